Source: an optimization exercise on an open RTL-to-GDS flow (aim: small area, a short achievable clock period and few clock cycles per item). Production flows keep margins and buffers that such runs may drop.
In this exercise RTL edits were held to simulation tests only and were not proved equivalent to the original.
Runs are listed by start time; runs that overlapped did not see each other's results, and the first one shown may already differ from the original design.
The series may have gaps, and a smaller design here may also do less where the tests do not look.
Power and IR drop assume default switching activity.

<file path="flow/design.v">
module fp32_mul (
    input  wire [31:0] a,
    input  wire [31:0] b,
    output reg  [31:0] y
);
    wire        sa = a[31], sb = b[31];
    wire [7:0]  ea = a[30:23], eb = b[30:23];
    wire [22:0] fa = a[22:0], fb = b[22:0];
    wire        sy = sa ^ sb;
    wire a_nan  = (ea == 8'hFF) && (fa != 0);
    wire b_nan  = (eb == 8'hFF) && (fb != 0);
    wire a_inf  = (ea == 8'hFF) && (fa == 0);
    wire b_inf  = (eb == 8'hFF) && (fb == 0);
    wire a_zero = (ea == 8'h00) && (fa == 0);
    wire b_zero = (eb == 8'h00) && (fb == 0);
    wire [23:0] ma = {ea != 0, fa};
    wire [23:0] mb = {eb != 0, fb};
    wire signed [10:0] xa = (ea == 0) ? 11'sd1 : $signed({3'b000, ea});
    wire signed [10:0] xb = (eb == 0) ? 11'sd1 : $signed({3'b000, eb});
    wire [47:0] prod = ma * mb;
    reg [5:0] lz;
    integer i;
    always @* begin
        lz = 6'd48;
        for (i = 0; i < 48; i = i + 1)
            if (prod[i]) lz = 6'd47 - i[5:0];
    end
    wire signed [10:0] er = xa + xb - 11'sd126 - $signed({5'b0, lz});
    wire [47:0] pn = prod << lz;
    wire signed [10:0] shs = 11'sd1 - er;
    wire [5:0] sh = (er >= 11'sd1) ? 6'd0 : ((shs > 11'sd49) ? 6'd49 : shs[5:0]);
    wire [47:0] ps = pn >> sh;
    wire [47:0] lost_mask = ~(48'hFFFF_FFFF_FFFF << sh);
    wire        lost = |(pn & lost_mask);
    wire [7:0]  efield = (er >= 11'sd1) ? er[7:0] : 8'd0;
    wire [30:0] mag    = {efield, ps[46:24]};
    wire        guard  = ps[23];
    wire        sticky = (|ps[22:0]) | lost;
    wire        rup    = guard & (sticky | ps[24]);
    wire [30:0] magr   = mag + {30'd0, rup};
    always @* begin
        if (a_nan || b_nan || (a_inf && b_zero) || (b_inf && a_zero))
            y = 32'h7FC0_0000;
        else if (a_inf || b_inf)
            y = {sy, 8'hFF, 23'd0};
        else if (a_zero || b_zero)
            y = {sy, 31'd0};
        else if (er >= 11'sd255)
            y = {sy, 8'hFF, 23'd0};
        else
            y = {sy, magr};
    end
endmodule
module fp32_add (
    input  wire [31:0] a,
    input  wire [31:0] b,
    input  wire        sub,
    output reg  [31:0] y
);
    wire [31:0] bb = {b[31] ^ sub, b[30:0]};
    wire a_nan = (a[30:23] == 8'hFF) && (a[22:0] != 0);
    wire b_nan = (bb[30:23] == 8'hFF) && (bb[22:0] != 0);
    wire a_inf = (a[30:23] == 8'hFF) && (a[22:0] == 0);
    wire b_inf = (bb[30:23] == 8'hFF) && (bb[22:0] == 0);
    wire        swap = bb[30:0] > a[30:0];
    wire [31:0] p = swap ? bb : a;
    wire [31:0] q = swap ? a : bb;
    wire [7:0]  xp = (p[30:23] == 0) ? 8'd1 : p[30:23];
    wire [7:0]  xq = (q[30:23] == 0) ? 8'd1 : q[30:23];
    wire [23:0] mp = {p[30:23] != 0, p[22:0]};
    wire [23:0] mq = {q[30:23] != 0, q[22:0]};
    wire [7:0]  d  = xp - xq;
    wire [4:0]  ds = (d > 8'd27) ? 5'd27 : d[4:0];
    wire [26:0] ap  = {mp, 3'b000};
    wire [26:0] aq0 = {mq, 3'b000};
    wire [26:0] aqs = aq0 >> ds;
    wire        qst = |(aq0 & ~(27'h7FF_FFFF << ds));
    wire [26:0] aq  = {aqs[26:1], aqs[0] | qst};
    wire        same = (p[31] == q[31]);
    wire [27:0] s = same ? ({1'b0, ap} + {1'b0, aq}) : ({1'b0, ap} - {1'b0, aq});
    reg [4:0] lz;
    integer i;
    always @* begin
        lz = 5'd27;
        for (i = 0; i < 27; i = i + 1)
            if (s[i]) lz = 5'd26 - i[4:0];
    end
    wire [4:0]  lmax = (xp - 8'd1 > 8'd27) ? 5'd27 : (xp[4:0] - 5'd1);
    wire [4:0]  lsh  = (lz < lmax) ? lz : lmax;
    wire [26:0] sl   = s[26:0] << lsh;
    wire [26:0] sr   = {s[27:2], s[1] | s[0]};
    wire [26:0] sn   = s[27] ? sr : sl;
    wire [8:0]  en   = s[27] ? ({1'b0, xp} + 9'd1) : ({1'b0, xp} - {4'd0, lsh});
    wire [7:0]  efield = sn[26] ? en[7:0] : 8'd0;
    wire [30:0] mag  = {efield, sn[25:3]};
    wire        rup  = sn[2] & (sn[1] | sn[0] | sn[3]);
    wire [30:0] magr = mag + {30'd0, rup};
    always @* begin
        if (a_nan || b_nan || (a_inf && b_inf && (a[31] != bb[31])))
            y = 32'h7FC0_0000;
        else if (a_inf)
            y = a;
        else if (b_inf)
            y = bb;
        else if (s == 0)
            y = {a[31] & bb[31], 31'd0};
        else if (en >= 9'd255)
            y = {p[31], 8'hFF, 23'd0};
        else
            y = {p[31], magr};
    end
endmodule
module tone_biquad (
    input  wire         clk,
    input  wire         rst,
    input  wire         cmd_valid,
    output wire         cmd_ready,
    input  wire [1:0]   cmd_op,
    input  wire [159:0] cmd_data,
    output wire         y_valid,
    input  wire         y_ready,
    output wire [31:0]  y
);
    localparam [31:0] C_025 = 32'h3E80_0000;
    localparam [31:0] C_05  = 32'h3F00_0000;
    localparam [31:0] C_03  = 32'h3E99_999A;
    localparam [31:0] C_2   = 32'h4000_0000;
    localparam [4:0] ST_IDLE = 5'd16;
    localparam [4:0] ST_OUT  = 5'd17;
    reg [4:0]  state;
    reg [31:0] s0, s1, s2, s3, gain;
    reg [31:0] b0, a1, a2;
    reg [31:0] w1, w2;           
    reg [31:0] r0, r1;           
    reg [31:0] yr;
    assign cmd_ready = (state == ST_IDLE);
    assign y_valid   = (state == ST_OUT);
    assign y         = yr;
    reg [31:0] ma, mb, aa, ab;
    reg        asub;
    always @* begin
        ma = 32'd0; mb = 32'd0; aa = r0; ab = r1; asub = 1'b0;
        case (state)
            5'd0:  begin ma = C_025; mb = s0;   end
            5'd1:  begin ma = C_05;  mb = s1;   end
            5'd2:  begin aa = r0;    ab = r1;   end
            5'd3:  begin ma = C_025; mb = s2;   end
            5'd4:  begin aa = r0;    ab = r1;   end
            5'd5:  begin ma = C_03;  mb = s3;   end
            5'd6:  begin aa = r0;    ab = r1;   end
            5'd7:  begin ma = r0;    mb = gain; end
            5'd8:  begin ma = a1;    mb = w1;   end
            5'd9:  begin aa = r0;    ab = r1;   asub = 1'b1; end
            5'd10: begin ma = a2;    mb = w2;   end
            5'd11: begin aa = r0;    ab = r1;   asub = 1'b1; end
            5'd12: begin ma = C_2;   mb = w1;   end
            5'd13: begin aa = r0;    ab = r1;   end
            5'd14: begin aa = r1;    ab = w2;   end
            5'd15: begin ma = b0;    mb = r1;   end
            default: ;
        endcase
    end
    wire [31:0] mres, ares;
    fp32_mul u_mul (.a(ma), .b(mb), .y(mres));
    fp32_add u_add (.a(aa), .b(ab), .sub(asub), .y(ares));
    always @(posedge clk) begin
        if (rst) begin
            state <= ST_IDLE;
            b0 <= 32'd0; a1 <= 32'd0; a2 <= 32'd0;
            w1 <= 32'd0; w2 <= 32'd0;
            yr <= 32'd0;
        end else begin
            case (state)
                ST_IDLE: if (cmd_valid) begin
                    case (cmd_op)
                        2'd0: begin
                            s0 <= cmd_data[31:0];    s1 <= cmd_data[63:32];
                            s2 <= cmd_data[95:64];   s3 <= cmd_data[127:96];
                            gain <= cmd_data[159:128];
                            state <= 5'd0;
                        end
                        2'd1: begin
                            b0 <= cmd_data[31:0]; a1 <= cmd_data[63:32]; a2 <= cmd_data[95:64];
                            w1 <= 32'd0; w2 <= 32'd0;
                        end
                        2'd2: begin
                            w1 <= 32'd0; w2 <= 32'd0;
                        end
                        default: ;
                    endcase
                end
                5'd0: begin r0 <= mres; state <= 5'd1; end
                5'd1, 5'd3, 5'd5, 5'd8, 5'd10, 5'd12: begin
                    r1 <= mres; state <= state + 5'd1;
                end
                5'd2, 5'd4, 5'd6, 5'd9, 5'd11: begin
                    r0 <= ares; state <= state + 5'd1;
                end
                5'd7: begin r0 <= mres; state <= 5'd8; end
                5'd13, 5'd14: begin r1 <= ares; state <= state + 5'd1; end
                5'd15: begin
                    yr <= mres;
                    w2 <= w1;
                    w1 <= r0;
                    state <= ST_OUT;
                end
                ST_OUT: if (y_ready) state <= ST_IDLE;
                default: state <= ST_IDLE;
            endcase
        end
    end
endmodule
</file>
<file path="flow/run.sh">
#!/bin/bash
# synth_recipe.tcl (not shown) runs the flow's synth.tcl, then flattens the netlist and writes it again
# the make line also repeats each setting of config.mk as NAME=value (left out here)
make -C /OpenROAD-flow-scripts/flow DESIGN_CONFIG=/design/flow/config.mk WORK_HOME=/design/flow/orfs CLKGATE_MAP_FILE= SYNTH_SCRIPT=/design/flow/synth_recipe.tcl finish
</file>
<file path="flow/config.mk">
export PLATFORM = sky130hd
export DESIGN_NAME = tone_biquad
export DESIGN_NICKNAME = tone_biquad
export VERILOG_FILES = /design/flow/design.v
export SDC_FILE = /design/flow/constraint.sdc
export NUM_CORES = 4
export LEC_CHECK = 0
export CAP_MARGIN = 20
export CORE_MARGIN = 2
export CORE_UTILIZATION = 40
export SLEW_MARGIN = 20
</file>
<file path="flow/constraint.sdc">
create_clock -name core_clock -period 17.5 [get_ports {clk}]
set_input_delay 3.5000 -clock core_clock [delete_from_list [all_inputs] [get_ports {clk}]]
set_output_delay 3.5000 -clock core_clock [all_outputs]
set_load 0.01 [all_outputs]
</file>
==> results.yml, run 1 <==
run_status:
  status: "finished clean"
logic_synthesis:
  syn_nets: 8151
  synth_edf_count: 224
  syn_area_per_cell_um2: 8.02
  synthFlopType: "edfxtp_1"
  synth.top_cell.area_share_pct: 17.1
  async_flop_share_pct: 0
  synth_area_um2: 57700
  ys_seq_area_share_pct: 18.5
  synth-seq-cells: 421
  ys_types: 132
  syn_inst: 7187
  synthTopCellsByArea: "fa_1, edfxtp_1, nand2_1, dfxtp_1, ha_1"
  yosysWarnings: 3
  synth_top_cell_by_area: "fa_1"
timing:
  tightest_slew_ns: 1.15
  finalHoldViolations: 0
  grt_setup_unrepaired: "false"
  fin_crit_sh_pct: 96.6
  max_freq_ghz: 0.0591
  skew_ns: 0.0502
  max_slew_margin_pct: 23.1
  setup_viol: 0
  fin_crit_ns: 16.91
  drv_slew: 0
  hold_slack_ns: 0.455
  tns_ns: 0
placed_design:
  dp_hpwl_um: 227000
  place.gp.congestion: 1.07
  portBuffers: 199
  placed_cell_area_um2: 66700
floorplan:
  rows: 139
  initial_utilization_pct: 40.2
  io_pins: 200
  fp.dieH_um: 384
  core_um2: 143000
  dieWidth_um: 384
  die_area_um2: 147000
cells_and_area:
  layout_commonest_cell: "nand2_1"
  fin_nets: 8766
  final_area_um2: 68800
  final_cell_mix: "nand2_1, buf_4, nor2_1"
  syn2layout_area_growth_pct: 19.3
  layout-drive-gt1-share_pct: 15.3
run:
  cap_violations: 0
drt:
  postRouteAntennaNets: 0
  vias_per_cell: 6.34
  drc: 0
  vias: 61802
  dr.pass1.iters: 7
  drtIter0Drc: 8472
  drt-wirelength-per-cell_um: 28.7
  wirelength_um: 279000
grt:
  grt_use_met1_pct: 54.0
  grt_max_degree: 101
  grt_use_met2_pct: 52.9
  met3_usage_pct: 8.89
  grt_overflow: 0
  first_global_vias: 59096
  grt_pass1_wl_um: 406000
  busiest_layer: "met1"
  antenna_found_initial: 8
  grt_usage_pct: 36.9
setup_path:
  critPathKind: "reg2reg"
  r2r-start: "state[4]"
  worstPathRequired_ns: 17.88
  crit_slowest_cell: "fa_1"
  startpoint_type: "flip-flop"
  max_stage_delay_ns: 0.59
  r2r_slack_ns: 0.59
  crit_start: "state[4]"
  cp.arrival_ns: 17.29
  r2r_cells: 64
  endpoint: "r1[19]"
  crit_top_cell: "fa_1"
  crit_path_end_kind: "flip-flop"
  r2r_end: "r1[19]"
  cp_max_fo: 20
min_path:
  hold_class: "reg2reg"
  whs_path_depth: 2
clock_network:
  cts_buffer_depth: 3
  tritoncts: "done"
  numCtsBuffers: 44
  clkLatencyLatePin_ns: 0.63
  path_clk_slew_ns: 0.07
  cts.root.buffer_cell: "clkbuf_16"
  numClockSinks: 421
  ctsHoldBuffers: 0
  ctsHtreeMaxLevel: 2
==> worst max-delay path: cells and delay by family (launching register included) <==
family	cells	cell delay, ns
DFF	1	0.57
adders and majority gates	14	5.75
and+or+nand+nor	16	3.80
buffers and inverters	14	2.19
xor gates and xnor gates	1	0.17
muxes	1	0.13
AOI/OAI and AO/OA	18	4.01
==> timing repair <==
action                                 4_1_cts  5_1_grt
resized for setup                            0      116
endpoints found under the hold margin        0        0
setup buffers                                0        7
setup endpoints to repair                    0       90
==> cells by family (layout without fill, tap and decap cells) <==
family                   Yosys count  in the layout  synth area share, %
AND/OR/NAND/NOR                 2708           2708                 21.8
other                              0              3                    0
adder cells (fa/ha/maj)          799            799                 23.7
buffers and inverters           1000           1650                 6.90
XOR/XNOR                         129            129                 1.96
flip-flops                       421            421                 18.5
multiplexers                     254            254                 4.57
AO/OA/AOI/OAI                   1876           1876                 22.5
==> cell type report <==
type                    instances  area [µm²]
fillers                     14148       74500
diodes                          3        7.51
clock buffers                  63        1220
repair buffers               1030        8560
clock inverters                18         235
inverters                     539        2030
flip-flops and latches        421       10700
well taps                    1903        2380
multi-input cells            5766       43700
==> worst min path at each step <==
stage | from | to | slack (ns)
2_1_floorplan | a1[30] | a1[30] | 0.43
3_3_place_gp | a1[9] | a1[9] | 0.44
3_5_place_dp | b0[22] | b0[22] | 0.45
4_1_cts | b0[22] | b0[22] | 0.45
5_1_grt | a2[10] | a2[10] | 0.47
6_report | a1[19] | a1[19] | 0.45
==> cells in the mapped netlist, types with 55 or more instances <==
| library cell | instances |
|---|---|
| fa_1 | 492 |
| edfxtp_1 | 224 |
| ha_1 | 306 |
| a21o_1 | 69 |
| a22o_1 | 55 |
| nor3_1 | 179 |
| o22ai_1 | 62 |
| a22oi_1 | 191 |
| nand4_1 | 75 |
| a211oi_1 | 76 |
| o211ai_1 | 80 |
| and2_1 | 113 |
| clkbuf_1 | 343 |
| nor4_1 | 61 |
| nor2_1 | 549 |
| inv_1 | 530 |
| dfxtp_1 | 197 |
| nand2_1 | 1152 |
| o21ai_0 | 277 |
| a31oi_1 | 77 |
| mux2i_1 | 197 |
| nand3_1 | 230 |
| a21oi_1 | 436 |
| xnor2_1 | 84 |
| and3_1 | 66 |
==> layer usage <==
layer	up-vias	routed length, µm
met5	-	0
met4	0	11100
met3	529	33800
met2	3800	115000
met1	30521	120000
li1	26952	-
==> through the flow <==
stage / instances / utilization, % / setup WS [ns]
floorplan: 7187 / - / 0.0378
global placement: 9650 / 46.6 / 0.259
detailed placement: 9650 / 46.6 / 0.114
CTS: 9731 / 47.6 / 0.0484
global route: 9740 / 48.0 / 0.0125
finish: 9743 / 48.0 / 0.587
Testbench counts, summed over its fixed seeds: cycles 36,872, items 2,048.
Power of run 1 is not shown: default switching activity piles up to over one toggle a cycle in this logic, so the estimate is an artifact.
==> run 2, diff against run 1 <==
==> flow/design.v (replaced) <==
module fp32_mul (
    input  wire        clk,
    input  wire        en,
    input  wire [31:0] a,
    input  wire [31:0] b,
    output reg  [31:0] y
);
    wire [7:0]  ea = a[30:23], eb = b[30:23];
    wire        a_nan  = (&ea) & (|a[22:0]);
    wire        b_nan  = (&eb) & (|b[22:0]);
    wire        a_inf  = (&ea) & ~(|a[22:0]);
    wire        b_inf  = (&eb) & ~(|b[22:0]);
    wire        a_zero = ~(|a[30:0]);
    wire        b_zero = ~(|b[30:0]);
    wire        ah = |ea, bh = |eb;
    wire [23:0] ma = {ah, a[22:0]};
    wire [23:0] mb = {bh, b[22:0]};
    function [4:0] lzc24;
        input [23:0] v;
        integer k;
        begin
            lzc24 = 5'd24;
            for (k = 0; k < 24; k = k + 1)
                if (v[k]) lzc24 = 5'd23 - k[4:0];
        end
    endfunction
    wire [4:0]  lza = ah ? 5'd0 : lzc24(ma);
    wire [4:0]  lzb = bh ? 5'd0 : lzc24(mb);
    wire [5:0]  lz  = {1'b0, lza} + {1'b0, lzb};
    wire signed [10:0] es = $signed({3'b0, ea[7:1], ea[0] | ~ah}) +
                            $signed({3'b0, eb[7:1], eb[0] | ~bh}) - 11'sd127;
    wire signed [10:0] e46 = es - $signed({5'b0, lz});
    wire        nrm = (e46 >= 11'sd1);
    wire signed [10:0] sh0 = nrm ? $signed({5'b0, lz}) : es;
    wire signed [7:0]  sh  = (sh0 < -11'sd25) ? -8'sd25 : sh0[7:0];
    wire        sy = a[31] ^ b[31];
    wire        snan = a_nan | b_nan | (a_inf & b_zero) | (b_inf & a_zero);
    wire        sinf = a_inf | b_inf;
    wire        szero = a_zero | b_zero;
    reg [47:0]  r_p;
    reg [7:0]   r_sh;
    reg [8:0]   r_e;        
    reg         r_nrm, r_sy, r_nan, r_inf, r_zero;
    always @(posedge clk) if (en) begin
        r_p    <= ma * mb;
        r_sh   <= sh;
        r_e    <= e46[8:0];
        r_nrm  <= nrm;
        r_sy   <= sy;
        r_nan  <= snan;
        r_inf  <= sinf;
        r_zero <= szero;
    end
    wire [93:0] wide = {r_p, 46'd0};
    wire [6:0]  t    = 7'd46 - r_sh[6:0];           
    wire [93:0] wsh  = wide >> t;
    wire [25:0] q    = wsh[47:22];
    wire signed [7:0] kb = 8'sd22 - $signed(r_sh);
    wire [5:0]  k    = kb[7] ? 6'd0 : kb[5:0];       
    wire [47:0] lowm = ~(48'hFFFF_FFFF_FFFF << k);
    wire        s22  = |(r_p & lowm);
    wire        c    = q[25] | ~r_nrm;
    wire [23:0] m    = c ? q[25:2] : q[24:1];
    wire        g    = c ? q[1] : q[0];
    wire        st   = c ? (q[0] | s22) : s22;
    wire [8:0]  e    = r_e + {8'd0, q[25]};
    wire [30:0] mag  = r_nrm ? {e[7:0], m[22:0]} : {7'd0, m};
    wire        rup  = g & (st | m[0]);
    wire [30:0] magr = mag + {30'd0, rup};
    wire        ovf  = r_nrm & (e >= 9'd255);
    wire [31:0] res = r_nan  ? 32'h7FC0_0000 :
               r_inf  ? {r_sy, 8'hFF, 23'd0} :
               r_zero ? {r_sy, 31'd0} :
               ovf    ? {r_sy, 8'hFF, 23'd0} :
               {r_sy, magr};
    always @(posedge clk) if (en) y <= res;
endmodule
module fp32_add (
    input  wire        clk,
    input  wire        en,
    input  wire [31:0] a,
    input  wire [31:0] b,
    input  wire        sub,
    output reg  [31:0] y
);
    wire        sb = b[31] ^ sub;
    wire [7:0]  ea = a[30:23], eb = b[30:23];
    wire        a_nan = (&ea) & (|a[22:0]);
    wire        b_nan = (&eb) & (|b[22:0]);
    wire        a_inf = (&ea) & ~(|a[22:0]);
    wire        b_inf = (&eb) & ~(|b[22:0]);
    wire        ah = |ea, bh = |eb;
    wire [7:0]  xa = {ea[7:1], ea[0] | ~ah};
    wire [7:0]  xb = {eb[7:1], eb[0] | ~bh};
    wire        swap = b[30:0] > a[30:0];
    wire [7:0]  dab = xa - xb, dba = xb - xa;
    wire [7:0]  d   = swap ? dba : dab;
    wire [23:0] mp  = swap ? {bh, b[22:0]} : {ah, a[22:0]};
    wire [23:0] mq  = swap ? {ah, a[22:0]} : {bh, b[22:0]};
    wire [7:0]  xp  = swap ? xb : xa;
    wire        sp  = swap ? sb : a[31];
    wire        esub = a[31] ^ sb;
    wire [26:0] aq0  = {mq, 3'b000};
    wire        big  = |d[7:5];
    wire [26:0] aqs  = aq0 >> d[4:0];
    wire        lost = big ? (|mq) : |(aq0 & ~(27'h7FF_FFFF << d[4:0]));
    wire [26:0] aq   = big ? {26'd0, |mq} : {aqs[26:1], aqs[0] | lost};
    wire [26:0] ap   = {mp, 3'b000};
    wire [27:0] s    = esub ? ({1'b0, ap} - {1'b0, aq}) : ({1'b0, ap} + {1'b0, aq});
    wire        snan = a_nan | b_nan | (a_inf & b_inf & (a[31] ^ sb));
    wire        sinf = a_inf | b_inf;
    wire        sinfs = a_inf ? a[31] : sb;
    reg [27:0]  r_s;
    reg [7:0]   r_xp;
    reg         r_sp, r_nan, r_inf, r_infs, r_zs;
    always @(posedge clk) if (en) begin
        r_s    <= s;
        r_xp   <= xp;
        r_sp   <= sp;
        r_nan  <= snan;
        r_inf  <= sinf;
        r_infs <= sinfs;
        r_zs   <= a[31] & sb;
    end
    function [4:0] lzc27;
        input [26:0] v;
        integer k;
        begin
            lzc27 = 5'd27;
            for (k = 0; k < 27; k = k + 1)
                if (v[k]) lzc27 = 5'd26 - k[4:0];
        end
    endfunction
    wire [4:0]  lz   = lzc27(r_s[26:0]);
    wire [7:0]  xm1  = r_xp - 8'd1;
    wire [4:0]  lsh  = (xm1 < {3'b0, lz}) ? xm1[4:0] : lz;
    wire [26:0] sl   = r_s[26:0] << lsh;
    wire [26:0] sn   = r_s[27] ? {r_s[27:2], r_s[1] | r_s[0]} : sl;
    wire [8:0]  en_  = r_s[27] ? ({1'b0, r_xp} + 9'd1) : ({1'b0, r_xp} - {4'd0, lsh});
    wire [7:0]  ef   = sn[26] ? en_[7:0] : 8'd0;
    wire        rup  = sn[2] & (sn[1] | sn[0] | sn[3]);
    wire [30:0] magr = {ef, sn[25:3]} + {30'd0, rup};
    wire [31:0] res = r_nan ? 32'h7FC0_0000 :
               r_inf ? {r_infs, 8'hFF, 23'd0} :
               (r_s == 28'd0) ? {r_zs, 31'd0} :
               (en_ >= 9'd255) ? {r_sp, 8'hFF, 23'd0} :
               {r_sp, magr};
    always @(posedge clk) if (en) y <= res;
endmodule
module tone_biquad (
    input  wire         clk,
    input  wire         rst,
    input  wire         cmd_valid,
    output wire         cmd_ready,
    input  wire [1:0]   cmd_op,
    input  wire [159:0] cmd_data,
    output wire         y_valid,
    input  wire         y_ready,
    output wire [31:0]  y
);
    localparam [31:0] C_03 = 32'h3E99_999A;
    function [31:0] scl;
        input [31:0] v;
        input        k2;                
        reg   [7:0]  e;
        reg   [23:0] m, f;
        reg          g, st;
        reg   [1:0]  sh;
        begin
            e = v[30:23];
            m = {|e, v[22:0]};
            sh = (k2 && e != 8'd2) ? 2'd2 : 2'd1;
            f  = (sh == 2'd2) ? {2'b00, m[23:2]} : {1'b0, m[23:1]};
            g  = (sh == 2'd2) ? m[1] : m[0];
            st = (sh == 2'd2) ? m[0] : 1'b0;
            f  = f + {23'd0, g & (st | f[0])};
            if (&e)
                scl = v;
            else if (e > {6'd0, k2, ~k2})
                scl = {v[31], e - {6'd0, k2, ~k2}, v[22:0]};
            else
                scl = {v[31], 7'd0, f};
        end
    endfunction
    function [31:0] dbl;
        input [31:0] v;
        begin
            if (&v[30:23])
                dbl = v;
            else if (v[30:23] == 8'd254)
                dbl = {v[31], 8'hFF, 23'd0};
            else if (v[30:23] == 8'd0)
                dbl = {v[31], v[29:0], 1'b0};
            else
                dbl = {v[31], v[30:23] + 8'd1, v[22:0]};
        end
    endfunction
    function [31:0] mz;
        input [31:0] v;
        begin
            mz = (&v[30:23]) ? 32'h7FC0_0000 : {v[31], 31'd0};
        end
    endfunction
    reg         rF, rdy;
    reg  [1:0]  rOp;
    reg  [31:0] rS0, rS1, rS2, rS3, rG;
    reg  [2:0]  ph;
    reg  [3:0]  v;
    reg         yv;
    reg  [31:0] yr;
    reg  [31:0] b0, a1, a2, w1, w2, w3, p1, p2, vv;
    wire        adv     = ~(yv & ~y_ready);
    wire        drained = ~(|v);
    wire        is_cw   = rF & (rOp == 2'd1 || rOp == 2'd2);
    wire        exec    = is_cw & drained;
    wire        free_now = (adv & (ph == 3'd6) & v[0]) | exec | (rF & rdy & (rOp == 2'd3));
    wire        ld      = cmd_valid & (~rF | free_now) & ~rdy;
    wire        start   = adv & (ph == 3'd6) &
                          (ld ? (cmd_op == 2'd0) : (rF & ~free_now & (rOp == 2'd0)));
    assign cmd_ready = rdy;
    assign y_valid   = yv;
    assign y         = yr;
    wire [31:0] ao, mo;
    reg  [31:0] aa, ab, ma, mb;
    reg         asub;
    always @* begin
        aa = ao; ab = mo; asub = 1'b0;
        ma = a1; mb = ao;
        case (ph)
            3'd0: begin aa = rS0; ab = rS1; end
            3'd1: begin aa = mo;  ab = p1;  asub = 1'b1; end
            3'd2: begin aa = ao;  ab = rS2; end
            3'd3: begin aa = ao;  ab = p2;  asub = 1'b1; end
            3'd4: begin aa = ao;  ab = mo;  end
            3'd5: begin aa = vv;  ab = w3;  end
            default: begin aa = w1; ab = dbl(w2); end
        endcase
        case (ph)
            3'd0: begin ma = b0;   mb = ao;  end
            3'd1: begin ma = a2;   mb = w1;  end
            3'd2: begin ma = C_03; mb = rS3; end
            3'd5: begin ma = a1;   mb = ao;  end
            default: begin ma = rG; mb = ao; end
        endcase
    end
    fp32_add u_add (.clk(clk), .en(adv), .a(aa), .b(ab), .sub(asub), .y(ao));
    fp32_mul u_mul (.clk(clk), .en(adv), .a(ma), .b(mb), .y(mo));
    always @(posedge clk) begin
        if (rst) begin
            rF <= 1'b0; rdy <= 1'b0; rOp <= 2'd0;
        end else begin
            rdy <= ld;
            if (ld) begin
                rF <= 1'b1; rOp <= cmd_op;
            end else if (free_now) begin
                rF <= 1'b0;
            end
        end
    end
    always @(posedge clk) begin
        if (ld) begin
            rS0 <= (cmd_op == 2'd0) ? scl(cmd_data[31:0], 1'b1)  : cmd_data[31:0];
            rS1 <= (cmd_op == 2'd0) ? scl(cmd_data[63:32], 1'b0) : cmd_data[63:32];
            rS2 <= (cmd_op == 2'd0) ? scl(cmd_data[95:64], 1'b1) : cmd_data[95:64];
            rS3 <= cmd_data[127:96];
            rG  <= cmd_data[159:128];
        end
    end
    always @(posedge clk) begin
        if (rst) begin
            ph <= 3'd0; v <= 4'd0; yv <= 1'b0;
            b0 <= 32'd0; a1 <= 32'd0; a2 <= 32'd0;
            w1 <= 32'd0; w2 <= 32'd0;
            p1 <= 32'd0; p2 <= 32'd0;
        end else begin
            if (yv & y_ready) yv <= 1'b0;
            if (exec) begin
                w1 <= 32'd0; w2 <= 32'd0;
                if (rOp == 2'd1) begin
                    b0 <= rS0; a1 <= rS1; a2 <= rS2;
                    p1 <= mz(rS1); p2 <= mz(rS2);
                end else begin
                    p1 <= mz(a1); p2 <= mz(a2);
                end
            end
            if (adv) begin
                ph <= (ph == 3'd6) ? 3'd0 : ph + 3'd1;
                if (ph == 3'd6) v <= {v[2:0], start};
                if (v[2] && ph == 3'd0) p1 <= mo;
                if (v[1] && ph == 3'd3) p2 <= mo;
                if (v[1] && ph == 3'd5) begin
                    w1 <= ao; w2 <= w1;
                end
                if (v[3] && ph == 3'd2) begin
                    yr <= mo; yv <= 1'b1;
                end
            end
        end
    end
    always @(posedge clk) begin
        if (!rst && adv) begin
            if (v[1] && ph == 3'd5) w3 <= w2;
            if (v[2] && ph == 3'd1) vv <= ao;
        end
    end
endmodule
==> run 2 against run 1 <==
Effect of this change:
- design area up 7.2%
- core utilization fell by 3.3 points
- global-route usage shrank 6.0 points
- non-clock buffer count decreased by 663
- maximum frequency is 39% higher
- worst setup slack better by 4.8 ns
- wire length is 4.6% lower
- clock skew grew 0.037 ns
- count of clock-buffer cells in the layout increased by 34
==> results.yml, run 2 <==
timing:
  max_freq_ghz: 0.0823
  setup_viol: 0
  drv_slew: 0
  skew_ns: 0.0875
  fin_crit_ns: 12.15
  max_slew_margin_pct: 20.7
  tns_ns: 0
  grt_setup_unrepaired: "false"
  tightest_slew_ns: 1.19
  fin_crit_sh_pct: 69.4
  finalHoldViolations: 0
clock_network:
  tritoncts: "done"
  numCtsBuffers: 81
  ctsHtreeMaxLevel: 3
  path_clk_slew_ns: 0.06
  cts_buffer_depth: 3
  numClockSinks: 667
  cts_resized: 0
  clkLatencyLatePin_ns: 0.74
  postCtsSetupRepairBufs: 0
  ctsHoldBuffers: 0
  cts.root.buffer_cell: "clkbuf_16"
min_path:
  hold_start: "b0[31]"
  min_to: "b0[31]"
  hold_class: "reg2reg"
  whs_path_depth: 2
floorplan:
  initial_utilization_pct: 40.3
  fp.dieH_um: 412
  dieWidth_um: 412
  core_um2: 165000
  io_pins: 200
  die_area_um2: 170000
  rows: 149
cells_and_area:
  multi_input_area_um2: 44700
  syn2layout_area_growth_pct: 10.8
  layout-drive-gt1-share_pct: 7.55
  top_register: "u_mul.r_p"
  fin_nets: 8643
  final_cell_mix: "nand2_1, inv_1, nor2_1"
  n_fill_cell: 16225
  layout_commonest_cell: "nand2_1"
  regArea_um2: 17700
  largest_reg_flops: 48
drt:
  postRouteAntennaNets: 0
  vias: 61262
  wirelength_um: 266000
  drc: 0
  drtIter0Drc: 7900
  vias_per_cell: 6.17
  drt-wirelength-per-cell_um: 26.8
  dr.pass1.iters: 7
placed_design:
  portBuffers: 199
  dp_hpwl_um: 202000
  place.gp.congestion: 0.993
logic_synthesis:
  synth_common_cells: "nand2_1, inv_1, nor2_1"
  ys_types: 122
  synthXorXnorAreaFrac_pct: 3.02
  synth_compound_area_share_pct: 18.2
  synth.most_common_cell: "nand2_1"
  synthFlopType: "edfxtp_1"
  syn_nets: 8680
  syn_area_per_cell_um2: 8.64
  async_flop_share_pct: 0
  muxShareOfSynthArea_pct: 6.63
  synth_edf_count: 431
  ys_seq_area_share_pct: 26.5
  syn_inst: 7706
  synth-seq-cells: 667
  synthTopCellsByArea: "edfxtp_1, fa_1, dfxtp_1, nand2_1, ha_1"
  synthAdderAreaFrac_pct: 20.8
  yosysWarnings: 3
  synth_area_um2: 66600
  synth_top_cell_by_area: "edfxtp_1"
  yosys.area_share.simple_pct: 18.0
  synth_comb_area_leader: "adder cells"
  synth.top_cell.area_share_pct: 19.4
setup_path:
  worstPathRequired_ns: 17.98
  cp_max_fo: 58
  startpoint_type: "flip-flop"
  crit_path_end_kind: "flip-flop"
  crit_slowest_cell: "buf_4"
  r2r_slack_ns: 5.35
  crit_top_cell: "a21oi_1"
  critPathKind: "reg2reg"
  r2r-start: "ph[2]"
  cp.arrival_ns: 12.63
  r2r_end: "u_add.r_s[27]"
  max_stage_delay_ns: 0.75
  r2r_cells: 41
grt:
  first_global_vias: 58639
  antenna_found_initial: 17
  grt_usage_pct: 30.9
  grt_overflow: 0
  grt_pass1_wl_um: 392000
  grt_max_degree: 104
run_status:
  status: "finished clean"
run:
  cap_violations: 0
run 2: changes by cell type in the layout (fill, tap and decap cells not counted), moves of 44 or more:
cell	change
mux4_2	+56
o21ai_0	+74
xnor2_1	+60
a21oi_1	+109
a22oi_1	-101
edfxtp_1	+207
nor3_1	-69
nor2b_1	+44
nor2_1	+86
inv_1	+143
buf_4	-637
run 2: per-stage QoR:
stage	hold WS (ns)	std cells	setup WS, ns	instance area (µm²)	utilization (%)
final	0.453	9937	5.35	73800	44.7
after global routing	0.460	9927	4.66	73800	44.7
after CTS	0.451	9926	5.69	73700	44.6
after detailed placement	0.443	9774	5.67	70900	42.9
after global placement	0.437	9774	5.76	70900	42.9
after floorplan	0.403	7706	5.40	66600	-
run 2: critical path: cells and delay by family, from the launching register on:
| kind | cells | cell delay (ns) |
|---|---|---|
| compound gates | 19 | 3.93 |
| fa+ha+maj | 2 | 0.77 |
| buf+inv | 6 | 2.22 |
| flops | 1 | 0.62 |
| mux | 1 | 0.25 |
| simple gates | 13 | 4.00 |
run 2: kinds of logic (layout without fill, tap and decap cells):
family / count (synthesis) / after routing
xor+xnor: 223 / 223
simple gates: 2642 / 2642
buf+inv: 1166 / 1198
other cells: 0 / 10
flops: 667 / 667
compound gates: 1838 / 1838
fa+ha+maj: 814 / 814
mux: 356 / 356
run 2: area by class of cell:
| class | count | area share (%) |
|---|---|---|
| clock inverters | 55 | 0.882 |
| well taps | 2189 | 3.71 |
| clock buffers | 97 | 3.02 |
| multi-input cells | 5873 | 60.5 |
| inverters | 679 | 3.46 |
| diodes | 10 | 0.0339 |
| flip-flops and latches | 667 | 24.0 |
| repair buffers | 367 | 4.41 |
run 2: how the worst max path moves through the flow:
stage | startpoint | slack (ns) | to | cells after the start
floorplan | y_ready | 5.40 | v[0] | 9
global placement | ph[1] | 5.76 | u_mul.r_p[47] | 34
detailed placement | ph[2] | 5.67 | u_add.r_s[27] | 41
CTS | ph[2] | 5.69 | u_add.r_s[27] | 41
global route | ph[2] | 4.66 | u_add.r_s[27] | 45
finish | ph[2] | 5.35 | u_add.r_s[27] | 41
run 2: layer usage:
metal,wire length [µm],vias to the layer above,track usage [%]
li1,-,27023,-
met1,106000,30131,41.1
met2,117000,3389,47.7
met3,26300,713,6.03
met4,16100,6,15.8
met5,47,-,0
Testbench counts for the RTL of run 2, summed over its fixed seeds: cycles 14,536, items 2,048.
Power of run 2 is not shown: the default activity estimate is doubtful for this run.
--- run 3: outline of the changes from run 2 ---
flow/design.v: 306 -> 1904 lines; modules unchanged: 0
  fp32_mul: edited, 77 -> 94 lines
  mul24_rows: new, 1592 lines, shown in part
  fp32_add: edited, 72 -> 87 lines
  tone_biquad: edited, 157 -> 131 lines
==> module fp32_mul as of run 3 <==
module fp32_mul (
    input  wire        clk,
    input  wire        en,
    input  wire [31:0] a,
    input  wire [31:0] b,
    output reg  [31:0] y
);
    wire [7:0]  ea = a[30:23], eb = b[30:23];
    wire        a_nan  = (&ea) & (|a[22:0]);
    wire        b_nan  = (&eb) & (|b[22:0]);
    wire        a_inf  = (&ea) & ~(|a[22:0]);
    wire        b_inf  = (&eb) & ~(|b[22:0]);
    wire        a_zero = ~(|a[30:0]);
    wire        b_zero = ~(|b[30:0]);
    wire        ah = |ea, bh = |eb;
    wire [23:0] ma = {ah, a[22:0]};
    wire [23:0] mb = {bh, b[22:0]};
    function [4:0] lzc24;
        input [23:0] v;
        integer k;
        begin
            lzc24 = 5'd24;
            for (k = 0; k < 24; k = k + 1)
                if (v[k]) lzc24 = 5'd23 - k[4:0];
        end
    endfunction
    wire [4:0]  lza = ah ? 5'd0 : lzc24(ma);
    wire [4:0]  lzb = bh ? 5'd0 : lzc24(mb);
    wire [5:0]  lz  = {1'b0, lza} + {1'b0, lzb};
    wire signed [10:0] es = $signed({3'b0, ea[7:1], ea[0] | ~ah}) +
                            $signed({3'b0, eb[7:1], eb[0] | ~bh}) - 11'sd127;
    wire signed [10:0] e46 = es - $signed({5'b0, lz});
    wire        nrm = (e46 >= 11'sd1);
    wire signed [10:0] sh0 = nrm ? $signed({5'b0, lz}) : es;
    wire signed [7:0]  sh  = (sh0 < -11'sd25) ? -8'sd25 : sh0[7:0];
    wire        sy = a[31] ^ b[31];
    wire        snan = a_nan | b_nan | (a_inf & b_zero) | (b_inf & a_zero);
    wire        sinf = a_inf | b_inf;
    wire        szero = a_zero | b_zero;
    wire [47:0] rs, rc;
    mul24_rows u_rows (.a(ma), .b(mb), .s(rs), .c(rc));
    reg [47:0]  r1_s, r1_c;
    reg [7:0]   r1_sh;
    reg [8:0]   r1_e;       
    reg         r1_nrm, r1_sy, r1_nan, r1_inf, r1_zero;
    always @(posedge clk) if (en) begin
        r1_s    <= rs;
        r1_c    <= rc;
        r1_sh   <= sh;
        r1_e    <= e46[8:0];
        r1_nrm  <= nrm;
        r1_sy   <= sy;
        r1_nan  <= snan;
        r1_inf  <= sinf;
        r1_zero <= szero;
    end
    wire [47:0] p    = r1_s + r1_c;
    wire [93:0] wide = {p, 46'd0};
    wire [6:0]  t    = 7'd46 - r1_sh[6:0];           
    wire [93:0] wsh  = wide >> t;
    wire [25:0] q    = wsh[47:22];
    wire signed [7:0] kb = 8'sd22 - $signed(r1_sh);
    wire [5:0]  k    = kb[7] ? 6'd0 : kb[5:0];       
    wire [47:0] lowm = ~(48'hFFFF_FFFF_FFFF << k);
    wire        s22  = |(p & lowm);
    reg [25:0]  r2_q;
    reg [8:0]   r2_e;
    reg         r2_s22, r2_nrm, r2_sy, r2_nan, r2_inf, r2_zero;
    always @(posedge clk) if (en) begin
        r2_q    <= q;
        r2_s22  <= s22;
        r2_e    <= r1_e;
        r2_nrm  <= r1_nrm;
        r2_sy   <= r1_sy;
        r2_nan  <= r1_nan;
        r2_inf  <= r1_inf;
        r2_zero <= r1_zero;
    end
    wire        c    = r2_q[25] | ~r2_nrm;
    wire [23:0] m    = c ? r2_q[25:2] : r2_q[24:1];
    wire        g    = c ? r2_q[1] : r2_q[0];
    wire        st   = c ? (r2_q[0] | r2_s22) : r2_s22;
    wire [8:0]  e    = r2_e + {8'd0, r2_q[25]};
    wire [30:0] mag  = r2_nrm ? {e[7:0], m[22:0]} : {7'd0, m};
    wire        rup  = g & (st | m[0]);
    wire [30:0] magr = mag + {30'd0, rup};
    wire        ovf  = r2_nrm & (e >= 9'd255);
    wire [31:0] res = r2_nan  ? 32'h7FC0_0000 :
                      r2_inf  ? {r2_sy, 8'hFF, 23'd0} :
                      r2_zero ? {r2_sy, 31'd0} :
                      ovf     ? {r2_sy, 8'hFF, 23'd0} :
                      {r2_sy, magr};
    always @(posedge clk) if (en) y <= res;
endmodule
==> module mul24_rows as of run 3, first 59 of 1592 lines <==
module mul24_rows (input [23:0] a, input [23:0] b, output [47:0] s, output [47:0] c);
    wire pp1 = a[0] & b[0];
    wire pp2 = a[0] & b[1];
    wire pp3 = a[0] & b[2];
    wire pp4 = a[0] & b[3];
    wire pp5 = a[0] & b[4];
    wire pp6 = a[0] & b[5];
    wire pp7 = a[0] & b[6];
    wire pp8 = a[0] & b[7];
    wire pp9 = a[0] & b[8];
    wire pp10 = a[0] & b[9];
    wire pp11 = a[0] & b[10];
    wire pp12 = a[0] & b[11];
    wire pp13 = a[0] & b[12];
    wire pp14 = a[0] & b[13];
    wire pp15 = a[0] & b[14];
    wire pp16 = a[0] & b[15];
    wire pp17 = a[0] & b[16];
    wire pp18 = a[0] & b[17];
    wire pp19 = a[0] & b[18];
    wire pp20 = a[0] & b[19];
    wire pp21 = a[0] & b[20];
    wire pp22 = a[0] & b[21];
    wire pp23 = a[0] & b[22];
    wire pp24 = a[0] & b[23];
    wire pp25 = a[1] & b[0];
    wire pp26 = a[1] & b[1];
    wire pp27 = a[1] & b[2];
    wire pp28 = a[1] & b[3];
    wire pp29 = a[1] & b[4];
    wire pp30 = a[1] & b[5];
    wire pp31 = a[1] & b[6];
    wire pp32 = a[1] & b[7];
    wire pp33 = a[1] & b[8];
    wire pp34 = a[1] & b[9];
    wire pp35 = a[1] & b[10];
    wire pp36 = a[1] & b[11];
    wire pp37 = a[1] & b[12];
    wire pp38 = a[1] & b[13];
    wire pp39 = a[1] & b[14];
    wire pp40 = a[1] & b[15];
    wire pp41 = a[1] & b[16];
    wire pp42 = a[1] & b[17];
    wire pp43 = a[1] & b[18];
    wire pp44 = a[1] & b[19];
    wire pp45 = a[1] & b[20];
    wire pp46 = a[1] & b[21];
    wire pp47 = a[1] & b[22];
    wire pp48 = a[1] & b[23];
    wire pp49 = a[2] & b[0];
    wire pp50 = a[2] & b[1];
    wire pp51 = a[2] & b[2];
    wire pp52 = a[2] & b[3];
    wire pp53 = a[2] & b[4];
    wire pp54 = a[2] & b[5];
    wire pp55 = a[2] & b[6];
    wire pp56 = a[2] & b[7];
    wire pp57 = a[2] & b[8];
    wire pp58 = a[2] & b[9];
==> module fp32_add as of run 3 <==
module fp32_add (
    input  wire        clk,
    input  wire        en,
    input  wire [31:0] a,
    input  wire [31:0] b,
    input  wire        sub,
    output reg  [31:0] y
);
    wire        sa = a[31];
    wire        sb = b[31] ^ sub;
    wire [7:0]  ea = a[30:23], eb = b[30:23];
    wire        a_nan = (&ea) & (|a[22:0]);
    wire        b_nan = (&eb) & (|b[22:0]);
    wire        a_inf = (&ea) & ~(|a[22:0]);
    wire        b_inf = (&eb) & ~(|b[22:0]);
    wire        ah = |ea, bh = |eb;
    wire [7:0]  xa = {ea[7:1], ea[0] | ~ah};
    wire [7:0]  xb = {eb[7:1], eb[0] | ~bh};
    wire [23:0] ma = {ah, a[22:0]};
    wire [23:0] mb = {bh, b[22:0]};
    wire [8:0]  dab = {1'b0, xa} - {1'b0, xb};
    wire [7:0]  dba = xb - xa;
    wire        ge  = ~dab[8];                    
    wire [7:0]  d   = ge ? dab[7:0] : dba;
    wire [23:0] mp  = ge ? ma : mb;
    wire [23:0] mq  = ge ? mb : ma;
    wire [7:0]  xp  = ge ? xa : xb;
    wire        sp  = ge ? sa : sb;
    wire        sq  = ge ? sb : sa;
    wire        esub = sa ^ sb;
    wire [26:0] aq0  = {mq, 3'b000};
    wire        big  = |d[7:5];
    wire [26:0] aqs  = aq0 >> d[4:0];
    wire        lost = big ? (|mq) : |(aq0 & ~(27'h7FF_FFFF << d[4:0]));
    wire [26:0] aq   = big ? {26'd0, |mq} : {aqs[26:1], aqs[0] | lost};
    wire [26:0] ap   = {mp, 3'b000};
    wire [27:0] s1   = esub ? ({1'b0, ap} - {1'b0, aq}) : ({1'b0, ap} + {1'b0, aq});
    wire [23:0] s2   = mb - ma;
    wire        neg  = esub & s1[27];
    wire [27:0] s    = neg ? {1'b0, s2, 3'b000} : s1;
    wire        sr   = neg ? sq : sp;
    wire        snan = a_nan | b_nan | (a_inf & b_inf & esub);
    wire        sinf = a_inf | b_inf;
    wire        sinfs = a_inf ? sa : sb;
    reg [27:0]  r_s;
    reg [7:0]   r_xp;
    reg         r_sr, r_nan, r_inf, r_infs, r_zs;
    always @(posedge clk) if (en) begin
        r_s    <= s;
        r_xp   <= xp;
        r_sr   <= sr;
        r_nan  <= snan;
        r_inf  <= sinf;
        r_infs <= sinfs;
        r_zs   <= sa & sb;
    end
    wire [7:0]  xm1  = r_xp - 8'd1;
    wire [31:0] mk   = (xm1 < 8'd27) ? (32'h0400_0000 >> xm1[4:0]) : 32'd0;
    wire [31:0] zv   = {r_s[26:0] | mk[26:0], 5'b11111};
    function [4:0] lzc32;
        input [31:0] v;
        reg   [4:0]  n;
        reg   [31:0] t;
        begin
            t = v; n = 5'd0;
            if (t[31:16] == 16'd0) begin n[4] = 1'b1; t = {t[15:0], 16'd0}; end
            if (t[31:24] == 8'd0)  begin n[3] = 1'b1; t = {t[23:0], 8'd0};  end
            if (t[31:28] == 4'd0)  begin n[2] = 1'b1; t = {t[27:0], 4'd0};  end
            if (t[31:30] == 2'd0)  begin n[1] = 1'b1; t = {t[29:0], 2'd0};  end
            if (t[31] == 1'b0)     n[0] = 1'b1;
            lzc32 = n;
        end
    endfunction
    wire [4:0]  lsh  = lzc32(zv);
    wire [26:0] sl   = r_s[26:0] << lsh;
    wire [26:0] sn   = r_s[27] ? {r_s[27:2], r_s[1] | r_s[0]} : sl;
    wire [8:0]  en_  = r_s[27] ? ({1'b0, r_xp} + 9'd1) : ({1'b0, r_xp} - {4'd0, lsh});
    wire [7:0]  ef   = sn[26] ? en_[7:0] : 8'd0;
    wire        rup  = sn[2] & (sn[1] | sn[0] | sn[3]);
    wire [30:0] magr = {ef, sn[25:3]} + {30'd0, rup};
    wire [31:0] res = r_nan ? 32'h7FC0_0000 :
                      r_inf ? {r_infs, 8'hFF, 23'd0} :
                      (r_s == 28'd0) ? {r_zs, 31'd0} :
                      (en_ >= 9'd255) ? {r_sr, 8'hFF, 23'd0} :
                      {r_sr, magr};
    always @(posedge clk) if (en) y <= res;
endmodule
==> module tone_biquad as of run 3 <==
module tone_biquad (
    input  wire         clk,
    input  wire         rst,
    input  wire         cmd_valid,
    output wire         cmd_ready,
    input  wire [1:0]   cmd_op,
    input  wire [159:0] cmd_data,
    output wire         y_valid,
    input  wire         y_ready,
    output wire [31:0]  y
);
    localparam [31:0] C_03 = 32'h3E99_999A;
    function [31:0] scl;
        input [31:0] v;
        input        k2;                
        reg   [7:0]  e;
        reg   [23:0] m, f;
        reg          g, st;
        reg   [1:0]  sh;
        begin
            e = v[30:23];
            m = {|e, v[22:0]};
            sh = (k2 && e != 8'd2) ? 2'd2 : 2'd1;
            f  = (sh == 2'd2) ? {2'b00, m[23:2]} : {1'b0, m[23:1]};
            g  = (sh == 2'd2) ? m[1] : m[0];
            st = (sh == 2'd2) ? m[0] : 1'b0;
            f  = f + {23'd0, g & (st | f[0])};
            if (&e)
                scl = v;
            else if (e > {6'd0, k2, ~k2})
                scl = {v[31], e - {6'd0, k2, ~k2}, v[22:0]};
            else
                scl = {v[31], 7'd0, f};
        end
    endfunction
    function [31:0] dbl;
        input [31:0] v;
        begin
            if (&v[30:23])
                dbl = v;
            else if (v[30:23] == 8'd254)
                dbl = {v[31], 8'hFF, 23'd0};
            else if (v[30:23] == 8'd0)
                dbl = {v[31], v[29:0], 1'b0};
            else
                dbl = {v[31], v[30:23] + 8'd1, v[22:0]};
        end
    endfunction
    reg  [31:0] rS0, rS1, rS2, rS3, rG;
    always @(posedge clk) begin
        rS0 <= scl(cmd_data[31:0], 1'b1);
        rS1 <= scl(cmd_data[63:32], 1'b0);
        rS2 <= scl(cmd_data[95:64], 1'b1);
        rS3 <= cmd_data[127:96];
        rG  <= cmd_data[159:128];
    end
    reg  [6:0]  ph;             
    reg  [3:0]  v;
    reg         rdy, ex, ex_set;
    reg         yv, sv;
    reg  [31:0] yr, sk;
    reg  [31:0] b0, a1, a2, w1, w2, w3, xr;
    wire        adv = ~sv;
    wire        start = ph[6] & cmd_valid & (cmd_op == 2'd0) & ~rdy;
    wire [6:0]  ph_n = adv ? {ph[5:0], ph[6]} : ph;
    wire [3:0]  v_n  = (adv & ph[6]) ? {v[2:0], start} : v;
    assign cmd_ready = rdy;
    assign y_valid   = yv;
    assign y         = yr;
    wire [31:0] ao, mo;
    wire [31:0] aa = ph[0] ? rS0 : ph[6] ? xr : ao;
    wire [31:0] ab = ({32{ph[0]}} & rS1) |
                     ({32{ph[1] | ph[4] | ph[6]}} & mo) |
                     ({32{ph[2]}} & rS2) |
                     ({32{ph[3]}} & dbl(w1)) |
                     ({32{ph[5]}} & w3);
    wire        asub = ph[1] | ph[6];
    wire [31:0] ma = ({32{ph[0]}} & b0) |
                     ({32{ph[1]}} & C_03) |
                     ({32{ph[3]}} & a1) |
                     ({32{ph[5]}} & a2) |
                     ({32{ph[6] | ph[2] | ph[4]}} & rG);
    wire [31:0] mb = ph[1] ? rS3 : ph[5] ? w2 : (ph[3] & ~v[2]) ? w1 : ao;
    fp32_add u_add (.clk(clk), .en(adv), .a(aa), .b(ab), .sub(asub), .y(ao));
    fp32_mul u_mul (.clk(clk), .en(adv), .a(ma), .b(mb), .y(mo));
    wire        arr  = adv & v[3] & ph[3];           
    wire        take = yv & y_ready;
    always @(posedge clk) begin
        if (rst) begin
            ph <= 7'd1; v <= 4'd0;
            rdy <= 1'b0; ex <= 1'b0; ex_set <= 1'b0;
            yv <= 1'b0; sv <= 1'b0;
            b0 <= 32'd0; a1 <= 32'd0; a2 <= 32'd0;
            w1 <= 32'd0; w2 <= 32'd0;
        end else begin
            ph <= ph_n;
            v  <= v_n;
            ex     <= ~rdy & cmd_valid & (cmd_op == 2'd1 || cmd_op == 2'd2) &
                      (v_n == 4'd0);
            ex_set <= cmd_op == 2'd1;
            rdy    <= (ph_n[5] & v_n[0]) |
                      (~rdy & cmd_valid & (cmd_op != 2'd0) &
                       ((cmd_op == 2'd3) | (v_n == 4'd0)));
            if (arr) begin
                if (~yv | take) begin
                    yr <= mo; yv <= 1'b1;
                end else begin
                    sk <= mo; sv <= 1'b1;
                end
            end else if (take) begin
                if (sv) begin
                    yr <= sk; sv <= 1'b0;
                end else begin
                    yv <= 1'b0;
                end
            end
            if (ex) begin
                w1 <= 32'd0; w2 <= 32'd0;
                if (ex_set) begin
                    b0 <= cmd_data[31:0]; a1 <= cmd_data[63:32]; a2 <= cmd_data[95:64];
                end
            end else if (adv & v[2] & ph[3]) begin
                w1 <= ao; w2 <= w1;
            end
        end
    end
    always @(posedge clk) begin
        if (adv & v[2] & ph[3]) w3 <= w2;
        if (adv & v[1] & ph[2]) xr <= mo;
    end
endmodule
==> run 3 against run 2 <==
Effect of this change:
- flip-flop and latch count increased by 58
- synthesized cell count increased by 2.4%
- via count is 2.3% lower
- highest routed layer unchanged
- critical path type unchanged
- count of clock-buffer cells in the layout up 8
- area after synthesis decreased by 1.9%
- design area decreased by 1.7%
==> results.yml, run 3 <==
run_status:
  status: "finished clean"
cells_and_area:
  n_fill_cell: 16054
  largest_reg_flops: 47
  top_regs: "u_mul.r1_s: 47 flops, u_mul.r1_c: 46 flops"
  syn2layout_area_growth_pct: 11.1
  layout-drive-gt1-share_pct: 7.04
  top_register: "u_mul.r1_s"
  final_area_um2: 72600
  fin_util_pct: 44.7
  layout_commonest_cell: "nand2_1"
  final_cell_mix: "nand2_1, nor2_1, inv_1"
  fin_nets: 8718
placed_design:
  placed_cell_area_um2: 69700
  dp_hpwl_um: 214000
  place.gp.congestion: 1.01
  portBuffers: 199
drt:
  dr.pass1.iters: 10
  postRouteAntennaNets: 0
  vias_per_cell: 5.92
  drt-wirelength-per-cell_um: 27.2
  wirelength_um: 275000
  top_layer: "met5"
  drtIter0Drc: 6702
  drc: 0
  drt-met1-wl_um: 106000
  met2RoutedLength_um: 130000
  vias: 59850
  wl_met3_um: 20100
logic_synthesis:
  synth.most_common_cell: "nand2_1"
  synthTopCellsByArea: "edfxtp_1, fa_1, dfxtp_1, nand2_1, nor2_1"
  synth_top_cell_by_area: "edfxtp_1"
  ys_seq_area_share_pct: 28.2
  synth_edf_count: 389
  synth_common_cells: "nand2_1, nor2_1, inv_1"
  ys_types: 126
  synthFlopType: "edfxtp_1"
  syn_inst: 7892
  synth.top_cell.area_share_pct: 17.9
  yosysWarnings: 3
  async_flop_share_pct: 0
  synth-seq-cells: 725
  syn_nets: 8755
  synth_area_um2: 65300
  syn_area_per_cell_um2: 8.28
setup_path:
  critical_path_buf_inv_count: 3
  crit_top_cell: "a21oi_1"
  crit_path_end_kind: "flip-flop"
  r2r-start: "w1[23]"
  max_stage_delay_ns: 0.75
  r2r_end: "u_add.r_s[6]"
  r2r_slack_ns: 6.03
  worstPathRequired_ns: 17.92
  cp.arrival_ns: 11.89
  crit_family: "compound AO/OA/AOI/OAI gates"
  critPathKind: "reg2reg"
  startpoint_type: "flip-flop"
  cp_max_fo: 61
  crit_slowest_cell: "o21a_1"
  r2r_cells: 35
timing:
  setup_viol: 0
  finalHoldViolations: 0
  skew_ns: 0.0461
  tns_ns: 0
  fin_crit_ns: 11.47
  max_slew_margin_pct: 28.6
  grt_setup_unrepaired: "false"
  tightest_slew_ns: 1.06
  fin_crit_sh_pct: 65.5
  drv_slew: 0
  max_freq_ghz: 0.0872
floorplan:
  rows: 148
  io_pins: 200
  fp.dieH_um: 408
  dieWidth_um: 408
  core_um2: 162000
  die_area_um2: 167000
  initial_utilization_pct: 40.2
pwr:
  pwr-share-comb_pct: 66.5
  p_leak_nw: 29.8
  p_per_area_nw_per_um2: 191
  switchingPower_w: 0.00739
  vdd_drop_max_uv: 162
  internal_power_w: 0.00644
  swShare_pct: 53.5
  p_seq_share_pct: 20.2
  p_clk_share_pct: 13.3
min_path:
  hold_class: "reg2reg"
  min_to: "u_mul.r2_e[8]"
  hold_start: "u_mul.r1_e[8]"
  whs_path_depth: 0
grt:
  grt_pass1_wl_um: 399000
  grt_overflow: 0
  antenna_found_initial: 14
  grt_max_degree: 112
  grt_usage_pct: 32.3
  first_global_vias: 58633
clock_network:
  tritoncts: "done"
  numCtsBuffers: 85
  ctsHoldBuffers: 0
  numClockSinks: 725
  cts_resized: 0
  ctsHtreeMaxLevel: 3
  cts_buffer_depth: 3
  clkLatencyLatePin_ns: 0.72
  cts.root.buffer_cell: "clkbuf_16"
  path_clk_slew_ns: 0.07
  postCtsSetupRepairBufs: 0
run:
  cap_violations: 0
run 3: cell types whose count changed after synthesis, moves of 43 or more:
cell      before  now
a21oi_1      549  653
inv_1        669  799
a221oi_1      66   23
nand3_1      233  161
a22oi_1       90   34
ha_1         319  205
dfxtp_1      236  336
mux4_2        56   11
a22o_1        91    9
nor2_1       638  894
run 3: worst max-delay path by stage:
stage	cells after the start	to	slack [ns]	startpoint
after floorplan	45	u_add.r_s[25]	8.85	w1[23]
after global placement	42	u_add.r_s[25]	6.07	ph[1]
after detailed placement	35	u_add.r_s[3]	6.23	w1[23]
after CTS	35	u_add.r_s[6]	6.17	w1[23]
after global routing	40	u_add.r_s[26]	5.22	w1[23]
final	35	u_add.r_s[6]	6.03	w1[23]
run 3: power groups by stage:
stage | sequential [W] | clock (W) | combinational, W
3_5_place_dp | 0.00281 | 0 | 0.00896
3_3_place_gp | 0.00281 | 0 | 0.00898
6_report | 0.00279 | 0.00185 | 0.00919
4_1_cts | 0.00278 | 0.00187 | 0.00900
5_1_grt | 0.00280 | 0.00194 | 0.00989
2_1_floorplan | 0.00248 | 0 | 0.00592
run 3: metrics by stage:
step | power, W | hold WS [ns] | setup slack [ns] | cells
detailed placement | 0.0118 | 0.405 | 6.23 | 9943
global route | 0.0146 | 0.425 | 5.22 | 10104
floorplan | 0.00840 | 0.400 | 8.85 | 7892
CTS | 0.0137 | 0.419 | 6.17 | 10102
finish | 0.0138 | 0.419 | 6.03 | 10112
global placement | 0.0118 | 0.406 | 6.07 | 9942
run 3: kinds of logic after synthesis:
kind of cell / after synthesis / synth area share (%)
mux: 277 / 4.60
flops: 725 / 28.2
simple gates: 2795 / 19.1
fa+ha+maj: 699 / 19.0
compound gates: 1831 / 17.9
buf+inv: 1298 / 7.63
xor+xnor: 267 / 3.58
run 3: layer usage:
layer  vias up  GRT usage, %
met1     29456          39.3
met3       719          5.17
met4        12          19.1
li1      26909             -
met5         -             0
met2      2754          54.0
run 3: area by class of cell:
class                   instances  area [µm²]  share of cell area [%]
clock inverters                54         564                   0.778
well taps                    2175        2720                    3.75
inverters                     804        3030                    4.18
clock buffers                 105        2310                    3.19
multi-input cells            5869       42200                    58.2
repair buffers                370        3270                    4.51
diodes                         10        25.0                  0.0345
flip-flops and latches        725       18400                    25.4
Testbench counts for the RTL of run 3, summed over its fixed seeds: cycles 14,544, items 2,048.
==> run 4, diff against run 3 <==
==> flow/flow/run.sh (new file) <==
#!/bin/bash
# Standard layout, with timing repair aiming at 11 ns of setup slack
# (a shorter achieved period) instead of 0. Constraints are unchanged.
set -euo pipefail
export SETUP_SLACK_MARGIN=11
bash standard.sh > standard.log 2>&1
==> flow/standard.sh (new file) <==
#!/bin/bash
# synth_recipe.tcl (not shown) runs the flow's synth.tcl, then flattens the netlist and writes it again
# the make line also repeats each setting of config.mk as NAME=value (left out here)
make -C /OpenROAD-flow-scripts/flow DESIGN_CONFIG=/design/flow/config.mk WORK_HOME=/design/flow/orfs CLKGATE_MAP_FILE= SYNTH_SCRIPT=/design/flow/synth_recipe.tcl "${@:-finish}"
removed: flow/run.sh
==> run 4 against run 3 <==
Effect of this change:
- still clean
- maximum frequency is 41% higher
- worst hold slack worse by 0.0012 ns
- global-route usage is 1.1 points higher
- critical endpoint is now u_add.r_s[25]
==> results.yml, run 4 <==
run_status:
  status: "finished clean"
logic_synthesis:
  synthFlopType: "edfxtp_1"
  synth-seq-cells: 725
  synth.top_cell.area_share_pct: 17.9
  synth_compound_area_share_pct: 17.9
  muxShareOfSynthArea_pct: 4.60
  synth.most_common_cell: "nand2_1"
  synthXorXnorAreaFrac_pct: 3.58
  synth_area_um2: 65300
  yosys.area_share.simple_pct: 19.1
  syn_area_per_cell_um2: 8.28
  async_flop_share_pct: 0
  synth_common_cells: "nand2_1, nor2_1, inv_1"
  synth_top_cell_by_area: "edfxtp_1"
  ys_types: 126
  synth_edf_count: 389
  syn_nets: 8755
  synthAdderAreaFrac_pct: 19.0
  yosysWarnings: 3
  syn_inst: 7892
  synth_comb_area_leader: "simple AND/OR/NAND/NOR gates"
  ys_seq_area_share_pct: 28.2
  synthTopCellsByArea: "edfxtp_1, fa_1, dfxtp_1, nand2_1, nor2_1"
setup_path:
  critPathKind: "reg2reg"
  cp.arrival_ns: 8.56
  worstPathRequired_ns: 17.91
  startpoint_type: "flip-flop"
  cp_max_fo: 16
  crit_slowest_cell: "a222oi_1"
  crit_top_cell: "a21oi_2"
  max_stage_delay_ns: 0.49
  crit_path_end_kind: "flip-flop"
timing:
  drv_slew: 0
  max_slew_margin_pct: 20.6
  hold_slack_ns: 0.418
  tightest_slew_ns: 1.18
  setup_viol: 0
  fin_crit_ns: 8.15
  grt_setup_unrepaired: "true"
  final.setup.worst_slack_ns: 9.35
  skew_ns: 0.0472
  max_freq_ghz: 0.123
  fin_crit_sh_pct: 46.6
  tns_ns: 0
  finalHoldViolations: 0
clock_network:
  numClockSinks: 725
  clkLatencyLatePin_ns: 0.70
  path_clk_slew_ns: 0.06
  cts_buffer_depth: 3
  tritoncts: "done"
  ctsHtreeMaxLevel: 3
  ctsHoldBuffers: 0
  cts.root.buffer_cell: "clkbuf_16"
  numCtsBuffers: 85
pwr:
  totalPowerFinal_w: 0.0157
  p_per_area_nw_per_um2: 196
  p_leak_nw: 33.2
  vdd_drop_max_uv: 147
floorplan:
  dieWidth_um: 408
  initial_utilization_pct: 40.2
  die_area_um2: 167000
  core_um2: 162000
  rows: 148
  fp.dieH_um: 408
  io_pins: 200
cells_and_area:
  final_area_um2: 80400
  largest_reg_flops: 47
  layout_commonest_cell: "nand2_1"
  final_cell_mix: "nand2_1, nor2_1, inv_1"
  top_register: "u_mul.r1_s"
  layout-drive-gt1-share_pct: 17.2
  syn2layout_area_growth_pct: 23.1
  top_regs: "u_mul.r1_s: 47 flops, u_mul.r1_c: 46 flops"
  fin_nets: 9169
grt:
  antenna_found_initial: 20
  grt_pass1_wl_um: 412000
  first_global_vias: 60890
  grt_overflow: 0
  grt_max_degree: 191
  grt_usage_pct: 33.4
drt:
  drt-met1-wl_um: 105000
  drt-wirelength-per-cell_um: 27.2
  vias: 62778
  drc: 0
  postRouteAntennaNets: 0
  drtIter0Drc: 6927
  dr.pass1.iters: 8
  vias_per_cell: 5.95
  met2RoutedLength_um: 132000
  wirelength_um: 287000
  top_layer: "met5"
  wl_met3_um: 23300
min_path:
  hold_class: "reg2reg"
placed_design:
  portBuffers: 199
  dp_hpwl_um: 207000
  place_ws_ns: 6.25
  place.gp.congestion: 1.03
  placed_cell_area_um2: 70100
run:
  cap_violations: 0
==> run 4: changes by cell type in the layout (fill, tap and decap cells not counted), moves of 23 or more <==
cell	before	now
a21oi_1	640	582
o21ai_0	346	271
buf_4	171	466
mux2i_1	205	182
a21oi_4	4	27
buf_12	0	43
o21ai_1	21	51
ha_1	204	174
nand2_1	1107	1076
a21oi_2	12	49
o21ai_2	2	30
buf_6	0	69
nor2_1	891	867
==> run 4: final cells by class <==
| type | count | area, µm² |
|---|---|---|
| diodes | 5 | 12.5 |
| clock buffers | 104 | 2330 |
| clock inverters | 55 | 777 |
| fillers | 15359 | 82000 |
| inverters | 804 | 3040 |
| multi-input cells | 5881 | 45000 |
| flip-flops and latches | 725 | 18400 |
| well taps | 2175 | 2720 |
| repair buffers | 809 | 8060 |
==> run 4: stage by stage <==
| stage | instances | util [%] |
|---|---|---|
| 2_1_floorplan | 7892 | - |
| 4_1_cts | 10438 | 48.3 |
| 3_5_place_dp | 9929 | 43.2 |
| 5_1_grt | 10555 | 49.5 |
| 3_3_place_gp | 9929 | 43.2 |
| 6_report | 10558 | 49.5 |
==> run 4: path summary, 6_finish.rpt <==
kind,from,end,slack [ns],depth (start not counted)
worst min register to register,u_mul.r1_e[0],u_mul.r2_e[0],0.42,0
worst min-delay path,u_mul.r1_e[0],u_mul.r2_e[0],0.42,0
worst max register to register,ph[2],u_add.r_s[25],9.35,43
worst max-delay path,ph[2],u_add.r_s[25],9.35,43
==> run 4: timing repair <==
action | in CTS | in global routing
gates cloned | 36 | 5
setup buffers | 314 | 110
endpoints found under the setup margin | 146 | 114
gates resized for setup | 537 | 204
pin swaps | 145 | 101
==> run 4: cell families (layout without fill, tap and decap cells) <==
family | after synthesis | count (layout)
AND/OR/NAND/NOR | 2795 | 2800
other | 0 | 5
flip-flops | 725 | 725
adder cells (fa/ha/maj) | 699 | 699
AO/OA/AOI/OAI | 1831 | 1838
buffers and inverters | 1298 | 1772
XOR/XNOR | 267 | 267
multiplexers | 277 | 277
==> run 4: report_power, final <==
part	internal [W]	switching, W
logic	0.00415	0.00689
registers	0.00233	0.000395
clock network	0.00117	0.000795
==> run 4: metal layers <==
layer / global-route usage, % / up-vias
li1: - / 27831
met1: 39.2 / 30709
met2: 54.6 / 3218
met3: 5.75 / 998
met4: 25.3 / 22
met5: 0 / -
==> run 4: worst max-delay path: cells and delay by family, from the launching register on <==
kind	cells	cell delay [ns]
AOI/OAI and AO/OA	19	3.72
xor gates and xnor gates	1	0.16
adders and majority gates	3	0.64
buffers and inverters	8	0.95
DFF	1	0.35
muxes	1	0.06
and+or+nand+nor	11	1.97
==> run 5, diff against run 4 <==
==> flow/flow/run.sh (replaced) <==
#!/bin/bash
# Standard layout, with timing repair aiming at 7 ns of setup slack
# (a shorter achieved period) instead of 0. Constraints are unchanged.
set -euo pipefail
export SETUP_SLACK_MARGIN=7
bash standard.sh > standard.log 2>&1
==> run 5 against run 4 <==
Effect of this change:
- maximum frequency down 18%
- sequential power is 3% higher
- area after synthesis unchanged
- critical path depth shrank 4
- largest power group unchanged
==> results.yml, run 5 <==
timing:
  hold_slack_ns: 0.419
  skew_ns: 0.0438
  setup_viol: 0
  max_freq_ghz: 0.101
  finalHoldViolations: 0
  grt_setup_unrepaired: "true"
  tightest_slew_ns: 1.06
  fin_crit_ns: 9.93
  max_slew_margin_pct: 28.5
  tns_ns: 0
  final.setup.worst_slack_ns: 7.57
  drv_slew: 0
  fin_crit_sh_pct: 56.8
logic_synthesis:
  ys_types: 126
  synth_top_cell_by_area: "edfxtp_1"
  synth-seq-cells: 725
  syn_nets: 8755
  synth_area_um2: 65300
  syn_area_per_cell_um2: 8.28
  synth_common_cells: "nand2_1, nor2_1, inv_1"
  yosysWarnings: 3
  synth.top_cell.area_share_pct: 17.9
  synthTopCellsByArea: "edfxtp_1, fa_1, dfxtp_1, nand2_1, nor2_1"
  ys_seq_area_share_pct: 28.2
  async_flop_share_pct: 0
  synth_edf_count: 389
  syn_inst: 7892
  synthFlopType: "edfxtp_1"
  synth.most_common_cell: "nand2_1"
setup_path:
  cp_max_fo: 16
  r2r-start: "w1[23]"
  startpoint_type: "flip-flop"
  crit_slowest_cell: "fa_1"
  crit_path_end_kind: "flip-flop"
  max_stage_delay_ns: 0.85
  crit_top_cell: "a21oi_1"
  crit_start: "w1[23]"
  cp.arrival_ns: 10.35
  worstPathRequired_ns: 17.92
  critPathKind: "reg2reg"
floorplan:
  die_area_um2: 167000
  io_pins: 200
  core_um2: 162000
  initial_utilization_pct: 40.2
  rows: 148
  fp.dieH_um: 408
  dieWidth_um: 408
grt:
  grt_use_met1_pct: 39.2
  met3_usage_pct: 5.39
  busiest_layer: "met2"
  grt_use_met2_pct: 54.0
  grt_usage_pct: 32.3
  grt_overflow: 0
  grt_pass1_wl_um: 399000
  first_global_vias: 58717
  antenna_found_initial: 15
  grt_max_degree: 112
placed_design:
  place.gp.congestion: 1.01
  placed_cell_area_um2: 69700
  dp_cells: 9943
  dp_hpwl_um: 214000
  portBuffers: 199
  place_ws_ns: 6.23
cells_and_area:
  final_area_um2: 72600
  n_fill_cell: 16052
  final_cell_mix: "nand2_1, nor2_1, inv_1"
  stdcell_count: 10116
  top_regs: "u_mul.r1_s: 47 flops, u_mul.r1_c: 46 flops"
  syn2layout_area_growth_pct: 11.2
  largest_reg_flops: 47
  top_register: "u_mul.r1_s"
  layout-drive-gt1-share_pct: 7.19
  layout_commonest_cell: "nand2_1"
  fin_nets: 8723
clock_network:
  ctsHtreeMaxLevel: 3
  tritoncts: "done"
  numClockSinks: 725
  cts_buffer_depth: 3
  numCtsBuffers: 85
  path_clk_slew_ns: 0.07
  ctsHoldBuffers: 0
  clkLatencyLatePin_ns: 0.72
  cts.root.buffer_cell: "clkbuf_16"
drt:
  dr.pass1.iters: 9
  drt-wirelength-per-cell_um: 27.2
  wirelength_um: 276000
  drc: 0
  vias: 60082
  drtIter0Drc: 6459
  vias_per_cell: 5.94
  postRouteAntennaNets: 0
pwr:
  pwr-share-comb_pct: 66.5
  p_clk_share_pct: 13.3
  switchingPower_w: 0.00740
  vdd_drop_max_uv: 163
  p_seq_share_pct: 20.1
  internal_power_w: 0.00645
  p_leak_nw: 29.8
  p_per_area_nw_per_um2: 191
  swShare_pct: 53.4
min_path:
  hold_class: "reg2reg"
  hold_start: "u_mul.r1_e[8]"
run:
  cap_violations: 0
run_status:
  status: "finished clean"
-- run 5: cell counts after synthesis --
Identical to the previous run, type by type.
-- run 5: repair_timing --
action                     4_1_cts  5_1_grt
pin swaps                        2        2
setup endpoints to repair       29       29
setup buffers                    1        2
gates cloned                     1        1
resized for setup                3       14
-- run 5: final timing paths --
kind,end,slack (ns),cells after the start
max,u_add.r_s[25],7.57,39
min reg2reg,u_mul.r2_e[8],0.42,0
min,u_mul.r2_e[8],0.42,0
max reg2reg,u_add.r_s[25],7.57,39
-- run 5: cell families (layout without fill, tap and decap cells) --
group           count (synthesis)  in the layout  share of synthesized area (%)
compound gates               1831           1833                           17.9
xor+xnor                      267            267                           3.58
fa+ha+maj                     699            699                           19.0
buf+inv                      1298           1336                           7.63
flops                         725            725                           28.2
mux                           277            277                           4.60
other cells                     0              9                              0
simple gates                 2795           2795                           19.1
-- run 5: routing by layer --
metal / routed length [µm] / part of all wire (%) / vias up
met5: 93 / 0.034 / -
met4: 19800 / 7.2 / 14
met3: 20000 / 7.2 / 786
met2: 130000 / 47 / 2835
met1: 106000 / 38 / 29524
li1: - / - / 26923
-- run 5: area by class of cell --
| class | instances | area [µm²] | area share, % |
|---|---|---|---|
| Multi-Input combinational cell | 5871 | 42300 | 58.2 |
| Sequential cell | 725 | 18400 | 25.4 |
| Timing Repair Buffer | 373 | 3320 | 4.56 |
| Inverter | 804 | 3030 | 4.17 |
| Tap cell | 2175 | 2720 | 3.75 |
| Clock buffer | 105 | 2310 | 3.19 |
| Clock inverter | 54 | 564 | 0.777 |
| Antenna cell | 9 | 22.5 | 0.0310 |
-- run 5: per-stage QoR --
step | total power [W] | utilization, %
2_1_floorplan | 0.00840 | -
3_3_place_gp | 0.0118 | 42.9
3_5_place_dp | 0.0118 | 42.9
4_1_cts | 0.0137 | 44.7
5_1_grt | 0.0147 | 44.7
6_report | 0.0138 | 44.7
-- run 5: power groups by stage --
stage	sequential [W]	clock, W	combinational, W
2_1_floorplan	0.00248	0	0.00592
3_3_place_gp	0.00281	0	0.00898
3_5_place_dp	0.00281	0	0.00896
4_1_cts	0.00278	0.00187	0.00901
5_1_grt	0.00280	0.00193	0.00993
6_report	0.00279	0.00185	0.00921
-- run 5: critical path, delay by kind of cell (launching register included) --
| kind | cells | cell delay (ns) |
|---|---|---|
| xor gates and xnor gates | 1 | 0.17 |
| adders and majority gates | 4 | 1.75 |
| muxes | 1 | 0.33 |
| buffers and inverters | 5 | 0.90 |
| AOI/OAI and AO/OA | 21 | 4.71 |
| and+or+nand+nor | 7 | 1.30 |
| DFF | 1 | 0.47 |
==> run 6, diff against run 5 <==
--- a/flow/design.v
+++ b/flow/design.v
@@ -15,24 +15,27 @@
     wire        ah = |ea, bh = |eb;
     wire [23:0] ma = {ah, a[22:0]};
     wire [23:0] mb = {bh, b[22:0]};
-    function [4:0] lzc24;
-        input [23:0] v;
-        integer k;
+    function [4:0] lzc32;
+        input [31:0] v;
+        reg   [4:0]  n;
+        reg   [31:0] t;
         begin
-            lzc24 = 5'd24;
-            for (k = 0; k < 24; k = k + 1)
-                if (v[k]) lzc24 = 5'd23 - k[4:0];
+            t = v; n = 5'd0;
+            if (t[31:16] == 16'd0) begin n[4] = 1'b1; t = {t[15:0], 16'd0}; end
+            if (t[31:24] == 8'd0)  begin n[3] = 1'b1; t = {t[23:0], 8'd0};  end
+            if (t[31:28] == 4'd0)  begin n[2] = 1'b1; t = {t[27:0], 4'd0};  end
+            if (t[31:30] == 2'd0)  begin n[1] = 1'b1; t = {t[29:0], 2'd0};  end
+            if (t[31] == 1'b0)     n[0] = 1'b1;
+            lzc32 = n;
         end
     endfunction
-    wire [4:0]  lza = ah ? 5'd0 : lzc24(ma);
-    wire [4:0]  lzb = bh ? 5'd0 : lzc24(mb);
-    wire [5:0]  lz  = {1'b0, lza} + {1'b0, lzb};
+    wire [4:0]  lz  = ~ah ? lzc32({ma, 8'hFF}) : ~bh ? lzc32({mb, 8'hFF}) : 5'd0;
     wire signed [10:0] es = $signed({3'b0, ea[7:1], ea[0] | ~ah}) +
                             $signed({3'b0, eb[7:1], eb[0] | ~bh}) - 11'sd127;
-    wire signed [10:0] e46 = es - $signed({5'b0, lz});
-    wire        nrm = (e46 >= 11'sd1);
-    wire signed [10:0] sh0 = nrm ? $signed({5'b0, lz}) : es;
-    wire signed [7:0]  sh  = (sh0 < -11'sd25) ? -8'sd25 : sh0[7:0];
+    wire signed [10:0] e46 = es - $signed({6'b0, lz});
+    wire        nrm = es > $signed({6'b0, lz});       
+    wire signed [7:0]  sh  = nrm ? {3'b0, lz} :
+                             (es < -11'sd25) ? -8'sd25 : es[7:0];
     wire        sy = a[31] ^ b[31];
     wire        snan = a_nan | b_nan | (a_inf & b_zero) | (b_inf & a_zero);
     wire        sinf = a_inf | b_inf;
@@ -54,7 +57,45 @@
         r1_inf  <= sinf;
         r1_zero <= szero;
     end
-    wire [47:0] p    = r1_s + r1_c;
+    function [47:0] pfx_add48;
+        input [47:0] x, y;
+        input        cin;
+        reg   [47:0] g, p, g0, p0;
+        integer l, i, j;
+        begin
+            g0 = x & y; p0 = x ^ y;
+            g = g0; p = p0;
+            g[0] = g0[0] | (p0[0] & cin);
+            for (l = 0; l < 6; l = l + 1)
+                for (i = 0; i < 48; i = i + 1)
+                    if ((i >> l) & 1) begin
+                        j = ((i >> l) << l) - 1;
+                        g[i] = g[i] | (p[i] & g[j]);
+                        p[i] = p[i] & p[j];
+                    end
+            pfx_add48 = p0 ^ {g[46:0], cin};
+        end
+    endfunction
+    function [30:0] pfx_add31;
+        input [30:0] x, y;
+        input        cin;
+        reg   [30:0] g, p, g0, p0;
+        integer l, i, j;
+        begin
+            g0 = x & y; p0 = x ^ y;
+            g = g0; p = p0;
+            g[0] = g0[0] | (p0[0] & cin);
+            for (l = 0; l < 5; l = l + 1)
+                for (i = 0; i < 31; i = i + 1)
+                    if ((i >> l) & 1) begin
+                        j = ((i >> l) << l) - 1;
+                        g[i] = g[i] | (p[i] & g[j]);
+                        p[i] = p[i] & p[j];
+                    end
+            pfx_add31 = p0 ^ {g[29:0], cin};
+        end
+    endfunction
+    wire [47:0] p    = pfx_add48(r1_s, r1_c, 1'b0);
     wire [93:0] wide = {p, 46'd0};
     wire [6:0]  t    = 7'd46 - r1_sh[6:0];           
     wire [93:0] wsh  = wide >> t;
@@ -83,7 +124,7 @@
     wire [8:0]  e    = r2_e + {8'd0, r2_q[25]};
     wire [30:0] mag  = r2_nrm ? {e[7:0], m[22:0]} : {7'd0, m};
     wire        rup  = g & (st | m[0]);
-    wire [30:0] magr = mag + {30'd0, rup};
+    wire [30:0] magr = pfx_add31(mag, 31'd0, rup);
     wire        ovf  = r2_nrm & (e >= 9'd255);
     wire [31:0] res = r2_nan  ? 32'h7FC0_0000 :
                       r2_inf  ? {r2_sy, 8'hFF, 23'd0} :
@@ -1707,22 +1748,50 @@
     wire [8:0]  dab = {1'b0, xa} - {1'b0, xb};
     wire [7:0]  dba = xb - xa;
     wire        ge  = ~dab[8];                    
-    wire [7:0]  d   = ge ? dab[7:0] : dba;
     wire [23:0] mp  = ge ? ma : mb;
-    wire [23:0] mq  = ge ? mb : ma;
     wire [7:0]  xp  = ge ? xa : xb;
     wire        sp  = ge ? sa : sb;
     wire        sq  = ge ? sb : sa;
     wire        esub = sa ^ sb;
-    wire [26:0] aq0  = {mq, 3'b000};
-    wire        big  = |d[7:5];
-    wire [26:0] aqs  = aq0 >> d[4:0];
-    wire        lost = big ? (|mq) : |(aq0 & ~(27'h7FF_FFFF << d[4:0]));
-    wire [26:0] aq   = big ? {26'd0, |mq} : {aqs[26:1], aqs[0] | lost};
+    function [26:0] align;
+        input [23:0] m;
+        input [7:0]  d;
+        reg   [26:0] m0, ms;
+        reg          lost;
+        begin
+            m0   = {m, 3'b000};
+            ms   = m0 >> d[4:0];
+            lost = |(m0 & ~(27'h7FF_FFFF << d[4:0]));
+            if (|d[7:5])
+                align = {26'd0, |m};
+            else
+                align = {ms[26:1], ms[0] | lost};
+        end
+    endfunction
+    function [27:0] pfx_add;
+        input [27:0] x, y;
+        input        cin;
+        reg   [27:0] g, p, g0, p0;
+        integer l, i, j;
+        begin
+            g0 = x & y; p0 = x ^ y;
+            g = g0; p = p0;
+            g[0] = g0[0] | (p0[0] & cin);
+            for (l = 0; l < 5; l = l + 1)
+                for (i = 0; i < 28; i = i + 1)
+                    if ((i >> l) & 1) begin
+                        j = ((i >> l) << l) - 1;
+                        g[i] = g[i] | (p[i] & g[j]);
+                        p[i] = p[i] & p[j];
+                    end
+            pfx_add = p0 ^ {g[26:0], cin};
+        end
+    endfunction
+    wire [26:0] aq   = ge ? align(mb, dab[7:0]) : align(ma, dba);
     wire [26:0] ap   = {mp, 3'b000};
-    wire [27:0] s1   = esub ? ({1'b0, ap} - {1'b0, aq}) : ({1'b0, ap} + {1'b0, aq});
+    wire [27:0] s1   = pfx_add({1'b0, ap}, {1'b0, aq} ^ {28{esub}}, esub);
     wire [23:0] s2   = mb - ma;
-    wire        neg  = esub & s1[27];
+    wire        neg  = esub & (xa == xb) & (mb > ma);
     wire [27:0] s    = neg ? {1'b0, s2, 3'b000} : s1;
     wire        sr   = neg ? sq : sp;
     wire        snan = a_nan | b_nan | (a_inf & b_inf & esub);
@@ -1740,6 +1809,25 @@
         r_infs <= sinfs;
         r_zs   <= sa & sb;
     end
+    function [30:0] pfx_add31;
+        input [30:0] x, y;
+        input        cin;
+        reg   [30:0] g, p, g0, p0;
+        integer l, i, j;
+        begin
+            g0 = x & y; p0 = x ^ y;
+            g = g0; p = p0;
+            g[0] = g0[0] | (p0[0] & cin);
+            for (l = 0; l < 5; l = l + 1)
+                for (i = 0; i < 31; i = i + 1)
+                    if ((i >> l) & 1) begin
+                        j = ((i >> l) << l) - 1;
+                        g[i] = g[i] | (p[i] & g[j]);
+                        p[i] = p[i] & p[j];
+                    end
+            pfx_add31 = p0 ^ {g[29:0], cin};
+        end
+    endfunction
     wire [7:0]  xm1  = r_xp - 8'd1;
     wire [31:0] mk   = (xm1 < 8'd27) ? (32'h0400_0000 >> xm1[4:0]) : 32'd0;
     wire [31:0] zv   = {r_s[26:0] | mk[26:0], 5'b11111};
@@ -1763,7 +1851,7 @@
     wire [8:0]  en_  = r_s[27] ? ({1'b0, r_xp} + 9'd1) : ({1'b0, r_xp} - {4'd0, lsh});
     wire [7:0]  ef   = sn[26] ? en_[7:0] : 8'd0;
     wire        rup  = sn[2] & (sn[1] | sn[0] | sn[3]);
-    wire [30:0] magr = {ef, sn[25:3]} + {30'd0, rup};
+    wire [30:0] magr = pfx_add31({ef, sn[25:3]}, 31'd0, rup);
     wire [31:0] res = r_nan ? 32'h7FC0_0000 :
                       r_inf ? {r_infs, 8'hFF, 23'd0} :
                       (r_s == 28'd0) ? {r_zs, 31'd0} :
@@ -1783,27 +1871,43 @@
     output wire [31:0]  y
 );
     localparam [31:0] C_03 = 32'h3E99_999A;
+    function [23:0] pfx_add24;
+        input [23:0] x, y;
+        input        cin;
+        reg   [23:0] g, p, g0, p0;
+        integer l, i, j;
+        begin
+            g0 = x & y; p0 = x ^ y;
+            g = g0; p = p0;
+            g[0] = g0[0] | (p0[0] & cin);
+            for (l = 0; l < 5; l = l + 1)
+                for (i = 0; i < 24; i = i + 1)
+                    if ((i >> l) & 1) begin
+                        j = ((i >> l) << l) - 1;
+                        g[i] = g[i] | (p[i] & g[j]);
+                        p[i] = p[i] & p[j];
+                    end
+            pfx_add24 = p0 ^ {g[22:0], cin};
+        end
+    endfunction
     function [31:0] scl;
         input [31:0] v;
         input        k2;                
         reg   [7:0]  e;
-        reg   [23:0] m, f;
-        reg          g, st;
-        reg   [1:0]  sh;
+        reg   [23:0] m, f1, f2;
         begin
-            e = v[30:23];
-            m = {|e, v[22:0]};
-            sh = (k2 && e != 8'd2) ? 2'd2 : 2'd1;
-            f  = (sh == 2'd2) ? {2'b00, m[23:2]} : {1'b0, m[23:1]};
-            g  = (sh == 2'd2) ? m[1] : m[0];
-            st = (sh == 2'd2) ? m[0] : 1'b0;
-            f  = f + {23'd0, g & (st | f[0])};
+            e  = v[30:23];
+            m  = {|e, v[22:0]};
+            f1 = pfx_add24({1'b0, m[23:1]}, 24'd0, m[0] & m[1]);
+            f2 = pfx_add24({2'b00, m[23:2]}, 24'd0, m[1] & (m[0] | m[2]));
             if (&e)
                 scl = v;
             else if (e > {6'd0, k2, ~k2})
                 scl = {v[31], e - {6'd0, k2, ~k2}, v[22:0]};
+            else if (k2 && e != 8'd2)
+                scl = {v[31], 7'd0, f2};
             else
-                scl = {v[31], 7'd0, f};
+                scl = {v[31], 7'd0, f1};
         end
     endfunction
     function [31:0] dbl;
@@ -1833,6 +1937,7 @@
     reg         yv, sv;
     reg  [31:0] yr, sk;
     reg  [31:0] b0, a1, a2, w1, w2, w3, xr;
+    reg  [31:0] w1d;            
     wire        adv = ~sv;
     wire        start = ph[6] & cmd_valid & (cmd_op == 2'd0) & ~rdy;
     wire [6:0]  ph_n = adv ? {ph[5:0], ph[6]} : ph;
@@ -1845,7 +1950,7 @@
     wire [31:0] ab = ({32{ph[0]}} & rS1) |
                      ({32{ph[1] | ph[4] | ph[6]}} & mo) |
                      ({32{ph[2]}} & rS2) |
-                     ({32{ph[3]}} & dbl(w1)) |
+                     ({32{ph[3]}} & w1d) |
                      ({32{ph[5]}} & w3);
     wire        asub = ph[1] | ph[6];
     wire [31:0] ma = ({32{ph[0]}} & b0) |
@@ -1864,7 +1969,7 @@
             rdy <= 1'b0; ex <= 1'b0; ex_set <= 1'b0;
             yv <= 1'b0; sv <= 1'b0;
             b0 <= 32'd0; a1 <= 32'd0; a2 <= 32'd0;
-            w1 <= 32'd0; w2 <= 32'd0;
+            w1 <= 32'd0; w2 <= 32'd0; w1d <= 32'd0;
         end else begin
             ph <= ph_n;
             v  <= v_n;
@@ -1888,12 +1993,12 @@
                 end
             end
             if (ex) begin
-                w1 <= 32'd0; w2 <= 32'd0;
+                w1 <= 32'd0; w2 <= 32'd0; w1d <= 32'd0;
                 if (ex_set) begin
                     b0 <= cmd_data[31:0]; a1 <= cmd_data[63:32]; a2 <= cmd_data[95:64];
                 end
             end else if (adv & v[2] & ph[3]) begin
-                w1 <= ao; w2 <= w1;
+                w1 <= ao; w2 <= w1; w1d <= dbl(ao);
             end
         end
     end
==> flow/flow/run.sh (replaced) <==
#!/bin/bash
# Standard layout, with timing repair aiming at 11 ns of setup slack
# (a shorter achieved period) instead of 0. Constraints are unchanged.
set -euo pipefail
export SETUP_SLACK_MARGIN=11
bash standard.sh > standard.log 2>&1
--- a/flow/config.mk
+++ b/flow/config.mk
@@ -5,6 +5,7 @@
 export SDC_FILE = /design/flow/constraint.sdc
 export NUM_CORES = 4
 export LEC_CHECK = 0
+export ABC_AREA = 1
 export CAP_MARGIN = 20
 export CORE_MARGIN = 2
 export CORE_UTILIZATION = 40
==> run 6 against run 5 <==
Effect of this change:
- via count up 2.3%
- core utilization up 2.7 points
- critical path depth down 20
- total power up 6.2%
- final cell count up 7.2%
- critical path type unchanged
- flip-flop and latch count up 31
- global-route usage up 0.62 points
==> results.yml, run 6 <==
run_status:
  status: "finished clean"
logic_synthesis:
  synthFlopType: "edfxtp_1"
  synth_area_um2: 63300
  synth.top_cell.area_share_pct: 18.4
  synth-seq-cells: 756
  yosysWarnings: 3
  synth_edf_count: 389
  syn_area_per_cell_um2: 7.50
  async_flop_share_pct: 0
  synth.most_common_cell: "nand2_1"
  syn_inst: 8442
  synth_top_cell_by_area: "edfxtp_1"
  ys_seq_area_share_pct: 30.0
  synth_common_cells: "nand2_1, inv_1, nor2_1"
  synthTopCellsByArea: "edfxtp_1, fa_1, dfxtp_1, nand2_1, inv_1"
  syn_nets: 9323
  ys_types: 71
pwr:
  pwr-share-comb_pct: 67.8
  swShare_pct: 53.9
  switchingPower_w: 0.00792
  p_seq_share_pct: 19.1
  p_clk_share_pct: 13.1
  p_leak_nw: 33.6
  internal_power_w: 0.00677
  vdd_drop_max_uv: 329
  p_per_area_nw_per_um2: 196
floorplan:
  initial_utilization_pct: 40.1
  dieWidth_um: 402
  core_um2: 158000
  io_pins: 200
  rows: 146
  fp.dieH_um: 402
  die_area_um2: 162000
timing:
  fin_crit_sh_pct: 36.9
  max_freq_ghz: 0.155
  finalHoldViolations: 0
  tns_ns: 0
  setup_viol: 0
  hold_slack_ns: 0.399
  fin_crit_ns: 6.45
  drv_slew: 0
  skew_ns: 0.0690
  grt_setup_unrepaired: "true"
  tightest_slew_ns: 1.19
  max_slew_margin_pct: 19.8
setup_path:
  crit_family: "adder cells"
  crit_path_end_kind: "flip-flop"
  cp_cell_sequence: "buf_12, nor3_4, buf_6, inv_1, buf_8, a21oi_2, buf_4, inv_1, nand2_1, fa_1, fa_1, fa_1, inv_1, fa_1, inv_1, fa_1, fa_1, inv_1, fa_2"
  crit_top_cell: "fa_1"
  cp_max_fo: 23
  critical_path_buf_inv_count: 9
  worstPathRequired_ns: 18.01
  max_stage_delay_ns: 0.75
  r2r_cells: 19
  crit_slowest_cell: "fa_2"
  critPathKind: "reg2reg"
  cp.depth: 19
  cp.arrival_ns: 6.96
  startpoint_type: "flip-flop"
placed_design:
  place.gp.congestion: 1.04
  placed_cell_area_um2: 67600
  dp_hpwl_um: 206000
  dp_cells: 10452
  portBuffers: 199
cells_and_area:
  top_regs: "u_mul.r1_s: 47 flops, u_mul.r1_c: 46 flops"
  stdcell_count: 10841
  syn2layout_area_growth_pct: 18.1
  layout_commonest_cell: "nand2_1"
  top_register: "u_mul.r1_s"
  fin_nets: 9572
  layout-drive-gt1-share_pct: 10.7
  largest_reg_flops: 47
  final_cell_mix: "nand2_1, inv_1, nor2_1"
  final_area_um2: 74800
  fin_util_pct: 47.4
drt:
  wirelength_um: 274000
  drc: 0
  dr.pass1.iters: 7
  postRouteAntennaNets: 0
  drtIter0Drc: 7083
  vias: 61481
  drt-wirelength-per-cell_um: 25.3
  vias_per_cell: 5.67
run:
  cap_violations: 0
clock_network:
  cts_buffer_depth: 3
  tritoncts: "done"
  numCtsBuffers: 88
  numClockSinks: 756
  ctsHoldBuffers: 0
  clkLatencyLatePin_ns: 0.75
  cts.root.buffer_cell: "clkbuf_16"
  path_clk_slew_ns: 0.07
  ctsHtreeMaxLevel: 3
grt:
  grt_pass1_wl_um: 394000
  grt_usage_pct: 33.0
  grt_max_degree: 196
  grt_overflow: 0
  first_global_vias: 59155
  antenna_found_initial: 11
min_path:
  whs_path_depth: 0
  hold_class: "reg2reg"
==> run 6: cell types whose count changed after synthesis, moves of 67 or more <==
cell and delta:
clkbuf_1 -67, nand3_1 +275, nor2_1 +210, inv_1 +471, o21ai_0 +433, a21oi_1 -253
nand2_1 +523, nand2b_1 -68, mux2i_1 -181, xnor2_1 -118
==> run 6: final timing paths <==
check	startpoint	end	slack (ns)
worst min-delay path	u_mul.r1_sy	u_mul.r2_sy	0.40
worst min register to register	u_mul.r1_sy	u_mul.r2_sy	0.40
worst max register to register	ph[6]	u_mul.r1_c[29]	11.05
worst max-delay path	ph[6]	u_mul.r1_c[29]	11.05
==> run 6: logic make-up after synthesis <==
kind of cell | count (synthesis) | synth area share (%)
simple gates | 3471 | 22.7
buf+inv | 1712 | 10.3
fa+ha+maj | 715 | 20.0
flops | 756 | 30.0
compound gates | 1604 | 14.3
mux | 31 | 0.496
xor+xnor | 153 | 2.12
==> run 6: repair_timing <==
item | CTS | global route
gates resized for setup | 275 | 291
pin swaps | 40 | 104
cloned | 18 | 12
setup endpoints to repair | 150 | 110
setup buffers | 74 | 117
==> run 6: cell type report <==
class                      instances  area [µm²]
fill                           15694       83000
timing repair buffer             543        5490
antenna                            3        7.51
tap                             2072        2590
inverter                        1317        5120
clock inverter                    57         627
timing repair inverter             6        35.0
sequential                       756       19000
multi-input combinational       5979       39500
clock buffer                     108        2430
==> run 6: through the flow <==
stage / total power, W / setup WS, ns
2_1_floorplan: 0.00812 / 11.01
3_3_place_gp: 0.0117 / 8.15
3_5_place_dp: 0.0117 / 8.13
4_1_cts: 0.0141 / 11.00
5_1_grt: 0.0156 / 10.84
6_report: 0.0147 / 11.05
==> run 6: power groups by stage <==
| stage | clock [W] | combinational, W | sequential [W] |
|---|---|---|---|
| after global routing | 0.00203 | 0.0108 | 0.00281 |
| after global placement | 0 | 0.00886 | 0.00283 |
| final | 0.00193 | 0.00997 | 0.00280 |
| after floorplan | 0 | 0.00551 | 0.00261 |
| after detailed placement | 0 | 0.00887 | 0.00282 |
| after CTS | 0.00195 | 0.00933 | 0.00279 |
==> run 6: per-layer routing <==
metal,up-vias,wire length (µm),part of all wire (%),GRT usage (%)
li1,27830,-,-,-
met1,29629,104000,38,40.8
met2,3181,122000,45,52.0
met3,839,23100,8.4,5.51
met4,2,24600,9.0,24.2
met5,-,13,0.0047,0
==> run 6: worst register-to-register path, stage by stage, from the launching register on <==
cell and delay [ns]:
dfxtp_4 0.36, buf_12 0.15, nor3_4 0.32, buf_6 0.20, inv_1 0.07, buf_8 0.18
a21oi_2 0.17, buf_4 0.40, inv_1 0.33, nand2_1 0.17, fa_1 0.46, fa_1 0.49
fa_1 0.55, inv_1 0.08, fa_1 0.54, inv_1 0.05, fa_1 0.38, fa_1 0.53
inv_1 0.07, fa_2 0.75
Testbench counts for the RTL of run 6, summed over its fixed seeds: cycles 14,544, items 2,048.
==> run 7, diff against run 6 <==
==> flow/flow/run.sh (replaced) <==
#!/bin/bash
# Standard layout, with timing repair aiming at 12.5 ns of setup slack
# (a shorter achieved period) instead of 0. Constraints are unchanged.
set -euo pipefail
export SETUP_SLACK_MARGIN=12.5
bash standard.sh > standard.log 2>&1
==> run 7 against run 6 <==
Effect of this change:
- via count grew 6.6%
- critical path depth up 21
- design area rose by 13%
- sequential share of layout area shrank 3.0 points
- critical path type unchanged
- total power grew 12%
- clock skew up 0.023 ns
- critical endpoint is now u_add.r_s[17]
- core utilization is 6.4 points higher
- first-iteration DRC count increased by 2.9%
- flip-flop and latch count did not move
- count of clock-buffer cells in the layout is 2 higher
- largest power group unchanged
- clock power hardly changed
- die area is the same
==> results.yml, run 7 <==
run_status:
  status: "finished clean"
logic_synthesis:
  synthFlopType: "edfxtp_1"
  syn_area_per_cell_um2: 7.50
  synth_edf_count: 389
  async_flop_share_pct: 0
  ys_types: 71
  synth_top_cell_by_area: "edfxtp_1"
  ys_seq_area_share_pct: 30.0
  synth_common_cells: "nand2_1, inv_1, nor2_1"
  syn_inst: 8442
  synth-seq-cells: 756
  synth.most_common_cell: "nand2_1"
  synth_area_um2: 63300
  syn_nets: 9323
  synth.top_cell.area_share_pct: 18.4
  yosysWarnings: 3
  synthTopCellsByArea: "edfxtp_1, fa_1, dfxtp_1, nand2_1, inv_1"
timing:
  hold_slack_ns: 0.383
  tns_ns: 0
  setup_viol: 0
  tightest_slew_ns: 1.16
  grt_setup_unrepaired: "true"
  max_freq_ghz: 0.161
  drv_slew: 0
  fin_crit_sh_pct: 35.5
  max_slew_margin_pct: 23.0
  skew_ns: 0.0918
  finalHoldViolations: 0
  final.setup.worst_slack_ns: 11.29
  fin_crit_ns: 6.21
floorplan:
  io_pins: 200
  rows: 146
  fp.dieH_um: 402
  core_um2: 158000
  dieWidth_um: 402
  die_area_um2: 162000
  initial_utilization_pct: 40.1
setup_path:
  max_stage_delay_ns: 0.43
  r2r-start: "ph[0]"
  endpoint: "u_add.r_s[17]"
  startpoint_type: "flip-flop"
  r2r_slack_ns: 11.29
  r2r_cells: 40
  worstPathRequired_ns: 17.98
  cp_max_fo: 6
  r2r_end: "u_add.r_s[17]"
  crit_slowest_cell: "fa_2"
  crit_top_cell: "nand2_2"
  crit_path_end_kind: "flip-flop"
  critPathKind: "reg2reg"
  crit_start: "ph[0]"
  cp.arrival_ns: 6.68
cells_and_area:
  layout_commonest_cell: "nand2_1"
  final_cell_mix: "nand2_1, inv_1, nor2_1"
  layout-drive-gt1-share_pct: 25.8
  fin_nets: 10091
  largest_reg_flops: 47
  top_register: "u_mul.r1_s"
  top_regs: "u_mul.r1_s: 47 flops, u_mul.r1_c: 46 flops"
  multi_input_area_um2: 43700
  regArea_um2: 19100
  n_fill_cell: 14558
  final_area_um2: 84900
  syn2layout_area_growth_pct: 34.1
clock_network:
  ctsHtreeMaxLevel: 3
  numClockSinks: 756
  cts_buffer_depth: 3
  tritoncts: "done"
  numCtsBuffers: 87
  path_clk_slew_ns: 0.07
  clkLatencyLatePin_ns: 0.77
  cts.root.buffer_cell: "clkbuf_16"
pwr:
  totalPowerFinal_w: 0.0165
  p_leak_nw: 37.6
  vdd_drop_max_uv: 354
  p_per_area_nw_per_um2: 194
grt:
  first_global_vias: 63856
  grt_pass1_wl_um: 428000
  antenna_found_initial: 17
  grt_max_degree: 106
  grt_usage_pct: 35.9
  grt_overflow: 0
drt:
  drc: 0
  wirelength_um: 300000
  drtIter0Drc: 7289
  vias: 65547
  drt-wirelength-per-cell_um: 26.4
  vias_per_cell: 5.77
  dr.pass1.iters: 8
  postRouteAntennaNets: 0
placed_design:
  place_ws_ns: 8.93
  place.gp.congestion: 1.00
  dp_hpwl_um: 206000
  placed_cell_area_um2: 68800
  portBuffers: 199
run:
  cap_violations: 0
min_path:
  hold_class: "reg2reg"
run 7: logic make-up (layout without fill, tap and decap cells):
kind of cell,count (synthesis),in the layout,share of synthesized area (%)
AOI/OAI and AO/OA,1604,1604,14.3
xor gates and xnor gates,153,153,2.12
adders and majority gates,715,715,20.0
buffers and inverters,1712,2543,10.3
DFF,756,756,30.0
muxes,31,31,0.496
other,0,9,0
and+or+nand+nor,3471,3483,22.7
run 7: power breakdown:
part           internal [W]  switching (W)  leakage (nW)  total [W]
clock network       0.00107       0.000843          1.43    0.00191
logic               0.00425        0.00752          29.1     0.0118
registers           0.00246       0.000342          7.08    0.00281
run 7: layer usage:
metal | GRT usage, % | vias up | routed length [µm]
li1 | - | 28945 | -
met1 | 42.5 | 31537 | 107000
met2 | 56.8 | 3790 | 134000
met3 | 7.44 | 1261 | 28000
met4 | 28.2 | 14 | 30200
met5 | 0 | - | 89
run 7: worst min path at each step:
stage	end	slack [ns]	depth (start not counted)	start
after floorplan	u_mul.r2_e[0]	0.40	0	u_mul.r1_e[0]
after global placement	u_mul.r2_e[1]	0.40	0	u_mul.r1_e[1]
after detailed placement	u_mul.r2_e[3]	0.40	0	u_mul.r1_e[3]
after CTS	u_mul.r2_zero	0.38	0	u_mul.r1_zero
after global routing	u_mul.r2_zero	0.40	0	u_mul.r1_zero
final	u_mul.r2_zero	0.38	0	u_mul.r1_zero
run 7: final cells by class:
cell class | count | area share, %
clock buffers | 110 | 2.74
clock inverters | 54 | 0.750
repair inverters | 13 | 0.125
well taps | 2072 | 3.05
repair buffers | 1049 | 13.1
diodes | 9 | 0.0265
multi-input cells | 5986 | 51.5
inverters | 1317 | 6.27
flip-flops and latches | 756 | 22.4
run 7: timing repair:
item                        CTS  global route
resized for setup          1220           702
hold buffers                  0             0
gates cloned                 51             8
setup endpoints to repair   347           293
setup buffers               521           172
pin swaps                   369           369
run 7: metrics by stage:
step	std cells	util (%)
after floorplan	8442	-
after global placement	10437	43.5
after detailed placement	10440	43.6
after CTS	11176	51.3
after global routing	11359	53.8
final	11366	53.8
run 7: critical path: cells and delay by family, from the launching register on:
kind	cells	cell delay, ns
simple gates	19	1.87
buf+inv	7	0.74
flops	1	0.41
fa+ha+maj	4	1.17
xor+xnor	3	0.43
compound gates	7	1.28
==> run 8, diff against run 7 <==
--- a/flow/design.v
+++ b/flow/design.v
@@ -1946,19 +1946,25 @@
     assign y_valid   = yv;
     assign y         = yr;
     wire [31:0] ao, mo;
+    reg  [31:0] ma_r, mb_r, ab_r;
+    reg         mb_ao;              
     wire [31:0] aa = ph[0] ? rS0 : ph[6] ? xr : ao;
-    wire [31:0] ab = ({32{ph[0]}} & rS1) |
-                     ({32{ph[1] | ph[4] | ph[6]}} & mo) |
-                     ({32{ph[2]}} & rS2) |
-                     ({32{ph[3]}} & w1d) |
-                     ({32{ph[5]}} & w3);
+    wire [31:0] ab = ph[0] ? rS1 : (ph[1] | ph[4] | ph[6]) ? mo : ab_r;
     wire        asub = ph[1] | ph[6];
-    wire [31:0] ma = ({32{ph[0]}} & b0) |
-                     ({32{ph[1]}} & C_03) |
-                     ({32{ph[3]}} & a1) |
-                     ({32{ph[5]}} & a2) |
-                     ({32{ph[6] | ph[2] | ph[4]}} & rG);
-    wire [31:0] mb = ph[1] ? rS3 : ph[5] ? w2 : (ph[3] & ~v[2]) ? w1 : ao;
+    wire [31:0] ma = ma_r;
+    wire [31:0] mb = mb_ao ? ao : mb_r;
+    always @(posedge clk) begin
+        if (adv) begin
+            ma_r <= ({32{ph_n[0]}} & b0) |
+                    ({32{ph_n[1]}} & C_03) |
+                    ({32{ph_n[3]}} & a1) |
+                    ({32{ph_n[5]}} & a2) |
+                    ({32{ph_n[6] | ph_n[2] | ph_n[4]}} & rG);
+            mb_r <= ph_n[1] ? rS3 : ph_n[5] ? w2 : w1;
+            mb_ao <= ph_n[0] | ph_n[6] | (ph_n[3] & v_n[2]);
+            ab_r <= ph_n[2] ? rS2 : ph_n[3] ? w1d : w3;
+        end
+    end
     fp32_add u_add (.clk(clk), .en(adv), .a(aa), .b(ab), .sub(asub), .y(ao));
     fp32_mul u_mul (.clk(clk), .en(adv), .a(ma), .b(mb), .y(mo));
     wire        arr  = adv & v[3] & ph[3];           
==> flow/flow/run.sh (replaced) <==
#!/bin/bash
# Standard layout, with timing repair aiming at 12 ns of setup slack
# (a shorter achieved period) instead of 0. Constraints are unchanged.
set -euo pipefail
export SETUP_SLACK_MARGIN=12
bash standard.sh > standard.log 2>&1
==> run 8 against run 7 <==
Effect of this change:
- still clean
- worst hold slack gained 0.036 ns
- flip-flop and latch count grew 97
- global-route usage shrank 2.7 points
- first-iteration DRC count grew 5.7%
- largest power group unchanged
- total power decreased by 11%
- design area down 1.3%
- critical endpoint is now u_add.r_s[16]
- wire length decreased by 2.4%
- area after synthesis rose by 5.1%
- critical path depth is 4 lower
- critical path type unchanged
- highest routed layer unchanged
- synthesized cell count up 2.5%
==> results.yml, run 8 <==
floorplan:
  core_um2: 165000
  rows: 149
  io_pins: 200
  fp.dieH_um: 412
  die_area_um2: 170000
  dieWidth_um: 412
  initial_utilization_pct: 40.3
logic_synthesis:
  ys_seq_area_share_pct: 33.0
  synth_area_um2: 66600
  synth_top_cell_by_area: "edfxtp_1"
  synth_compound_area_share_pct: 13.3
  synth.top_cell.area_share_pct: 21.9
  syn_nets: 9538
  synthTopCellsByArea: "edfxtp_1, fa_1, dfxtp_1, nand2_1, inv_1"
  synthXorXnorAreaFrac_pct: 1.93
  ys_types: 70
  syn_inst: 8657
  synth_comb_area_leader: "simple AND/OR/NAND/NOR gates"
  synth_common_cells: "nand2_1, inv_1, nor2_1"
  yosys.area_share.simple_pct: 22.3
  yosysWarnings: 3
  synth.most_common_cell: "nand2_1"
  synthFlopType: "edfxtp_1"
  syn_area_per_cell_um2: 7.69
  synth-seq-cells: 853
  synth_edf_count: 486
  muxShareOfSynthArea_pct: 0.472
  async_flop_share_pct: 0
  synthAdderAreaFrac_pct: 19.0
clock_network:
  ctsHtreeMaxLevel: 3
  path_clk_slew_ns: 0.07
  numClockSinks: 853
  clkLatencyLatePin_ns: 0.73
  ctsHoldBuffers: 0
  tritoncts: "done"
  cts_buffer_depth: 3
  numCtsBuffers: 94
  cts.root.buffer_cell: "clkbuf_16"
timing:
  fin_crit_sh_pct: 36.8
  tns_ns: 0
  fin_crit_ns: 6.44
  hold_slack_ns: 0.419
  max_slew_margin_pct: 15.5
  drv_slew: 0
  skew_ns: 0.0474
  finalHoldViolations: 0
  max_freq_ghz: 0.155
  setup_viol: 0
  tightest_slew_ns: 1.25
  grt_setup_unrepaired: "true"
setup_path:
  cp.arrival_ns: 6.88
  r2r-start: "ph[6]"
  r2r_cells: 36
  worstPathRequired_ns: 17.94
  crit_path_end_kind: "flip-flop"
  startpoint_type: "flip-flop"
  crit_top_cell: "nor2_4"
  critPathKind: "reg2reg"
  cp_max_fo: 7
  r2r_end: "u_add.r_s[16]"
  crit_slowest_cell: "fa_2"
  r2r_slack_ns: 11.06
  max_stage_delay_ns: 0.48
grt:
  grt_use_met2_pct: 48.5
  first_global_vias: 61743
  antenna_found_initial: 21
  busiest_layer: "met2"
  grt_use_met1_pct: 46.2
  met3_usage_pct: 9.39
  grt_usage_pct: 33.2
  grt_max_degree: 159
  grt_pass1_wl_um: 414000
  grt_overflow: 0
min_path:
  hold_start: "u_mul.r1_e[8]"
  hold_class: "reg2reg"
  whs_path_depth: 0
  min_to: "u_mul.r2_e[8]"
run:
  cap_violations: 0
drt:
  drtIter0Drc: 7704
  drc: 0
  wirelength_um: 293000
  drt-wirelength-per-cell_um: 25.4
  dr.pass1.iters: 7
  vias: 65513
  postRouteAntennaNets: 0
  vias_per_cell: 5.69
cells_and_area:
  stdcell_count: 11516
  fin_nets: 10123
  layout_commonest_cell: "nand2_1"
  final_cell_mix: "nand2_1, inv_1, nor2_1"
  layout-drive-gt1-share_pct: 19.2
  final_area_um2: 83800
  top_register: "u_mul.r1_s"
  top_regs: "u_mul.r1_s: 47 flops, u_mul.r1_c: 46 flops"
  syn2layout_area_growth_pct: 25.9
  fin_util_pct: 50.7
  largest_reg_flops: 47
placed_design:
  dp_hpwl_um: 212000
  placed_cell_area_um2: 71200
  portBuffers: 199
  dp_cells: 10743
  place.gp.congestion: 1.05
run_status:
  status: "finished clean"
pwr:
  p_per_area_nw_per_um2: 175
  vdd_drop_max_uv: 130
  p_leak_nw: 36.8
-- run 8: cell type report --
class,count,area [µm²]
Inverter,1320,5230
Timing Repair inverter,8,47.5
Antenna cell,5,12.5
Clock buffer,115,2530
Tap cell,2189,2740
Fill cell,15774,81400
Multi-Input combinational cell,6086,42200
Sequential cell,853,22000
Timing Repair Buffer,879,8490
Clock inverter,61,611
-- run 8: how the worst max path moves through the flow --
stage | slack (ns) | startpoint | to
floorplan | 11.56 | cmd_data[1] | rS0[22]
global placement | 8.70 | ph[0] | u_add.r_s[16]
detailed placement | 8.57 | ph[0] | u_add.r_s[16]
CTS | 11.22 | ph[4] | u_add.r_s[16]
global route | 10.93 | ph[6] | u_add.r_s[16]
finish | 11.06 | ph[6] | u_add.r_s[16]
-- run 8: critical path, delay by kind of cell, from the launching register on --
family | cells | cell delay (ns)
AOI/OAI and AO/OA | 10 | 1.74
xor gates and xnor gates | 1 | 0.29
adders and majority gates | 5 | 1.40
buffers and inverters | 5 | 0.38
DFF | 1 | 0.36
and+or+nand+nor | 15 | 1.95
-- run 8: repair_timing --
action	in CTS	in global routing
gates cloned	35	9
endpoints found under the hold margin	0	0
setup endpoints to repair	168	176
setup buffers	363	185
pin swaps	239	318
resized for setup	689	604
-- run 8: through the flow --
step / setup WS, ns / total power, W
after global routing: 10.93 / 0.0156
final: 11.06 / 0.0147
after detailed placement: 8.57 / 0.0104
after CTS: 11.22 / 0.0137
after global placement: 8.70 / 0.0104
after floorplan: 11.56 / 0.00771
-- run 8: cells by family (layout without fill, tap and decap cells) --
kind of cell,after synthesis,after routing
adder cells (fa/ha/maj),715,715
AND/OR/NAND/NOR,3590,3606
AO/OA/AOI/OAI,1587,1587
buffers and inverters,1734,2383
other,0,5
multiplexers,31,31
XOR/XNOR,147,147
flip-flops,853,853
-- run 8: power breakdown --
part           leakage (nW)  switching (W)  internal (W)
logic                  27.1        0.00623       0.00344
registers              8.17       0.000298       0.00268
clock network          1.52       0.000900       0.00115
-- run 8: metal layers --
| metal | share of wire [%] | wire length (µm) |
|---|---|---|
| met5 | 0.043 | 126 |
| met4 | 4.6 | 13400 |
| met3 | 11 | 33500 |
| met2 | 42 | 123000 |
| met1 | 42 | 122000 |
Testbench counts for the RTL of run 8, summed over its fixed seeds: cycles 14,544, items 2,048.
==> run 9, diff against run 8 <==
--- a/flow/design.v
+++ b/flow/design.v
@@ -1745,8 +1745,27 @@
     wire [7:0]  xb = {eb[7:1], eb[0] | ~bh};
     wire [23:0] ma = {ah, a[22:0]};
     wire [23:0] mb = {bh, b[22:0]};
-    wire [8:0]  dab = {1'b0, xa} - {1'b0, xb};
-    wire [7:0]  dba = xb - xa;
+    function [8:0] pfx_add9;
+        input [8:0] x, y;
+        input       cin;
+        reg   [8:0] g, p, g0, p0;
+        integer l, i, j;
+        begin
+            g0 = x & y; p0 = x ^ y;
+            g = g0; p = p0;
+            g[0] = g0[0] | (p0[0] & cin);
+            for (l = 0; l < 4; l = l + 1)
+                for (i = 0; i < 9; i = i + 1)
+                    if ((i >> l) & 1) begin
+                        j = ((i >> l) << l) - 1;
+                        g[i] = g[i] | (p[i] & g[j]);
+                        p[i] = p[i] & p[j];
+                    end
+            pfx_add9 = p0 ^ {g[7:0], cin};
+        end
+    endfunction
+    wire [8:0]  dab = pfx_add9({1'b0, xa}, {1'b1, ~xb}, 1'b1);     
+    wire [7:0]  dba = pfx_add9({1'b0, xb}, {1'b1, ~xa}, 1'b1);     
     wire        ge  = ~dab[8];                    
     wire [23:0] mp  = ge ? ma : mb;
     wire [7:0]  xp  = ge ? xa : xb;
@@ -1934,11 +1953,10 @@
     reg  [6:0]  ph;             
     reg  [3:0]  v;
     reg         rdy, ex, ex_set;
-    reg         yv, sv;
-    reg  [31:0] yr, sk;
+    reg         yv;
+    reg  [31:0] yr;
     reg  [31:0] b0, a1, a2, w1, w2, w3, xr;
-    reg  [31:0] w1d;            
-    wire        adv = ~sv;
+    wire        adv = ~(v[3] & ph[3] & yv & ~y_ready);
     wire        start = ph[6] & cmd_valid & (cmd_op == 2'd0) & ~rdy;
     wire [6:0]  ph_n = adv ? {ph[5:0], ph[6]} : ph;
     wire [3:0]  v_n  = (adv & ph[6]) ? {v[2:0], start} : v;
@@ -1962,7 +1980,7 @@
                     ({32{ph_n[6] | ph_n[2] | ph_n[4]}} & rG);
             mb_r <= ph_n[1] ? rS3 : ph_n[5] ? w2 : w1;
             mb_ao <= ph_n[0] | ph_n[6] | (ph_n[3] & v_n[2]);
-            ab_r <= ph_n[2] ? rS2 : ph_n[3] ? w1d : w3;
+            ab_r <= ph_n[2] ? rS2 : ph_n[3] ? dbl(w1) : w3;
         end
     end
     fp32_add u_add (.clk(clk), .en(adv), .a(aa), .b(ab), .sub(asub), .y(ao));
@@ -1973,9 +1991,9 @@
         if (rst) begin
             ph <= 7'd1; v <= 4'd0;
             rdy <= 1'b0; ex <= 1'b0; ex_set <= 1'b0;
-            yv <= 1'b0; sv <= 1'b0;
+            yv <= 1'b0;
             b0 <= 32'd0; a1 <= 32'd0; a2 <= 32'd0;
-            w1 <= 32'd0; w2 <= 32'd0; w1d <= 32'd0;
+            w1 <= 32'd0; w2 <= 32'd0;
         end else begin
             ph <= ph_n;
             v  <= v_n;
@@ -1986,25 +2004,17 @@
                       (~rdy & cmd_valid & (cmd_op != 2'd0) &
                        ((cmd_op == 2'd3) | (v_n == 4'd0)));
             if (arr) begin
-                if (~yv | take) begin
-                    yr <= mo; yv <= 1'b1;
-                end else begin
-                    sk <= mo; sv <= 1'b1;
-                end
+                yr <= mo; yv <= 1'b1;
             end else if (take) begin
-                if (sv) begin
-                    yr <= sk; sv <= 1'b0;
-                end else begin
-                    yv <= 1'b0;
-                end
+                yv <= 1'b0;
             end
             if (ex) begin
-                w1 <= 32'd0; w2 <= 32'd0; w1d <= 32'd0;
+                w1 <= 32'd0; w2 <= 32'd0;
                 if (ex_set) begin
                     b0 <= cmd_data[31:0]; a1 <= cmd_data[63:32]; a2 <= cmd_data[95:64];
                 end
             end else if (adv & v[2] & ph[3]) begin
-                w1 <= ao; w2 <= w1; w1d <= dbl(ao);
+                w1 <= ao; w2 <= w1;
             end
         end
     end
==> flow/flow/run.sh (replaced) <==
#!/bin/bash
# Standard layout, with timing repair aiming at 11.5 ns of setup slack
# (a shorter achieved period) instead of 0. Constraints are unchanged.
set -euo pipefail
export SETUP_SLACK_MARGIN=11.5
bash standard.sh > standard.log 2>&1
--- a/flow/config.mk
+++ b/flow/config.mk
@@ -8,5 +8,5 @@
 export ABC_AREA = 1
 export CAP_MARGIN = 20
 export CORE_MARGIN = 2
-export CORE_UTILIZATION = 40
+export CORE_UTILIZATION = 55
 export SLEW_MARGIN = 20
==> run 9 against run 8 <==
Effect of this change:
- still clean on timing, DRC and antenna
- worst setup slack lost 0.13 ns
- maximum frequency fell by 1.9%
- final cell count is 10% lower
- die area fell by 30%
- critical endpoint unchanged
- largest cell class unchanged
- largest power group unchanged
==> results.yml, run 9 <==
run_status:
  status: "finished clean"
drt:
  drc: 0
  vias_per_cell: 6.12
  drt-wirelength-per-cell_um: 25.1
  wl_met3_um: 37600
  drt-met1-wl_um: 99300
  postRouteAntennaNets: 0
  met2RoutedLength_um: 107000
  dr.pass1.iters: 7
  wirelength_um: 259000
  vias: 63266
  drtIter0Drc: 8910
  top_layer: "met5"
logic_synthesis:
  syn_area_per_cell_um2: 7.69
  synthFlopType: "edfxtp_1"
  synth_common_cells: "nand2_1, inv_1, nor2_1"
  synth.most_common_cell: "nand2_1"
  synth_top_cell_by_area: "edfxtp_1"
  ys_types: 69
  async_flop_share_pct: 0
  syn_inst: 8348
  synth-seq-cells: 789
  synth_area_um2: 64200
  yosysWarnings: 3
  synth_edf_count: 454
  ys_seq_area_share_pct: 31.7
  synthTopCellsByArea: "edfxtp_1, fa_1, dfxtp_1, nand2_1, inv_1"
  syn_nets: 9237
  synth.top_cell.area_share_pct: 21.2
clock_network:
  path_clk_slew_ns: 0.07
  cts_buffer_depth: 3
  tritoncts: "done"
  clkLatencyLatePin_ns: 0.73
  numClockSinks: 789
  ctsHoldBuffers: 0
  cts.root.buffer_cell: "clkbuf_16"
  numCtsBuffers: 88
  ctsHtreeMaxLevel: 3
timing:
  skew_ns: 0.0812
  drv_slew: 0
  finalHoldViolations: 0
  tightest_slew_ns: 1.23
  fin_crit_sh_pct: 37.5
  max_slew_margin_pct: 18.0
  tns_ns: 0
  hold_slack_ns: 0.411
  grt_setup_unrepaired: "true"
  max_freq_ghz: 0.152
  setup_viol: 0
  fin_crit_ns: 6.56
cells_and_area:
  syn2layout_area_growth_pct: 20.6
  top_regs: "u_mul.r1_s: 47 flops, u_mul.r1_c: 46 flops"
  final_area_um2: 77400
  top_register: "u_mul.r1_s"
  fin_nets: 9621
  stdcell_count: 10334
  n_fill_cell: 9705
  largest_reg_flops: 47
  layout_commonest_cell: "nand2_1"
  final_cell_mix: "nand2_1, inv_1, nor2_1"
  layout-drive-gt1-share_pct: 13.9
placed_design:
  place.gp.congestion: 1.03
  placed_cell_area_um2: 67700
  dp_hpwl_um: 185000
  dp_cells: 9769
  portBuffers: 199
floorplan:
  rows: 125
  dieWidth_um: 346
  fp.dieH_um: 346
  initial_utilization_pct: 55.3
  die_area_um2: 119000
  core_um2: 116000
  io_pins: 200
pwr:
  p_per_area_nw_per_um2: 170
  totalPowerFinal_w: 0.0131
  vdd_drop_max_uv: 145
  p_leak_nw: 34.8
setup_path:
  r2r_cells: 37
  max_stage_delay_ns: 0.60
  r2r-start: "ph[6]"
  startpoint_type: "flip-flop"
  crit_path_end_kind: "flip-flop"
  r2r_end: "u_add.r_s[16]"
  cp_max_fo: 4
  crit_slowest_cell: "fa_2"
  worstPathRequired_ns: 17.97
  r2r_slack_ns: 10.94
  critPathKind: "reg2reg"
  crit_top_cell: "nor2_4"
  cp.arrival_ns: 7.03
grt:
  grt_usage_pct: 41.4
  grt_max_degree: 166
  grt_pass1_wl_um: 371000
  antenna_found_initial: 31
  grt_overflow: 0
  first_global_vias: 58800
min_path:
  whs_path_depth: 0
  min_to: "u_mul.r2_e[8]"
  hold_start: "u_mul.r1_e[8]"
  hold_class: "reg2reg"
run:
  cap_violations: 0
-- run 9: cell count changes after synthesis, moves of 19 or more --
cell / change
a21oi_1: +28
a31oi_1: -57
edfxtp_1: -32
dfxtp_1: -32
inv_1: -19
o21ai_0: -34
nand3_1: +88
nor2_1: -159
nand2_1: -108
-- run 9: cell type report --
class,instances,area [µm²],share of cell area [%]
clock buffer,115,2420,3.12
sequential,789,20300,26.3
antenna,2,5.00,0.00646
timing repair buffer,679,6800,8.78
clock inverter,51,612,0.790
tap,1524,1910,2.46
multi-input combinational,5865,40200,51.9
inverter,1304,5140,6.64
timing repair inverter,5,48.8,0.0630
-- run 9: worst max-delay path, delay by kind of cell (launching register included) --
family                     cells  cell delay [ns]
adders and majority gates      6             2.01
and+or+nand+nor               14             1.80
AOI/OAI and AO/OA             10             1.41
DFF                            1             0.35
buffers and inverters          7             0.77
-- run 9: per-stage QoR --
stage               worst slack (ns)  utilization, %
finish                         10.94            66.7
global route                   10.72            66.7
CTS                            11.23            64.0
detailed placement              8.78            58.3
global placement                8.96            58.3
floorplan                       6.84               -
-- run 9: worst max path at each step --
stage	start	end	slack, ns	cells after the start
3_5_place_dp	ph[6]	u_add.r_s[17]	8.78	35
6_report	ph[6]	u_add.r_s[16]	10.94	37
4_1_cts	ph[6]	u_add.r_s[17]	11.23	35
2_1_floorplan	y_ready	mb_r[24]	6.84	11
5_1_grt	ph[6]	u_add.r_s[23]	10.72	42
3_3_place_gp	ph[6]	u_add.r_s[17]	8.96	35
-- run 9: power by group --
group          total [W]  switching (W)  internal, W
logic            0.00830        0.00539      0.00291
registers        0.00289       0.000409      0.00248
clock network    0.00193       0.000849      0.00108
-- run 9: kinds of logic (layout without fill, tap and decap cells) --
family | after synthesis | count (layout) | synth area share (%)
xor gates and xnor gates | 162 | 162 | 2.21
DFF | 789 | 789 | 31.7
AOI/OAI and AO/OA | 1551 | 1551 | 13.5
and+or+nand+nor | 3383 | 3396 | 22.0
adders and majority gates | 723 | 723 | 20.0
muxes | 33 | 33 | 0.524
buffers and inverters | 1707 | 2154 | 10.1
other | 0 | 2 | 0
-- run 9: timing repair --
action / 4_1_cts / 5_1_grt
endpoints found under the hold margin: 0 / 0
endpoints found under the setup margin: 264 / 136
gates resized for setup: 358 / 435
setup buffers: 209 / 150
pin swaps: 126 / 185
gates cloned: 25 / 13
-- run 9: metal layers --
metal,vias to the layer above,GRT usage [%]
met5,-,0.360
met1,30122,56.8
met3,899,13.7
met2,4391,59.5
met4,26,18.2
li1,27828,-
Testbench counts for the RTL of run 9, summed over its fixed seeds: cycles 14,544, items 2,048.
==> run 10, diff against run 9 <==
==> flow/design.v (replaced) <==
module fp32_mul (
    input  wire        clk,
    input  wire        en,
    input  wire [31:0] a,
    input  wire [31:0] b,
    output reg  [31:0] y
);
    wire [7:0]  ea = a[30:23], eb = b[30:23];
    wire        a_nan  = (&ea) & (|a[22:0]);
    wire        b_nan  = (&eb) & (|b[22:0]);
    wire        a_inf  = (&ea) & ~(|a[22:0]);
    wire        b_inf  = (&eb) & ~(|b[22:0]);
    wire        a_zero = ~(|a[30:0]);
    wire        b_zero = ~(|b[30:0]);
    wire        ah = |ea, bh = |eb;
    wire [23:0] ma = {ah, a[22:0]};
    wire [23:0] mb = {bh, b[22:0]};
    function [4:0] lzc32;
        input [31:0] v;
        reg   [4:0]  n;
        reg   [31:0] t;
        begin
            t = v; n = 5'd0;
            if (t[31:16] == 16'd0) begin n[4] = 1'b1; t = {t[15:0], 16'd0}; end
            if (t[31:24] == 8'd0)  begin n[3] = 1'b1; t = {t[23:0], 8'd0};  end
            if (t[31:28] == 4'd0)  begin n[2] = 1'b1; t = {t[27:0], 4'd0};  end
            if (t[31:30] == 2'd0)  begin n[1] = 1'b1; t = {t[29:0], 2'd0};  end
            if (t[31] == 1'b0)     n[0] = 1'b1;
            lzc32 = n;
        end
    endfunction
    wire [4:0]  lz  = ~ah ? lzc32({ma, 8'hFF}) : ~bh ? lzc32({mb, 8'hFF}) : 5'd0;
    wire signed [10:0] es = $signed({3'b0, ea[7:1], ea[0] | ~ah}) +
                            $signed({3'b0, eb[7:1], eb[0] | ~bh}) - 11'sd127;
    wire signed [10:0] e46 = es - $signed({6'b0, lz});
    wire        nrm = es > $signed({6'b0, lz});       
    wire signed [7:0]  sh  = nrm ? {3'b0, lz} :
                             (es < -11'sd25) ? -8'sd25 : es[7:0];
    wire        sy = a[31] ^ b[31];
    wire        snan = a_nan | b_nan | (a_inf & b_zero) | (b_inf & a_zero);
    wire        sinf = a_inf | b_inf;
    wire        szero = a_zero | b_zero;
    wire [47:0] rs, rc;
    mul24_rows u_rows (.a(ma), .b(mb), .s(rs), .c(rc));
    reg [47:0]  r1_s, r1_c;
    reg [7:0]   r1_sh;
    reg [8:0]   r1_e;       
    reg         r1_nrm, r1_sy, r1_nan, r1_inf, r1_zero;
    always @(posedge clk) if (en) begin
        r1_s    <= rs;
        r1_c    <= rc;
        r1_sh   <= sh;
        r1_e    <= e46[8:0];
        r1_nrm  <= nrm;
        r1_sy   <= sy;
        r1_nan  <= snan;
        r1_inf  <= sinf;
        r1_zero <= szero;
    end
    function [47:0] pfx_add48;
        input [47:0] x, y;
        input        cin;
        reg   [47:0] g, p, g0, p0;
        integer l, i, j;
        begin
            g0 = x & y; p0 = x ^ y;
            g = g0; p = p0;
            g[0] = g0[0] | (p0[0] & cin);
            for (l = 0; l < 6; l = l + 1)
                for (i = 0; i < 48; i = i + 1)
                    if ((i >> l) & 1) begin
                        j = ((i >> l) << l) - 1;
                        g[i] = g[i] | (p[i] & g[j]);
                        p[i] = p[i] & p[j];
                    end
            pfx_add48 = p0 ^ {g[46:0], cin};
        end
    endfunction
    function [30:0] pfx_add31;
        input [30:0] x, y;
        input        cin;
        reg   [30:0] g, p, g0, p0;
        integer l, i, j;
        begin
            g0 = x & y; p0 = x ^ y;
            g = g0; p = p0;
            g[0] = g0[0] | (p0[0] & cin);
            for (l = 0; l < 5; l = l + 1)
                for (i = 0; i < 31; i = i + 1)
                    if ((i >> l) & 1) begin
                        j = ((i >> l) << l) - 1;
                        g[i] = g[i] | (p[i] & g[j]);
                        p[i] = p[i] & p[j];
                    end
            pfx_add31 = p0 ^ {g[29:0], cin};
        end
    endfunction
    wire [47:0] p    = pfx_add48(r1_s, r1_c, 1'b0);
    wire [93:0] wide = {p, 46'd0};
    wire [6:0]  t    = 7'd46 - r1_sh[6:0];           
    wire [93:0] wsh  = wide >> t;
    wire [25:0] q    = wsh[47:22];
    wire signed [7:0] kb = 8'sd22 - $signed(r1_sh);
    wire [5:0]  k    = kb[7] ? 6'd0 : kb[5:0];       
    wire [47:0] lowm = ~(48'hFFFF_FFFF_FFFF << k);
    wire        s22  = |(p & lowm);
    reg [25:0]  r2_q;
    reg [8:0]   r2_e;
    reg         r2_s22, r2_nrm, r2_sy, r2_nan, r2_inf, r2_zero;
    always @(posedge clk) if (en) begin
        r2_q    <= q;
        r2_s22  <= s22;
        r2_e    <= r1_e;
        r2_nrm  <= r1_nrm;
        r2_sy   <= r1_sy;
        r2_nan  <= r1_nan;
        r2_inf  <= r1_inf;
        r2_zero <= r1_zero;
    end
    wire        c    = r2_q[25] | ~r2_nrm;
    wire [23:0] m    = c ? r2_q[25:2] : r2_q[24:1];
    wire        g    = c ? r2_q[1] : r2_q[0];
    wire        st   = c ? (r2_q[0] | r2_s22) : r2_s22;
    wire [8:0]  e    = r2_e + {8'd0, r2_q[25]};
    wire [30:0] mag  = r2_nrm ? {e[7:0], m[22:0]} : {7'd0, m};
    wire        rup  = g & (st | m[0]);
    wire [30:0] magr = pfx_add31(mag, 31'd0, rup);
    wire        ovf  = r2_nrm & (e >= 9'd255);
    wire [31:0] res = r2_nan  ? 32'h7FC0_0000 :
                      r2_inf  ? {r2_sy, 8'hFF, 23'd0} :
                      r2_zero ? {r2_sy, 31'd0} :
                      ovf     ? {r2_sy, 8'hFF, 23'd0} :
                      {r2_sy, magr};
    always @(posedge clk) if (en) y <= res;
endmodule
module mul24_rows (input [23:0] a, input [23:0] b, output [47:0] s, output [47:0] c);
    wire [26:0] bb = {2'b00, b, 1'b0};
    wire one1 = bb[1] ^ bb[0];
    wire two2 = (bb[2] & ~bb[1] & ~bb[0]) | (~bb[2] & bb[1] & bb[0]);
    wire neg3 = bb[2];
    wire pp4 = ((one1 & a[0]) | (two2 & 1'b0)) ^ neg3;
    wire pp5 = ((one1 & a[1]) | (two2 & a[0])) ^ neg3;
    wire pp6 = ((one1 & a[2]) | (two2 & a[1])) ^ neg3;
    wire pp7 = ((one1 & a[3]) | (two2 & a[2])) ^ neg3;
    wire pp8 = ((one1 & a[4]) | (two2 & a[3])) ^ neg3;
    wire pp9 = ((one1 & a[5]) | (two2 & a[4])) ^ neg3;
    wire pp10 = ((one1 & a[6]) | (two2 & a[5])) ^ neg3;
    wire pp11 = ((one1 & a[7]) | (two2 & a[6])) ^ neg3;
    wire pp12 = ((one1 & a[8]) | (two2 & a[7])) ^ neg3;
    wire pp13 = ((one1 & a[9]) | (two2 & a[8])) ^ neg3;
    wire pp14 = ((one1 & a[10]) | (two2 & a[9])) ^ neg3;
    wire pp15 = ((one1 & a[11]) | (two2 & a[10])) ^ neg3;
    wire pp16 = ((one1 & a[12]) | (two2 & a[11])) ^ neg3;
    wire pp17 = ((one1 & a[13]) | (two2 & a[12])) ^ neg3;
    wire pp18 = ((one1 & a[14]) | (two2 & a[13])) ^ neg3;
    wire pp19 = ((one1 & a[15]) | (two2 & a[14])) ^ neg3;
    wire pp20 = ((one1 & a[16]) | (two2 & a[15])) ^ neg3;
    wire pp21 = ((one1 & a[17]) | (two2 & a[16])) ^ neg3;
    wire pp22 = ((one1 & a[18]) | (two2 & a[17])) ^ neg3;
    wire pp23 = ((one1 & a[19]) | (two2 & a[18])) ^ neg3;
    wire pp24 = ((one1 & a[20]) | (two2 & a[19])) ^ neg3;
    wire pp25 = ((one1 & a[21]) | (two2 & a[20])) ^ neg3;
    wire pp26 = ((one1 & a[22]) | (two2 & a[21])) ^ neg3;
    wire pp27 = ((one1 & a[23]) | (two2 & a[22])) ^ neg3;
    wire pp28 = ((one1 & 1'b0) | (two2 & a[23])) ^ neg3;
    wire pp29 = ((one1 & 1'b0) | (two2 & 1'b0)) ^ neg3;
    wire pp30 = ~neg3;
    wire one31 = bb[3] ^ bb[2];
    wire two32 = (bb[4] & ~bb[3] & ~bb[2]) | (~bb[4] & bb[3] & bb[2]);
    wire neg33 = bb[4];
    wire pp34 = ((one31 & a[0]) | (two32 & 1'b0)) ^ neg33;
    wire pp35 = ((one31 & a[1]) | (two32 & a[0])) ^ neg33;
    wire pp36 = ((one31 & a[2]) | (two32 & a[1])) ^ neg33;
    wire pp37 = ((one31 & a[3]) | (two32 & a[2])) ^ neg33;
    wire pp38 = ((one31 & a[4]) | (two32 & a[3])) ^ neg33;
    wire pp39 = ((one31 & a[5]) | (two32 & a[4])) ^ neg33;
    wire pp40 = ((one31 & a[6]) | (two32 & a[5])) ^ neg33;
    wire pp41 = ((one31 & a[7]) | (two32 & a[6])) ^ neg33;
    wire pp42 = ((one31 & a[8]) | (two32 & a[7])) ^ neg33;
    wire pp43 = ((one31 & a[9]) | (two32 & a[8])) ^ neg33;
    wire pp44 = ((one31 & a[10]) | (two32 & a[9])) ^ neg33;
    wire pp45 = ((one31 & a[11]) | (two32 & a[10])) ^ neg33;
    wire pp46 = ((one31 & a[12]) | (two32 & a[11])) ^ neg33;
    wire pp47 = ((one31 & a[13]) | (two32 & a[12])) ^ neg33;
    wire pp48 = ((one31 & a[14]) | (two32 & a[13])) ^ neg33;
    wire pp49 = ((one31 & a[15]) | (two32 & a[14])) ^ neg33;
    wire pp50 = ((one31 & a[16]) | (two32 & a[15])) ^ neg33;
    wire pp51 = ((one31 & a[17]) | (two32 & a[16])) ^ neg33;
    wire pp52 = ((one31 & a[18]) | (two32 & a[17])) ^ neg33;
    wire pp53 = ((one31 & a[19]) | (two32 & a[18])) ^ neg33;
    wire pp54 = ((one31 & a[20]) | (two32 & a[19])) ^ neg33;
    wire pp55 = ((one31 & a[21]) | (two32 & a[20])) ^ neg33;
    wire pp56 = ((one31 & a[22]) | (two32 & a[21])) ^ neg33;
    wire pp57 = ((one31 & a[23]) | (two32 & a[22])) ^ neg33;
    wire pp58 = ((one31 & 1'b0) | (two32 & a[23])) ^ neg33;
    wire pp59 = ((one31 & 1'b0) | (two32 & 1'b0)) ^ neg33;
    wire pp60 = ~neg33;
    wire one61 = bb[5] ^ bb[4];
    wire two62 = (bb[6] & ~bb[5] & ~bb[4]) | (~bb[6] & bb[5] & bb[4]);
    wire neg63 = bb[6];
    wire pp64 = ((one61 & a[0]) | (two62 & 1'b0)) ^ neg63;
    wire pp65 = ((one61 & a[1]) | (two62 & a[0])) ^ neg63;
    wire pp66 = ((one61 & a[2]) | (two62 & a[1])) ^ neg63;
    wire pp67 = ((one61 & a[3]) | (two62 & a[2])) ^ neg63;
    wire pp68 = ((one61 & a[4]) | (two62 & a[3])) ^ neg63;
    wire pp69 = ((one61 & a[5]) | (two62 & a[4])) ^ neg63;
    wire pp70 = ((one61 & a[6]) | (two62 & a[5])) ^ neg63;
    wire pp71 = ((one61 & a[7]) | (two62 & a[6])) ^ neg63;
    wire pp72 = ((one61 & a[8]) | (two62 & a[7])) ^ neg63;
    wire pp73 = ((one61 & a[9]) | (two62 & a[8])) ^ neg63;
    wire pp74 = ((one61 & a[10]) | (two62 & a[9])) ^ neg63;
    wire pp75 = ((one61 & a[11]) | (two62 & a[10])) ^ neg63;
    wire pp76 = ((one61 & a[12]) | (two62 & a[11])) ^ neg63;
    wire pp77 = ((one61 & a[13]) | (two62 & a[12])) ^ neg63;
    wire pp78 = ((one61 & a[14]) | (two62 & a[13])) ^ neg63;
    wire pp79 = ((one61 & a[15]) | (two62 & a[14])) ^ neg63;
    wire pp80 = ((one61 & a[16]) | (two62 & a[15])) ^ neg63;
    wire pp81 = ((one61 & a[17]) | (two62 & a[16])) ^ neg63;
    wire pp82 = ((one61 & a[18]) | (two62 & a[17])) ^ neg63;
    wire pp83 = ((one61 & a[19]) | (two62 & a[18])) ^ neg63;
    wire pp84 = ((one61 & a[20]) | (two62 & a[19])) ^ neg63;
    wire pp85 = ((one61 & a[21]) | (two62 & a[20])) ^ neg63;
    wire pp86 = ((one61 & a[22]) | (two62 & a[21])) ^ neg63;
    wire pp87 = ((one61 & a[23]) | (two62 & a[22])) ^ neg63;
    wire pp88 = ((one61 & 1'b0) | (two62 & a[23])) ^ neg63;
    wire pp89 = ((one61 & 1'b0) | (two62 & 1'b0)) ^ neg63;
    wire pp90 = ~neg63;
    wire one91 = bb[7] ^ bb[6];
    wire two92 = (bb[8] & ~bb[7] & ~bb[6]) | (~bb[8] & bb[7] & bb[6]);
    wire neg93 = bb[8];
    wire pp94 = ((one91 & a[0]) | (two92 & 1'b0)) ^ neg93;
    wire pp95 = ((one91 & a[1]) | (two92 & a[0])) ^ neg93;
    wire pp96 = ((one91 & a[2]) | (two92 & a[1])) ^ neg93;
    wire pp97 = ((one91 & a[3]) | (two92 & a[2])) ^ neg93;
    wire pp98 = ((one91 & a[4]) | (two92 & a[3])) ^ neg93;
    wire pp99 = ((one91 & a[5]) | (two92 & a[4])) ^ neg93;
    wire pp100 = ((one91 & a[6]) | (two92 & a[5])) ^ neg93;
    wire pp101 = ((one91 & a[7]) | (two92 & a[6])) ^ neg93;
    wire pp102 = ((one91 & a[8]) | (two92 & a[7])) ^ neg93;
    wire pp103 = ((one91 & a[9]) | (two92 & a[8])) ^ neg93;
    wire pp104 = ((one91 & a[10]) | (two92 & a[9])) ^ neg93;
    wire pp105 = ((one91 & a[11]) | (two92 & a[10])) ^ neg93;
    wire pp106 = ((one91 & a[12]) | (two92 & a[11])) ^ neg93;
    wire pp107 = ((one91 & a[13]) | (two92 & a[12])) ^ neg93;
    wire pp108 = ((one91 & a[14]) | (two92 & a[13])) ^ neg93;
    wire pp109 = ((one91 & a[15]) | (two92 & a[14])) ^ neg93;
    wire pp110 = ((one91 & a[16]) | (two92 & a[15])) ^ neg93;
    wire pp111 = ((one91 & a[17]) | (two92 & a[16])) ^ neg93;
    wire pp112 = ((one91 & a[18]) | (two92 & a[17])) ^ neg93;
    wire pp113 = ((one91 & a[19]) | (two92 & a[18])) ^ neg93;
    wire pp114 = ((one91 & a[20]) | (two92 & a[19])) ^ neg93;
    wire pp115 = ((one91 & a[21]) | (two92 & a[20])) ^ neg93;
    wire pp116 = ((one91 & a[22]) | (two92 & a[21])) ^ neg93;
    wire pp117 = ((one91 & a[23]) | (two92 & a[22])) ^ neg93;
    wire pp118 = ((one91 & 1'b0) | (two92 & a[23])) ^ neg93;
    wire pp119 = ((one91 & 1'b0) | (two92 & 1'b0)) ^ neg93;
    wire pp120 = ~neg93;
    wire one121 = bb[9] ^ bb[8];
    wire two122 = (bb[10] & ~bb[9] & ~bb[8]) | (~bb[10] & bb[9] & bb[8]);
    wire neg123 = bb[10];
    wire pp124 = ((one121 & a[0]) | (two122 & 1'b0)) ^ neg123;
    wire pp125 = ((one121 & a[1]) | (two122 & a[0])) ^ neg123;
    wire pp126 = ((one121 & a[2]) | (two122 & a[1])) ^ neg123;
    wire pp127 = ((one121 & a[3]) | (two122 & a[2])) ^ neg123;
    wire pp128 = ((one121 & a[4]) | (two122 & a[3])) ^ neg123;
    wire pp129 = ((one121 & a[5]) | (two122 & a[4])) ^ neg123;
    wire pp130 = ((one121 & a[6]) | (two122 & a[5])) ^ neg123;
    wire pp131 = ((one121 & a[7]) | (two122 & a[6])) ^ neg123;
    wire pp132 = ((one121 & a[8]) | (two122 & a[7])) ^ neg123;
    wire pp133 = ((one121 & a[9]) | (two122 & a[8])) ^ neg123;
    wire pp134 = ((one121 & a[10]) | (two122 & a[9])) ^ neg123;
    wire pp135 = ((one121 & a[11]) | (two122 & a[10])) ^ neg123;
    wire pp136 = ((one121 & a[12]) | (two122 & a[11])) ^ neg123;
    wire pp137 = ((one121 & a[13]) | (two122 & a[12])) ^ neg123;
    wire pp138 = ((one121 & a[14]) | (two122 & a[13])) ^ neg123;
    wire pp139 = ((one121 & a[15]) | (two122 & a[14])) ^ neg123;
    wire pp140 = ((one121 & a[16]) | (two122 & a[15])) ^ neg123;
    wire pp141 = ((one121 & a[17]) | (two122 & a[16])) ^ neg123;
    wire pp142 = ((one121 & a[18]) | (two122 & a[17])) ^ neg123;
    wire pp143 = ((one121 & a[19]) | (two122 & a[18])) ^ neg123;
    wire pp144 = ((one121 & a[20]) | (two122 & a[19])) ^ neg123;
    wire pp145 = ((one121 & a[21]) | (two122 & a[20])) ^ neg123;
    wire pp146 = ((one121 & a[22]) | (two122 & a[21])) ^ neg123;
    wire pp147 = ((one121 & a[23]) | (two122 & a[22])) ^ neg123;
    wire pp148 = ((one121 & 1'b0) | (two122 & a[23])) ^ neg123;
    wire pp149 = ((one121 & 1'b0) | (two122 & 1'b0)) ^ neg123;
    wire pp150 = ~neg123;
    wire one151 = bb[11] ^ bb[10];
    wire two152 = (bb[12] & ~bb[11] & ~bb[10]) | (~bb[12] & bb[11] & bb[10]);
    wire neg153 = bb[12];
    wire pp154 = ((one151 & a[0]) | (two152 & 1'b0)) ^ neg153;
    wire pp155 = ((one151 & a[1]) | (two152 & a[0])) ^ neg153;
    wire pp156 = ((one151 & a[2]) | (two152 & a[1])) ^ neg153;
    wire pp157 = ((one151 & a[3]) | (two152 & a[2])) ^ neg153;
    wire pp158 = ((one151 & a[4]) | (two152 & a[3])) ^ neg153;
    wire pp159 = ((one151 & a[5]) | (two152 & a[4])) ^ neg153;
    wire pp160 = ((one151 & a[6]) | (two152 & a[5])) ^ neg153;
    wire pp161 = ((one151 & a[7]) | (two152 & a[6])) ^ neg153;
    wire pp162 = ((one151 & a[8]) | (two152 & a[7])) ^ neg153;
    wire pp163 = ((one151 & a[9]) | (two152 & a[8])) ^ neg153;
    wire pp164 = ((one151 & a[10]) | (two152 & a[9])) ^ neg153;
    wire pp165 = ((one151 & a[11]) | (two152 & a[10])) ^ neg153;
    wire pp166 = ((one151 & a[12]) | (two152 & a[11])) ^ neg153;
    wire pp167 = ((one151 & a[13]) | (two152 & a[12])) ^ neg153;
    wire pp168 = ((one151 & a[14]) | (two152 & a[13])) ^ neg153;
    wire pp169 = ((one151 & a[15]) | (two152 & a[14])) ^ neg153;
    wire pp170 = ((one151 & a[16]) | (two152 & a[15])) ^ neg153;
    wire pp171 = ((one151 & a[17]) | (two152 & a[16])) ^ neg153;
    wire pp172 = ((one151 & a[18]) | (two152 & a[17])) ^ neg153;
    wire pp173 = ((one151 & a[19]) | (two152 & a[18])) ^ neg153;
    wire pp174 = ((one151 & a[20]) | (two152 & a[19])) ^ neg153;
    wire pp175 = ((one151 & a[21]) | (two152 & a[20])) ^ neg153;
    wire pp176 = ((one151 & a[22]) | (two152 & a[21])) ^ neg153;
    wire pp177 = ((one151 & a[23]) | (two152 & a[22])) ^ neg153;
    wire pp178 = ((one151 & 1'b0) | (two152 & a[23])) ^ neg153;
    wire pp179 = ((one151 & 1'b0) | (two152 & 1'b0)) ^ neg153;
    wire pp180 = ~neg153;
    wire one181 = bb[13] ^ bb[12];
    wire two182 = (bb[14] & ~bb[13] & ~bb[12]) | (~bb[14] & bb[13] & bb[12]);
    wire neg183 = bb[14];
    wire pp184 = ((one181 & a[0]) | (two182 & 1'b0)) ^ neg183;
    wire pp185 = ((one181 & a[1]) | (two182 & a[0])) ^ neg183;
    wire pp186 = ((one181 & a[2]) | (two182 & a[1])) ^ neg183;
    wire pp187 = ((one181 & a[3]) | (two182 & a[2])) ^ neg183;
    wire pp188 = ((one181 & a[4]) | (two182 & a[3])) ^ neg183;
    wire pp189 = ((one181 & a[5]) | (two182 & a[4])) ^ neg183;
    wire pp190 = ((one181 & a[6]) | (two182 & a[5])) ^ neg183;
    wire pp191 = ((one181 & a[7]) | (two182 & a[6])) ^ neg183;
    wire pp192 = ((one181 & a[8]) | (two182 & a[7])) ^ neg183;
    wire pp193 = ((one181 & a[9]) | (two182 & a[8])) ^ neg183;
    wire pp194 = ((one181 & a[10]) | (two182 & a[9])) ^ neg183;
    wire pp195 = ((one181 & a[11]) | (two182 & a[10])) ^ neg183;
    wire pp196 = ((one181 & a[12]) | (two182 & a[11])) ^ neg183;
    wire pp197 = ((one181 & a[13]) | (two182 & a[12])) ^ neg183;
    wire pp198 = ((one181 & a[14]) | (two182 & a[13])) ^ neg183;
    wire pp199 = ((one181 & a[15]) | (two182 & a[14])) ^ neg183;
    wire pp200 = ((one181 & a[16]) | (two182 & a[15])) ^ neg183;
    wire pp201 = ((one181 & a[17]) | (two182 & a[16])) ^ neg183;
    wire pp202 = ((one181 & a[18]) | (two182 & a[17])) ^ neg183;
    wire pp203 = ((one181 & a[19]) | (two182 & a[18])) ^ neg183;
    wire pp204 = ((one181 & a[20]) | (two182 & a[19])) ^ neg183;
    wire pp205 = ((one181 & a[21]) | (two182 & a[20])) ^ neg183;
    wire pp206 = ((one181 & a[22]) | (two182 & a[21])) ^ neg183;
    wire pp207 = ((one181 & a[23]) | (two182 & a[22])) ^ neg183;
    wire pp208 = ((one181 & 1'b0) | (two182 & a[23])) ^ neg183;
    wire pp209 = ((one181 & 1'b0) | (two182 & 1'b0)) ^ neg183;
    wire pp210 = ~neg183;
    wire one211 = bb[15] ^ bb[14];
    wire two212 = (bb[16] & ~bb[15] & ~bb[14]) | (~bb[16] & bb[15] & bb[14]);
    wire neg213 = bb[16];
    wire pp214 = ((one211 & a[0]) | (two212 & 1'b0)) ^ neg213;
    wire pp215 = ((one211 & a[1]) | (two212 & a[0])) ^ neg213;
    wire pp216 = ((one211 & a[2]) | (two212 & a[1])) ^ neg213;
    wire pp217 = ((one211 & a[3]) | (two212 & a[2])) ^ neg213;
    wire pp218 = ((one211 & a[4]) | (two212 & a[3])) ^ neg213;
    wire pp219 = ((one211 & a[5]) | (two212 & a[4])) ^ neg213;
    wire pp220 = ((one211 & a[6]) | (two212 & a[5])) ^ neg213;
    wire pp221 = ((one211 & a[7]) | (two212 & a[6])) ^ neg213;
    wire pp222 = ((one211 & a[8]) | (two212 & a[7])) ^ neg213;
    wire pp223 = ((one211 & a[9]) | (two212 & a[8])) ^ neg213;
    wire pp224 = ((one211 & a[10]) | (two212 & a[9])) ^ neg213;
    wire pp225 = ((one211 & a[11]) | (two212 & a[10])) ^ neg213;
    wire pp226 = ((one211 & a[12]) | (two212 & a[11])) ^ neg213;
    wire pp227 = ((one211 & a[13]) | (two212 & a[12])) ^ neg213;
    wire pp228 = ((one211 & a[14]) | (two212 & a[13])) ^ neg213;
    wire pp229 = ((one211 & a[15]) | (two212 & a[14])) ^ neg213;
    wire pp230 = ((one211 & a[16]) | (two212 & a[15])) ^ neg213;
    wire pp231 = ((one211 & a[17]) | (two212 & a[16])) ^ neg213;
    wire pp232 = ((one211 & a[18]) | (two212 & a[17])) ^ neg213;
    wire pp233 = ((one211 & a[19]) | (two212 & a[18])) ^ neg213;
    wire pp234 = ((one211 & a[20]) | (two212 & a[19])) ^ neg213;
    wire pp235 = ((one211 & a[21]) | (two212 & a[20])) ^ neg213;
    wire pp236 = ((one211 & a[22]) | (two212 & a[21])) ^ neg213;
    wire pp237 = ((one211 & a[23]) | (two212 & a[22])) ^ neg213;
    wire pp238 = ((one211 & 1'b0) | (two212 & a[23])) ^ neg213;
    wire pp239 = ((one211 & 1'b0) | (two212 & 1'b0)) ^ neg213;
    wire pp240 = ~neg213;
    wire one241 = bb[17] ^ bb[16];
    wire two242 = (bb[18] & ~bb[17] & ~bb[16]) | (~bb[18] & bb[17] & bb[16]);
    wire neg243 = bb[18];
    wire pp244 = ((one241 & a[0]) | (two242 & 1'b0)) ^ neg243;
    wire pp245 = ((one241 & a[1]) | (two242 & a[0])) ^ neg243;
    wire pp246 = ((one241 & a[2]) | (two242 & a[1])) ^ neg243;
    wire pp247 = ((one241 & a[3]) | (two242 & a[2])) ^ neg243;
    wire pp248 = ((one241 & a[4]) | (two242 & a[3])) ^ neg243;
    wire pp249 = ((one241 & a[5]) | (two242 & a[4])) ^ neg243;
    wire pp250 = ((one241 & a[6]) | (two242 & a[5])) ^ neg243;
    wire pp251 = ((one241 & a[7]) | (two242 & a[6])) ^ neg243;
    wire pp252 = ((one241 & a[8]) | (two242 & a[7])) ^ neg243;
    wire pp253 = ((one241 & a[9]) | (two242 & a[8])) ^ neg243;
    wire pp254 = ((one241 & a[10]) | (two242 & a[9])) ^ neg243;
    wire pp255 = ((one241 & a[11]) | (two242 & a[10])) ^ neg243;
    wire pp256 = ((one241 & a[12]) | (two242 & a[11])) ^ neg243;
    wire pp257 = ((one241 & a[13]) | (two242 & a[12])) ^ neg243;
    wire pp258 = ((one241 & a[14]) | (two242 & a[13])) ^ neg243;
    wire pp259 = ((one241 & a[15]) | (two242 & a[14])) ^ neg243;
    wire pp260 = ((one241 & a[16]) | (two242 & a[15])) ^ neg243;
    wire pp261 = ((one241 & a[17]) | (two242 & a[16])) ^ neg243;
    wire pp262 = ((one241 & a[18]) | (two242 & a[17])) ^ neg243;
    wire pp263 = ((one241 & a[19]) | (two242 & a[18])) ^ neg243;
    wire pp264 = ((one241 & a[20]) | (two242 & a[19])) ^ neg243;
    wire pp265 = ((one241 & a[21]) | (two242 & a[20])) ^ neg243;
    wire pp266 = ((one241 & a[22]) | (two242 & a[21])) ^ neg243;
    wire pp267 = ((one241 & a[23]) | (two242 & a[22])) ^ neg243;
    wire pp268 = ((one241 & 1'b0) | (two242 & a[23])) ^ neg243;
    wire pp269 = ((one241 & 1'b0) | (two242 & 1'b0)) ^ neg243;
    wire pp270 = ~neg243;
    wire one271 = bb[19] ^ bb[18];
    wire two272 = (bb[20] & ~bb[19] & ~bb[18]) | (~bb[20] & bb[19] & bb[18]);
    wire neg273 = bb[20];
    wire pp274 = ((one271 & a[0]) | (two272 & 1'b0)) ^ neg273;
    wire pp275 = ((one271 & a[1]) | (two272 & a[0])) ^ neg273;
    wire pp276 = ((one271 & a[2]) | (two272 & a[1])) ^ neg273;
    wire pp277 = ((one271 & a[3]) | (two272 & a[2])) ^ neg273;
    wire pp278 = ((one271 & a[4]) | (two272 & a[3])) ^ neg273;
    wire pp279 = ((one271 & a[5]) | (two272 & a[4])) ^ neg273;
    wire pp280 = ((one271 & a[6]) | (two272 & a[5])) ^ neg273;
    wire pp281 = ((one271 & a[7]) | (two272 & a[6])) ^ neg273;
    wire pp282 = ((one271 & a[8]) | (two272 & a[7])) ^ neg273;
    wire pp283 = ((one271 & a[9]) | (two272 & a[8])) ^ neg273;
    wire pp284 = ((one271 & a[10]) | (two272 & a[9])) ^ neg273;
    wire pp285 = ((one271 & a[11]) | (two272 & a[10])) ^ neg273;
    wire pp286 = ((one271 & a[12]) | (two272 & a[11])) ^ neg273;
    wire pp287 = ((one271 & a[13]) | (two272 & a[12])) ^ neg273;
    wire pp288 = ((one271 & a[14]) | (two272 & a[13])) ^ neg273;
    wire pp289 = ((one271 & a[15]) | (two272 & a[14])) ^ neg273;
    wire pp290 = ((one271 & a[16]) | (two272 & a[15])) ^ neg273;
    wire pp291 = ((one271 & a[17]) | (two272 & a[16])) ^ neg273;
    wire pp292 = ((one271 & a[18]) | (two272 & a[17])) ^ neg273;
    wire pp293 = ((one271 & a[19]) | (two272 & a[18])) ^ neg273;
    wire pp294 = ((one271 & a[20]) | (two272 & a[19])) ^ neg273;
    wire pp295 = ((one271 & a[21]) | (two272 & a[20])) ^ neg273;
    wire pp296 = ((one271 & a[22]) | (two272 & a[21])) ^ neg273;
    wire pp297 = ((one271 & a[23]) | (two272 & a[22])) ^ neg273;
    wire pp298 = ((one271 & 1'b0) | (two272 & a[23])) ^ neg273;
    wire pp299 = ((one271 & 1'b0) | (two272 & 1'b0)) ^ neg273;
    wire pp300 = ~neg273;
    wire one301 = bb[21] ^ bb[20];
    wire two302 = (bb[22] & ~bb[21] & ~bb[20]) | (~bb[22] & bb[21] & bb[20]);
    wire neg303 = bb[22];
    wire pp304 = ((one301 & a[0]) | (two302 & 1'b0)) ^ neg303;
    wire pp305 = ((one301 & a[1]) | (two302 & a[0])) ^ neg303;
    wire pp306 = ((one301 & a[2]) | (two302 & a[1])) ^ neg303;
    wire pp307 = ((one301 & a[3]) | (two302 & a[2])) ^ neg303;
    wire pp308 = ((one301 & a[4]) | (two302 & a[3])) ^ neg303;
    wire pp309 = ((one301 & a[5]) | (two302 & a[4])) ^ neg303;
    wire pp310 = ((one301 & a[6]) | (two302 & a[5])) ^ neg303;
    wire pp311 = ((one301 & a[7]) | (two302 & a[6])) ^ neg303;
    wire pp312 = ((one301 & a[8]) | (two302 & a[7])) ^ neg303;
    wire pp313 = ((one301 & a[9]) | (two302 & a[8])) ^ neg303;
    wire pp314 = ((one301 & a[10]) | (two302 & a[9])) ^ neg303;
    wire pp315 = ((one301 & a[11]) | (two302 & a[10])) ^ neg303;
    wire pp316 = ((one301 & a[12]) | (two302 & a[11])) ^ neg303;
    wire pp317 = ((one301 & a[13]) | (two302 & a[12])) ^ neg303;
    wire pp318 = ((one301 & a[14]) | (two302 & a[13])) ^ neg303;
    wire pp319 = ((one301 & a[15]) | (two302 & a[14])) ^ neg303;
    wire pp320 = ((one301 & a[16]) | (two302 & a[15])) ^ neg303;
    wire pp321 = ((one301 & a[17]) | (two302 & a[16])) ^ neg303;
    wire pp322 = ((one301 & a[18]) | (two302 & a[17])) ^ neg303;
    wire pp323 = ((one301 & a[19]) | (two302 & a[18])) ^ neg303;
    wire pp324 = ((one301 & a[20]) | (two302 & a[19])) ^ neg303;
    wire pp325 = ((one301 & a[21]) | (two302 & a[20])) ^ neg303;
    wire pp326 = ((one301 & a[22]) | (two302 & a[21])) ^ neg303;
    wire pp327 = ((one301 & a[23]) | (two302 & a[22])) ^ neg303;
    wire pp328 = ((one301 & 1'b0) | (two302 & a[23])) ^ neg303;
    wire pp329 = ((one301 & 1'b0) | (two302 & 1'b0)) ^ neg303;
    wire pp330 = ~neg303;
    wire one331 = bb[23] ^ bb[22];
    wire two332 = (bb[24] & ~bb[23] & ~bb[22]) | (~bb[24] & bb[23] & bb[22]);
    wire neg333 = bb[24];
    wire pp334 = ((one331 & a[0]) | (two332 & 1'b0)) ^ neg333;
    wire pp335 = ((one331 & a[1]) | (two332 & a[0])) ^ neg333;
    wire pp336 = ((one331 & a[2]) | (two332 & a[1])) ^ neg333;
    wire pp337 = ((one331 & a[3]) | (two332 & a[2])) ^ neg333;
    wire pp338 = ((one331 & a[4]) | (two332 & a[3])) ^ neg333;
    wire pp339 = ((one331 & a[5]) | (two332 & a[4])) ^ neg333;
    wire pp340 = ((one331 & a[6]) | (two332 & a[5])) ^ neg333;
    wire pp341 = ((one331 & a[7]) | (two332 & a[6])) ^ neg333;
    wire pp342 = ((one331 & a[8]) | (two332 & a[7])) ^ neg333;
    wire pp343 = ((one331 & a[9]) | (two332 & a[8])) ^ neg333;
    wire pp344 = ((one331 & a[10]) | (two332 & a[9])) ^ neg333;
    wire pp345 = ((one331 & a[11]) | (two332 & a[10])) ^ neg333;
    wire pp346 = ((one331 & a[12]) | (two332 & a[11])) ^ neg333;
    wire pp347 = ((one331 & a[13]) | (two332 & a[12])) ^ neg333;
    wire pp348 = ((one331 & a[14]) | (two332 & a[13])) ^ neg333;
    wire pp349 = ((one331 & a[15]) | (two332 & a[14])) ^ neg333;
    wire pp350 = ((one331 & a[16]) | (two332 & a[15])) ^ neg333;
    wire pp351 = ((one331 & a[17]) | (two332 & a[16])) ^ neg333;
    wire pp352 = ((one331 & a[18]) | (two332 & a[17])) ^ neg333;
    wire pp353 = ((one331 & a[19]) | (two332 & a[18])) ^ neg333;
    wire pp354 = ((one331 & a[20]) | (two332 & a[19])) ^ neg333;
    wire pp355 = ((one331 & a[21]) | (two332 & a[20])) ^ neg333;
    wire pp356 = ((one331 & a[22]) | (two332 & a[21])) ^ neg333;
    wire pp357 = ((one331 & a[23]) | (two332 & a[22])) ^ neg333;
    wire pp358 = ((one331 & 1'b0) | (two332 & a[23])) ^ neg333;
    wire pp359 = ((one331 & 1'b0) | (two332 & 1'b0)) ^ neg333;
    wire one360 = bb[25] ^ bb[24];
    wire two361 = (bb[26] & ~bb[25] & ~bb[24]) | (~bb[26] & bb[25] & bb[24]);
    wire neg362 = bb[26];
    wire pp363 = ((one360 & a[0]) | (two361 & 1'b0)) ^ neg362;
    wire pp364 = ((one360 & a[1]) | (two361 & a[0])) ^ neg362;
    wire pp365 = ((one360 & a[2]) | (two361 & a[1])) ^ neg362;
    wire pp366 = ((one360 & a[3]) | (two361 & a[2])) ^ neg362;
    wire pp367 = ((one360 & a[4]) | (two361 & a[3])) ^ neg362;
    wire pp368 = ((one360 & a[5]) | (two361 & a[4])) ^ neg362;
    wire pp369 = ((one360 & a[6]) | (two361 & a[5])) ^ neg362;
    wire pp370 = ((one360 & a[7]) | (two361 & a[6])) ^ neg362;
    wire pp371 = ((one360 & a[8]) | (two361 & a[7])) ^ neg362;
    wire pp372 = ((one360 & a[9]) | (two361 & a[8])) ^ neg362;
    wire pp373 = ((one360 & a[10]) | (two361 & a[9])) ^ neg362;
    wire pp374 = ((one360 & a[11]) | (two361 & a[10])) ^ neg362;
    wire pp375 = ((one360 & a[12]) | (two361 & a[11])) ^ neg362;
    wire pp376 = ((one360 & a[13]) | (two361 & a[12])) ^ neg362;
    wire pp377 = ((one360 & a[14]) | (two361 & a[13])) ^ neg362;
    wire pp378 = ((one360 & a[15]) | (two361 & a[14])) ^ neg362;
    wire pp379 = ((one360 & a[16]) | (two361 & a[15])) ^ neg362;
    wire pp380 = ((one360 & a[17]) | (two361 & a[16])) ^ neg362;
    wire pp381 = ((one360 & a[18]) | (two361 & a[17])) ^ neg362;
    wire pp382 = ((one360 & a[19]) | (two361 & a[18])) ^ neg362;
    wire pp383 = ((one360 & a[20]) | (two361 & a[19])) ^ neg362;
    wire pp384 = ((one360 & a[21]) | (two361 & a[20])) ^ neg362;
    wire pp385 = ((one360 & a[22]) | (two361 & a[21])) ^ neg362;
    wire pp386 = ((one360 & a[23]) | (two361 & a[22])) ^ neg362;
    wire s387 = pp28 ^ pp56;
    wire c388 = pp28 & pp56;
    wire s389 = pp29 ^ pp57;
    wire c390 = pp29 & pp57;
    wire s391 = pp30 ^ pp58 ^ pp86;
    wire c392 = (pp30 & pp58) | (pp30 & pp86) | (pp58 & pp86);
    wire s393 = pp59 ^ pp87;
    wire c394 = pp59 & pp87;
    wire s395 = pp20 ^ pp48;
    wire c396 = pp20 & pp48;
    wire s397 = pp21 ^ pp49;
    wire c398 = pp21 & pp49;
    wire s399 = pp22 ^ pp50 ^ pp78;
    wire c400 = (pp22 & pp50) | (pp22 & pp78) | (pp50 & pp78);
    wire s401 = pp106 ^ pp134;
    wire c402 = pp106 & pp134;
    wire s403 = pp23 ^ pp51 ^ pp79;
    wire c404 = (pp23 & pp51) | (pp23 & pp79) | (pp51 & pp79);
    wire s405 = pp107 ^ pp135;
    wire c406 = pp107 & pp135;
    wire s407 = pp24 ^ pp52 ^ pp80;
    wire c408 = (pp24 & pp52) | (pp24 & pp80) | (pp52 & pp80);
    wire s409 = pp108 ^ pp136 ^ pp164;
    wire c410 = (pp108 & pp136) | (pp108 & pp164) | (pp136 & pp164);
    wire s411 = pp192 ^ pp220;
    wire c412 = pp192 & pp220;
    wire s413 = pp25 ^ pp53 ^ pp81;
    wire c414 = (pp25 & pp53) | (pp25 & pp81) | (pp53 & pp81);
    wire s415 = pp109 ^ pp137 ^ pp165;
    wire c416 = (pp109 & pp137) | (pp109 & pp165) | (pp137 & pp165);
    wire s417 = pp193 ^ pp221;
    wire c418 = pp193 & pp221;
    wire s419 = pp26 ^ pp54 ^ pp82;
    wire c420 = (pp26 & pp54) | (pp26 & pp82) | (pp54 & pp82);
    wire s421 = pp110 ^ pp138 ^ pp166;
    wire c422 = (pp110 & pp138) | (pp110 & pp166) | (pp138 & pp166);
    wire s423 = pp194 ^ pp222 ^ pp250;
    wire c424 = (pp194 & pp222) | (pp194 & pp250) | (pp222 & pp250);
    wire s425 = pp278 ^ pp306;
    wire c426 = pp278 & pp306;
    wire s427 = pp27 ^ pp55 ^ pp83;
    wire c428 = (pp27 & pp55) | (pp27 & pp83) | (pp55 & pp83);
    wire s429 = pp111 ^ pp139 ^ pp167;
    wire c430 = (pp111 & pp139) | (pp111 & pp167) | (pp139 & pp167);
    wire s431 = pp195 ^ pp223 ^ pp251;
    wire c432 = (pp195 & pp223) | (pp195 & pp251) | (pp223 & pp251);
    wire s433 = pp279 ^ pp307;
    wire c434 = pp279 & pp307;
    wire s435 = s387 ^ pp84 ^ pp112;
    wire c436 = (s387 & pp84) | (s387 & pp112) | (pp84 & pp112);
    wire s437 = pp140 ^ pp168 ^ pp196;
    wire c438 = (pp140 & pp168) | (pp140 & pp196) | (pp168 & pp196);
    wire s439 = pp224 ^ pp252 ^ pp280;
    wire c440 = (pp224 & pp252) | (pp224 & pp280) | (pp252 & pp280);
    wire s441 = pp308 ^ pp336 ^ pp363;
    wire c442 = (pp308 & pp336) | (pp308 & pp363) | (pp336 & pp363);
    wire s443 = c388 ^ s389 ^ pp85;
    wire c444 = (c388 & s389) | (c388 & pp85) | (s389 & pp85);
    wire s445 = pp113 ^ pp141 ^ pp169;
    wire c446 = (pp113 & pp141) | (pp113 & pp169) | (pp141 & pp169);
    wire s447 = pp197 ^ pp225 ^ pp253;
    wire c448 = (pp197 & pp225) | (pp197 & pp253) | (pp225 & pp253);
    wire s449 = pp281 ^ pp309 ^ pp337;
    wire c450 = (pp281 & pp309) | (pp281 & pp337) | (pp309 & pp337);
    wire s451 = c390 ^ s391 ^ pp114;
    wire c452 = (c390 & s391) | (c390 & pp114) | (s391 & pp114);
    wire s453 = pp142 ^ pp170 ^ pp198;
    wire c454 = (pp142 & pp170) | (pp142 & pp198) | (pp170 & pp198);
    wire s455 = pp226 ^ pp254 ^ pp282;
    wire c456 = (pp226 & pp254) | (pp226 & pp282) | (pp254 & pp282);
    wire s457 = pp310 ^ pp338 ^ pp365;
    wire c458 = (pp310 & pp338) | (pp310 & pp365) | (pp338 & pp365);
    wire s459 = c392 ^ s393 ^ pp115;
    wire c460 = (c392 & s393) | (c392 & pp115) | (s393 & pp115);
    wire s461 = pp143 ^ pp171 ^ pp199;
    wire c462 = (pp143 & pp171) | (pp143 & pp199) | (pp171 & pp199);
    wire s463 = pp227 ^ pp255 ^ pp283;
    wire c464 = (pp227 & pp255) | (pp227 & pp283) | (pp255 & pp283);
    wire s465 = pp311 ^ pp339 ^ pp366;
    wire c466 = (pp311 & pp339) | (pp311 & pp366) | (pp339 & pp366);
    wire s467 = c394 ^ pp60 ^ pp88;
    wire c468 = (c394 & pp60) | (c394 & pp88) | (pp60 & pp88);
    wire s469 = pp116 ^ pp144 ^ pp172;
    wire c470 = (pp116 & pp144) | (pp116 & pp172) | (pp144 & pp172);
    wire s471 = pp200 ^ pp228 ^ pp256;
    wire c472 = (pp200 & pp228) | (pp200 & pp256) | (pp228 & pp256);
    wire s473 = pp284 ^ pp312 ^ pp340;
    wire c474 = (pp284 & pp312) | (pp284 & pp340) | (pp312 & pp340);
    wire s475 = pp89 ^ pp117 ^ pp145;
    wire c476 = (pp89 & pp117) | (pp89 & pp145) | (pp117 & pp145);
    wire s477 = pp173 ^ pp201 ^ pp229;
    wire c478 = (pp173 & pp201) | (pp173 & pp229) | (pp201 & pp229);
    wire s479 = pp257 ^ pp285 ^ pp313;
    wire c480 = (pp257 & pp285) | (pp257 & pp313) | (pp285 & pp313);
    wire s481 = pp341 ^ pp368;
    wire c482 = pp341 & pp368;
    wire s483 = pp90 ^ pp118 ^ pp146;
    wire c484 = (pp90 & pp118) | (pp90 & pp146) | (pp118 & pp146);
    wire s485 = pp174 ^ pp202 ^ pp230;
    wire c486 = (pp174 & pp202) | (pp174 & pp230) | (pp202 & pp230);
    wire s487 = pp258 ^ pp286 ^ pp314;
    wire c488 = (pp258 & pp286) | (pp258 & pp314) | (pp286 & pp314);
    wire s489 = pp119 ^ pp147 ^ pp175;
    wire c490 = (pp119 & pp147) | (pp119 & pp175) | (pp147 & pp175);
    wire s491 = pp203 ^ pp231 ^ pp259;
    wire c492 = (pp203 & pp231) | (pp203 & pp259) | (pp231 & pp259);
    wire s493 = pp287 ^ pp315;
    wire c494 = pp287 & pp315;
    wire s495 = pp120 ^ pp148 ^ pp176;
    wire c496 = (pp120 & pp148) | (pp120 & pp176) | (pp148 & pp176);
    wire s497 = pp204 ^ pp232 ^ pp260;
    wire c498 = (pp204 & pp232) | (pp204 & pp260) | (pp232 & pp260);
    wire s499 = pp149 ^ pp177 ^ pp205;
    wire c500 = (pp149 & pp177) | (pp149 & pp205) | (pp177 & pp205);
    wire s501 = pp233 ^ pp261;
    wire c502 = pp233 & pp261;
    wire s503 = pp150 ^ pp178 ^ pp206;
    wire c504 = (pp150 & pp178) | (pp150 & pp206) | (pp178 & pp206);
    wire s505 = pp179 ^ pp207;
    wire c506 = pp179 & pp207;
    wire s507 = pp14 ^ pp42;
    wire c508 = pp14 & pp42;
    wire s509 = pp15 ^ pp43;
    wire c510 = pp15 & pp43;
    wire s511 = pp16 ^ pp44 ^ pp72;
    wire c512 = (pp16 & pp44) | (pp16 & pp72) | (pp44 & pp72);
    wire s513 = pp100 ^ pp128;
    wire c514 = pp100 & pp128;
    wire s515 = pp17 ^ pp45 ^ pp73;
    wire c516 = (pp17 & pp45) | (pp17 & pp73) | (pp45 & pp73);
    wire s517 = pp101 ^ pp129;
    wire c518 = pp101 & pp129;
    wire s519 = pp18 ^ pp46 ^ pp74;
    wire c520 = (pp18 & pp46) | (pp18 & pp74) | (pp46 & pp74);
    wire s521 = pp102 ^ pp130 ^ pp158;
    wire c522 = (pp102 & pp130) | (pp102 & pp158) | (pp130 & pp158);
    wire s523 = pp186 ^ pp214;
    wire c524 = pp186 & pp214;
    wire s525 = pp19 ^ pp47 ^ pp75;
    wire c526 = (pp19 & pp47) | (pp19 & pp75) | (pp47 & pp75);
    wire s527 = pp103 ^ pp131 ^ pp159;
    wire c528 = (pp103 & pp131) | (pp103 & pp159) | (pp131 & pp159);
    wire s529 = pp187 ^ pp215;
    wire c530 = pp187 & pp215;
    wire s531 = s395 ^ pp76 ^ pp104;
    wire c532 = (s395 & pp76) | (s395 & pp104) | (pp76 & pp104);
    wire s533 = pp132 ^ pp160 ^ pp188;
    wire c534 = (pp132 & pp160) | (pp132 & pp188) | (pp160 & pp188);
    wire s535 = pp216 ^ pp244 ^ neg243;
    wire c536 = (pp216 & pp244) | (pp216 & neg243) | (pp244 & neg243);
    wire s537 = c396 ^ s397 ^ pp77;
    wire c538 = (c396 & s397) | (c396 & pp77) | (s397 & pp77);
    wire s539 = pp105 ^ pp133 ^ pp161;
    wire c540 = (pp105 & pp133) | (pp105 & pp161) | (pp133 & pp161);
    wire s541 = pp189 ^ pp217 ^ pp245;
    wire c542 = (pp189 & pp217) | (pp189 & pp245) | (pp217 & pp245);
    wire s543 = c398 ^ s399 ^ s401;
    wire c544 = (c398 & s399) | (c398 & s401) | (s399 & s401);
    wire s545 = pp162 ^ pp190 ^ pp218;
    wire c546 = (pp162 & pp190) | (pp162 & pp218) | (pp190 & pp218);
    wire s547 = pp246 ^ pp274 ^ neg273;
    wire c548 = (pp246 & pp274) | (pp246 & neg273) | (pp274 & neg273);
    wire s549 = c400 ^ c402 ^ s403;
    wire c550 = (c400 & c402) | (c400 & s403) | (c402 & s403);
    wire s551 = s405 ^ pp163 ^ pp191;
    wire c552 = (s405 & pp163) | (s405 & pp191) | (pp163 & pp191);
    wire s553 = pp219 ^ pp247 ^ pp275;
    wire c554 = (pp219 & pp247) | (pp219 & pp275) | (pp247 & pp275);
    wire s555 = c404 ^ c406 ^ s407;
    wire c556 = (c404 & c406) | (c404 & s407) | (c406 & s407);
    wire s557 = s409 ^ s411 ^ pp248;
    wire c558 = (s409 & s411) | (s409 & pp248) | (s411 & pp248);
    wire s559 = pp276 ^ pp304 ^ neg303;
    wire c560 = (pp276 & pp304) | (pp276 & neg303) | (pp304 & neg303);
    wire s561 = c408 ^ c410 ^ c412;
    wire c562 = (c408 & c410) | (c408 & c412) | (c410 & c412);
    wire s563 = s413 ^ s415 ^ s417;
    wire c564 = (s413 & s415) | (s413 & s417) | (s415 & s417);
    wire s565 = pp249 ^ pp277 ^ pp305;
    wire c566 = (pp249 & pp277) | (pp249 & pp305) | (pp277 & pp305);
    wire s567 = c414 ^ c416 ^ c418;
    wire c568 = (c414 & c416) | (c414 & c418) | (c416 & c418);
    wire s569 = s419 ^ s421 ^ s423;
    wire c570 = (s419 & s421) | (s419 & s423) | (s421 & s423);
    wire s571 = s425 ^ pp334 ^ neg333;
    wire c572 = (s425 & pp334) | (s425 & neg333) | (pp334 & neg333);
    wire s573 = c420 ^ c422 ^ c424;
    wire c574 = (c420 & c422) | (c420 & c424) | (c422 & c424);
    wire s575 = c426 ^ s427 ^ s429;
    wire c576 = (c426 & s427) | (c426 & s429) | (s427 & s429);
    wire s577 = s431 ^ s433 ^ pp335;
    wire c578 = (s431 & s433) | (s431 & pp335) | (s433 & pp335);
    wire s579 = c428 ^ c430 ^ c432;
    wire c580 = (c428 & c430) | (c428 & c432) | (c430 & c432);
    wire s581 = c434 ^ s435 ^ s437;
    wire c582 = (c434 & s435) | (c434 & s437) | (s435 & s437);
    wire s583 = s439 ^ s441 ^ neg362;
    wire c584 = (s439 & s441) | (s439 & neg362) | (s441 & neg362);
    wire s585 = c436 ^ c438 ^ c440;
    wire c586 = (c436 & c438) | (c436 & c440) | (c438 & c440);
    wire s587 = c442 ^ s443 ^ s445;
    wire c588 = (c442 & s443) | (c442 & s445) | (s443 & s445);
    wire s589 = s447 ^ s449 ^ pp364;
    wire c590 = (s447 & s449) | (s447 & pp364) | (s449 & pp364);
    wire s591 = c444 ^ c446 ^ c448;
    wire c592 = (c444 & c446) | (c444 & c448) | (c446 & c448);
    wire s593 = c450 ^ s451 ^ s453;
    wire c594 = (c450 & s451) | (c450 & s453) | (s451 & s453);
    wire s595 = s455 ^ s457 ^ 1'b1;
    wire c596 = (s455 & s457) | (s455 & 1'b1) | (s457 & 1'b1);
    wire s597 = c452 ^ c454 ^ c456;
    wire c598 = (c452 & c454) | (c452 & c456) | (c454 & c456);
    wire s599 = c458 ^ s459 ^ s461;
    wire c600 = (c458 & s459) | (c458 & s461) | (s459 & s461);
    wire s601 = s463 ^ s465 ^ 1'b1;
    wire c602 = (s463 & s465) | (s463 & 1'b1) | (s465 & 1'b1);
    wire s603 = c460 ^ c462 ^ c464;
    wire c604 = (c460 & c462) | (c460 & c464) | (c462 & c464);
    wire s605 = c466 ^ s467 ^ s469;
    wire c606 = (c466 & s467) | (c466 & s469) | (s467 & s469);
    wire s607 = s471 ^ s473 ^ pp367;
    wire c608 = (s471 & s473) | (s471 & pp367) | (s473 & pp367);
    wire s609 = c468 ^ c470 ^ c472;
    wire c610 = (c468 & c470) | (c468 & c472) | (c470 & c472);
    wire s611 = c474 ^ s475 ^ s477;
    wire c612 = (c474 & s475) | (c474 & s477) | (s475 & s477);
    wire s613 = s479 ^ s481 ^ 1'b1;
    wire c614 = (s479 & s481) | (s479 & 1'b1) | (s481 & 1'b1);
    wire s615 = c476 ^ c478 ^ c480;
    wire c616 = (c476 & c478) | (c476 & c480) | (c478 & c480);
    wire s617 = c482 ^ s483 ^ s485;
    wire c618 = (c482 & s483) | (c482 & s485) | (s483 & s485);
    wire s619 = s487 ^ pp342 ^ pp369;
    wire c620 = (s487 & pp342) | (s487 & pp369) | (pp342 & pp369);
    wire s621 = c484 ^ c486 ^ c488;
    wire c622 = (c484 & c486) | (c484 & c488) | (c486 & c488);
    wire s623 = s489 ^ s491 ^ s493;
    wire c624 = (s489 & s491) | (s489 & s493) | (s491 & s493);
    wire s625 = pp343 ^ pp370 ^ 1'b1;
    wire c626 = (pp343 & pp370) | (pp343 & 1'b1) | (pp370 & 1'b1);
    wire s627 = c490 ^ c492 ^ c494;
    wire c628 = (c490 & c492) | (c490 & c494) | (c492 & c494);
    wire s629 = s495 ^ s497 ^ pp288;
    wire c630 = (s495 & s497) | (s495 & pp288) | (s497 & pp288);
    wire s631 = pp316 ^ pp344 ^ pp371;
    wire c632 = (pp316 & pp344) | (pp316 & pp371) | (pp344 & pp371);
    wire s633 = c496 ^ c498 ^ s499;
    wire c634 = (c496 & c498) | (c496 & s499) | (c498 & s499);
    wire s635 = s501 ^ pp289 ^ pp317;
    wire c636 = (s501 & pp289) | (s501 & pp317) | (pp289 & pp317);
    wire s637 = pp345 ^ pp372 ^ 1'b1;
    wire c638 = (pp345 & pp372) | (pp345 & 1'b1) | (pp372 & 1'b1);
    wire s639 = c500 ^ c502 ^ s503;
    wire c640 = (c500 & c502) | (c500 & s503) | (c502 & s503);
    wire s641 = pp234 ^ pp262 ^ pp290;
    wire c642 = (pp234 & pp262) | (pp234 & pp290) | (pp262 & pp290);
    wire s643 = pp318 ^ pp346 ^ pp373;
    wire c644 = (pp318 & pp346) | (pp318 & pp373) | (pp346 & pp373);
    wire s645 = c504 ^ s505 ^ pp235;
    wire c646 = (c504 & s505) | (c504 & pp235) | (s505 & pp235);
    wire s647 = pp263 ^ pp291 ^ pp319;
    wire c648 = (pp263 & pp291) | (pp263 & pp319) | (pp291 & pp319);
    wire s649 = pp347 ^ pp374 ^ 1'b1;
    wire c650 = (pp347 & pp374) | (pp347 & 1'b1) | (pp374 & 1'b1);
    wire s651 = c506 ^ pp180 ^ pp208;
    wire c652 = (c506 & pp180) | (c506 & pp208) | (pp180 & pp208);
    wire s653 = pp236 ^ pp264 ^ pp292;
    wire c654 = (pp236 & pp264) | (pp236 & pp292) | (pp264 & pp292);
    wire s655 = pp320 ^ pp348 ^ pp375;
    wire c656 = (pp320 & pp348) | (pp320 & pp375) | (pp348 & pp375);
    wire s657 = pp209 ^ pp237 ^ pp265;
    wire c658 = (pp209 & pp237) | (pp209 & pp265) | (pp237 & pp265);
    wire s659 = pp293 ^ pp321 ^ pp349;
    wire c660 = (pp293 & pp321) | (pp293 & pp349) | (pp321 & pp349);
    wire s661 = pp376 ^ 1'b1;
    wire c662 = pp376 & 1'b1;
    wire s663 = pp210 ^ pp238 ^ pp266;
    wire c664 = (pp210 & pp238) | (pp210 & pp266) | (pp238 & pp266);
    wire s665 = pp294 ^ pp322 ^ pp350;
    wire c666 = (pp294 & pp322) | (pp294 & pp350) | (pp322 & pp350);
    wire s667 = pp239 ^ pp267 ^ pp295;
    wire c668 = (pp239 & pp267) | (pp239 & pp295) | (pp267 & pp295);
    wire s669 = pp323 ^ pp351;
    wire c670 = pp323 & pp351;
    wire s671 = pp240 ^ pp268 ^ pp296;
    wire c672 = (pp240 & pp268) | (pp240 & pp296) | (pp268 & pp296);
    wire s673 = pp269 ^ pp297;
    wire c674 = pp269 & pp297;
    wire s675 = pp10 ^ pp38;
    wire c676 = pp10 & pp38;
    wire s677 = pp11 ^ pp39;
    wire c678 = pp11 & pp39;
    wire s679 = pp12 ^ pp40 ^ pp68;
    wire c680 = (pp12 & pp40) | (pp12 & pp68) | (pp40 & pp68);
    wire s681 = pp96 ^ pp124;
    wire c682 = pp96 & pp124;
    wire s683 = pp13 ^ pp41 ^ pp69;
    wire c684 = (pp13 & pp41) | (pp13 & pp69) | (pp41 & pp69);
    wire s685 = pp97 ^ pp125;
    wire c686 = pp97 & pp125;
    wire s687 = s507 ^ pp70 ^ pp98;
    wire c688 = (s507 & pp70) | (s507 & pp98) | (pp70 & pp98);
    wire s689 = pp126 ^ pp154 ^ neg153;
    wire c690 = (pp126 & pp154) | (pp126 & neg153) | (pp154 & neg153);
    wire s691 = c508 ^ s509 ^ pp71;
    wire c692 = (c508 & s509) | (c508 & pp71) | (s509 & pp71);
    wire s693 = pp99 ^ pp127 ^ pp155;
    wire c694 = (pp99 & pp127) | (pp99 & pp155) | (pp127 & pp155);
    wire s695 = c510 ^ s511 ^ s513;
    wire c696 = (c510 & s511) | (c510 & s513) | (s511 & s513);
    wire s697 = pp156 ^ pp184 ^ neg183;
    wire c698 = (pp156 & pp184) | (pp156 & neg183) | (pp184 & neg183);
    wire s699 = c512 ^ c514 ^ s515;
    wire c700 = (c512 & c514) | (c512 & s515) | (c514 & s515);
    wire s701 = s517 ^ pp157 ^ pp185;
    wire c702 = (s517 & pp157) | (s517 & pp185) | (pp157 & pp185);
    wire s703 = c516 ^ c518 ^ s519;
    wire c704 = (c516 & c518) | (c516 & s519) | (c518 & s519);
    wire s705 = s521 ^ s523 ^ neg213;
    wire c706 = (s521 & s523) | (s521 & neg213) | (s523 & neg213);
    wire s707 = c520 ^ c522 ^ c524;
    wire c708 = (c520 & c522) | (c520 & c524) | (c522 & c524);
    wire s709 = s525 ^ s527 ^ s529;
    wire c710 = (s525 & s527) | (s525 & s529) | (s527 & s529);
    wire s711 = c526 ^ c528 ^ c530;
    wire c712 = (c526 & c528) | (c526 & c530) | (c528 & c530);
    wire s713 = s531 ^ s533 ^ s535;
    wire c714 = (s531 & s533) | (s531 & s535) | (s533 & s535);
    wire s715 = c532 ^ c534 ^ c536;
    wire c716 = (c532 & c534) | (c532 & c536) | (c534 & c536);
    wire s717 = s537 ^ s539 ^ s541;
    wire c718 = (s537 & s539) | (s537 & s541) | (s539 & s541);
    wire s719 = c538 ^ c540 ^ c542;
    wire c720 = (c538 & c540) | (c538 & c542) | (c540 & c542);
    wire s721 = s543 ^ s545 ^ s547;
    wire c722 = (s543 & s545) | (s543 & s547) | (s545 & s547);
    wire s723 = c544 ^ c546 ^ c548;
    wire c724 = (c544 & c546) | (c544 & c548) | (c546 & c548);
    wire s725 = s549 ^ s551 ^ s553;
    wire c726 = (s549 & s551) | (s549 & s553) | (s551 & s553);
    wire s727 = c550 ^ c552 ^ c554;
    wire c728 = (c550 & c552) | (c550 & c554) | (c552 & c554);
    wire s729 = s555 ^ s557 ^ s559;
    wire c730 = (s555 & s557) | (s555 & s559) | (s557 & s559);
    wire s731 = c556 ^ c558 ^ c560;
    wire c732 = (c556 & c558) | (c556 & c560) | (c558 & c560);
    wire s733 = s561 ^ s563 ^ s565;
    wire c734 = (s561 & s563) | (s561 & s565) | (s563 & s565);
    wire s735 = c562 ^ c564 ^ c566;
    wire c736 = (c562 & c564) | (c562 & c566) | (c564 & c566);
    wire s737 = s567 ^ s569 ^ s571;
    wire c738 = (s567 & s569) | (s567 & s571) | (s569 & s571);
    wire s739 = c568 ^ c570 ^ c572;
    wire c740 = (c568 & c570) | (c568 & c572) | (c570 & c572);
    wire s741 = s573 ^ s575 ^ s577;
    wire c742 = (s573 & s575) | (s573 & s577) | (s575 & s577);
    wire s743 = c574 ^ c576 ^ c578;
    wire c744 = (c574 & c576) | (c574 & c578) | (c576 & c578);
    wire s745 = s579 ^ s581 ^ s583;
    wire c746 = (s579 & s581) | (s579 & s583) | (s581 & s583);
    wire s747 = c580 ^ c582 ^ c584;
    wire c748 = (c580 & c582) | (c580 & c584) | (c582 & c584);
    wire s749 = s585 ^ s587 ^ s589;
    wire c750 = (s585 & s587) | (s585 & s589) | (s587 & s589);
    wire s751 = c586 ^ c588 ^ c590;
    wire c752 = (c586 & c588) | (c586 & c590) | (c588 & c590);
    wire s753 = s591 ^ s593 ^ s595;
    wire c754 = (s591 & s593) | (s591 & s595) | (s593 & s595);
    wire s755 = c592 ^ c594 ^ c596;
    wire c756 = (c592 & c594) | (c592 & c596) | (c594 & c596);
    wire s757 = s597 ^ s599 ^ s601;
    wire c758 = (s597 & s599) | (s597 & s601) | (s599 & s601);
    wire s759 = c598 ^ c600 ^ c602;
    wire c760 = (c598 & c600) | (c598 & c602) | (c600 & c602);
    wire s761 = s603 ^ s605 ^ s607;
    wire c762 = (s603 & s605) | (s603 & s607) | (s605 & s607);
    wire s763 = c604 ^ c606 ^ c608;
    wire c764 = (c604 & c606) | (c604 & c608) | (c606 & c608);
    wire s765 = s609 ^ s611 ^ s613;
    wire c766 = (s609 & s611) | (s609 & s613) | (s611 & s613);
    wire s767 = c610 ^ c612 ^ c614;
    wire c768 = (c610 & c612) | (c610 & c614) | (c612 & c614);
    wire s769 = s615 ^ s617 ^ s619;
    wire c770 = (s615 & s617) | (s615 & s619) | (s617 & s619);
    wire s771 = c616 ^ c618 ^ c620;
    wire c772 = (c616 & c618) | (c616 & c620) | (c618 & c620);
    wire s773 = s621 ^ s623 ^ s625;
    wire c774 = (s621 & s623) | (s621 & s625) | (s623 & s625);
    wire s775 = c622 ^ c624 ^ c626;
    wire c776 = (c622 & c624) | (c622 & c626) | (c624 & c626);
    wire s777 = s627 ^ s629 ^ s631;
    wire c778 = (s627 & s629) | (s627 & s631) | (s629 & s631);
    wire s779 = c628 ^ c630 ^ c632;
    wire c780 = (c628 & c630) | (c628 & c632) | (c630 & c632);
    wire s781 = s633 ^ s635 ^ s637;
    wire c782 = (s633 & s635) | (s633 & s637) | (s635 & s637);
    wire s783 = c634 ^ c636 ^ c638;
    wire c784 = (c634 & c636) | (c634 & c638) | (c636 & c638);
    wire s785 = s639 ^ s641 ^ s643;
    wire c786 = (s639 & s641) | (s639 & s643) | (s641 & s643);
    wire s787 = c640 ^ c642 ^ c644;
    wire c788 = (c640 & c642) | (c640 & c644) | (c642 & c644);
    wire s789 = s645 ^ s647 ^ s649;
    wire c790 = (s645 & s647) | (s645 & s649) | (s647 & s649);
    wire s791 = c646 ^ c648 ^ c650;
    wire c792 = (c646 & c648) | (c646 & c650) | (c648 & c650);
    wire s793 = s651 ^ s653 ^ s655;
    wire c794 = (s651 & s653) | (s651 & s655) | (s653 & s655);
    wire s795 = c652 ^ c654 ^ c656;
    wire c796 = (c652 & c654) | (c652 & c656) | (c654 & c656);
    wire s797 = s657 ^ s659 ^ s661;
    wire c798 = (s657 & s659) | (s657 & s661) | (s659 & s661);
    wire s799 = c658 ^ c660 ^ c662;
    wire c800 = (c658 & c660) | (c658 & c662) | (c660 & c662);
    wire s801 = s663 ^ s665 ^ pp377;
    wire c802 = (s663 & s665) | (s663 & pp377) | (s665 & pp377);
    wire s803 = c664 ^ c666 ^ s667;
    wire c804 = (c664 & c666) | (c664 & s667) | (c666 & s667);
    wire s805 = s669 ^ pp378 ^ 1'b1;
    wire c806 = (s669 & pp378) | (s669 & 1'b1) | (pp378 & 1'b1);
    wire s807 = c668 ^ c670 ^ s671;
    wire c808 = (c668 & c670) | (c668 & s671) | (c670 & s671);
    wire s809 = pp324 ^ pp352 ^ pp379;
    wire c810 = (pp324 & pp352) | (pp324 & pp379) | (pp352 & pp379);
    wire s811 = c672 ^ s673 ^ pp325;
    wire c812 = (c672 & s673) | (c672 & pp325) | (s673 & pp325);
    wire s813 = pp353 ^ pp380 ^ 1'b1;
    wire c814 = (pp353 & pp380) | (pp353 & 1'b1) | (pp380 & 1'b1);
    wire s815 = c674 ^ pp270 ^ pp298;
    wire c816 = (c674 & pp270) | (c674 & pp298) | (pp270 & pp298);
    wire s817 = pp326 ^ pp354 ^ pp381;
    wire c818 = (pp326 & pp354) | (pp326 & pp381) | (pp354 & pp381);
    wire s819 = pp299 ^ pp327 ^ pp355;
    wire c820 = (pp299 & pp327) | (pp299 & pp355) | (pp327 & pp355);
    wire s821 = pp382 ^ 1'b1;
    wire c822 = pp382 & 1'b1;
    wire s823 = pp300 ^ pp328 ^ pp356;
    wire c824 = (pp300 & pp328) | (pp300 & pp356) | (pp328 & pp356);
    wire s825 = pp329 ^ pp357;
    wire c826 = pp329 & pp357;
    wire s827 = pp8 ^ pp36;
    wire c828 = pp8 & pp36;
    wire s829 = pp9 ^ pp37;
    wire c830 = pp9 & pp37;
    wire s831 = s675 ^ pp66 ^ pp94;
    wire c832 = (s675 & pp66) | (s675 & pp94) | (pp66 & pp94);
    wire s833 = c676 ^ s677 ^ pp67;
    wire c834 = (c676 & s677) | (c676 & pp67) | (s677 & pp67);
    wire s835 = c678 ^ s679 ^ s681;
    wire c836 = (c678 & s679) | (c678 & s681) | (s679 & s681);
    wire s837 = c680 ^ c682 ^ s683;
    wire c838 = (c680 & c682) | (c680 & s683) | (c682 & s683);
    wire s839 = c684 ^ c686 ^ s687;
    wire c840 = (c684 & c686) | (c684 & s687) | (c686 & s687);
    wire s841 = c688 ^ c690 ^ s691;
    wire c842 = (c688 & c690) | (c688 & s691) | (c690 & s691);
    wire s843 = c692 ^ c694 ^ s695;
    wire c844 = (c692 & c694) | (c692 & s695) | (c694 & s695);
    wire s845 = c696 ^ c698 ^ s699;
    wire c846 = (c696 & c698) | (c696 & s699) | (c698 & s699);
    wire s847 = c700 ^ c702 ^ s703;
    wire c848 = (c700 & c702) | (c700 & s703) | (c702 & s703);
    wire s849 = c704 ^ c706 ^ s707;
    wire c850 = (c704 & c706) | (c704 & s707) | (c706 & s707);
    wire s851 = c708 ^ c710 ^ s711;
    wire c852 = (c708 & c710) | (c708 & s711) | (c710 & s711);
    wire s853 = c712 ^ c714 ^ s715;
    wire c854 = (c712 & c714) | (c712 & s715) | (c714 & s715);
    wire s855 = c716 ^ c718 ^ s719;
    wire c856 = (c716 & c718) | (c716 & s719) | (c718 & s719);
    wire s857 = c720 ^ c722 ^ s723;
    wire c858 = (c720 & c722) | (c720 & s723) | (c722 & s723);
    wire s859 = c724 ^ c726 ^ s727;
    wire c860 = (c724 & c726) | (c724 & s727) | (c726 & s727);
    wire s861 = c728 ^ c730 ^ s731;
    wire c862 = (c728 & c730) | (c728 & s731) | (c730 & s731);
    wire s863 = c732 ^ c734 ^ s735;
    wire c864 = (c732 & c734) | (c732 & s735) | (c734 & s735);
    wire s865 = c736 ^ c738 ^ s739;
    wire c866 = (c736 & c738) | (c736 & s739) | (c738 & s739);
    wire s867 = c740 ^ c742 ^ s743;
    wire c868 = (c740 & c742) | (c740 & s743) | (c742 & s743);
    wire s869 = c744 ^ c746 ^ s747;
    wire c870 = (c744 & c746) | (c744 & s747) | (c746 & s747);
    wire s871 = c748 ^ c750 ^ s751;
    wire c872 = (c748 & c750) | (c748 & s751) | (c750 & s751);
    wire s873 = c752 ^ c754 ^ s755;
    wire c874 = (c752 & c754) | (c752 & s755) | (c754 & s755);
    wire s875 = c756 ^ c758 ^ s759;
    wire c876 = (c756 & c758) | (c756 & s759) | (c758 & s759);
    wire s877 = c760 ^ c762 ^ s763;
    wire c878 = (c760 & c762) | (c760 & s763) | (c762 & s763);
    wire s879 = c764 ^ c766 ^ s767;
    wire c880 = (c764 & c766) | (c764 & s767) | (c766 & s767);
    wire s881 = c768 ^ c770 ^ s771;
    wire c882 = (c768 & c770) | (c768 & s771) | (c770 & s771);
    wire s883 = c772 ^ c774 ^ s775;
    wire c884 = (c772 & c774) | (c772 & s775) | (c774 & s775);
    wire s885 = c776 ^ c778 ^ s779;
    wire c886 = (c776 & c778) | (c776 & s779) | (c778 & s779);
    wire s887 = c780 ^ c782 ^ s783;
    wire c888 = (c780 & c782) | (c780 & s783) | (c782 & s783);
    wire s889 = c784 ^ c786 ^ s787;
    wire c890 = (c784 & c786) | (c784 & s787) | (c786 & s787);
    wire s891 = c788 ^ c790 ^ s791;
    wire c892 = (c788 & c790) | (c788 & s791) | (c790 & s791);
    wire s893 = c792 ^ c794 ^ s795;
    wire c894 = (c792 & c794) | (c792 & s795) | (c794 & s795);
    wire s895 = c796 ^ c798 ^ s799;
    wire c896 = (c796 & c798) | (c796 & s799) | (c798 & s799);
    wire s897 = c800 ^ c802 ^ s803;
    wire c898 = (c800 & c802) | (c800 & s803) | (c802 & s803);
    wire s899 = c804 ^ c806 ^ s807;
    wire c900 = (c804 & c806) | (c804 & s807) | (c806 & s807);
    wire s901 = c808 ^ c810 ^ s811;
    wire c902 = (c808 & c810) | (c808 & s811) | (c810 & s811);
    wire s903 = c812 ^ c814 ^ s815;
    wire c904 = (c812 & c814) | (c812 & s815) | (c814 & s815);
    wire s905 = c816 ^ c818 ^ s819;
    wire c906 = (c816 & c818) | (c816 & s819) | (c818 & s819);
    wire s907 = c820 ^ c822 ^ s823;
    wire c908 = (c820 & c822) | (c820 & s823) | (c822 & s823);
    wire s909 = c824 ^ s825 ^ pp384;
    wire c910 = (c824 & s825) | (c824 & pp384) | (s825 & pp384);
    wire s911 = c826 ^ pp330 ^ pp358;
    wire c912 = (c826 & pp330) | (c826 & pp358) | (pp330 & pp358);
    wire s913 = pp359 ^ pp386;
    wire c914 = pp359 & pp386;
    wire s915 = pp6 ^ pp34;
    wire c916 = pp6 & pp34;
    wire s917 = pp7 ^ pp35;
    wire c918 = pp7 & pp35;
    wire s919 = s827 ^ pp64 ^ neg63;
    wire c920 = (s827 & pp64) | (s827 & neg63) | (pp64 & neg63);
    wire s921 = c828 ^ s829 ^ pp65;
    wire c922 = (c828 & s829) | (c828 & pp65) | (s829 & pp65);
    wire s923 = c830 ^ s831 ^ neg93;
    wire c924 = (c830 & s831) | (c830 & neg93) | (s831 & neg93);
    wire s925 = c832 ^ s833 ^ pp95;
    wire c926 = (c832 & s833) | (c832 & pp95) | (s833 & pp95);
    wire s927 = c834 ^ s835 ^ neg123;
    wire c928 = (c834 & s835) | (c834 & neg123) | (s835 & neg123);
    wire s929 = c836 ^ s837 ^ s685;
    wire c930 = (c836 & s837) | (c836 & s685) | (s837 & s685);
    wire s931 = c838 ^ s839 ^ s689;
    wire c932 = (c838 & s839) | (c838 & s689) | (s839 & s689);
    wire s933 = c840 ^ s841 ^ s693;
    wire c934 = (c840 & s841) | (c840 & s693) | (s841 & s693);
    wire s935 = c842 ^ s843 ^ s697;
    wire c936 = (c842 & s843) | (c842 & s697) | (s843 & s697);
    wire s937 = c844 ^ s845 ^ s701;
    wire c938 = (c844 & s845) | (c844 & s701) | (s845 & s701);
    wire s939 = c846 ^ s847 ^ s705;
    wire c940 = (c846 & s847) | (c846 & s705) | (s847 & s705);
    wire s941 = c848 ^ s849 ^ s709;
    wire c942 = (c848 & s849) | (c848 & s709) | (s849 & s709);
    wire s943 = c850 ^ s851 ^ s713;
    wire c944 = (c850 & s851) | (c850 & s713) | (s851 & s713);
    wire s945 = c852 ^ s853 ^ s717;
    wire c946 = (c852 & s853) | (c852 & s717) | (s853 & s717);
    wire s947 = c854 ^ s855 ^ s721;
    wire c948 = (c854 & s855) | (c854 & s721) | (s855 & s721);
    wire s949 = c856 ^ s857 ^ s725;
    wire c950 = (c856 & s857) | (c856 & s725) | (s857 & s725);
    wire s951 = c858 ^ s859 ^ s729;
    wire c952 = (c858 & s859) | (c858 & s729) | (s859 & s729);
    wire s953 = c860 ^ s861 ^ s733;
    wire c954 = (c860 & s861) | (c860 & s733) | (s861 & s733);
    wire s955 = c862 ^ s863 ^ s737;
    wire c956 = (c862 & s863) | (c862 & s737) | (s863 & s737);
    wire s957 = c864 ^ s865 ^ s741;
    wire c958 = (c864 & s865) | (c864 & s741) | (s865 & s741);
    wire s959 = c866 ^ s867 ^ s745;
    wire c960 = (c866 & s867) | (c866 & s745) | (s867 & s745);
    wire s961 = c868 ^ s869 ^ s749;
    wire c962 = (c868 & s869) | (c868 & s749) | (s869 & s749);
    wire s963 = c870 ^ s871 ^ s753;
    wire c964 = (c870 & s871) | (c870 & s753) | (s871 & s753);
    wire s965 = c872 ^ s873 ^ s757;
    wire c966 = (c872 & s873) | (c872 & s757) | (s873 & s757);
    wire s967 = c874 ^ s875 ^ s761;
    wire c968 = (c874 & s875) | (c874 & s761) | (s875 & s761);
    wire s969 = c876 ^ s877 ^ s765;
    wire c970 = (c876 & s877) | (c876 & s765) | (s877 & s765);
    wire s971 = c878 ^ s879 ^ s769;
    wire c972 = (c878 & s879) | (c878 & s769) | (s879 & s769);
    wire s973 = c880 ^ s881 ^ s773;
    wire c974 = (c880 & s881) | (c880 & s773) | (s881 & s773);
    wire s975 = c882 ^ s883 ^ s777;
    wire c976 = (c882 & s883) | (c882 & s777) | (s883 & s777);
    wire s977 = c884 ^ s885 ^ s781;
    wire c978 = (c884 & s885) | (c884 & s781) | (s885 & s781);
    wire s979 = c886 ^ s887 ^ s785;
    wire c980 = (c886 & s887) | (c886 & s785) | (s887 & s785);
    wire s981 = c888 ^ s889 ^ s789;
    wire c982 = (c888 & s889) | (c888 & s789) | (s889 & s789);
    wire s983 = c890 ^ s891 ^ s793;
    wire c984 = (c890 & s891) | (c890 & s793) | (s891 & s793);
    wire s985 = c892 ^ s893 ^ s797;
    wire c986 = (c892 & s893) | (c892 & s797) | (s893 & s797);
    wire s987 = c894 ^ s895 ^ s801;
    wire c988 = (c894 & s895) | (c894 & s801) | (s895 & s801);
    wire s989 = c896 ^ s897 ^ s805;
    wire c990 = (c896 & s897) | (c896 & s805) | (s897 & s805);
    wire s991 = c898 ^ s899 ^ s809;
    wire c992 = (c898 & s899) | (c898 & s809) | (s899 & s809);
    wire s993 = c900 ^ s901 ^ s813;
    wire c994 = (c900 & s901) | (c900 & s813) | (s901 & s813);
    wire s995 = c902 ^ s903 ^ s817;
    wire c996 = (c902 & s903) | (c902 & s817) | (s903 & s817);
    wire s997 = c904 ^ s905 ^ s821;
    wire c998 = (c904 & s905) | (c904 & s821) | (s905 & s821);
    wire s999 = c906 ^ s907 ^ pp383;
    wire c1000 = (c906 & s907) | (c906 & pp383) | (s907 & pp383);
    wire s1001 = c908 ^ s909 ^ 1'b1;
    wire c1002 = (c908 & s909) | (c908 & 1'b1) | (s909 & 1'b1);
    wire s1003 = c910 ^ s911 ^ pp385;
    wire c1004 = (c910 & s911) | (c910 & pp385) | (s911 & pp385);
    wire s1005 = c912 ^ s913 ^ 1'b1;
    wire c1006 = (c912 & s913) | (c912 & 1'b1) | (s913 & 1'b1);
    assign s = {c1004, c1002, c1000, c998, c996, c994, c992, c990, c988, c986, c984, c982, c980, c978, c976, c974, c972, c970, c968, c966, c964, c962, c960, c958, c956, c954, c952, c950, c948, c946, c944, c942, c940, c938, c936, c934, c932, c930, c928, c926, c924, c922, c920, c918, c916, s915, pp5, pp4};
    assign c = {s1005, s1003, s1001, s999, s997, s995, s993, s991, s989, s987, s985, s983, s981, s979, s977, s975, s973, s971, s969, s967, s965, s963, s961, s959, s957, s955, s953, s951, s949, s947, s945, s943, s941, s939, s937, s935, s933, s931, s929, s927, s925, s923, s921, s919, s917, neg33, 1'b0, neg3};
endmodule
module fp32_add (
    input  wire        clk,
    input  wire        en,
    input  wire [31:0] a,
    input  wire [31:0] b,
    input  wire        sub,
    output reg  [31:0] y
);
    wire        sa = a[31];
    wire        sb = b[31] ^ sub;
    wire [7:0]  ea = a[30:23], eb = b[30:23];
    wire        a_nan = (&ea) & (|a[22:0]);
    wire        b_nan = (&eb) & (|b[22:0]);
    wire        a_inf = (&ea) & ~(|a[22:0]);
    wire        b_inf = (&eb) & ~(|b[22:0]);
    wire        ah = |ea, bh = |eb;
    wire [7:0]  xa = {ea[7:1], ea[0] | ~ah};
    wire [7:0]  xb = {eb[7:1], eb[0] | ~bh};
    wire [23:0] ma = {ah, a[22:0]};
    wire [23:0] mb = {bh, b[22:0]};
    function [8:0] pfx_add9;
        input [8:0] x, y;
        input       cin;
        reg   [8:0] g, p, g0, p0;
        integer l, i, j;
        begin
            g0 = x & y; p0 = x ^ y;
            g = g0; p = p0;
            g[0] = g0[0] | (p0[0] & cin);
            for (l = 0; l < 4; l = l + 1)
                for (i = 0; i < 9; i = i + 1)
                    if ((i >> l) & 1) begin
                        j = ((i >> l) << l) - 1;
                        g[i] = g[i] | (p[i] & g[j]);
                        p[i] = p[i] & p[j];
                    end
            pfx_add9 = p0 ^ {g[7:0], cin};
        end
    endfunction
    wire [8:0]  dab = pfx_add9({1'b0, xa}, {1'b1, ~xb}, 1'b1);     
    wire [7:0]  dba = pfx_add9({1'b0, xb}, {1'b1, ~xa}, 1'b1);     
    wire        ge  = ~dab[8];                    
    wire [23:0] mp  = ge ? ma : mb;
    wire [7:0]  xp  = ge ? xa : xb;
    wire        sp  = ge ? sa : sb;
    wire        sq  = ge ? sb : sa;
    wire        esub = sa ^ sb;
    function [26:0] align;
        input [23:0] m;
        input [7:0]  d;
        reg   [26:0] m0, ms;
        reg          lost;
        begin
            m0   = {m, 3'b000};
            ms   = m0 >> d[4:0];
            lost = |(m0 & ~(27'h7FF_FFFF << d[4:0]));
            if (|d[7:5])
                align = {26'd0, |m};
            else
                align = {ms[26:1], ms[0] | lost};
        end
    endfunction
    function [27:0] pfx_add;
        input [27:0] x, y;
        input        cin;
        reg   [27:0] g, p, g0, p0;
        integer l, i, j;
        begin
            g0 = x & y; p0 = x ^ y;
            g = g0; p = p0;
            g[0] = g0[0] | (p0[0] & cin);
            for (l = 0; l < 5; l = l + 1)
                for (i = 0; i < 28; i = i + 1)
                    if ((i >> l) & 1) begin
                        j = ((i >> l) << l) - 1;
                        g[i] = g[i] | (p[i] & g[j]);
                        p[i] = p[i] & p[j];
                    end
            pfx_add = p0 ^ {g[26:0], cin};
        end
    endfunction
    wire [26:0] aq   = ge ? align(mb, dab[7:0]) : align(ma, dba);
    wire [26:0] ap   = {mp, 3'b000};
    wire [27:0] s1   = pfx_add({1'b0, ap}, {1'b0, aq} ^ {28{esub}}, esub);
    wire [23:0] s2   = mb - ma;
    wire        neg  = esub & (xa == xb) & (mb > ma);
    wire [27:0] s    = neg ? {1'b0, s2, 3'b000} : s1;
    wire        sr   = neg ? sq : sp;
    wire        snan = a_nan | b_nan | (a_inf & b_inf & esub);
    wire        sinf = a_inf | b_inf;
    wire        sinfs = a_inf ? sa : sb;
    reg [27:0]  r_s;
    reg [7:0]   r_xp;
    reg         r_sr, r_nan, r_inf, r_infs, r_zs;
    always @(posedge clk) if (en) begin
        r_s    <= s;
        r_xp   <= xp;
        r_sr   <= sr;
        r_nan  <= snan;
        r_inf  <= sinf;
        r_infs <= sinfs;
        r_zs   <= sa & sb;
    end
    function [30:0] pfx_add31;
        input [30:0] x, y;
        input        cin;
        reg   [30:0] g, p, g0, p0;
        integer l, i, j;
        begin
            g0 = x & y; p0 = x ^ y;
            g = g0; p = p0;
            g[0] = g0[0] | (p0[0] & cin);
            for (l = 0; l < 5; l = l + 1)
                for (i = 0; i < 31; i = i + 1)
                    if ((i >> l) & 1) begin
                        j = ((i >> l) << l) - 1;
                        g[i] = g[i] | (p[i] & g[j]);
                        p[i] = p[i] & p[j];
                    end
            pfx_add31 = p0 ^ {g[29:0], cin};
        end
    endfunction
    wire [7:0]  xm1  = r_xp - 8'd1;
    wire [31:0] mk   = (xm1 < 8'd27) ? (32'h0400_0000 >> xm1[4:0]) : 32'd0;
    wire [31:0] zv   = {r_s[26:0] | mk[26:0], 5'b11111};
    function [4:0] lzc32;
        input [31:0] v;
        reg   [4:0]  n;
        reg   [31:0] t;
        begin
            t = v; n = 5'd0;
            if (t[31:16] == 16'd0) begin n[4] = 1'b1; t = {t[15:0], 16'd0}; end
            if (t[31:24] == 8'd0)  begin n[3] = 1'b1; t = {t[23:0], 8'd0};  end
            if (t[31:28] == 4'd0)  begin n[2] = 1'b1; t = {t[27:0], 4'd0};  end
            if (t[31:30] == 2'd0)  begin n[1] = 1'b1; t = {t[29:0], 2'd0};  end
            if (t[31] == 1'b0)     n[0] = 1'b1;
            lzc32 = n;
        end
    endfunction
    wire [4:0]  lsh  = lzc32(zv);
    wire [26:0] sl   = r_s[26:0] << lsh;
    wire [26:0] sn   = r_s[27] ? {r_s[27:2], r_s[1] | r_s[0]} : sl;
    wire [8:0]  en_  = r_s[27] ? ({1'b0, r_xp} + 9'd1) : ({1'b0, r_xp} - {4'd0, lsh});
    wire [7:0]  ef   = sn[26] ? en_[7:0] : 8'd0;
    wire        rup  = sn[2] & (sn[1] | sn[0] | sn[3]);
    wire [30:0] magr = pfx_add31({ef, sn[25:3]}, 31'd0, rup);
    wire [31:0] res = r_nan ? 32'h7FC0_0000 :
                      r_inf ? {r_infs, 8'hFF, 23'd0} :
                      (r_s == 28'd0) ? {r_zs, 31'd0} :
                      (en_ >= 9'd255) ? {r_sr, 8'hFF, 23'd0} :
                      {r_sr, magr};
    always @(posedge clk) if (en) y <= res;
endmodule
module tone_biquad (
    input  wire         clk,
    input  wire         rst,
    input  wire         cmd_valid,
    output wire         cmd_ready,
    input  wire [1:0]   cmd_op,
    input  wire [159:0] cmd_data,
    output wire         y_valid,
    input  wire         y_ready,
    output wire [31:0]  y
);
    localparam [31:0] C_03 = 32'h3E99_999A;
    function [23:0] pfx_add24;
        input [23:0] x, y;
        input        cin;
        reg   [23:0] g, p, g0, p0;
        integer l, i, j;
        begin
            g0 = x & y; p0 = x ^ y;
            g = g0; p = p0;
            g[0] = g0[0] | (p0[0] & cin);
            for (l = 0; l < 5; l = l + 1)
                for (i = 0; i < 24; i = i + 1)
                    if ((i >> l) & 1) begin
                        j = ((i >> l) << l) - 1;
                        g[i] = g[i] | (p[i] & g[j]);
                        p[i] = p[i] & p[j];
                    end
            pfx_add24 = p0 ^ {g[22:0], cin};
        end
    endfunction
    function [31:0] scl;
        input [31:0] v;
        input        k2;                
        reg   [7:0]  e;
        reg   [23:0] m, f1, f2;
        begin
            e  = v[30:23];
            m  = {|e, v[22:0]};
            f1 = pfx_add24({1'b0, m[23:1]}, 24'd0, m[0] & m[1]);
            f2 = pfx_add24({2'b00, m[23:2]}, 24'd0, m[1] & (m[0] | m[2]));
            if (&e)
                scl = v;
            else if (e > {6'd0, k2, ~k2})
                scl = {v[31], e - {6'd0, k2, ~k2}, v[22:0]};
            else if (k2 && e != 8'd2)
                scl = {v[31], 7'd0, f2};
            else
                scl = {v[31], 7'd0, f1};
        end
    endfunction
    function [31:0] dbl;
        input [31:0] v;
        begin
            if (&v[30:23])
                dbl = v;
            else if (v[30:23] == 8'd254)
                dbl = {v[31], 8'hFF, 23'd0};
            else if (v[30:23] == 8'd0)
                dbl = {v[31], v[29:0], 1'b0};
            else
                dbl = {v[31], v[30:23] + 8'd1, v[22:0]};
        end
    endfunction
    reg  [31:0] rS0, rS1, rS2, rS3, rG;
    always @(posedge clk) begin
        rS0 <= scl(cmd_data[31:0], 1'b1);
        rS1 <= scl(cmd_data[63:32], 1'b0);
        rS2 <= scl(cmd_data[95:64], 1'b1);
        rS3 <= cmd_data[127:96];
        rG  <= cmd_data[159:128];
    end
    reg  [6:0]  ph;             
    reg  [3:0]  v;
    reg         rdy, ex, ex_set;
    reg         yv;
    reg  [31:0] yr;
    reg  [31:0] b0, a1, a2, w1, w2, w3, xr;
    wire        adv = ~(v[3] & ph[3] & yv & ~y_ready);
    wire        start = ph[6] & cmd_valid & (cmd_op == 2'd0) & ~rdy;
    wire [6:0]  ph_n = adv ? {ph[5:0], ph[6]} : ph;
    wire [3:0]  v_n  = (adv & ph[6]) ? {v[2:0], start} : v;
    assign cmd_ready = rdy;
    assign y_valid   = yv;
    assign y         = yr;
    wire [31:0] ao, mo;
    reg  [31:0] ma_r, mb_r, ab_r;
    reg         mb_ao;              
    wire [31:0] aa = ph[0] ? rS0 : ph[6] ? xr : ao;
    wire [31:0] ab = ph[0] ? rS1 : (ph[1] | ph[4] | ph[6]) ? mo : ab_r;
    wire        asub = ph[1] | ph[6];
    wire [31:0] ma = ma_r;
    wire [31:0] mb = mb_ao ? ao : mb_r;
    always @(posedge clk) begin
        if (adv) begin
            ma_r <= ({32{ph_n[0]}} & b0) |
                    ({32{ph_n[1]}} & C_03) |
                    ({32{ph_n[3]}} & a1) |
                    ({32{ph_n[5]}} & a2) |
                    ({32{ph_n[6] | ph_n[2] | ph_n[4]}} & rG);
            mb_r <= ph_n[1] ? rS3 : ph_n[5] ? w2 : w1;
            mb_ao <= ph_n[0] | ph_n[6] | (ph_n[3] & v_n[2]);
            ab_r <= ph_n[2] ? rS2 : ph_n[3] ? dbl(w1) : w3;
        end
    end
    fp32_add u_add (.clk(clk), .en(adv), .a(aa), .b(ab), .sub(asub), .y(ao));
    fp32_mul u_mul (.clk(clk), .en(adv), .a(ma), .b(mb), .y(mo));
    wire        arr  = adv & v[3] & ph[3];           
    wire        take = yv & y_ready;
    always @(posedge clk) begin
        if (rst) begin
            ph <= 7'd1; v <= 4'd0;
            rdy <= 1'b0; ex <= 1'b0; ex_set <= 1'b0;
            yv <= 1'b0;
            b0 <= 32'd0; a1 <= 32'd0; a2 <= 32'd0;
            w1 <= 32'd0; w2 <= 32'd0;
        end else begin
            ph <= ph_n;
            v  <= v_n;
            ex     <= ~rdy & cmd_valid & (cmd_op == 2'd1 || cmd_op == 2'd2) &
                      (v_n == 4'd0);
            ex_set <= cmd_op == 2'd1;
            rdy    <= (ph_n[5] & v_n[0]) |
                      (~rdy & cmd_valid & (cmd_op != 2'd0) &
                       ((cmd_op == 2'd3) | (v_n == 4'd0)));
            if (arr) begin
                yr <= mo; yv <= 1'b1;
            end else if (take) begin
                yv <= 1'b0;
            end
            if (ex) begin
                w1 <= 32'd0; w2 <= 32'd0;
                if (ex_set) begin
                    b0 <= cmd_data[31:0]; a1 <= cmd_data[63:32]; a2 <= cmd_data[95:64];
                end
            end else if (adv & v[2] & ph[3]) begin
                w1 <= ao; w2 <= w1;
            end
        end
    end
    always @(posedge clk) begin
        if (adv & v[2] & ph[3]) w3 <= w2;
        if (adv & v[1] & ph[2]) xr <= mo;
    end
endmodule
==> flow/flow/run.sh (replaced) <==
#!/bin/bash
# Standard layout, with timing repair aiming at 11 ns of setup slack
# (a shorter achieved period) instead of 0. Constraints are unchanged.
set -euo pipefail
export SETUP_SLACK_MARGIN=11
bash standard.sh > standard.log 2>&1
--- a/flow/config.mk
+++ b/flow/config.mk
@@ -8,5 +8,5 @@
 export ABC_AREA = 1
 export CAP_MARGIN = 20
 export CORE_MARGIN = 2
-export CORE_UTILIZATION = 55
+export CORE_UTILIZATION = 40
 export SLEW_MARGIN = 20
==> run 10 against run 9 <==
Effect of this change:
- count of clock-buffer cells in the layout grew 1
- wire length up 3.1%
- worst hold slack better by 0.0085 ns
- die area increased by 33%
- critical endpoint is now u_add.r_s[9]
- synthesized cell count shrank 3.1%
- global-route usage shrank 9.1 points
==> results.yml, run 10 <==
run_status:
  status: "finished clean"
timing:
  max_slew_margin_pct: 14.3
  setup_viol: 0
  tns_ns: 0
  fin_crit_sh_pct: 40.5
  max_freq_ghz: 0.141
  skew_ns: 0.0772
  finalHoldViolations: 0
  tightest_slew_ns: 1.27
  fin_crit_ns: 7.09
  drv_slew: 0
  grt_setup_unrepaired: "true"
placed_design:
  dp_hpwl_um: 196000
  placed_cell_area_um2: 66400
  portBuffers: 199
  place.gp.congestion: 0.997
cells_and_area:
  fin_util_pct: 48.0
  final_cell_mix: "nand2_1, inv_1, o21ai_0"
  layout-drive-gt1-share_pct: 12.1
  top_regs: "u_mul.r1_s: 48 flops, u_mul.r1_c: 47 flops"
  syn2layout_area_growth_pct: 18.9
  largest_reg_flops: 48
  final_area_um2: 74000
  layout_commonest_cell: "nand2_1"
  top_register: "u_mul.r1_s"
  fin_nets: 9071
clock_network:
  ctsHoldBuffers: 0
  clkLatencyLatePin_ns: 0.74
  numClockSinks: 791
  path_clk_slew_ns: 0.06
  tritoncts: "done"
  ctsHtreeMaxLevel: 3
  numCtsBuffers: 90
  cts.root.buffer_cell: "clkbuf_16"
  cts_buffer_depth: 3
floorplan:
  initial_utilization_pct: 40.3
  rows: 144
  io_pins: 200
  dieWidth_um: 398
  die_area_um2: 159000
  fp.dieH_um: 398
  core_um2: 154000
logic_synthesis:
  synth_top_cell_by_area: "edfxtp_1"
  synthFlopType: "edfxtp_1"
  syn_nets: 8771
  synth.top_cell.area_share_pct: 22.0
  yosysWarnings: 3
  syn_area_per_cell_um2: 7.69
  async_flop_share_pct: 0
  synth.most_common_cell: "nand2_1"
  ys_seq_area_share_pct: 32.8
  synth_edf_count: 456
  synthTopCellsByArea: "edfxtp_1, dfxtp_1, nand2_1, fa_1, inv_1"
  synth-seq-cells: 791
  synth_area_um2: 62200
  syn_inst: 8088
  ys_types: 71
  synth_common_cells: "nand2_1, inv_1, o21ai_0"
drt:
  wl_met3_um: 31300
  drtIter0Drc: 8670
  postRouteAntennaNets: 0
  met2RoutedLength_um: 111000
  vias: 61568
  dr.pass1.iters: 9
  drt-wirelength-per-cell_um: 25.4
  wirelength_um: 267000
  top_layer: "met5"
  vias_per_cell: 5.85
  drt-met1-wl_um: 112000
  drc: 0
run:
  cap_violations: 0
setup_path:
  r2r_cells: 41
  critPathKind: "reg2reg"
  cp_max_fo: 7
  r2r_slack_ns: 10.41
  crit_slowest_cell: "fa_2"
  crit_top_cell: "inv_2"
  worstPathRequired_ns: 17.96
  startpoint_type: "flip-flop"
  cp.arrival_ns: 7.55
  crit_path_end_kind: "flip-flop"
  max_stage_delay_ns: 0.74
  r2r-start: "ph[6]"
  r2r_end: "u_add.r_s[9]"
min_path:
  whs_path_depth: 0
  hold_start: "u_mul.r1_e[1]"
  min_to: "u_mul.r2_e[1]"
  hold_class: "reg2reg"
grt:
  grt_overflow: 0
  grt_usage_pct: 32.2
  first_global_vias: 56872
  grt_max_degree: 165
  antenna_found_initial: 20
  grt_pass1_wl_um: 381000
[run 10: cell types whose count changed in the layout (fill, tap and decap cells not counted), moves of 28 or more]
cell,before,now
ha_1,208,236
inv_1,1211,1004
buf_4,359,327
o22ai_1,30,303
a21oi_1,356,388
fa_1,489,265
nand2_1,1505,1425
xor2_1,98,395
o21ai_1,104,59
nor2_1,939,581
nand3_1,423,481
[run 10: kinds of logic (layout without fill, tap and decap cells)]
group / after synthesis / after routing / synth area share [%]
other: 0 / 18 / 0
AOI/OAI and AO/OA: 1835 / 1835 / 16.9
buffers and inverters: 1525 / 1885 / 9.34
xor gates and xnor gates: 455 / 455 / 6.40
and+or+nand+nor: 2928 / 2942 / 20.3
adders and majority gates: 521 / 521 / 13.7
DFF: 791 / 791 / 32.8
muxes: 33 / 33 / 0.539
[run 10: worst max path at each step]
stage	startpoint	endpoint	slack, ns	cells past startpoint
finish	ph[6]	u_add.r_s[9]	10.41	41
global route	ph[6]	u_add.r_s[25]	10.23	42
CTS	ph[6]	u_add.r_s[16]	10.68	38
detailed placement	ph[6]	u_add.r_s[16]	8.00	39
global placement	ph[6]	u_add.r_s[16]	8.04	39
floorplan	y_ready	w3[0]	7.01	8
[run 10: area by class of cell]
type | instances | area (µm²)
antenna | 18 | 45.0
clock buffer | 116 | 2460
clock inverter | 50 | 563
fill | 15328 | 80300
inverter | 1087 | 4220
multi-input combinational | 5786 | 37800
sequential | 791 | 20400
tap | 2044 | 2560
timing repair buffer | 620 | 5840
timing repair inverter | 12 | 81.3
[run 10: critical path, delay by kind of cell (launching register included)]
kind	cells	cell delay, ns
buffers and inverters	12	1.30
and+or+nand+nor	12	1.66
DFF	1	0.35
AOI/OAI and AO/OA	10	1.37
adders and majority gates	6	2.00
xor gates and xnor gates	1	0.16
[run 10: timing repair]
action                     4_1_cts  5_1_grt
pin swaps                       80      116
gates resized for setup        262      281
setup endpoints to repair      176      100
cloned                          24       10
setup buffers                  180      100
[run 10: layer usage]
layer	track usage (%)	vias up
li1	-	27783
met1	44.3	29453
met2	47.0	3710
met3	9.71	612
met4	12.9	10
met5	1.15	-
[run 10: stage by stage]
step	setup slack [ns]	hold slack, ns	instances
floorplan	7.01	0.400	8088
global placement	8.04	0.406	10023
finish	10.41	0.419	10524
global route	10.23	0.427	10506
CTS	10.68	0.420	10394
detailed placement	8.00	0.405	10024
Testbench counts for the RTL of run 10, summed over its fixed seeds: cycles 14,544, items 2,048.
Power of run 10 is not shown: the default activity estimate is doubtful for this run.
==> run 11, diff against run 10 <==
--- a/flow/design.v
+++ b/flow/design.v
@@ -1164,27 +1164,8 @@
     wire [7:0]  xb = {eb[7:1], eb[0] | ~bh};
     wire [23:0] ma = {ah, a[22:0]};
     wire [23:0] mb = {bh, b[22:0]};
-    function [8:0] pfx_add9;
-        input [8:0] x, y;
-        input       cin;
-        reg   [8:0] g, p, g0, p0;
-        integer l, i, j;
-        begin
-            g0 = x & y; p0 = x ^ y;
-            g = g0; p = p0;
-            g[0] = g0[0] | (p0[0] & cin);
-            for (l = 0; l < 4; l = l + 1)
-                for (i = 0; i < 9; i = i + 1)
-                    if ((i >> l) & 1) begin
-                        j = ((i >> l) << l) - 1;
-                        g[i] = g[i] | (p[i] & g[j]);
-                        p[i] = p[i] & p[j];
-                    end
-            pfx_add9 = p0 ^ {g[7:0], cin};
-        end
-    endfunction
-    wire [8:0]  dab = pfx_add9({1'b0, xa}, {1'b1, ~xb}, 1'b1);     
-    wire [7:0]  dba = pfx_add9({1'b0, xb}, {1'b1, ~xa}, 1'b1);     
+    wire [8:0]  dab = {1'b0, xa} - {1'b0, xb};
+    wire [7:0]  dba = xb - xa;
     wire        ge  = ~dab[8];                    
     wire [23:0] mp  = ge ? ma : mb;
     wire [7:0]  xp  = ge ? xa : xb;
@@ -1375,6 +1356,7 @@
     reg         yv;
     reg  [31:0] yr;
     reg  [31:0] b0, a1, a2, w1, w2, w3, xr;
+    reg  [31:0] w1d;            
     wire        adv = ~(v[3] & ph[3] & yv & ~y_ready);
     wire        start = ph[6] & cmd_valid & (cmd_op == 2'd0) & ~rdy;
     wire [6:0]  ph_n = adv ? {ph[5:0], ph[6]} : ph;
@@ -1383,25 +1365,19 @@
     assign y_valid   = yv;
     assign y         = yr;
     wire [31:0] ao, mo;
-    reg  [31:0] ma_r, mb_r, ab_r;
-    reg         mb_ao;              
     wire [31:0] aa = ph[0] ? rS0 : ph[6] ? xr : ao;
-    wire [31:0] ab = ph[0] ? rS1 : (ph[1] | ph[4] | ph[6]) ? mo : ab_r;
+    wire [31:0] ab = ({32{ph[0]}} & rS1) |
+                     ({32{ph[1] | ph[4] | ph[6]}} & mo) |
+                     ({32{ph[2]}} & rS2) |
+                     ({32{ph[3]}} & w1d) |
+                     ({32{ph[5]}} & w3);
     wire        asub = ph[1] | ph[6];
-    wire [31:0] ma = ma_r;
-    wire [31:0] mb = mb_ao ? ao : mb_r;
-    always @(posedge clk) begin
-        if (adv) begin
-            ma_r <= ({32{ph_n[0]}} & b0) |
-                    ({32{ph_n[1]}} & C_03) |
-                    ({32{ph_n[3]}} & a1) |
-                    ({32{ph_n[5]}} & a2) |
-                    ({32{ph_n[6] | ph_n[2] | ph_n[4]}} & rG);
-            mb_r <= ph_n[1] ? rS3 : ph_n[5] ? w2 : w1;
-            mb_ao <= ph_n[0] | ph_n[6] | (ph_n[3] & v_n[2]);
-            ab_r <= ph_n[2] ? rS2 : ph_n[3] ? dbl(w1) : w3;
-        end
-    end
+    wire [31:0] ma = ({32{ph[0]}} & b0) |
+                     ({32{ph[1]}} & C_03) |
+                     ({32{ph[3]}} & a1) |
+                     ({32{ph[5]}} & a2) |
+                     ({32{ph[6] | ph[2] | ph[4]}} & rG);
+    wire [31:0] mb = ph[1] ? rS3 : ph[5] ? w2 : (ph[3] & ~v[2]) ? w1 : ao;
     fp32_add u_add (.clk(clk), .en(adv), .a(aa), .b(ab), .sub(asub), .y(ao));
     fp32_mul u_mul (.clk(clk), .en(adv), .a(ma), .b(mb), .y(mo));
     wire        arr  = adv & v[3] & ph[3];           
@@ -1412,7 +1388,7 @@
             rdy <= 1'b0; ex <= 1'b0; ex_set <= 1'b0;
             yv <= 1'b0;
             b0 <= 32'd0; a1 <= 32'd0; a2 <= 32'd0;
-            w1 <= 32'd0; w2 <= 32'd0;
+            w1 <= 32'd0; w2 <= 32'd0; w1d <= 32'd0;
         end else begin
             ph <= ph_n;
             v  <= v_n;
@@ -1428,12 +1404,12 @@
                 yv <= 1'b0;
             end
             if (ex) begin
-                w1 <= 32'd0; w2 <= 32'd0;
+                w1 <= 32'd0; w2 <= 32'd0; w1d <= 32'd0;
                 if (ex_set) begin
                     b0 <= cmd_data[31:0]; a1 <= cmd_data[63:32]; a2 <= cmd_data[95:64];
                 end
             end else if (adv & v[2] & ph[3]) begin
-                w1 <= ao; w2 <= w1;
+                w1 <= ao; w2 <= w1; w1d <= dbl(ao);
             end
         end
     end
==> run 11 against run 10 <==
Effect of this change:
- via count is 1.0% lower
- sequential share of layout area decreased by 2.1 points
- count of clock-buffer cells in the layout decreased by 3
- worst hold slack got worse by 0.016 ns
- core utilization shrank 0.36 points
- wire length shrank 1.3%
- register-to-register slack better by 0.46 ns
- design area fell by 3.9%
- worst setup slack better by 0.46 ns
- clock skew shrank 0.0032 ns
- critical endpoint is now u_add.r_nan
- highest routed layer unchanged
==> results.yml, run 11 <==
logic_synthesis:
  ys_types: 76
  synth_common_cells: "nand2_1, inv_1, o21ai_0"
  synth_edf_count: 359
  syn_inst: 8112
  synthTopCellsByArea: "edfxtp_1, dfxtp_1, nand2_1, fa_1, inv_1"
  syn_nets: 8787
  synth_top_cell_by_area: "edfxtp_1"
  synth-seq-cells: 725
  yosysWarnings: 3
  synthFlopType: "dfxtp_1"
  synth_area_um2: 60000
  ys_seq_area_share_pct: 30.2
  async_flop_share_pct: 0
  synth.most_common_cell: "nand2_1"
  synth.top_cell.area_share_pct: 18.0
  syn_area_per_cell_um2: 7.39
floorplan:
  fp.dieH_um: 391
  core_um2: 149000
  io_pins: 200
  dieWidth_um: 391
  rows: 142
  die_area_um2: 153000
  initial_utilization_pct: 40.1
cells_and_area:
  fin_nets: 9026
  syn2layout_area_growth_pct: 18.6
  layout-drive-gt1-share_pct: 11.3
  layout_commonest_cell: "nand2_1"
  top_regs: "u_mul.r1_s: 48 flops, u_mul.r1_c: 47 flops"
  n_fill_cell: 14711
  top_register: "u_mul.r1_s"
  final_cell_mix: "nand2_1, inv_1, o21ai_0"
  largest_reg_flops: 48
setup_path:
  r2r_cells: 49
  cp.arrival_ns: 7.10
  startpoint_type: "flip-flop"
  crit_top_cell: "buf_6"
  max_stage_delay_ns: 0.44
  worstPathRequired_ns: 17.97
  cp_max_fo: 2
  crit_slowest_cell: "edfxtp_1"
  critical_path_buf_inv_count: 42
  cp.depth: 49
  r2r_end: "u_add.r_nan"
  critPathKind: "reg2reg"
  crit_family: "buffers and inverters"
  r2r_slack_ns: 10.87
  crit_path_end_kind: "flip-flop"
  r2r-start: "w3[30]"
drt:
  wirelength_um: 264000
  top_layer: "met5"
  drt-met1-wl_um: 102000
  vias: 60947
  drt-wirelength-per-cell_um: 25.2
  met2RoutedLength_um: 117000
  vias_per_cell: 5.84
  drc: 0
  postRouteAntennaNets: 0
  dr.pass1.iters: 7
  wl_met3_um: 27500
  drtIter0Drc: 8298
grt:
  grt_usage_pct: 33.0
  antenna_found_initial: 13
  grt_overflow: 0
  first_global_vias: 56313
  grt_pass1_wl_um: 376000
  grt_max_degree: 187
clock_network:
  cts_buffer_depth: 3
  clkLatencyLatePin_ns: 0.72
  numCtsBuffers: 82
  ctsHtreeMaxLevel: 3
  numClockSinks: 725
  cts.root.buffer_cell: "clkbuf_16"
  ctsHoldBuffers: 0
  path_clk_slew_ns: 0.06
  tritoncts: "done"
timing:
  fin_crit_sh_pct: 37.9
  drv_slew: 0
  max_slew_margin_pct: 17.5
  tightest_slew_ns: 1.23
  tns_ns: 0
  fin_crit_ns: 6.63
  max_freq_ghz: 0.151
  grt_setup_unrepaired: "true"
  finalHoldViolations: 0
  setup_viol: 0
  skew_ns: 0.0741
min_path:
  min_to: "u_mul.r2_e[0]"
  whs_path_depth: 0
  hold_start: "u_mul.r1_e[0]"
  hold_class: "reg2reg"
placed_design:
  place.gp.congestion: 1.03
  dp_hpwl_um: 191000
  portBuffers: 199
run_status:
  status: "finished clean"
run:
  cap_violations: 0
-- run 11: cell count changes in the layout (fill, tap and decap cells not counted), sizes merged, moves of 26 or more --
cell and change:
buf -46, a21oi +42, edfxtp -97, a221oi +37
inv +26, clkinv -31, nor2 +97, o211ai -48
dfxtp +31, o21ai +55
-- run 11: through the flow --
| step | util, % | worst slack [ns] | instance area [µm²] | hold slack [ns] | instances |
|---|---|---|---|---|---|
| 6_report | 47.6 | 10.87 | 71100 | 0.403 | 10441 |
| 5_1_grt | 47.6 | 10.83 | 71100 | 0.417 | 10435 |
| 2_1_floorplan | - | 9.26 | 60000 | 0.400 | 8112 |
| 4_1_cts | 46.2 | 10.96 | 69000 | 0.406 | 10316 |
| 3_5_place_dp | 42.9 | 8.73 | 64000 | 0.405 | 10019 |
| 3_3_place_gp | 42.9 | 8.82 | 64000 | 0.403 | 10019 |
-- run 11: worst max-delay path by stage --
stage	endpoint	slack [ns]	start
floorplan	u_add.r_inf	9.26	y_ready
global placement	u_add.r_s[17]	8.82	ph[5]
detailed placement	u_add.r_s[17]	8.73	ph[5]
CTS	u_mul.r1_sh[0]	10.96	ph[2]
global route	u_add.r_s[14]	10.83	ph[6]
finish	u_add.r_nan	10.87	w3[30]
-- run 11: what timing repair did --
action	CTS	global route
setup buffers	121	102
endpoints found under the setup margin	130	116
gates cloned	24	14
pin swaps	36	96
resized for setup	274	286
-- run 11: worst reg2reg max path: cells and delay by family (launching register included) --
kind | cells | cell delay (ns)
flops | 1 | 0.44
simple gates | 5 | 0.59
compound gates | 2 | 0.49
buf+inv | 42 | 4.82
-- run 11: layer usage --
layer	up-vias	global-route usage, %
met3	805	7.00
met2	3580	51.8
met4	6	17.4
met1	28954	42.6
met5	-	0
li1	27602	-
-- run 11: logic make-up (layout without fill, tap and decap cells) --
group	count (synthesis)	in the layout	synth area share (%)
xor gates and xnor gates	439	439	6.41
DFF	725	725	30.2
and+or+nand+nor	2956	2965	20.9
AOI/OAI and AO/OA	1897	1898	18.1
other	0	6	0
muxes	28	28	0.476
adders and majority gates	511	511	14.0
buffers and inverters	1556	1853	9.88
-- run 11: final cells by class --
type                       instances  area (µm²)  share of cell area (%)
clock buffer                     113        2330                    3.28
timing repair buffer             584        5680                    7.99
tap                             2016        2520                    3.55
clock inverter                    39         459                   0.646
sequential                       725       18100                    25.5
multi-input combinational       5841       37600                    52.9
inverter                        1104        4290                    6.03
timing repair inverter            13        77.6                   0.109
antenna                            6        15.0                  0.0211
Testbench counts for the RTL of run 11, summed over its fixed seeds: cycles 14,544, items 2,048.
Power of run 11 is not shown: the default activity estimate is doubtful for this run.
==> run 12, diff against run 11 <==
==> flow/design.v: back to that of run 6 <==
--- a/flow/config.mk
+++ b/flow/config.mk
@@ -8,5 +8,5 @@
 export ABC_AREA = 1
 export CAP_MARGIN = 20
 export CORE_MARGIN = 2
-export CORE_UTILIZATION = 40
+export CORE_UTILIZATION = 55
 export SLEW_MARGIN = 20
==> run 12 against run 11 <==
Effect of this change:
- worst hold slack improved by 0.016 ns
- first-iteration DRC count rose by 12%
- non-clock buffer count fell by 77
- via count rose by 3.9%
- still clean
- clock skew fell by 0.0096 ns
- highest routed layer unchanged
- maximum frequency fell by 0.49%
==> results.yml, run 12 <==
run_status:
  status: "finished clean"
cells_and_area:
  layout_commonest_cell: "nand2_1"
  layout-drive-gt1-share_pct: 9.88
  final_cell_mix: "nand2_1, inv_1, nor2_1"
  top_regs: "u_mul.r1_s: 47 flops, u_mul.r1_c: 46 flops"
  top_register: "u_mul.r1_s"
  fin_nets: 9535
  largest_reg_flops: 47
  syn2layout_area_growth_pct: 15.8
logic_synthesis:
  ys_seq_area_share_pct: 30.0
  synthFlopType: "edfxtp_1"
  synth_common_cells: "nand2_1, inv_1, nor2_1"
  synth_top_cell_by_area: "edfxtp_1"
  synthTopCellsByArea: "edfxtp_1, fa_1, dfxtp_1, nand2_1, inv_1"
  synth_edf_count: 389
  syn_area_per_cell_um2: 7.50
  synth.most_common_cell: "nand2_1"
  synth.top_cell.area_share_pct: 18.4
  async_flop_share_pct: 0
  syn_nets: 9323
  ys_types: 71
  synth-seq-cells: 756
  syn_inst: 8442
  yosysWarnings: 3
  synth_area_um2: 63300
setup_path:
  worstPathRequired_ns: 17.93
  startpoint_type: "flip-flop"
  crit_path_end_kind: "flip-flop"
  max_stage_delay_ns: 1.00
  crit_slowest_cell: "a221oi_1"
  critPathKind: "reg2reg"
  cp_max_fo: 53
  r2r_slack_ns: 10.84
  crit_top_cell: "nand2_1"
  cp.arrival_ns: 7.09
pwr:
  p_leak_nw: 33.3
  p_per_area_nw_per_um2: 193
  vdd_drop_max_uv: 216
timing:
  fin_crit_ns: 6.66
  grt_setup_unrepaired: "true"
  finalHoldViolations: 0
  hold_slack_ns: 0.419
  max_freq_ghz: 0.150
  max_slew_margin_pct: 12.9
  tns_ns: 0
  tightest_slew_ns: 1.31
  setup_viol: 0
  fin_crit_sh_pct: 38.1
  skew_ns: 0.0645
  drv_slew: 0
grt:
  grt_pass1_wl_um: 379000
  antenna_found_initial: 15
  grt_max_degree: 102
  grt_overflow: 0
  first_global_vias: 59381
  grt_usage_pct: 43.5
placed_design:
  dp_hpwl_um: 195000
  place.gp.congestion: 1.04
  portBuffers: 199
clock_network:
  clkLatencyLatePin_ns: 0.71
  cts.root.buffer_cell: "clkbuf_16"
  tritoncts: "done"
  numCtsBuffers: 83
  path_clk_slew_ns: 0.07
  ctsHoldBuffers: 0
  ctsHtreeMaxLevel: 3
  numClockSinks: 756
  cts_buffer_depth: 3
floorplan:
  core_um2: 114000
  initial_utilization_pct: 55.4
  rows: 124
  fp.dieH_um: 343
  die_area_um2: 118000
  io_pins: 200
  dieWidth_um: 343
drt:
  vias: 63326
  drc: 0
  vias_per_cell: 6.18
  drtIter0Drc: 9288
  postRouteAntennaNets: 0
  dr.pass1.iters: 8
  drt-wirelength-per-cell_um: 25.7
  wirelength_um: 264000
run:
  cap_violations: 0
min_path:
  hold_class: "reg2reg"
## run 12: layout make-up
cell class                 count  area [µm²]
sequential                   756       19000
clock inverter                43         495
timing repair buffer         507        4960
timing repair inverter        10        58.8
clock buffer                 111        2390
multi-input combinational   5979       39400
inverter                    1317        5110
tap                         1512        1890
antenna                        8        20.0
fill                        9734       41000
## run 12: final timing paths
kind                      start            end  cells past startpoint
setup / recovery          ph[0]  u_add.r_s[17]                     28
hold / removal    u_mul.r1_zero  u_mul.r2_zero                      0
setup reg to reg          ph[0]  u_add.r_s[17]                     28
hold reg to reg   u_mul.r1_zero  u_mul.r2_zero                      0
## run 12: through the flow
stage	power, W	setup slack, ns	instances	instance area (µm²)	utilization [%]
after floorplan	0.00812	11.01	8442	63400	-
after global placement	0.0111	8.26	9880	66700	58.4
after detailed placement	0.0112	8.17	9881	66700	58.4
after CTS	0.0133	10.96	10107	71100	62.1
after global routing	0.0150	10.84	10238	73300	64.1
final	0.0141	10.84	10243	73400	64.2
## run 12: worst max-delay path: cells and delay by family (launching register included)
| kind | cells | cell delay [ns] |
|---|---|---|
| multiplexers | 1 | 0.23 |
| adder cells (fa/ha/maj) | 2 | 0.62 |
| XOR/XNOR | 2 | 0.36 |
| flip-flops | 1 | 0.39 |
| buffers and inverters | 4 | 0.76 |
| AND/OR/NAND/NOR | 11 | 1.10 |
| AO/OA/AOI/OAI | 8 | 2.88 |
## run 12: what timing repair did
item / in CTS / in global routing
endpoints found under the setup margin: 167 / 127
setup buffers: 58 / 113
resized for setup: 232 / 252
gates cloned: 14 / 14
pin swaps: 24 / 72
## run 12: power by group
part,switching [W],total [W],internal (W)
clock network,0.000814,0.00185,0.00104
logic,0.00643,0.00945,0.00302
registers,0.000371,0.00283,0.00246
## run 12: cell families after synthesis
logic type | after synthesis | synth area share, %
buffers and inverters | 1712 | 10.3
DFF | 756 | 30.0
AOI/OAI and AO/OA | 1604 | 14.3
muxes | 31 | 0.496
adders and majority gates | 715 | 20.0
and+or+nand+nor | 3471 | 22.7
xor gates and xnor gates | 153 | 2.12
## run 12: layer usage
metal  vias up  wire length (µm)  part of all wire [%]  global-route usage [%]
met5         -               152                 0.058                       0
met1     29862            100000                    38                    58.1
li1      27775                 -                     -                       -
met3      1066             36100                    14                    12.8
met2      4609            109000                    41                    63.2
met4        14             18500                   7.0                    24.2
Testbench counts for the RTL of run 12, summed over its fixed seeds: cycles 14,544, items 2,048.
==> run 13, diff against run 12 <==
==> flow/design.v (replaced) <==
module fp32_mul (
    input  wire        clk,
    input  wire        en,
    input  wire [31:0] a,
    input  wire [31:0] b,
    output reg  [31:0] y
);
    wire [7:0]  ea = a[30:23], eb = b[30:23];
    wire        a_nan  = (&ea) & (|a[22:0]);
    wire        b_nan  = (&eb) & (|b[22:0]);
    wire        a_inf  = (&ea) & ~(|a[22:0]);
    wire        b_inf  = (&eb) & ~(|b[22:0]);
    wire        a_zero = ~(|a[30:0]);
    wire        b_zero = ~(|b[30:0]);
    wire        ah = |ea, bh = |eb;
    wire [23:0] ma = {ah, a[22:0]};
    wire [23:0] mb = {bh, b[22:0]};
    function [4:0] lzc32;
        input [31:0] v;
        reg   [4:0]  n;
        reg   [31:0] t;
        begin
            t = v; n = 5'd0;
            if (t[31:16] == 16'd0) begin n[4] = 1'b1; t = {t[15:0], 16'd0}; end
            if (t[31:24] == 8'd0)  begin n[3] = 1'b1; t = {t[23:0], 8'd0};  end
            if (t[31:28] == 4'd0)  begin n[2] = 1'b1; t = {t[27:0], 4'd0};  end
            if (t[31:30] == 2'd0)  begin n[1] = 1'b1; t = {t[29:0], 2'd0};  end
            if (t[31] == 1'b0)     n[0] = 1'b1;
            lzc32 = n;
        end
    endfunction
    wire [4:0]  lz  = ~ah ? lzc32({ma, 8'hFF}) : ~bh ? lzc32({mb, 8'hFF}) : 5'd0;
    wire signed [10:0] es = $signed({3'b0, ea[7:1], ea[0] | ~ah}) +
                            $signed({3'b0, eb[7:1], eb[0] | ~bh}) - 11'sd127;
    wire signed [10:0] e46 = es - $signed({6'b0, lz});
    wire        nrm = es > $signed({6'b0, lz});       
    wire signed [7:0]  sh  = nrm ? {3'b0, lz} :
                             (es < -11'sd25) ? -8'sd25 : es[7:0];
    wire        sy = a[31] ^ b[31];
    wire        snan = a_nan | b_nan | (a_inf & b_zero) | (b_inf & a_zero);
    wire        sinf = a_inf | b_inf;
    wire        szero = a_zero | b_zero;
    wire [47:0] rs, rc;
    mul24_rows u_rows (.a(ma), .b(mb), .s(rs), .c(rc));
    reg [47:0]  r1_s, r1_c;
    reg [7:0]   r1_sh;
    reg [8:0]   r1_e;       
    reg         r1_nrm, r1_sy, r1_nan, r1_inf, r1_zero;
    always @(posedge clk) begin
        r1_s    <= rs;
        r1_c    <= rc;
        r1_sh   <= sh;
        r1_e    <= e46[8:0];
        r1_nrm  <= nrm;
        r1_sy   <= sy;
        r1_nan  <= snan;
        r1_inf  <= sinf;
        r1_zero <= szero;
    end
    function [47:0] pfx_add48;
        input [47:0] x, y;
        input        cin;
        reg   [47:0] g, p, g0, p0;
        integer l, i, j;
        begin
            g0 = x & y; p0 = x ^ y;
            g = g0; p = p0;
            g[0] = g0[0] | (p0[0] & cin);
            for (l = 0; l < 6; l = l + 1)
                for (i = 0; i < 48; i = i + 1)
                    if ((i >> l) & 1) begin
                        j = ((i >> l) << l) - 1;
                        g[i] = g[i] | (p[i] & g[j]);
                        p[i] = p[i] & p[j];
                    end
            pfx_add48 = p0 ^ {g[46:0], cin};
        end
    endfunction
    function [30:0] pfx_add31;
        input [30:0] x, y;
        input        cin;
        reg   [30:0] g, p, g0, p0;
        integer l, i, j;
        begin
            g0 = x & y; p0 = x ^ y;
            g = g0; p = p0;
            g[0] = g0[0] | (p0[0] & cin);
            for (l = 0; l < 5; l = l + 1)
                for (i = 0; i < 31; i = i + 1)
                    if ((i >> l) & 1) begin
                        j = ((i >> l) << l) - 1;
                        g[i] = g[i] | (p[i] & g[j]);
                        p[i] = p[i] & p[j];
                    end
            pfx_add31 = p0 ^ {g[29:0], cin};
        end
    endfunction
    wire [47:0] p    = pfx_add48(r1_s, r1_c, 1'b0);
    wire [93:0] wide = {p, 46'd0};
    wire [6:0]  t    = 7'd46 - r1_sh[6:0];           
    wire [93:0] wsh  = wide >> t;
    wire [25:0] q    = wsh[47:22];
    wire signed [7:0] kb = 8'sd22 - $signed(r1_sh);
    wire [5:0]  k    = kb[7] ? 6'd0 : kb[5:0];       
    wire [47:0] lowm = ~(48'hFFFF_FFFF_FFFF << k);
    wire        s22  = |(p & lowm);
    reg [25:0]  r2_q;
    reg [8:0]   r2_e;
    reg         r2_s22, r2_nrm, r2_sy, r2_nan, r2_inf, r2_zero;
    always @(posedge clk) if (en) begin
        r2_q    <= q;
        r2_s22  <= s22;
        r2_e    <= r1_e;
        r2_nrm  <= r1_nrm;
        r2_sy   <= r1_sy;
        r2_nan  <= r1_nan;
        r2_inf  <= r1_inf;
        r2_zero <= r1_zero;
    end
    wire        c    = r2_q[25] | ~r2_nrm;
    wire [23:0] m    = c ? r2_q[25:2] : r2_q[24:1];
    wire        g    = c ? r2_q[1] : r2_q[0];
    wire        st   = c ? (r2_q[0] | r2_s22) : r2_s22;
    wire [8:0]  e    = r2_e + {8'd0, r2_q[25]};
    wire [30:0] mag  = r2_nrm ? {e[7:0], m[22:0]} : {7'd0, m};
    wire        rup  = g & (st | m[0]);
    wire [30:0] magr = pfx_add31(mag, 31'd0, rup);
    wire        ovf  = r2_nrm & (e >= 9'd255);
    wire [31:0] res = r2_nan  ? 32'h7FC0_0000 :
                      r2_inf  ? {r2_sy, 8'hFF, 23'd0} :
                      r2_zero ? {r2_sy, 31'd0} :
                      ovf     ? {r2_sy, 8'hFF, 23'd0} :
                      {r2_sy, magr};
    always @(posedge clk) if (en) y <= res;
endmodule
module mul24_rows (input [23:0] a, input [23:0] b, output [47:0] s, output [47:0] c);
    wire [26:0] bb = {2'b00, b, 1'b0};
    wire one1 = bb[1] ^ bb[0];
    wire two2 = (bb[2] & ~bb[1] & ~bb[0]) | (~bb[2] & bb[1] & bb[0]);
    wire neg3 = bb[2];
    wire pp4 = ((one1 & a[0]) | (two2 & 1'b0)) ^ neg3;
    wire pp5 = ((one1 & a[1]) | (two2 & a[0])) ^ neg3;
    wire pp6 = ((one1 & a[2]) | (two2 & a[1])) ^ neg3;
    wire pp7 = ((one1 & a[3]) | (two2 & a[2])) ^ neg3;
    wire pp8 = ((one1 & a[4]) | (two2 & a[3])) ^ neg3;
    wire pp9 = ((one1 & a[5]) | (two2 & a[4])) ^ neg3;
    wire pp10 = ((one1 & a[6]) | (two2 & a[5])) ^ neg3;
    wire pp11 = ((one1 & a[7]) | (two2 & a[6])) ^ neg3;
    wire pp12 = ((one1 & a[8]) | (two2 & a[7])) ^ neg3;
    wire pp13 = ((one1 & a[9]) | (two2 & a[8])) ^ neg3;
    wire pp14 = ((one1 & a[10]) | (two2 & a[9])) ^ neg3;
    wire pp15 = ((one1 & a[11]) | (two2 & a[10])) ^ neg3;
    wire pp16 = ((one1 & a[12]) | (two2 & a[11])) ^ neg3;
    wire pp17 = ((one1 & a[13]) | (two2 & a[12])) ^ neg3;
    wire pp18 = ((one1 & a[14]) | (two2 & a[13])) ^ neg3;
    wire pp19 = ((one1 & a[15]) | (two2 & a[14])) ^ neg3;
    wire pp20 = ((one1 & a[16]) | (two2 & a[15])) ^ neg3;
    wire pp21 = ((one1 & a[17]) | (two2 & a[16])) ^ neg3;
    wire pp22 = ((one1 & a[18]) | (two2 & a[17])) ^ neg3;
    wire pp23 = ((one1 & a[19]) | (two2 & a[18])) ^ neg3;
    wire pp24 = ((one1 & a[20]) | (two2 & a[19])) ^ neg3;
    wire pp25 = ((one1 & a[21]) | (two2 & a[20])) ^ neg3;
    wire pp26 = ((one1 & a[22]) | (two2 & a[21])) ^ neg3;
    wire pp27 = ((one1 & a[23]) | (two2 & a[22])) ^ neg3;
    wire pp28 = ((one1 & 1'b0) | (two2 & a[23])) ^ neg3;
    wire pp29 = ((one1 & 1'b0) | (two2 & 1'b0)) ^ neg3;
    wire pp30 = ~neg3;
    wire one31 = bb[3] ^ bb[2];
    wire two32 = (bb[4] & ~bb[3] & ~bb[2]) | (~bb[4] & bb[3] & bb[2]);
    wire neg33 = bb[4];
    wire pp34 = ((one31 & a[0]) | (two32 & 1'b0)) ^ neg33;
    wire pp35 = ((one31 & a[1]) | (two32 & a[0])) ^ neg33;
    wire pp36 = ((one31 & a[2]) | (two32 & a[1])) ^ neg33;
    wire pp37 = ((one31 & a[3]) | (two32 & a[2])) ^ neg33;
    wire pp38 = ((one31 & a[4]) | (two32 & a[3])) ^ neg33;
    wire pp39 = ((one31 & a[5]) | (two32 & a[4])) ^ neg33;
    wire pp40 = ((one31 & a[6]) | (two32 & a[5])) ^ neg33;
    wire pp41 = ((one31 & a[7]) | (two32 & a[6])) ^ neg33;
    wire pp42 = ((one31 & a[8]) | (two32 & a[7])) ^ neg33;
    wire pp43 = ((one31 & a[9]) | (two32 & a[8])) ^ neg33;
    wire pp44 = ((one31 & a[10]) | (two32 & a[9])) ^ neg33;
    wire pp45 = ((one31 & a[11]) | (two32 & a[10])) ^ neg33;
    wire pp46 = ((one31 & a[12]) | (two32 & a[11])) ^ neg33;
    wire pp47 = ((one31 & a[13]) | (two32 & a[12])) ^ neg33;
    wire pp48 = ((one31 & a[14]) | (two32 & a[13])) ^ neg33;
    wire pp49 = ((one31 & a[15]) | (two32 & a[14])) ^ neg33;
    wire pp50 = ((one31 & a[16]) | (two32 & a[15])) ^ neg33;
    wire pp51 = ((one31 & a[17]) | (two32 & a[16])) ^ neg33;
    wire pp52 = ((one31 & a[18]) | (two32 & a[17])) ^ neg33;
    wire pp53 = ((one31 & a[19]) | (two32 & a[18])) ^ neg33;
    wire pp54 = ((one31 & a[20]) | (two32 & a[19])) ^ neg33;
    wire pp55 = ((one31 & a[21]) | (two32 & a[20])) ^ neg33;
    wire pp56 = ((one31 & a[22]) | (two32 & a[21])) ^ neg33;
    wire pp57 = ((one31 & a[23]) | (two32 & a[22])) ^ neg33;
    wire pp58 = ((one31 & 1'b0) | (two32 & a[23])) ^ neg33;
    wire pp59 = ((one31 & 1'b0) | (two32 & 1'b0)) ^ neg33;
    wire pp60 = ~neg33;
    wire one61 = bb[5] ^ bb[4];
    wire two62 = (bb[6] & ~bb[5] & ~bb[4]) | (~bb[6] & bb[5] & bb[4]);
    wire neg63 = bb[6];
    wire pp64 = ((one61 & a[0]) | (two62 & 1'b0)) ^ neg63;
    wire pp65 = ((one61 & a[1]) | (two62 & a[0])) ^ neg63;
    wire pp66 = ((one61 & a[2]) | (two62 & a[1])) ^ neg63;
    wire pp67 = ((one61 & a[3]) | (two62 & a[2])) ^ neg63;
    wire pp68 = ((one61 & a[4]) | (two62 & a[3])) ^ neg63;
    wire pp69 = ((one61 & a[5]) | (two62 & a[4])) ^ neg63;
    wire pp70 = ((one61 & a[6]) | (two62 & a[5])) ^ neg63;
    wire pp71 = ((one61 & a[7]) | (two62 & a[6])) ^ neg63;
    wire pp72 = ((one61 & a[8]) | (two62 & a[7])) ^ neg63;
    wire pp73 = ((one61 & a[9]) | (two62 & a[8])) ^ neg63;
    wire pp74 = ((one61 & a[10]) | (two62 & a[9])) ^ neg63;
    wire pp75 = ((one61 & a[11]) | (two62 & a[10])) ^ neg63;
    wire pp76 = ((one61 & a[12]) | (two62 & a[11])) ^ neg63;
    wire pp77 = ((one61 & a[13]) | (two62 & a[12])) ^ neg63;
    wire pp78 = ((one61 & a[14]) | (two62 & a[13])) ^ neg63;
    wire pp79 = ((one61 & a[15]) | (two62 & a[14])) ^ neg63;
    wire pp80 = ((one61 & a[16]) | (two62 & a[15])) ^ neg63;
    wire pp81 = ((one61 & a[17]) | (two62 & a[16])) ^ neg63;
    wire pp82 = ((one61 & a[18]) | (two62 & a[17])) ^ neg63;
    wire pp83 = ((one61 & a[19]) | (two62 & a[18])) ^ neg63;
    wire pp84 = ((one61 & a[20]) | (two62 & a[19])) ^ neg63;
    wire pp85 = ((one61 & a[21]) | (two62 & a[20])) ^ neg63;
    wire pp86 = ((one61 & a[22]) | (two62 & a[21])) ^ neg63;
    wire pp87 = ((one61 & a[23]) | (two62 & a[22])) ^ neg63;
    wire pp88 = ((one61 & 1'b0) | (two62 & a[23])) ^ neg63;
    wire pp89 = ((one61 & 1'b0) | (two62 & 1'b0)) ^ neg63;
    wire pp90 = ~neg63;
    wire one91 = bb[7] ^ bb[6];
    wire two92 = (bb[8] & ~bb[7] & ~bb[6]) | (~bb[8] & bb[7] & bb[6]);
    wire neg93 = bb[8];
    wire pp94 = ((one91 & a[0]) | (two92 & 1'b0)) ^ neg93;
    wire pp95 = ((one91 & a[1]) | (two92 & a[0])) ^ neg93;
    wire pp96 = ((one91 & a[2]) | (two92 & a[1])) ^ neg93;
    wire pp97 = ((one91 & a[3]) | (two92 & a[2])) ^ neg93;
    wire pp98 = ((one91 & a[4]) | (two92 & a[3])) ^ neg93;
    wire pp99 = ((one91 & a[5]) | (two92 & a[4])) ^ neg93;
    wire pp100 = ((one91 & a[6]) | (two92 & a[5])) ^ neg93;
    wire pp101 = ((one91 & a[7]) | (two92 & a[6])) ^ neg93;
    wire pp102 = ((one91 & a[8]) | (two92 & a[7])) ^ neg93;
    wire pp103 = ((one91 & a[9]) | (two92 & a[8])) ^ neg93;
    wire pp104 = ((one91 & a[10]) | (two92 & a[9])) ^ neg93;
    wire pp105 = ((one91 & a[11]) | (two92 & a[10])) ^ neg93;
    wire pp106 = ((one91 & a[12]) | (two92 & a[11])) ^ neg93;
    wire pp107 = ((one91 & a[13]) | (two92 & a[12])) ^ neg93;
    wire pp108 = ((one91 & a[14]) | (two92 & a[13])) ^ neg93;
    wire pp109 = ((one91 & a[15]) | (two92 & a[14])) ^ neg93;
    wire pp110 = ((one91 & a[16]) | (two92 & a[15])) ^ neg93;
    wire pp111 = ((one91 & a[17]) | (two92 & a[16])) ^ neg93;
    wire pp112 = ((one91 & a[18]) | (two92 & a[17])) ^ neg93;
    wire pp113 = ((one91 & a[19]) | (two92 & a[18])) ^ neg93;
    wire pp114 = ((one91 & a[20]) | (two92 & a[19])) ^ neg93;
    wire pp115 = ((one91 & a[21]) | (two92 & a[20])) ^ neg93;
    wire pp116 = ((one91 & a[22]) | (two92 & a[21])) ^ neg93;
    wire pp117 = ((one91 & a[23]) | (two92 & a[22])) ^ neg93;
    wire pp118 = ((one91 & 1'b0) | (two92 & a[23])) ^ neg93;
    wire pp119 = ((one91 & 1'b0) | (two92 & 1'b0)) ^ neg93;
    wire pp120 = ~neg93;
    wire one121 = bb[9] ^ bb[8];
    wire two122 = (bb[10] & ~bb[9] & ~bb[8]) | (~bb[10] & bb[9] & bb[8]);
    wire neg123 = bb[10];
    wire pp124 = ((one121 & a[0]) | (two122 & 1'b0)) ^ neg123;
    wire pp125 = ((one121 & a[1]) | (two122 & a[0])) ^ neg123;
    wire pp126 = ((one121 & a[2]) | (two122 & a[1])) ^ neg123;
    wire pp127 = ((one121 & a[3]) | (two122 & a[2])) ^ neg123;
    wire pp128 = ((one121 & a[4]) | (two122 & a[3])) ^ neg123;
    wire pp129 = ((one121 & a[5]) | (two122 & a[4])) ^ neg123;
    wire pp130 = ((one121 & a[6]) | (two122 & a[5])) ^ neg123;
    wire pp131 = ((one121 & a[7]) | (two122 & a[6])) ^ neg123;
    wire pp132 = ((one121 & a[8]) | (two122 & a[7])) ^ neg123;
    wire pp133 = ((one121 & a[9]) | (two122 & a[8])) ^ neg123;
    wire pp134 = ((one121 & a[10]) | (two122 & a[9])) ^ neg123;
    wire pp135 = ((one121 & a[11]) | (two122 & a[10])) ^ neg123;
    wire pp136 = ((one121 & a[12]) | (two122 & a[11])) ^ neg123;
    wire pp137 = ((one121 & a[13]) | (two122 & a[12])) ^ neg123;
    wire pp138 = ((one121 & a[14]) | (two122 & a[13])) ^ neg123;
    wire pp139 = ((one121 & a[15]) | (two122 & a[14])) ^ neg123;
    wire pp140 = ((one121 & a[16]) | (two122 & a[15])) ^ neg123;
    wire pp141 = ((one121 & a[17]) | (two122 & a[16])) ^ neg123;
    wire pp142 = ((one121 & a[18]) | (two122 & a[17])) ^ neg123;
    wire pp143 = ((one121 & a[19]) | (two122 & a[18])) ^ neg123;
    wire pp144 = ((one121 & a[20]) | (two122 & a[19])) ^ neg123;
    wire pp145 = ((one121 & a[21]) | (two122 & a[20])) ^ neg123;
    wire pp146 = ((one121 & a[22]) | (two122 & a[21])) ^ neg123;
    wire pp147 = ((one121 & a[23]) | (two122 & a[22])) ^ neg123;
    wire pp148 = ((one121 & 1'b0) | (two122 & a[23])) ^ neg123;
    wire pp149 = ((one121 & 1'b0) | (two122 & 1'b0)) ^ neg123;
    wire pp150 = ~neg123;
    wire one151 = bb[11] ^ bb[10];
    wire two152 = (bb[12] & ~bb[11] & ~bb[10]) | (~bb[12] & bb[11] & bb[10]);
    wire neg153 = bb[12];
    wire pp154 = ((one151 & a[0]) | (two152 & 1'b0)) ^ neg153;
    wire pp155 = ((one151 & a[1]) | (two152 & a[0])) ^ neg153;
    wire pp156 = ((one151 & a[2]) | (two152 & a[1])) ^ neg153;
    wire pp157 = ((one151 & a[3]) | (two152 & a[2])) ^ neg153;
    wire pp158 = ((one151 & a[4]) | (two152 & a[3])) ^ neg153;
    wire pp159 = ((one151 & a[5]) | (two152 & a[4])) ^ neg153;
    wire pp160 = ((one151 & a[6]) | (two152 & a[5])) ^ neg153;
    wire pp161 = ((one151 & a[7]) | (two152 & a[6])) ^ neg153;
    wire pp162 = ((one151 & a[8]) | (two152 & a[7])) ^ neg153;
    wire pp163 = ((one151 & a[9]) | (two152 & a[8])) ^ neg153;
    wire pp164 = ((one151 & a[10]) | (two152 & a[9])) ^ neg153;
    wire pp165 = ((one151 & a[11]) | (two152 & a[10])) ^ neg153;
    wire pp166 = ((one151 & a[12]) | (two152 & a[11])) ^ neg153;
    wire pp167 = ((one151 & a[13]) | (two152 & a[12])) ^ neg153;
    wire pp168 = ((one151 & a[14]) | (two152 & a[13])) ^ neg153;
    wire pp169 = ((one151 & a[15]) | (two152 & a[14])) ^ neg153;
    wire pp170 = ((one151 & a[16]) | (two152 & a[15])) ^ neg153;
    wire pp171 = ((one151 & a[17]) | (two152 & a[16])) ^ neg153;
    wire pp172 = ((one151 & a[18]) | (two152 & a[17])) ^ neg153;
    wire pp173 = ((one151 & a[19]) | (two152 & a[18])) ^ neg153;
    wire pp174 = ((one151 & a[20]) | (two152 & a[19])) ^ neg153;
    wire pp175 = ((one151 & a[21]) | (two152 & a[20])) ^ neg153;
    wire pp176 = ((one151 & a[22]) | (two152 & a[21])) ^ neg153;
    wire pp177 = ((one151 & a[23]) | (two152 & a[22])) ^ neg153;
    wire pp178 = ((one151 & 1'b0) | (two152 & a[23])) ^ neg153;
    wire pp179 = ((one151 & 1'b0) | (two152 & 1'b0)) ^ neg153;
    wire pp180 = ~neg153;
    wire one181 = bb[13] ^ bb[12];
    wire two182 = (bb[14] & ~bb[13] & ~bb[12]) | (~bb[14] & bb[13] & bb[12]);
    wire neg183 = bb[14];
    wire pp184 = ((one181 & a[0]) | (two182 & 1'b0)) ^ neg183;
    wire pp185 = ((one181 & a[1]) | (two182 & a[0])) ^ neg183;
    wire pp186 = ((one181 & a[2]) | (two182 & a[1])) ^ neg183;
    wire pp187 = ((one181 & a[3]) | (two182 & a[2])) ^ neg183;
    wire pp188 = ((one181 & a[4]) | (two182 & a[3])) ^ neg183;
    wire pp189 = ((one181 & a[5]) | (two182 & a[4])) ^ neg183;
    wire pp190 = ((one181 & a[6]) | (two182 & a[5])) ^ neg183;
    wire pp191 = ((one181 & a[7]) | (two182 & a[6])) ^ neg183;
    wire pp192 = ((one181 & a[8]) | (two182 & a[7])) ^ neg183;
    wire pp193 = ((one181 & a[9]) | (two182 & a[8])) ^ neg183;
    wire pp194 = ((one181 & a[10]) | (two182 & a[9])) ^ neg183;
    wire pp195 = ((one181 & a[11]) | (two182 & a[10])) ^ neg183;
    wire pp196 = ((one181 & a[12]) | (two182 & a[11])) ^ neg183;
    wire pp197 = ((one181 & a[13]) | (two182 & a[12])) ^ neg183;
    wire pp198 = ((one181 & a[14]) | (two182 & a[13])) ^ neg183;
    wire pp199 = ((one181 & a[15]) | (two182 & a[14])) ^ neg183;
    wire pp200 = ((one181 & a[16]) | (two182 & a[15])) ^ neg183;
    wire pp201 = ((one181 & a[17]) | (two182 & a[16])) ^ neg183;
    wire pp202 = ((one181 & a[18]) | (two182 & a[17])) ^ neg183;
    wire pp203 = ((one181 & a[19]) | (two182 & a[18])) ^ neg183;
    wire pp204 = ((one181 & a[20]) | (two182 & a[19])) ^ neg183;
    wire pp205 = ((one181 & a[21]) | (two182 & a[20])) ^ neg183;
    wire pp206 = ((one181 & a[22]) | (two182 & a[21])) ^ neg183;
    wire pp207 = ((one181 & a[23]) | (two182 & a[22])) ^ neg183;
    wire pp208 = ((one181 & 1'b0) | (two182 & a[23])) ^ neg183;
    wire pp209 = ((one181 & 1'b0) | (two182 & 1'b0)) ^ neg183;
    wire pp210 = ~neg183;
    wire one211 = bb[15] ^ bb[14];
    wire two212 = (bb[16] & ~bb[15] & ~bb[14]) | (~bb[16] & bb[15] & bb[14]);
    wire neg213 = bb[16];
    wire pp214 = ((one211 & a[0]) | (two212 & 1'b0)) ^ neg213;
    wire pp215 = ((one211 & a[1]) | (two212 & a[0])) ^ neg213;
    wire pp216 = ((one211 & a[2]) | (two212 & a[1])) ^ neg213;
    wire pp217 = ((one211 & a[3]) | (two212 & a[2])) ^ neg213;
    wire pp218 = ((one211 & a[4]) | (two212 & a[3])) ^ neg213;
    wire pp219 = ((one211 & a[5]) | (two212 & a[4])) ^ neg213;
    wire pp220 = ((one211 & a[6]) | (two212 & a[5])) ^ neg213;
    wire pp221 = ((one211 & a[7]) | (two212 & a[6])) ^ neg213;
    wire pp222 = ((one211 & a[8]) | (two212 & a[7])) ^ neg213;
    wire pp223 = ((one211 & a[9]) | (two212 & a[8])) ^ neg213;
    wire pp224 = ((one211 & a[10]) | (two212 & a[9])) ^ neg213;
    wire pp225 = ((one211 & a[11]) | (two212 & a[10])) ^ neg213;
    wire pp226 = ((one211 & a[12]) | (two212 & a[11])) ^ neg213;
    wire pp227 = ((one211 & a[13]) | (two212 & a[12])) ^ neg213;
    wire pp228 = ((one211 & a[14]) | (two212 & a[13])) ^ neg213;
    wire pp229 = ((one211 & a[15]) | (two212 & a[14])) ^ neg213;
    wire pp230 = ((one211 & a[16]) | (two212 & a[15])) ^ neg213;
    wire pp231 = ((one211 & a[17]) | (two212 & a[16])) ^ neg213;
    wire pp232 = ((one211 & a[18]) | (two212 & a[17])) ^ neg213;
    wire pp233 = ((one211 & a[19]) | (two212 & a[18])) ^ neg213;
    wire pp234 = ((one211 & a[20]) | (two212 & a[19])) ^ neg213;
    wire pp235 = ((one211 & a[21]) | (two212 & a[20])) ^ neg213;
    wire pp236 = ((one211 & a[22]) | (two212 & a[21])) ^ neg213;
    wire pp237 = ((one211 & a[23]) | (two212 & a[22])) ^ neg213;
    wire pp238 = ((one211 & 1'b0) | (two212 & a[23])) ^ neg213;
    wire pp239 = ((one211 & 1'b0) | (two212 & 1'b0)) ^ neg213;
    wire pp240 = ~neg213;
    wire one241 = bb[17] ^ bb[16];
    wire two242 = (bb[18] & ~bb[17] & ~bb[16]) | (~bb[18] & bb[17] & bb[16]);
    wire neg243 = bb[18];
    wire pp244 = ((one241 & a[0]) | (two242 & 1'b0)) ^ neg243;
    wire pp245 = ((one241 & a[1]) | (two242 & a[0])) ^ neg243;
    wire pp246 = ((one241 & a[2]) | (two242 & a[1])) ^ neg243;
    wire pp247 = ((one241 & a[3]) | (two242 & a[2])) ^ neg243;
    wire pp248 = ((one241 & a[4]) | (two242 & a[3])) ^ neg243;
    wire pp249 = ((one241 & a[5]) | (two242 & a[4])) ^ neg243;
    wire pp250 = ((one241 & a[6]) | (two242 & a[5])) ^ neg243;
    wire pp251 = ((one241 & a[7]) | (two242 & a[6])) ^ neg243;
    wire pp252 = ((one241 & a[8]) | (two242 & a[7])) ^ neg243;
    wire pp253 = ((one241 & a[9]) | (two242 & a[8])) ^ neg243;
    wire pp254 = ((one241 & a[10]) | (two242 & a[9])) ^ neg243;
    wire pp255 = ((one241 & a[11]) | (two242 & a[10])) ^ neg243;
    wire pp256 = ((one241 & a[12]) | (two242 & a[11])) ^ neg243;
    wire pp257 = ((one241 & a[13]) | (two242 & a[12])) ^ neg243;
    wire pp258 = ((one241 & a[14]) | (two242 & a[13])) ^ neg243;
    wire pp259 = ((one241 & a[15]) | (two242 & a[14])) ^ neg243;
    wire pp260 = ((one241 & a[16]) | (two242 & a[15])) ^ neg243;
    wire pp261 = ((one241 & a[17]) | (two242 & a[16])) ^ neg243;
    wire pp262 = ((one241 & a[18]) | (two242 & a[17])) ^ neg243;
    wire pp263 = ((one241 & a[19]) | (two242 & a[18])) ^ neg243;
    wire pp264 = ((one241 & a[20]) | (two242 & a[19])) ^ neg243;
    wire pp265 = ((one241 & a[21]) | (two242 & a[20])) ^ neg243;
    wire pp266 = ((one241 & a[22]) | (two242 & a[21])) ^ neg243;
    wire pp267 = ((one241 & a[23]) | (two242 & a[22])) ^ neg243;
    wire pp268 = ((one241 & 1'b0) | (two242 & a[23])) ^ neg243;
    wire pp269 = ((one241 & 1'b0) | (two242 & 1'b0)) ^ neg243;
    wire pp270 = ~neg243;
    wire one271 = bb[19] ^ bb[18];
    wire two272 = (bb[20] & ~bb[19] & ~bb[18]) | (~bb[20] & bb[19] & bb[18]);
    wire neg273 = bb[20];
    wire pp274 = ((one271 & a[0]) | (two272 & 1'b0)) ^ neg273;
    wire pp275 = ((one271 & a[1]) | (two272 & a[0])) ^ neg273;
    wire pp276 = ((one271 & a[2]) | (two272 & a[1])) ^ neg273;
    wire pp277 = ((one271 & a[3]) | (two272 & a[2])) ^ neg273;
    wire pp278 = ((one271 & a[4]) | (two272 & a[3])) ^ neg273;
    wire pp279 = ((one271 & a[5]) | (two272 & a[4])) ^ neg273;
    wire pp280 = ((one271 & a[6]) | (two272 & a[5])) ^ neg273;
    wire pp281 = ((one271 & a[7]) | (two272 & a[6])) ^ neg273;
    wire pp282 = ((one271 & a[8]) | (two272 & a[7])) ^ neg273;
    wire pp283 = ((one271 & a[9]) | (two272 & a[8])) ^ neg273;
    wire pp284 = ((one271 & a[10]) | (two272 & a[9])) ^ neg273;
    wire pp285 = ((one271 & a[11]) | (two272 & a[10])) ^ neg273;
    wire pp286 = ((one271 & a[12]) | (two272 & a[11])) ^ neg273;
    wire pp287 = ((one271 & a[13]) | (two272 & a[12])) ^ neg273;
    wire pp288 = ((one271 & a[14]) | (two272 & a[13])) ^ neg273;
    wire pp289 = ((one271 & a[15]) | (two272 & a[14])) ^ neg273;
    wire pp290 = ((one271 & a[16]) | (two272 & a[15])) ^ neg273;
    wire pp291 = ((one271 & a[17]) | (two272 & a[16])) ^ neg273;
    wire pp292 = ((one271 & a[18]) | (two272 & a[17])) ^ neg273;
    wire pp293 = ((one271 & a[19]) | (two272 & a[18])) ^ neg273;
    wire pp294 = ((one271 & a[20]) | (two272 & a[19])) ^ neg273;
    wire pp295 = ((one271 & a[21]) | (two272 & a[20])) ^ neg273;
    wire pp296 = ((one271 & a[22]) | (two272 & a[21])) ^ neg273;
    wire pp297 = ((one271 & a[23]) | (two272 & a[22])) ^ neg273;
    wire pp298 = ((one271 & 1'b0) | (two272 & a[23])) ^ neg273;
    wire pp299 = ((one271 & 1'b0) | (two272 & 1'b0)) ^ neg273;
    wire pp300 = ~neg273;
    wire one301 = bb[21] ^ bb[20];
    wire two302 = (bb[22] & ~bb[21] & ~bb[20]) | (~bb[22] & bb[21] & bb[20]);
    wire neg303 = bb[22];
    wire pp304 = ((one301 & a[0]) | (two302 & 1'b0)) ^ neg303;
    wire pp305 = ((one301 & a[1]) | (two302 & a[0])) ^ neg303;
    wire pp306 = ((one301 & a[2]) | (two302 & a[1])) ^ neg303;
    wire pp307 = ((one301 & a[3]) | (two302 & a[2])) ^ neg303;
    wire pp308 = ((one301 & a[4]) | (two302 & a[3])) ^ neg303;
    wire pp309 = ((one301 & a[5]) | (two302 & a[4])) ^ neg303;
    wire pp310 = ((one301 & a[6]) | (two302 & a[5])) ^ neg303;
    wire pp311 = ((one301 & a[7]) | (two302 & a[6])) ^ neg303;
    wire pp312 = ((one301 & a[8]) | (two302 & a[7])) ^ neg303;
    wire pp313 = ((one301 & a[9]) | (two302 & a[8])) ^ neg303;
    wire pp314 = ((one301 & a[10]) | (two302 & a[9])) ^ neg303;
    wire pp315 = ((one301 & a[11]) | (two302 & a[10])) ^ neg303;
    wire pp316 = ((one301 & a[12]) | (two302 & a[11])) ^ neg303;
    wire pp317 = ((one301 & a[13]) | (two302 & a[12])) ^ neg303;
    wire pp318 = ((one301 & a[14]) | (two302 & a[13])) ^ neg303;
    wire pp319 = ((one301 & a[15]) | (two302 & a[14])) ^ neg303;
    wire pp320 = ((one301 & a[16]) | (two302 & a[15])) ^ neg303;
    wire pp321 = ((one301 & a[17]) | (two302 & a[16])) ^ neg303;
    wire pp322 = ((one301 & a[18]) | (two302 & a[17])) ^ neg303;
    wire pp323 = ((one301 & a[19]) | (two302 & a[18])) ^ neg303;
    wire pp324 = ((one301 & a[20]) | (two302 & a[19])) ^ neg303;
    wire pp325 = ((one301 & a[21]) | (two302 & a[20])) ^ neg303;
    wire pp326 = ((one301 & a[22]) | (two302 & a[21])) ^ neg303;
    wire pp327 = ((one301 & a[23]) | (two302 & a[22])) ^ neg303;
    wire pp328 = ((one301 & 1'b0) | (two302 & a[23])) ^ neg303;
    wire pp329 = ((one301 & 1'b0) | (two302 & 1'b0)) ^ neg303;
    wire pp330 = ~neg303;
    wire one331 = bb[23] ^ bb[22];
    wire two332 = (bb[24] & ~bb[23] & ~bb[22]) | (~bb[24] & bb[23] & bb[22]);
    wire neg333 = bb[24];
    wire pp334 = ((one331 & a[0]) | (two332 & 1'b0)) ^ neg333;
    wire pp335 = ((one331 & a[1]) | (two332 & a[0])) ^ neg333;
    wire pp336 = ((one331 & a[2]) | (two332 & a[1])) ^ neg333;
    wire pp337 = ((one331 & a[3]) | (two332 & a[2])) ^ neg333;
    wire pp338 = ((one331 & a[4]) | (two332 & a[3])) ^ neg333;
    wire pp339 = ((one331 & a[5]) | (two332 & a[4])) ^ neg333;
    wire pp340 = ((one331 & a[6]) | (two332 & a[5])) ^ neg333;
    wire pp341 = ((one331 & a[7]) | (two332 & a[6])) ^ neg333;
    wire pp342 = ((one331 & a[8]) | (two332 & a[7])) ^ neg333;
    wire pp343 = ((one331 & a[9]) | (two332 & a[8])) ^ neg333;
    wire pp344 = ((one331 & a[10]) | (two332 & a[9])) ^ neg333;
    wire pp345 = ((one331 & a[11]) | (two332 & a[10])) ^ neg333;
    wire pp346 = ((one331 & a[12]) | (two332 & a[11])) ^ neg333;
    wire pp347 = ((one331 & a[13]) | (two332 & a[12])) ^ neg333;
    wire pp348 = ((one331 & a[14]) | (two332 & a[13])) ^ neg333;
    wire pp349 = ((one331 & a[15]) | (two332 & a[14])) ^ neg333;
    wire pp350 = ((one331 & a[16]) | (two332 & a[15])) ^ neg333;
    wire pp351 = ((one331 & a[17]) | (two332 & a[16])) ^ neg333;
    wire pp352 = ((one331 & a[18]) | (two332 & a[17])) ^ neg333;
    wire pp353 = ((one331 & a[19]) | (two332 & a[18])) ^ neg333;
    wire pp354 = ((one331 & a[20]) | (two332 & a[19])) ^ neg333;
    wire pp355 = ((one331 & a[21]) | (two332 & a[20])) ^ neg333;
    wire pp356 = ((one331 & a[22]) | (two332 & a[21])) ^ neg333;
    wire pp357 = ((one331 & a[23]) | (two332 & a[22])) ^ neg333;
    wire pp358 = ((one331 & 1'b0) | (two332 & a[23])) ^ neg333;
    wire pp359 = ((one331 & 1'b0) | (two332 & 1'b0)) ^ neg333;
    wire one360 = bb[25] ^ bb[24];
    wire two361 = (bb[26] & ~bb[25] & ~bb[24]) | (~bb[26] & bb[25] & bb[24]);
    wire neg362 = bb[26];
    wire pp363 = ((one360 & a[0]) | (two361 & 1'b0)) ^ neg362;
    wire pp364 = ((one360 & a[1]) | (two361 & a[0])) ^ neg362;
    wire pp365 = ((one360 & a[2]) | (two361 & a[1])) ^ neg362;
    wire pp366 = ((one360 & a[3]) | (two361 & a[2])) ^ neg362;
    wire pp367 = ((one360 & a[4]) | (two361 & a[3])) ^ neg362;
    wire pp368 = ((one360 & a[5]) | (two361 & a[4])) ^ neg362;
    wire pp369 = ((one360 & a[6]) | (two361 & a[5])) ^ neg362;
    wire pp370 = ((one360 & a[7]) | (two361 & a[6])) ^ neg362;
    wire pp371 = ((one360 & a[8]) | (two361 & a[7])) ^ neg362;
    wire pp372 = ((one360 & a[9]) | (two361 & a[8])) ^ neg362;
    wire pp373 = ((one360 & a[10]) | (two361 & a[9])) ^ neg362;
    wire pp374 = ((one360 & a[11]) | (two361 & a[10])) ^ neg362;
    wire pp375 = ((one360 & a[12]) | (two361 & a[11])) ^ neg362;
    wire pp376 = ((one360 & a[13]) | (two361 & a[12])) ^ neg362;
    wire pp377 = ((one360 & a[14]) | (two361 & a[13])) ^ neg362;
    wire pp378 = ((one360 & a[15]) | (two361 & a[14])) ^ neg362;
    wire pp379 = ((one360 & a[16]) | (two361 & a[15])) ^ neg362;
    wire pp380 = ((one360 & a[17]) | (two361 & a[16])) ^ neg362;
    wire pp381 = ((one360 & a[18]) | (two361 & a[17])) ^ neg362;
    wire pp382 = ((one360 & a[19]) | (two361 & a[18])) ^ neg362;
    wire pp383 = ((one360 & a[20]) | (two361 & a[19])) ^ neg362;
    wire pp384 = ((one360 & a[21]) | (two361 & a[20])) ^ neg362;
    wire pp385 = ((one360 & a[22]) | (two361 & a[21])) ^ neg362;
    wire pp386 = ((one360 & a[23]) | (two361 & a[22])) ^ neg362;
    wire s387 = pp28 ^ pp56;
    wire c388 = pp28 & pp56;
    wire s389 = pp29 ^ pp57;
    wire c390 = pp29 & pp57;
    wire s391 = pp30 ^ pp58 ^ pp86;
    wire c392 = (pp30 & pp58) | (pp30 & pp86) | (pp58 & pp86);
    wire s393 = pp59 ^ pp87;
    wire c394 = pp59 & pp87;
    wire s395 = pp20 ^ pp48;
    wire c396 = pp20 & pp48;
    wire s397 = pp21 ^ pp49;
    wire c398 = pp21 & pp49;
    wire s399 = pp22 ^ pp50 ^ pp78;
    wire c400 = (pp22 & pp50) | (pp22 & pp78) | (pp50 & pp78);
    wire s401 = pp106 ^ pp134;
    wire c402 = pp106 & pp134;
    wire s403 = pp23 ^ pp51 ^ pp79;
    wire c404 = (pp23 & pp51) | (pp23 & pp79) | (pp51 & pp79);
    wire s405 = pp107 ^ pp135;
    wire c406 = pp107 & pp135;
    wire s407 = pp24 ^ pp52 ^ pp80;
    wire c408 = (pp24 & pp52) | (pp24 & pp80) | (pp52 & pp80);
    wire s409 = pp108 ^ pp136 ^ pp164;
    wire c410 = (pp108 & pp136) | (pp108 & pp164) | (pp136 & pp164);
    wire s411 = pp192 ^ pp220;
    wire c412 = pp192 & pp220;
    wire s413 = pp25 ^ pp53 ^ pp81;
    wire c414 = (pp25 & pp53) | (pp25 & pp81) | (pp53 & pp81);
    wire s415 = pp109 ^ pp137 ^ pp165;
    wire c416 = (pp109 & pp137) | (pp109 & pp165) | (pp137 & pp165);
    wire s417 = pp193 ^ pp221;
    wire c418 = pp193 & pp221;
    wire s419 = pp26 ^ pp54 ^ pp82;
    wire c420 = (pp26 & pp54) | (pp26 & pp82) | (pp54 & pp82);
    wire s421 = pp110 ^ pp138 ^ pp166;
    wire c422 = (pp110 & pp138) | (pp110 & pp166) | (pp138 & pp166);
    wire s423 = pp194 ^ pp222 ^ pp250;
    wire c424 = (pp194 & pp222) | (pp194 & pp250) | (pp222 & pp250);
    wire s425 = pp278 ^ pp306;
    wire c426 = pp278 & pp306;
    wire s427 = pp27 ^ pp55 ^ pp83;
    wire c428 = (pp27 & pp55) | (pp27 & pp83) | (pp55 & pp83);
    wire s429 = pp111 ^ pp139 ^ pp167;
    wire c430 = (pp111 & pp139) | (pp111 & pp167) | (pp139 & pp167);
    wire s431 = pp195 ^ pp223 ^ pp251;
    wire c432 = (pp195 & pp223) | (pp195 & pp251) | (pp223 & pp251);
    wire s433 = pp279 ^ pp307;
    wire c434 = pp279 & pp307;
    wire s435 = s387 ^ pp84 ^ pp112;
    wire c436 = (s387 & pp84) | (s387 & pp112) | (pp84 & pp112);
    wire s437 = pp140 ^ pp168 ^ pp196;
    wire c438 = (pp140 & pp168) | (pp140 & pp196) | (pp168 & pp196);
    wire s439 = pp224 ^ pp252 ^ pp280;
    wire c440 = (pp224 & pp252) | (pp224 & pp280) | (pp252 & pp280);
    wire s441 = pp308 ^ pp336 ^ pp363;
    wire c442 = (pp308 & pp336) | (pp308 & pp363) | (pp336 & pp363);
    wire s443 = c388 ^ s389 ^ pp85;
    wire c444 = (c388 & s389) | (c388 & pp85) | (s389 & pp85);
    wire s445 = pp113 ^ pp141 ^ pp169;
    wire c446 = (pp113 & pp141) | (pp113 & pp169) | (pp141 & pp169);
    wire s447 = pp197 ^ pp225 ^ pp253;
    wire c448 = (pp197 & pp225) | (pp197 & pp253) | (pp225 & pp253);
    wire s449 = pp281 ^ pp309 ^ pp337;
    wire c450 = (pp281 & pp309) | (pp281 & pp337) | (pp309 & pp337);
    wire s451 = c390 ^ s391 ^ pp114;
    wire c452 = (c390 & s391) | (c390 & pp114) | (s391 & pp114);
    wire s453 = pp142 ^ pp170 ^ pp198;
    wire c454 = (pp142 & pp170) | (pp142 & pp198) | (pp170 & pp198);
    wire s455 = pp226 ^ pp254 ^ pp282;
    wire c456 = (pp226 & pp254) | (pp226 & pp282) | (pp254 & pp282);
    wire s457 = pp310 ^ pp338 ^ pp365;
    wire c458 = (pp310 & pp338) | (pp310 & pp365) | (pp338 & pp365);
    wire s459 = c392 ^ s393 ^ pp115;
    wire c460 = (c392 & s393) | (c392 & pp115) | (s393 & pp115);
    wire s461 = pp143 ^ pp171 ^ pp199;
    wire c462 = (pp143 & pp171) | (pp143 & pp199) | (pp171 & pp199);
    wire s463 = pp227 ^ pp255 ^ pp283;
    wire c464 = (pp227 & pp255) | (pp227 & pp283) | (pp255 & pp283);
    wire s465 = pp311 ^ pp339 ^ pp366;
    wire c466 = (pp311 & pp339) | (pp311 & pp366) | (pp339 & pp366);
    wire s467 = c394 ^ pp60 ^ pp88;
    wire c468 = (c394 & pp60) | (c394 & pp88) | (pp60 & pp88);
    wire s469 = pp116 ^ pp144 ^ pp172;
    wire c470 = (pp116 & pp144) | (pp116 & pp172) | (pp144 & pp172);
    wire s471 = pp200 ^ pp228 ^ pp256;
    wire c472 = (pp200 & pp228) | (pp200 & pp256) | (pp228 & pp256);
    wire s473 = pp284 ^ pp312 ^ pp340;
    wire c474 = (pp284 & pp312) | (pp284 & pp340) | (pp312 & pp340);
    wire s475 = pp89 ^ pp117 ^ pp145;
    wire c476 = (pp89 & pp117) | (pp89 & pp145) | (pp117 & pp145);
    wire s477 = pp173 ^ pp201 ^ pp229;
    wire c478 = (pp173 & pp201) | (pp173 & pp229) | (pp201 & pp229);
    wire s479 = pp257 ^ pp285 ^ pp313;
    wire c480 = (pp257 & pp285) | (pp257 & pp313) | (pp285 & pp313);
    wire s481 = pp341 ^ pp368;
    wire c482 = pp341 & pp368;
    wire s483 = pp90 ^ pp118 ^ pp146;
    wire c484 = (pp90 & pp118) | (pp90 & pp146) | (pp118 & pp146);
    wire s485 = pp174 ^ pp202 ^ pp230;
    wire c486 = (pp174 & pp202) | (pp174 & pp230) | (pp202 & pp230);
    wire s487 = pp258 ^ pp286 ^ pp314;
    wire c488 = (pp258 & pp286) | (pp258 & pp314) | (pp286 & pp314);
    wire s489 = pp119 ^ pp147 ^ pp175;
    wire c490 = (pp119 & pp147) | (pp119 & pp175) | (pp147 & pp175);
    wire s491 = pp203 ^ pp231 ^ pp259;
    wire c492 = (pp203 & pp231) | (pp203 & pp259) | (pp231 & pp259);
    wire s493 = pp287 ^ pp315;
    wire c494 = pp287 & pp315;
    wire s495 = pp120 ^ pp148 ^ pp176;
    wire c496 = (pp120 & pp148) | (pp120 & pp176) | (pp148 & pp176);
    wire s497 = pp204 ^ pp232 ^ pp260;
    wire c498 = (pp204 & pp232) | (pp204 & pp260) | (pp232 & pp260);
    wire s499 = pp149 ^ pp177 ^ pp205;
    wire c500 = (pp149 & pp177) | (pp149 & pp205) | (pp177 & pp205);
    wire s501 = pp233 ^ pp261;
    wire c502 = pp233 & pp261;
    wire s503 = pp150 ^ pp178 ^ pp206;
    wire c504 = (pp150 & pp178) | (pp150 & pp206) | (pp178 & pp206);
    wire s505 = pp179 ^ pp207;
    wire c506 = pp179 & pp207;
    wire s507 = pp14 ^ pp42;
    wire c508 = pp14 & pp42;
    wire s509 = pp15 ^ pp43;
    wire c510 = pp15 & pp43;
    wire s511 = pp16 ^ pp44 ^ pp72;
    wire c512 = (pp16 & pp44) | (pp16 & pp72) | (pp44 & pp72);
    wire s513 = pp100 ^ pp128;
    wire c514 = pp100 & pp128;
    wire s515 = pp17 ^ pp45 ^ pp73;
    wire c516 = (pp17 & pp45) | (pp17 & pp73) | (pp45 & pp73);
    wire s517 = pp101 ^ pp129;
    wire c518 = pp101 & pp129;
    wire s519 = pp18 ^ pp46 ^ pp74;
    wire c520 = (pp18 & pp46) | (pp18 & pp74) | (pp46 & pp74);
    wire s521 = pp102 ^ pp130 ^ pp158;
    wire c522 = (pp102 & pp130) | (pp102 & pp158) | (pp130 & pp158);
    wire s523 = pp186 ^ pp214;
    wire c524 = pp186 & pp214;
    wire s525 = pp19 ^ pp47 ^ pp75;
    wire c526 = (pp19 & pp47) | (pp19 & pp75) | (pp47 & pp75);
    wire s527 = pp103 ^ pp131 ^ pp159;
    wire c528 = (pp103 & pp131) | (pp103 & pp159) | (pp131 & pp159);
    wire s529 = pp187 ^ pp215;
    wire c530 = pp187 & pp215;
    wire s531 = s395 ^ pp76 ^ pp104;
    wire c532 = (s395 & pp76) | (s395 & pp104) | (pp76 & pp104);
    wire s533 = pp132 ^ pp160 ^ pp188;
    wire c534 = (pp132 & pp160) | (pp132 & pp188) | (pp160 & pp188);
    wire s535 = pp216 ^ pp244 ^ neg243;
    wire c536 = (pp216 & pp244) | (pp216 & neg243) | (pp244 & neg243);
    wire s537 = c396 ^ s397 ^ pp77;
    wire c538 = (c396 & s397) | (c396 & pp77) | (s397 & pp77);
    wire s539 = pp105 ^ pp133 ^ pp161;
    wire c540 = (pp105 & pp133) | (pp105 & pp161) | (pp133 & pp161);
    wire s541 = pp189 ^ pp217 ^ pp245;
    wire c542 = (pp189 & pp217) | (pp189 & pp245) | (pp217 & pp245);
    wire s543 = c398 ^ s399 ^ s401;
    wire c544 = (c398 & s399) | (c398 & s401) | (s399 & s401);
    wire s545 = pp162 ^ pp190 ^ pp218;
    wire c546 = (pp162 & pp190) | (pp162 & pp218) | (pp190 & pp218);
    wire s547 = pp246 ^ pp274 ^ neg273;
    wire c548 = (pp246 & pp274) | (pp246 & neg273) | (pp274 & neg273);
    wire s549 = c400 ^ c402 ^ s403;
    wire c550 = (c400 & c402) | (c400 & s403) | (c402 & s403);
    wire s551 = s405 ^ pp163 ^ pp191;
    wire c552 = (s405 & pp163) | (s405 & pp191) | (pp163 & pp191);
    wire s553 = pp219 ^ pp247 ^ pp275;
    wire c554 = (pp219 & pp247) | (pp219 & pp275) | (pp247 & pp275);
    wire s555 = c404 ^ c406 ^ s407;
    wire c556 = (c404 & c406) | (c404 & s407) | (c406 & s407);
    wire s557 = s409 ^ s411 ^ pp248;
    wire c558 = (s409 & s411) | (s409 & pp248) | (s411 & pp248);
    wire s559 = pp276 ^ pp304 ^ neg303;
    wire c560 = (pp276 & pp304) | (pp276 & neg303) | (pp304 & neg303);
    wire s561 = c408 ^ c410 ^ c412;
    wire c562 = (c408 & c410) | (c408 & c412) | (c410 & c412);
    wire s563 = s413 ^ s415 ^ s417;
    wire c564 = (s413 & s415) | (s413 & s417) | (s415 & s417);
    wire s565 = pp249 ^ pp277 ^ pp305;
    wire c566 = (pp249 & pp277) | (pp249 & pp305) | (pp277 & pp305);
    wire s567 = c414 ^ c416 ^ c418;
    wire c568 = (c414 & c416) | (c414 & c418) | (c416 & c418);
    wire s569 = s419 ^ s421 ^ s423;
    wire c570 = (s419 & s421) | (s419 & s423) | (s421 & s423);
    wire s571 = s425 ^ pp334 ^ neg333;
    wire c572 = (s425 & pp334) | (s425 & neg333) | (pp334 & neg333);
    wire s573 = c420 ^ c422 ^ c424;
    wire c574 = (c420 & c422) | (c420 & c424) | (c422 & c424);
    wire s575 = c426 ^ s427 ^ s429;
    wire c576 = (c426 & s427) | (c426 & s429) | (s427 & s429);
    wire s577 = s431 ^ s433 ^ pp335;
    wire c578 = (s431 & s433) | (s431 & pp335) | (s433 & pp335);
    wire s579 = c428 ^ c430 ^ c432;
    wire c580 = (c428 & c430) | (c428 & c432) | (c430 & c432);
    wire s581 = c434 ^ s435 ^ s437;
    wire c582 = (c434 & s435) | (c434 & s437) | (s435 & s437);
    wire s583 = s439 ^ s441 ^ neg362;
    wire c584 = (s439 & s441) | (s439 & neg362) | (s441 & neg362);
    wire s585 = c436 ^ c438 ^ c440;
    wire c586 = (c436 & c438) | (c436 & c440) | (c438 & c440);
    wire s587 = c442 ^ s443 ^ s445;
    wire c588 = (c442 & s443) | (c442 & s445) | (s443 & s445);
    wire s589 = s447 ^ s449 ^ pp364;
    wire c590 = (s447 & s449) | (s447 & pp364) | (s449 & pp364);
    wire s591 = c444 ^ c446 ^ c448;
    wire c592 = (c444 & c446) | (c444 & c448) | (c446 & c448);
    wire s593 = c450 ^ s451 ^ s453;
    wire c594 = (c450 & s451) | (c450 & s453) | (s451 & s453);
    wire s595 = s455 ^ s457 ^ 1'b1;
    wire c596 = (s455 & s457) | (s455 & 1'b1) | (s457 & 1'b1);
    wire s597 = c452 ^ c454 ^ c456;
    wire c598 = (c452 & c454) | (c452 & c456) | (c454 & c456);
    wire s599 = c458 ^ s459 ^ s461;
    wire c600 = (c458 & s459) | (c458 & s461) | (s459 & s461);
    wire s601 = s463 ^ s465 ^ 1'b1;
    wire c602 = (s463 & s465) | (s463 & 1'b1) | (s465 & 1'b1);
    wire s603 = c460 ^ c462 ^ c464;
    wire c604 = (c460 & c462) | (c460 & c464) | (c462 & c464);
    wire s605 = c466 ^ s467 ^ s469;
    wire c606 = (c466 & s467) | (c466 & s469) | (s467 & s469);
    wire s607 = s471 ^ s473 ^ pp367;
    wire c608 = (s471 & s473) | (s471 & pp367) | (s473 & pp367);
    wire s609 = c468 ^ c470 ^ c472;
    wire c610 = (c468 & c470) | (c468 & c472) | (c470 & c472);
    wire s611 = c474 ^ s475 ^ s477;
    wire c612 = (c474 & s475) | (c474 & s477) | (s475 & s477);
    wire s613 = s479 ^ s481 ^ 1'b1;
    wire c614 = (s479 & s481) | (s479 & 1'b1) | (s481 & 1'b1);
    wire s615 = c476 ^ c478 ^ c480;
    wire c616 = (c476 & c478) | (c476 & c480) | (c478 & c480);
    wire s617 = c482 ^ s483 ^ s485;
    wire c618 = (c482 & s483) | (c482 & s485) | (s483 & s485);
    wire s619 = s487 ^ pp342 ^ pp369;
    wire c620 = (s487 & pp342) | (s487 & pp369) | (pp342 & pp369);
    wire s621 = c484 ^ c486 ^ c488;
    wire c622 = (c484 & c486) | (c484 & c488) | (c486 & c488);
    wire s623 = s489 ^ s491 ^ s493;
    wire c624 = (s489 & s491) | (s489 & s493) | (s491 & s493);
    wire s625 = pp343 ^ pp370 ^ 1'b1;
    wire c626 = (pp343 & pp370) | (pp343 & 1'b1) | (pp370 & 1'b1);
    wire s627 = c490 ^ c492 ^ c494;
    wire c628 = (c490 & c492) | (c490 & c494) | (c492 & c494);
    wire s629 = s495 ^ s497 ^ pp288;
    wire c630 = (s495 & s497) | (s495 & pp288) | (s497 & pp288);
    wire s631 = pp316 ^ pp344 ^ pp371;
    wire c632 = (pp316 & pp344) | (pp316 & pp371) | (pp344 & pp371);
    wire s633 = c496 ^ c498 ^ s499;
    wire c634 = (c496 & c498) | (c496 & s499) | (c498 & s499);
    wire s635 = s501 ^ pp289 ^ pp317;
    wire c636 = (s501 & pp289) | (s501 & pp317) | (pp289 & pp317);
    wire s637 = pp345 ^ pp372 ^ 1'b1;
    wire c638 = (pp345 & pp372) | (pp345 & 1'b1) | (pp372 & 1'b1);
    wire s639 = c500 ^ c502 ^ s503;
    wire c640 = (c500 & c502) | (c500 & s503) | (c502 & s503);
    wire s641 = pp234 ^ pp262 ^ pp290;
    wire c642 = (pp234 & pp262) | (pp234 & pp290) | (pp262 & pp290);
    wire s643 = pp318 ^ pp346 ^ pp373;
    wire c644 = (pp318 & pp346) | (pp318 & pp373) | (pp346 & pp373);
    wire s645 = c504 ^ s505 ^ pp235;
    wire c646 = (c504 & s505) | (c504 & pp235) | (s505 & pp235);
    wire s647 = pp263 ^ pp291 ^ pp319;
    wire c648 = (pp263 & pp291) | (pp263 & pp319) | (pp291 & pp319);
    wire s649 = pp347 ^ pp374 ^ 1'b1;
    wire c650 = (pp347 & pp374) | (pp347 & 1'b1) | (pp374 & 1'b1);
    wire s651 = c506 ^ pp180 ^ pp208;
    wire c652 = (c506 & pp180) | (c506 & pp208) | (pp180 & pp208);
    wire s653 = pp236 ^ pp264 ^ pp292;
    wire c654 = (pp236 & pp264) | (pp236 & pp292) | (pp264 & pp292);
    wire s655 = pp320 ^ pp348 ^ pp375;
    wire c656 = (pp320 & pp348) | (pp320 & pp375) | (pp348 & pp375);
    wire s657 = pp209 ^ pp237 ^ pp265;
    wire c658 = (pp209 & pp237) | (pp209 & pp265) | (pp237 & pp265);
    wire s659 = pp293 ^ pp321 ^ pp349;
    wire c660 = (pp293 & pp321) | (pp293 & pp349) | (pp321 & pp349);
    wire s661 = pp376 ^ 1'b1;
    wire c662 = pp376 & 1'b1;
    wire s663 = pp210 ^ pp238 ^ pp266;
    wire c664 = (pp210 & pp238) | (pp210 & pp266) | (pp238 & pp266);
    wire s665 = pp294 ^ pp322 ^ pp350;
    wire c666 = (pp294 & pp322) | (pp294 & pp350) | (pp322 & pp350);
    wire s667 = pp239 ^ pp267 ^ pp295;
    wire c668 = (pp239 & pp267) | (pp239 & pp295) | (pp267 & pp295);
    wire s669 = pp323 ^ pp351;
    wire c670 = pp323 & pp351;
    wire s671 = pp240 ^ pp268 ^ pp296;
    wire c672 = (pp240 & pp268) | (pp240 & pp296) | (pp268 & pp296);
    wire s673 = pp269 ^ pp297;
    wire c674 = pp269 & pp297;
    wire s675 = pp10 ^ pp38;
    wire c676 = pp10 & pp38;
    wire s677 = pp11 ^ pp39;
    wire c678 = pp11 & pp39;
    wire s679 = pp12 ^ pp40 ^ pp68;
    wire c680 = (pp12 & pp40) | (pp12 & pp68) | (pp40 & pp68);
    wire s681 = pp96 ^ pp124;
    wire c682 = pp96 & pp124;
    wire s683 = pp13 ^ pp41 ^ pp69;
    wire c684 = (pp13 & pp41) | (pp13 & pp69) | (pp41 & pp69);
    wire s685 = pp97 ^ pp125;
    wire c686 = pp97 & pp125;
    wire s687 = s507 ^ pp70 ^ pp98;
    wire c688 = (s507 & pp70) | (s507 & pp98) | (pp70 & pp98);
    wire s689 = pp126 ^ pp154 ^ neg153;
    wire c690 = (pp126 & pp154) | (pp126 & neg153) | (pp154 & neg153);
    wire s691 = c508 ^ s509 ^ pp71;
    wire c692 = (c508 & s509) | (c508 & pp71) | (s509 & pp71);
    wire s693 = pp99 ^ pp127 ^ pp155;
    wire c694 = (pp99 & pp127) | (pp99 & pp155) | (pp127 & pp155);
    wire s695 = c510 ^ s511 ^ s513;
    wire c696 = (c510 & s511) | (c510 & s513) | (s511 & s513);
    wire s697 = pp156 ^ pp184 ^ neg183;
    wire c698 = (pp156 & pp184) | (pp156 & neg183) | (pp184 & neg183);
    wire s699 = c512 ^ c514 ^ s515;
    wire c700 = (c512 & c514) | (c512 & s515) | (c514 & s515);
    wire s701 = s517 ^ pp157 ^ pp185;
    wire c702 = (s517 & pp157) | (s517 & pp185) | (pp157 & pp185);
    wire s703 = c516 ^ c518 ^ s519;
    wire c704 = (c516 & c518) | (c516 & s519) | (c518 & s519);
    wire s705 = s521 ^ s523 ^ neg213;
    wire c706 = (s521 & s523) | (s521 & neg213) | (s523 & neg213);
    wire s707 = c520 ^ c522 ^ c524;
    wire c708 = (c520 & c522) | (c520 & c524) | (c522 & c524);
    wire s709 = s525 ^ s527 ^ s529;
    wire c710 = (s525 & s527) | (s525 & s529) | (s527 & s529);
    wire s711 = c526 ^ c528 ^ c530;
    wire c712 = (c526 & c528) | (c526 & c530) | (c528 & c530);
    wire s713 = s531 ^ s533 ^ s535;
    wire c714 = (s531 & s533) | (s531 & s535) | (s533 & s535);
    wire s715 = c532 ^ c534 ^ c536;
    wire c716 = (c532 & c534) | (c532 & c536) | (c534 & c536);
    wire s717 = s537 ^ s539 ^ s541;
    wire c718 = (s537 & s539) | (s537 & s541) | (s539 & s541);
    wire s719 = c538 ^ c540 ^ c542;
    wire c720 = (c538 & c540) | (c538 & c542) | (c540 & c542);
    wire s721 = s543 ^ s545 ^ s547;
    wire c722 = (s543 & s545) | (s543 & s547) | (s545 & s547);
    wire s723 = c544 ^ c546 ^ c548;
    wire c724 = (c544 & c546) | (c544 & c548) | (c546 & c548);
    wire s725 = s549 ^ s551 ^ s553;
    wire c726 = (s549 & s551) | (s549 & s553) | (s551 & s553);
    wire s727 = c550 ^ c552 ^ c554;
    wire c728 = (c550 & c552) | (c550 & c554) | (c552 & c554);
    wire s729 = s555 ^ s557 ^ s559;
    wire c730 = (s555 & s557) | (s555 & s559) | (s557 & s559);
    wire s731 = c556 ^ c558 ^ c560;
    wire c732 = (c556 & c558) | (c556 & c560) | (c558 & c560);
    wire s733 = s561 ^ s563 ^ s565;
    wire c734 = (s561 & s563) | (s561 & s565) | (s563 & s565);
    wire s735 = c562 ^ c564 ^ c566;
    wire c736 = (c562 & c564) | (c562 & c566) | (c564 & c566);
    wire s737 = s567 ^ s569 ^ s571;
    wire c738 = (s567 & s569) | (s567 & s571) | (s569 & s571);
    wire s739 = c568 ^ c570 ^ c572;
    wire c740 = (c568 & c570) | (c568 & c572) | (c570 & c572);
    wire s741 = s573 ^ s575 ^ s577;
    wire c742 = (s573 & s575) | (s573 & s577) | (s575 & s577);
    wire s743 = c574 ^ c576 ^ c578;
    wire c744 = (c574 & c576) | (c574 & c578) | (c576 & c578);
    wire s745 = s579 ^ s581 ^ s583;
    wire c746 = (s579 & s581) | (s579 & s583) | (s581 & s583);
    wire s747 = c580 ^ c582 ^ c584;
    wire c748 = (c580 & c582) | (c580 & c584) | (c582 & c584);
    wire s749 = s585 ^ s587 ^ s589;
    wire c750 = (s585 & s587) | (s585 & s589) | (s587 & s589);
    wire s751 = c586 ^ c588 ^ c590;
    wire c752 = (c586 & c588) | (c586 & c590) | (c588 & c590);
    wire s753 = s591 ^ s593 ^ s595;
    wire c754 = (s591 & s593) | (s591 & s595) | (s593 & s595);
    wire s755 = c592 ^ c594 ^ c596;
    wire c756 = (c592 & c594) | (c592 & c596) | (c594 & c596);
    wire s757 = s597 ^ s599 ^ s601;
    wire c758 = (s597 & s599) | (s597 & s601) | (s599 & s601);
    wire s759 = c598 ^ c600 ^ c602;
    wire c760 = (c598 & c600) | (c598 & c602) | (c600 & c602);
    wire s761 = s603 ^ s605 ^ s607;
    wire c762 = (s603 & s605) | (s603 & s607) | (s605 & s607);
    wire s763 = c604 ^ c606 ^ c608;
    wire c764 = (c604 & c606) | (c604 & c608) | (c606 & c608);
    wire s765 = s609 ^ s611 ^ s613;
    wire c766 = (s609 & s611) | (s609 & s613) | (s611 & s613);
    wire s767 = c610 ^ c612 ^ c614;
    wire c768 = (c610 & c612) | (c610 & c614) | (c612 & c614);
    wire s769 = s615 ^ s617 ^ s619;
    wire c770 = (s615 & s617) | (s615 & s619) | (s617 & s619);
    wire s771 = c616 ^ c618 ^ c620;
    wire c772 = (c616 & c618) | (c616 & c620) | (c618 & c620);
    wire s773 = s621 ^ s623 ^ s625;
    wire c774 = (s621 & s623) | (s621 & s625) | (s623 & s625);
    wire s775 = c622 ^ c624 ^ c626;
    wire c776 = (c622 & c624) | (c622 & c626) | (c624 & c626);
    wire s777 = s627 ^ s629 ^ s631;
    wire c778 = (s627 & s629) | (s627 & s631) | (s629 & s631);
    wire s779 = c628 ^ c630 ^ c632;
    wire c780 = (c628 & c630) | (c628 & c632) | (c630 & c632);
    wire s781 = s633 ^ s635 ^ s637;
    wire c782 = (s633 & s635) | (s633 & s637) | (s635 & s637);
    wire s783 = c634 ^ c636 ^ c638;
    wire c784 = (c634 & c636) | (c634 & c638) | (c636 & c638);
    wire s785 = s639 ^ s641 ^ s643;
    wire c786 = (s639 & s641) | (s639 & s643) | (s641 & s643);
    wire s787 = c640 ^ c642 ^ c644;
    wire c788 = (c640 & c642) | (c640 & c644) | (c642 & c644);
    wire s789 = s645 ^ s647 ^ s649;
    wire c790 = (s645 & s647) | (s645 & s649) | (s647 & s649);
    wire s791 = c646 ^ c648 ^ c650;
    wire c792 = (c646 & c648) | (c646 & c650) | (c648 & c650);
    wire s793 = s651 ^ s653 ^ s655;
    wire c794 = (s651 & s653) | (s651 & s655) | (s653 & s655);
    wire s795 = c652 ^ c654 ^ c656;
    wire c796 = (c652 & c654) | (c652 & c656) | (c654 & c656);
    wire s797 = s657 ^ s659 ^ s661;
    wire c798 = (s657 & s659) | (s657 & s661) | (s659 & s661);
    wire s799 = c658 ^ c660 ^ c662;
    wire c800 = (c658 & c660) | (c658 & c662) | (c660 & c662);
    wire s801 = s663 ^ s665 ^ pp377;
    wire c802 = (s663 & s665) | (s663 & pp377) | (s665 & pp377);
    wire s803 = c664 ^ c666 ^ s667;
    wire c804 = (c664 & c666) | (c664 & s667) | (c666 & s667);
    wire s805 = s669 ^ pp378 ^ 1'b1;
    wire c806 = (s669 & pp378) | (s669 & 1'b1) | (pp378 & 1'b1);
    wire s807 = c668 ^ c670 ^ s671;
    wire c808 = (c668 & c670) | (c668 & s671) | (c670 & s671);
    wire s809 = pp324 ^ pp352 ^ pp379;
    wire c810 = (pp324 & pp352) | (pp324 & pp379) | (pp352 & pp379);
    wire s811 = c672 ^ s673 ^ pp325;
    wire c812 = (c672 & s673) | (c672 & pp325) | (s673 & pp325);
    wire s813 = pp353 ^ pp380 ^ 1'b1;
    wire c814 = (pp353 & pp380) | (pp353 & 1'b1) | (pp380 & 1'b1);
    wire s815 = c674 ^ pp270 ^ pp298;
    wire c816 = (c674 & pp270) | (c674 & pp298) | (pp270 & pp298);
    wire s817 = pp326 ^ pp354 ^ pp381;
    wire c818 = (pp326 & pp354) | (pp326 & pp381) | (pp354 & pp381);
    wire s819 = pp299 ^ pp327 ^ pp355;
    wire c820 = (pp299 & pp327) | (pp299 & pp355) | (pp327 & pp355);
    wire s821 = pp382 ^ 1'b1;
    wire c822 = pp382 & 1'b1;
    wire s823 = pp300 ^ pp328 ^ pp356;
    wire c824 = (pp300 & pp328) | (pp300 & pp356) | (pp328 & pp356);
    wire s825 = pp329 ^ pp357;
    wire c826 = pp329 & pp357;
    wire s827 = pp8 ^ pp36;
    wire c828 = pp8 & pp36;
    wire s829 = pp9 ^ pp37;
    wire c830 = pp9 & pp37;
    wire s831 = s675 ^ pp66 ^ pp94;
    wire c832 = (s675 & pp66) | (s675 & pp94) | (pp66 & pp94);
    wire s833 = c676 ^ s677 ^ pp67;
    wire c834 = (c676 & s677) | (c676 & pp67) | (s677 & pp67);
    wire s835 = c678 ^ s679 ^ s681;
    wire c836 = (c678 & s679) | (c678 & s681) | (s679 & s681);
    wire s837 = c680 ^ c682 ^ s683;
    wire c838 = (c680 & c682) | (c680 & s683) | (c682 & s683);
    wire s839 = c684 ^ c686 ^ s687;
    wire c840 = (c684 & c686) | (c684 & s687) | (c686 & s687);
    wire s841 = c688 ^ c690 ^ s691;
    wire c842 = (c688 & c690) | (c688 & s691) | (c690 & s691);
    wire s843 = c692 ^ c694 ^ s695;
    wire c844 = (c692 & c694) | (c692 & s695) | (c694 & s695);
    wire s845 = c696 ^ c698 ^ s699;
    wire c846 = (c696 & c698) | (c696 & s699) | (c698 & s699);
    wire s847 = c700 ^ c702 ^ s703;
    wire c848 = (c700 & c702) | (c700 & s703) | (c702 & s703);
    wire s849 = c704 ^ c706 ^ s707;
    wire c850 = (c704 & c706) | (c704 & s707) | (c706 & s707);
    wire s851 = c708 ^ c710 ^ s711;
    wire c852 = (c708 & c710) | (c708 & s711) | (c710 & s711);
    wire s853 = c712 ^ c714 ^ s715;
    wire c854 = (c712 & c714) | (c712 & s715) | (c714 & s715);
    wire s855 = c716 ^ c718 ^ s719;
    wire c856 = (c716 & c718) | (c716 & s719) | (c718 & s719);
    wire s857 = c720 ^ c722 ^ s723;
    wire c858 = (c720 & c722) | (c720 & s723) | (c722 & s723);
    wire s859 = c724 ^ c726 ^ s727;
    wire c860 = (c724 & c726) | (c724 & s727) | (c726 & s727);
    wire s861 = c728 ^ c730 ^ s731;
    wire c862 = (c728 & c730) | (c728 & s731) | (c730 & s731);
    wire s863 = c732 ^ c734 ^ s735;
    wire c864 = (c732 & c734) | (c732 & s735) | (c734 & s735);
    wire s865 = c736 ^ c738 ^ s739;
    wire c866 = (c736 & c738) | (c736 & s739) | (c738 & s739);
    wire s867 = c740 ^ c742 ^ s743;
    wire c868 = (c740 & c742) | (c740 & s743) | (c742 & s743);
    wire s869 = c744 ^ c746 ^ s747;
    wire c870 = (c744 & c746) | (c744 & s747) | (c746 & s747);
    wire s871 = c748 ^ c750 ^ s751;
    wire c872 = (c748 & c750) | (c748 & s751) | (c750 & s751);
    wire s873 = c752 ^ c754 ^ s755;
    wire c874 = (c752 & c754) | (c752 & s755) | (c754 & s755);
    wire s875 = c756 ^ c758 ^ s759;
    wire c876 = (c756 & c758) | (c756 & s759) | (c758 & s759);
    wire s877 = c760 ^ c762 ^ s763;
    wire c878 = (c760 & c762) | (c760 & s763) | (c762 & s763);
    wire s879 = c764 ^ c766 ^ s767;
    wire c880 = (c764 & c766) | (c764 & s767) | (c766 & s767);
    wire s881 = c768 ^ c770 ^ s771;
    wire c882 = (c768 & c770) | (c768 & s771) | (c770 & s771);
    wire s883 = c772 ^ c774 ^ s775;
    wire c884 = (c772 & c774) | (c772 & s775) | (c774 & s775);
    wire s885 = c776 ^ c778 ^ s779;
    wire c886 = (c776 & c778) | (c776 & s779) | (c778 & s779);
    wire s887 = c780 ^ c782 ^ s783;
    wire c888 = (c780 & c782) | (c780 & s783) | (c782 & s783);
    wire s889 = c784 ^ c786 ^ s787;
    wire c890 = (c784 & c786) | (c784 & s787) | (c786 & s787);
    wire s891 = c788 ^ c790 ^ s791;
    wire c892 = (c788 & c790) | (c788 & s791) | (c790 & s791);
    wire s893 = c792 ^ c794 ^ s795;
    wire c894 = (c792 & c794) | (c792 & s795) | (c794 & s795);
    wire s895 = c796 ^ c798 ^ s799;
    wire c896 = (c796 & c798) | (c796 & s799) | (c798 & s799);
    wire s897 = c800 ^ c802 ^ s803;
    wire c898 = (c800 & c802) | (c800 & s803) | (c802 & s803);
    wire s899 = c804 ^ c806 ^ s807;
    wire c900 = (c804 & c806) | (c804 & s807) | (c806 & s807);
    wire s901 = c808 ^ c810 ^ s811;
    wire c902 = (c808 & c810) | (c808 & s811) | (c810 & s811);
    wire s903 = c812 ^ c814 ^ s815;
    wire c904 = (c812 & c814) | (c812 & s815) | (c814 & s815);
    wire s905 = c816 ^ c818 ^ s819;
    wire c906 = (c816 & c818) | (c816 & s819) | (c818 & s819);
    wire s907 = c820 ^ c822 ^ s823;
    wire c908 = (c820 & c822) | (c820 & s823) | (c822 & s823);
    wire s909 = c824 ^ s825 ^ pp384;
    wire c910 = (c824 & s825) | (c824 & pp384) | (s825 & pp384);
    wire s911 = c826 ^ pp330 ^ pp358;
    wire c912 = (c826 & pp330) | (c826 & pp358) | (pp330 & pp358);
    wire s913 = pp359 ^ pp386;
    wire c914 = pp359 & pp386;
    wire s915 = pp6 ^ pp34;
    wire c916 = pp6 & pp34;
    wire s917 = pp7 ^ pp35;
    wire c918 = pp7 & pp35;
    wire s919 = s827 ^ pp64 ^ neg63;
    wire c920 = (s827 & pp64) | (s827 & neg63) | (pp64 & neg63);
    wire s921 = c828 ^ s829 ^ pp65;
    wire c922 = (c828 & s829) | (c828 & pp65) | (s829 & pp65);
    wire s923 = c830 ^ s831 ^ neg93;
    wire c924 = (c830 & s831) | (c830 & neg93) | (s831 & neg93);
    wire s925 = c832 ^ s833 ^ pp95;
    wire c926 = (c832 & s833) | (c832 & pp95) | (s833 & pp95);
    wire s927 = c834 ^ s835 ^ neg123;
    wire c928 = (c834 & s835) | (c834 & neg123) | (s835 & neg123);
    wire s929 = c836 ^ s837 ^ s685;
    wire c930 = (c836 & s837) | (c836 & s685) | (s837 & s685);
    wire s931 = c838 ^ s839 ^ s689;
    wire c932 = (c838 & s839) | (c838 & s689) | (s839 & s689);
    wire s933 = c840 ^ s841 ^ s693;
    wire c934 = (c840 & s841) | (c840 & s693) | (s841 & s693);
    wire s935 = c842 ^ s843 ^ s697;
    wire c936 = (c842 & s843) | (c842 & s697) | (s843 & s697);
    wire s937 = c844 ^ s845 ^ s701;
    wire c938 = (c844 & s845) | (c844 & s701) | (s845 & s701);
    wire s939 = c846 ^ s847 ^ s705;
    wire c940 = (c846 & s847) | (c846 & s705) | (s847 & s705);
    wire s941 = c848 ^ s849 ^ s709;
    wire c942 = (c848 & s849) | (c848 & s709) | (s849 & s709);
    wire s943 = c850 ^ s851 ^ s713;
    wire c944 = (c850 & s851) | (c850 & s713) | (s851 & s713);
    wire s945 = c852 ^ s853 ^ s717;
    wire c946 = (c852 & s853) | (c852 & s717) | (s853 & s717);
    wire s947 = c854 ^ s855 ^ s721;
    wire c948 = (c854 & s855) | (c854 & s721) | (s855 & s721);
    wire s949 = c856 ^ s857 ^ s725;
    wire c950 = (c856 & s857) | (c856 & s725) | (s857 & s725);
    wire s951 = c858 ^ s859 ^ s729;
    wire c952 = (c858 & s859) | (c858 & s729) | (s859 & s729);
    wire s953 = c860 ^ s861 ^ s733;
    wire c954 = (c860 & s861) | (c860 & s733) | (s861 & s733);
    wire s955 = c862 ^ s863 ^ s737;
    wire c956 = (c862 & s863) | (c862 & s737) | (s863 & s737);
    wire s957 = c864 ^ s865 ^ s741;
    wire c958 = (c864 & s865) | (c864 & s741) | (s865 & s741);
    wire s959 = c866 ^ s867 ^ s745;
    wire c960 = (c866 & s867) | (c866 & s745) | (s867 & s745);
    wire s961 = c868 ^ s869 ^ s749;
    wire c962 = (c868 & s869) | (c868 & s749) | (s869 & s749);
    wire s963 = c870 ^ s871 ^ s753;
    wire c964 = (c870 & s871) | (c870 & s753) | (s871 & s753);
    wire s965 = c872 ^ s873 ^ s757;
    wire c966 = (c872 & s873) | (c872 & s757) | (s873 & s757);
    wire s967 = c874 ^ s875 ^ s761;
    wire c968 = (c874 & s875) | (c874 & s761) | (s875 & s761);
    wire s969 = c876 ^ s877 ^ s765;
    wire c970 = (c876 & s877) | (c876 & s765) | (s877 & s765);
    wire s971 = c878 ^ s879 ^ s769;
    wire c972 = (c878 & s879) | (c878 & s769) | (s879 & s769);
    wire s973 = c880 ^ s881 ^ s773;
    wire c974 = (c880 & s881) | (c880 & s773) | (s881 & s773);
    wire s975 = c882 ^ s883 ^ s777;
    wire c976 = (c882 & s883) | (c882 & s777) | (s883 & s777);
    wire s977 = c884 ^ s885 ^ s781;
    wire c978 = (c884 & s885) | (c884 & s781) | (s885 & s781);
    wire s979 = c886 ^ s887 ^ s785;
    wire c980 = (c886 & s887) | (c886 & s785) | (s887 & s785);
    wire s981 = c888 ^ s889 ^ s789;
    wire c982 = (c888 & s889) | (c888 & s789) | (s889 & s789);
    wire s983 = c890 ^ s891 ^ s793;
    wire c984 = (c890 & s891) | (c890 & s793) | (s891 & s793);
    wire s985 = c892 ^ s893 ^ s797;
    wire c986 = (c892 & s893) | (c892 & s797) | (s893 & s797);
    wire s987 = c894 ^ s895 ^ s801;
    wire c988 = (c894 & s895) | (c894 & s801) | (s895 & s801);
    wire s989 = c896 ^ s897 ^ s805;
    wire c990 = (c896 & s897) | (c896 & s805) | (s897 & s805);
    wire s991 = c898 ^ s899 ^ s809;
    wire c992 = (c898 & s899) | (c898 & s809) | (s899 & s809);
    wire s993 = c900 ^ s901 ^ s813;
    wire c994 = (c900 & s901) | (c900 & s813) | (s901 & s813);
    wire s995 = c902 ^ s903 ^ s817;
    wire c996 = (c902 & s903) | (c902 & s817) | (s903 & s817);
    wire s997 = c904 ^ s905 ^ s821;
    wire c998 = (c904 & s905) | (c904 & s821) | (s905 & s821);
    wire s999 = c906 ^ s907 ^ pp383;
    wire c1000 = (c906 & s907) | (c906 & pp383) | (s907 & pp383);
    wire s1001 = c908 ^ s909 ^ 1'b1;
    wire c1002 = (c908 & s909) | (c908 & 1'b1) | (s909 & 1'b1);
    wire s1003 = c910 ^ s911 ^ pp385;
    wire c1004 = (c910 & s911) | (c910 & pp385) | (s911 & pp385);
    wire s1005 = c912 ^ s913 ^ 1'b1;
    wire c1006 = (c912 & s913) | (c912 & 1'b1) | (s913 & 1'b1);
    assign s = {c1004, c1002, c1000, c998, c996, c994, c992, c990, c988, c986, c984, c982, c980, c978, c976, c974, c972, c970, c968, c966, c964, c962, c960, c958, c956, c954, c952, c950, c948, c946, c944, c942, c940, c938, c936, c934, c932, c930, c928, c926, c924, c922, c920, c918, c916, s915, pp5, pp4};
    assign c = {s1005, s1003, s1001, s999, s997, s995, s993, s991, s989, s987, s985, s983, s981, s979, s977, s975, s973, s971, s969, s967, s965, s963, s961, s959, s957, s955, s953, s951, s949, s947, s945, s943, s941, s939, s937, s935, s933, s931, s929, s927, s925, s923, s921, s919, s917, neg33, 1'b0, neg3};
endmodule
module fp32_add (
    input  wire        clk,
    input  wire        en,
    input  wire [31:0] a,
    input  wire [31:0] b,
    input  wire        sub,
    output reg  [31:0] y
);
    wire        sa = a[31];
    wire        sb = b[31] ^ sub;
    wire [7:0]  ea = a[30:23], eb = b[30:23];
    wire        a_nan = (&ea) & (|a[22:0]);
    wire        b_nan = (&eb) & (|b[22:0]);
    wire        a_inf = (&ea) & ~(|a[22:0]);
    wire        b_inf = (&eb) & ~(|b[22:0]);
    wire        ah = |ea, bh = |eb;
    wire [7:0]  xa = {ea[7:1], ea[0] | ~ah};
    wire [7:0]  xb = {eb[7:1], eb[0] | ~bh};
    wire [23:0] ma = {ah, a[22:0]};
    wire [23:0] mb = {bh, b[22:0]};
    wire [8:0]  dab = {1'b0, xa} - {1'b0, xb};
    wire [7:0]  dba = xb - xa;
    wire        ge  = ~dab[8];                    
    wire [23:0] mp  = ge ? ma : mb;
    wire [7:0]  xp  = ge ? xa : xb;
    wire        sp  = ge ? sa : sb;
    wire        sq  = ge ? sb : sa;
    wire        esub = sa ^ sb;
    function [26:0] align;
        input [23:0] m;
        input [7:0]  d;
        reg   [26:0] m0, ms;
        reg          lost;
        begin
            m0   = {m, 3'b000};
            ms   = m0 >> d[4:0];
            lost = |(m0 & ~(27'h7FF_FFFF << d[4:0]));
            if (|d[7:5])
                align = {26'd0, |m};
            else
                align = {ms[26:1], ms[0] | lost};
        end
    endfunction
    function [27:0] pfx_add;
        input [27:0] x, y;
        input        cin;
        reg   [27:0] g, p, g0, p0;
        integer l, i, j;
        begin
            g0 = x & y; p0 = x ^ y;
            g = g0; p = p0;
            g[0] = g0[0] | (p0[0] & cin);
            for (l = 0; l < 5; l = l + 1)
                for (i = 0; i < 28; i = i + 1)
                    if ((i >> l) & 1) begin
                        j = ((i >> l) << l) - 1;
                        g[i] = g[i] | (p[i] & g[j]);
                        p[i] = p[i] & p[j];
                    end
            pfx_add = p0 ^ {g[26:0], cin};
        end
    endfunction
    wire [26:0] aq   = ge ? align(mb, dab[7:0]) : align(ma, dba);
    wire [26:0] ap   = {mp, 3'b000};
    wire [27:0] s1   = pfx_add({1'b0, ap}, {1'b0, aq} ^ {28{esub}}, esub);
    wire [23:0] s2   = mb - ma;
    wire        neg  = esub & (xa == xb) & (mb > ma);
    wire [27:0] s    = neg ? {1'b0, s2, 3'b000} : s1;
    wire        sr   = neg ? sq : sp;
    wire        snan = a_nan | b_nan | (a_inf & b_inf & esub);
    wire        sinf = a_inf | b_inf;
    wire        sinfs = a_inf ? sa : sb;
    reg [27:0]  r_s;
    reg [7:0]   r_xp;
    reg         r_sr, r_nan, r_inf, r_infs, r_zs;
    always @(posedge clk) if (en) begin
        r_s    <= s;
        r_xp   <= xp;
        r_sr   <= sr;
        r_nan  <= snan;
        r_inf  <= sinf;
        r_infs <= sinfs;
        r_zs   <= sa & sb;
    end
    function [30:0] pfx_add31;
        input [30:0] x, y;
        input        cin;
        reg   [30:0] g, p, g0, p0;
        integer l, i, j;
        begin
            g0 = x & y; p0 = x ^ y;
            g = g0; p = p0;
            g[0] = g0[0] | (p0[0] & cin);
            for (l = 0; l < 5; l = l + 1)
                for (i = 0; i < 31; i = i + 1)
                    if ((i >> l) & 1) begin
                        j = ((i >> l) << l) - 1;
                        g[i] = g[i] | (p[i] & g[j]);
                        p[i] = p[i] & p[j];
                    end
            pfx_add31 = p0 ^ {g[29:0], cin};
        end
    endfunction
    wire [7:0]  xm1  = r_xp - 8'd1;
    wire [31:0] mk   = (xm1 < 8'd27) ? (32'h0400_0000 >> xm1[4:0]) : 32'd0;
    wire [31:0] zv   = {r_s[26:0] | mk[26:0], 5'b11111};
    function [4:0] lzc32;
        input [31:0] v;
        reg   [4:0]  n;
        reg   [31:0] t;
        begin
            t = v; n = 5'd0;
            if (t[31:16] == 16'd0) begin n[4] = 1'b1; t = {t[15:0], 16'd0}; end
            if (t[31:24] == 8'd0)  begin n[3] = 1'b1; t = {t[23:0], 8'd0};  end
            if (t[31:28] == 4'd0)  begin n[2] = 1'b1; t = {t[27:0], 4'd0};  end
            if (t[31:30] == 2'd0)  begin n[1] = 1'b1; t = {t[29:0], 2'd0};  end
            if (t[31] == 1'b0)     n[0] = 1'b1;
            lzc32 = n;
        end
    endfunction
    wire [4:0]  lsh  = lzc32(zv);
    wire [26:0] sl   = r_s[26:0] << lsh;
    wire [26:0] sn   = r_s[27] ? {r_s[27:2], r_s[1] | r_s[0]} : sl;
    wire [8:0]  en_  = r_s[27] ? ({1'b0, r_xp} + 9'd1) : ({1'b0, r_xp} - {4'd0, lsh});
    wire [7:0]  ef   = sn[26] ? en_[7:0] : 8'd0;
    wire        rup  = sn[2] & (sn[1] | sn[0] | sn[3]);
    wire [30:0] magr = pfx_add31({ef, sn[25:3]}, 31'd0, rup);
    wire [31:0] res = r_nan ? 32'h7FC0_0000 :
                      r_inf ? {r_infs, 8'hFF, 23'd0} :
                      (r_s == 28'd0) ? {r_zs, 31'd0} :
                      (en_ >= 9'd255) ? {r_sr, 8'hFF, 23'd0} :
                      {r_sr, magr};
    always @(posedge clk) if (en) y <= res;
endmodule
module tone_biquad (
    input  wire         clk,
    input  wire         rst,
    input  wire         cmd_valid,
    output wire         cmd_ready,
    input  wire [1:0]   cmd_op,
    input  wire [159:0] cmd_data,
    output wire         y_valid,
    input  wire         y_ready,
    output wire [31:0]  y
);
    localparam [31:0] C_03 = 32'h3E99_999A;
    function [23:0] pfx_add24;
        input [23:0] x, y;
        input        cin;
        reg   [23:0] g, p, g0, p0;
        integer l, i, j;
        begin
            g0 = x & y; p0 = x ^ y;
            g = g0; p = p0;
            g[0] = g0[0] | (p0[0] & cin);
            for (l = 0; l < 5; l = l + 1)
                for (i = 0; i < 24; i = i + 1)
                    if ((i >> l) & 1) begin
                        j = ((i >> l) << l) - 1;
                        g[i] = g[i] | (p[i] & g[j]);
                        p[i] = p[i] & p[j];
                    end
            pfx_add24 = p0 ^ {g[22:0], cin};
        end
    endfunction
    function [31:0] scl;
        input [31:0] v;
        input        k2;                
        reg   [7:0]  e;
        reg   [23:0] m, f1, f2;
        begin
            e  = v[30:23];
            m  = {|e, v[22:0]};
            f1 = pfx_add24({1'b0, m[23:1]}, 24'd0, m[0] & m[1]);
            f2 = pfx_add24({2'b00, m[23:2]}, 24'd0, m[1] & (m[0] | m[2]));
            if (&e)
                scl = v;
            else if (e > {6'd0, k2, ~k2})
                scl = {v[31], e - {6'd0, k2, ~k2}, v[22:0]};
            else if (k2 && e != 8'd2)
                scl = {v[31], 7'd0, f2};
            else
                scl = {v[31], 7'd0, f1};
        end
    endfunction
    function [31:0] dbl;
        input [31:0] v;
        begin
            if (&v[30:23])
                dbl = v;
            else if (v[30:23] == 8'd254)
                dbl = {v[31], 8'hFF, 23'd0};
            else if (v[30:23] == 8'd0)
                dbl = {v[31], v[29:0], 1'b0};
            else
                dbl = {v[31], v[30:23] + 8'd1, v[22:0]};
        end
    endfunction
    reg  [31:0] rS0, rS1, rS2, rS3, rG;
    always @(posedge clk) begin
        rS0 <= scl(cmd_data[31:0], 1'b1);
        rS1 <= scl(cmd_data[63:32], 1'b0);
        rS2 <= scl(cmd_data[95:64], 1'b1);
        rS3 <= cmd_data[127:96];
        rG  <= cmd_data[159:128];
    end
    reg  [6:0]  ph;             
    reg  [3:0]  v;
    reg         rdy, ex, ex_set;
    reg         yv;
    reg  [31:0] yr;
    reg  [31:0] b0, a1, a2, w1, w2, w3, xr;
    reg  [31:0] w1d;            
    wire        adv = ~(v[3] & ph[3] & yv & ~y_ready);
    wire        start = ph[6] & cmd_valid & (cmd_op == 2'd0) & ~rdy;
    wire [6:0]  ph_n = adv ? {ph[5:0], ph[6]} : ph;
    wire [3:0]  v_n  = (adv & ph[6]) ? {v[2:0], start} : v;
    assign cmd_ready = rdy;
    assign y_valid   = yv;
    assign y         = yr;
    wire [31:0] ao, mo;
    wire [31:0] aa = ph[0] ? rS0 : ph[6] ? xr : ao;
    wire [31:0] ab = ({32{ph[0]}} & rS1) |
                     ({32{ph[1] | ph[4] | ph[6]}} & mo) |
                     ({32{ph[2]}} & rS2) |
                     ({32{ph[3]}} & w1d) |
                     ({32{ph[5]}} & w3);
    wire        asub = ph[1] | ph[6];
    wire [31:0] ma = ({32{ph[0]}} & b0) |
                     ({32{ph[1]}} & C_03) |
                     ({32{ph[3]}} & a1) |
                     ({32{ph[5]}} & a2) |
                     ({32{ph[6] | ph[2] | ph[4]}} & rG);
    wire [31:0] mb = ph[1] ? rS3 : ph[5] ? w2 : (ph[3] & ~v[2]) ? w1 : ao;
    fp32_add u_add (.clk(clk), .en(adv), .a(aa), .b(ab), .sub(asub), .y(ao));
    fp32_mul u_mul (.clk(clk), .en(adv), .a(ma), .b(mb), .y(mo));
    wire        arr  = adv & v[3] & ph[3];           
    wire        take = yv & y_ready;
    always @(posedge clk) begin
        if (rst) begin
            ph <= 7'd1; v <= 4'd0;
            rdy <= 1'b0; ex <= 1'b0; ex_set <= 1'b0;
            yv <= 1'b0;
            b0 <= 32'd0; a1 <= 32'd0; a2 <= 32'd0;
            w1 <= 32'd0; w2 <= 32'd0; w1d <= 32'd0;
        end else begin
            ph <= ph_n;
            v  <= v_n;
            ex     <= ~rdy & cmd_valid & (cmd_op == 2'd1 || cmd_op == 2'd2) &
                      (v_n == 4'd0);
            ex_set <= cmd_op == 2'd1;
            rdy    <= (ph_n[5] & v_n[0]) |
                      (~rdy & cmd_valid & (cmd_op != 2'd0) &
                       ((cmd_op == 2'd3) | (v_n == 4'd0)));
            if (arr) begin
                yr <= mo; yv <= 1'b1;
            end else if (take) begin
                yv <= 1'b0;
            end
            if (ex) begin
                w1 <= 32'd0; w2 <= 32'd0; w1d <= 32'd0;
                if (ex_set) begin
                    b0 <= cmd_data[31:0]; a1 <= cmd_data[63:32]; a2 <= cmd_data[95:64];
                end
            end else if (adv & v[2] & ph[3]) begin
                w1 <= ao; w2 <= w1; w1d <= dbl(ao);
            end
        end
    end
    always @(posedge clk) begin
        if (adv & v[2] & ph[3]) w3 <= w2;
        if (adv & v[1] & ph[2]) xr <= mo;
    end
endmodule
--- a/flow/config.mk
+++ b/flow/config.mk
@@ -8,5 +8,5 @@
 export ABC_AREA = 1
 export CAP_MARGIN = 20
 export CORE_MARGIN = 2
-export CORE_UTILIZATION = 55
+export CORE_UTILIZATION = 40
 export SLEW_MARGIN = 20
==> run 13 against run 12 <==
Effect of this change:
- still clean
- final cell count is 0.32% lower
- via count down 5.7%
- area after synthesis decreased by 7.3%
- register-to-register slack better by 0.24 ns
- global-route usage is 10 points lower
- non-clock buffer count down 9
- critical path type unchanged
==> results.yml, run 13 <==
run_status:
  status: "finished clean"
timing:
  grt_setup_unrepaired: "true"
  fin_crit_sh_pct: 36.7
  drv_slew: 0
  skew_ns: 0.0783
  max_slew_margin_pct: 21.1
  tns_ns: 0
  setup_viol: 0
  hold_slack_ns: 0.400
  finalHoldViolations: 0
  fin_crit_ns: 6.43
  max_freq_ghz: 0.156
  tightest_slew_ns: 1.17
cells_and_area:
  fin_nets: 8889
  syn2layout_area_growth_pct: 17.8
  layout_commonest_cell: "nand2_1"
  final_area_um2: 69200
  layout-drive-gt1-share_pct: 9.93
  top_register: "u_mul.r1_s"
  largest_reg_flops: 48
  top_regs: "u_mul.r1_s: 48 flops, u_mul.r1_c: 47 flops"
  final_cell_mix: "nand2_1, inv_1, nor2_1"
grt:
  grt_usage_pct: 33.2
  grt_overflow: 0
  first_global_vias: 56382
  antenna_found_initial: 8
  grt_pass1_wl_um: 374000
  grt_max_degree: 103
setup_path:
  r2r_slack_ns: 11.07
  cp.arrival_ns: 6.99
  critPathKind: "reg2reg"
  worstPathRequired_ns: 18.07
  crit_start: "ph[3]"
  crit_path_end_kind: "flip-flop"
  endpoint: "u_mul.r1_c[31]"
  r2r_end: "u_mul.r1_c[31]"
  r2r-start: "ph[3]"
  r2r_cells: 22
  cp_max_fo: 32
  startpoint_type: "flip-flop"
placed_design:
  placed_cell_area_um2: 62600
  place.gp.congestion: 0.992
  dp_hpwl_um: 188000
  portBuffers: 199
logic_synthesis:
  syn_area_per_cell_um2: 7.29
  async_flop_share_pct: 0
  ys_seq_area_share_pct: 28.8
  synth.top_cell.area_share_pct: 16.5
  yosysWarnings: 3
  synth.most_common_cell: "nand2_1"
  synthFlopType: "dfxtp_1"
  synth-seq-cells: 725
  synthTopCellsByArea: "dfxtp_1, edfxtp_1, nand2_1, fa_1, inv_1"
  synth_top_cell_by_area: "dfxtp_1"
  ys_types: 73
  synth_common_cells: "nand2_1, inv_1, nor2_1"
  syn_nets: 8735
  synth_area_um2: 58800
  syn_inst: 8060
  synth_edf_count: 242
drt:
  drc: 0
  postRouteAntennaNets: 0
  drtIter0Drc: 7034
  drt-wirelength-per-cell_um: 25.5
  vias_per_cell: 5.85
  dr.pass1.iters: 7
  vias: 59737
  wirelength_um: 261000
run:
  cap_violations: 0
floorplan:
  fp.dieH_um: 387
  die_area_um2: 150000
  rows: 140
  io_pins: 200
  dieWidth_um: 387
  initial_utilization_pct: 40.3
  core_um2: 146000
clock_network:
  clkLatencyLatePin_ns: 0.73
  numCtsBuffers: 84
  cts.root.buffer_cell: "clkbuf_16"
  cts_buffer_depth: 3
  tritoncts: "done"
  numClockSinks: 725
  ctsHtreeMaxLevel: 3
  path_clk_slew_ns: 0.06
  ctsHoldBuffers: 0
min_path:
  hold_class: "reg2reg"
[run 13: cell families after synthesis]
group | count (synthesis) | share of synthesized area [%]
compound gates | 1844 | 18.2
xor+xnor | 444 | 6.62
fa+ha+maj | 511 | 14.3
buf+inv | 1503 | 9.85
flops | 725 | 28.8
mux | 29 | 0.500
simple gates | 3004 | 21.8
[run 13: how the worst min path moves through the flow]
stage,from,endpoint,slack (ns),depth (start not counted)
after floorplan,u_mul.r1_e[0],u_mul.r2_e[0],0.39,0
after global placement,u_mul.r1_e[1],u_mul.r2_e[1],0.39,0
after detailed placement,u_mul.r1_sy,u_mul.r2_sy,0.39,0
after CTS,u_mul.r1_sy,u_mul.r2_sy,0.40,0
after global routing,u_mul.r1_nan,u_mul.r2_nan,0.40,0
final,u_mul.r1_sy,u_mul.r2_sy,0.40,0
[run 13: what timing repair did]
item / 4_1_cts / 5_1_grt
pin swaps: 31 / 66
hold endpoints to repair: 0 / 0
endpoints found under the setup margin: 133 / 89
gates resized for setup: 220 / 267
cloned: 20 / 18
setup buffers: 69 / 66
[run 13: worst max-delay path, cell delays in order, from the launching register on]
cell and delay (ns):
dfxtp_4 0.45, buf_16 0.20, nand2_2 0.16, clkbuf_16 0.25, nand2_1 0.08, o21ai_0 0.10
o21ai_0 0.21, o21a_1 0.17, buf_4 0.29, nor2_1 0.10, inv_1 0.15, nor2_1 0.09
a21oi_2 0.68, o22ai_1 0.18, xor2_1 0.22, fa_1 0.57, inv_1 0.05, fa_1 0.47
inv_1 0.05, fa_1 0.42, fa_1 0.51, inv_1 0.06, fa_1 0.75
[run 13: cell type report]
class                      count  area (µm²)
fill                       14570       76500
multi-input combinational   5840       37500
sequential                   725       17000
timing repair buffer         498        5130
inverter                    1055        4140
tap                         1917        2400
clock buffer                 108        2360
clock inverter                50         638
timing repair inverter        10        71.3
antenna                        7        17.5
[run 13: through the flow]
| step | std cells | util (%) | worst slack [ns] |
|---|---|---|---|
| after floorplan | 8060 | - | 11.04 |
| after global placement | 9871 | 42.9 | 8.34 |
| after detailed placement | 9872 | 43.0 | 8.21 |
| after CTS | 10119 | 46.2 | 11.01 |
| after global routing | 10203 | 47.5 | 10.81 |
| final | 10210 | 47.5 | 11.07 |
[run 13: routing by layer]
layer | track usage (%) | wire, µm | up-vias
li1 | - | - | 27245
met1 | 41.4 | 101000 | 28378
met2 | 52.0 | 115000 | 3289
met3 | 6.23 | 23700 | 821
met4 | 22.7 | 21400 | 4
met5 | 0 | 27 | -
Testbench counts for the RTL of run 13, summed over its fixed seeds: cycles 14,544, items 2,048.
Power of run 13 is left out: the tool's default activity adds up to more than one toggle a clock period on the data nets, which glitch-free logic cannot reach.
==> run 14, diff against run 13 <==
==> flow/flow/run.sh (replaced) <==
#!/bin/bash
# Standard layout, with timing repair aiming at 10 ns of setup slack
# (a shorter achieved period) instead of 0. Constraints are unchanged.
set -euo pipefail
export SETUP_SLACK_MARGIN=10
bash standard.sh > standard.log 2>&1
==> run 14 against run 13 <==
Effect of this change:
- still clean on timing, DRC and antenna
- critical path type unchanged
- core utilization fell by 2.0 points
- first-iteration DRC count fell by 0.80%
- critical path depth rose by 9
- final cell count fell by 1.4%
==> results.yml, run 14 <==
logic_synthesis:
  synth-seq-cells: 725
  synthFlopType: "dfxtp_1"
  syn_area_per_cell_um2: 7.29
  syn_nets: 8735
  async_flop_share_pct: 0
  synth.top_cell.area_share_pct: 16.5
  synthTopCellsByArea: "dfxtp_1, edfxtp_1, nand2_1, fa_1, inv_1"
  synth_top_cell_by_area: "dfxtp_1"
  synth_area_um2: 58800
  synth_edf_count: 242
  synth.most_common_cell: "nand2_1"
  ys_types: 73
  yosysWarnings: 3
  ys_seq_area_share_pct: 28.8
  synth_common_cells: "nand2_1, inv_1, nor2_1"
  syn_inst: 8060
run_status:
  status: "finished clean"
timing:
  finalHoldViolations: 0
  skew_ns: 0.0914
  tightest_slew_ns: 1.23
  grt_setup_unrepaired: "true"
  max_freq_ghz: 0.138
  tns_ns: 0
  setup_viol: 0
  drv_slew: 0
  fin_crit_ns: 7.26
  max_slew_margin_pct: 16.9
  fin_crit_sh_pct: 41.5
cells_and_area:
  syn2layout_area_growth_pct: 12.9
  top_regs: "u_mul.r1_s: 48 flops, u_mul.r1_c: 47 flops"
  layout-drive-gt1-share_pct: 6.23
  final_cell_mix: "nand2_1, inv_1, nor2_1"
  largest_reg_flops: 48
  stdcell_count: 10063
  top_register: "u_mul.r1_s"
  layout_commonest_cell: "nand2_1"
  final_area_um2: 66300
  fin_nets: 8750
setup_path:
  startpoint_type: "flip-flop"
  r2r_end: "u_add.r_s[16]"
  max_stage_delay_ns: 0.61
  worstPathRequired_ns: 17.96
  cp_max_fo: 52
  r2r_cells: 31
  cp.arrival_ns: 7.72
  crit_top_cell: "nor2_1"
  r2r-start: "ph[0]"
  r2r_slack_ns: 10.24
  critPathKind: "reg2reg"
  crit_path_end_kind: "flip-flop"
  crit_slowest_cell: "o41ai_2"
placed_design:
  dp_hpwl_um: 188000
  dp_cells: 9876
  placed_cell_area_um2: 62600
  place.gp.congestion: 0.989
  portBuffers: 199
floorplan:
  rows: 140
  fp.dieH_um: 387
  initial_utilization_pct: 40.3
  die_area_um2: 150000
  dieWidth_um: 387
  io_pins: 200
  core_um2: 146000
clock_network:
  path_clk_slew_ns: 0.07
  cts_buffer_depth: 3
  ctsHoldBuffers: 0
  ctsHtreeMaxLevel: 3
  numCtsBuffers: 84
  clkLatencyLatePin_ns: 0.74
  numClockSinks: 725
  cts.root.buffer_cell: "clkbuf_16"
  tritoncts: "done"
grt:
  grt_max_degree: 99
  grt_pass1_wl_um: 367000
  first_global_vias: 55540
  grt_usage_pct: 32.4
  grt_overflow: 0
  antenna_found_initial: 7
drt:
  drt-wirelength-per-cell_um: 25.0
  wirelength_um: 252000
  drtIter0Drc: 6978
  vias_per_cell: 5.82
  vias: 58545
  dr.pass1.iters: 7
  postRouteAntennaNets: 0
  drc: 0
min_path:
  hold_class: "reg2reg"
  min_to: "u_mul.r2_e[2]"
  hold_start: "u_mul.r1_e[2]"
  whs_path_depth: 0
run:
  cap_violations: 0
==> run 14: routing by layer <==
metal / wire [µm] / vias up / global-route usage, %
met4: 19400 / 0 / 20.7
met1: 98300 / 27810 / 41.3
met3: 21900 / 742 / 5.02
met5: 0 / - / 0
li1: - / 26899 / -
met2: 112000 / 3094 / 51.4
==> run 14: critical path, delay by kind of cell (launching register included) <==
kind            cells  cell delay (ns)
compound gates      7             2.11
xor+xnor            2             0.20
fa+ha+maj           4             1.53
buf+inv             6             0.95
flops               1             0.42
simple gates       12             1.74
==> run 14: final cells by class <==
| class | count | area, µm² |
|---|---|---|
| fillers | 14832 | 79400 |
| multi-input cells | 5835 | 36400 |
| flip-flops and latches | 725 | 17000 |
| inverters | 1055 | 4050 |
| repair buffers | 368 | 3430 |
| clock buffers | 111 | 2400 |
| well taps | 1917 | 2400 |
| clock inverters | 43 | 636 |
| repair inverters | 6 | 32.5 |
| diodes | 3 | 7.51 |
==> run 14: through the flow <==
stage | hold WS [ns] | setup slack, ns | util [%]
after detailed placement | 0.389 | 8.66 | 43.0
after CTS | 0.363 | 10.01 | 45.2
final | 0.363 | 10.24 | 45.5
after floorplan | 0.386 | 10.65 | -
after global routing | 0.371 | 9.91 | 45.5
after global placement | 0.388 | 8.71 | 43.0
==> run 14: how the worst max path moves through the flow <==
stage | start | endpoint | slack [ns] | cells past startpoint
5_1_grt | ph[6] | u_mul.r1_sh[1] | 9.91 | 39
2_1_floorplan | y_ready | rdy | 10.65 | 11
4_1_cts | ph[0] | u_add.r_s[16] | 10.01 | 31
3_3_place_gp | ph[6] | u_add.r_s[16] | 8.71 | 34
3_5_place_dp | ph[6] | u_add.r_s[16] | 8.66 | 34
6_report | ph[0] | u_add.r_s[16] | 10.24 | 31
==> run 14: cell families (layout without fill, tap and decap cells) <==
| logic type | count (synthesis) | in the layout | share of synthesized area (%) |
|---|---|---|---|
| buffers and inverters | 1503 | 1583 | 9.85 |
| multiplexers | 29 | 29 | 0.500 |
| AND/OR/NAND/NOR | 3004 | 3007 | 21.8 |
| flip-flops | 725 | 725 | 28.8 |
| XOR/XNOR | 444 | 444 | 6.62 |
| other | 0 | 3 | 0 |
| adder cells (fa/ha/maj) | 511 | 511 | 14.3 |
| AO/OA/AOI/OAI | 1844 | 1844 | 18.2 |
==> run 14: timing repair <==
action,4_1_cts,5_1_grt
setup endpoints to repair,65,61
setup buffers,3,16
resized for setup,31,83
endpoints found under the hold margin,0,0
pin swaps,1,4
cloned,2,8
Power of run 14 is left out for the same reason.
==> run 15, diff against run 14 <==
--- a/flow/design.v
+++ b/flow/design.v
@@ -1209,9 +1209,9 @@
     wire [26:0] aq   = ge ? align(mb, dab[7:0]) : align(ma, dba);
     wire [26:0] ap   = {mp, 3'b000};
     wire [27:0] s1   = pfx_add({1'b0, ap}, {1'b0, aq} ^ {28{esub}}, esub);
-    wire [23:0] s2   = mb - ma;
-    wire        neg  = esub & (xa == xb) & (mb > ma);
-    wire [27:0] s    = neg ? {1'b0, s2, 3'b000} : s1;
+    wire [24:0] s2   = {1'b0, mb} - {1'b0, ma};    
+    wire        neg  = esub & (xa == xb) & ~s2[24] & (|s2[23:0]);
+    wire [27:0] s    = neg ? {1'b0, s2[23:0], 3'b000} : s1;
     wire        sr   = neg ? sq : sp;
     wire        snan = a_nan | b_nan | (a_inf & b_inf & esub);
     wire        sinf = a_inf | b_inf;
==> flow/flow/run.sh (replaced) <==
#!/bin/bash
# Standard layout, with timing repair aiming at 11 ns of setup slack
# (a shorter achieved period) instead of 0. Constraints are unchanged.
set -euo pipefail
export SETUP_SLACK_MARGIN=11
bash standard.sh > standard.log 2>&1
==> run 15 against run 14 <==
Effect of this change:
- wire length grew 3.3%
- worst hold slack improved by 0.037 ns
- register-to-register slack improved by 0.86 ns
- flip-flop and latch count did not move
- highest routed layer is now met5
==> results.yml, run 15 <==
run_status:
  status: "finished clean"
setup_path:
  crit_family: "adder cells"
  max_stage_delay_ns: 0.69
  r2r_end: "u_mul.r1_c[27]"
  worstPathRequired_ns: 18.07
  crit_path_end_kind: "flip-flop"
  critPathKind: "reg2reg"
  cp_max_fo: 32
  critical_path_buf_inv_count: 10
  r2r-start: "ph[3]"
  r2r_cells: 25
  startpoint_type: "flip-flop"
  crit_slowest_cell: "fa_2"
  crit_start: "ph[3]"
  r2r_slack_ns: 11.10
  cp.arrival_ns: 6.97
grt:
  grt_max_degree: 119
  antenna_found_initial: 11
  grt_overflow: 0
  grt_usage_pct: 33.1
  grt_pass1_wl_um: 374000
  first_global_vias: 57288
timing:
  drv_slew: 0
  tns_ns: 0
  final.setup.worst_slack_ns: 11.10
  max_slew_margin_pct: 12.7
  max_freq_ghz: 0.156
  finalHoldViolations: 0
  tightest_slew_ns: 1.30
  fin_crit_sh_pct: 36.6
  grt_setup_unrepaired: "true"
  skew_ns: 0.0423
  setup_viol: 0
  fin_crit_ns: 6.40
drt:
  drt-wirelength-per-cell_um: 25.2
  drc: 0
  wirelength_um: 260000
  dr.pass1.iters: 8
  vias: 60503
  drtIter0Drc: 7448
  postRouteAntennaNets: 0
  vias_per_cell: 5.87
clock_network:
  numCtsBuffers: 85
  cts_buffer_depth: 3
  cts.root.buffer_cell: "clkbuf_16"
  ctsHtreeMaxLevel: 3
  numClockSinks: 725
  tritoncts: "done"
  clkLatencyLatePin_ns: 0.70
  path_clk_slew_ns: 0.06
logic_synthesis:
  async_flop_share_pct: 0
  syn_inst: 8085
  syn_nets: 8760
  yosysWarnings: 3
  synth-seq-cells: 725
  synthFlopType: "dfxtp_1"
  synth_area_um2: 58900
  synth.top_cell.area_share_pct: 16.4
  synth_edf_count: 242
  synth_top_cell_by_area: "dfxtp_1"
  synthTopCellsByArea: "dfxtp_1, edfxtp_1, nand2_1, fa_1, inv_1"
  ys_seq_area_share_pct: 28.8
  synth_common_cells: "nand2_1, inv_1, nor2_1"
  syn_area_per_cell_um2: 7.28
  synth.most_common_cell: "nand2_1"
  ys_types: 70
min_path:
  min_to: "u_mul.r2_e[3]"
  hold_class: "reg2reg"
  hold_start: "u_mul.r1_e[3]"
  whs_path_depth: 0
cells_and_area:
  largest_reg_flops: 48
  final_cell_mix: "nand2_1, inv_1, nor2_1"
  stdcell_count: 10300
  fin_nets: 8982
  layout-drive-gt1-share_pct: 11.6
  syn2layout_area_growth_pct: 19.5
  layout_commonest_cell: "nand2_1"
  top_register: "u_mul.r1_s"
  top_regs: "u_mul.r1_s: 48 flops, u_mul.r1_c: 47 flops"
placed_design:
  dp_cells: 9888
  portBuffers: 199
  dp_hpwl_um: 188000
  place_ws_ns: 7.47
  place.gp.congestion: 1.02
floorplan:
  die_area_um2: 150000
  core_um2: 146000
  io_pins: 200
  initial_utilization_pct: 40.3
  dieWidth_um: 388
  fp.dieH_um: 388
  rows: 140
run:
  cap_violations: 0
-- run 15: changes by cell type in the layout (fill, tap and decap cells not counted), sizes merged, moves of 10 or more --
cell,change
a21oi,+14
a22o,-12
buf,+166
bufbuf,+11
clkinvlp,+10
nand2,+28
nand3,+35
nor2,-38
nor3,+11
o21ai,-19
xnor2,-14
xor2,+33
-- run 15: repair_timing --
item / CTS / global route
pin swaps: 42 / 103
hold buffers: 0 / 0
cloned: 30 / 18
setup buffers: 67 / 131
gates resized for setup: 302 / 366
setup endpoints to repair: 148 / 113
-- run 15: final cells by class --
class | count | area (µm²)
Timing Repair Buffer | 552 | 5670
Clock buffer | 112 | 2420
Antenna cell | 5 | 12.5
Multi-Input combinational cell | 5871 | 38100
Tap cell | 1917 | 2400
Clock inverter | 46 | 552
Timing Repair inverter | 11 | 66.3
Sequential cell | 725 | 17000
Inverter | 1061 | 4180
Fill cell | 14504 | 75600
-- run 15: logic make-up after synthesis --
group / after synthesis / synth area share (%)
xor gates and xnor gates: 463 / 6.89
muxes: 30 / 0.519
adders and majority gates: 510 / 14.2
buffers and inverters: 1502 / 9.75
AOI/OAI and AO/OA: 1824 / 17.9
and+or+nand+nor: 3031 / 22.0
DFF: 725 / 28.8
-- run 15: stage by stage --
step / hold WS, ns / instance area [µm²] / utilization, %
CTS: 0.403 / 67800 / 46.4
floorplan: 0.386 / 58900 / -
finish: 0.400 / 70400 / 48.2
global route: 0.406 / 70300 / 48.2
detailed placement: 0.389 / 62700 / 43.0
global placement: 0.392 / 62700 / 43.0
-- run 15: layer usage --
layer  GRT usage [%]  share of wire [%]  up-vias
met1            41.6                 38    28763
met2            52.8                 45     3413
met3            5.15                8.9      883
li1                -                  -    27436
met4            21.5                8.1        8
met5               0              0.018        -
-- run 15: worst register-to-register path, delay by kind of cell (launching register included) --
| family | cells | cell delay [ns] |
|---|---|---|
| buffers and inverters | 10 | 1.30 |
| xor gates and xnor gates | 1 | 0.17 |
| and+or+nand+nor | 4 | 0.45 |
| AOI/OAI and AO/OA | 4 | 0.78 |
| adders and majority gates | 6 | 3.15 |
| DFF | 1 | 0.43 |
-- run 15: worst max path at each step --
stage / to / slack [ns] / depth (start not counted)
6_report: u_mul.r1_c[27] / 11.10 / 25
3_3_place_gp: u_add.r_s[16] / 7.47 / 44
3_5_place_dp: u_add.r_s[16] / 7.47 / 44
5_1_grt: u_add.r_s[20] / 10.83 / 47
2_1_floorplan: rdy / 10.98 / 7
4_1_cts: u_add.r_s[16] / 10.96 / 42
Testbench counts for the RTL of run 15, summed over its fixed seeds: cycles 14,544, items 2,048.
Power of run 15 is left out for the same reason.
==> run 16, diff against run 15 <==
--- a/flow/design.v
+++ b/flow/design.v
@@ -1209,9 +1209,9 @@
     wire [26:0] aq   = ge ? align(mb, dab[7:0]) : align(ma, dba);
     wire [26:0] ap   = {mp, 3'b000};
     wire [27:0] s1   = pfx_add({1'b0, ap}, {1'b0, aq} ^ {28{esub}}, esub);
-    wire [24:0] s2   = {1'b0, mb} - {1'b0, ma};    
-    wire        neg  = esub & (xa == xb) & ~s2[24] & (|s2[23:0]);
-    wire [27:0] s    = neg ? {1'b0, s2[23:0], 3'b000} : s1;
+    wire [23:0] s2   = mb - ma;
+    wire        neg  = esub & (xa == xb) & (mb > ma);
+    wire [27:0] s    = neg ? {1'b0, s2, 3'b000} : s1;
     wire        sr   = neg ? sq : sp;
     wire        snan = a_nan | b_nan | (a_inf & b_inf & esub);
     wire        sinf = a_inf | b_inf;
--- a/flow/config.mk
+++ b/flow/config.mk
@@ -9,4 +9,5 @@
 export CAP_MARGIN = 20
 export CORE_MARGIN = 2
 export CORE_UTILIZATION = 40
+export PLACE_DENSITY = 0.7
 export SLEW_MARGIN = 20
==> run 16 against run 15 <==
Effect of this change:
- wire length fell by 0.87%
- synthesized cell count is 0.31% lower
- worst setup slack gained 0.033 ns
- worst hold slack improved by 0.0024 ns
- critical endpoint unchanged
- first-iteration DRC count fell by 1.2%
- die area shrank 0.18%
- register-to-register slack better by 0.03 ns
- critical path depth is 2 lower
- count of clock-buffer cells in the layout rose by 3
- flip-flop and latch count did not move
- maximum frequency is 0.52% higher
==> results.yml, run 16 <==
clock_network:
  numCtsBuffers: 83
  clkLatencyLatePin_ns: 0.72
  path_clk_slew_ns: 0.06
  tritoncts: "done"
  numClockSinks: 725
  ctsHtreeMaxLevel: 3
  cts.root.buffer_cell: "clkbuf_16"
  cts_buffer_depth: 3
  ctsHoldBuffers: 0
logic_synthesis:
  synth.top_cell.area_share_pct: 16.5
  synthFlopType: "dfxtp_1"
  synth_area_um2: 58800
  synth_edf_count: 242
  ys_types: 73
  yosysWarnings: 3
  synthTopCellsByArea: "dfxtp_1, edfxtp_1, nand2_1, fa_1, inv_1"
  syn_inst: 8060
  ys_seq_area_share_pct: 28.8
  syn_area_per_cell_um2: 7.29
  syn_nets: 8735
  synth_top_cell_by_area: "dfxtp_1"
  synth.most_common_cell: "nand2_1"
  async_flop_share_pct: 0
  synth_common_cells: "nand2_1, inv_1, nor2_1"
  synth-seq-cells: 725
setup_path:
  r2r_slack_ns: 11.13
  cp.arrival_ns: 6.96
  critical_path_buf_inv_count: 8
  crit_path_end_kind: "flip-flop"
  crit_family: "adder cells"
  startpoint_type: "flip-flop"
  r2r_cells: 23
  cp_max_fo: 32
  crit_slowest_cell: "fa_1"
  max_stage_delay_ns: 0.54
  cp_cell_sequence: "buf_16, nand2_2, clkbuf_16, nand2_1, o21ai_0, o21ai_2, o21a_4, inv_1, nor2_1, a21oi_1, buf_4, o22ai_1, xor2_1, fa_1, inv_1, fa_1, inv_1, fa_1, fa_1, inv_1, fa_1, inv_1, fa_1"
  crit_top_cell: "fa_1"
  r2r-start: "ph[3]"
  critPathKind: "reg2reg"
  worstPathRequired_ns: 18.09
  r2r_end: "u_mul.r1_c[27]"
cells_and_area:
  layout_commonest_cell: "nand2_1"
  syn2layout_area_growth_pct: 17.4
  top_register: "u_mul.r1_s"
  final_cell_mix: "nand2_1, inv_1, nor2_1"
  regArea_um2: 17000
  multi_input_area_um2: 37400
  largest_reg_flops: 48
  n_fill_cell: 14396
  layout-drive-gt1-share_pct: 10.2
  top_regs: "u_mul.r1_s: 48 flops, u_mul.r1_c: 47 flops"
  fin_nets: 8899
min_path:
  whs_path_depth: 0
  hold_class: "reg2reg"
  hold_start: "u_mul.r1_e[0]"
  min_to: "u_mul.r2_e[0]"
timing:
  tns_ns: 0
  max_freq_ghz: 0.157
  skew_ns: 0.0497
  tightest_slew_ns: 1.26
  drv_slew: 0
  fin_crit_ns: 6.37
  setup_viol: 0
  max_slew_margin_pct: 15.3
  fin_crit_sh_pct: 36.4
  grt_setup_unrepaired: "true"
  finalHoldViolations: 0
floorplan:
  core_um2: 146000
  die_area_um2: 150000
  dieWidth_um: 387
  initial_utilization_pct: 40.3
  fp.dieH_um: 387
  rows: 140
  io_pins: 200
drt:
  drc: 0
  vias_per_cell: 5.93
  drt-wirelength-per-cell_um: 25.2
  postRouteAntennaNets: 0
  dr.pass1.iters: 7
  wirelength_um: 258000
  vias: 60533
  drtIter0Drc: 7355
grt:
  grt_overflow: 0
  antenna_found_initial: 9
  grt_pass1_wl_um: 371000
  grt_usage_pct: 32.8
  first_global_vias: 57176
  grt_max_degree: 117
run_status:
  status: "finished clean"
placed_design:
  place.gp.congestion: 1.04
  dp_hpwl_um: 188000
  portBuffers: 199
run:
  cap_violations: 0
## run 16: cell types whose count changed after synthesis, sizes merged, moves of 14 or more
cell   previous run  this run
xnor2            63        77
xor2            400       367
nor2            721       762
nand2          1476      1454
nand3           568       534
a21oi           442       428
o21ai           722       741
## run 16: worst max path at each step
stage	depth (start not counted)	slack, ns	from	to
after detailed placement	39	8.49	ph[6]	u_add.r_s[16]
after global placement	39	8.55	ph[6]	u_add.r_s[16]
after CTS	35	10.98	ph[6]	u_add.r_s[16]
after floorplan	26	11.04	ph[5]	u_mul.r1_c[27]
final	23	11.13	ph[3]	u_mul.r1_c[27]
after global routing	36	10.88	ph[3]	u_mul.r1_sh[1]
## run 16: logic make-up (layout without fill, tap and decap cells)
logic type               after synthesis  after routing  synth area share (%)
other                                  0              6                     0
multiplexers                          29             29                 0.500
adder cells (fa/ha/maj)              511            511                  14.3
buffers and inverters               1503           1727                  9.85
flip-flops                           725            725                  28.8
XOR/XNOR                             444            444                  6.62
AO/OA/AOI/OAI                       1844           1845                  18.2
AND/OR/NAND/NOR                     3004           3011                  21.8
## run 16: area by class of cell
type,count,area share [%]
clock buffer,115,3.45
tap,1917,3.48
timing repair buffer,504,7.37
inverter,1055,6.03
antenna,6,0.0218
sequential,725,24.6
multi-input combinational,5840,54.3
timing repair inverter,15,0.147
clock inverter,38,0.667
## run 16: what timing repair did
| item | in CTS | in global routing |
|---|---|---|
| resized for setup | 232 | 277 |
| gates cloned | 27 | 12 |
| pin swaps | 27 | 79 |
| endpoints found under the setup margin | 142 | 116 |
| hold endpoints to repair | 0 | 0 |
| setup buffers | 63 | 98 |
## run 16: through the flow
stage | utilization [%] | setup slack [ns] | instance area (µm²) | hold slack (ns) | std cells
2_1_floorplan | - | 11.04 | 58800 | 0.386 | 8060
3_3_place_gp | 42.9 | 8.55 | 62500 | 0.390 | 9853
3_5_place_dp | 42.9 | 8.49 | 62500 | 0.389 | 9854
4_1_cts | 46.0 | 10.98 | 67000 | 0.404 | 10097
5_1_grt | 47.3 | 10.88 | 69000 | 0.410 | 10213
6_report | 47.3 | 11.13 | 69000 | 0.402 | 10215
## run 16: per-layer routing
| layer | global-route usage, % | up-vias | wire length, µm |
|---|---|---|---|
| met1 | 39.7 | 28481 | 94300 |
| met4 | 25.0 | 4 | 24000 |
| met3 | 6.76 | 1016 | 26100 |
| met2 | 51.2 | 3792 | 113000 |
| met5 | 0 | - | 30 |
| li1 | - | 27240 | - |
Testbench counts for the RTL of run 16, summed over its fixed seeds: cycles 14,544, items 2,048.
Power of run 16 is left out for the same reason.
==> run 17, diff against run 16 <==
--- a/flow/config.mk
+++ b/flow/config.mk
@@ -6,8 +6,7 @@
 export NUM_CORES = 4
 export LEC_CHECK = 0
 export ABC_AREA = 1
-export CAP_MARGIN = 20
+export CAP_MARGIN = 10
 export CORE_MARGIN = 2
 export CORE_UTILIZATION = 40
-export PLACE_DENSITY = 0.7
-export SLEW_MARGIN = 20
+export SLEW_MARGIN = 10
==> run 17 against run 16 <==
Effect of this change:
- worst hold slack got worse by 0.017 ns
- via count is 1.2% lower
- global-route usage rose by 0.25 points
- register-to-register slack hardly changed
- critical path depth grew 1
- count of clock-buffer cells in the layout down 4
- design area is 0.21% lower
- die area unchanged
- core utilization shrank 0.10 points
- area after synthesis stayed put
- first-iteration DRC count is 1.8% lower
- critical path type unchanged
==> results.yml, run 17 <==
run_status:
  status: "finished clean"
setup_path:
  cp_max_fo: 22
  startpoint_type: "flip-flop"
  endpoint: "u_mul.r1_c[28]"
  crit_start: "ph[6]"
  r2r_cells: 24
  r2r-start: "ph[6]"
  r2r_end: "u_mul.r1_c[28]"
  worstPathRequired_ns: 18.07
  r2r_slack_ns: 11.13
  critPathKind: "reg2reg"
  cp.arrival_ns: 6.94
  crit_path_end_kind: "flip-flop"
floorplan:
  io_pins: 200
  core_um2: 146000
  die_area_um2: 150000
  rows: 140
  fp.dieH_um: 387
  dieWidth_um: 387
  initial_utilization_pct: 40.3
logic_synthesis:
  synth-seq-cells: 725
  synth_area_um2: 58800
  synth_top_cell_by_area: "dfxtp_1"
  syn_area_per_cell_um2: 7.29
  syn_inst: 8060
  synthTopCellsByArea: "dfxtp_1, edfxtp_1, nand2_1, fa_1, inv_1"
  synth.top_cell.area_share_pct: 16.5
  synthFlopType: "dfxtp_1"
  ys_types: 73
  yosysWarnings: 3
  syn_nets: 8735
  async_flop_share_pct: 0
  synth.most_common_cell: "nand2_1"
  ys_seq_area_share_pct: 28.8
  synth_common_cells: "nand2_1, inv_1, nor2_1"
  synth_edf_count: 242
clock_network:
  ctsHoldBuffers: 0
  numCtsBuffers: 83
  clkLatencyLatePin_ns: 0.73
  cts_buffer_depth: 3
  tritoncts: "done"
  path_clk_slew_ns: 0.06
  numClockSinks: 725
  ctsHtreeMaxLevel: 3
  cts.root.buffer_cell: "clkbuf_16"
timing:
  fin_crit_sh_pct: 36.4
  setup_viol: 0
  fin_crit_ns: 6.37
  tightest_slew_ns: 1.31
  grt_setup_unrepaired: "true"
  finalHoldViolations: 0
  max_slew_margin_pct: 11.6
  tns_ns: 0
  max_freq_ghz: 0.157
  skew_ns: 0.0754
  drv_slew: 0
placed_design:
  place.gp.congestion: 0.992
  portBuffers: 199
  dp_hpwl_um: 188000
drt:
  wirelength_um: 260000
  postRouteAntennaNets: 0
  drtIter0Drc: 7226
  vias_per_cell: 5.86
  vias: 59828
  drc: 0
  drt-wirelength-per-cell_um: 25.5
  dr.pass1.iters: 7
cells_and_area:
  final_cell_mix: "nand2_1, inv_1, nor2_1"
  top_register: "u_mul.r1_s"
  layout_commonest_cell: "nand2_1"
  fin_nets: 8891
  largest_reg_flops: 48
  layout-drive-gt1-share_pct: 9.69
  top_regs: "u_mul.r1_s: 48 flops, u_mul.r1_c: 47 flops"
  syn2layout_area_growth_pct: 17.2
grt:
  grt_pass1_wl_um: 372000
  antenna_found_initial: 13
  grt_overflow: 0
  first_global_vias: 56186
  grt_max_degree: 103
  grt_usage_pct: 33.0
min_path:
  hold_class: "reg2reg"
  hold_start: "u_mul.r1_e[0]"
run:
  cap_violations: 0
## run 17: cell types whose count changed in the layout (fill, tap and decap cells not counted), sizes merged, moves of 2 or more
cell / previous run / this run
bufinv: 6 / 8
dlymetal6s2s: 5 / 3
nand2: 1457 / 1460
buf: 288 / 281
clkbuf: 126 / 129
bufbuf: 6 / 4
inv: 1010 / 1022
clkinv: 57 / 54
clkdlybuf4s50: 194 / 196
clkinvlp: 35 / 23
## run 17: logic make-up after synthesis
logic type / after synthesis / synth area share [%]
and+or+nand+nor: 3004 / 21.8
adders and majority gates: 511 / 14.3
AOI/OAI and AO/OA: 1844 / 18.2
DFF: 725 / 28.8
muxes: 29 / 0.500
xor gates and xnor gates: 444 / 6.62
buffers and inverters: 1503 / 9.85
## run 17: timing repair
action	4_1_cts	5_1_grt
pin swaps	28	61
cloned	17	20
resized for setup	195	261
setup buffers	60	80
setup endpoints to repair	134	105
## run 17: worst min-delay path by stage
stage	end	slack [ns]	cells past startpoint
after floorplan	u_mul.r2_e[0]	0.39	0
after global placement	u_mul.r2_e[1]	0.39	0
after detailed placement	u_mul.r2_sy	0.39	0
after CTS	u_mul.r2_e[0]	0.39	0
after global routing	u_mul.r2_sy	0.40	0
final	u_mul.r2_e[0]	0.39	0
## run 17: layout make-up
class / count / area (µm²)
Inverter: 1055 / 4140
Tap cell: 1917 / 2400
Clock inverter: 43 / 510
Sequential cell: 725 / 17000
Timing Repair inverter: 9 / 62.6
Clock buffer: 111 / 2330
Antenna cell: 6 / 15.0
Timing Repair Buffer: 502 / 5130
Fill cell: 14564 / 76900
Multi-Input combinational cell: 5840 / 37300
## run 17: metal layers
layer / vias to the layer above / track usage, % / share of wire, %
met4: 8 / 23.8 / 8.7
met2: 3349 / 51.0 / 44
met3: 878 / 5.72 / 8.9
li1: 27203 / - / -
met5: - / 0 / 0.018
met1: 28390 / 41.7 / 39
## run 17: metrics by stage
stage	std cells	setup slack, ns	hold WS, ns	area [µm²]	util, %
after floorplan	8060	11.04	0.386	58800	-
after global placement	9871	8.34	0.388	62600	42.9
after detailed placement	9871	8.31	0.389	62600	42.9
after CTS	10102	10.94	0.394	66900	45.9
after global routing	10202	10.91	0.400	68800	47.2
final	10208	11.13	0.385	68800	47.2
## run 17: worst max-delay path, cell delays in order, from the launching register on
cell	delay (ns)
dfxtp_4	0.38
buf_12	0.16
nor3_4	0.30
inv_2	0.11
buf_8	0.20
nand2_1	0.10
nand3_1	0.29
nor4_1	0.27
nand3_1	0.11
buf_4	0.24
inv_1	0.10
buf_4	0.36
o22ai_1	0.14
xor2_1	0.23
inv_1	0.07
ha_1	0.27
inv_1	0.05
fa_1	0.50
inv_1	0.06
fa_1	0.41
fa_1	0.52
inv_1	0.05
fa_1	0.50
inv_1	0.06
fa_1	0.70
Power of run 17 is left out for the same reason.
==> run 18, diff against run 17 <==
--- a/flow/config.mk
+++ b/flow/config.mk
@@ -6,7 +6,8 @@
 export NUM_CORES = 4
 export LEC_CHECK = 0
 export ABC_AREA = 1
-export CAP_MARGIN = 10
+export CAP_MARGIN = 20
 export CORE_MARGIN = 2
 export CORE_UTILIZATION = 40
-export SLEW_MARGIN = 10
+export PLACE_DENSITY = 0.8
+export SLEW_MARGIN = 20
==> run 18 against run 17 <==
Effect of this change:
- still clean
- global-route usage is 1.4 points lower
- wire length fell by 3.5%
- sequential share of layout area about the same
- clock skew fell by 0.036 ns
- count of clock-buffer cells in the layout is 2 higher
- non-clock buffer count fell by 5
- area after synthesis is the same
- worst setup slack got worse by 0.066 ns
- die area stayed put
- critical path depth fell by 13
- design area hardly changed
- synthesized cell count is the same
- critical path type is now in2reg
- largest cell class unchanged
==> results.yml, run 18 <==
min_path:
  whs_path_depth: 0
  hold_class: "reg2reg"
placed_design:
  dp_hpwl_um: 181000
  place_ws_ns: 8.57
  place.gp.congestion: 1.04
  portBuffers: 199
floorplan:
  core_um2: 146000
  fp.dieH_um: 387
  io_pins: 200
  dieWidth_um: 387
  die_area_um2: 150000
  rows: 140
  initial_utilization_pct: 40.3
timing:
  finalHoldViolations: 0
  fin_crit_sh_pct: 36.8
  drv_slew: 0
  fin_crit_ns: 6.44
  final.setup.worst_slack_ns: 11.06
  skew_ns: 0.0391
  grt_setup_unrepaired: "true"
  max_freq_ghz: 0.155
  tns_ns: 0
  setup_viol: 0
  tightest_slew_ns: 1.24
  max_slew_margin_pct: 17.5
logic_synthesis:
  ys_seq_area_share_pct: 28.8
  synth_common_cells: "nand2_1, inv_1, nor2_1"
  synth_edf_count: 242
  syn_nets: 8735
  yosysWarnings: 3
  synth_top_cell_by_area: "dfxtp_1"
  async_flop_share_pct: 0
  synth-seq-cells: 725
  synthTopCellsByArea: "dfxtp_1, edfxtp_1, nand2_1, fa_1, inv_1"
  synth.top_cell.area_share_pct: 16.5
  ys_types: 73
  syn_area_per_cell_um2: 7.29
  synth_area_um2: 58800
  synthFlopType: "dfxtp_1"
  syn_inst: 8060
  synth.most_common_cell: "nand2_1"
grt:
  antenna_found_initial: 14
  grt_usage_pct: 31.6
  grt_pass1_wl_um: 362000
  first_global_vias: 57319
  grt_overflow: 0
  grt_max_degree: 103
setup_path:
  r2r_cells: 25
  crit_family: "simple AND/OR/NAND/NOR gates"
  cp.arrival_ns: 7.04
  critical_path_buf_inv_count: 4
  crit_path_end_kind: "flip-flop"
  max_stage_delay_ns: 0.68
  crit_slowest_cell: "nor2_1"
  worstPathRequired_ns: 18.11
  critPathKind: "in2reg"
  cp_max_fo: 67
  startpoint_type: "primary input"
  cp.depth: 11
  cp_cell_sequence: "clkdlybuf4s50_1, nor2_1, inv_1, nor2_2, clkinv_8, nand2_1, inv_1, o21ai_0, nand4_1, nand2_1, a32o_1"
cells_and_area:
  top_register: "u_mul.r1_s"
  layout-drive-gt1-share_pct: 9.75
  final_cell_mix: "nand2_1, inv_1, nor2_1"
  syn2layout_area_growth_pct: 17.1
  largest_reg_flops: 48
  layout_commonest_cell: "nand2_1"
  fin_nets: 8885
  top_regs: "u_mul.r1_s: 48 flops, u_mul.r1_c: 47 flops"
  n_fill_cell: 13965
drt:
  dr.pass1.iters: 7
  postRouteAntennaNets: 0
  drtIter0Drc: 9147
  drt-wirelength-per-cell_um: 24.6
  wirelength_um: 251000
  vias: 61349
  drc: 0
  vias_per_cell: 6.02
clock_network:
  cts.root.buffer_cell: "clkbuf_16"
  tritoncts: "done"
  numClockSinks: 725
  path_clk_slew_ns: 0.06
  ctsHtreeMaxLevel: 3
  clkLatencyLatePin_ns: 0.70
  numCtsBuffers: 80
  ctsHoldBuffers: 0
  cts_buffer_depth: 3
run_status:
  status: "finished clean"
run:
  cap_violations: 0
[run 18: layer usage]
layer  up-vias  wire length, µm  track usage, %
li1      27213                -               -
met1     28768            91400            39.0
met2      4276           110000            50.1
met3      1086            26400            5.69
met4         6            22800            22.2
met5         -               43               0
[run 18: metrics by stage]
| stage | hold slack (ns) | util [%] | cell area (µm²) | cells |
|---|---|---|---|---|
| 6_report | 0.405 | 47.2 | 68800 | 10196 |
| 2_1_floorplan | 0.386 | - | 58800 | 8060 |
| 3_3_place_gp | 0.387 | 42.8 | 62400 | 9849 |
| 3_5_place_dp | 0.392 | 42.8 | 62400 | 9849 |
| 4_1_cts | 0.407 | 46.0 | 67000 | 10077 |
| 5_1_grt | 0.411 | 47.2 | 68800 | 10190 |
[run 18: final cells by class]
class / count / area (µm²) / share of cell area [%]
clock inverter: 32 / 494 / 0.718
tap: 1917 / 2400 / 3.49
clock buffer: 113 / 2410 / 3.51
sequential: 725 / 17000 / 24.6
antenna: 6 / 15.0 / 0.0218
multi-input combinational: 5839 / 37300 / 54.1
timing repair buffer: 497 / 5040 / 7.33
timing repair inverter: 12 / 78.8 / 0.115
inverter: 1055 / 4160 / 6.05
[run 18: timing repair]
action,in CTS,in global routing
endpoints found under the hold margin,0,0
gates cloned,24,16
setup buffers,59,96
endpoints found under the setup margin,133,99
pin swaps,28,69
resized for setup,224,219
[run 18: worst reg2reg max path, delay by kind of cell (launching register included)]
family / cells / cell delay (ns)
buffers and inverters: 11 / 1.90
XOR/XNOR: 1 / 0.18
AND/OR/NAND/NOR: 5 / 0.54
adder cells (fa/ha/maj): 6 / 2.81
AO/OA/AOI/OAI: 2 / 0.30
flip-flops: 1 / 0.50
[run 18: worst paths after layout]
path	startpoint	slack, ns	to
setup / recovery	y_ready	11.06	rdy
hold / removal	u_mul.r1_e[6]	0.40	u_mul.r2_e[6]
setup reg to reg	ph[5]	11.10	u_mul.r1_c[26]
hold reg to reg	u_mul.r1_e[6]	0.40	u_mul.r2_e[6]
[run 18: kinds of logic after synthesis]
logic type / count (synthesis) / share of synthesized area, %
compound gates: 1844 / 18.2
xor+xnor: 444 / 6.62
fa+ha+maj: 511 / 14.3
buf+inv: 1503 / 9.85
flops: 725 / 28.8
mux: 29 / 0.500
simple gates: 3004 / 21.8
Power of run 18 is left out for the same reason.
==> run 19, diff against run 18 <==
--- a/flow/config.mk
+++ b/flow/config.mk
@@ -6,8 +6,8 @@
 export NUM_CORES = 4
 export LEC_CHECK = 0
 export ABC_AREA = 1
-export CAP_MARGIN = 20
+export CAP_MARGIN = 10
 export CORE_MARGIN = 2
 export CORE_UTILIZATION = 40
-export PLACE_DENSITY = 0.8
-export SLEW_MARGIN = 20
+export PLACE_DENSITY = 0.7
+export SLEW_MARGIN = 10
==> run 19 against run 18 <==
Effect of this change:
- flip-flop and latch count did not move
- critical path type is now reg2reg
- worst setup slack improved by 0.016 ns
- maximum frequency rose by 0.25%
- largest cell class unchanged
- global-route usage rose by 1.2 points
==> results.yml, run 19 <==
cells_and_area:
  syn2layout_area_growth_pct: 17.0
  largest_reg_flops: 48
  layout-drive-gt1-share_pct: 9.96
  stdcell_count: 10209
  top_regs: "u_mul.r1_s: 48 flops, u_mul.r1_c: 47 flops"
  top_register: "u_mul.r1_s"
  fin_nets: 8895
  layout_commonest_cell: "nand2_1"
  final_area_um2: 68800
  final_cell_mix: "nand2_1, inv_1, nor2_1"
  fin_util_pct: 47.2
timing:
  finalHoldViolations: 0
  fin_crit_ns: 6.42
  fin_crit_sh_pct: 36.7
  drv_slew: 0
  skew_ns: 0.0556
  tightest_slew_ns: 1.27
  tns_ns: 0
  setup_viol: 0
  grt_setup_unrepaired: "true"
  max_freq_ghz: 0.156
  max_slew_margin_pct: 14.8
setup_path:
  cp_max_fo: 12
  max_stage_delay_ns: 0.58
  crit_family: "compound AO/OA/AOI/OAI gates"
  crit_path_end_kind: "flip-flop"
  critical_path_buf_inv_count: 10
  cp.arrival_ns: 6.87
  r2r_slack_ns: 11.08
  worstPathRequired_ns: 17.95
  crit_slowest_cell: "fa_2"
  critPathKind: "reg2reg"
  startpoint_type: "flip-flop"
  crit_top_cell: "nor2_4"
logic_synthesis:
  synth.most_common_cell: "nand2_1"
  ys_seq_area_share_pct: 28.8
  async_flop_share_pct: 0
  synth.top_cell.area_share_pct: 16.5
  synth_area_um2: 58800
  synth_top_cell_by_area: "dfxtp_1"
  synth_edf_count: 242
  ys_types: 73
  synth-seq-cells: 725
  synth_common_cells: "nand2_1, inv_1, nor2_1"
  synthFlopType: "dfxtp_1"
  syn_area_per_cell_um2: 7.29
  yosysWarnings: 3
  synthTopCellsByArea: "dfxtp_1, edfxtp_1, nand2_1, fa_1, inv_1"
  syn_inst: 8060
  syn_nets: 8735
clock_network:
  path_clk_slew_ns: 0.07
  ctsHoldBuffers: 0
  clkLatencyLatePin_ns: 0.71
  cts.root.buffer_cell: "clkbuf_16"
  numClockSinks: 725
  ctsHtreeMaxLevel: 3
  tritoncts: "done"
  numCtsBuffers: 82
  cts_buffer_depth: 3
grt:
  grt_max_degree: 117
  grt_overflow: 0
  first_global_vias: 57048
  grt_usage_pct: 32.8
  antenna_found_initial: 6
  grt_pass1_wl_um: 372000
floorplan:
  core_um2: 146000
  die_area_um2: 150000
  dieWidth_um: 387
  io_pins: 200
  initial_utilization_pct: 40.3
  fp.dieH_um: 387
  rows: 140
drt:
  vias_per_cell: 5.91
  drtIter0Drc: 7077
  wirelength_um: 257000
  dr.pass1.iters: 6
  postRouteAntennaNets: 0
  vias: 60313
  drt-wirelength-per-cell_um: 25.2
  drc: 0
placed_design:
  dp_hpwl_um: 188000
  placed_cell_area_um2: 62500
  place.gp.congestion: 1.04
  portBuffers: 199
  dp_cells: 9853
run_status:
  status: "finished clean"
run:
  cap_violations: 0
min_path:
  hold_class: "reg2reg"
-- run 19: cell type report --
class | count | area [µm²]
Clock buffer | 112 | 2370
Timing Repair inverter | 14 | 90.1
Sequential cell | 725 | 17000
Tap cell | 1917 | 2400
Inverter | 1055 | 4140
Fill cell | 14409 | 77000
Clock inverter | 38 | 480
Timing Repair Buffer | 501 | 4920
Multi-Input combinational cell | 5841 | 37400
Antenna cell | 6 | 15.0
-- run 19: kinds of logic (layout without fill, tap and decap cells) --
| group | Yosys count | count (layout) | share of synthesized area [%] |
|---|---|---|---|
| AOI/OAI and AO/OA | 1844 | 1845 | 18.2 |
| xor gates and xnor gates | 444 | 444 | 6.62 |
| adders and majority gates | 511 | 511 | 14.3 |
| buffers and inverters | 1503 | 1720 | 9.85 |
| DFF | 725 | 725 | 28.8 |
| muxes | 29 | 29 | 0.500 |
| other | 0 | 6 | 0 |
| and+or+nand+nor | 3004 | 3012 | 21.8 |
-- run 19: what timing repair did --
action,in CTS,in global routing
gates resized for setup,239,234
pin swaps,26,64
endpoints found under the setup margin,144,116
cloned,26,10
setup buffers,84,80
-- run 19: through the flow --
stage                     hold WS [ns]  setup WS [ns]
after floorplan                  0.386          11.04
after global placement           0.390           8.55
after detailed placement         0.389           8.52
after CTS                        0.404          10.98
after global routing             0.407          10.83
final                            0.403          11.08
-- run 19: metal layers --
metal / GRT usage, % / vias to the layer above / routed length (µm)
li1: - / 27199 / -
met1: 39.9 / 28392 / 94800
met2: 51.1 / 3742 / 112000
met3: 6.83 / 978 / 25800
met4: 24.9 / 2 / 24400
met5: 0 / - / 13
-- run 19: final timing paths --
path	start	end	cells after the start
max reg2reg	ph[6]	u_add.r_s[9]	32
min reg2reg	u_mul.r1_e[0]	u_mul.r2_e[0]	0
min	u_mul.r1_e[0]	u_mul.r2_e[0]	0
max	ph[6]	u_add.r_s[9]	32
-- run 19: worst register-to-register path, delay by kind of cell (launching register included) --
family	cells	cell delay, ns
adders and majority gates	4	1.41
xor gates and xnor gates	2	0.36
and+or+nand+nor	8	0.90
AOI/OAI and AO/OA	8	1.87
buffers and inverters	10	1.25
DFF	1	0.39
Power of run 19 is left out for the same reason.

-- re-timing with driven ports --
Ports are ideal in the flow. The routed layouts listed here were re-timed in OpenROAD. Step 1, drivers: a clkbuf_16 drives clk and a buf_2 each remaining input, both assumed. Step 2 moves the port delays by t, midway between the first and last clock arrival at a register: inputs arrive t later, outputs are due t later. That takes back most of the time a late clock gives input paths. a / b / c = ideal ports / drivers / drivers and shift; a / b = the first two.
run | t, ns | slack for setup (ns) | hold WS [ns] | clock arrival spread, ns | cell pins on the clock port's net
run 1 | 0.675 | 0.587 / 0.587 / 0.587 | 0.455 / 0.455 / 0.455 | 0.050 / 0.050 | 1
run 2 | 0.774 | 5.354 / 5.354 / 5.354 | 0.453 / 0.453 / 0.453 | 0.090 / 0.090 | 1
run 3 | 0.776 | 6.029 / 6.029 / 6.029 | 0.419 / 0.419 / 0.419 | 0.048 / 0.048 | 1
run 4 | 0.763 | 9.349 / 9.349 / 9.349 | 0.418 / 0.418 / 0.418 | 0.048 / 0.048 | 1
run 5 | 0.782 | 7.567 / 7.567 / 7.567 | 0.419 / 0.419 / 0.419 | 0.047 / 0.047 | 1
run 6 | 0.796 | 11.050 / 11.050 / 10.513 | 0.399 / 0.399 / 0.399 | 0.074 / 0.073 | 1
run 7 | 0.808 | 11.294 / 11.294 / 11.159 | 0.383 / 0.383 / 0.383 | 0.091 / 0.092 | 1
run 8 | 0.779 | 11.064 / 11.064 / 11.064 | 0.419 / 0.419 / 0.419 | 0.047 / 0.048 | 1
run 9 | 0.778 | 10.936 / 10.936 / 10.754 | 0.411 / 0.411 / 0.411 | 0.083 / 0.083 | 1
run 10 | 0.790 | 10.411 / 10.411 / 10.411 | 0.419 / 0.419 / 0.419 | 0.081 / 0.081 | 1
run 11 | 0.766 | 10.870 / 10.870 / 10.510 | 0.403 / 0.403 / 0.403 | 0.075 / 0.075 | 1
run 12 | 0.761 | 10.838 / 10.838 / 10.505 | 0.419 / 0.419 / 0.419 | 0.065 / 0.066 | 1
run 13 | 0.772 | 11.075 / 11.075 / 10.533 | 0.400 / 0.400 / 0.400 | 0.079 / 0.078 | 1
run 14 | 0.779 | 10.240 / 10.240 / 10.124 | 0.363 / 0.363 / 0.363 | 0.092 / 0.092 | 1
run 15 | 0.760 | 11.100 / 11.100 / 10.601 | 0.400 / 0.400 / 0.400 | 0.045 / 0.045 | 1
run 16 | 0.773 | 11.133 / 11.133 / 10.558 | 0.402 / 0.402 / 0.402 | 0.060 / 0.060 | 1
run 17 | 0.773 | 11.131 / 11.131 / 10.574 | 0.385 / 0.385 / 0.385 | 0.076 / 0.076 | 1
run 18 | 0.758 | 11.064 / 11.101 / 10.357 | 0.405 / 0.405 / 0.405 | 0.040 / 0.040 | 1
run 19 | 0.758 | 11.081 / 11.081 / 10.547 | 0.403 / 0.403 / 0.403 | 0.058 / 0.059 | 1
After both steps every run listed still meets setup and hold. The setup slack of run 18, which loses most, moves by +0.037 ns with the drivers and by -0.707 ns with both steps.
